This is an optimization exercise on Yosys and OpenROAD, whose aim is small area, a short achievable clock period and few clock cycles per item, not a production implementation.
RTL that was checked went through simulation tests only; none was proved equivalent to the original.
The runs stand in the order in which they began. Some may have run side by side, so a run need not build on the results above it, and the first need not be the original design.
Some runs may be left out. An edit can pass the tests and still lose a function that they never use.
The RTL of runs 3 to 8, 11 to 21, 26, 27 and 29 was laid out without a check of its function.

[flow/config.mk]
export PLATFORM = sky130hd
export DESIGN_NAME = modbus_engine
export DESIGN_NICKNAME = modbus_engine
export VERILOG_FILES = /design/flow/design.v
export SDC_FILE = /design/flow/constraint.sdc
export NUM_CORES = 4
export LEC_CHECK = 0
export CAP_MARGIN = 20
export CORE_MARGIN = 2
export CORE_UTILIZATION = 25
export PLACE_DENSITY = 0.45
export SLEW_MARGIN = 20
[flow/design.v]
module modbus_engine #(
    parameter N_COIL    = 64,
    parameter N_DI      = 32,
    parameter N_HR      = 32,
    parameter N_IR      = 16,
    parameter BASE_COIL = 16'h0010,
    parameter BASE_DI   = 16'h0200,
    parameter BASE_HR   = 16'h0100,
    parameter BASE_IR   = 16'h0300,
    parameter EXC_ADDR  = 8'h02
) (
    input  wire               clk,
    input  wire               rst,
    input  wire               rx_valid,
    input  wire [7:0]         rx_data,
    output wire               rx_ready,
    output wire               tx_valid,
    output wire [7:0]         tx_data,
    output wire               tx_last,
    input  wire               tx_ready,
    input  wire [N_DI-1:0]    di_in,
    input  wire [16*N_IR-1:0] ir_in
);
    localparam S_RX   = 2'd0;
    localparam S_EXEC = 2'd1;
    localparam S_TX   = 2'd2;
    localparam [7:0] EXC_FUNC = 8'h01;
    localparam [7:0] EXC_DATA = 8'h03;
    reg  [1:0]  state;
    reg  [16:0] idx;           
    reg  [7:0]  fb [0:16];     
    reg  [7:0]  hold;          
    reg  [7:0]  rc_q;          
    reg  [7:0]  rlen_q;        
    reg  [7:0]  o;             
    reg  [N_COIL-1:0] coil;
    reg  [15:0]       hr [0:N_HR-1];
    wire [15:0] len_f  = {fb[4], fb[5]};
    wire [7:0]  fc     = fb[7];
    wire [15:0] addr   = {fb[8], fb[9]};
    wire [15:0] qty    = {fb[10], fb[11]};      
    wire [7:0]  bc_wm  = fb[12];
    wire [15:0] waddr  = {fb[12], fb[13]};      
    wire [15:0] wqty   = {fb[14], fb[15]};
    wire [7:0]  bc_rw  = fb[16];
    wire [16:0] ceil8_qty = ({1'b0, qty} + 17'd7) >> 3;
    wire [17:0] top_a1  = {2'b00, addr} + 18'd1;
    wire [17:0] top_aq  = {2'b00, addr} + {2'b00, qty};
    wire [17:0] top_wq  = {2'b00, waddr} + {2'b00, wqty};
    wire rng_coil1 = (addr  >= BASE_COIL) && (top_a1 <= BASE_COIL + N_COIL);
    wire rng_coil  = (addr  >= BASE_COIL) && (top_aq <= BASE_COIL + N_COIL);
    wire rng_di    = (addr  >= BASE_DI)   && (top_aq <= BASE_DI   + N_DI);
    wire rng_hr1   = (addr  >= BASE_HR)   && (top_a1 <= BASE_HR   + N_HR);
    wire rng_hr    = (addr  >= BASE_HR)   && (top_aq <= BASE_HR   + N_HR);
    wire rng_ir    = (addr  >= BASE_IR)   && (top_aq <= BASE_IR   + N_IR);
    wire rng_hrw   = (waddr >= BASE_HR)   && (top_wq <= BASE_HR   + N_HR);
    reg [7:0] rc_c;
    reg [7:0] rlen_c;
    always @(*) begin
        rc_c   = 8'h00;
        rlen_c = 8'd9;
        case (fc)
            8'h01, 8'h02: begin
                if (len_f < 16'd6 || qty < 16'd1 || qty > 16'd2000)
                    rc_c = EXC_DATA;
                else if (!(fc == 8'h01 ? rng_coil : rng_di))
                    rc_c = EXC_ADDR;
                rlen_c = 8'd9 + ceil8_qty[7:0];
            end
            8'h03, 8'h04: begin
                if (len_f < 16'd6 || qty < 16'd1 || qty > 16'd125)
                    rc_c = EXC_DATA;
                else if (!(fc == 8'h03 ? rng_hr : rng_ir))
                    rc_c = EXC_ADDR;
                rlen_c = 8'd9 + {qty[6:0], 1'b0};
            end
            8'h05: begin
                if (len_f < 16'd6 || (qty != 16'h0000 && qty != 16'hFF00))
                    rc_c = EXC_DATA;
                else if (!rng_coil1)
                    rc_c = EXC_ADDR;
                rlen_c = 8'd12;
            end
            8'h06: begin
                if (len_f < 16'd6)
                    rc_c = EXC_DATA;
                else if (!rng_hr1)
                    rc_c = EXC_ADDR;
                rlen_c = 8'd12;
            end
            8'h0F: begin
                if (len_f < 16'd7 || qty < 16'd1 || qty > 16'd1984 ||
                    {9'd0, bc_wm} < ceil8_qty || len_f - 16'd7 < {8'd0, bc_wm})
                    rc_c = EXC_DATA;
                else if (!rng_coil)
                    rc_c = EXC_ADDR;
                rlen_c = 8'd12;
            end
            8'h10: begin
                if (len_f < 16'd7 || qty < 16'd1 || qty > 16'd123 ||
                    {8'd0, bc_wm} != {qty[14:0], 1'b0} || len_f - 16'd7 < {8'd0, bc_wm})
                    rc_c = EXC_DATA;
                else if (!rng_hr)
                    rc_c = EXC_ADDR;
                rlen_c = 8'd12;
            end
            8'h16: begin
                if (len_f < 16'd8)
                    rc_c = EXC_DATA;
                else if (!rng_hr1)
                    rc_c = EXC_ADDR;
                rlen_c = 8'd14;
            end
            8'h17: begin
                if (len_f < 16'd11 || qty < 16'd1 || qty > 16'd125 ||
                    wqty < 16'd1 || wqty > 16'd121 ||
                    {8'd0, bc_rw} != {wqty[14:0], 1'b0} || len_f - 16'd11 < {8'd0, bc_rw})
                    rc_c = EXC_DATA;
                else if (!rng_hrw || !rng_hr)
                    rc_c = EXC_ADDR;
                rlen_c = 8'd9 + {qty[6:0], 1'b0};
            end
            default: rc_c = EXC_FUNC;
        endcase
        if (rc_c != 8'h00)
            rlen_c = 8'd9;
    end
    wire        rx_fire  = rx_valid && rx_ready;
    wire [15:0] len_now  = (idx == 17'd5) ? {fb[4], rx_data} : len_f;
    wire        rx_end   = (idx >= 17'd5) && (idx == {1'b0, len_now} + 17'd5);
    wire        runt     = len_now < 16'd2;
    wire [16:0] k_wm     = idx - 17'd13;
    wire [16:0] k_rw     = idx - 17'd17;
    wire        wr_mc    = rx_fire && fc == 8'h0F && idx >= 17'd13 && rc_c == 8'h00 && k_wm < ceil8_qty;
    wire        wr_mr    = rx_fire && fc == 8'h10 && idx >= 17'd13 && rc_c == 8'h00 && k_wm < {8'd0, bc_wm};
    wire        wr_rw    = rx_fire && fc == 8'h17 && idx >= 17'd17 && rc_c == 8'h00 && k_rw < {8'd0, bc_rw};
    wire [16:0] mr_reg   = {1'b0, addr}  - BASE_HR + {1'b0, k_wm[16:1]};
    wire [16:0] rw_reg   = {1'b0, waddr} - BASE_HR + {1'b0, k_rw[16:1]};
    wire [16:0] mc_bit   = {1'b0, addr}  - BASE_COIL + {k_wm[13:0], 3'b000};
    assign rx_ready = (state == S_RX);
    wire        is_echo  = (fc == 8'h05 || fc == 8'h06 || fc == 8'h0F || fc == 8'h10 || fc == 8'h16);
    wire        is_bits  = (fc == 8'h01 || fc == 8'h02);
    wire [7:0]  dj       = o - 8'd9;                        
    wire [16:0] rd_reg   = {1'b0, addr} - (fc == 8'h04 ? BASE_IR : BASE_HR) + {9'd0, 1'b0, dj[7:1]};
    wire [16:0] rd_bit   = {1'b0, addr} - (fc == 8'h02 ? BASE_DI : BASE_COIL) + {6'd0, dj, 3'b000};
    reg [15:0] rd_word;
    reg [7:0]  rd_bits;
    integer b;
    always @(*) begin
        if (fc == 8'h04)
            rd_word = ir_in[16*rd_reg[$clog2(N_IR)-1:0] +: 16];
        else
            rd_word = hr[rd_reg[$clog2(N_HR)-1:0]];
        for (b = 0; b < 8; b = b + 1) begin
            if ({6'd0, dj, 3'b000} + b < {1'b0, qty}) begin
                if (fc == 8'h02)
                    rd_bits[b] = di_in[(rd_bit + b) % N_DI];
                else
                    rd_bits[b] = coil[(rd_bit + b) % N_COIL];
            end else begin
                rd_bits[b] = 1'b0;
            end
        end
    end
    reg [7:0] tx_byte;
    always @(*) begin
        if (o <= 8'd3 || o == 8'd6)
            tx_byte = fb[o[2:0]];
        else if (o == 8'd4)
            tx_byte = 8'h00;
        else if (o == 8'd5)
            tx_byte = rlen_q - 8'd6;
        else if (o == 8'd7)
            tx_byte = (rc_q != 8'h00) ? (fc | 8'h80) : fc;
        else if (rc_q != 8'h00)
            tx_byte = rc_q;
        else if (is_echo)
            tx_byte = fb[o[3:0]];
        else if (o == 8'd8)
            tx_byte = rlen_q - 8'd9;
        else if (is_bits)
            tx_byte = rd_bits;
        else
            tx_byte = dj[0] ? rd_word[7:0] : rd_word[15:8];
    end
    assign tx_valid = (state == S_TX);
    assign tx_data  = tx_byte;
    assign tx_last  = (state == S_TX) && (o == rlen_q - 8'd1);
    integer i;
    always @(posedge clk) begin
        if (rst) begin
            state <= S_RX;
            idx   <= 17'd0;
            o     <= 8'd0;
            coil  <= {N_COIL{1'b0}};
            for (i = 0; i < N_HR; i = i + 1)
                hr[i] <= 16'h0000;
        end else begin
            case (state)
                S_RX: if (rx_fire) begin
                    if (idx <= 17'd16)
                        fb[idx[4:0]] <= rx_data;
                    if (wr_mc) begin
                        for (i = 0; i < 8; i = i + 1)
                            if ({k_wm[13:0], 3'b000} + i < {1'b0, qty})
                                coil[(mc_bit + i) % N_COIL] <= rx_data[i];
                    end
                    if (wr_mr || wr_rw) begin
                        if ((wr_mr ? k_wm[0] : k_rw[0]) == 1'b0)
                            hold <= rx_data;
                        else
                            hr[wr_mr ? mr_reg[$clog2(N_HR)-1:0] : rw_reg[$clog2(N_HR)-1:0]] <= {hold, rx_data};
                    end
                    if (rx_end) begin
                        idx <= 17'd0;
                        if (!runt)
                            state <= S_EXEC;
                    end else begin
                        idx <= idx + 17'd1;
                    end
                end
                S_EXEC: begin
                    rc_q   <= rc_c;
                    rlen_q <= rlen_c;
                    o      <= 8'd0;
                    state  <= S_TX;
                    if (rc_c == 8'h00) begin
                        case (fc)
                            8'h05: coil[(addr - BASE_COIL) % N_COIL] <= (qty == 16'hFF00);
                            8'h06: hr[(addr - BASE_HR) % N_HR] <= qty;
                            8'h16: hr[(addr - BASE_HR) % N_HR] <=
                                       (hr[(addr - BASE_HR) % N_HR] & qty) | (waddr & ~qty);
                            default: ;
                        endcase
                    end
                end
                S_TX: if (tx_ready) begin
                    if (o == rlen_q - 8'd1) begin
                        o     <= 8'd0;
                        state <= S_RX;
                    end else begin
                        o <= o + 8'd1;
                    end
                end
                default: state <= S_RX;
            endcase
        end
    end
endmodule
[flow/constraint.sdc]
create_clock -name core_clock -period 12.0 [get_ports {clk}]
set_input_delay 2.4000 -clock core_clock [delete_from_list [all_inputs] [get_ports {clk}]]
set_output_delay 2.4000 -clock core_clock [all_outputs]
set_load 0.01 [all_outputs]
[flow/run.sh]
#!/bin/bash
# synth_recipe.tcl (not shown) runs the flow's synth.tcl, then flattens the netlist and writes it again
# the make line also repeats each setting of config.mk as NAME=value (left out here)
make -C /OpenROAD-flow-scripts/flow DESIGN_CONFIG=/design/flow/config.mk WORK_HOME=/design/flow/orfs CLKGATE_MAP_FILE= SYNTH_SCRIPT=/design/flow/synth_recipe.tcl finish
==> run summary, run 1 <==
PLACE
-----------------------------------------------------------------------------------------
Cell area after placement                                                       72500 um2
PortBufs                                                                              310
Cell count after placement                                                           9604
Global placer's final weighted congestion                                            1.05
Half-perimeter wire length after placement                                      276000 um
Worst slack after detailed placement                                              1770 ps

LAYOUT
-----------------------------------------------------------------------------------------
Register with the most flip-flops                                                      hr
Multi-input gate area in the final layout                                       40900 um2
Sequential cell area                                                            21900 um2
Post-Layout Inst Area                                                           75700 um2
Fraction of layout instances using a drive strength above 1                         0.204
Largest register FFs                                                                  512
Layout fillers                                                                      26900
Nets@finish                                                                          6775
Signed area change from the synthesized netlist to the final layout                 16.3%
Final non-filler cell total                                                          9785

SYNTH
-----------------------------------------------------------------------------------------
Share of synthesized area occupied by flip-flops and latches                        0.336
Warning count from the yosys run                                                        1
Most used flip-flop cell after synthesis                                     sky130_fd_sc_hd__edfxtp_1
Top-count cell post-synth                                                    sky130_fd_sc_hd__edfxtp_1
Top cell type's share of synthesized area                                           0.307
Proportion of register bits with asynchronous set or reset after synthesis              0
Net Count, Synth                                                                     6684
Top cells by area in the synthesized netlist                                 sky130_fd_sc_hd__edfxtp_1 31%, sky130_fd_sc_hd__mux4_2 20%, sky130_fd_sc_hd__nor2_1 3.8%
Number of synthesized register bits                                                   761
Synth Area per Inst                                                              10.5 um2
Netlist area before placement                                                   65100 um2
Top cell type by total area after synthesis                                  sky130_fd_sc_hd__edfxtp_1
Top post-synthesis cells by count                                            666 x sky130_fd_sc_hd__edfxtp_1, 653 x sky130_fd_sc_hd__nor2_1, 584 x sky130_fd_sc_hd__mux4_2
Distinct cells, synth                                                                 129
EDFF count, synth                                                                     666
Synth Instances                                                                      6209

DIE
-----------------------------------------------------------------------------------------
Std-Cell Rows                                                                         187
Die area                                                                       265000 um2
Vertical extent of the die                                                         514 um
Starting Density                                                                    0.251
Die boundary width                                                                 514 um
Placeable core region                                                          259000 um2
Boundary Pins                                                                         311

GRT
-----------------------------------------------------------------------------------------
Initial antenna violation count                                                        48
Pin count of the biggest net entering global routing                                  100
Total routing resource utilization after global routing                             0.274
Via count of the first global-routing pass                                          58000
Total grt overflow                                                                      0
Wire length of the first global-routing pass                                    507000 um

TIMING
-----------------------------------------------------------------------------------------
Clock period minus final worst setup slack                                       11300 ps
Period utilization                                                                  0.941
Number of slew-limit violations in the final report                                     0
Worst Skew                                                                         143 ps
Max frequency                                                                    88.5 MHz
Setup violators final                                                                   0
Final hold violation count                                                              0
Unrepaired setup endpoints after global routing                                     false
Slew headroom                                                                       0.174
Worst-Margin Slew                                                                 1230 ps
Final total negative setup slack                                                     0 ps
Final worst setup slack                                                            703 ps

JOB
-----------------------------------------------------------------------------------------
Max cap viols                                                                           0

DETAILED ROUTING
-----------------------------------------------------------------------------------------
Final wirelength                                                                373000 um
Antenna Nets Post-Route                                                                 0
Mean routed wirelength per cell                                                   38.1 um
Routed vias                                                                         61500
Number of design rule violations left after detail routing                              0
Initial drt markers                                                                  9467
Via-to-Cell Ratio                                                                    6.29
Pre-Repair DR Iteration Count                                                           6

CLOCKING
-----------------------------------------------------------------------------------------
Number of gates resized after CTS                                                       0
CTS Root Cell                                                                sky130_fd_sc_hd__clkbuf_16
Clock transition at the registers of the reported paths                             60 ps
Hold bufs inserted after CTS                                                            0
Count of H-tree levels built during CTS                                                 3
Worst-skew pair later-pin latency                                                  820 ps
Max clock buf depth                                                                     3
Clock sink total                                                                      761
Setup bufs post-CTS                                                                     0
Cts bufs inserted                                                                      94
Clock tree from TritonCTS                                                           built

WORST SETUP PATH
-----------------------------------------------------------------------------------------
Sort of element at the start of the critical path                                    flop
Start-to-end type of the worst setup path                                    flop to output port
Critical path's largest stage delay                                                940 ps
Required time of the critical path                                                9600 ps
Slowest-stage cell, CP                                                       sky130_fd_sc_hd__o221ai_1
Critical Path Sink Type                                                       output port
Critical path cell sequence                                                  or4_1 > or3_1 > nor2_1 > buf_4 > inv_1 > fa_1 > inv_1 > ha_1 > xnor2_1 > buf_4 > xnor2_1 > mux4_2 > mux2i_1 > mux2_2 > o21ai_0 > a21oi_1 > o221ai_1 > clkdlybuf4s50_1
Maximum net fanout on the critical path                                                11
CP Data Arrival Time                                                              8900 ps

HOLD PATH
-----------------------------------------------------------------------------------------
Tightest Hold Check Type                                                     flop to flop

RUN STATUS
-----------------------------------------------------------------------------------------
Outcome                                                                      finished clean

[cell type report]
| type | instances | area share |
|---|---|---|
| Inverter | 132 | 0.00659 |
| Clock buffer | 117 | 0.0327 |
| Sequential cell | 761 | 0.289 |
| Clock inverter | 57 | 0.00927 |
| Timing Repair Buffer | 549 | 0.0661 |
| Antenna cell | 5 | 0.000165 |
| Tap cell | 3402 | 0.0562 |
| Multi-Input combinational cell | 4762 | 0.540 |
[layout by cell type, fill, tap and decap left out, types with 51 or more instances in the layout]
| cell | n |
|---|---|
| sky130_fd_sc_hd__nand3_1 | 139 |
| sky130_fd_sc_hd__edfxtp_1 | 666 |
| sky130_fd_sc_hd__nand2_1 | 474 |
| sky130_fd_sc_hd__ha_1 | 167 |
| sky130_fd_sc_hd__mux2i_1 | 111 |
| sky130_fd_sc_hd__or3_1 | 52 |
| sky130_fd_sc_hd__clkbuf_16 | 94 |
| sky130_fd_sc_hd__a21oi_1 | 275 |
| sky130_fd_sc_hd__o221ai_1 | 51 |
| sky130_fd_sc_hd__nor3_2 | 91 |
| sky130_fd_sc_hd__o21ai_0 | 236 |
| sky130_fd_sc_hd__mux4_2 | 584 |
| sky130_fd_sc_hd__o22ai_1 | 105 |
| sky130_fd_sc_hd__clkdlybuf4s50_1 | 301 |
| sky130_fd_sc_hd__xnor2_1 | 137 |
| sky130_fd_sc_hd__nand4_1 | 66 |
| sky130_fd_sc_hd__inv_1 | 121 |
| sky130_fd_sc_hd__nor2_1 | 646 |
| sky130_fd_sc_hd__nor4_1 | 75 |
| sky130_fd_sc_hd__a221oi_1 | 60 |
| sky130_fd_sc_hd__buf_4 | 225 |
| sky130_fd_sc_hd__a31oi_1 | 74 |
| sky130_fd_sc_hd__nor3_1 | 331 |
| sky130_fd_sc_hd__a22oi_1 | 51 |
| sky130_fd_sc_hd__dfxtp_1 | 93 |
| sky130_fd_sc_hd__xor2_1 | 76 |
[critical path: cells and delay by family (launching register included)]
kind	cells	cell delay, ps
compound gates	3	2120
simple gates	3	1490
buf+inv	5	1460
xor+xnor	2	940
fa+ha+maj	2	900
mux	3	770
flops	1	460
[per-layer routing]
layer,wire (um),global-route usage
met1,153000,0.373
met4,19900,0.123
met2,162000,0.414
met5,38,0
met3,37600,0.0585
[per-stage QoR]
step                hold slack (ps)   util
finish                          549  0.292
global route                    594  0.292
CTS                             551  0.292
detailed placement              549  0.280
global placement                529  0.279
floorplan                       477      -
[final timing paths]
kind / startpoint / cells after the start / end / slack (ps)
worst max register to register: idx[0]$_SDFFE_PP0P_ / 15 / coil[14]$_SDFFE_PP0P_ / 3510
worst min-delay path: coil[35]$_SDFFE_PP0P_ / 2 / coil[35]$_SDFFE_PP0P_ / 550
worst min register to register: coil[35]$_SDFFE_PP0P_ / 2 / coil[35]$_SDFFE_PP0P_ / 550
worst max-delay path: fb[7][5]$_DFFE_PP_ / 18 / tx_data[1] / 700
[kinds of logic after synthesis]
family	synth area share
AOI/OAI and AO/OA	0.149
buffers and inverters	0.0452
muxes	0.228
and+or+nand+nor	0.175
DFF	0.336
xor gates and xnor gates	0.0332
adders and majority gates	0.0343
Testbench counts, summed over its fixed seeds: cycles 109,307, items 3,200.
Power of run 1 is not shown: the default activity estimate is doubtful for this run.
==> run 2: changes to the inputs <==
==> flow/design.v (replaced) <==
module modbus_engine #(
    parameter N_COIL    = 64,
    parameter N_DI      = 32,
    parameter N_HR      = 32,
    parameter N_IR      = 16,
    parameter BASE_COIL = 16'h0010,
    parameter BASE_DI   = 16'h0200,
    parameter BASE_HR   = 16'h0100,
    parameter BASE_IR   = 16'h0300,
    parameter EXC_ADDR  = 8'h02
) (
    input  wire               clk,
    input  wire               rst,
    input  wire               rx_valid,
    input  wire [7:0]         rx_data,
    output wire               rx_ready,
    output wire               tx_valid,
    output wire [7:0]         tx_data,
    output wire               tx_last,
    input  wire               tx_ready,
    input  wire [N_DI-1:0]    di_in,
    input  wire [16*N_IR-1:0] ir_in
);
    integer i, b;
    reg  [4:0]  pos;         
    reg  [15:0] rem;         
    reg         rem1;        
    reg         decided;     
    reg         dec_q;       
    reg         pend;        
    reg  [1:0]  rc_q;        
    reg  [7:0]  f0, f1, f2, f3, f4, f5, f6, f7, f8, f9, f10, f11, f12, f13, f14, f15, f16;
    reg  [6:0]  wleft;       
    reg  [5:0]  wptr;        
    reg         we_q;        
    reg         cwe_q;       
    reg  [15:0] wd_q;
    reg  [5:0]  wa_q;
    reg  [7:0]  cm_q;        
    reg  [63:0]  coil;
    reg  [511:0] hr;
    reg  [31:0]  vld;
    reg         tx_act;
    reg  [6:0]  o;           
    reg  [1:0]  tx_exc;
    reg         tx_bits, tx_regs, tx_echo, tx_pin, tx_17, tx_rwok;
    reg  [6:0]  tx_lo;       
    reg  [4:0]  tx_ptr;      
    reg  [2:0]  tx_sh;       
    reg  [6:0]  tx_bl;       
    reg         txv_q, txl_q;
    reg  [7:0]  txd_q;
    wire [15:0] L   = {f4, f5};
    wire [7:0]  fc  = f7;
    wire [15:0] A   = {f8, f9};
    wire [15:0] Q   = {f10, f11};
    wire [15:0] WA  = {f12, f13};
    wire [15:0] WQ  = {f14, f15};
    wire fc01 = fc == 8'h01, fc02 = fc == 8'h02, fc03 = fc == 8'h03, fc04 = fc == 8'h04;
    wire fc05 = fc == 8'h05, fc06 = fc == 8'h06, fc0f = fc == 8'h0F, fc10 = fc == 8'h10;
    wire fc16 = fc == 8'h16, fc17 = fc == 8'h17;
    wire q0   = Q == 16'd0;
    wire wq0  = WQ == 16'd0;
    wire [7:0] ceil8 = ({1'b0, Q[10:0]} + 12'd7) >> 3;    
    wire [6:0] ca      = A[6:0] - 7'h10;                  
    wire a_coil        = (A[15:7] == 9'd0) && (A[6:0] >= 7'h10) && (A[6:0] <= 7'h4F);
    wire rng_coil      = a_coil && (Q[15:7] == 9'd0) && ({2'b00, ca[5:0]} + {1'b0, Q[6:0]} <= 8'd64);
    wire a_di          = A[15:5] == 11'h010;
    wire rng_di        = a_di && (Q[15:6] == 10'd0) && ({2'b00, A[4:0]} + {1'b0, Q[5:0]} <= 7'd32);
    wire a_hr          = A[15:5] == 11'h008;
    wire rng_hr        = a_hr && (Q[15:6] == 10'd0) && ({2'b00, A[4:0]} + {1'b0, Q[5:0]} <= 7'd32);
    wire a_ir          = A[15:4] == 12'h030;
    wire rng_ir        = a_ir && (Q[15:5] == 11'd0) && ({2'b00, A[3:0]} + {1'b0, Q[4:0]} <= 6'd16);
    wire rng_hrw       = (WA[15:5] == 11'h008) && (WQ[15:6] == 10'd0) &&
                         ({2'b00, WA[4:0]} + {1'b0, WQ[5:0]} <= 7'd32);
    reg e3, e2, e1;
    always @(*) begin
        e3 = 1'b0; e2 = 1'b0; e1 = 1'b0;
        case (fc)
            8'h01, 8'h02: begin
                e3 = L < 16'd6 || q0 || Q > 16'd2000;
                e2 = fc01 ? !rng_coil : !rng_di;
            end
            8'h03, 8'h04: begin
                e3 = L < 16'd6 || q0 || Q > 16'd125;
                e2 = fc03 ? !rng_hr : !rng_ir;
            end
            8'h05: begin
                e3 = L < 16'd6 || (!q0 && Q != 16'hFF00);
                e2 = !a_coil;
            end
            8'h06: begin
                e3 = L < 16'd6;
                e2 = !a_hr;
            end
            8'h0F: begin
                e3 = L < 16'd7 || q0 || Q > 16'd1984 || f12 < ceil8 ||
                     L < {8'd0, f12} + 16'd7;
                e2 = !rng_coil;
            end
            8'h10: begin
                e3 = L < 16'd7 || q0 || Q > 16'd123 || f12 != {Q[6:0], 1'b0} ||
                     L < {8'd0, f12} + 16'd7;
                e2 = !rng_hr;
            end
            8'h16: begin
                e3 = L < 16'd8;
                e2 = !a_hr;
            end
            8'h17: begin
                e3 = L < 16'd11 || q0 || Q > 16'd125 || wq0 || WQ > 16'd121 ||
                     f16 != {WQ[6:0], 1'b0} || L < {8'd0, f16} + 16'd11;
                e2 = !rng_hrw || !rng_hr;
            end
            default: e1 = 1'b1;
        endcase
    end
    wire [1:0] rc_c = e1 ? 2'd1 : e3 ? 2'd3 : e2 ? 2'd2 : 2'd0;
    wire       ok_c = rc_c == 2'd0;
    reg [4:0] dpos;
    always @(*) begin
        case (fc)
            8'h01, 8'h02, 8'h03, 8'h04, 8'h05, 8'h06: dpos = 5'd11;
            8'h0F, 8'h10: dpos = 5'd12;
            8'h16:        dpos = 5'd13;
            8'h17:        dpos = 5'd16;
            default:      dpos = 5'd8;
        endcase
    end
    wire        dec16  = dec_q && fc16;
    wire [4:0]  raddr  = dec16 ? f9[4:0] : tx_ptr;
    wire [15:0] hr_rd  = hr[16*raddr +: 16] & {16{vld[raddr]}};
    wire tx_hr_rd   = tx_act && tx_regs && !tx_pin;    
    wire tx_coil_rd = tx_act && tx_bits && !tx_pin;    
    wire blk_field = (pos <= 5'd13) && (pend || dec_q || (tx_act && o <= {2'b00, pos}));
    wire blk_haz   = (!decided && pos >= 5'd8 && pos == dpos &&
                      ((fc05 && tx_coil_rd) || ((fc06 || fc16) && tx_hr_rd))) ||
                     (wleft != 7'd0 && pend && (fc0f ? tx_coil_rd : tx_hr_rd));
    assign rx_ready = !blk_field && !dec_q && !blk_haz;
    wire        fire    = rx_valid && rx_ready;
    wire [15:0] L_now   = {f4, rx_data};
    wire        last    = (pos == 5'd5) ? (L_now == 16'd0) : (pos >= 5'd6) && rem1;
    wire        trig    = !decided && ((pos == 5'd7 && last) || (pos >= 5'd8 && (last || pos == dpos)));
    wire        rx_wr_busy = (wleft != 7'd0) || we_q;
    wire [7:0]  cmask   = (wleft >= 7'd8) ? 8'hFF : ((8'd1 << wleft[2:0]) - 8'd1);
    always @(posedge clk) begin
        if (rx_ready) begin
            if (pos == 5'd0)  f0  <= rx_data;
            if (pos == 5'd1)  f1  <= rx_data;
            if (pos == 5'd2)  f2  <= rx_data;
            if (pos == 5'd3)  f3  <= rx_data;
            if (pos == 5'd4)  f4  <= rx_data;
            if (pos == 5'd5)  f5  <= rx_data;
            if (pos == 5'd6)  f6  <= rx_data;
            if (pos == 5'd7)  f7  <= rx_data;
            if (pos == 5'd8)  f8  <= rx_data;
            if (pos == 5'd9)  f9  <= rx_data;
            if (pos == 5'd10) f10 <= rx_data;
            if (pos == 5'd11) f11 <= rx_data;
            if (pos == 5'd12) f12 <= rx_data;
            if (pos == 5'd13) f13 <= rx_data;
            if (pos == 5'd14) f14 <= rx_data;
            if (pos == 5'd15) f15 <= rx_data;
            if (pos == 5'd16) f16 <= rx_data;
        end
        if (fire) begin
            if (pos == 5'd5) begin
                rem  <= L_now;
                rem1 <= L_now == 16'd1;
            end else begin
                rem  <= rem - 16'd1;
                rem1 <= rem == 16'd2;
            end
        end
        we_q  <= 1'b0;
        cwe_q <= 1'b0;
        if (dec_q) begin
            rc_q <= rc_c;
            wleft <= !ok_c ? 7'd0 : fc0f ? Q[6:0] : fc10 ? f12[6:0] : fc17 ? f16[6:0] : 7'd0;
            wptr  <= fc0f ? ca[5:0] : fc10 ? {1'b0, f9[4:0]} : {1'b0, f13[4:0]};
            if (fc05) begin
                cwe_q <= ok_c;
                wa_q  <= ca[5:0];
                wd_q[7:0] <= {8{f10[0]}};
                cm_q  <= 8'h01;
            end
            if (fc06 || fc16) begin
                we_q <= ok_c;
                wa_q <= {1'b0, f9[4:0]};
                wd_q <= fc06 ? {f10, f11} : ((hr_rd & Q) | (WA & ~Q));
            end
        end else if (fire && wleft != 7'd0) begin
            if (fc0f) begin
                cwe_q     <= 1'b1;
                wd_q[7:0] <= rx_data;
                wa_q      <= wptr;
                cm_q      <= cmask;
                wptr      <= wptr + 6'd8;
                wleft     <= (wleft > 7'd8) ? wleft - 7'd8 : 7'd0;
            end else begin
                if (!wleft[0]) begin
                    wd_q[15:8] <= rx_data;
                end else begin
                    wd_q[7:0] <= rx_data;
                    we_q      <= 1'b1;
                    wa_q      <= wptr;
                    wptr      <= wptr + 6'd1;
                end
                wleft <= wleft - 7'd1;
            end
        end
        if (rst) begin
            pos     <= 5'd0;
            decided <= 1'b0;
            dec_q   <= 1'b0;
            wleft   <= 7'd0;
            we_q    <= 1'b0;
            cwe_q   <= 1'b0;
        end else begin
            dec_q <= fire && trig;
            if (fire) begin
                if (last)
                    pos <= 5'd0;
                else if (pos != 5'd17)
                    pos <= pos + 5'd1;
                if (last)
                    decided <= 1'b0;
                else if (trig)
                    decided <= 1'b1;
            end
        end
    end
    wire [15:0] dwin = {8'd0, wd_q[7:0]} << wa_q[2:0];
    wire [15:0] mwin = {8'd0, cm_q} << wa_q[2:0];
    wire [3:0]  cg   = {1'b0, wa_q[5:3]};
    always @(posedge clk) begin
        for (i = 0; i < 32; i = i + 1)
            if (we_q && wa_q[4:0] == i)
                hr[16*i +: 16] <= wd_q;
        if (rst) begin
            vld  <= 32'd0;
            coil <= 64'd0;
        end else begin
            for (i = 0; i < 32; i = i + 1)
                if (we_q && wa_q[4:0] == i)
                    vld[i] <= 1'b1;
            if (cwe_q) begin
                for (i = 0; i < 8; i = i + 1)
                    for (b = 0; b < 8; b = b + 1) begin
                        if (cg == i && mwin[b])
                            coil[8*i + b] <= dwin[b];
                        else if (cg + 4'd1 == i && mwin[8 + b])
                            coil[8*i + b] <= dwin[8 + b];
                    end
            end
        end
    end
    wire [127:0] bsp  = {32'd0, di_in, coil};
    wire [15:0]  bwin = bsp[8*tx_ptr[3:0] +: 16];
    wire [7:0]   bmask = (tx_bl >= 7'd8) ? 8'hFF : ((8'd1 << tx_bl[2:0]) - 8'd1);
    wire [7:0]   bbyte = (bwin >> tx_sh) & bmask;
    wire [15:0]  rword = tx_pin ? ir_in[16*tx_ptr[3:0] +: 16] : hr_rd;
    wire [7:0]   rbyte = o[0] ? rword[15:8] : rword[7:0];
    reg [7:0] tbyte;
    always @(*) begin
        case (o)
            7'd0: tbyte = f0;
            7'd1: tbyte = f1;
            7'd2: tbyte = f2;
            7'd3: tbyte = f3;
            7'd4: tbyte = 8'h00;
            7'd5: tbyte = tx_lo - 7'd5;
            7'd6: tbyte = f6;
            7'd7: tbyte = {f7[7] | (tx_exc != 2'd0), f7[6:0]};
            7'd8: tbyte = (tx_exc != 2'd0) ? {6'd0, tx_exc} : tx_echo ? f8 : {1'b0, tx_lo - 7'd8};
            default:
                if (tx_echo) begin
                    case (o[3:0])
                        4'd9:    tbyte = f9;
                        4'd10:   tbyte = f10;
                        4'd11:   tbyte = f11;
                        4'd12:   tbyte = f12;
                        default: tbyte = f13;
                    endcase
                end else if (tx_bits)
                    tbyte = bbyte;
                else
                    tbyte = rbyte;
        endcase
    end
    wire t_last   = o == tx_lo;
    wire gen_ok   = tx_act && !(tx_17 && o >= 7'd9 && !tx_rwok);
    wire gen_adv  = gen_ok && (!txv_q || tx_ready);
    wire tx_start = pend && (!tx_act || (gen_adv && t_last));
    wire       s_exc  = rc_q != 2'd0;
    wire       s_bits = !s_exc && (fc01 || fc02);
    wire       s_regs = !s_exc && (fc03 || fc04 || fc17);
    wire [6:0] s_lo   = s_exc ? 7'd8 : s_bits ? 7'd8 + {3'd0, ceil8[3:0]} :
                        s_regs ? 7'd8 + {Q[5:0], 1'b0} : fc16 ? 7'd13 : 7'd11;
    wire [6:0] s_bb   = fc01 ? {1'b0, ca[5:0]} : {2'b10, A[4:0]};
    always @(posedge clk) begin
        if (gen_adv) begin
            txd_q <= tbyte;
            txl_q <= t_last;
            o     <= o + 7'd1;
            if (o >= 7'd9) begin
                if (tx_bits) begin
                    tx_ptr <= tx_ptr + 5'd1;
                    tx_bl  <= (tx_bl > 7'd8) ? tx_bl - 7'd8 : 7'd0;
                end else if (!o[0])
                    tx_ptr <= tx_ptr + 5'd1;
            end
        end
        if (tx_start) begin
            o       <= 7'd0;
            tx_exc  <= rc_q;
            tx_bits <= s_bits;
            tx_regs <= s_regs;
            tx_echo <= !s_exc && (fc05 || fc06 || fc0f || fc10 || fc16);
            tx_pin  <= fc02 || fc04;
            tx_17   <= !s_exc && fc17;
            tx_lo   <= s_lo;
            tx_ptr  <= s_bits ? {1'b0, s_bb[6:3]} : (fc04 ? {1'b0, A[3:0]} : A[4:0]);
            tx_sh   <= s_bb[2:0];
            tx_bl   <= Q[6:0];
        end
        if (tx_start)
            tx_rwok <= 1'b0;
        else if (!rx_wr_busy)
            tx_rwok <= 1'b1;
        if (rst) begin
            tx_act <= 1'b0;
            txv_q  <= 1'b0;
            pend   <= 1'b0;
        end else begin
            if (gen_adv)
                txv_q <= 1'b1;
            else if (tx_ready)
                txv_q <= 1'b0;
            if (tx_start)
                tx_act <= 1'b1;
            else if (gen_adv && t_last)
                tx_act <= 1'b0;
            if (dec_q)
                pend <= 1'b1;
            else if (tx_start)
                pend <= 1'b0;
        end
    end
    assign tx_valid = txv_q;
    assign tx_data  = txd_q;
    assign tx_last  = txl_q;
endmodule
==> run 2 against run 1 <==
Still clean on timing, DRC and antenna; first-iteration DRC count is 59% lower; register-to-register slack better by 2200 ps; cell count is 32% lower; fmax is 67% higher; routed wire length is 52% lower; area after synthesis is 31% lower; highest routed layer unchanged.
==> run summary, run 2 <==
PLACE
-----------------------------------------------------------------------------------------
Half-perimeter wire length after placement                                      121000 um
PortBufs                                                                              310
Global placer's final weighted congestion                                           0.895
Cell area after placement                                                       51000 um2

CLOCKING
-----------------------------------------------------------------------------------------
Clock tree from TritonCTS                                                           built
Worst-skew pair later-pin latency                                                  740 ps
Number of gates resized after CTS                                                       0
Clock transition at the registers of the reported paths                             60 ps
Cts bufs inserted                                                                      98
Setup bufs post-CTS                                                                     0
Hold bufs inserted after CTS                                                            0
CTS Root Cell                                                                sky130_fd_sc_hd__clkbuf_16
Count of H-tree levels built during CTS                                                 3
Clock sink total                                                                      869
Max clock buf depth                                                                     3

DIE
-----------------------------------------------------------------------------------------
Placeable core region                                                          179000 um2
Die boundary width                                                                 429 um
Std-Cell Rows                                                                         155
Starting Density                                                                    0.252
Vertical extent of the die                                                         429 um
Die area                                                                       184000 um2
Boundary Pins                                                                         311

LAYOUT
-----------------------------------------------------------------------------------------
Signed area change from the synthesized netlist to the final layout                 20.3%
Register with the most flip-flops                                                      hr
Sequential cell area                                                            24800 um2
Most frequent cells in the layout                                            741 x sky130_fd_sc_hd__edfxtp_1, 536 x sky130_fd_sc_hd__nand2_1, 309 x sky130_fd_sc_hd__clkdlybuf4s50_1
Multi-input gate area in the final layout                                       19100 um2
Commonest non-fill, non-tap cell in the layout                               sky130_fd_sc_hd__edfxtp_1
Layout fillers                                                                      18300
Largest register FFs                                                                  512
Post-Layout Inst Area                                                           54200 um2
Fraction of layout instances using a drive strength above 1                         0.113
Nets@finish                                                                          4546

SYNTH
-----------------------------------------------------------------------------------------
Distinct cells, synth                                                                  99
Warning count from the yosys run                                                        1
EDFF count, synth                                                                     741
Synth Instances                                                                      3948
Top cells by area in the synthesized netlist                                 sky130_fd_sc_hd__edfxtp_1 49%, sky130_fd_sc_hd__mux4_2 6.1%, sky130_fd_sc_hd__dfxtp_1 5.7%
Top cell type by total area after synthesis                                  sky130_fd_sc_hd__edfxtp_1
Share of synthesized area occupied by flip-flops and latches                        0.550
Top cell type's share of synthesized area                                           0.493
Top post-synthesis cells by count                                            741 x sky130_fd_sc_hd__edfxtp_1, 538 x sky130_fd_sc_hd__nand2_1, 254 x sky130_fd_sc_hd__nor2_1
Net Count, Synth                                                                     4323
Netlist area before placement                                                   45100 um2
Top-count cell post-synth                                                    sky130_fd_sc_hd__edfxtp_1
Number of synthesized register bits                                                   869
Most used flip-flop cell after synthesis                                     sky130_fd_sc_hd__edfxtp_1
Synth Area per Inst                                                              11.4 um2
Proportion of register bits with asynchronous set or reset after synthesis              0

TIMING
-----------------------------------------------------------------------------------------
Unrepaired setup endpoints after global routing                                     false
Number of slew-limit violations in the final report                                     0
Clock period minus final worst setup slack                                        6750 ps
Setup violators final                                                                   0
Worst Hold Margin                                                                  486 ps
Max frequency                                                                     148 MHz
Final total negative setup slack                                                     0 ps
Worst-Margin Slew                                                                 1170 ps
Final hold violation count                                                              0
Slew headroom                                                                       0.219
Worst Skew                                                                        36.6 ps
Period utilization                                                                  0.563

WORST SETUP PATH
-----------------------------------------------------------------------------------------
Worst Setup SP                                                               f7[6]$_DFFE_PP_
CP Data Arrival Time                                                              4350 ps
End of the worst register-to-register path                                   txd_q[2]$_DFFE_PP_
Critical Path Sink Type                                                       output port
Maximum net fanout on the critical path                                                10
Sort of element at the start of the critical path                                    flop
Depth of the worst register-to-register path                                           12
FF-to-FF setup slack                                                              5710 ps
Setup crit end                                                                   rx_ready
Start-to-end type of the worst setup path                                    flop to output port
Required time of the critical path                                                9600 ps
Critical R2R Launch                                                          f7[1]$_DFFE_PP_

DETAILED ROUTING
-----------------------------------------------------------------------------------------
Via-to-Cell Ratio                                                                    5.34
Mean routed wirelength per cell                                                   27.2 um
Antenna Nets Post-Route                                                                 0
Final wirelength                                                                180000 um
Initial drt markers                                                                  3906
Routed vias                                                                         35300
Number of design rule violations left after detail routing                              0
Pre-Repair DR Iteration Count                                                           6

GRT
-----------------------------------------------------------------------------------------
Initial antenna violation count                                                        20
Pin count of the biggest net entering global routing                                  137
Total routing resource utilization after global routing                             0.190
Wire length of the first global-routing pass                                    256000 um
Total grt overflow                                                                      0
Via count of the first global-routing pass                                          34200

HOLD PATH
-----------------------------------------------------------------------------------------
Tightest Hold Check Type                                                     flop to flop

RUN STATUS
-----------------------------------------------------------------------------------------
Outcome                                                                      finished clean

JOB
-----------------------------------------------------------------------------------------
Max cap viols                                                                           0

-- run 2: changes by cell type after synthesis, moves of 63 or more --
cell                       before  now
sky130_fd_sc_hd__mux4_2       584  123
sky130_fd_sc_hd__clkbuf_1     357  187
sky130_fd_sc_hd__nor3_1       340  122
sky130_fd_sc_hd__edfxtp_1     666  741
sky130_fd_sc_hd__nor2_1       653  254
sky130_fd_sc_hd__o21ai_0      252  140
sky130_fd_sc_hd__ha_1         169   73
sky130_fd_sc_hd__xnor2_1      144   55
sky130_fd_sc_hd__a21oi_1      280  193
sky130_fd_sc_hd__nand2_1      475  538
sky130_fd_sc_hd__nor3_2        82    1
-- run 2: critical path: stages (launching register included) --
cell and delay (ps):
sky130_fd_sc_hd__edfxtp_1 500, sky130_fd_sc_hd__or3_1 630, sky130_fd_sc_hd__or3_1 610, sky130_fd_sc_hd__nand2_1 130, sky130_fd_sc_hd__a21oi_1 70, sky130_fd_sc_hd__nor2_1 160, sky130_fd_sc_hd__o211ai_1 360, sky130_fd_sc_hd__nor2_1 510
sky130_fd_sc_hd__clkdlybuf4s50_1 650
-- run 2: worst min-delay path by stage --
| stage | startpoint | end | cells past startpoint |
|---|---|---|---|
| finish | vld[13]$_SDFFE_PP0P_ | vld[13]$_SDFFE_PP0P_ | 2 |
| global route | vld[13]$_SDFFE_PP0P_ | vld[13]$_SDFFE_PP0P_ | 2 |
| CTS | decided$_SDFFE_PP0P_ | dec_q$_SDFF_PP0_ | 1 |
| detailed placement | decided$_SDFFE_PP0P_ | dec_q$_SDFF_PP0_ | 1 |
| global placement | vld[16]$_SDFFE_PP0P_ | vld[16]$_SDFFE_PP0P_ | 2 |
| floorplan | decided$_SDFFE_PP0P_ | dec_q$_SDFF_PP0_ | 1 |
-- run 2: logic make-up (layout without fill, tap and decap cells) --
logic type | after synthesis | in the layout | synth area share
other cells | 0 | 3 | 0
compound gates | 891 | 891 | 0.138
xor+xnor | 96 | 96 | 0.0186
mux | 289 | 289 | 0.0992
buf+inv | 369 | 675 | 0.0337
fa+ha+maj | 75 | 75 | 0.0211
flops | 869 | 869 | 0.550
simple gates | 1359 | 1359 | 0.139
-- run 2: metal layers --
metal / part of all wire / wire length [um] / vias up / global-route usage
li1: - / - / 15700 / -
met1: 0.44 / 78900 / 18000 / 0.259
met4: 0.034 / 6090 / 6 / 0.0611
met2: 0.47 / 83800 / 1373 / 0.307
met3: 0.060 / 10800 / 279 / 0.0287
met5: 0.00024 / 44 / - / 0
-- run 2: area by class of cell --
cell class,count,area share
timing repair buffer,413,0.0725
multi-input combinational,2710,0.351
inverter,79,0.00547
clock inverter,55,0.00964
tap,2355,0.0543
sequential,869,0.458
antenna,3,0.000138
clock buffer,128,0.0490
-- run 2: per-stage QoR --
step | util | setup WS (ps) | std cells
after global routing | 0.303 | 5100 | 6611
after CTS | 0.303 | 5190 | 6607
final | 0.303 | 5250 | 6612
after floorplan | - | 7370 | 3948
after detailed placement | 0.285 | 5640 | 6424
after global placement | 0.285 | 5700 | 6422
Testbench counts for the RTL of run 2, summed over its fixed seeds: cycles 78,628, items 3,200.
Power of run 2 is not shown: the default activity estimate is doubtful for this run.
==> run 3: changes to the inputs <==
==> flow/design.v (replaced) <==
module modbus_engine #(
    parameter N_COIL    = 64,
    parameter N_DI      = 32,
    parameter N_HR      = 32,
    parameter N_IR      = 16,
    parameter BASE_COIL = 16'h0010,
    parameter BASE_DI   = 16'h0200,
    parameter BASE_HR   = 16'h0100,
    parameter BASE_IR   = 16'h0300,
    parameter EXC_ADDR  = 8'h02
) (
    input  wire               clk,
    input  wire               rst,
    input  wire               rx_valid,
    input  wire [7:0]         rx_data,
    output wire               rx_ready,
    output wire               tx_valid,
    output wire [7:0]         tx_data,
    output wire               tx_last,
    input  wire               tx_ready,
    input  wire [N_DI-1:0]    di_in,
    input  wire [16*N_IR-1:0] ir_in
);
    integer i, b;
    reg         rdy_q;       
    reg  [4:0]  pos;         
    reg  [15:0] rem;         
    reg         rem1;        
    reg         decided;     
    reg         dec_q;       
    reg         short_q;     
    reg         pend;        
    reg  [1:0]  rc_q;        
    reg         p_hr, p_coil;  
    reg         hdr_ok;      
    reg         tstarted;    
    reg  [7:0]  f0, f1, f2, f3, f6, f7, f8, f9, f10, f11, f12, f13, f14, f15, f16;
    reg  [6:0]  wleft;       
    reg  [5:0]  wptr;        
    reg         w0f;         
    reg         dec16_q;     
    reg         we_q;        
    reg         cwe_q;       
    reg  [15:0] wd_q;
    reg  [5:0]  wa_q;
    reg  [7:0]  cm_q;        
    reg  [63:0]  coil;
    reg  [511:0] hr;
    reg         tx_act;
    reg         tx_desc;     
    reg  [6:0]  o;           
    reg  [1:0]  tx_exc;
    reg         tx_bits, tx_regs, tx_echo, tx_pin, tx_17, tx_rwok;
    reg  [6:0]  tx_lo;       
    reg  [4:0]  tp;          
    reg  [3:0]  tg, tg1;     
    reg  [2:0]  tsh;         
    reg  [6:0]  tbl;         
    reg  [15:0] rw_q;        
    reg  [7:0]  lo_q;        
    reg  [7:0]  bb_q;        
    reg         v0, v1, l0, l1;
    reg  [7:0]  d0, d1;
    wire [7:0]  fc  = f7;
    wire [15:0] A   = {f8, f9};
    wire [15:0] Q   = {f10, f11};
    wire [15:0] WA  = {f12, f13};
    wire [15:0] WQ  = {f14, f15};
    wire fc01 = fc == 8'h01, fc02 = fc == 8'h02, fc03 = fc == 8'h03, fc04 = fc == 8'h04;
    wire fc05 = fc == 8'h05, fc06 = fc == 8'h06, fc0f = fc == 8'h0F, fc10 = fc == 8'h10;
    wire fc16 = fc == 8'h16, fc17 = fc == 8'h17;
    wire q0   = Q == 16'd0;
    wire wq0  = WQ == 16'd0;
    wire [7:0] ceil8 = ({1'b0, Q[10:0]} + 12'd7) >> 3;    
    wire rem_lt12 = (rem[15:8] == 8'd0) && (rem[7:0] < f12);
    wire rem_lt16 = (rem[15:8] == 8'd0) && (rem[7:0] < f16);
    wire [6:0] ca      = A[6:0] - 7'h10;                  
    wire a_coil        = (A[15:7] == 9'd0) && (A[6:0] >= 7'h10) && (A[6:0] <= 7'h4F);
    wire rng_coil      = a_coil && (Q[15:7] == 9'd0) && ({2'b00, ca[5:0]} + {1'b0, Q[6:0]} <= 8'd64);
    wire a_di          = A[15:5] == 11'h010;
    wire rng_di        = a_di && (Q[15:6] == 10'd0) && ({2'b00, A[4:0]} + {1'b0, Q[5:0]} <= 7'd32);
    wire a_hr          = A[15:5] == 11'h008;
    wire rng_hr        = a_hr && (Q[15:6] == 10'd0) && ({2'b00, A[4:0]} + {1'b0, Q[5:0]} <= 7'd32);
    wire a_ir          = A[15:4] == 12'h030;
    wire rng_ir        = a_ir && (Q[15:5] == 11'd0) && ({2'b00, A[3:0]} + {1'b0, Q[4:0]} <= 6'd16);
    wire rng_hrw       = (WA[15:5] == 11'h008) && (WQ[15:6] == 10'd0) &&
                         ({2'b00, WA[4:0]} + {1'b0, WQ[5:0]} <= 7'd32);
    reg e3, e2, e1;
    always @(*) begin
        e3 = 1'b0; e2 = 1'b0; e1 = 1'b0;
        case (fc)
            8'h01, 8'h02: begin
                e3 = short_q || q0 || Q > 16'd2000;
                e2 = fc01 ? !rng_coil : !rng_di;
            end
            8'h03, 8'h04: begin
                e3 = short_q || q0 || Q > 16'd125;
                e2 = fc03 ? !rng_hr : !rng_ir;
            end
            8'h05: begin
                e3 = short_q || (!q0 && Q != 16'hFF00);
                e2 = !a_coil;
            end
            8'h06: begin
                e3 = short_q;
                e2 = !a_hr;
            end
            8'h0F: begin
                e3 = short_q || q0 || Q > 16'd1984 || f12 < ceil8 || rem_lt12;
                e2 = !rng_coil;
            end
            8'h10: begin
                e3 = short_q || q0 || Q > 16'd123 || f12 != {Q[6:0], 1'b0} || rem_lt12;
                e2 = !rng_hr;
            end
            8'h16: begin
                e3 = short_q;
                e2 = !a_hr;
            end
            8'h17: begin
                e3 = short_q || q0 || Q > 16'd125 || wq0 || WQ > 16'd121 ||
                     f16 != {WQ[6:0], 1'b0} || rem_lt16;
                e2 = !rng_hrw || !rng_hr;
            end
            default: e1 = 1'b1;
        endcase
    end
    wire [1:0] rc_c = e1 ? 2'd1 : e3 ? 2'd3 : e2 ? 2'd2 : 2'd0;
    wire       ok_c = rc_c == 2'd0;
    reg [4:0] dpos;
    always @(*) begin
        case (fc)
            8'h01, 8'h02, 8'h03, 8'h04, 8'h05, 8'h06: dpos = 5'd11;
            8'h0F, 8'h10: dpos = 5'd12;
            8'h16:        dpos = 5'd13;
            8'h17:        dpos = 5'd16;
            default:      dpos = 5'd8;
        endcase
    end
    wire datafc = fc0f || fc10 || fc17;
    wire [4:0]  raddr  = dec16_q ? f9[4:0] : tp;
    wire [15:0] hr_rd  = hr[16*raddr +: 16];
    wire t_last   = tx_desc && o == tx_lo;
    wire gen_ok   = tx_act && (o < 7'd5 || tx_desc) && !(tx_17 && o >= 7'd9 && !tx_rwok);
    wire gen_adv  = gen_ok && !v1;
    wire tx_free  = !tx_act || (gen_adv && t_last);
    wire tx_early = !pend && hdr_ok && !tstarted;
    wire tx_start = tx_free && (pend || tx_early);
    wire tx_load  = pend && (tx_free || !tx_desc);
    wire tx_hr_rd   = tx_act && tx_desc && tx_regs && !tx_pin;
    wire tx_coil_rd = tx_act && tx_desc && tx_bits && !tx_pin;
    wire        fire    = rx_valid && rdy_q;
    wire        last_r  = (pos >= 5'd6) && rem1;                     
    wire        last    = (pos == 5'd5) ? ({rem[15:8], rx_data} == 16'd0) : last_r;
    wire        trig    = !decided && ((pos == 5'd7 && last_r) || (pos >= 5'd8 && (last_r || pos == dpos)));
    wire [7:0]  cmask   = (wleft >= 7'd8) ? 8'hFF : ((8'd1 << wleft[2:0]) - 8'd1);
    wire [4:0] pos1     = last_r ? 5'd0 : (pos == 5'd17) ? pos : pos + 5'd1;
    wire       dec1     = trig;
    wire       decd1    = last_r ? 1'b0 : (trig | decided);
    wire       pend_n   = dec_q | (pend & !tx_load);
    wire       tact_n   = tx_start | (tx_act & !(gen_adv && t_last));
    wire [6:0] o_n      = tx_start ? 7'd0 : o + {6'd0, gen_adv};
    wire       tst_s    = tx_early | decided;                        
    wire       tst0     = tx_start ? tst_s : tstarted;
    wire       tst1     = tx_start ? (tst_s & !last_r) : (tstarted & !last_r);
    wire       hr_n     = tx_hr_rd   | (tx_load & p_hr);
    wire       coil_n   = tx_coil_rd | (tx_load & p_coil);
    wire       wnz0     = dec_q ? datafc : (wleft != 7'd0);
    wire       wnz1     = w0f ? (wleft > 7'd8) : (wleft > 7'd1);
    wire       hz_dec   = (fc05 & coil_n) | ((fc06 | fc16) & hr_n);   
    wire       hz_dat   = pend_n & (w0f ? coil_n : hr_n);             
    wire       bf0 = (pos  <= 5'd13) && (pend_n || dec_q || (tact_n && !tst0 && o_n <= {2'b00, pos}));
    wire       bf1 = (pos1 <= 5'd13) && (pend_n || dec1  || (tact_n && !tst1 && o_n <= {2'b00, pos1}));
    wire       hb0 = (!decided && pos  >= 5'd9 && pos  == dpos && hz_dec) || (wnz0 && hz_dat);
    wire       hb1 = (!decd1   && pos1 >= 5'd9 && pos1 == dpos && hz_dec) || (wnz1 && hz_dat);
    wire       rdy0 = !bf0 && !dec_q && !hb0;
    wire       rdy1 = !bf1 && !dec1  && !hb1;
    always @(posedge clk) begin
        if (rdy_q) begin
            if (pos == 5'd0)  f0  <= rx_data;
            if (pos == 5'd1)  f1  <= rx_data;
            if (pos == 5'd2)  f2  <= rx_data;
            if (pos == 5'd3)  f3  <= rx_data;
            if (pos == 5'd6)  f6  <= rx_data;
            if (pos == 5'd7)  f7  <= rx_data;
            if (pos == 5'd8)  f8  <= rx_data;
            if (pos == 5'd9)  f9  <= rx_data;
            if (pos == 5'd10) f10 <= rx_data;
            if (pos == 5'd11) f11 <= rx_data;
            if (pos == 5'd12) f12 <= rx_data;
            if (pos == 5'd13) f13 <= rx_data;
            if (pos == 5'd14) f14 <= rx_data;
            if (pos == 5'd15) f15 <= rx_data;
            if (pos == 5'd16) f16 <= rx_data;
        end
        if (fire) begin
            if (pos == 5'd4)
                rem[15:8] <= rx_data;
            else if (pos == 5'd5)
                rem[7:0]  <= rx_data;
            else
                rem <= rem - 16'd1;
            rem1 <= (pos == 5'd5) ? ({rem[15:8], rx_data} == 16'd1) : (rem == 16'd2);
        end
        if (fire && trig)
            short_q <= last_r && !(pos >= 5'd8 && pos == dpos);
        dec16_q <= fire && trig && fc16 && pos == 5'd13;
        we_q  <= 1'b0;
        cwe_q <= 1'b0;
        if (dec_q) begin
            rc_q   <= rc_c;
            p_hr   <= ok_c && (fc03 || fc17);
            p_coil <= ok_c && fc01;
            w0f    <= fc0f;
            wptr   <= fc0f ? ca[5:0] : fc10 ? {1'b0, f9[4:0]} : {1'b0, f13[4:0]};
            if (fc05) begin
                cwe_q <= ok_c;
                wa_q  <= ca[5:0];
                wd_q[7:0] <= {8{f10[0]}};
                cm_q  <= 8'h01;
            end
            if (fc06 || fc16) begin
                we_q <= ok_c;
                wa_q <= {1'b0, f9[4:0]};
                wd_q <= fc06 ? {f10, f11} : ((hr_rd & Q) | (WA & ~Q));
            end
        end else if (fire && wleft != 7'd0) begin
            if (w0f) begin
                cwe_q     <= 1'b1;
                wd_q[7:0] <= rx_data;
                wa_q      <= wptr;
                cm_q      <= cmask;
                wptr      <= wptr + 6'd8;
            end else begin
                if (!wleft[0]) begin
                    wd_q[15:8] <= rx_data;
                end else begin
                    wd_q[7:0] <= rx_data;
                    we_q      <= 1'b1;
                    wa_q      <= wptr;
                    wptr      <= wptr + 6'd1;
                end
            end
        end
        if (rst) begin
            rdy_q    <= 1'b0;
            pos      <= 5'd0;
            hdr_ok   <= 1'b0;
            tstarted <= 1'b0;
            decided  <= 1'b0;
            dec_q    <= 1'b0;
            dec16_q  <= 1'b0;
            pend     <= 1'b0;
            wleft    <= 7'd0;
            we_q     <= 1'b0;
            cwe_q    <= 1'b0;
        end else begin
            rdy_q <= fire ? rdy1 : rdy0;
            dec_q <= fire && trig;
            pend  <= pend_n;
            if (tx_start)
                tstarted <= tst_s && !(fire && last);
            else if (fire && last)
                tstarted <= 1'b0;
            if (fire && last)
                hdr_ok <= 1'b0;
            else if (fire && pos == 5'd5)
                hdr_ok <= {rem[15:8], rx_data[7:1]} != 15'd0;
            if (fire) begin
                if (last)
                    pos <= 5'd0;
                else if (pos != 5'd17)
                    pos <= pos + 5'd1;
                if (last)
                    decided <= 1'b0;
                else if (trig)
                    decided <= 1'b1;
            end
            if (dec_q)
                wleft <= !ok_c ? 7'd0 : fc0f ? Q[6:0] : fc10 ? f12[6:0] : fc17 ? f16[6:0] : 7'd0;
            else if (fire && wleft != 7'd0) begin
                if (w0f)
                    wleft <= (wleft > 7'd8) ? wleft - 7'd8 : 7'd0;
                else
                    wleft <= wleft - 7'd1;
            end
        end
    end
    wire [15:0] hwd  = rst ? 16'd0 : wd_q;
    wire [15:0] dwin = {8'd0, wd_q[7:0]} << wa_q[2:0];
    wire [15:0] mwin = {8'd0, cm_q} << wa_q[2:0];
    wire [3:0]  cg   = {1'b0, wa_q[5:3]};
    always @(posedge clk) begin
        for (i = 0; i < 32; i = i + 1)
            if (rst || (we_q && wa_q[4:0] == i))
                hr[16*i +: 16] <= hwd;
        if (rst) begin
            coil <= 64'd0;
        end else if (cwe_q) begin
            for (i = 0; i < 8; i = i + 1)
                for (b = 0; b < 8; b = b + 1) begin
                    if (cg == i && mwin[b])
                        coil[8*i + b] <= dwin[b];
                    else if (cg + 4'd1 == i && mwin[8 + b])
                        coil[8*i + b] <= dwin[8 + b];
                end
        end
    end
    wire       s_exc  = rc_q != 2'd0;
    wire       s_bits = !s_exc && (fc01 || fc02);
    wire       s_regs = !s_exc && (fc03 || fc04 || fc17);
    wire [3:0] s_c8   = ({1'b0, Q[6:0]} + 8'd7) >> 3;
    wire [6:0] s_lo   = s_exc ? 7'd8 : s_bits ? 7'd8 + {3'd0, s_c8} :
                        s_regs ? 7'd8 + {Q[5:0], 1'b0} : fc16 ? 7'd13 : 7'd11;
    wire [6:0] s_bb   = fc01 ? {1'b0, ca[5:0]} : {2'b10, A[4:0]};
    wire         bcons = gen_adv && tx_bits && o >= 7'd9;
    wire [3:0]   bg    = bcons ? tg1 : tg;
    wire [6:0]   tbl8  = (tbl > 7'd8) ? tbl - 7'd8 : 7'd0;
    wire [6:0]   bl    = bcons ? tbl8 : tbl;
    wire [127:0] bsp   = {32'd0, di_in, coil};
    wire [15:0]  bwin  = bsp[8*bg +: 16];
    wire [7:0]   bmask = (bl >= 7'd8) ? 8'hFF : ((8'd1 << bl[2:0]) - 8'd1);
    reg [7:0] tbyte;
    always @(*) begin
        case (o)
            7'd0: tbyte = f0;
            7'd1: tbyte = f1;
            7'd2: tbyte = f2;
            7'd3: tbyte = f3;
            7'd4: tbyte = 8'h00;
            7'd5: tbyte = {1'b0, tx_lo - 7'd5};
            7'd6: tbyte = f6;
            7'd7: tbyte = {f7[7] | (tx_exc != 2'd0), f7[6:0]};
            7'd8: tbyte = (tx_exc != 2'd0) ? {6'd0, tx_exc} : tx_echo ? f8 : {1'b0, tx_lo - 7'd8};
            default:
                if (tx_echo) begin
                    case (o[3:0])
                        4'd9:    tbyte = f9;
                        4'd10:   tbyte = f10;
                        4'd11:   tbyte = f11;
                        4'd12:   tbyte = f12;
                        default: tbyte = f13;
                    endcase
                end else if (tx_bits)
                    tbyte = bb_q;
                else
                    tbyte = o[0] ? rw_q[15:8] : lo_q;
        endcase
    end
    wire pop = v0 && tx_ready;
    always @(posedge clk) begin
        rw_q <= tx_pin ? ir_in[16*tp[3:0] +: 16] : hr_rd;
        bb_q <= (bwin >> tsh) & bmask;
        if (gen_adv) begin
            o <= o + 7'd1;
            if (o >= 7'd9) begin
                if (tx_bits) begin
                    tg  <= tg1;
                    tg1 <= tg1 + 4'd1;
                    tbl <= tbl8;
                end else if (o[0]) begin
                    tp   <= tp + 5'd1;
                    lo_q <= rw_q[7:0];
                end
            end
        end
        if (tx_start)
            o <= 7'd0;
        if (tx_start && !pend) begin
            tx_desc <= 1'b0;
            tx_bits <= 1'b0;
            tx_regs <= 1'b0;
            tx_17   <= 1'b0;
        end
        if (tx_load) begin
            tx_desc <= 1'b1;
            tx_exc  <= rc_q;
            tx_bits <= s_bits;
            tx_regs <= s_regs;
            tx_echo <= !s_exc && !s_bits && !s_regs;
            tx_pin  <= fc02 || fc04;
            tx_17   <= !s_exc && fc17;
            tx_lo   <= s_lo;
            tp      <= fc04 ? {1'b0, A[3:0]} : A[4:0];
            tg      <= s_bb[6:3];
            tg1     <= s_bb[6:3] + 4'd1;
            tsh     <= s_bb[2:0];
            tbl     <= Q[6:0];
        end
        if (tx_load)
            tx_rwok <= 1'b0;
        else if (wleft == 7'd0 && !we_q)
            tx_rwok <= 1'b1;
        if (pop) begin
            if (v1) begin
                d0 <= d1;
                l0 <= l1;
            end else begin
                d0 <= tbyte;
                l0 <= t_last;
            end
        end else if (!v0) begin
            d0 <= tbyte;
            l0 <= t_last;
        end
        if (gen_adv && v0 && !pop) begin
            d1 <= tbyte;
            l1 <= t_last;
        end
        if (rst) begin
            tx_act <= 1'b0;
            v0     <= 1'b0;
            v1     <= 1'b0;
        end else begin
            if (tx_start)
                tx_act <= 1'b1;
            else if (gen_adv && t_last)
                tx_act <= 1'b0;
            if (pop)
                v0 <= v1 || gen_adv;
            else if (!v0)
                v0 <= gen_adv;
            if (pop)
                v1 <= 1'b0;
            else if (gen_adv && v0)
                v1 <= 1'b1;
        end
    end
    assign rx_ready = rdy_q;
    assign tx_valid = v0;
    assign tx_data  = d0;
    assign tx_last  = l0;
endmodule
--- a/flow/config.mk
+++ b/flow/config.mk
@@ -8,5 +8,5 @@
 export CAP_MARGIN = 20
 export CORE_MARGIN = 2
-export CORE_UTILIZATION = 25
-export PLACE_DENSITY = 0.45
+export CORE_UTILIZATION = 50
+export PLACE_DENSITY = 0.6
 export SLEW_MARGIN = 20
==> run 3 against run 2 <==
Hold slack got worse by 94 ps; sequential cell count rose by 11; fmax grew 30%; design area is 4.0% lower; worst setup slack better by 1600 ps; clock skew up 8.2 ps; highest routed layer is now met4.
==> run summary, run 3 <==
GRT
-----------------------------------------------------------------------------------------
Initial antenna violation count                                                         8
Total routing resource utilization after global routing                             0.320
Wire length of the first global-routing pass                                    215000 um
Via count of the first global-routing pass                                          31800
Pin count of the biggest net entering global routing                                  114
Total grt overflow                                                                      0

PLACE
-----------------------------------------------------------------------------------------
Global placer's final weighted congestion                                           0.997
PortBufs                                                                              310
Cell count after placement                                                           4797
Cell area after placement                                                       49000 um2
Half-perimeter wire length after placement                                      103000 um

TIMING
-----------------------------------------------------------------------------------------
Setup violators final                                                                   0
Clock period minus final worst setup slack                                        5190 ps
Worst-Margin Slew                                                                 1140 ps
Final total negative setup slack                                                     0 ps
Unrepaired setup endpoints after global routing                                     false
Period utilization                                                                  0.432
Number of slew-limit violations in the final report                                     0
Slew headroom                                                                       0.233
Final hold violation count                                                              0
Max frequency                                                                     193 MHz
Worst Skew                                                                        44.8 ps

SYNTH
-----------------------------------------------------------------------------------------
Warning count from the yosys run                                                        1
Most used flip-flop cell after synthesis                                     sky130_fd_sc_hd__edfxtp_1
Top post-synthesis cells by count                                            754 x sky130_fd_sc_hd__edfxtp_1, 328 x sky130_fd_sc_hd__nand2_1, 208 x sky130_fd_sc_hd__mux4_2
Post-synthesis share of cell area spent on xor and xnor gates                      0.0171
Largest family of logic cells by synthesized area                            multiplexers
Simple-gate area share of the yosys netlist                                         0.104
Synth Instances                                                                      3486
Synth Area per Inst                                                              12.8 um2
Top cells by area in the synthesized netlist                                 sky130_fd_sc_hd__edfxtp_1 51%, sky130_fd_sc_hd__mux4_2 10%, sky130_fd_sc_hd__dfxtp_1 5.6%
Top-count cell post-synth                                                    sky130_fd_sc_hd__edfxtp_1
Post-synthesis mux area share                                                       0.139
Netlist area before placement                                                   44700 um2
Net Count, Synth                                                                     3862
Number of synthesized register bits                                                   880
Distinct cells, synth                                                                  96
Compound-Gate Fraction of Synth Area                                                0.125
Adder and majority cell fraction of the synthesized area                           0.0218
EDFF count, synth                                                                     754
Share of synthesized area occupied by flip-flops and latches                        0.563
Top cell type's share of synthesized area                                           0.507
Proportion of register bits with asynchronous set or reset after synthesis              0
Top cell type by total area after synthesis                                  sky130_fd_sc_hd__edfxtp_1

WORST SETUP PATH
-----------------------------------------------------------------------------------------
CP Data Arrival Time                                                              5690 ps
Start-to-end type of the worst setup path                                    flop to flop
Maximum net fanout on the critical path                                                39
Critical Path Sink Type                                                              flop
Required time of the critical path                                               12500 ps
Sort of element at the start of the critical path                                    flop

CLOCKING
-----------------------------------------------------------------------------------------
Number of gates resized after CTS                                                       0
Worst-skew pair later-pin latency                                                  690 ps
Setup bufs post-CTS                                                                     0
Clock transition at the registers of the reported paths                             60 ps
CTS Root Cell                                                                sky130_fd_sc_hd__clkbuf_16
Max clock buf depth                                                                     3
Clock sink total                                                                      880
Hold bufs inserted after CTS                                                            0
Count of H-tree levels built during CTS                                                 3
Clock tree from TritonCTS                                                           built
Cts bufs inserted                                                                      91

DETAILED ROUTING
-----------------------------------------------------------------------------------------
Routed vias                                                                         32800
Antenna Nets Post-Route                                                                 0
Via-to-Cell Ratio                                                                    6.60
Mean routed wirelength per cell                                                   29.6 um
Pre-Repair DR Iteration Count                                                          23
Number of design rule violations left after detail routing                              0
Final wirelength                                                                147000 um
Initial drt markers                                                                  4242

LAYOUT
-----------------------------------------------------------------------------------------
Commonest non-fill, non-tap cell in the layout                               sky130_fd_sc_hd__edfxtp_1
Largest register FFs                                                                  512
Fraction of layout instances using a drive strength above 1                         0.139
Post-Layout Inst Area                                                           52100 um2
Nets@finish                                                                          4102
Register with the most flip-flops                                                      hr
Most frequent cells in the layout                                            754 x sky130_fd_sc_hd__edfxtp_1, 328 x sky130_fd_sc_hd__nand2_1, 309 x sky130_fd_sc_hd__clkdlybuf4s50_1
Final non-filler cell total                                                          4966
Signed area change from the synthesized netlist to the final layout                 16.6%

DIE
-----------------------------------------------------------------------------------------
Vertical extent of the die                                                         303 um
Std-Cell Rows                                                                         109
Die area                                                                        91700 um2
Placeable core region                                                           88500 um2
Die boundary width                                                                 303 um
Starting Density                                                                    0.505
Boundary Pins                                                                         311

JOB
-----------------------------------------------------------------------------------------
Max cap viols                                                                           0

HOLD PATH
-----------------------------------------------------------------------------------------
Tightest Hold Check Type                                                     flop to flop

RUN STATUS
-----------------------------------------------------------------------------------------
Outcome                                                                      finished clean

==> run 3: cell types whose count changed in the layout (fill, tap and decap cells not counted), moves of 31 or more <==
cell / previous run / this run
sky130_fd_sc_hd__a211oi_1: 72 / 23
sky130_fd_sc_hd__mux2i_1: 141 / 110
sky130_fd_sc_hd__mux4_2: 123 / 208
sky130_fd_sc_hd__nand2_1: 536 / 328
sky130_fd_sc_hd__nand3_1: 162 / 90
sky130_fd_sc_hd__nor2_1: 219 / 162
==> run 3: final timing paths <==
path,endpoint,slack [ps],start,cells after the start
max,bb_q[2]$_DFF_P_,6810,o[0]$_SDFFE_PP0N_,13
min,lo_q[2]$_DFFE_PP_,390,rw_q[2]$_DFF_P_,0
max reg2reg,bb_q[2]$_DFF_P_,6810,o[0]$_SDFFE_PP0N_,13
min reg2reg,lo_q[2]$_DFFE_PP_,390,rw_q[2]$_DFF_P_,0
==> run 3: layout make-up <==
cell class / instances / area, um2
fillers: 6933 / 36400
flip-flops and latches: 880 / 25200
multi-input cells: 2279 / 18300
repair buffers: 387 / 3730
clock buffers: 109 / 2390
well taps: 1165 / 1460
clock inverters: 58 / 658
inverters: 87 / 327
diodes: 1 / 2.50
==> run 3: critical path, cell delays in order (launching register included) <==
cell,delay (ps)
sky130_fd_sc_hd__dfxtp_1,300
sky130_fd_sc_hd__buf_4,320
sky130_fd_sc_hd__ha_1,670
sky130_fd_sc_hd__o41ai_4,160
sky130_fd_sc_hd__a2111oi_4,440
sky130_fd_sc_hd__buf_4,310
sky130_fd_sc_hd__mux2i_4,250
sky130_fd_sc_hd__buf_4,520
sky130_fd_sc_hd__mux2i_1,580
sky130_fd_sc_hd__o22ai_1,140
sky130_fd_sc_hd__nor4_1,460
sky130_fd_sc_hd__a21oi_1,220
sky130_fd_sc_hd__a221oi_1,430
sky130_fd_sc_hd__o22ai_1,170
==> run 3: layer usage <==
layer / up-vias / track usage / share of wire
met5: - / 0 / 0
met4: 0 / 0.0911 / 0.029
met3: 234 / 0.0475 / 0.087
met2: 1789 / 0.504 / 0.47
met1: 16500 / 0.463 / 0.42
li1: 14300 / - / -
==> run 3: stage by stage <==
stage                     setup WS (ps)  hold WS, ps   util
after global placement             6630          388  0.553
after detailed placement           6530          389  0.553
after floorplan                    7320          386      -
after global routing               6550          411  0.588
final                              6810          392  0.588
after CTS                          6850          385  0.588
==> run 3: kinds of logic (layout without fill, tap and decap cells) <==
group / after synthesis / count (layout)
flip-flops: 880 / 880
buffers and inverters: 327 / 641
AO/OA/AOI/OAI: 804 / 804
AND/OR/NAND/NOR: 956 / 956
other: 0 / 1
multiplexers: 355 / 355
XOR/XNOR: 87 / 87
adder cells (fa/ha/maj): 77 / 77
Power of run 3 is not shown: the default activity estimate is doubtful for this run.
==> run 4: changes to the inputs <==
--- a/flow/config.mk
+++ b/flow/config.mk
@@ -6,4 +6,5 @@
 export NUM_CORES = 4
 export LEC_CHECK = 0
+export ABC_CLOCK_PERIOD_IN_PS = 4000
 export CAP_MARGIN = 20
 export CORE_MARGIN = 2
==> run 4 against run 3 <==
Via count stayed put; die area did not move; cell count unchanged; sequential share of layout area is the same; design area is the same; worst setup slack is the same; routed wire length is the same; non-clock buffer count is the same; global-route usage unchanged; synthesized cell count unchanged; clock-buffer cell count unchanged; register-to-register slack hardly changed; critical path type unchanged; critical endpoint unchanged.
==> run summary, run 4 <==
TIMING
-----------------------------------------------------------------------------------------
Max frequency                                                                     193 MHz
Worst Skew                                                                        44.8 ps
Period utilization                                                                  0.432
Final hold violation count                                                              0
Final total negative setup slack                                                     0 ps
Setup violators final                                                                   0
Worst-Margin Slew                                                                 1140 ps
Slew headroom                                                                       0.233
Number of slew-limit violations in the final report                                     0
Unrepaired setup endpoints after global routing                                     false
Clock period minus final worst setup slack                                        5190 ps

GRT
-----------------------------------------------------------------------------------------
Initial antenna violation count                                                         8
Total routing resource utilization after global routing                             0.320
Wire length of the first global-routing pass                                    215000 um
Total grt overflow                                                                      0
Pin count of the biggest net entering global routing                                  114
Via count of the first global-routing pass                                          31800

CLOCKING
-----------------------------------------------------------------------------------------
Clock transition at the registers of the reported paths                             60 ps
Count of H-tree levels built during CTS                                                 3
Max clock buf depth                                                                     3
Cts bufs inserted                                                                      91
Worst-skew pair later-pin latency                                                  690 ps
Hold bufs inserted after CTS                                                            0
Number of gates resized after CTS                                                       0
Clock tree from TritonCTS                                                           built
Setup bufs post-CTS                                                                     0
Clock sink total                                                                      880
CTS Root Cell                                                                sky130_fd_sc_hd__clkbuf_16

SYNTH
-----------------------------------------------------------------------------------------
Compound-Gate Fraction of Synth Area                                                0.125
Most used flip-flop cell after synthesis                                     sky130_fd_sc_hd__edfxtp_1
Warning count from the yosys run                                                        1
Top cell type's share of synthesized area                                           0.507
Net Count, Synth                                                                     3862
Proportion of register bits with asynchronous set or reset after synthesis              0
EDFF count, synth                                                                     754
Synth Area per Inst                                                              12.8 um2
Top cell type by total area after synthesis                                  sky130_fd_sc_hd__edfxtp_1
Simple-gate area share of the yosys netlist                                         0.104
Top cells by area in the synthesized netlist                                 sky130_fd_sc_hd__edfxtp_1 51%, sky130_fd_sc_hd__mux4_2 10%, sky130_fd_sc_hd__dfxtp_1 5.6%
Netlist area before placement                                                   44700 um2
Number of synthesized register bits                                                   880
Post-synthesis mux area share                                                       0.139
Top post-synthesis cells by count                                            754 x sky130_fd_sc_hd__edfxtp_1, 328 x sky130_fd_sc_hd__nand2_1, 208 x sky130_fd_sc_hd__mux4_2
Largest family of logic cells by synthesized area                            multiplexers
Adder and majority cell fraction of the synthesized area                           0.0218
Share of synthesized area occupied by flip-flops and latches                        0.563
Post-synthesis share of cell area spent on xor and xnor gates                      0.0171
Distinct cells, synth                                                                  96
Synth Instances                                                                      3486
Top-count cell post-synth                                                    sky130_fd_sc_hd__edfxtp_1

RUN STATUS
-----------------------------------------------------------------------------------------
Outcome                                                                      finished clean

LAYOUT
-----------------------------------------------------------------------------------------
Layout fillers                                                                       6933
Largest register FFs                                                                  512
Commonest non-fill, non-tap cell in the layout                               sky130_fd_sc_hd__edfxtp_1
Nets@finish                                                                          4102
Most frequent cells in the layout                                            754 x sky130_fd_sc_hd__edfxtp_1, 328 x sky130_fd_sc_hd__nand2_1, 309 x sky130_fd_sc_hd__clkdlybuf4s50_1
Register with the most flip-flops                                                      hr
Signed area change from the synthesized netlist to the final layout                 16.6%
Fraction of layout instances using a drive strength above 1                         0.139

DIE
-----------------------------------------------------------------------------------------
Die area                                                                        91700 um2
Placeable core region                                                           88500 um2
Starting Density                                                                    0.505
Vertical extent of the die                                                         303 um
Boundary Pins                                                                         311
Std-Cell Rows                                                                         109
Die boundary width                                                                 303 um

WORST SETUP PATH
-----------------------------------------------------------------------------------------
Slowest-stage cell, CP                                                       sky130_fd_sc_hd__ha_1
Critical Path Sink Type                                                              flop
Start-to-end type of the worst setup path                                    flop to flop
Maximum net fanout on the critical path                                                39
Critical path cell sequence                                                  buf_4 > ha_1 > o41ai_4 > a2111oi_4 > buf_4 > mux2i_4 > buf_4 > mux2i_1 > o22ai_1 > nor4_1 > a21oi_1 > a221oi_1 > o22ai_1
CP Data Arrival Time                                                              5690 ps
Most repeated library cell on the critical path                              sky130_fd_sc_hd__buf_4
Critical path's largest stage delay                                                670 ps
Sort of element at the start of the critical path                                    flop
Required time of the critical path                                               12500 ps

DETAILED ROUTING
-----------------------------------------------------------------------------------------
Initial drt markers                                                                  4242
Mean routed wirelength per cell                                                   29.6 um
Routed vias                                                                         32800
Final wirelength                                                                147000 um
Pre-Repair DR Iteration Count                                                          23
Antenna Nets Post-Route                                                                 0
Number of design rule violations left after detail routing                              0
Via-to-Cell Ratio                                                                    6.60

PLACE
-----------------------------------------------------------------------------------------
Half-perimeter wire length after placement                                      103000 um
Global placer's final weighted congestion                                           0.997
PortBufs                                                                              310

JOB
-----------------------------------------------------------------------------------------
Max cap viols                                                                           0

HOLD PATH
-----------------------------------------------------------------------------------------
Tightest Hold Check Type                                                     flop to flop

## run 4: cell counts after synthesis
Identical to the previous run, type by type.
## run 4: layout make-up
class / count / area [um2] / area share
antenna: 1 / 2.50 / 0.0000481
inverter: 87 / 327 / 0.00627
clock buffer: 109 / 2390 / 0.0458
multi-input combinational: 2279 / 18300 / 0.352
sequential: 880 / 25200 / 0.483
clock inverter: 58 / 658 / 0.0126
timing repair buffer: 387 / 3730 / 0.0716
tap: 1165 / 1460 / 0.0280
## run 4: critical path: cells and delay by family (launching register included)
family	cells	cell delay (ps)
AOI/OAI and AO/OA	6	1560
buffers and inverters	3	1150
muxes	2	830
adders and majority gates	1	670
and+or+nand+nor	1	460
DFF	1	300
## run 4: worst paths after layout
path	startpoint	end	slack (ps)	cells past startpoint
max	o[0]$_SDFFE_PP0N_	bb_q[2]$_DFF_P_	6810	13
min	rw_q[2]$_DFF_P_	lo_q[2]$_DFFE_PP_	390	0
max reg2reg	o[0]$_SDFFE_PP0N_	bb_q[2]$_DFF_P_	6810	13
min reg2reg	rw_q[2]$_DFF_P_	lo_q[2]$_DFFE_PP_	390	0
## run 4: stage by stage
stage	instance area, um2	util	hold WS, ps	worst slack (ps)	std cells
2_1_floorplan	44700	-	386	7320	3486
3_3_place_gp	49000	0.553	388	6630	4796
3_5_place_dp	49000	0.553	389	6530	4797
4_1_cts	52000	0.588	385	6850	4964
5_1_grt	52100	0.588	411	6550	4965
6_report	52100	0.588	392	6810	4966
## run 4: logic make-up after synthesis
logic type | count (synthesis)
and+or+nand+nor | 956
DFF | 880
AOI/OAI and AO/OA | 804
muxes | 355
buffers and inverters | 327
xor gates and xnor gates | 87
adders and majority gates | 77
## run 4: per-layer routing
layer / vias up / share of wire / wire length [um] / global-route usage
li1: 14300 / - / - / -
met5: - / 0 / 0 / 0
met3: 234 / 0.087 / 12700 / 0.0475
met4: 0 / 0.029 / 4300 / 0.0911
met2: 1789 / 0.47 / 68300 / 0.504
met1: 16500 / 0.42 / 61500 / 0.463
Power of run 4 is not shown: the default activity estimate is doubtful for this run.
==> run 5: changes to the inputs <==
--- a/flow/design.v
+++ b/flow/design.v
@@ -32,5 +32,8 @@
     reg         pend;        
     reg  [1:0]  rc_q;        
-    reg         p_hr, p_coil;  
+    reg         p_hr, p_coil, p_reg;  
+    reg         rc_ok;       
+    reg         ex_q;        
+    reg         rst_q;       
     reg         hdr_ok;      
     reg         tstarted;    
@@ -39,5 +42,4 @@
     reg  [5:0]  wptr;        
     reg         w0f;         
-    reg         dec16_q;     
     reg         we_q;        
     reg         cwe_q;       
@@ -53,8 +55,12 @@
     reg         tx_bits, tx_regs, tx_echo, tx_pin, tx_17, tx_rwok;
     reg  [6:0]  tx_lo;       
+    reg         o_lt5;       
+    reg         o_ge9;       
     reg  [4:0]  tp;          
-    reg  [3:0]  tg, tg1;     
+    reg  [4:0]  ra;          
+    reg  [3:0]  tg;          
     reg  [2:0]  tsh;         
     reg  [6:0]  tbl;         
+    reg         bpre;        
     reg  [15:0] rw_q;        
     reg  [7:0]  lo_q;        
@@ -139,8 +145,7 @@
     end
     wire datafc = fc0f || fc10 || fc17;
-    wire [4:0]  raddr  = dec16_q ? f9[4:0] : tp;
-    wire [15:0] hr_rd  = hr[16*raddr +: 16];
+    wire [15:0] hr_rd  = hr[16*ra +: 16];
     wire t_last   = tx_desc && o == tx_lo;
-    wire gen_ok   = tx_act && (o < 7'd5 || tx_desc) && !(tx_17 && o >= 7'd9 && !tx_rwok);
+    wire gen_ok   = tx_act && (o_lt5 || tx_desc) && !(tx_17 && o_ge9 && !tx_rwok);
     wire gen_adv  = gen_ok && !v1;
     wire tx_free  = !tx_act || (gen_adv && t_last);
@@ -150,4 +155,5 @@
     wire tx_hr_rd   = tx_act && tx_desc && tx_regs && !tx_pin;
     wire tx_coil_rd = tx_act && tx_desc && tx_bits && !tx_pin;
+    wire tx_reg_rd  = tx_act && tx_desc && tx_regs;
     wire        fire    = rx_valid && rdy_q;
     wire        last_r  = (pos >= 5'd6) && rem1;                     
@@ -166,14 +172,19 @@
     wire       hr_n     = tx_hr_rd   | (tx_load & p_hr);
     wire       coil_n   = tx_coil_rd | (tx_load & p_coil);
+    wire       reg_n    = tx_reg_rd  | (tx_load & p_reg);
     wire       wnz0     = dec_q ? datafc : (wleft != 7'd0);
-    wire       wnz1     = w0f ? (wleft > 7'd8) : (wleft > 7'd1);
-    wire       hz_dec   = (fc05 & coil_n) | ((fc06 | fc16) & hr_n);   
+    wire       wnz1     = !last_r && (w0f ? (wleft > 7'd8) : (wleft > 7'd1));
+    wire       hz_dec   = (fc05 & coil_n) | (fc06 & hr_n) | (fc16 & (hr_n | reg_n));
     wire       hz_dat   = pend_n & (w0f ? coil_n : hr_n);             
-    wire       bf0 = (pos  <= 5'd13) && (pend_n || dec_q || (tact_n && !tst0 && o_n <= {2'b00, pos}));
-    wire       bf1 = (pos1 <= 5'd13) && (pend_n || dec1  || (tact_n && !tst1 && o_n <= {2'b00, pos1}));
+    wire       desc_n   = tx_load | (tx_desc & !tx_start);
+    wire       own_n    = tact_n & !desc_n;
+    wire       bf0 = (pos  <= 5'd13) && (((pend_n || dec_q) && !own_n) || (tact_n && !tst0 && o_n <= {2'b00, pos}));
+    wire       bf1 = (pos1 <= 5'd13) && (((pend_n || dec1)  && !own_n) || (tact_n && !tst1 && o_n <= {2'b00, pos1}));
+    wire       dbub0 = dec_q && (pos  >= 5'd9) && datafc;              
+    wire       dbub1 = dec1  && (pos1 >= 5'd9) && datafc;
     wire       hb0 = (!decided && pos  >= 5'd9 && pos  == dpos && hz_dec) || (wnz0 && hz_dat);
     wire       hb1 = (!decd1   && pos1 >= 5'd9 && pos1 == dpos && hz_dec) || (wnz1 && hz_dat);
-    wire       rdy0 = !bf0 && !dec_q && !hb0;
-    wire       rdy1 = !bf1 && !dec1  && !hb1;
+    wire       rdy0 = !bf0 && !dbub0 && !hb0;
+    wire       rdy1 = !bf1 && !dbub1 && !hb1;
     always @(posedge clk) begin
         if (rdy_q) begin
@@ -205,15 +216,19 @@
         if (fire && trig)
             short_q <= last_r && !(pos >= 5'd8 && pos == dpos);
-        dec16_q <= fire && trig && fc16 && pos == 5'd13;
-        we_q  <= 1'b0;
-        cwe_q <= 1'b0;
+        rst_q <= rst;
         if (dec_q) begin
             rc_q   <= rc_c;
-            p_hr   <= ok_c && (fc03 || fc17);
-            p_coil <= ok_c && fc01;
+            rc_ok  <= ok_c;
+            p_hr   <= fc03 || fc17;
+            p_coil <= fc01;
+            p_reg  <= fc03 || fc04 || fc17;
             w0f    <= fc0f;
             wptr   <= fc0f ? ca[5:0] : fc10 ? {1'b0, f9[4:0]} : {1'b0, f13[4:0]};
+        end
+        we_q  <= 1'b0;
+        cwe_q <= 1'b0;
+        if (ex_q) begin
             if (fc05) begin
-                cwe_q <= ok_c;
+                cwe_q <= rc_ok;
                 wa_q  <= ca[5:0];
                 wd_q[7:0] <= {8{f10[0]}};
@@ -221,23 +236,22 @@
             end
             if (fc06 || fc16) begin
-                we_q <= ok_c;
+                we_q <= rc_ok;
                 wa_q <= {1'b0, f9[4:0]};
                 wd_q <= fc06 ? {f10, f11} : ((hr_rd & Q) | (WA & ~Q));
             end
-        end else if (fire && wleft != 7'd0) begin
-            if (w0f) begin
-                cwe_q     <= 1'b1;
+        end else if (rdy_q && wleft != 7'd0) begin
+            wa_q <= wptr;
+            cm_q <= cmask;
+            if (w0f || wleft[0])
                 wd_q[7:0] <= rx_data;
-                wa_q      <= wptr;
-                cm_q      <= cmask;
-                wptr      <= wptr + 6'd8;
-            end else begin
-                if (!wleft[0]) begin
-                    wd_q[15:8] <= rx_data;
-                end else begin
-                    wd_q[7:0] <= rx_data;
-                    we_q      <= 1'b1;
-                    wa_q      <= wptr;
-                    wptr      <= wptr + 6'd1;
+            else
+                wd_q[15:8] <= rx_data;
+            if (fire) begin
+                if (w0f) begin
+                    cwe_q <= rc_ok;
+                    wptr  <= wptr + 6'd8;
+                end else if (wleft[0]) begin
+                    we_q  <= rc_ok;
+                    wptr  <= wptr + 6'd1;
                 end
             end
@@ -250,5 +264,5 @@
             decided  <= 1'b0;
             dec_q    <= 1'b0;
-            dec16_q  <= 1'b0;
+            ex_q     <= 1'b0;
             pend     <= 1'b0;
             wleft    <= 7'd0;
@@ -258,4 +272,5 @@
             rdy_q <= fire ? rdy1 : rdy0;
             dec_q <= fire && trig;
+            ex_q  <= dec_q;
             pend  <= pend_n;
             if (tx_start)
@@ -278,5 +293,7 @@
             end
             if (dec_q)
-                wleft <= !ok_c ? 7'd0 : fc0f ? Q[6:0] : fc10 ? f12[6:0] : fc17 ? f16[6:0] : 7'd0;
+                wleft <= fc0f ? Q[6:0] : fc10 ? f12[6:0] : fc17 ? f16[6:0] : 7'd0;
+            else if (fire && last)
+                wleft <= 7'd0;
             else if (fire && wleft != 7'd0) begin
                 if (w0f)
@@ -287,5 +304,5 @@
         end
     end
-    wire [15:0] hwd  = rst ? 16'd0 : wd_q;
+    wire [15:0] hwd  = rst_q ? 16'd0 : wd_q;
     wire [15:0] dwin = {8'd0, wd_q[7:0]} << wa_q[2:0];
     wire [15:0] mwin = {8'd0, cm_q} << wa_q[2:0];
@@ -293,7 +310,7 @@
     always @(posedge clk) begin
         for (i = 0; i < 32; i = i + 1)
-            if (rst || (we_q && wa_q[4:0] == i))
+            if (rst_q || (we_q && wa_q[4:0] == i))
                 hr[16*i +: 16] <= hwd;
-        if (rst) begin
+        if (rst_q) begin
             coil <= 64'd0;
         end else if (cwe_q) begin
@@ -314,11 +331,11 @@
                         s_regs ? 7'd8 + {Q[5:0], 1'b0} : fc16 ? 7'd13 : 7'd11;
     wire [6:0] s_bb   = fc01 ? {1'b0, ca[5:0]} : {2'b10, A[4:0]};
-    wire         bcons = gen_adv && tx_bits && o >= 7'd9;
-    wire [3:0]   bg    = bcons ? tg1 : tg;
+    wire         bfetch = !bpre || (gen_adv && tx_bits && o_ge9);
     wire [6:0]   tbl8  = (tbl > 7'd8) ? tbl - 7'd8 : 7'd0;
-    wire [6:0]   bl    = bcons ? tbl8 : tbl;
     wire [127:0] bsp   = {32'd0, di_in, coil};
-    wire [15:0]  bwin  = bsp[8*bg +: 16];
-    wire [7:0]   bmask = (bl >= 7'd8) ? 8'hFF : ((8'd1 << bl[2:0]) - 8'd1);
+    wire [15:0]  bwin  = bsp[8*tg +: 16];
+    wire [7:0]   bmask = (tbl >= 7'd8) ? 8'hFF : ((8'd1 << tbl[2:0]) - 8'd1);
+    wire         rhi   = gen_adv && tx_regs && o_ge9 && o[0];      
+    wire [4:0]   tp_n  = tx_load ? (fc04 ? {1'b0, A[3:0]} : A[4:0]) : tp + {4'd0, rhi};
     reg [7:0] tbyte;
     always @(*) begin
@@ -350,21 +367,27 @@
     wire pop = v0 && tx_ready;
     always @(posedge clk) begin
-        rw_q <= tx_pin ? ir_in[16*tp[3:0] +: 16] : hr_rd;
-        bb_q <= (bwin >> tsh) & bmask;
+        rw_q <= tx_pin ? ir_in[16*ra[3:0] +: 16] : hr_rd;
+        tp   <= tp_n;
+        ra   <= (dec_q && fc16 && !short_q) ? f9[4:0] : tp_n;
+        if (rhi)
+            lo_q <= rw_q[7:0];
+        if (bfetch) begin
+            bb_q <= (bwin >> tsh) & bmask;
+            tg   <= tg + 4'd1;
+            tbl  <= tbl8;
+            bpre <= 1'b1;
+        end
         if (gen_adv) begin
             o <= o + 7'd1;
-            if (o >= 7'd9) begin
-                if (tx_bits) begin
-                    tg  <= tg1;
-                    tg1 <= tg1 + 4'd1;
-                    tbl <= tbl8;
-                end else if (o[0]) begin
-                    tp   <= tp + 5'd1;
-                    lo_q <= rw_q[7:0];
-                end
-            end
+            if (o == 7'd4)
+                o_lt5 <= 1'b0;
+            if (o == 7'd8)
+                o_ge9 <= 1'b1;
+        end
+        if (tx_start) begin
+            o     <= 7'd0;
+            o_lt5 <= 1'b1;
+            o_ge9 <= 1'b0;
         end
-        if (tx_start)
-            o <= 7'd0;
         if (tx_start && !pend) begin
             tx_desc <= 1'b0;
@@ -382,9 +405,8 @@
             tx_17   <= !s_exc && fc17;
             tx_lo   <= s_lo;
-            tp      <= fc04 ? {1'b0, A[3:0]} : A[4:0];
             tg      <= s_bb[6:3];
-            tg1     <= s_bb[6:3] + 4'd1;
             tsh     <= s_bb[2:0];
             tbl     <= Q[6:0];
+            bpre    <= 1'b0;
         end
         if (tx_load)
--- a/flow/config.mk
+++ b/flow/config.mk
@@ -6,5 +6,4 @@
 export NUM_CORES = 4
 export LEC_CHECK = 0
-export ABC_CLOCK_PERIOD_IN_PS = 4000
 export CAP_MARGIN = 20
 export CORE_MARGIN = 2
==> run 5 against run 4 <==
Global-route usage shrank 0.35 points; critical endpoint is now wleft[2]$_SDFFE_PP0P_; first-iteration DRC count shrank 1.2%; register-to-register slack gained 650 ps; highest routed layer is now met5; largest cell class unchanged; hold slack gained 8.7 ps.
==> run summary, run 5 <==
DETAILED ROUTING
-----------------------------------------------------------------------------------------
Final wirelength                                                                144000 um
Antenna Nets Post-Route                                                                 0
Initial drt markers                                                                  4191
Number of design rule violations left after detail routing                              0
Pre-Repair DR Iteration Count                                                          10
Wl on met1                                                                       59700 um
Mean routed wirelength per cell                                                   30.3 um
Sum of met3 wire segment lengths after detailed routing                          11200 um
Routed vias                                                                         30900
Via-to-Cell Ratio                                                                    6.49
Highest metal used                                                                   met5
Met2 routed WL                                                                   68200 um

LAYOUT
-----------------------------------------------------------------------------------------
Register with the most flip-flops                                                      hr
Post-Layout Inst Area                                                           52000 um2
Largest register FFs                                                                  512
Commonest non-fill, non-tap cell in the layout                               sky130_fd_sc_hd__edfxtp_1
Fraction of layout instances using a drive strength above 1                         0.156
Nets@finish                                                                          3892
Signed area change from the synthesized netlist to the final layout                 17.1%
Layout fillers                                                                       6770
Most frequent cells in the layout                                            752 x sky130_fd_sc_hd__edfxtp_1, 310 x sky130_fd_sc_hd__clkdlybuf4s50_1, 260 x sky130_fd_sc_hd__mux4_2

DIE
-----------------------------------------------------------------------------------------
Std-Cell Rows                                                                         109
Placeable core region                                                           88200 um2
Boundary Pins                                                                         311
Die boundary width                                                                 302 um
Vertical extent of the die                                                         302 um
Die area                                                                        91200 um2
Starting Density                                                                    0.503

WORST SETUP PATH
-----------------------------------------------------------------------------------------
FF-to-FF setup slack                                                              7460 ps
Maximum net fanout on the critical path                                                22
Buffers & Inverters on Critical Path                                                    2
Critical path cell sequence                                                  clkdlybuf4s50_1 > buf_4 > nor4_1 > nand2_1 > nor4_1 > a21oi_1 > o21ai_1 > a21oi_1 > o21ai_0 > o31ai_1
End of the worst register-to-register path                                   wleft[2]$_SDFFE_PP0P_
Crit path max-delay family                                                   compound AO/OA/AOI/OAI gates
Depth of the worst register-to-register path                                            8
Required time of the critical path                                               12530 ps
CP Data Arrival Time                                                              5500 ps
Slowest-stage cell, CP                                                       sky130_fd_sc_hd__o21ai_1
Critical R2R Launch                                                          pos[0]$_SDFFE_PP0P_
Sort of element at the start of the critical path                               input pin
Start-to-end type of the worst setup path                                    input pin to flop
Critical path's largest stage delay                                                700 ps
Critical Path Sink Type                                                              flop

SYNTH
-----------------------------------------------------------------------------------------
EDFF count, synth                                                                     752
Share of synthesized area occupied by flip-flops and latches                        0.570
Netlist area before placement                                                   44400 um2
Number of synthesized register bits                                                   887
Top-count cell post-synth                                                    sky130_fd_sc_hd__edfxtp_1
Warning count from the yosys run                                                        1
Most used flip-flop cell after synthesis                                     sky130_fd_sc_hd__edfxtp_1
Synth Instances                                                                      3269
Top cells by area in the synthesized netlist                                 sky130_fd_sc_hd__edfxtp_1 51%, sky130_fd_sc_hd__mux4_2 13%, sky130_fd_sc_hd__dfxtp_1 6.1%
Top cell type by total area after synthesis                                  sky130_fd_sc_hd__edfxtp_1
Proportion of register bits with asynchronous set or reset after synthesis              0
Top cell type's share of synthesized area                                           0.509
Distinct cells, synth                                                                  81
Synth Area per Inst                                                              13.6 um2
Top post-synthesis cells by count                                            752 x sky130_fd_sc_hd__edfxtp_1, 260 x sky130_fd_sc_hd__mux4_2, 194 x sky130_fd_sc_hd__nand2_1
Net Count, Synth                                                                     3645

PLACE
-----------------------------------------------------------------------------------------
PortBufs                                                                              310
Global placer's final weighted congestion                                           0.974
Cell area after placement                                                       48700 um2
Half-perimeter wire length after placement                                      101000 um

CLOCKING
-----------------------------------------------------------------------------------------
Clock sink total                                                                      887
Max clock buf depth                                                                     3
Setup bufs post-CTS                                                                     0
Worst-skew pair later-pin latency                                                  700 ps
CTS Root Cell                                                                sky130_fd_sc_hd__clkbuf_16
Cts bufs inserted                                                                      92
Clock transition at the registers of the reported paths                             60 ps
Count of H-tree levels built during CTS                                                 3
Clock tree from TritonCTS                                                           built
Hold bufs inserted after CTS                                                            0
Number of gates resized after CTS                                                       0

HOLD PATH
-----------------------------------------------------------------------------------------
Hold Path Sink                                                               lo_q[4]$_DFFE_PP_
Beginning of the worst hold path                                             rw_q[4]$_DFF_P_
Worst hold path cell count                                                              0
Tightest Hold Check Type                                                     flop to flop

TIMING
-----------------------------------------------------------------------------------------
Unrepaired setup endpoints after global routing                                     false
Final total negative setup slack                                                     0 ps
Setup violators final                                                                   0
Max frequency                                                                     201 MHz
Final hold violation count                                                              0
Slew headroom                                                                       0.219
Worst Skew                                                                        49.0 ps
Period utilization                                                                  0.414
Clock period minus final worst setup slack                                        4970 ps
Worst-Margin Slew                                                                 1170 ps
Number of slew-limit violations in the final report                                     0

RUN STATUS
-----------------------------------------------------------------------------------------
Outcome                                                                      finished clean

GRT
-----------------------------------------------------------------------------------------
Wire length of the first global-routing pass                                    208000 um
Total routing resource utilization after global routing                             0.316
Total grt overflow                                                                      0
Pin count of the biggest net entering global routing                                  159
Initial antenna violation count                                                         6
Via count of the first global-routing pass                                          30200

JOB
-----------------------------------------------------------------------------------------
Max cap viols                                                                           0

[run 5: changes by cell type after synthesis, sizes merged, moves of 17 or more]
cell / change
a21oi: -21
a311oi: -24
and3: -29
inv: -18
mux4: +52
nand2: -134
nand2b: +17
nand3: -27
nor2: +30
o22ai: -21
[run 5: how the worst max path moves through the flow]
stage	startpoint	endpoint	slack, ps	cells past startpoint
3_5_place_dp	rx_data[2]	wleft[2]$_SDFFE_PP0P_	6500	10
4_1_cts	rx_data[2]	wleft[2]$_SDFFE_PP0P_	7190	10
3_3_place_gp	rx_data[2]	wleft[2]$_SDFFE_PP0P_	6530	10
5_1_grt	rx_data[2]	wleft[2]$_SDFFE_PP0P_	6910	10
2_1_floorplan	rx_valid	wptr[5]$_DFF_P_	8110	6
6_report	rx_data[2]	wleft[2]$_SDFFE_PP0P_	7030	10
[run 5: per-layer routing]
metal | GRT usage | vias to the layer above
li1 | - | 13500
met1 | 0.439 | 15700
met2 | 0.506 | 1434
met3 | 0.0581 | 238
met4 | 0.105 | 2
met5 | 0.00518 | -
[run 5: worst reg2reg max path: cells and delay by family, from the launching register on]
kind                       cells  cell delay, ps
and+or+nand+nor                2            1650
DFF                            1             750
adders and majority gates      1             500
AOI/OAI and AO/OA              5            1530
[run 5: cell type report]
type                    instances  area [um2]  share of cell area
flip-flops and latches        887       25300               0.487
clock buffers                 116        2460              0.0474
inverters                      70         263             0.00506
diodes                          1        2.50           0.0000482
well taps                    1165        1460              0.0280
clock inverters                55         694              0.0134
multi-input cells            2091       18200               0.350
repair buffers                374        3610              0.0695
[run 5: cells by family (layout without fill, tap and decap cells)]
| kind of cell | count (synthesis) | after routing | share of synthesized area |
|---|---|---|---|
| and+or+nand+nor | 824 | 824 | 0.0920 |
| DFF | 887 | 887 | 0.570 |
| muxes | 424 | 424 | 0.170 |
| xor gates and xnor gates | 87 | 87 | 0.0172 |
| adders and majority gates | 76 | 76 | 0.0218 |
| buffers and inverters | 291 | 615 | 0.0251 |
| other | 0 | 1 | 0 |
| AOI/OAI and AO/OA | 680 | 680 | 0.104 |
[run 5: stage by stage]
step / utilization / std cells / hold slack [ps] / setup WS (ps)
global route: 0.589 / 4759 / 410 / 6910
CTS: 0.588 / 4758 / 400 / 7190
detailed placement: 0.552 / 4587 / 389 / 6500
global placement: 0.552 / 4587 / 391 / 6530
finish: 0.589 / 4759 / 400 / 7030
floorplan: - / 3269 / 386 / 8110
Power of run 5 is not shown: the default activity estimate is doubtful for this run.
==> run 6: changes to the inputs <==
==> flow/flow/run.sh (new file) <==
#!/bin/bash
# The standard layout; only the port buffer cell is chosen here (buf_2
# instead of the buffer ORFS picks by default). Every tool's output goes to
# standard.log in this folder.
export BUFFER_PORTS_ARGS="-buffer_cell sky130_fd_sc_hd__buf_2"
bash standard.sh > standard.log 2>&1
==> flow/standard.sh (new file) <==
#!/bin/bash
# synth_recipe.tcl (not shown) runs the flow's synth.tcl, then flattens the netlist and writes it again
# the make line also repeats each setting of config.mk as NAME=value (left out here)
make -C /OpenROAD-flow-scripts/flow DESIGN_CONFIG=/design/flow/config.mk WORK_HOME=/design/flow/orfs CLKGATE_MAP_FILE= SYNTH_SCRIPT=/design/flow/synth_recipe.tcl "${@:-finish}"
--- a/flow/config.mk
+++ b/flow/config.mk
@@ -6,7 +6,7 @@
 export NUM_CORES = 4
 export LEC_CHECK = 0
-export CAP_MARGIN = 20
+export CAP_MARGIN = 60
 export CORE_MARGIN = 2
 export CORE_UTILIZATION = 50
 export PLACE_DENSITY = 0.6
-export SLEW_MARGIN = 20
+export SLEW_MARGIN = 60
removed: flow/run.sh
==> run 6 against run 5 <==
Still clean on timing, DRC and antenna; utilization fell by 0.74 points; routed wire length up 2.0%; clock skew rose by 22 ps; fmax grew 18%; critical path depth decreased by 1; worst setup slack gained 760 ps.
==> run summary, run 6 <==
WORST SETUP PATH
-----------------------------------------------------------------------------------------
CP Data Arrival Time                                                              4750 ps
Maximum net fanout on the critical path                                                22
Depth of the worst register-to-register path                                           11
Sort of element at the start of the critical path                               input pin
Critical R2R Launch                                                          f9[0]$_DFFE_PP_
Start-to-end type of the worst setup path                                    input pin to flop
Worst Setup SP                                                                 rx_data[2]
Required time of the critical path                                               12550 ps
FF-to-FF setup slack                                                              8090 ps
Critical Path Sink Type                                                              flop
End of the worst register-to-register path                                   rc_ok$_DFFE_PP_

DETAILED ROUTING
-----------------------------------------------------------------------------------------
Initial drt markers                                                                  3705
Pre-Repair DR Iteration Count                                                          10
Final wirelength                                                                147000 um
Antenna Nets Post-Route                                                                 0
Via-to-Cell Ratio                                                                    6.53
Number of design rule violations left after detail routing                              0
Mean routed wirelength per cell                                                   30.6 um
Routed vias                                                                         31400

CLOCKING
-----------------------------------------------------------------------------------------
Hold bufs inserted after CTS                                                            0
Worst-skew pair later-pin latency                                                  710 ps
Number of gates resized after CTS                                                       0
Clock transition at the registers of the reported paths                             60 ps
Setup bufs post-CTS                                                                     0
CTS Root Cell                                                                sky130_fd_sc_hd__clkbuf_16
Max clock buf depth                                                                     3
Count of H-tree levels built during CTS                                                 3
Clock tree from TritonCTS                                                           built
Clock sink total                                                                      887
Cts bufs inserted                                                                      94

RUN STATUS
-----------------------------------------------------------------------------------------
Outcome                                                                      finished clean

LAYOUT
-----------------------------------------------------------------------------------------
Commonest non-fill, non-tap cell in the layout                               sky130_fd_sc_hd__edfxtp_1
Fraction of layout instances using a drive strength above 1                         0.270
Core occupancy in the finished layout                                               0.582
Signed area change from the synthesized netlist to the final layout                 15.6%
Most frequent cells in the layout                                            752 x sky130_fd_sc_hd__edfxtp_1, 316 x sky130_fd_sc_hd__buf_2, 260 x sky130_fd_sc_hd__mux4_2
Register with the most flip-flops                                                      hr
Nets@finish                                                                          3940
Largest register FFs                                                                  512

TIMING
-----------------------------------------------------------------------------------------
Unrepaired setup endpoints after global routing                                     false
Number of slew-limit violations in the final report                                     0
Final hold violation count                                                              0
Slew headroom                                                                       0.539
Worst Skew                                                                        71.4 ps
Max frequency                                                                     238 MHz
Worst-Margin Slew                                                                  672 ps
Period utilization                                                                  0.351
Clock period minus final worst setup slack                                        4210 ps
Final total negative setup slack                                                     0 ps
Setup violators final                                                                   0

PLACE
-----------------------------------------------------------------------------------------
Global placer's final weighted congestion                                           0.982
PortBufs                                                                              310
Half-perimeter wire length after placement                                      105000 um

SYNTH
-----------------------------------------------------------------------------------------
Number of synthesized register bits                                                   887
Share of synthesized area occupied by flip-flops and latches                        0.570
Synth Area per Inst                                                              13.6 um2
Net Count, Synth                                                                     3645
Synth Instances                                                                      3269
Top cell type by total area after synthesis                                  sky130_fd_sc_hd__edfxtp_1
Warning count from the yosys run                                                        1
Distinct cells, synth                                                                  81
Top cells by area in the synthesized netlist                                 sky130_fd_sc_hd__edfxtp_1 51%, sky130_fd_sc_hd__mux4_2 13%, sky130_fd_sc_hd__dfxtp_1 6.1%
Proportion of register bits with asynchronous set or reset after synthesis              0
Most used flip-flop cell after synthesis                                     sky130_fd_sc_hd__edfxtp_1
Netlist area before placement                                                   44400 um2
Top-count cell post-synth                                                    sky130_fd_sc_hd__edfxtp_1
EDFF count, synth                                                                     752
Top post-synthesis cells by count                                            752 x sky130_fd_sc_hd__edfxtp_1, 260 x sky130_fd_sc_hd__mux4_2, 194 x sky130_fd_sc_hd__nand2_1
Top cell type's share of synthesized area                                           0.509

HOLD PATH
-----------------------------------------------------------------------------------------
Worst hold path cell count                                                              0
Tightest Hold Check Type                                                     flop to flop
Beginning of the worst hold path                                             rw_q[7]$_DFF_P_
Hold Path Sink                                                               lo_q[7]$_DFFE_PP_

GRT
-----------------------------------------------------------------------------------------
Pin count of the biggest net entering global routing                                   63
Via count of the first global-routing pass                                          30700
Total routing resource utilization after global routing                             0.323
Initial antenna violation count                                                         8
Total grt overflow                                                                      0
Wire length of the first global-routing pass                                    213000 um

DIE
-----------------------------------------------------------------------------------------
Placeable core region                                                           88200 um2
Starting Density                                                                    0.503
Die area                                                                        91200 um2
Die boundary width                                                                 302 um
Std-Cell Rows                                                                         109
Vertical extent of the die                                                         302 um
Boundary Pins                                                                         311

JOB
-----------------------------------------------------------------------------------------
Max cap viols                                                                           0

[run 6: cell counts after synthesis]
No cell type changed its count.
[run 6: worst max-delay path: stages]
cell and delay [ps]:
sky130_fd_sc_hd__buf_2 280, sky130_fd_sc_hd__nor4_1 320, sky130_fd_sc_hd__nand2_1 120, sky130_fd_sc_hd__nor4_1 350, sky130_fd_sc_hd__a21oi_1 180, sky130_fd_sc_hd__o21ai_2 480
sky130_fd_sc_hd__a21oi_1 210, sky130_fd_sc_hd__o21ai_0 260, sky130_fd_sc_hd__o31ai_1 110
[run 6: logic make-up after synthesis]
kind of cell | Yosys count | share of synthesized area
AO/OA/AOI/OAI | 680 | 0.104
XOR/XNOR | 87 | 0.0172
adder cells (fa/ha/maj) | 76 | 0.0218
buffers and inverters | 291 | 0.0251
flip-flops | 887 | 0.570
multiplexers | 424 | 0.170
AND/OR/NAND/NOR | 824 | 0.0920
[run 6: cell type report]
type	count	area (um2)
clock buffers	120	2460
diodes	4	10.0
fillers	6879	36900
multi-input cells	2091	18500
well taps	1165	1460
inverters	70	264
repair buffers	420	2710
clock inverters	52	633
flip-flops and latches	887	25300
[run 6: worst max-delay path by stage]
| stage | to | slack (ps) |
|---|---|---|
| 2_1_floorplan | wptr[5]$_DFF_P_ | 8110 |
| 3_3_place_gp | wleft[2]$_SDFFE_PP0P_ | 7010 |
| 3_5_place_dp | wleft[2]$_SDFFE_PP0P_ | 7190 |
| 4_1_cts | wleft[2]$_SDFFE_PP0P_ | 7900 |
| 5_1_grt | wleft[2]$_SDFFE_PP0P_ | 7680 |
| 6_report | wleft[2]$_SDFFE_PP0P_ | 7790 |
[run 6: per-stage QoR]
stage / worst slack, ps / hold WS, ps / std cells / cell area, um2
after floorplan: 8110 / 386 / 3269 / 44400
after global placement: 7010 / 388 / 4582 / 47100
after detailed placement: 7190 / 399 / 4624 / 48000
after CTS: 7900 / 413 / 4796 / 51100
after global routing: 7680 / 415 / 4807 / 51300
final: 7790 / 410 / 4809 / 51300
[run 6: metal layers]
layer | GRT usage | share of wire | vias to the layer above
li1 | - | - | 13600
met1 | 0.447 | 0.41 | 16000
met2 | 0.521 | 0.48 | 1572
met3 | 0.0543 | 0.080 | 266
met4 | 0.109 | 0.035 | 0
met5 | 0 | 0 | -
Power of run 6 is not shown: the default activity estimate is doubtful for this run.
==> run 7: changes to the inputs <==
--- a/flow/design.v
+++ b/flow/design.v
@@ -27,4 +27,5 @@
     reg  [15:0] rem;         
     reg         rem1;        
+    reg         rhz;         
     reg         decided;     
     reg         dec_q;       
@@ -35,4 +36,5 @@
     reg         rc_ok;       
     reg         ex_q;        
+    reg         ex2_q;       
     reg         rst_q;       
     reg         hdr_ok;      
@@ -59,4 +61,5 @@
     reg  [4:0]  tp;          
     reg  [4:0]  ra;          
+    reg         rmw_q;       
     reg  [3:0]  tg;          
     reg  [2:0]  tsh;         
@@ -76,61 +79,47 @@
     wire fc05 = fc == 8'h05, fc06 = fc == 8'h06, fc0f = fc == 8'h0F, fc10 = fc == 8'h10;
     wire fc16 = fc == 8'h16, fc17 = fc == 8'h17;
-    wire q0   = Q == 16'd0;
-    wire wq0  = WQ == 16'd0;
-    wire [7:0] ceil8 = ({1'b0, Q[10:0]} + 12'd7) >> 3;    
+    wire known = fc01 | fc02 | fc03 | fc04 | fc05 | fc06 | fc0f | fc10 | fc16 | fc17;
+    wire [6:0] ca = A[6:0] - 7'h10;                       
+    reg       ac_q, ad_q, ah_q, ai_q, wah_q, wqr_q, wq0_q, wqb_q;
+    reg [6:0] lc_q;
+    reg [5:0] l32_q, lw_q;
+    reg [4:0] li_q;
+    reg       k01, k02, k03, k04, k05, k06, k0f, k10, k16, k17;
+    always @(posedge clk) begin
+        ac_q  <= (A[15:7] == 9'd0) && (A[6:0] >= 7'h10) && (A[6:0] <= 7'h4F);
+        lc_q  <= 7'd64 - {1'b0, ca[5:0]};
+        ad_q  <= A[15:5] == 11'h010;
+        ah_q  <= A[15:5] == 11'h008;
+        l32_q <= 6'd32 - {1'b0, A[4:0]};
+        ai_q  <= A[15:4] == 12'h030;
+        li_q  <= 5'd16 - {1'b0, A[3:0]};
+        wah_q <= WA[15:5] == 11'h008;
+        lw_q  <= 6'd32 - {1'b0, WA[4:0]};
+        wqr_q <= (WQ[15:6] == 10'd0) && (WQ[5:0] <= lw_q);
+        wq0_q <= WQ == 16'd0;
+        wqb_q <= WQ > 16'd121;
+        k01 <= fc01; k02 <= fc02; k03 <= fc03; k04 <= fc04; k05 <= fc05;
+        k06 <= fc06; k0f <= fc0f; k10 <= fc10; k16 <= fc16; k17 <= fc17;
+    end
+    wire q0       = Q == 16'd0;
     wire rem_lt12 = (rem[15:8] == 8'd0) && (rem[7:0] < f12);
     wire rem_lt16 = (rem[15:8] == 8'd0) && (rem[7:0] < f16);
-    wire [6:0] ca      = A[6:0] - 7'h10;                  
-    wire a_coil        = (A[15:7] == 9'd0) && (A[6:0] >= 7'h10) && (A[6:0] <= 7'h4F);
-    wire rng_coil      = a_coil && (Q[15:7] == 9'd0) && ({2'b00, ca[5:0]} + {1'b0, Q[6:0]} <= 8'd64);
-    wire a_di          = A[15:5] == 11'h010;
-    wire rng_di        = a_di && (Q[15:6] == 10'd0) && ({2'b00, A[4:0]} + {1'b0, Q[5:0]} <= 7'd32);
-    wire a_hr          = A[15:5] == 11'h008;
-    wire rng_hr        = a_hr && (Q[15:6] == 10'd0) && ({2'b00, A[4:0]} + {1'b0, Q[5:0]} <= 7'd32);
-    wire a_ir          = A[15:4] == 12'h030;
-    wire rng_ir        = a_ir && (Q[15:5] == 11'd0) && ({2'b00, A[3:0]} + {1'b0, Q[4:0]} <= 6'd16);
-    wire rng_hrw       = (WA[15:5] == 11'h008) && (WQ[15:6] == 10'd0) &&
-                         ({2'b00, WA[4:0]} + {1'b0, WQ[5:0]} <= 7'd32);
-    reg e3, e2, e1;
-    always @(*) begin
-        e3 = 1'b0; e2 = 1'b0; e1 = 1'b0;
-        case (fc)
-            8'h01, 8'h02: begin
-                e3 = short_q || q0 || Q > 16'd2000;
-                e2 = fc01 ? !rng_coil : !rng_di;
-            end
-            8'h03, 8'h04: begin
-                e3 = short_q || q0 || Q > 16'd125;
-                e2 = fc03 ? !rng_hr : !rng_ir;
-            end
-            8'h05: begin
-                e3 = short_q || (!q0 && Q != 16'hFF00);
-                e2 = !a_coil;
-            end
-            8'h06: begin
-                e3 = short_q;
-                e2 = !a_hr;
-            end
-            8'h0F: begin
-                e3 = short_q || q0 || Q > 16'd1984 || f12 < ceil8 || rem_lt12;
-                e2 = !rng_coil;
-            end
-            8'h10: begin
-                e3 = short_q || q0 || Q > 16'd123 || f12 != {Q[6:0], 1'b0} || rem_lt12;
-                e2 = !rng_hr;
-            end
-            8'h16: begin
-                e3 = short_q;
-                e2 = !a_hr;
-            end
-            8'h17: begin
-                e3 = short_q || q0 || Q > 16'd125 || wq0 || WQ > 16'd121 ||
-                     f16 != {WQ[6:0], 1'b0} || rem_lt16;
-                e2 = !rng_hrw || !rng_hr;
-            end
-            default: e1 = 1'b1;
-        endcase
-    end
-    wire [1:0] rc_c = e1 ? 2'd1 : e3 ? 2'd3 : e2 ? 2'd2 : 2'd0;
+    wire rng_coil = ac_q && (Q[15:7] == 9'd0)  && (Q[6:0] <= lc_q);
+    wire rng_di   = ad_q && (Q[15:6] == 10'd0) && (Q[5:0] <= l32_q);
+    wire rng_hr   = ah_q && (Q[15:6] == 10'd0) && (Q[5:0] <= l32_q);
+    wire rng_ir   = ai_q && (Q[15:5] == 11'd0) && (Q[4:0] <= li_q);
+    wire rng_hrw  = wah_q && wqr_q;
+    wire e3 = short_q ||
+        ((k01 | k02) && (q0 || Q > 16'd2000)) ||
+        ((k03 | k04) && (q0 || Q > 16'd125)) ||
+        (k05 && !q0 && Q != 16'hFF00) ||
+        (k0f && (q0 || Q > 16'd1984 || {f12, 3'b000} < Q[10:0] || rem_lt12)) ||
+        (k10 && (q0 || Q > 16'd123 || f12 != {Q[6:0], 1'b0} || rem_lt12)) ||
+        (k17 && (q0 || Q > 16'd125 || wq0_q || wqb_q || f16 != {WQ[6:0], 1'b0} || rem_lt16));
+    wire e2 =
+        (k01 && !rng_coil) || (k02 && !rng_di) || (k03 && !rng_hr) || (k04 && !rng_ir) ||
+        (k05 && !ac_q) || ((k06 | k16) && !ah_q) || (k0f && !rng_coil) || (k10 && !rng_hr) ||
+        (k17 && !(rng_hrw && rng_hr));
+    wire [1:0] rc_c = !known ? 2'd1 : e3 ? 2'd3 : e2 ? 2'd2 : 2'd0;
     wire       ok_c = rc_c == 2'd0;
     reg [4:0] dpos;
@@ -158,5 +147,6 @@
     wire        fire    = rx_valid && rdy_q;
     wire        last_r  = (pos >= 5'd6) && rem1;                     
-    wire        last    = (pos == 5'd5) ? ({rem[15:8], rx_data} == 16'd0) : last_r;
+    wire        last5   = (pos == 5'd5) && rhz && (rx_data == 8'd0);     
+    wire        last    = last5 || last_r;
     wire        trig    = !decided && ((pos == 5'd7 && last_r) || (pos >= 5'd8 && (last_r || pos == dpos)));
     wire [7:0]  cmask   = (wleft >= 7'd8) ? 8'hFF : ((8'd1 << wleft[2:0]) - 8'd1);
@@ -181,9 +171,8 @@
     wire       bf0 = (pos  <= 5'd13) && (((pend_n || dec_q) && !own_n) || (tact_n && !tst0 && o_n <= {2'b00, pos}));
     wire       bf1 = (pos1 <= 5'd13) && (((pend_n || dec1)  && !own_n) || (tact_n && !tst1 && o_n <= {2'b00, pos1}));
-    wire       dbub0 = dec_q && (pos  >= 5'd9) && datafc;              
-    wire       dbub1 = dec1  && (pos1 >= 5'd9) && datafc;
+    wire       dbub1 = dec1  && (pos1 >= 5'd9) && datafc;               
     wire       hb0 = (!decided && pos  >= 5'd9 && pos  == dpos && hz_dec) || (wnz0 && hz_dat);
     wire       hb1 = (!decd1   && pos1 >= 5'd9 && pos1 == dpos && hz_dec) || (wnz1 && hz_dat);
-    wire       rdy0 = !bf0 && !dbub0 && !hb0;
+    wire       rdy0 = !bf0 && !hb0;
     wire       rdy1 = !bf1 && !dbub1 && !hb1;
     always @(posedge clk) begin
@@ -212,5 +201,7 @@
             else
                 rem <= rem - 16'd1;
-            rem1 <= (pos == 5'd5) ? ({rem[15:8], rx_data} == 16'd1) : (rem == 16'd2);
+            if (pos == 5'd4)
+                rhz <= rx_data == 8'd0;
+            rem1 <= (pos == 5'd5) ? (rhz && rx_data == 8'd1) : (rem == 16'd2);
         end
         if (fire && trig)
@@ -229,5 +220,5 @@
         cwe_q <= 1'b0;
         if (ex_q) begin
-            if (fc05) begin
+            if (k05) begin
                 cwe_q <= rc_ok;
                 wa_q  <= ca[5:0];
@@ -235,10 +226,16 @@
                 cm_q  <= 8'h01;
             end
-            if (fc06 || fc16) begin
+            if (k06) begin
                 we_q <= rc_ok;
                 wa_q <= {1'b0, f9[4:0]};
-                wd_q <= fc06 ? {f10, f11} : ((hr_rd & Q) | (WA & ~Q));
+                wd_q <= {f10, f11};
             end
-        end else if (rdy_q && wleft != 7'd0) begin
+        end
+        if (ex2_q && k16) begin
+            we_q <= rc_ok;
+            wa_q <= {1'b0, f9[4:0]};
+            wd_q <= (rw_q & Q) | (WA & ~Q);
+        end
+        if (rdy_q && wleft != 7'd0) begin
             wa_q <= wptr;
             cm_q <= cmask;
@@ -265,4 +262,5 @@
             dec_q    <= 1'b0;
             ex_q     <= 1'b0;
+            ex2_q    <= 1'b0;
             pend     <= 1'b0;
             wleft    <= 7'd0;
@@ -273,13 +271,14 @@
             dec_q <= fire && trig;
             ex_q  <= dec_q;
+            ex2_q <= ex_q;
             pend  <= pend_n;
             if (tx_start)
-                tstarted <= tst_s && !(fire && last);
-            else if (fire && last)
+                tstarted <= tst_s && !(fire && last_r);
+            else if (fire && last_r)
                 tstarted <= 1'b0;
-            if (fire && last)
+            if (fire && last_r)
                 hdr_ok <= 1'b0;
             else if (fire && pos == 5'd5)
-                hdr_ok <= {rem[15:8], rx_data[7:1]} != 15'd0;
+                hdr_ok <= !(rhz && rx_data[7:1] == 7'd0);
             if (fire) begin
                 if (last)
@@ -287,5 +286,5 @@
                 else if (pos != 5'd17)
                     pos <= pos + 5'd1;
-                if (last)
+                if (last_r)
                     decided <= 1'b0;
                 else if (trig)
@@ -294,5 +293,5 @@
             if (dec_q)
                 wleft <= fc0f ? Q[6:0] : fc10 ? f12[6:0] : fc17 ? f16[6:0] : 7'd0;
-            else if (fire && last)
+            else if (fire && last_r)
                 wleft <= 7'd0;
             else if (fire && wleft != 7'd0) begin
@@ -337,4 +336,5 @@
     wire [7:0]   bmask = (tbl >= 7'd8) ? 8'hFF : ((8'd1 << tbl[2:0]) - 8'd1);
     wire         rhi   = gen_adv && tx_regs && o_ge9 && o[0];      
+    wire         rmw_n = dec_q && fc16 && !short_q;                 
     wire [4:0]   tp_n  = tx_load ? (fc04 ? {1'b0, A[3:0]} : A[4:0]) : tp + {4'd0, rhi};
     reg [7:0] tbyte;
@@ -367,7 +367,8 @@
     wire pop = v0 && tx_ready;
     always @(posedge clk) begin
-        rw_q <= tx_pin ? ir_in[16*ra[3:0] +: 16] : hr_rd;
+        rw_q <= (tx_pin && !rmw_q) ? ir_in[16*ra[3:0] +: 16] : hr_rd;
         tp   <= tp_n;
-        ra   <= (dec_q && fc16 && !short_q) ? f9[4:0] : tp_n;
+        ra   <= rmw_n ? f9[4:0] : tp_n;
+        rmw_q <= rmw_n;
         if (rhi)
             lo_q <= rw_q[7:0];
--- a/flow/config.mk
+++ b/flow/config.mk
@@ -9,4 +9,6 @@
 export CORE_MARGIN = 2
 export CORE_UTILIZATION = 50
+export CTS_CLUSTER_DIAMETER = 50
+export CTS_CLUSTER_SIZE = 24
 export PLACE_DENSITY = 0.6
 export SLEW_MARGIN = 60
==> run 7 against run 6 <==
Largest cell class unchanged; global-route usage is 0.94 points lower; critical endpoint is now wleft[5]$_SDFFE_PP0P_; area after synthesis up 1.2%; first-iteration DRC count down 1.5%; die area up 1.2%.
==> run summary, run 7 <==
SYNTH
-----------------------------------------------------------------------------------------
Simple-gate area share of the yosys netlist                                        0.0810
Share of synthesized area occupied by flip-flops and latches                        0.576
Proportion of register bits with asynchronous set or reset after synthesis              0
Most used flip-flop cell after synthesis                                     sky130_fd_sc_hd__edfxtp_1
Top-count cell post-synth                                                    sky130_fd_sc_hd__edfxtp_1
Top cell type's share of synthesized area                                           0.493
Top cells by area in the synthesized netlist                                 sky130_fd_sc_hd__edfxtp_1 49%, sky130_fd_sc_hd__mux4_2 13%, sky130_fd_sc_hd__dfxtp_1 8.3%
Post-synthesis share of cell area spent on xor and xnor gates                      0.0156
Compound-Gate Fraction of Synth Area                                                0.108
Warning count from the yosys run                                                        1
Top cell type by total area after synthesis                                  sky130_fd_sc_hd__edfxtp_1
Synth Area per Inst                                                              13.7 um2
Net Count, Synth                                                                     3670
Largest family of logic cells by synthesized area                            multiplexers
Netlist area before placement                                                   44900 um2
EDFF count, synth                                                                     737
Adder and majority cell fraction of the synthesized area                           0.0228
Number of synthesized register bits                                                   924
Top post-synthesis cells by count                                            737 x sky130_fd_sc_hd__edfxtp_1, 260 x sky130_fd_sc_hd__mux4_2, 189 x sky130_fd_sc_hd__nand2_1
Post-synthesis mux area share                                                       0.168
Synth Instances                                                                      3289
Distinct cells, synth                                                                  86

DETAILED ROUTING
-----------------------------------------------------------------------------------------
Via-to-Cell Ratio                                                                    6.49
Final wirelength                                                                146000 um
Pre-Repair DR Iteration Count                                                           7
Antenna Nets Post-Route                                                                 0
Mean routed wirelength per cell                                                   30.1 um
Initial drt markers                                                                  3650
Number of design rule violations left after detail routing                              0
Routed vias                                                                         31400

GRT
-----------------------------------------------------------------------------------------
Initial antenna violation count                                                        12
Via count of the first global-routing pass                                          30700
Wire length of the first global-routing pass                                    213000 um
Pin count of the biggest net entering global routing                                   65
Total grt overflow                                                                      0
Total routing resource utilization after global routing                             0.313

TIMING
-----------------------------------------------------------------------------------------
Slew headroom                                                                       0.584
Final hold violation count                                                              0
Period utilization                                                                  0.345
Unrepaired setup endpoints after global routing                                     false
Max frequency                                                                     241 MHz
Final worst setup slack                                                           7860 ps
Worst-Margin Slew                                                                  624 ps
Setup violators final                                                                   0
Worst Skew                                                                        47.4 ps
Final total negative setup slack                                                     0 ps
Clock period minus final worst setup slack                                        4140 ps
Number of slew-limit violations in the final report                                     0

WORST SETUP PATH
-----------------------------------------------------------------------------------------
Critical Path Sink Type                                                              flop
Critical path cell sequence                                                  buf_2 > nand2_1 > clkinv_1 > a21oi_2 > o311ai_2 > or3b_1 > o221ai_1 > a22oi_1 > nor2_1
CP Data Arrival Time                                                              4750 ps
Maximum net fanout on the critical path                                                13
Crit path max-delay family                                                   simple AND/OR/NAND/NOR gates
Buffers & Inverters on Critical Path                                                    2
Start-to-end type of the worst setup path                                    input pin to flop
Required time of the critical path                                               12610 ps
Critical path's largest stage delay                                                450 ps
Sort of element at the start of the critical path                               input pin
Slowest-stage cell, CP                                                       sky130_fd_sc_hd__a21oi_2

CLOCKING
-----------------------------------------------------------------------------------------
Number of gates resized after CTS                                                       0
Count of H-tree levels built during CTS                                                 3
Cts bufs inserted                                                                      98
Clock sink total                                                                      924
Max clock buf depth                                                                     3
Hold bufs inserted after CTS                                                            0
Clock tree from TritonCTS                                                           built
Worst-skew pair later-pin latency                                                  700 ps
Setup bufs post-CTS                                                                     0
CTS Root Cell                                                                sky130_fd_sc_hd__clkbuf_16
Clock transition at the registers of the reported paths                             70 ps

HOLD PATH
-----------------------------------------------------------------------------------------
Tightest Hold Check Type                                                     flop to flop

LAYOUT
-----------------------------------------------------------------------------------------
Largest register FFs                                                                  512
Signed area change from the synthesized netlist to the final layout                 17.2%
Most frequent cells in the layout                                            737 x sky130_fd_sc_hd__edfxtp_1, 310 x sky130_fd_sc_hd__buf_2, 260 x sky130_fd_sc_hd__mux4_2
Register with the most flip-flops                                                      hr
Commonest non-fill, non-tap cell in the layout                               sky130_fd_sc_hd__edfxtp_1
Fraction of layout instances using a drive strength above 1                         0.279
Nets@finish                                                                          3972

DIE
-----------------------------------------------------------------------------------------
Starting Density                                                                    0.507
Placeable core region                                                           88600 um2
Vertical extent of the die                                                         304 um
Boundary Pins                                                                         311
Std-Cell Rows                                                                         109
Die boundary width                                                                 304 um
Die area                                                                        92200 um2

RUN STATUS
-----------------------------------------------------------------------------------------
Outcome                                                                      finished clean

PLACE
-----------------------------------------------------------------------------------------
Worst slack after detailed placement                                              6970 ps
Half-perimeter wire length after placement                                      103000 um
Global placer's final weighted congestion                                            1.01
PortBufs                                                                              310

JOB
-----------------------------------------------------------------------------------------
Max cap viols                                                                           0

run 7: changes by cell type in the layout (fill, tap and decap cells not counted), moves of 16 or more:
| cell | change |
|---|---|
| sky130_fd_sc_hd__a21oi_1 | -27 |
| sky130_fd_sc_hd__buf_6 | +25 |
| sky130_fd_sc_hd__buf_8 | -16 |
| sky130_fd_sc_hd__clkbuf_1 | -23 |
| sky130_fd_sc_hd__dfxtp_1 | +55 |
| sky130_fd_sc_hd__inv_1 | +32 |
| sky130_fd_sc_hd__inv_6 | +16 |
| sky130_fd_sc_hd__inv_8 | +17 |
| sky130_fd_sc_hd__nor2_1 | -49 |
| sky130_fd_sc_hd__o21ai_0 | +19 |
| sky130_fd_sc_hd__o21ai_1 | +17 |
| sky130_fd_sc_hd__o22ai_1 | +18 |
run 7: kinds of logic after synthesis:
family          count (synthesis)
compound gates                711
xor+xnor                       80
fa+ha+maj                      82
buf+inv                       333
flops                         924
mux                           425
simple gates                  734
run 7: metrics by stage:
step	hold WS [ps]	instances	cell area, um2	utilization
final	458	4848	52600	0.594
after global routing	465	4844	52600	0.594
after CTS	463	4828	52300	0.590
after detailed placement	451	4642	48700	0.549
after global placement	441	4574	47500	0.536
after floorplan	403	3289	44900	-
run 7: area by class of cell:
| cell class | count | area, um2 |
|---|---|---|
| inverters | 104 | 390 |
| multi-input cells | 2032 | 18300 |
| flip-flops and latches | 924 | 25900 |
| fillers | 6915 | 36000 |
| diodes | 6 | 15.0 |
| repair buffers | 431 | 2910 |
| well taps | 1165 | 1460 |
| clock inverters | 83 | 1110 |
| clock buffers | 103 | 2520 |
run 7: path summary, 6_finish.rpt:
check                                      start                    end  slack, ps  depth (start not counted)
worst min-delay path             rw_q[3]$_DFF_P_      lo_q[3]$_DFFE_PP_        460                          0
worst min register to register   rw_q[3]$_DFF_P_      lo_q[3]$_DFFE_PP_        460                          0
worst max-delay path                    rx_valid  wleft[5]$_SDFFE_PP0P_       7860                          9
worst max register to register  f11[3]$_DFFE_PP_      rc_q[0]$_DFFE_PP_       8310                         11
run 7: layer usage:
| metal | vias to the layer above | global-route usage | part of all wire |
|---|---|---|---|
| met5 | - | 0 | 0.00013 |
| met4 | 4 | 0.107 | 0.037 |
| met3 | 263 | 0.0495 | 0.075 |
| met2 | 1472 | 0.502 | 0.47 |
| met1 | 16000 | 0.439 | 0.41 |
| li1 | 13700 | - | - |
Power of run 7 is not shown: the default activity estimate is doubtful for this run.
==> run 8: changes to the inputs <==
--- a/flow/config.mk
+++ b/flow/config.mk
@@ -6,9 +6,7 @@
 export NUM_CORES = 4
 export LEC_CHECK = 0
-export CAP_MARGIN = 60
+export CAP_MARGIN = 80
 export CORE_MARGIN = 2
 export CORE_UTILIZATION = 50
-export CTS_CLUSTER_DIAMETER = 50
-export CTS_CLUSTER_SIZE = 24
 export PLACE_DENSITY = 0.6
-export SLEW_MARGIN = 60
+export SLEW_MARGIN = 80
==> run 8 against run 7 <==
Critical path depth up 7; routed wire length grew 2.1%; die area unchanged; hold slack got worse by 14 ps; clock-buffer cell count increased by 21; via count rose by 4.2%; synthesized cell count did not move; fmax increased by 7.2%; utilization increased by 3.7 points; global-route usage up 0.59 points; area after synthesis unchanged; cell count increased by 5.8%.
==> run summary, run 8 <==
LAYOUT
-----------------------------------------------------------------------------------------
Final non-filler cell total                                                          5131
Most frequent cells in the layout                                            737 x sky130_fd_sc_hd__edfxtp_1, 466 x sky130_fd_sc_hd__buf_2, 260 x sky130_fd_sc_hd__mux4_2
Nets@finish                                                                          4264
Largest register FFs                                                                  512
Sequential cell area                                                            26000 um2
Fraction of layout instances using a drive strength above 1                         0.373
Core occupancy in the finished layout                                               0.631
Register with the most flip-flops                                                      hr
Commonest non-fill, non-tap cell in the layout                               sky130_fd_sc_hd__edfxtp_1
Layout fillers                                                                       6676
Signed area change from the synthesized netlist to the final layout                 24.5%
Multi-input gate area in the final layout                                       19900 um2

PLACE
-----------------------------------------------------------------------------------------
Half-perimeter wire length after placement                                      110000 um
PortBufs                                                                              310
Cell count after placement                                                           4926
Global placer's final weighted congestion                                            1.01

JOB
-----------------------------------------------------------------------------------------
Max cap viols                                                                           0

SYNTH
-----------------------------------------------------------------------------------------
Most used flip-flop cell after synthesis                                     sky130_fd_sc_hd__edfxtp_1
Top post-synthesis cells by count                                            737 x sky130_fd_sc_hd__edfxtp_1, 260 x sky130_fd_sc_hd__mux4_2, 189 x sky130_fd_sc_hd__nand2_1
Top cell type by total area after synthesis                                  sky130_fd_sc_hd__edfxtp_1
Synth Area per Inst                                                              13.7 um2
Number of synthesized register bits                                                   924
Net Count, Synth                                                                     3670
Top cell type's share of synthesized area                                           0.493
Share of synthesized area occupied by flip-flops and latches                        0.576
Warning count from the yosys run                                                        1
Netlist area before placement                                                   44900 um2
Distinct cells, synth                                                                  86
Synth Instances                                                                      3289
Proportion of register bits with asynchronous set or reset after synthesis              0
EDFF count, synth                                                                     737
Top cells by area in the synthesized netlist                                 sky130_fd_sc_hd__edfxtp_1 49%, sky130_fd_sc_hd__mux4_2 13%, sky130_fd_sc_hd__dfxtp_1 8.3%
Top-count cell post-synth                                                    sky130_fd_sc_hd__edfxtp_1

GRT
-----------------------------------------------------------------------------------------
Wire length of the first global-routing pass                                    218000 um
Initial antenna violation count                                                         2
Pin count of the biggest net entering global routing                                   46
Via count of the first global-routing pass                                          32300
Total grt overflow                                                                      0
Total routing resource utilization after global routing                             0.319

TIMING
-----------------------------------------------------------------------------------------
Worst Hold Margin                                                                  444 ps
Number of slew-limit violations in the final report                                     0
Setup violators final                                                                   0
Worst-Margin Slew                                                                  350 ps
Final hold violation count                                                              0
Slew headroom                                                                       0.767
Unrepaired setup endpoints after global routing                                     false
Worst Skew                                                                        73.1 ps
Period utilization                                                                  0.322
Final total negative setup slack                                                     0 ps
Max frequency                                                                     259 MHz
Clock period minus final worst setup slack                                        3870 ps

DIE
-----------------------------------------------------------------------------------------
Placeable core region                                                           88600 um2
Vertical extent of the die                                                         304 um
Starting Density                                                                    0.507
Boundary Pins                                                                         311
Std-Cell Rows                                                                         109
Die boundary width                                                                 304 um
Die area                                                                        92200 um2

CLOCKING
-----------------------------------------------------------------------------------------
Hold bufs inserted after CTS                                                            0
Cts bufs inserted                                                                      94
Number of gates resized after CTS                                                       0
Clock sink total                                                                      924
Setup bufs post-CTS                                                                     0
CTS Root Cell                                                                sky130_fd_sc_hd__clkbuf_16
Count of H-tree levels built during CTS                                                 3
Clock tree from TritonCTS                                                           built
Max clock buf depth                                                                     3
Clock transition at the registers of the reported paths                             60 ps
Worst-skew pair later-pin latency                                                  730 ps

DETAILED ROUTING
-----------------------------------------------------------------------------------------
Final wirelength                                                                149000 um
Mean routed wirelength per cell                                                   29.0 um
Via-to-Cell Ratio                                                                    6.38
Antenna Nets Post-Route                                                                 0
Number of design rule violations left after detail routing                              0
Routed vias                                                                         32800
Initial drt markers                                                                  3577
Pre-Repair DR Iteration Count                                                           9

WORST SETUP PATH
-----------------------------------------------------------------------------------------
Start-to-end type of the worst setup path                                    flop to flop
CP Data Arrival Time                                                              4230 ps
Sort of element at the start of the critical path                                    flop
Required time of the critical path                                               12370 ps
Critical Path Sink Type                                                              flop
Maximum net fanout on the critical path                                                 6

RUN STATUS
-----------------------------------------------------------------------------------------
Outcome                                                                      finished clean

HOLD PATH
-----------------------------------------------------------------------------------------
Tightest Hold Check Type                                                     flop to flop

run 8: cells by family (layout without fill, tap and decap cells):
family	after synthesis	after routing	synth area share
adder cells (fa/ha/maj)	82	82	0.0228
flip-flops	924	924	0.576
buffers and inverters	333	1008	0.0285
multiplexers	425	425	0.168
AO/OA/AOI/OAI	711	711	0.108
AND/OR/NAND/NOR	734	734	0.0810
XOR/XNOR	80	80	0.0156
other	0	2	0
run 8: path summary, 6_finish.rpt:
check                                  startpoint                 to  slack, ps  cells after the start
worst min-delay path             f13[0]$_DFFE_PP_    lw_q[0]$_DFF_P_        440                      0
worst min register to register   f13[0]$_DFFE_PP_    lw_q[0]$_DFF_P_        440                      0
worst max-delay path            wa_q[0]$_DFFE_PP_  hr[476]$_DFFE_PP_       8130                     16
worst max register to register  wa_q[0]$_DFFE_PP_  hr[476]$_DFFE_PP_       8130                     16
run 8: through the flow:
| stage | worst slack [ps] | area [um2] |
|---|---|---|
| after floorplan | 8090 | 44900 |
| after global placement | 7180 | 47500 |
| after detailed placement | 7720 | 52200 |
| after CTS | 8080 | 55300 |
| after global routing | 7950 | 55900 |
| final | 8130 | 55900 |
run 8: cell type report:
| class | count | share of cell area |
|---|---|---|
| Multi-Input combinational cell | 2032 | 0.356 |
| Clock inverter | 53 | 0.0104 |
| Timing Repair Buffer | 727 | 0.0904 |
| Sequential cell | 924 | 0.464 |
| Tap cell | 1165 | 0.0261 |
| Inverter | 104 | 0.00714 |
| Clock buffer | 124 | 0.0455 |
| Antenna cell | 2 | 0.0000895 |
run 8: worst max-delay path, stage by stage, from the launching register on:
cell and delay, ps:
sky130_fd_sc_hd__edfxtp_1 450, sky130_fd_sc_hd__buf_2 190, sky130_fd_sc_hd__buf_2 170, sky130_fd_sc_hd__buf_2 190, sky130_fd_sc_hd__buf_2 180, sky130_fd_sc_hd__buf_2 160, sky130_fd_sc_hd__buf_2 150, sky130_fd_sc_hd__buf_2 150
sky130_fd_sc_hd__buf_1 190, sky130_fd_sc_hd__buf_2 200, sky130_fd_sc_hd__nor2b_4 190, sky130_fd_sc_hd__buf_2 240, sky130_fd_sc_hd__nand3_2 180, sky130_fd_sc_hd__o21bai_4 190, sky130_fd_sc_hd__buf_4 190, sky130_fd_sc_hd__buf_2 230
sky130_fd_sc_hd__buf_2 230
run 8: per-layer routing:
layer / up-vias / wire length, um / share of wire / global-route usage
met5: - / 0 / 0 / 0
met2: 1545 / 70700 / 0.47 / 0.513
met4: 0 / 5350 / 0.036 / 0.118
met1: 16700 / 61700 / 0.41 / 0.450
met3: 263 / 11100 / 0.075 / 0.0399
li1: 14300 / - / - / -
Power of run 8 is not shown: the default activity estimate is doubtful for this run.
==> run 9: changes to the inputs <==
--- a/flow/design.v
+++ b/flow/design.v
@@ -142,4 +142,6 @@
     wire tx_start = tx_free && (pend || tx_early);
     wire tx_load  = pend && (tx_free || !tx_desc);
+    wire dload    = dec_q && tx_act && !tx_desc;
+    wire any_load = tx_load || dload;
     wire tx_hr_rd   = tx_act && tx_desc && tx_regs && !tx_pin;
     wire tx_coil_rd = tx_act && tx_desc && tx_bits && !tx_pin;
@@ -151,8 +153,17 @@
     wire        trig    = !decided && ((pos == 5'd7 && last_r) || (pos >= 5'd8 && (last_r || pos == dpos)));
     wire [7:0]  cmask   = (wleft >= 7'd8) ? 8'hFF : ((8'd1 << wleft[2:0]) - 8'd1);
+    wire        wdat    = wleft != 7'd0;
+    wire [6:0]  wl_dec  = fc0f ? Q[6:0] : fc10 ? f12[6:0] : fc17 ? f16[6:0] : 7'd0;
+    wire [6:0]  wl_dn   = !wdat ? 7'd0 : w0f ? ((wleft > 7'd8) ? wleft - 7'd8 : 7'd0) : wleft - 7'd1;
+    wire [6:0]  wl0     = dec_q ? wl_dec : wleft;
+    wire [6:0]  wl1     = dec_q ? wl_dec : last_r ? 7'd0 : wl_dn;
+    wire [5:0]  wp_dec  = fc0f ? ca[5:0] : fc10 ? {1'b0, f9[4:0]} : {1'b0, f13[4:0]};
+    wire [5:0]  wp0     = dec_q ? wp_dec : wptr;
+    wire [5:0]  wp1     = dec_q ? wp_dec : (wdat && w0f) ? wptr + 6'd8 :
+                          (wdat && wleft[0]) ? wptr + 6'd1 : wptr;
     wire [4:0] pos1     = last_r ? 5'd0 : (pos == 5'd17) ? pos : pos + 5'd1;
     wire       dec1     = trig;
     wire       decd1    = last_r ? 1'b0 : (trig | decided);
-    wire       pend_n   = dec_q | (pend & !tx_load);
+    wire       pend_n   = (dec_q & !dload) | (pend & !tx_load);
     wire       tact_n   = tx_start | (tx_act & !(gen_adv && t_last));
     wire [6:0] o_n      = tx_start ? 7'd0 : o + {6'd0, gen_adv};
@@ -160,14 +171,14 @@
     wire       tst0     = tx_start ? tst_s : tstarted;
     wire       tst1     = tx_start ? (tst_s & !last_r) : (tstarted & !last_r);
-    wire       hr_n     = tx_hr_rd   | (tx_load & p_hr);
-    wire       coil_n   = tx_coil_rd | (tx_load & p_coil);
-    wire       reg_n    = tx_reg_rd  | (tx_load & p_reg);
+    wire       hr_n     = tx_hr_rd   | (tx_load & p_hr)   | (dload & (fc03 | fc17));
+    wire       coil_n   = tx_coil_rd | (tx_load & p_coil) | (dload & fc01);
+    wire       reg_n    = tx_reg_rd  | (tx_load & p_reg)  | (dload & (fc03 | fc04 | fc17));
     wire       wnz0     = dec_q ? datafc : (wleft != 7'd0);
     wire       wnz1     = !last_r && (w0f ? (wleft > 7'd8) : (wleft > 7'd1));
     wire       hz_dec   = (fc05 & coil_n) | (fc06 & hr_n) | (fc16 & (hr_n | reg_n));
     wire       hz_dat   = pend_n & (w0f ? coil_n : hr_n);             
-    wire       desc_n   = tx_load | (tx_desc & !tx_start);
+    wire       desc_n   = any_load | (tx_desc & !tx_start);
     wire       own_n    = tact_n & !desc_n;
-    wire       bf0 = (pos  <= 5'd13) && (((pend_n || dec_q) && !own_n) || (tact_n && !tst0 && o_n <= {2'b00, pos}));
+    wire       bf0 = (pos  <= 5'd13) && ((pend_n && !own_n) || (tact_n && !tst0 && o_n <= {2'b00, pos}));
     wire       bf1 = (pos1 <= 5'd13) && (((pend_n || dec1)  && !own_n) || (tact_n && !tst1 && o_n <= {2'b00, pos1}));
     wire       dbub1 = dec1  && (pos1 >= 5'd9) && datafc;               
@@ -215,5 +226,4 @@
             p_reg  <= fc03 || fc04 || fc17;
             w0f    <= fc0f;
-            wptr   <= fc0f ? ca[5:0] : fc10 ? {1'b0, f9[4:0]} : {1'b0, f13[4:0]};
         end
         we_q  <= 1'b0;
@@ -244,13 +254,11 @@
             else
                 wd_q[15:8] <= rx_data;
-            if (fire) begin
-                if (w0f) begin
-                    cwe_q <= rc_ok;
-                    wptr  <= wptr + 6'd8;
-                end else if (wleft[0]) begin
-                    we_q  <= rc_ok;
-                    wptr  <= wptr + 6'd1;
-                end
-            end
+        end
+        wptr <= fire ? wp1 : wp0;
+        if (fire && wdat) begin
+            if (w0f)
+                cwe_q <= rc_ok;
+            else if (wleft[0])
+                we_q  <= rc_ok;
         end
         if (rst) begin
@@ -273,32 +281,9 @@
             ex2_q <= ex_q;
             pend  <= pend_n;
-            if (tx_start)
-                tstarted <= tst_s && !(fire && last_r);
-            else if (fire && last_r)
-                tstarted <= 1'b0;
-            if (fire && last_r)
-                hdr_ok <= 1'b0;
-            else if (fire && pos == 5'd5)
-                hdr_ok <= !(rhz && rx_data[7:1] == 7'd0);
-            if (fire) begin
-                if (last)
-                    pos <= 5'd0;
-                else if (pos != 5'd17)
-                    pos <= pos + 5'd1;
-                if (last_r)
-                    decided <= 1'b0;
-                else if (trig)
-                    decided <= 1'b1;
-            end
-            if (dec_q)
-                wleft <= fc0f ? Q[6:0] : fc10 ? f12[6:0] : fc17 ? f16[6:0] : 7'd0;
-            else if (fire && last_r)
-                wleft <= 7'd0;
-            else if (fire && wleft != 7'd0) begin
-                if (w0f)
-                    wleft <= (wleft > 7'd8) ? wleft - 7'd8 : 7'd0;
-                else
-                    wleft <= wleft - 7'd1;
-            end
+            tstarted <= fire ? tst1 : tst0;
+            hdr_ok   <= fire ? (pos == 5'd5 ? !(rhz && rx_data[7:1] == 7'd0) : hdr_ok & !last_r) : hdr_ok;
+            pos      <= fire ? (last5 ? 5'd0 : pos1) : pos;
+            decided  <= fire ? decd1 : decided;
+            wleft    <= fire ? wl1 : wl0;
         end
     end
@@ -323,5 +308,6 @@
         end
     end
-    wire       s_exc  = rc_q != 2'd0;
+    wire [1:0] s_rc   = dload ? rc_c : rc_q;
+    wire       s_exc  = s_rc != 2'd0;
     wire       s_bits = !s_exc && (fc01 || fc02);
     wire       s_regs = !s_exc && (fc03 || fc04 || fc17);
@@ -337,5 +323,5 @@
     wire         rhi   = gen_adv && tx_regs && o_ge9 && o[0];      
     wire         rmw_n = dec_q && fc16 && !short_q;                 
-    wire [4:0]   tp_n  = tx_load ? (fc04 ? {1'b0, A[3:0]} : A[4:0]) : tp + {4'd0, rhi};
+    wire [4:0]   tp_n  = any_load ? (fc04 ? {1'b0, A[3:0]} : A[4:0]) : tp + {4'd0, rhi};
     reg [7:0] tbyte;
     always @(*) begin
@@ -397,7 +383,7 @@
             tx_17   <= 1'b0;
         end
-        if (tx_load) begin
+        if (any_load) begin
             tx_desc <= 1'b1;
-            tx_exc  <= rc_q;
+            tx_exc  <= s_rc;
             tx_bits <= s_bits;
             tx_regs <= s_regs;
@@ -411,5 +397,5 @@
             bpre    <= 1'b0;
         end
-        if (tx_load)
+        if (any_load)
             tx_rwok <= 1'b0;
         else if (wleft == 7'd0 && !we_q)
--- a/flow/config.mk
+++ b/flow/config.mk
@@ -6,7 +6,7 @@
 export NUM_CORES = 4
 export LEC_CHECK = 0
-export CAP_MARGIN = 80
+export CAP_MARGIN = 70
 export CORE_MARGIN = 2
 export CORE_UTILIZATION = 50
 export PLACE_DENSITY = 0.6
-export SLEW_MARGIN = 80
+export SLEW_MARGIN = 70
==> run 9 against run 8 <==
Still clean on timing, DRC and antenna; utilization down 3.6 points; fmax shrank 2.5%; first-iteration DRC count grew 4.1%; hold slack worse by 8.0 ps; critical endpoint is now rdy_q$_SDFF_PP0_.
==> run summary, run 9 <==
RUN STATUS
-----------------------------------------------------------------------------------------
Outcome                                                                      finished clean

WORST SETUP PATH
-----------------------------------------------------------------------------------------
Critical path cell sequence                                                  nor2_1 > or4b_2 > o31a_1 > a21oi_4 > buf_4 > nor2b_1 > ha_1 > nor2b_1 > o21a_1 > o21a_1 > o21a_1 > o22ai_1 > and4b_1 > nor3_1 > o2bb2ai_1
Critical path's largest stage delay                                                800 ps
End of the worst register-to-register path                                   rdy_q$_SDFF_PP0_
FF-to-FF setup slack                                                              8030 ps
Crit path max-delay family                                                   compound AO/OA/AOI/OAI gates
Worst Setup SP                                                               tx_desc$_SDFFE_PN1P_
Depth of the worst register-to-register path                                           15
Required time of the critical path                                               12570 ps
Setup crit end                                                               rdy_q$_SDFF_PP0_
Number of stages on the worst setup path                                               15
Critical R2R Launch                                                          tx_desc$_SDFFE_PN1P_
CP Data Arrival Time                                                              4540 ps
Buffers & Inverters on Critical Path                                                    1
Most repeated library cell on the critical path                              sky130_fd_sc_hd__o21a_1
Slowest-stage cell, CP                                                       sky130_fd_sc_hd__or4b_2
Start-to-end type of the worst setup path                                    flop to flop
Sort of element at the start of the critical path                                    flop
Critical Path Sink Type                                                              flop
Maximum net fanout on the critical path                                                11

GRT
-----------------------------------------------------------------------------------------
Most Used Layer, Global Route                                                        met2
Initial antenna violation count                                                        14
Total grt overflow                                                                      0
Via count of the first global-routing pass                                          32000
Met3 track demand over resource                                                    0.0677
Wire length of the first global-routing pass                                    217000 um
Pin count of the biggest net entering global routing                                   61
Total routing resource utilization after global routing                             0.319
M2 GR Usage                                                                         0.514
Global routing met1 resource utilization                                            0.435

SYNTH
-----------------------------------------------------------------------------------------
Synth Instances                                                                      3327
EDFF count, synth                                                                     740
Simple-gate area share of the yosys netlist                                        0.0849
Largest family of logic cells by synthesized area                            multiplexers
Top post-synthesis cells by count                                            740 x sky130_fd_sc_hd__edfxtp_1, 260 x sky130_fd_sc_hd__mux4_2, 201 x sky130_fd_sc_hd__nand2_1
Net Count, Synth                                                                     3715
Post-synthesis mux area share                                                       0.167
Top cells by area in the synthesized netlist                                 sky130_fd_sc_hd__edfxtp_1 49%, sky130_fd_sc_hd__mux4_2 13%, sky130_fd_sc_hd__dfxtp_1 8.2%
Number of synthesized register bits                                                   924
Compound-Gate Fraction of Synth Area                                                0.105
Top cell type by total area after synthesis                                  sky130_fd_sc_hd__edfxtp_1
Netlist area before placement                                                   45200 um2
Share of synthesized area occupied by flip-flops and latches                        0.574
Warning count from the yosys run                                                        1
Distinct cells, synth                                                                  93
Synth Area per Inst                                                              13.6 um2
Adder and majority cell fraction of the synthesized area                           0.0244
Proportion of register bits with asynchronous set or reset after synthesis              0
Post-synthesis share of cell area spent on xor and xnor gates                      0.0161
Most used flip-flop cell after synthesis                                     sky130_fd_sc_hd__edfxtp_1
Top-count cell post-synth                                                    sky130_fd_sc_hd__edfxtp_1
Top cell type's share of synthesized area                                           0.492

LAYOUT
-----------------------------------------------------------------------------------------
Nets@finish                                                                          4094
Signed area change from the synthesized netlist to the final layout                 18.2%
Fraction of layout instances using a drive strength above 1                         0.292
Largest register FFs                                                                  512
Register with the most flip-flops                                                      hr
Commonest non-fill, non-tap cell in the layout                               sky130_fd_sc_hd__edfxtp_1
Most frequent cells in the layout                                            740 x sky130_fd_sc_hd__edfxtp_1, 349 x sky130_fd_sc_hd__buf_2, 260 x sky130_fd_sc_hd__mux4_2

DETAILED ROUTING
-----------------------------------------------------------------------------------------
Via-to-Cell Ratio                                                                    6.48
Pre-Repair DR Iteration Count                                                           8
Final wirelength                                                                149000 um
Antenna Nets Post-Route                                                                 0
Routed vias                                                                         32200
Initial drt markers                                                                  3724
Mean routed wirelength per cell                                                   30.0 um
Number of design rule violations left after detail routing                              0

DIE
-----------------------------------------------------------------------------------------
Die boundary width                                                                 305 um
Vertical extent of the die                                                         305 um
Boundary Pins                                                                         311
Placeable core region                                                           89700 um2
Std-Cell Rows                                                                         110
Starting Density                                                                    0.503
Die area                                                                        92700 um2

CLOCKING
-----------------------------------------------------------------------------------------
Clock tree from TritonCTS                                                           built
Worst-skew pair later-pin latency                                                  710 ps
Clock transition at the registers of the reported paths                             70 ps
Cts bufs inserted                                                                      98
Count of H-tree levels built during CTS                                                 3
CTS Root Cell                                                                sky130_fd_sc_hd__clkbuf_16
Clock sink total                                                                      924
Number of gates resized after CTS                                                       0
Setup bufs post-CTS                                                                     0
Max clock buf depth                                                                     3
Hold bufs inserted after CTS                                                            0

PLACE
-----------------------------------------------------------------------------------------
PortBufs                                                                              310
Half-perimeter wire length after placement                                      108000 um
Global placer's final weighted congestion                                            1.02

TIMING
-----------------------------------------------------------------------------------------
Setup violators final                                                                   0
Final total negative setup slack                                                     0 ps
Number of slew-limit violations in the final report                                     0
Max frequency                                                                     252 MHz
Period utilization                                                                  0.330
Worst Skew                                                                        57.0 ps
Slew headroom                                                                       0.670
Worst-Margin Slew                                                                  496 ps
Clock period minus final worst setup slack                                        3970 ps
Final hold violation count                                                              0
Unrepaired setup endpoints after global routing                                     false

JOB
-----------------------------------------------------------------------------------------
Max cap viols                                                                           0

HOLD PATH
-----------------------------------------------------------------------------------------
Tightest Hold Check Type                                                     flop to flop

run 9: cell types whose count changed after synthesis, sizes merged, moves of 7 or more:
cell / change
a211oi: +12
a222oi: +7
a22oi: -11
a41o: -8
ha: +7
inv: +18
mux2: -9
mux2i: +8
nand2: +12
nor2: +21
nor3: -15
run 9: how the worst min path moves through the flow:
stage,from,endpoint,cells past startpoint
finish,rw_q[4]$_DFF_P_,lo_q[4]$_DFFE_PP_,0
global route,rw_q[3]$_DFF_P_,lo_q[3]$_DFFE_PP_,0
CTS,rw_q[3]$_DFF_P_,lo_q[3]$_DFFE_PP_,0
detailed placement,rw_q[3]$_DFF_P_,lo_q[3]$_DFFE_PP_,0
global placement,rw_q[7]$_DFF_P_,lo_q[7]$_DFFE_PP_,0
floorplan,rw_q[6]$_DFF_P_,lo_q[6]$_DFFE_PP_,0
run 9: per-layer routing:
layer / share of wire / up-vias
met2: 0.48 / 1538
met5: 0.00049 / -
met3: 0.081 / 299
met1: 0.41 / 16400
met4: 0.035 / 2
li1: - / 13900
run 9: area by class of cell:
cell class	count	area, um2
fillers	7036	36300
flip-flops and latches	924	25900
multi-input cells	2062	18900
repair buffers	498	3420
clock buffers	132	2660
well taps	1176	1470
clock inverters	52	564
inverters	122	460
diodes	4	10.0
run 9: cells by family (layout without fill, tap and decap cells):
group	count (synthesis)	in the layout
buffers and inverters	341	804
flip-flops	924	924
AND/OR/NAND/NOR	771	771
adder cells (fa/ha/maj)	88	88
multiplexers	424	424
XOR/XNOR	83	83
other	0	4
AO/OA/AOI/OAI	696	696
run 9: through the flow:
| step | hold WS, ps | area, um2 | worst slack [ps] | cells | utilization |
|---|---|---|---|---|---|
| final | 436 | 53400 | 8030 | 4970 | 0.595 |
| after global routing | 449 | 53400 | 7790 | 4968 | 0.595 |
| after CTS | 440 | 53200 | 8070 | 4956 | 0.593 |
| after detailed placement | 422 | 50000 | 7610 | 4772 | 0.557 |
| after global placement | 417 | 47800 | 6790 | 4642 | 0.533 |
| after floorplan | 403 | 45200 | 8110 | 3327 | - |
run 9: worst reg2reg max path: stages (launching register included):
cell	delay, ps
sky130_fd_sc_hd__dfxtp_1	440
sky130_fd_sc_hd__nor2_1	90
sky130_fd_sc_hd__or4b_2	800
sky130_fd_sc_hd__o31a_1	450
sky130_fd_sc_hd__a21oi_4	250
sky130_fd_sc_hd__buf_4	230
sky130_fd_sc_hd__nor2b_1	90
sky130_fd_sc_hd__ha_1	280
sky130_fd_sc_hd__nor2b_1	130
sky130_fd_sc_hd__o21a_1	160
sky130_fd_sc_hd__o21a_1	160
sky130_fd_sc_hd__o21a_1	160
sky130_fd_sc_hd__o22ai_1	180
sky130_fd_sc_hd__and4b_1	230
sky130_fd_sc_hd__nor3_1	50
sky130_fd_sc_hd__o2bb2ai_1	140
Testbench counts for the RTL of run 9, summed over its fixed seeds: cycles 65,638, items 3,200.
Power of run 9 is not shown: the default activity estimate is doubtful for this run.
==> run 10: changes to the inputs <==
--- a/flow/config.mk
+++ b/flow/config.mk
@@ -6,7 +6,9 @@
 export NUM_CORES = 4
 export LEC_CHECK = 0
-export CAP_MARGIN = 70
+export CAP_MARGIN = 60
 export CORE_MARGIN = 2
 export CORE_UTILIZATION = 50
+export CTS_CLUSTER_DIAMETER = 70
+export CTS_CLUSTER_SIZE = 30
 export PLACE_DENSITY = 0.6
-export SLEW_MARGIN = 70
+export SLEW_MARGIN = 60
==> run 10 against run 9 <==
Utilization fell by 2.4 points; worst setup slack got worse by 80 ps; clock-buffer cell count fell by 68; hold slack improved by 16 ps; sequential cell count unchanged; synthesized cell count unchanged; die area is the same; critical path depth is 14 lower; register-to-register slack improved by 90 ps; still clean on timing, DRC and antenna; routed wire length is 1.7% lower.
==> run summary, run 10 <==
RUN STATUS
-----------------------------------------------------------------------------------------
Outcome                                                                      finished clean

WORST SETUP PATH
-----------------------------------------------------------------------------------------
Critical Path Sink Type                                                       output port
Sort of element at the start of the critical path                                    flop
Start-to-end type of the worst setup path                                    flop to output port
Buffers & Inverters on Critical Path                                                    1
Slowest-stage cell, CP                                                       sky130_fd_sc_hd__dfxtp_1
Critical path cell sequence                                                         buf_2
Maximum net fanout on the critical path                                                 7
CP Data Arrival Time                                                              1650 ps
Required time of the critical path                                                9600 ps
Critical path's largest stage delay                                                700 ps
Crit path max-delay family                                                     flip-flops

DETAILED ROUTING
-----------------------------------------------------------------------------------------
Routed vias                                                                         31400
Initial drt markers                                                                  3474
Final wirelength                                                                146000 um
Pre-Repair DR Iteration Count                                                           9
Via-to-Cell Ratio                                                                    6.51
Mean routed wirelength per cell                                                   30.4 um
Antenna Nets Post-Route                                                                 0
Number of design rule violations left after detail routing                              0

LAYOUT
-----------------------------------------------------------------------------------------
Fraction of layout instances using a drive strength above 1                         0.255
Commonest non-fill, non-tap cell in the layout                               sky130_fd_sc_hd__edfxtp_1
Sequential cell area                                                            25900 um2
Register with the most flip-flops                                                      hr
Layout fillers                                                                       7230
Nets@finish                                                                          3983
Largest register FFs                                                                  512
Signed area change from the synthesized netlist to the final layout                 13.4%
Multi-input gate area in the final layout                                       18500 um2
Most frequent cells in the layout                                            740 x sky130_fd_sc_hd__edfxtp_1, 308 x sky130_fd_sc_hd__buf_2, 260 x sky130_fd_sc_hd__mux4_2

JOB
-----------------------------------------------------------------------------------------
Max cap viols                                                                           0

SYNTH
-----------------------------------------------------------------------------------------
Top cell type by total area after synthesis                                  sky130_fd_sc_hd__edfxtp_1
Top cell type's share of synthesized area                                           0.492
Post-synthesis share of cell area spent on xor and xnor gates                      0.0161
Most used flip-flop cell after synthesis                                     sky130_fd_sc_hd__edfxtp_1
Synth Area per Inst                                                              13.6 um2
Top cells by area in the synthesized netlist                                 sky130_fd_sc_hd__edfxtp_1 49%, sky130_fd_sc_hd__mux4_2 13%, sky130_fd_sc_hd__dfxtp_1 8.2%
Warning count from the yosys run                                                        1
Top-count cell post-synth                                                    sky130_fd_sc_hd__edfxtp_1
EDFF count, synth                                                                     740
Adder and majority cell fraction of the synthesized area                           0.0244
Largest family of logic cells by synthesized area                            multiplexers
Top post-synthesis cells by count                                            740 x sky130_fd_sc_hd__edfxtp_1, 260 x sky130_fd_sc_hd__mux4_2, 201 x sky130_fd_sc_hd__nand2_1
Simple-gate area share of the yosys netlist                                        0.0849
Distinct cells, synth                                                                  93
Post-synthesis mux area share                                                       0.167
Synth Instances                                                                      3327
Share of synthesized area occupied by flip-flops and latches                        0.574
Compound-Gate Fraction of Synth Area                                                0.105
Number of synthesized register bits                                                   924
Netlist area before placement                                                   45200 um2
Net Count, Synth                                                                     3715
Proportion of register bits with asynchronous set or reset after synthesis              0

TIMING
-----------------------------------------------------------------------------------------
Period utilization                                                                  0.337
Slew headroom                                                                       0.582
Final hold violation count                                                              0
Number of slew-limit violations in the final report                                     0
Final total negative setup slack                                                     0 ps
Setup violators final                                                                   0
Worst-Margin Slew                                                                  622 ps
Worst Skew                                                                        62.6 ps
Unrepaired setup endpoints after global routing                                     false
Max frequency                                                                     247 MHz
Clock period minus final worst setup slack                                        4050 ps

HOLD PATH
-----------------------------------------------------------------------------------------
Tightest Hold Check Type                                                     flop to flop

DIE
-----------------------------------------------------------------------------------------
Starting Density                                                                    0.503
Die area                                                                        92700 um2
Die boundary width                                                                 305 um
Std-Cell Rows                                                                         110
Placeable core region                                                           89700 um2
Boundary Pins                                                                         311
Vertical extent of the die                                                         305 um

GRT
-----------------------------------------------------------------------------------------
Global routing met1 resource utilization                                            0.429
M2 GR Usage                                                                         0.511
Via count of the first global-routing pass                                          30700
Total routing resource utilization after global routing                             0.311
Met3 track demand over resource                                                    0.0582
Pin count of the biggest net entering global routing                                   63
Most Used Layer, Global Route                                                        met2
Total grt overflow                                                                      0
Wire length of the first global-routing pass                                    211000 um
Initial antenna violation count                                                        16

CLOCKING
-----------------------------------------------------------------------------------------
Clock transition at the registers of the reported paths                            100 ps
Count of H-tree levels built during CTS                                                 2
Setup bufs post-CTS                                                                     0
CTS Root Cell                                                                sky130_fd_sc_hd__clkbuf_16
Clock tree from TritonCTS                                                           built
Cts bufs inserted                                                                      54
Worst-skew pair later-pin latency                                                  720 ps
Clock sink total                                                                      924
Number of gates resized after CTS                                                       0
Max clock buf depth                                                                     3
Hold bufs inserted after CTS                                                            0

PLACE
-----------------------------------------------------------------------------------------
Global placer's final weighted congestion                                            1.02
PortBufs                                                                              310
Half-perimeter wire length after placement                                      106000 um

==> run 10: area by class of cell <==
cell class | count | share of cell area
sequential | 924 | 0.506
clock buffer | 64 | 0.0277
timing repair buffer | 431 | 0.0559
inverter | 122 | 0.00894
clock inverter | 38 | 0.0114
multi-input combinational | 2062 | 0.361
antenna | 5 | 0.000244
tap | 1176 | 0.0287
==> run 10: layer usage <==
metal / vias up / part of all wire
met3: 225 / 0.078
met5: - / 0.00014
met2: 1424 / 0.48
met1: 16100 / 0.41
li1: 13700 / -
met4: 4 / 0.028
==> run 10: worst paths after layout <==
kind	start	to	slack, ps	depth (start not counted)
hold / removal	rw_q[1]$_DFF_P_	lo_q[1]$_DFFE_PP_	450	0
setup / recovery	rdy_q$_SDFF_PP0_	rx_ready	7950	1
hold reg to reg	rw_q[1]$_DFF_P_	lo_q[1]$_DFFE_PP_	450	0
setup reg to reg	tx_act$_SDFFE_PP0P_	rdy_q$_SDFF_PP0_	8120	14
==> run 10: logic make-up (layout without fill, tap and decap cells) <==
group / after synthesis / count (layout)
other: 0 / 5
xor gates and xnor gates: 83 / 83
and+or+nand+nor: 771 / 771
DFF: 924 / 924
AOI/OAI and AO/OA: 696 / 696
muxes: 424 / 424
buffers and inverters: 341 / 655
adders and majority gates: 88 / 88
==> run 10: stage by stage <==
step                       util  std cells  setup slack [ps]  cell area (um2)  hold WS, ps
after global placement    0.533       4642              6790            47800          417
final                     0.571       4822              7950            51200          452
after global routing      0.571       4820              7880            51200          468
after CTS                 0.567       4799              7960            50900          455
after detailed placement  0.545       4697              7250            48900          430
after floorplan               -       3327              8110            45200          403
Power of run 10 is not shown: the default activity estimate is doubtful for this run.
==> run 11: changes to the inputs <==
--- a/flow/design.v
+++ b/flow/design.v
@@ -167,5 +167,8 @@
     wire       pend_n   = (dec_q & !dload) | (pend & !tx_load);
     wire       tact_n   = tx_start | (tx_act & !(gen_adv && t_last));
-    wire [6:0] o_n      = tx_start ? 7'd0 : o + {6'd0, gen_adv};
+    wire [6:0] pz0      = {2'b00, pos};
+    wire [6:0] pz1      = last_r ? 7'd0 : (pos == 5'd17) ? pz0 : pz0 + 7'd1;
+    wire       ole0     = tx_start || (gen_adv ? (o < pz0) : (o <= pz0));
+    wire       ole1     = tx_start || (gen_adv ? (o < pz1) : (o <= pz1));
     wire       tst_s    = tx_early | decided;                        
     wire       tst0     = tx_start ? tst_s : tstarted;
@@ -180,6 +183,6 @@
     wire       desc_n   = any_load | (tx_desc & !tx_start);
     wire       own_n    = tact_n & !desc_n;
-    wire       bf0 = (pos  <= 5'd13) && ((pend_n && !own_n) || (tact_n && !tst0 && o_n <= {2'b00, pos}));
-    wire       bf1 = (pos1 <= 5'd13) && (((pend_n || dec1)  && !own_n) || (tact_n && !tst1 && o_n <= {2'b00, pos1}));
+    wire       bf0 = (pos  <= 5'd13) && ((pend_n && !own_n) || (tact_n && !tst0 && ole0));
+    wire       bf1 = (pos1 <= 5'd13) && (((pend_n || dec1)  && !own_n) || (tact_n && !tst1 && ole1));
     wire       dbub1 = dec1  && (pos1 >= 5'd9) && datafc;               
     wire       hb0 = (!decided && pos  >= 5'd9 && pos  == dpos && hz_dec) || (wnz0 && hz_dat);
==> run 11 against run 10 <==
Still clean; fmax increased by 3.6%; global-route usage about the same; die area decreased by 0.22%; register-to-register slack improved by 90 ps; utilization decreased by 0.28 points; critical endpoint unchanged; largest cell class unchanged.
==> run summary, run 11 <==
LAYOUT
-----------------------------------------------------------------------------------------
Largest register FFs                                                                  512
Commonest non-fill, non-tap cell in the layout                               sky130_fd_sc_hd__edfxtp_1
Fraction of layout instances using a drive strength above 1                         0.256
Core occupancy in the finished layout                                               0.568
Layout fillers                                                                       7170
Register with the most flip-flops                                                      hr
Post-Layout Inst Area                                                           50900 um2
Signed area change from the synthesized netlist to the final layout                 12.9%
Nets@finish                                                                          3948
Most frequent cells in the layout                                            740 x sky130_fd_sc_hd__edfxtp_1, 306 x sky130_fd_sc_hd__buf_2, 260 x sky130_fd_sc_hd__mux4_2

DETAILED ROUTING
-----------------------------------------------------------------------------------------
Final wirelength                                                                146000 um
Initial drt markers                                                                  3417
Pre-Repair DR Iteration Count                                                           6
Via-to-Cell Ratio                                                                    6.49
Antenna Nets Post-Route                                                                 0
Routed vias                                                                         31000
Number of design rule violations left after detail routing                              0
Mean routed wirelength per cell                                                   30.5 um

SYNTH
-----------------------------------------------------------------------------------------
Netlist area before placement                                                   45100 um2
Number of synthesized register bits                                                   924
Net Count, Synth                                                                     3706
Top post-synthesis cells by count                                            740 x sky130_fd_sc_hd__edfxtp_1, 260 x sky130_fd_sc_hd__mux4_2, 206 x sky130_fd_sc_hd__nand2_1
Distinct cells, synth                                                                  79
Synth Area per Inst                                                              13.6 um2
Share of synthesized area occupied by flip-flops and latches                        0.575
Top cells by area in the synthesized netlist                                 sky130_fd_sc_hd__edfxtp_1 49%, sky130_fd_sc_hd__mux4_2 13%, sky130_fd_sc_hd__dfxtp_1 8.2%
Proportion of register bits with asynchronous set or reset after synthesis              0
Most used flip-flop cell after synthesis                                     sky130_fd_sc_hd__edfxtp_1
EDFF count, synth                                                                     740
Top-count cell post-synth                                                    sky130_fd_sc_hd__edfxtp_1
Top cell type by total area after synthesis                                  sky130_fd_sc_hd__edfxtp_1
Synth Instances                                                                      3319
Warning count from the yosys run                                                        1
Top cell type's share of synthesized area                                           0.493

DIE
-----------------------------------------------------------------------------------------
Boundary Pins                                                                         311
Placeable core region                                                           89600 um2
Vertical extent of the die                                                         304 um
Die area                                                                        92500 um2
Starting Density                                                                    0.503
Die boundary width                                                                 304 um
Std-Cell Rows                                                                         110

WORST SETUP PATH
-----------------------------------------------------------------------------------------
Start-to-end type of the worst setup path                                    flop to output port
Critical path cell sequence                                                         buf_2
Sort of element at the start of the critical path                                    flop
Critical Path Sink Type                                                       output port
Required time of the critical path                                                9600 ps
Crit path max-delay family                                                     flip-flops
Critical path's largest stage delay                                                580 ps
CP Data Arrival Time                                                              1500 ps
Maximum net fanout on the critical path                                                 7
Slowest-stage cell, CP                                                       sky130_fd_sc_hd__dfxtp_2
Buffers & Inverters on Critical Path                                                    1

CLOCKING
-----------------------------------------------------------------------------------------
Clock transition at the registers of the reported paths                            110 ps
Hold bufs inserted after CTS                                                            0
Count of H-tree levels built during CTS                                                 2
Clock tree from TritonCTS                                                           built
Worst-skew pair later-pin latency                                                  700 ps
Clock sink total                                                                      924
Setup bufs post-CTS                                                                     0
Max clock buf depth                                                                     3
Number of gates resized after CTS                                                       0
Cts bufs inserted                                                                      50
CTS Root Cell                                                                sky130_fd_sc_hd__clkbuf_16

TIMING
-----------------------------------------------------------------------------------------
Clock period minus final worst setup slack                                        3900 ps
Final total negative setup slack                                                     0 ps
Setup violators final                                                                   0
Final hold violation count                                                              0
Max frequency                                                                     256 MHz
Worst Skew                                                                        46.9 ps
Slew headroom                                                                       0.600
Period utilization                                                                  0.325
Worst-Margin Slew                                                                  583 ps
Number of slew-limit violations in the final report                                     0
Unrepaired setup endpoints after global routing                                     false

PLACE
-----------------------------------------------------------------------------------------
Cell area after placement                                                       48900 um2
Global placer's final weighted congestion                                           0.995
PortBufs                                                                              310
Half-perimeter wire length after placement                                      105000 um

HOLD PATH
-----------------------------------------------------------------------------------------
Tightest Hold Check Type                                                     flop to flop

GRT
-----------------------------------------------------------------------------------------
Pin count of the biggest net entering global routing                                   69
Met3 track demand over resource                                                    0.0525
Most Used Layer, Global Route                                                        met2
Global routing met1 resource utilization                                            0.426
Via count of the first global-routing pass                                          30600
M2 GR Usage                                                                         0.513
Total grt overflow                                                                      0
Total routing resource utilization after global routing                             0.311
Wire length of the first global-routing pass                                    212000 um
Initial antenna violation count                                                         5

JOB
-----------------------------------------------------------------------------------------
Max cap viols                                                                           0

RUN STATUS
-----------------------------------------------------------------------------------------
Outcome                                                                      finished clean

[run 11: changes by cell type in the layout (fill, tap and decap cells not counted), moves of 8 or more]
cell and change:
sky130_fd_sc_hd__xor2_1 +8, sky130_fd_sc_hd__nor2_1 -8, sky130_fd_sc_hd__buf_6 -12, sky130_fd_sc_hd__a31oi_1 -11
sky130_fd_sc_hd__o21ai_0 +14, sky130_fd_sc_hd__nand3_1 -13, sky130_fd_sc_hd__buf_4 -13, sky130_fd_sc_hd__inv_1 -11
sky130_fd_sc_hd__a22oi_1 +9, sky130_fd_sc_hd__a21oi_1 +19, sky130_fd_sc_hd__xnor2_1 -11, sky130_fd_sc_hd__buf_8 +10
[run 11: path summary, 6_finish.rpt]
check | start | to | slack [ps] | cells after the start
min reg2reg | rw_q[4]$_DFF_P_ | lo_q[4]$_DFFE_PP_ | 480 | 0
max reg2reg | o[0]$_SDFFE_PP0P_ | d0[4]$_DFFE_PP_ | 8210 | 10
max | rdy_q$_SDFF_PP0_ | rx_ready | 8100 | 1
min | rw_q[4]$_DFF_P_ | lo_q[4]$_DFFE_PP_ | 480 | 0
[run 11: final cells by class]
type                       instances  area, um2  share of cell area
clock inverter                    32        455             0.00895
timing repair buffer             412       2800              0.0550
multi-input combinational       2065      18500               0.363
sequential                       924      25900               0.510
inverter                         108        407             0.00799
tap                             1176       1470              0.0289
clock buffer                      59       1340              0.0263
antenna                            1       2.50           0.0000492
[run 11: worst register-to-register path, cell delays in order, from the launching register on]
cell and delay (ps):
sky130_fd_sc_hd__dfxtp_2 720, sky130_fd_sc_hd__inv_1 290, sky130_fd_sc_hd__ha_1 500, sky130_fd_sc_hd__nor3_1 450, sky130_fd_sc_hd__nor2_1 160, sky130_fd_sc_hd__o21ai_2 360
sky130_fd_sc_hd__a22oi_1 270, sky130_fd_sc_hd__nand2_1 140, sky130_fd_sc_hd__o21ai_0 190, sky130_fd_sc_hd__o2111ai_1 350, sky130_fd_sc_hd__mux2_2 220
[run 11: stage by stage]
step                      hold slack (ps)  std cells  worst slack, ps
after floorplan                       403       3319             8220
after global placement                451       4615             7590
after detailed placement              458       4677             7760
after CTS                             478       4768             8070
after global routing                  489       4776             8050
final                                 481       4777             8100
[run 11: logic make-up (layout without fill, tap and decap cells)]
logic type | Yosys count | count (layout) | synth area share
muxes | 415 | 415 | 0.165
adders and majority gates | 87 | 87 | 0.0242
buffers and inverters | 330 | 611 | 0.0280
other | 0 | 1 | 0
DFF | 924 | 924 | 0.575
and+or+nand+nor | 763 | 763 | 0.0852
xor gates and xnor gates | 80 | 80 | 0.0155
AOI/OAI and AO/OA | 720 | 720 | 0.107
[run 11: layer usage]
layer  up-vias  share of wire
met4         0          0.031
met3       202          0.072
met5         -              0
li1      13600              -
met2      1330           0.48
met1     15900           0.41
Power of run 11 is not shown: the default activity estimate is doubtful for this run.
==> run 12: changes to the inputs <==
--- a/flow/design.v
+++ b/flow/design.v
@@ -154,8 +154,9 @@
     wire [7:0]  cmask   = (wleft >= 7'd8) ? 8'hFF : ((8'd1 << wleft[2:0]) - 8'd1);
     wire        wdat    = wleft != 7'd0;
-    wire [6:0]  wl_dec  = fc0f ? Q[6:0] : fc10 ? f12[6:0] : fc17 ? f16[6:0] : 7'd0;
+    wire [6:0]  wl_dec  = short_q ? 7'd0 : fc0f ? Q[6:0] : fc10 ? f12[6:0] : fc17 ? f16[6:0] : 7'd0;
+    wire        hi_dec  = dec_q && (fc10 || fc17) && !short_q;
     wire [6:0]  wl_dn   = !wdat ? 7'd0 : w0f ? ((wleft > 7'd8) ? wleft - 7'd8 : 7'd0) : wleft - 7'd1;
     wire [6:0]  wl0     = dec_q ? wl_dec : wleft;
-    wire [6:0]  wl1     = dec_q ? wl_dec : last_r ? 7'd0 : wl_dn;
+    wire [6:0]  wl1     = dec_q ? (hi_dec ? wl_dec - 7'd1 : wl_dec) : last_r ? 7'd0 : wl_dn;
     wire [5:0]  wp_dec  = fc0f ? ca[5:0] : fc10 ? {1'b0, f9[4:0]} : {1'b0, f13[4:0]};
     wire [5:0]  wp0     = dec_q ? wp_dec : wptr;
@@ -178,12 +179,13 @@
     wire       reg_n    = tx_reg_rd  | (tx_load & p_reg)  | (dload & (fc03 | fc04 | fc17));
     wire       wnz0     = dec_q ? datafc : (wleft != 7'd0);
-    wire       wnz1     = !last_r && (w0f ? (wleft > 7'd8) : (wleft > 7'd1));
+    wire       wnz1     = dec_q ? datafc : !last_r && (w0f ? (wleft > 7'd8) : (wleft > 7'd1));
     wire       hz_dec   = (fc05 & coil_n) | (fc06 & hr_n) | (fc16 & (hr_n | reg_n));
-    wire       hz_dat   = pend_n & (w0f ? coil_n : hr_n);             
+    wire       w0f_n    = dec_q ? fc0f : w0f;
+    wire       hz_dat   = pend_n & (w0f_n ? coil_n : hr_n);           
     wire       desc_n   = any_load | (tx_desc & !tx_start);
     wire       own_n    = tact_n & !desc_n;
     wire       bf0 = (pos  <= 5'd13) && ((pend_n && !own_n) || (tact_n && !tst0 && ole0));
     wire       bf1 = (pos1 <= 5'd13) && (((pend_n || dec1)  && !own_n) || (tact_n && !tst1 && ole1));
-    wire       dbub1 = dec1  && (pos1 >= 5'd9) && datafc;               
+    wire       dbub1 = dec1  && (pos1 >= 5'd9) && fc0f;                 
     wire       hb0 = (!decided && pos  >= 5'd9 && pos  == dpos && hz_dec) || (wnz0 && hz_dat);
     wire       hb1 = (!decd1   && pos1 >= 5'd9 && pos1 == dpos && hz_dec) || (wnz1 && hz_dat);
@@ -250,5 +252,7 @@
             wd_q <= (rw_q & Q) | (WA & ~Q);
         end
-        if (rdy_q && wleft != 7'd0) begin
+        if (rdy_q && hi_dec)
+            wd_q[15:8] <= rx_data;
+        if (rdy_q && wleft != 7'd0 && !dec_q) begin
             wa_q <= wptr;
             cm_q <= cmask;
@@ -318,4 +322,7 @@
     wire [6:0] s_lo   = s_exc ? 7'd8 : s_bits ? 7'd8 + {3'd0, s_c8} :
                         s_regs ? 7'd8 + {Q[5:0], 1'b0} : fc16 ? 7'd13 : 7'd11;
+    wire [5:0] rd_end = {1'b0, A[4:0]} + Q[5:0];
+    wire [5:0] wr_end = {1'b0, WA[4:0]} + WQ[5:0];
+    wire       rw_apart = (rd_end <= {1'b0, WA[4:0]}) || (wr_end <= {1'b0, A[4:0]});
     wire [6:0] s_bb   = fc01 ? {1'b0, ca[5:0]} : {2'b10, A[4:0]};
     wire         bfetch = !bpre || (gen_adv && tx_bits && o_ge9);
@@ -401,5 +408,5 @@
         end
         if (any_load)
-            tx_rwok <= 1'b0;
+            tx_rwok <= rw_apart;
         else if (wleft == 7'd0 && !we_q)
             tx_rwok <= 1'b1;
==> run 12 against run 11 <==
Still clean on timing, DRC and antenna; non-clock buffer count up 9; worst setup slack worse by 28 ps; utilization rose by 0.077 points; critical path depth up 13; die area rose by 1.8%; critical path type is now flop to flop; largest cell class unchanged.
==> run summary, run 12 <==
SYNTH
-----------------------------------------------------------------------------------------
Largest family of logic cells by synthesized area                            multiplexers
Top cell type by total area after synthesis                                  sky130_fd_sc_hd__edfxtp_1
Post-synthesis mux area share                                                       0.165
Share of synthesized area occupied by flip-flops and latches                        0.564
Simple-gate area share of the yosys netlist                                        0.0869
Number of synthesized register bits                                                   924
Netlist area before placement                                                   45900 um2
Adder and majority cell fraction of the synthesized area                           0.0306
Most used flip-flop cell after synthesis                                     sky130_fd_sc_hd__edfxtp_1
Post-synthesis share of cell area spent on xor and xnor gates                      0.0176
Distinct cells, synth                                                                  88
Synth Area per Inst                                                              13.5 um2
Proportion of register bits with asynchronous set or reset after synthesis              0
Compound-Gate Fraction of Synth Area                                                0.107
Top cells by area in the synthesized netlist                                 sky130_fd_sc_hd__edfxtp_1 48%, sky130_fd_sc_hd__mux4_2 13%, sky130_fd_sc_hd__dfxtp_1 8.0%
Synth Instances                                                                      3403
Net Count, Synth                                                                     3814
EDFF count, synth                                                                     740
Top-count cell post-synth                                                    sky130_fd_sc_hd__edfxtp_1
Warning count from the yosys run                                                        1
Top post-synthesis cells by count                                            740 x sky130_fd_sc_hd__edfxtp_1, 260 x sky130_fd_sc_hd__mux4_2, 185 x sky130_fd_sc_hd__nand2_1
Top cell type's share of synthesized area                                           0.484

DIE
-----------------------------------------------------------------------------------------
Starting Density                                                                    0.503
Die boundary width                                                                 307 um
Std-Cell Rows                                                                         111
Placeable core region                                                           91200 um2
Die area                                                                        94200 um2
Boundary Pins                                                                         311
Vertical extent of the die                                                         307 um

TIMING
-----------------------------------------------------------------------------------------
Final worst setup slack                                                           8070 ps
Worst Skew                                                                        35.6 ps
Clock period minus final worst setup slack                                        3930 ps
Slew headroom                                                                       0.593
Unrepaired setup endpoints after global routing                                     false
Period utilization                                                                  0.328
Max frequency                                                                     254 MHz
Final hold violation count                                                              0
Worst-Margin Slew                                                                  611 ps
Setup violators final                                                                   0
Final total negative setup slack                                                     0 ps
Number of slew-limit violations in the final report                                     0

PLACE
-----------------------------------------------------------------------------------------
PortBufs                                                                              310
Worst slack after detailed placement                                              7510 ps
Half-perimeter wire length after placement                                      107000 um
Global placer's final weighted congestion                                           0.969

CLOCKING
-----------------------------------------------------------------------------------------
Clock tree from TritonCTS                                                           built
Max clock buf depth                                                                     3
Cts bufs inserted                                                                      53
Setup bufs post-CTS                                                                     0
Hold bufs inserted after CTS                                                            0
Number of gates resized after CTS                                                       0
CTS Root Cell                                                                sky130_fd_sc_hd__clkbuf_16
Clock sink total                                                                      924
Count of H-tree levels built during CTS                                                 2
Worst-skew pair later-pin latency                                                  700 ps
Clock transition at the registers of the reported paths                            100 ps

LAYOUT
-----------------------------------------------------------------------------------------
Register with the most flip-flops                                                      hr
Largest register FFs                                                                  512
Signed area change from the synthesized netlist to the final layout                 13.1%
Commonest non-fill, non-tap cell in the layout                               sky130_fd_sc_hd__edfxtp_1
Nets@finish                                                                          4074
Fraction of layout instances using a drive strength above 1                         0.259
Most frequent cells in the layout                                            740 x sky130_fd_sc_hd__edfxtp_1, 311 x sky130_fd_sc_hd__buf_2, 260 x sky130_fd_sc_hd__mux4_2

DETAILED ROUTING
-----------------------------------------------------------------------------------------
Mean routed wirelength per cell                                                   30.5 um
Antenna Nets Post-Route                                                                 0
Pre-Repair DR Iteration Count                                                           7
Routed vias                                                                         32000
Initial drt markers                                                                  4311
Via-to-Cell Ratio                                                                    6.54
Number of design rule violations left after detail routing                              0
Final wirelength                                                                150000 um

WORST SETUP PATH
-----------------------------------------------------------------------------------------
Critical path's largest stage delay                                                550 ps
Start-to-end type of the worst setup path                                    flop to flop
Required time of the critical path                                               12540 ps
Slowest-stage cell, CP                                                       sky130_fd_sc_hd__dfxtp_1
Sort of element at the start of the critical path                                    flop
Critical path cell sequence                                                  inv_1 > ha_1 > o211a_1 > a21o_1 > a21oi_1 > inv_1 > ha_1 > nand4b_1 > a21oi_1 > a2111oi_0 > nor3_1 > or4_1 > nand4_1 > o22ai_1
Worst Setup SP                                                               pos[0]$_SDFFE_PP0P_
Depth of the worst register-to-register path                                           14
End of the worst register-to-register path                                   rdy_q$_SDFF_PP0_
Critical Path Sink Type                                                              flop
FF-to-FF setup slack                                                              8070 ps
CP Data Arrival Time                                                              4470 ps
Critical R2R Launch                                                          pos[0]$_SDFFE_PP0P_
Maximum net fanout on the critical path                                                15

GRT
-----------------------------------------------------------------------------------------
Total routing resource utilization after global routing                             0.315
Pin count of the biggest net entering global routing                                  113
Total grt overflow                                                                      0
Initial antenna violation count                                                        14
Wire length of the first global-routing pass                                    217000 um
Via count of the first global-routing pass                                          31100

HOLD PATH
-----------------------------------------------------------------------------------------
Tightest Hold Check Type                                                     flop to flop
Beginning of the worst hold path                                             rw_q[5]$_DFF_P_
Hold Path Sink                                                               lo_q[5]$_DFFE_PP_
Worst hold path cell count                                                              0

RUN STATUS
-----------------------------------------------------------------------------------------
Outcome                                                                      finished clean

JOB
-----------------------------------------------------------------------------------------
Max cap viols                                                                           0

-- run 12: area by class of cell --
cell class	instances	area (um2)
flip-flops and latches	924	25900
diodes	9	22.5
repair buffers	421	2820
multi-input cells	2146	19300
fillers	7379	39300
inverters	117	443
clock inverters	38	546
clock buffers	59	1390
well taps	1186	1480
-- run 12: cell families after synthesis --
group / Yosys count
xor+xnor: 92
simple gates: 788
mux: 429
compound gates: 726
fa+ha+maj: 111
buf+inv: 333
flops: 924
-- run 12: worst max path at each step --
stage	endpoint	slack [ps]	cells after the start
global placement	wptr[0]$_DFFE_PP_	7560	7
finish	rdy_q$_SDFF_PP0_	8070	14
CTS	rdy_q$_SDFF_PP0_	7970	14
global route	rdy_q$_SDFF_PP0_	7740	14
floorplan	bb_q[2]$_DFFE_PP_	8230	7
detailed placement	wptr[2]$_DFFE_PP_	7510	7
-- run 12: through the flow --
stage | hold WS (ps) | std cells | util | instance area, um2
2_1_floorplan | 408 | 3403 | - | 45900
3_3_place_gp | 455 | 4732 | 0.533 | 48600
3_5_place_dp | 446 | 4781 | 0.544 | 49700
4_1_cts | 466 | 4878 | 0.566 | 51600
5_1_grt | 496 | 4894 | 0.569 | 51900
6_report | 473 | 4900 | 0.569 | 51900
-- run 12: metal layers --
layer	vias to the layer above	wire length (um)	GRT usage
met5	-	39	0
met4	6	4190	0.0833
met3	182	11400	0.0481
met2	1432	70500	0.505
met1	16400	63400	0.452
li1	14000	-	-
-- run 12: critical path: cells and delay by family (launching register included) --
family | cells | cell delay (ps)
and+or+nand+nor | 4 | 740
DFF | 1 | 550
AOI/OAI and AO/OA | 6 | 1610
buffers and inverters | 2 | 300
adders and majority gates | 2 | 610
Power of run 12 is not shown: the default activity estimate is doubtful for this run.
==> run 13: changes to the inputs <==
--- a/flow/design.v
+++ b/flow/design.v
@@ -193,5 +193,5 @@
     wire       rdy1 = !bf1 && !dbub1 && !hb1;
     always @(posedge clk) begin
-        if (rdy_q) begin
+        if (fire) begin
             if (pos == 5'd0)  f0  <= rx_data;
             if (pos == 5'd1)  f1  <= rx_data;
@@ -252,7 +252,7 @@
             wd_q <= (rw_q & Q) | (WA & ~Q);
         end
-        if (rdy_q && hi_dec)
+        if (fire && hi_dec)
             wd_q[15:8] <= rx_data;
-        if (rdy_q && wleft != 7'd0 && !dec_q) begin
+        if (fire && wleft != 7'd0 && !dec_q) begin
             wa_q <= wptr;
             cm_q <= cmask;
==> run 13 against run 12 <==
Cell count down 1.2%; critical path type unchanged; design area down 0.47%; area after synthesis down 0.31%.
==> run summary, run 13 <==
DETAILED ROUTING
-----------------------------------------------------------------------------------------
Number of design rule violations left after detail routing                              0
Antenna Nets Post-Route                                                                 0
Pre-Repair DR Iteration Count                                                          10
Routed vias                                                                         32000
Mean routed wirelength per cell                                                   30.7 um
Final wirelength                                                                149000 um
Via-to-Cell Ratio                                                                    6.61
Initial drt markers                                                                  3979

HOLD PATH
-----------------------------------------------------------------------------------------
Tightest Hold Check Type                                                     flop to flop
Beginning of the worst hold path                                             rw_q[6]$_DFF_P_
Hold Path Sink                                                               lo_q[6]$_DFFE_PP_
Worst hold path cell count                                                              0

LAYOUT
-----------------------------------------------------------------------------------------
Ant. Diodes                                                                             0
Most frequent cells in the layout                                            740 x sky130_fd_sc_hd__edfxtp_1, 306 x sky130_fd_sc_hd__buf_2, 260 x sky130_fd_sc_hd__mux4_2
Nets@finish                                                                          4032
Signed area change from the synthesized netlist to the final layout                 12.9%
Largest register FFs                                                                  512
Commonest non-fill, non-tap cell in the layout                               sky130_fd_sc_hd__edfxtp_1
Fraction of layout instances using a drive strength above 1                         0.262
Register with the most flip-flops                                                      hr

CLOCKING
-----------------------------------------------------------------------------------------
Count of H-tree levels built during CTS                                                 2
CTS Root Cell                                                                sky130_fd_sc_hd__clkbuf_16
Clock sink total                                                                      924
Clock tree from TritonCTS                                                           built
Cts bufs inserted                                                                      54
Worst-skew pair later-pin latency                                                  680 ps
Clock transition at the registers of the reported paths                            100 ps
Setup bufs post-CTS                                                                     0
Hold bufs inserted after CTS                                                            0
Max clock buf depth                                                                     3
Number of gates resized after CTS                                                       0

SYNTH
-----------------------------------------------------------------------------------------
Warning count from the yosys run                                                        1
Number of synthesized register bits                                                   924
Top post-synthesis cells by count                                            740 x sky130_fd_sc_hd__edfxtp_1, 260 x sky130_fd_sc_hd__mux4_2, 187 x sky130_fd_sc_hd__clkbuf_1
Top cells by area in the synthesized netlist                                 sky130_fd_sc_hd__edfxtp_1 49%, sky130_fd_sc_hd__mux4_2 13%, sky130_fd_sc_hd__dfxtp_1 8.1%
Synth Instances                                                                      3372
Net Count, Synth                                                                     3781
Share of synthesized area occupied by flip-flops and latches                        0.566
Top-count cell post-synth                                                    sky130_fd_sc_hd__edfxtp_1
Netlist area before placement                                                   45700 um2
EDFF count, synth                                                                     740
Top cell type by total area after synthesis                                  sky130_fd_sc_hd__edfxtp_1
Proportion of register bits with asynchronous set or reset after synthesis              0
Most used flip-flop cell after synthesis                                     sky130_fd_sc_hd__edfxtp_1
Synth Area per Inst                                                              13.6 um2
Top cell type's share of synthesized area                                           0.486
Distinct cells, synth                                                                  85

PLACE
-----------------------------------------------------------------------------------------
PortBufs                                                                              310
Half-perimeter wire length after placement                                      107000 um
Global placer's final weighted congestion                                           0.997

JOB
-----------------------------------------------------------------------------------------
Max cap viols                                                                           0

WORST SETUP PATH
-----------------------------------------------------------------------------------------
Required time of the critical path                                               12460 ps
Sort of element at the start of the critical path                                    flop
End of the worst register-to-register path                                   tx_lo[5]$_SDFFCE_PP0N_
Crit path max-delay family                                                   simple AND/OR/NAND/NOR gates
Buffers & Inverters on Critical Path                                                    2
CP Data Arrival Time                                                              4390 ps
Depth of the worst register-to-register path                                           11
Slowest-stage cell, CP                                                       sky130_fd_sc_hd__edfxtp_1
Worst Setup SP                                                               f11[2]$_DFFE_PP_
Maximum net fanout on the critical path                                                11
Start-to-end type of the worst setup path                                    flop to flop
FF-to-FF setup slack                                                              8080 ps
Critical path cell sequence                                                  buf_4 > inv_1 > ha_1 > or4b_1 > or3_1 > a21o_2 > a22oi_1 > and4bb_1 > nand4_2 > o31a_1 > nor3_1
Critical Path Sink Type                                                              flop
Critical R2R Launch                                                          f11[2]$_DFFE_PP_
Critical path's largest stage delay                                                570 ps

TIMING
-----------------------------------------------------------------------------------------
Setup violators final                                                                   0
Number of slew-limit violations in the final report                                     0
Max frequency                                                                     255 MHz
Clock period minus final worst setup slack                                        3920 ps
Worst-Margin Slew                                                                  625 ps
Final hold violation count                                                              0
Period utilization                                                                  0.327
Worst Skew                                                                        40.9 ps
Slew headroom                                                                       0.584
Unrepaired setup endpoints after global routing                                     false
Final total negative setup slack                                                     0 ps

GRT
-----------------------------------------------------------------------------------------
Total routing resource utilization after global routing                             0.315
Wire length of the first global-routing pass                                    217000 um
Initial antenna violation count                                                         8
Via count of the first global-routing pass                                          31600
Pin count of the biggest net entering global routing                                  114
Total grt overflow                                                                      0

DIE
-----------------------------------------------------------------------------------------
Std-Cell Rows                                                                         110
Die boundary width                                                                 306 um
Placeable core region                                                           90300 um2
Vertical extent of the die                                                         306 um
Boundary Pins                                                                         311
Starting Density                                                                    0.507
Die area                                                                        93900 um2

RUN STATUS
-----------------------------------------------------------------------------------------
Outcome                                                                      finished clean

[run 13: cell count changes in the layout (fill, tap and decap cells not counted), sizes merged, moves of 10 or more]
cell	change
a21oi	-12
and3	+10
xor2	+10
o21ai	+16
nand2	-20
and2	-12
nor3	-12
[run 13: metrics by stage]
stage	hold slack, ps	area, um2	worst slack [ps]	utilization	instances
floorplan	408	45700	7500	-	3372
global placement	428	48400	6980	0.536	4683
detailed placement	433	49500	7020	0.548	4731
CTS	456	51400	7770	0.569	4830
global route	465	51700	7950	0.572	4842
finish	458	51700	8080	0.572	4842
[run 13: worst max path at each step]
stage	cells past startpoint	endpoint	slack, ps
after global routing	7	wd_q[7]$_DFF_P_	7950
after CTS	7	wd_q[7]$_DFF_P_	7770
after detailed placement	7	wd_q[7]$_DFF_P_	7020
after global placement	7	wd_q[1]$_DFF_P_	6980
after floorplan	6	flop	7500
final	11	tx_lo[5]$_SDFFCE_PP0N_	8080
[run 13: cell type report]
| class | count | area (um2) |
|---|---|---|
| clock buffers | 59 | 1390 |
| repair buffers | 420 | 2730 |
| inverters | 118 | 444 |
| multi-input cells | 2105 | 19100 |
| flip-flops and latches | 924 | 25900 |
| fillers | 7314 | 38600 |
| clock inverters | 40 | 567 |
| well taps | 1176 | 1470 |
[run 13: cell families after synthesis]
family                     after synthesis  synth area share
AOI/OAI and AO/OA                      724             0.107
xor gates and xnor gates                95            0.0182
adders and majority gates              109            0.0301
buffers and inverters                  343            0.0285
DFF                                    924             0.566
muxes                                  439             0.168
and+or+nand+nor                        738            0.0820
[run 13: routing by layer]
metal / global-route usage / wire [um]
met5: 0 / 27
met4: 0.0882 / 4620
met3: 0.0429 / 11500
met2: 0.511 / 70800
met1: 0.447 / 61800
Power of run 13 is not shown: the default activity estimate is doubtful for this run.
==> run 14: changes to the inputs <==
--- a/flow/design.v
+++ b/flow/design.v
@@ -25,4 +25,5 @@
     reg         rdy_q;       
     reg  [4:0]  pos;         
+    reg  [4:0]  posp1;       
     reg  [15:0] rem;         
     reg         rem1;        
@@ -56,4 +57,6 @@
     reg  [1:0]  tx_exc;
     reg         tx_bits, tx_regs, tx_echo, tx_pin, tx_17, tx_rwok;
+    reg  [5:0]  wend_q;      
+    reg         rwq_ok;      
     reg  [6:0]  tx_lo;       
     reg         o_lt5;       
@@ -86,4 +89,5 @@
     reg [4:0] li_q;
     reg       k01, k02, k03, k04, k05, k06, k0f, k10, k16, k17;
+    reg [4:0] dpm1;          
     always @(posedge clk) begin
         ac_q  <= (A[15:7] == 9'd0) && (A[6:0] >= 7'h10) && (A[6:0] <= 7'h4F);
@@ -101,6 +105,8 @@
         k01 <= fc01; k02 <= fc02; k03 <= fc03; k04 <= fc04; k05 <= fc05;
         k06 <= fc06; k0f <= fc0f; k10 <= fc10; k16 <= fc16; k17 <= fc17;
+        dpm1 <= dpos - 5'd1;
     end
     wire q0       = Q == 16'd0;
+    wire [5:0] wr_end = {1'b0, WA[4:0]} + WQ[5:0];        
     wire rem_lt12 = (rem[15:8] == 8'd0) && (rem[7:0] < f12);
     wire rem_lt16 = (rem[15:8] == 8'd0) && (rem[7:0] < f16);
@@ -133,8 +139,8 @@
         endcase
     end
-    wire datafc = fc0f || fc10 || fc17;
+    wire datafc = k0f || k10 || k17;      
     wire [15:0] hr_rd  = hr[16*ra +: 16];
     wire t_last   = tx_desc && o == tx_lo;
-    wire gen_ok   = tx_act && (o_lt5 || tx_desc) && !(tx_17 && o_ge9 && !tx_rwok);
+    wire gen_ok   = tx_act && (o_lt5 || tx_desc) && !(tx_17 && o_ge9 && o[0] && !tx_rwok && !rwq_ok);
     wire gen_adv  = gen_ok && !v1;
     wire tx_free  = !tx_act || (gen_adv && t_last);
@@ -154,14 +160,18 @@
     wire [7:0]  cmask   = (wleft >= 7'd8) ? 8'hFF : ((8'd1 << wleft[2:0]) - 8'd1);
     wire        wdat    = wleft != 7'd0;
-    wire [6:0]  wl_dec  = short_q ? 7'd0 : fc0f ? Q[6:0] : fc10 ? f12[6:0] : fc17 ? f16[6:0] : 7'd0;
-    wire        hi_dec  = dec_q && (fc10 || fc17) && !short_q;
+    wire [6:0]  wl_dec  = short_q ? 7'd0 : k0f ? Q[6:0] : k10 ? f12[6:0] : k17 ? f16[6:0] : 7'd0;
+    wire [6:0]  wl_dm1  = short_q ? 7'd0 : k10 ? f12[6:0] - 7'd1 : f16[6:0] - 7'd1;
+    wire        hi_dec  = dec_q && (k10 || k17) && !short_q;
     wire [6:0]  wl_dn   = !wdat ? 7'd0 : w0f ? ((wleft > 7'd8) ? wleft - 7'd8 : 7'd0) : wleft - 7'd1;
     wire [6:0]  wl0     = dec_q ? wl_dec : wleft;
-    wire [6:0]  wl1     = dec_q ? (hi_dec ? wl_dec - 7'd1 : wl_dec) : last_r ? 7'd0 : wl_dn;
-    wire [5:0]  wp_dec  = fc0f ? ca[5:0] : fc10 ? {1'b0, f9[4:0]} : {1'b0, f13[4:0]};
+    wire [6:0]  wl1     = dec_q ? (hi_dec ? wl_dm1 : wl_dec) : last_r ? 7'd0 : wl_dn;
+    wire [5:0]  wp_dec  = k0f ? ca[5:0] : k10 ? {1'b0, f9[4:0]} : {1'b0, f13[4:0]};
     wire [5:0]  wp0     = dec_q ? wp_dec : wptr;
     wire [5:0]  wp1     = dec_q ? wp_dec : (wdat && w0f) ? wptr + 6'd8 :
                           (wdat && wleft[0]) ? wptr + 6'd1 : wptr;
-    wire [4:0] pos1     = last_r ? 5'd0 : (pos == 5'd17) ? pos : pos + 5'd1;
+    wire [4:0] pos1     = last_r ? 5'd0 : posp1;
+    wire       p1le13   = last_r || pos <= 5'd12;                      
+    wire       p1ge9    = !last_r && pos >= 5'd8;                      
+    wire       p1dp     = !last_r && pos == dpm1;                      
     wire       dec1     = trig;
     wire       decd1    = last_r ? 1'b0 : (trig | decided);
@@ -180,14 +190,14 @@
     wire       wnz0     = dec_q ? datafc : (wleft != 7'd0);
     wire       wnz1     = dec_q ? datafc : !last_r && (w0f ? (wleft > 7'd8) : (wleft > 7'd1));
-    wire       hz_dec   = (fc05 & coil_n) | (fc06 & hr_n) | (fc16 & (hr_n | reg_n));
-    wire       w0f_n    = dec_q ? fc0f : w0f;
+    wire       hz_dec   = (k05 & coil_n) | (k06 & hr_n) | (k16 & (hr_n | reg_n));
+    wire       w0f_n    = dec_q ? k0f : w0f;
     wire       hz_dat   = pend_n & (w0f_n ? coil_n : hr_n);           
     wire       desc_n   = any_load | (tx_desc & !tx_start);
     wire       own_n    = tact_n & !desc_n;
     wire       bf0 = (pos  <= 5'd13) && ((pend_n && !own_n) || (tact_n && !tst0 && ole0));
-    wire       bf1 = (pos1 <= 5'd13) && (((pend_n || dec1)  && !own_n) || (tact_n && !tst1 && ole1));
-    wire       dbub1 = dec1  && (pos1 >= 5'd9) && fc0f;                 
+    wire       bf1 = p1le13 && (((pend_n || dec1)  && !own_n) || (tact_n && !tst1 && ole1));
+    wire       dbub1 = dec1  && p1ge9 && k0f;                           
     wire       hb0 = (!decided && pos  >= 5'd9 && pos  == dpos && hz_dec) || (wnz0 && hz_dat);
-    wire       hb1 = (!decd1   && pos1 >= 5'd9 && pos1 == dpos && hz_dec) || (wnz1 && hz_dat);
+    wire       hb1 = (!decd1   && p1ge9 && p1dp && hz_dec) || (wnz1 && hz_dat);
     wire       rdy0 = !bf0 && !hb0;
     wire       rdy1 = !bf1 && !dbub1 && !hb1;
@@ -230,5 +240,6 @@
             p_coil <= fc01;
             p_reg  <= fc03 || fc04 || fc17;
-            w0f    <= fc0f;
+            w0f    <= k0f;
+            wend_q <= wr_end;
         end
         we_q  <= 1'b0;
@@ -272,4 +283,5 @@
             rdy_q    <= 1'b0;
             pos      <= 5'd0;
+            posp1    <= 5'd1;
             hdr_ok   <= 1'b0;
             tstarted <= 1'b0;
@@ -291,4 +303,5 @@
             hdr_ok   <= fire ? (pos == 5'd5 ? !(rhz && rx_data[7:1] == 7'd0) : hdr_ok & !last_r) : hdr_ok;
             pos      <= fire ? (last5 ? 5'd0 : pos1) : pos;
+            posp1    <= fire ? ((last5 || last_r) ? 5'd1 : (posp1 == 5'd17) ? posp1 : posp1 + 5'd1) : posp1;
             decided  <= fire ? decd1 : decided;
             wleft    <= fire ? wl1 : wl0;
@@ -323,5 +336,4 @@
                         s_regs ? 7'd8 + {Q[5:0], 1'b0} : fc16 ? 7'd13 : 7'd11;
     wire [5:0] rd_end = {1'b0, A[4:0]} + Q[5:0];
-    wire [5:0] wr_end = {1'b0, WA[4:0]} + WQ[5:0];
     wire       rw_apart = (rd_end <= {1'b0, WA[4:0]}) || (wr_end <= {1'b0, A[4:0]});
     wire [6:0] s_bb   = fc01 ? {1'b0, ca[5:0]} : {2'b10, A[4:0]};
@@ -366,4 +378,6 @@
         tp   <= tp_n;
         ra   <= rmw_n ? f9[4:0] : tp_n;
+        rwq_ok <= !((we_q && wa_q[4:0] == ra) ||
+                    (wleft != 7'd0 && {1'b0, ra} >= wptr && {1'b0, ra} < wend_q));
         rmw_q <= rmw_n;
         if (rhi)
==> run 14 against run 13 <==
Cell count is 3.9% higher; largest cell class unchanged; area after synthesis grew 1.6%; utilization fell by 0.069 points; die area up 1.5%; via count is 0.56% higher; register-to-register slack hardly changed; first-iteration DRC count is 3.8% lower; sequential cell count is 17 higher; hold slack gained 27 ps; highest routed layer unchanged; non-clock buffer count is 7 higher.
==> run summary, run 14 <==
HOLD PATH
-----------------------------------------------------------------------------------------
Tightest Hold Check Type                                                     flop to flop
Beginning of the worst hold path                                             o_lt5$_SDFFE_PP1P_
Worst hold path cell count                                                              1
Hold Path Sink                                                               o_lt5$_SDFFE_PP1P_

SYNTH
-----------------------------------------------------------------------------------------
EDFF count, synth                                                                     746
Number of synthesized register bits                                                   941
Adder and majority cell fraction of the synthesized area                           0.0332
Distinct cells, synth                                                                  76
Top cell type by total area after synthesis                                  sky130_fd_sc_hd__edfxtp_1
Top cells by area in the synthesized netlist                                 sky130_fd_sc_hd__edfxtp_1 48%, sky130_fd_sc_hd__mux4_2 12%, sky130_fd_sc_hd__dfxtp_1 8.4%
Most used flip-flop cell after synthesis                                     sky130_fd_sc_hd__edfxtp_1
Share of synthesized area occupied by flip-flops and latches                        0.566
Largest family of logic cells by synthesized area                            multiplexers
Simple-gate area share of the yosys netlist                                        0.0806
Top post-synthesis cells by count                                            746 x sky130_fd_sc_hd__edfxtp_1, 255 x sky130_fd_sc_hd__mux4_2, 199 x sky130_fd_sc_hd__nand2_1
Post-synthesis mux area share                                                       0.163
Synth Instances                                                                      3476
Net Count, Synth                                                                     3898
Proportion of register bits with asynchronous set or reset after synthesis              0
Post-synthesis share of cell area spent on xor and xnor gates                      0.0205
Top cell type's share of synthesized area                                           0.482
Synth Area per Inst                                                              13.4 um2
Top-count cell post-synth                                                    sky130_fd_sc_hd__edfxtp_1
Warning count from the yosys run                                                        1
Compound-Gate Fraction of Synth Area                                                0.109
Netlist area before placement                                                   46500 um2

CLOCKING
-----------------------------------------------------------------------------------------
Clock tree from TritonCTS                                                           built
Clock transition at the registers of the reported paths                             80 ps
Worst-skew pair later-pin latency                                                  690 ps
Hold bufs inserted after CTS                                                            0
Setup bufs post-CTS                                                                     0
Number of gates resized after CTS                                                       0
Cts bufs inserted                                                                      53
Count of H-tree levels built during CTS                                                 2
Max clock buf depth                                                                     3
Clock sink total                                                                      941
CTS Root Cell                                                                sky130_fd_sc_hd__clkbuf_16

DIE
-----------------------------------------------------------------------------------------
Die area                                                                        95400 um2
Boundary Pins                                                                         311
Starting Density                                                                    0.505
Placeable core region                                                           91900 um2
Vertical extent of the die                                                         309 um
Std-Cell Rows                                                                         111
Die boundary width                                                                 309 um

TIMING
-----------------------------------------------------------------------------------------
Max frequency                                                                     239 MHz
Setup violators final                                                                   0
Slew headroom                                                                       0.591
Worst Skew                                                                        45.9 ps
Clock period minus final worst setup slack                                        4180 ps
Unrepaired setup endpoints after global routing                                     false
Final total negative setup slack                                                     0 ps
Worst-Margin Slew                                                                  596 ps
Final hold violation count                                                              0
Period utilization                                                                  0.348
Number of slew-limit violations in the final report                                     0

PLACE
-----------------------------------------------------------------------------------------
Global placer's final weighted congestion                                            1.04
Cell area after placement                                                       50400 um2
PortBufs                                                                              310
Half-perimeter wire length after placement                                      108000 um

WORST SETUP PATH
-----------------------------------------------------------------------------------------
Depth of the worst register-to-register path                                            9
Critical R2R Launch                                                          f11[7]$_DFFE_PP_
CP Data Arrival Time                                                              4770 ps
End of the worst register-to-register path                                   tx_lo[3]$_SDFFCE_PP1N_
Sort of element at the start of the critical path                               input pin
FF-to-FF setup slack                                                              8080 ps
Required time of the critical path                                               12590 ps
Start-to-end type of the worst setup path                                    input pin to flop
Maximum net fanout on the critical path                                                21
Critical Path Sink Type                                                              flop

LAYOUT
-----------------------------------------------------------------------------------------
Post-Layout Inst Area                                                           52500 um2
Commonest non-fill, non-tap cell in the layout                               sky130_fd_sc_hd__edfxtp_1
Most frequent cells in the layout                                            746 x sky130_fd_sc_hd__edfxtp_1, 309 x sky130_fd_sc_hd__buf_2, 255 x sky130_fd_sc_hd__mux4_2
Fraction of layout instances using a drive strength above 1                         0.254
Layout fillers                                                                       7508
Signed area change from the synthesized netlist to the final layout                 13.1%
Largest register FFs                                                                  512
Nets@finish                                                                          4157
Register with the most flip-flops                                                      hr

JOB
-----------------------------------------------------------------------------------------
Max cap viols                                                                           0

DETAILED ROUTING
-----------------------------------------------------------------------------------------
Mean routed wirelength per cell                                                   30.0 um
Pre-Repair DR Iteration Count                                                           6
Final wirelength                                                                151000 um
Initial drt markers                                                                  3828
Antenna Nets Post-Route                                                                 0
Via-to-Cell Ratio                                                                    6.40
Routed vias                                                                         32200
Number of design rule violations left after detail routing                              0

GRT
-----------------------------------------------------------------------------------------
Total routing resource utilization after global routing                             0.316
Initial antenna violation count                                                        13
Total grt overflow                                                                      0
Via count of the first global-routing pass                                          31700
Pin count of the biggest net entering global routing                                   68
Wire length of the first global-routing pass                                    219000 um

RUN STATUS
-----------------------------------------------------------------------------------------
Outcome                                                                      finished clean

## run 14: cell types whose count changed in the layout (fill, tap and decap cells not counted), sizes merged, moves of 11 or more
| cell | before | now |
|---|---|---|
| a31oi | 20 | 32 |
| o21ai | 162 | 183 |
| nor3 | 109 | 123 |
| diode | 0 | 11 |
| dfxtp | 184 | 195 |
| ha | 107 | 120 |
| a21oi | 162 | 175 |
| nand2 | 165 | 199 |
## run 14: kinds of logic after synthesis
family          after synthesis
xor+xnor                    109
flops                       941
simple gates                765
compound gates              761
mux                         432
fa+ha+maj                   122
buf+inv                     346
## run 14: routing by layer
layer	GRT usage	vias up	part of all wire
met4	0.121	6	0.042
li1	-	14200	-
met2	0.512	1356	0.47
met5	0.00910	-	0.00099
met3	0.0516	255	0.075
met1	0.431	16400	0.41
## run 14: area by class of cell
| cell class | count | area, um2 | share of cell area |
|---|---|---|---|
| Clock buffer | 56 | 1350 | 0.0256 |
| Timing Repair Buffer | 427 | 2830 | 0.0539 |
| Multi-Input combinational cell | 2189 | 19400 | 0.370 |
| Antenna cell | 11 | 27.5 | 0.000524 |
| Tap cell | 1243 | 1560 | 0.0296 |
| Clock inverter | 39 | 546 | 0.0104 |
| Inverter | 123 | 463 | 0.00881 |
| Sequential cell | 941 | 26300 | 0.501 |
## run 14: worst max-delay path, stage by stage
cell and delay, ps:
sky130_fd_sc_hd__buf_2 270, sky130_fd_sc_hd__nor4_1 420, sky130_fd_sc_hd__nand4_1 330, sky130_fd_sc_hd__o21a_1 380
sky130_fd_sc_hd__a41o_1 320, sky130_fd_sc_hd__or3b_2 470, sky130_fd_sc_hd__a21oi_1 140
## run 14: metrics by stage
stage                     cells  hold WS (ps)  setup WS (ps)   util
after floorplan            3476           408           7590      -
after global placement     4864           449           6930  0.536
after detailed placement   4912           449           7180  0.548
after CTS                  5007           472           7880  0.569
after global routing       5019           509           7730  0.571
final                      5029           485           7820  0.571
## run 14: worst max path at each step
stage | startpoint | to | depth (start not counted)
finish | rx_data[3] | posp1[1]$_SDFFE_PP0P_ | 7
global route | rx_data[3] | posp1[1]$_SDFFE_PP0P_ | 7
CTS | pos[0]$_SDFFE_PP0P_ | rdy_q$_SDFF_PP0_ | 15
detailed placement | rx_data[3] | posp1[1]$_SDFFE_PP0P_ | 7
global placement | rx_valid | wd_q[3]$_DFF_P_ | 7
floorplan | rx_valid | flop | 6
Power of run 14 is not shown: the default activity estimate is doubtful for this run.
==> run 15: changes to the inputs <==
--- a/flow/design.v
+++ b/flow/design.v
@@ -148,6 +148,5 @@
     wire tx_start = tx_free && (pend || tx_early);
     wire tx_load  = pend && (tx_free || !tx_desc);
-    wire dload    = dec_q && tx_act && !tx_desc;
-    wire any_load = tx_load || dload;
+    wire any_load = tx_load;
     wire tx_hr_rd   = tx_act && tx_desc && tx_regs && !tx_pin;
     wire tx_coil_rd = tx_act && tx_desc && tx_bits && !tx_pin;
@@ -176,5 +175,5 @@
     wire       dec1     = trig;
     wire       decd1    = last_r ? 1'b0 : (trig | decided);
-    wire       pend_n   = (dec_q & !dload) | (pend & !tx_load);
+    wire       pend_n   = dec_q | (pend & !tx_load);
     wire       tact_n   = tx_start | (tx_act & !(gen_adv && t_last));
     wire [6:0] pz0      = {2'b00, pos};
@@ -185,7 +184,7 @@
     wire       tst0     = tx_start ? tst_s : tstarted;
     wire       tst1     = tx_start ? (tst_s & !last_r) : (tstarted & !last_r);
-    wire       hr_n     = tx_hr_rd   | (tx_load & p_hr)   | (dload & (fc03 | fc17));
-    wire       coil_n   = tx_coil_rd | (tx_load & p_coil) | (dload & fc01);
-    wire       reg_n    = tx_reg_rd  | (tx_load & p_reg)  | (dload & (fc03 | fc04 | fc17));
+    wire       hr_n     = tx_hr_rd   | (tx_load & p_hr);
+    wire       coil_n   = tx_coil_rd | (tx_load & p_coil);
+    wire       reg_n    = tx_reg_rd  | (tx_load & p_reg);
     wire       wnz0     = dec_q ? datafc : (wleft != 7'd0);
     wire       wnz1     = dec_q ? datafc : !last_r && (w0f ? (wleft > 7'd8) : (wleft > 7'd1));
@@ -263,7 +262,7 @@
             wd_q <= (rw_q & Q) | (WA & ~Q);
         end
-        if (fire && hi_dec)
+        if (rdy_q && hi_dec)
             wd_q[15:8] <= rx_data;
-        if (fire && wleft != 7'd0 && !dec_q) begin
+        if (rdy_q && wleft != 7'd0 && !dec_q) begin
             wa_q <= wptr;
             cm_q <= cmask;
@@ -328,5 +327,5 @@
         end
     end
-    wire [1:0] s_rc   = dload ? rc_c : rc_q;
+    wire [1:0] s_rc   = rc_q;
     wire       s_exc  = s_rc != 2'd0;
     wire       s_bits = !s_exc && (fc01 || fc02);
==> run 15 against run 14 <==
Die area is 0.20% higher; hold slack worse by 23 ps; sequential share of layout area is 0.17 points higher; still clean; sequential cell count stayed put; clock skew is 12 ps higher; register-to-register slack better by 160 ps; first-iteration DRC count is 1.4% lower; critical path type unchanged; via count is 0.17% higher; non-clock buffer count is 14 lower.
==> run summary, run 15 <==
RUN STATUS
-----------------------------------------------------------------------------------------
Outcome                                                                      finished clean

TIMING
-----------------------------------------------------------------------------------------
Max frequency                                                                     252 MHz
Final total negative setup slack                                                     0 ps
Clock period minus final worst setup slack                                        3970 ps
Worst-Margin Slew                                                                  598 ps
Period utilization                                                                  0.331
Slew headroom                                                                       0.590
Final hold violation count                                                              0
Number of slew-limit violations in the final report                                     0
Setup violators final                                                                   0
Worst Hold Margin                                                                  461 ps
Final worst setup slack                                                           8030 ps
Unrepaired setup endpoints after global routing                                     false
Worst Skew                                                                        57.5 ps

DETAILED ROUTING
-----------------------------------------------------------------------------------------
Routed vias                                                                         32300
Pre-Repair DR Iteration Count                                                           8
Initial drt markers                                                                  3775
Final wirelength                                                                151000 um
Via-to-Cell Ratio                                                                    6.45
Antenna Nets Post-Route                                                                 0
Mean routed wirelength per cell                                                   30.2 um
Number of design rule violations left after detail routing                              0

SYNTH
-----------------------------------------------------------------------------------------
Number of synthesized register bits                                                   941
Most used flip-flop cell after synthesis                                     sky130_fd_sc_hd__edfxtp_1
Synth Area per Inst                                                              13.4 um2
Distinct cells, synth                                                                  86
Top post-synthesis cells by count                                            746 x sky130_fd_sc_hd__edfxtp_1, 260 x sky130_fd_sc_hd__mux4_2, 200 x sky130_fd_sc_hd__nand2_1
Net Count, Synth                                                                     3890
Proportion of register bits with asynchronous set or reset after synthesis              0
Top cells by area in the synthesized netlist                                 sky130_fd_sc_hd__edfxtp_1 48%, sky130_fd_sc_hd__mux4_2 13%, sky130_fd_sc_hd__dfxtp_1 8.4%
Share of synthesized area occupied by flip-flops and latches                        0.565
EDFF count, synth                                                                     746
Top cell type by total area after synthesis                                  sky130_fd_sc_hd__edfxtp_1
Synth Instances                                                                      3468
Top cell type's share of synthesized area                                           0.481
Netlist area before placement                                                   46600 um2
Top-count cell post-synth                                                    sky130_fd_sc_hd__edfxtp_1
Warning count from the yosys run                                                        1

JOB
-----------------------------------------------------------------------------------------
Max cap viols                                                                           0

LAYOUT
-----------------------------------------------------------------------------------------
Largest register FFs                                                                  512
Sequential cell area                                                            26300 um2
Register with the most flip-flops                                                      hr
Signed area change from the synthesized netlist to the final layout                 12.5%
Commonest non-fill, non-tap cell in the layout                               sky130_fd_sc_hd__edfxtp_1
Most frequent cells in the layout                                            746 x sky130_fd_sc_hd__edfxtp_1, 312 x sky130_fd_sc_hd__buf_2, 260 x sky130_fd_sc_hd__mux4_2
Layout fillers                                                                       7405
Fraction of layout instances using a drive strength above 1                         0.249
Nets@finish                                                                          4130
Multi-input gate area in the final layout                                       19400 um2
Post-Layout Inst Area                                                           52400 um2

CLOCKING
-----------------------------------------------------------------------------------------
Max clock buf depth                                                                     3
Hold bufs inserted after CTS                                                            0
Count of H-tree levels built during CTS                                                 2
Clock tree from TritonCTS                                                           built
Number of gates resized after CTS                                                       0
Clock sink total                                                                      941
Clock transition at the registers of the reported paths                            100 ps
Worst-skew pair later-pin latency                                                  690 ps
Setup bufs post-CTS                                                                     0
CTS Root Cell                                                                sky130_fd_sc_hd__clkbuf_16
Cts bufs inserted                                                                      55

PLACE
-----------------------------------------------------------------------------------------
Worst slack after detailed placement                                              7380 ps
Global placer's final weighted congestion                                            1.00
PortBufs                                                                              310
Half-perimeter wire length after placement                                      109000 um
Cell area after placement                                                       50100 um2

WORST SETUP PATH
-----------------------------------------------------------------------------------------
Sort of element at the start of the critical path                               input pin
Critical Path Sink Type                                                              flop
Critical path's largest stage delay                                                470 ps
Maximum net fanout on the critical path                                                20
Crit path max-delay family                                                   simple AND/OR/NAND/NOR gates
Required time of the critical path                                               12580 ps
Buffers & Inverters on Critical Path                                                    1
CP Data Arrival Time                                                              4550 ps
Start-to-end type of the worst setup path                                    input pin to flop
Slowest-stage cell, CP                                                       sky130_fd_sc_hd__or3b_2
Critical path cell sequence                                                  buf_2 > nor4_1 > nand4_1 > o21a_1 > a41o_1 > or3b_2 > a21oi_1

DIE
-----------------------------------------------------------------------------------------
Die area                                                                        95600 um2
Std-Cell Rows                                                                         111
Placeable core region                                                           91900 um2
Boundary Pins                                                                         311
Vertical extent of the die                                                         309 um
Die boundary width                                                                 309 um
Starting Density                                                                    0.506

HOLD PATH
-----------------------------------------------------------------------------------------
Tightest Hold Check Type                                                     flop to flop

GRT
-----------------------------------------------------------------------------------------
Via count of the first global-routing pass                                          31900
Wire length of the first global-routing pass                                    220000 um
Initial antenna violation count                                                        11
Total grt overflow                                                                      0
Pin count of the biggest net entering global routing                                  113
Total routing resource utilization after global routing                             0.317

==> run 15: cell types whose count changed after synthesis, sizes merged, moves of 10 or more <==
cell     change
and2        +11
nor3        -13
o21ai       -12
buf         +12
o22ai       +16
a31oi       -12
o2111ai     -10
or3         -10
==> run 15: worst reg2reg max path, stage by stage (launching register included) <==
cell and delay, ps:
sky130_fd_sc_hd__dfxtp_1 650, sky130_fd_sc_hd__inv_1 140, sky130_fd_sc_hd__ha_1 310, sky130_fd_sc_hd__o21a_1 220, sky130_fd_sc_hd__o21ai_2 380, sky130_fd_sc_hd__nand3_1 150
sky130_fd_sc_hd__ha_1 350, sky130_fd_sc_hd__a21oi_1 80, sky130_fd_sc_hd__a21oi_1 130, sky130_fd_sc_hd__a2111oi_0 80, sky130_fd_sc_hd__a211oi_1 290, sky130_fd_sc_hd__nor3_1 90
sky130_fd_sc_hd__a221oi_1 490, sky130_fd_sc_hd__a22oi_1 120, sky130_fd_sc_hd__o211ai_1 190
==> run 15: cell type report <==
class | count | area share
flip-flops and latches | 941 | 0.503
multi-input cells | 2172 | 0.370
repair buffers | 413 | 0.0503
well taps | 1243 | 0.0297
clock buffers | 60 | 0.0268
clock inverters | 40 | 0.0114
inverters | 125 | 0.00896
diodes | 3 | 0.000143
==> run 15: final timing paths <==
kind / cells past startpoint / slack, ps / start / to
setup / recovery: 7 / 8030 / rx_data[3] / posp1[1]$_SDFFE_PP0P_
hold / removal: 2 / 460 / o_lt5$_SDFFE_PN1P_ / o_lt5$_SDFFE_PN1P_
setup reg to reg: 14 / 8240 / pos[0]$_SDFFE_PP0P_ / rdy_q$_SDFF_PP0_
hold reg to reg: 2 / 460 / o_lt5$_SDFFE_PN1P_ / o_lt5$_SDFFE_PN1P_
==> run 15: cells by family after synthesis <==
kind of cell | after synthesis | synth area share
buf+inv | 355 | 0.0299
mux | 434 | 0.164
xor+xnor | 112 | 0.0211
simple gates | 763 | 0.0815
flops | 941 | 0.565
fa+ha+maj | 122 | 0.0331
compound gates | 741 | 0.106
==> run 15: stage by stage <==
| stage | std cells | utilization |
|---|---|---|
| after floorplan | 3468 | - |
| after global placement | 4838 | 0.535 |
| after detailed placement | 4884 | 0.545 |
| after CTS | 4984 | 0.567 |
| after global routing | 4996 | 0.570 |
| final | 4997 | 0.570 |
==> run 15: routing by layer <==
layer	track usage	vias up	part of all wire
li1	-	14100	-
met1	0.430	16500	0.41
met2	0.525	1400	0.49
met3	0.0465	249	0.069
met4	0.108	6	0.038
met5	0	-	0.00027
Power of run 15 is not shown: the default activity estimate is doubtful for this run.
==> run 16: changes to the inputs <==
--- a/flow/design.v
+++ b/flow/design.v
@@ -25,5 +25,4 @@
     reg         rdy_q;       
     reg  [4:0]  pos;         
-    reg  [4:0]  posp1;       
     reg  [15:0] rem;         
     reg         rem1;        
@@ -169,5 +168,5 @@
     wire [5:0]  wp1     = dec_q ? wp_dec : (wdat && w0f) ? wptr + 6'd8 :
                           (wdat && wleft[0]) ? wptr + 6'd1 : wptr;
-    wire [4:0] pos1     = last_r ? 5'd0 : posp1;
+    wire [4:0] pos1     = last_r ? 5'd0 : (pos == 5'd17) ? pos : pos + 5'd1;
     wire       p1le13   = last_r || pos <= 5'd12;                      
     wire       p1ge9    = !last_r && pos >= 5'd8;                      
@@ -178,7 +177,9 @@
     wire       tact_n   = tx_start | (tx_act & !(gen_adv && t_last));
     wire [6:0] pz0      = {2'b00, pos};
-    wire [6:0] pz1      = last_r ? 7'd0 : (pos == 5'd17) ? pz0 : pz0 + 7'd1;
-    wire       ole0     = tx_start || (gen_adv ? (o < pz0) : (o <= pz0));
-    wire       ole1     = tx_start || (gen_adv ? (o < pz1) : (o <= pz1));
+    wire       o_le_p   = o <= pz0;
+    wire       o_eq_p1  = o == pz0 + 7'd1;
+    wire       ole0     = tx_start || (gen_adv ? (o < pz0) : o_le_p);
+    wire       ole1     = tx_start || (last_r ? (!gen_adv && o == 7'd0) :
+                                       gen_adv ? o_le_p : (o_le_p || o_eq_p1));
     wire       tst_s    = tx_early | decided;                        
     wire       tst0     = tx_start ? tst_s : tstarted;
@@ -282,5 +283,4 @@
             rdy_q    <= 1'b0;
             pos      <= 5'd0;
-            posp1    <= 5'd1;
             hdr_ok   <= 1'b0;
             tstarted <= 1'b0;
@@ -302,5 +302,4 @@
             hdr_ok   <= fire ? (pos == 5'd5 ? !(rhz && rx_data[7:1] == 7'd0) : hdr_ok & !last_r) : hdr_ok;
             pos      <= fire ? (last5 ? 5'd0 : pos1) : pos;
-            posp1    <= fire ? ((last5 || last_r) ? 5'd1 : (posp1 == 5'd17) ? posp1 : posp1 + 5'd1) : posp1;
             decided  <= fire ? decd1 : decided;
             wleft    <= fire ? wl1 : wl0;
==> run 16 against run 15 <==
Highest routed layer is now met4; worst setup slack got worse by 250 ps; die area decreased by 1.1%; still clean on timing, DRC and antenna; first-iteration DRC count is 0.85% lower; synthesized cell count down 1.5%; global-route usage fell by 0.15 points.
==> run summary, run 16 <==
WORST SETUP PATH
-----------------------------------------------------------------------------------------
Start-to-end type of the worst setup path                                    input pin to flop
Critical R2R Launch                                                          ra[0]$_DFF_P_
Depth of the worst register-to-register path                                           10
Worst Setup SP                                                                   rx_valid
Critical Path Sink Type                                                              flop
CP Data Arrival Time                                                              4830 ps
Sort of element at the start of the critical path                               input pin
Critical path cell sequence                                                  buf_2 > nand2_1 > buf_4 > inv_2 > nand3_1 > nor2_4 > mux2i_1 > o21ai_0 > a21boi_0 > o22ai_1
End of the worst register-to-register path                                   rw_q[12]$_DFF_P_
Slowest-stage cell, CP                                                       sky130_fd_sc_hd__inv_2
Required time of the critical path                                               12620 ps
Maximum net fanout on the critical path                                                23
FF-to-FF setup slack                                                              8220 ps
Critical path's largest stage delay                                                450 ps

DETAILED ROUTING
-----------------------------------------------------------------------------------------
Initial drt markers                                                                  3743
Wl on met1                                                                       63000 um
Mean routed wirelength per cell                                                   30.4 um
Pre-Repair DR Iteration Count                                                           6
Via-to-Cell Ratio                                                                    6.51
Routed vias                                                                         32000
Highest metal used                                                                   met4
Met2 routed WL                                                                   71300 um
Number of design rule violations left after detail routing                              0
Antenna Nets Post-Route                                                                 0
Final wirelength                                                                149000 um
Sum of met3 wire segment lengths after detailed routing                          11100 um

CLOCKING
-----------------------------------------------------------------------------------------
Cts bufs inserted                                                                      56
Clock tree from TritonCTS                                                           built
Worst-skew pair later-pin latency                                                  720 ps
Clock sink total                                                                      936
Hold bufs inserted after CTS                                                            0
Max clock buf depth                                                                     3
Clock transition at the registers of the reported paths                            100 ps
CTS Root Cell                                                                sky130_fd_sc_hd__clkbuf_16
Count of H-tree levels built during CTS                                                 2
Number of gates resized after CTS                                                       0
Setup bufs post-CTS                                                                     0

DIE
-----------------------------------------------------------------------------------------
Die area                                                                        94600 um2
Vertical extent of the die                                                         308 um
Boundary Pins                                                                         311
Die boundary width                                                                 308 um
Starting Density                                                                    0.503
Std-Cell Rows                                                                         111
Placeable core region                                                           91500 um2

SYNTH
-----------------------------------------------------------------------------------------
Most used flip-flop cell after synthesis                                     sky130_fd_sc_hd__edfxtp_1
Net Count, Synth                                                                     3831
Synth Instances                                                                      3417
Top-count cell post-synth                                                    sky130_fd_sc_hd__edfxtp_1
Top post-synthesis cells by count                                            746 x sky130_fd_sc_hd__edfxtp_1, 260 x sky130_fd_sc_hd__mux4_2, 190 x sky130_fd_sc_hd__dfxtp_1, 190 x sky130_fd_sc_hd__nor2_1, 178 x sky130_fd_sc_hd__clkbuf_1
Warning count from the yosys run                                                        1
Distinct cells, synth                                                                  76
Top cell type's share of synthesized area                                           0.486
Share of synthesized area occupied by flip-flops and latches                        0.569
Top cells by area in the synthesized netlist                                 sky130_fd_sc_hd__edfxtp_1 49%, sky130_fd_sc_hd__mux4_2 13%, sky130_fd_sc_hd__dfxtp_1 8.3%
EDFF count, synth                                                                     746
Top cell type by total area after synthesis                                  sky130_fd_sc_hd__edfxtp_1
Proportion of register bits with asynchronous set or reset after synthesis              0
Netlist area before placement                                                   46100 um2
Number of synthesized register bits                                                   936
Synth Area per Inst                                                              13.5 um2

GRT
-----------------------------------------------------------------------------------------
Via count of the first global-routing pass                                          31200
Total routing resource utilization after global routing                             0.316
Initial antenna violation count                                                         6
Total grt overflow                                                                      0
Pin count of the biggest net entering global routing                                   63
Wire length of the first global-routing pass                                    218000 um

JOB
-----------------------------------------------------------------------------------------
Max cap viols                                                                           0

TIMING
-----------------------------------------------------------------------------------------
Clock period minus final worst setup slack                                        4220 ps
Number of slew-limit violations in the final report                                     0
Setup violators final                                                                   0
Final total negative setup slack                                                     0 ps
Worst-Margin Slew                                                                  602 ps
Slew headroom                                                                       0.587
Period utilization                                                                  0.351
Worst Skew                                                                        46.1 ps
Max frequency                                                                     237 MHz
Unrepaired setup endpoints after global routing                                     false
Final hold violation count                                                              0

LAYOUT
-----------------------------------------------------------------------------------------
Nets@finish                                                                          4089
Signed area change from the synthesized netlist to the final layout                 13.3%
Commonest non-fill, non-tap cell in the layout                               sky130_fd_sc_hd__edfxtp_1
Largest register FFs                                                                  512
Most frequent cells in the layout                                            746 x sky130_fd_sc_hd__edfxtp_1, 315 x sky130_fd_sc_hd__buf_2, 260 x sky130_fd_sc_hd__mux4_2
Register with the most flip-flops                                                      hr
Fraction of layout instances using a drive strength above 1                         0.254

PLACE
-----------------------------------------------------------------------------------------
Half-perimeter wire length after placement                                      109000 um
PortBufs                                                                              310
Global placer's final weighted congestion                                            1.00

RUN STATUS
-----------------------------------------------------------------------------------------
Outcome                                                                      finished clean

HOLD PATH
-----------------------------------------------------------------------------------------
Tightest Hold Check Type                                                     flop to flop

run 16: cell types whose count changed after synthesis, moves of 16 or more:
cell | previous run | this run
sky130_fd_sc_hd__nand3_1 | 61 | 43
sky130_fd_sc_hd__nor3_1 | 109 | 125
sky130_fd_sc_hd__nor2_1 | 156 | 190
sky130_fd_sc_hd__o22ai_1 | 96 | 69
sky130_fd_sc_hd__buf_1 | 18 | 34
sky130_fd_sc_hd__nand2_1 | 200 | 172
sky130_fd_sc_hd__buf_2 | 36 | 9
run 16: logic make-up after synthesis:
| kind of cell | synth area share |
|---|---|
| AO/OA/AOI/OAI | 0.106 |
| XOR/XNOR | 0.0196 |
| adder cells (fa/ha/maj) | 0.0315 |
| buffers and inverters | 0.0283 |
| flip-flops | 0.569 |
| multiplexers | 0.165 |
| AND/OR/NAND/NOR | 0.0810 |
run 16: stage by stage:
step	setup WS [ps]	cells	instance area, um2	utilization	hold WS [ps]
finish	7780	4911	52200	0.570	471
global route	7600	4908	52200	0.570	480
CTS	7680	4896	51900	0.568	471
detailed placement	6970	4792	49800	0.544	437
global placement	6410	4746	48800	0.533	424
floorplan	7770	3417	46100	-	408
run 16: cell type report:
class | count | area (um2)
Clock buffer | 62 | 1420
Inverter | 123 | 462
Timing Repair Buffer | 421 | 2750
Tap cell | 1186 | 1480
Sequential cell | 936 | 26200
Multi-Input combinational cell | 2137 | 19100
Clock inverter | 42 | 708
Antenna cell | 4 | 10.0
Fill cell | 7374 | 39300
run 16: worst min-delay path by stage:
stage	cells after the start	from	to	slack, ps
final	0	rw_q[5]$_DFF_P_	lo_q[5]$_DFFE_PP_	470
after global routing	0	rw_q[5]$_DFF_P_	lo_q[5]$_DFFE_PP_	480
after CTS	0	rc_q[1]$_DFFE_PP_	tx_exc[1]$_DFFE_PP_	470
after detailed placement	0	rc_q[0]$_DFFE_PP_	tx_exc[0]$_DFFE_PP_	440
after global placement	0	rc_q[0]$_DFFE_PP_	tx_exc[0]$_DFFE_PP_	420
after floorplan	0	rw_q[0]$_DFF_P_	lo_q[0]$_DFFE_PP_	410
run 16: routing by layer:
layer	GRT usage	vias up
li1	-	14000
met1	0.449	16400
met4	0.0801	0
met3	0.0478	190
met2	0.512	1390
met5	0	-
run 16: worst max-delay path: cells and delay by family:
kind / cells / cell delay (ps)
AOI/OAI and AO/OA: 3 / 470
and+or+nand+nor: 3 / 860
buffers and inverters: 3 / 810
muxes: 1 / 280
Power of run 16 is not shown: the default activity estimate is doubtful for this run.
==> run 17: changes to the inputs <==
--- a/flow/design.v
+++ b/flow/design.v
@@ -25,4 +25,6 @@
     reg         rdy_q;       
     reg  [4:0]  pos;         
+    reg  [16:0] posh;        
+    reg         wdat_q;      
     reg  [15:0] rem;         
     reg         rem1;        
@@ -204,24 +206,24 @@
     always @(posedge clk) begin
         if (fire) begin
-            if (pos == 5'd0)  f0  <= rx_data;
-            if (pos == 5'd1)  f1  <= rx_data;
-            if (pos == 5'd2)  f2  <= rx_data;
-            if (pos == 5'd3)  f3  <= rx_data;
-            if (pos == 5'd6)  f6  <= rx_data;
-            if (pos == 5'd7)  f7  <= rx_data;
-            if (pos == 5'd8)  f8  <= rx_data;
-            if (pos == 5'd9)  f9  <= rx_data;
-            if (pos == 5'd10) f10 <= rx_data;
-            if (pos == 5'd11) f11 <= rx_data;
-            if (pos == 5'd12) f12 <= rx_data;
-            if (pos == 5'd13) f13 <= rx_data;
-            if (pos == 5'd14) f14 <= rx_data;
-            if (pos == 5'd15) f15 <= rx_data;
-            if (pos == 5'd16) f16 <= rx_data;
+            if (posh[0])  f0  <= rx_data;
+            if (posh[1])  f1  <= rx_data;
+            if (posh[2])  f2  <= rx_data;
+            if (posh[3])  f3  <= rx_data;
+            if (posh[6])  f6  <= rx_data;
+            if (posh[7])  f7  <= rx_data;
+            if (posh[8])  f8  <= rx_data;
+            if (posh[9])  f9  <= rx_data;
+            if (posh[10]) f10 <= rx_data;
+            if (posh[11]) f11 <= rx_data;
+            if (posh[12]) f12 <= rx_data;
+            if (posh[13]) f13 <= rx_data;
+            if (posh[14]) f14 <= rx_data;
+            if (posh[15]) f15 <= rx_data;
+            if (posh[16]) f16 <= rx_data;
         end
         if (fire) begin
-            if (pos == 5'd4)
+            if (posh[4])
                 rem[15:8] <= rx_data;
-            else if (pos == 5'd5)
+            else if (posh[5])
                 rem[7:0]  <= rx_data;
             else
@@ -263,7 +265,7 @@
             wd_q <= (rw_q & Q) | (WA & ~Q);
         end
-        if (rdy_q && hi_dec)
+        if (fire && hi_dec)
             wd_q[15:8] <= rx_data;
-        if (rdy_q && wleft != 7'd0 && !dec_q) begin
+        if (fire && wdat_q && !dec_q) begin
             wa_q <= wptr;
             cm_q <= cmask;
@@ -283,4 +285,6 @@
             rdy_q    <= 1'b0;
             pos      <= 5'd0;
+            posh     <= 17'd1;
+            wdat_q   <= 1'b0;
             hdr_ok   <= 1'b0;
             tstarted <= 1'b0;
@@ -302,4 +306,6 @@
             hdr_ok   <= fire ? (pos == 5'd5 ? !(rhz && rx_data[7:1] == 7'd0) : hdr_ok & !last_r) : hdr_ok;
             pos      <= fire ? (last5 ? 5'd0 : pos1) : pos;
+            posh     <= fire ? ((last5 || last_r) ? 17'd1 : {posh[15:0], 1'b0}) : posh;
+            wdat_q   <= fire ? (wl1 != 7'd0) : (wl0 != 7'd0);
             decided  <= fire ? decd1 : decided;
             wleft    <= fire ? wl1 : wl0;
==> run 17 against run 16 <==
Cell count grew 3.2%; worst setup slack gained 150 ps; clock skew is essentially flat; utilization is essentially flat; die area grew 1.9%; fmax grew 3.6%.
==> run summary, run 17 <==
CLOCKING
-----------------------------------------------------------------------------------------
Clock sink total                                                                      954
Clock transition at the registers of the reported paths                             90 ps
CTS Root Cell                                                                sky130_fd_sc_hd__clkbuf_16
Clock tree from TritonCTS                                                           built
Number of gates resized after CTS                                                       0
Max clock buf depth                                                                     3
Setup bufs post-CTS                                                                     0
Worst-skew pair later-pin latency                                                  700 ps
Cts bufs inserted                                                                      56
Hold bufs inserted after CTS                                                            0
Count of H-tree levels built during CTS                                                 2

GRT
-----------------------------------------------------------------------------------------
Via count of the first global-routing pass                                          32000
Total routing resource utilization after global routing                             0.313
Initial antenna violation count                                                         9
Wire length of the first global-routing pass                                    219000 um
Total grt overflow                                                                      0
Pin count of the biggest net entering global routing                                   70

SYNTH
-----------------------------------------------------------------------------------------
Top-count cell post-synth                                                    sky130_fd_sc_hd__edfxtp_1
Net Count, Synth                                                                     3939
Top cells by area in the synthesized netlist                                 sky130_fd_sc_hd__edfxtp_1 48%, sky130_fd_sc_hd__mux4_2 12%, sky130_fd_sc_hd__dfxtp_1 8.9%
Top post-synthesis cells by count                                            746 x sky130_fd_sc_hd__edfxtp_1, 260 x sky130_fd_sc_hd__mux4_2, 228 x sky130_fd_sc_hd__nand2_1
Top cell type's share of synthesized area                                           0.477
Share of synthesized area occupied by flip-flops and latches                        0.566
Compound-Gate Fraction of Synth Area                                                0.110
Post-synthesis share of cell area spent on xor and xnor gates                      0.0200
Proportion of register bits with asynchronous set or reset after synthesis              0
Top cell type by total area after synthesis                                  sky130_fd_sc_hd__edfxtp_1
Adder and majority cell fraction of the synthesized area                           0.0304
Largest family of logic cells by synthesized area                            multiplexers
Synth Area per Inst                                                              13.3 um2
Number of synthesized register bits                                                   954
Distinct cells, synth                                                                  81
Warning count from the yosys run                                                        1
Synth Instances                                                                      3526
Most used flip-flop cell after synthesis                                     sky130_fd_sc_hd__edfxtp_1
Simple-gate area share of the yosys netlist                                        0.0810
EDFF count, synth                                                                     746
Netlist area before placement                                                   47000 um2
Post-synthesis mux area share                                                       0.163

DIE
-----------------------------------------------------------------------------------------
Placeable core region                                                           93200 um2
Std-Cell Rows                                                                         112
Die area                                                                        96400 um2
Vertical extent of the die                                                         310 um
Boundary Pins                                                                         311
Die boundary width                                                                 310 um
Starting Density                                                                    0.504

LAYOUT
-----------------------------------------------------------------------------------------
Commonest non-fill, non-tap cell in the layout                               sky130_fd_sc_hd__edfxtp_1
Register with the most flip-flops                                                      hr
Signed area change from the synthesized netlist to the final layout                 13.2%
Layout fillers                                                                       7552
Most frequent cells in the layout                                            746 x sky130_fd_sc_hd__edfxtp_1, 311 x sky130_fd_sc_hd__buf_2, 260 x sky130_fd_sc_hd__mux4_2
Largest register FFs                                                                  512
Nets@finish                                                                          4178
Fraction of layout instances using a drive strength above 1                         0.248

WORST SETUP PATH
-----------------------------------------------------------------------------------------
Slowest-stage cell, CP                                                       sky130_fd_sc_hd__or4_1
Maximum net fanout on the critical path                                                21
Critical path's largest stage delay                                                570 ps
Sort of element at the start of the critical path                               input pin
Critical path cell sequence                                                  buf_2 > or4_1 > nor4_1 > nand3_1 > o21a_2 > and3_1 > a22oi_1 > nor2_1
Critical Path Sink Type                                                              flop
Buffers & Inverters on Critical Path                                                    1
CP Data Arrival Time                                                              4640 ps
Crit path max-delay family                                                   simple AND/OR/NAND/NOR gates
Start-to-end type of the worst setup path                                    input pin to flop
Required time of the critical path                                               12570 ps

HOLD PATH
-----------------------------------------------------------------------------------------
Tightest Hold Check Type                                                     flop to flop

TIMING
-----------------------------------------------------------------------------------------
Max frequency                                                                     246 MHz
Unrepaired setup endpoints after global routing                                     false
Setup violators final                                                                   0
Slew headroom                                                                       0.579
Final hold violation count                                                              0
Number of slew-limit violations in the final report                                     0
Clock period minus final worst setup slack                                        4070 ps
Period utilization                                                                  0.339
Worst Skew                                                                        45.9 ps
Final total negative setup slack                                                     0 ps
Worst-Margin Slew                                                                  623 ps

DETAILED ROUTING
-----------------------------------------------------------------------------------------
Routed vias                                                                         32700
Via-to-Cell Ratio                                                                    6.44
Mean routed wirelength per cell                                                   29.7 um
Antenna Nets Post-Route                                                                 0
Final wirelength                                                                150000 um
Number of design rule violations left after detail routing                              0
Initial drt markers                                                                  4114
Pre-Repair DR Iteration Count                                                           6

PLACE
-----------------------------------------------------------------------------------------
PortBufs                                                                              310
Global placer's final weighted congestion                                           0.980
Half-perimeter wire length after placement                                      107000 um

RUN STATUS
-----------------------------------------------------------------------------------------
Outcome                                                                      finished clean

JOB
-----------------------------------------------------------------------------------------
Max cap viols                                                                           0

run 17: changes by cell type after synthesis, sizes merged, moves of 18 or more:
cell / previous run / this run
nand2: 172 / 228
dfxtp: 190 / 208
nor2: 190 / 136
o21ai: 158 / 178
run 17: worst paths after layout:
check                                        endpoint  depth (start not counted)                  start  slack, ps
worst max-delay path              pos[1]$_SDFFE_PP0P_                          8             rx_data[3]       7930
worst min-delay path            posh[13]$_SDFFE_PP0P_                          2  posh[13]$_SDFFE_PP0P_        450
worst max register to register      rc_q[1]$_DFFE_PP_                         10       f11[3]$_DFFE_PP_       8680
worst min register to register  posh[13]$_SDFFE_PP0P_                          2  posh[13]$_SDFFE_PP0P_        450
run 17: tightest hold or removal path, cell delays in order, from the launching register on:
cell                      delay (ps)
sky130_fd_sc_hd__dfxtp_1         310
sky130_fd_sc_hd__nand2_1          50
sky130_fd_sc_hd__a21oi_1          50
run 17: cell families after synthesis:
family,count (synthesis)
DFF,954
AOI/OAI and AO/OA,779
and+or+nand+nor,773
muxes,438
buffers and inverters,362
adders and majority gates,113
xor gates and xnor gates,107
run 17: per-stage QoR:
| stage | hold slack [ps] | cells | area, um2 | setup WS, ps | util |
|---|---|---|---|---|---|
| after global routing | 474 | 5066 | 53200 | 7810 | 0.570 |
| after floorplan | 408 | 3526 | 47000 | 7770 | - |
| after CTS | 454 | 5050 | 52800 | 7680 | 0.567 |
| after detailed placement | 443 | 4946 | 50800 | 6940 | 0.545 |
| after global placement | 435 | 4896 | 49600 | 6880 | 0.533 |
| final | 452 | 5068 | 53200 | 7930 | 0.570 |
run 17: final cells by class:
cell class / count / area [um2] / area share
Multi-Input combinational cell: 2210 / 19600 / 0.368
Inverter: 120 / 450 / 0.00847
Timing Repair Buffer: 423 / 2880 / 0.0543
Antenna cell: 3 / 7.51 / 0.000141
Tap cell: 1254 / 1570 / 0.0295
Clock buffer: 62 / 1470 / 0.0276
Sequential cell: 954 / 26600 / 0.500
Clock inverter: 42 / 617 / 0.0116
run 17: layer usage:
metal | up-vias | global-route usage | share of wire
met1 | 16600 | 0.437 | 0.42
met4 | 2 | 0.109 | 0.039
li1 | 14300 | - | -
met2 | 1467 | 0.502 | 0.47
met3 | 241 | 0.0471 | 0.071
met5 | - | 0 | 0.00010
Power of run 17 is not shown: the default activity estimate is doubtful for this run.
==> run 18: changes to the inputs <==
--- a/flow/design.v
+++ b/flow/design.v
@@ -25,6 +25,4 @@
     reg         rdy_q;       
     reg  [4:0]  pos;         
-    reg  [16:0] posh;        
-    reg         wdat_q;      
     reg  [15:0] rem;         
     reg         rem1;        
@@ -206,24 +204,24 @@
     always @(posedge clk) begin
         if (fire) begin
-            if (posh[0])  f0  <= rx_data;
-            if (posh[1])  f1  <= rx_data;
-            if (posh[2])  f2  <= rx_data;
-            if (posh[3])  f3  <= rx_data;
-            if (posh[6])  f6  <= rx_data;
-            if (posh[7])  f7  <= rx_data;
-            if (posh[8])  f8  <= rx_data;
-            if (posh[9])  f9  <= rx_data;
-            if (posh[10]) f10 <= rx_data;
-            if (posh[11]) f11 <= rx_data;
-            if (posh[12]) f12 <= rx_data;
-            if (posh[13]) f13 <= rx_data;
-            if (posh[14]) f14 <= rx_data;
-            if (posh[15]) f15 <= rx_data;
-            if (posh[16]) f16 <= rx_data;
+            if (pos == 5'd0)  f0  <= rx_data;
+            if (pos == 5'd1)  f1  <= rx_data;
+            if (pos == 5'd2)  f2  <= rx_data;
+            if (pos == 5'd3)  f3  <= rx_data;
+            if (pos == 5'd6)  f6  <= rx_data;
+            if (pos == 5'd7)  f7  <= rx_data;
+            if (pos == 5'd8)  f8  <= rx_data;
+            if (pos == 5'd9)  f9  <= rx_data;
+            if (pos == 5'd10) f10 <= rx_data;
+            if (pos == 5'd11) f11 <= rx_data;
+            if (pos == 5'd12) f12 <= rx_data;
+            if (pos == 5'd13) f13 <= rx_data;
+            if (pos == 5'd14) f14 <= rx_data;
+            if (pos == 5'd15) f15 <= rx_data;
+            if (pos == 5'd16) f16 <= rx_data;
         end
         if (fire) begin
-            if (posh[4])
+            if (pos == 5'd4)
                 rem[15:8] <= rx_data;
-            else if (posh[5])
+            else if (pos == 5'd5)
                 rem[7:0]  <= rx_data;
             else
@@ -265,7 +263,7 @@
             wd_q <= (rw_q & Q) | (WA & ~Q);
         end
-        if (fire && hi_dec)
+        if (rdy_q && hi_dec)
             wd_q[15:8] <= rx_data;
-        if (fire && wdat_q && !dec_q) begin
+        if (rdy_q && wleft != 7'd0 && !dec_q) begin
             wa_q <= wptr;
             cm_q <= cmask;
@@ -285,6 +283,4 @@
             rdy_q    <= 1'b0;
             pos      <= 5'd0;
-            posh     <= 17'd1;
-            wdat_q   <= 1'b0;
             hdr_ok   <= 1'b0;
             tstarted <= 1'b0;
@@ -306,6 +302,4 @@
             hdr_ok   <= fire ? (pos == 5'd5 ? !(rhz && rx_data[7:1] == 7'd0) : hdr_ok & !last_r) : hdr_ok;
             pos      <= fire ? (last5 ? 5'd0 : pos1) : pos;
-            posh     <= fire ? ((last5 || last_r) ? 17'd1 : {posh[15:0], 1'b0}) : posh;
-            wdat_q   <= fire ? (wl1 != 7'd0) : (wl0 != 7'd0);
             decided  <= fire ? decd1 : decided;
             wleft    <= fire ? wl1 : wl0;
@@ -339,6 +333,4 @@
     wire [6:0] s_lo   = s_exc ? 7'd8 : s_bits ? 7'd8 + {3'd0, s_c8} :
                         s_regs ? 7'd8 + {Q[5:0], 1'b0} : fc16 ? 7'd13 : 7'd11;
-    wire [5:0] rd_end = {1'b0, A[4:0]} + Q[5:0];
-    wire       rw_apart = (rd_end <= {1'b0, WA[4:0]}) || (wr_end <= {1'b0, A[4:0]});
     wire [6:0] s_bb   = fc01 ? {1'b0, ca[5:0]} : {2'b10, A[4:0]};
     wire         bfetch = !bpre || (gen_adv && tx_bits && o_ge9);
@@ -426,5 +418,5 @@
         end
         if (any_load)
-            tx_rwok <= rw_apart;
+            tx_rwok <= 1'b0;
         else if (wleft == 7'd0 && !we_q)
             tx_rwok <= 1'b1;
==> run 18 against run 17 <==
Cell count shrank 3.8%; utilization rose by 0.13 points; global-route usage decreased by 0.81 points; area after synthesis down 2.5%; clock skew shrank 2.1 ps; sequential share of layout area rose by 0.69 points; routed wire length shrank 4.5%; design area fell by 2.7%; non-clock buffer count fell by 8; worst setup slack improved by 43 ps; sequential cell count decreased by 18.
==> run summary, run 18 <==
SYNTH
-----------------------------------------------------------------------------------------
Top post-synthesis cells by count                                            745 x sky130_fd_sc_hd__edfxtp_1, 255 x sky130_fd_sc_hd__mux4_2, 211 x sky130_fd_sc_hd__nand2_1
EDFF count, synth                                                                     745
Net Count, Synth                                                                     3796
Netlist area before placement                                                   45800 um2
Top cell type's share of synthesized area                                           0.489
Top cell type by total area after synthesis                                  sky130_fd_sc_hd__edfxtp_1
Top cells by area in the synthesized netlist                                 sky130_fd_sc_hd__edfxtp_1 49%, sky130_fd_sc_hd__mux4_2 13%, sky130_fd_sc_hd__dfxtp_1 8.3%
Warning count from the yosys run                                                        1
Synth Instances                                                                      3398
Number of synthesized register bits                                                   936
Share of synthesized area occupied by flip-flops and latches                        0.572
Proportion of register bits with asynchronous set or reset after synthesis              0
Synth Area per Inst                                                              13.5 um2
Top-count cell post-synth                                                    sky130_fd_sc_hd__edfxtp_1
Distinct cells, synth                                                                  84
Most used flip-flop cell after synthesis                                     sky130_fd_sc_hd__edfxtp_1

DIE
-----------------------------------------------------------------------------------------
Boundary Pins                                                                         311
Starting Density                                                                    0.506
Vertical extent of the die                                                         307 um
Die boundary width                                                                 307 um
Std-Cell Rows                                                                         110
Die area                                                                        94000 um2
Placeable core region                                                           90400 um2

PLACE
-----------------------------------------------------------------------------------------
Global placer's final weighted congestion                                           0.947
Half-perimeter wire length after placement                                      103000 um
Cell count after placement                                                           4758
PortBufs                                                                              310

GRT
-----------------------------------------------------------------------------------------
Total routing resource utilization after global routing                             0.305
Wire length of the first global-routing pass                                    210000 um
Initial antenna violation count                                                        10
Total grt overflow                                                                      0
Most Used Layer, Global Route                                                        met2
Via count of the first global-routing pass                                          31100
Global routing met1 resource utilization                                            0.415
Pin count of the biggest net entering global routing                                   70
M2 GR Usage                                                                         0.502
Met3 track demand over resource                                                    0.0595

CLOCKING
-----------------------------------------------------------------------------------------
Clock transition at the registers of the reported paths                            100 ps
Clock sink total                                                                      936
Setup bufs post-CTS                                                                     0
Count of H-tree levels built during CTS                                                 2
Max clock buf depth                                                                     3
Clock tree from TritonCTS                                                           built
Worst-skew pair later-pin latency                                                  690 ps
CTS Root Cell                                                                sky130_fd_sc_hd__clkbuf_16
Hold bufs inserted after CTS                                                            0
Number of gates resized after CTS                                                       0
Cts bufs inserted                                                                      53

TIMING
-----------------------------------------------------------------------------------------
Final total negative setup slack                                                     0 ps
Setup violators final                                                                   0
Worst Skew                                                                        43.9 ps
Unrepaired setup endpoints after global routing                                     false
Slew headroom                                                                       0.552
Worst-Margin Slew                                                                  654 ps
Final hold violation count                                                              0
Number of slew-limit violations in the final report                                     0
Max frequency                                                                     249 MHz
Period utilization                                                                  0.335
Clock period minus final worst setup slack                                        4020 ps

WORST SETUP PATH
-----------------------------------------------------------------------------------------
Most repeated library cell on the critical path                              sky130_fd_sc_hd__o21ai_2
Slowest-stage cell, CP                                                       sky130_fd_sc_hd__nor4_1
Critical path cell sequence                                                  buf_2 > nor4_1 > nand4_1 > o21ai_2 > o21ai_2 > or2_2 > or3_1 > a21oi_1
FF-to-FF setup slack                                                              8340 ps
Maximum net fanout on the critical path                                                21
CP Data Arrival Time                                                              4660 ps
Depth of the worst register-to-register path                                           11
Required time of the critical path                                               12630 ps
Sort of element at the start of the critical path                               input pin
Buffers & Inverters on Critical Path                                                    1
Critical path's largest stage delay                                                410 ps
Start-to-end type of the worst setup path                                    input pin to flop
End of the worst register-to-register path                                   rc_q[1]$_DFFE_PP_
Critical R2R Launch                                                          f11[3]$_DFFE_PP_
Critical Path Sink Type                                                              flop
Crit path max-delay family                                                   simple AND/OR/NAND/NOR gates

DETAILED ROUTING
-----------------------------------------------------------------------------------------
Final wirelength                                                                144000 um
Routed vias                                                                         31400
Mean routed wirelength per cell                                                   29.5 um
Initial drt markers                                                                  3362
Via-to-Cell Ratio                                                                    6.44
Pre-Repair DR Iteration Count                                                           9
Antenna Nets Post-Route                                                                 0
Number of design rule violations left after detail routing                              0

LAYOUT
-----------------------------------------------------------------------------------------
Layout fillers                                                                       7291
Largest register FFs                                                                  512
Most frequent cells in the layout                                            745 x sky130_fd_sc_hd__edfxtp_1, 311 x sky130_fd_sc_hd__buf_2, 255 x sky130_fd_sc_hd__mux4_2
Fraction of layout instances using a drive strength above 1                         0.256
Nets@finish                                                                          4044
Commonest non-fill, non-tap cell in the layout                               sky130_fd_sc_hd__edfxtp_1
Signed area change from the synthesized netlist to the final layout                 12.9%
Final non-filler cell total                                                          4873
Register with the most flip-flops                                                      hr

HOLD PATH
-----------------------------------------------------------------------------------------
Beginning of the worst hold path                                             o_lt5$_SDFFE_PN1P_
Worst hold path cell count                                                              1
Tightest Hold Check Type                                                     flop to flop
Hold Path Sink                                                               o_lt5$_SDFFE_PN1P_

JOB
-----------------------------------------------------------------------------------------
Max cap viols                                                                           0

RUN STATUS
-----------------------------------------------------------------------------------------
Outcome                                                                      finished clean

run 18: cell types whose count changed in the layout (fill, tap and decap cells not counted), moves of 18 or more:
| cell | previous run | this run |
|---|---|---|
| sky130_fd_sc_hd__a21oi_1 | 182 | 149 |
| sky130_fd_sc_hd__nor2_1 | 130 | 154 |
| sky130_fd_sc_hd__a211oi_1 | 36 | 14 |
| sky130_fd_sc_hd__nand2_1 | 221 | 203 |
| sky130_fd_sc_hd__and3_1 | 30 | 9 |
run 18: cells by family after synthesis:
family	after synthesis	share of synthesized area
compound gates	736	0.107
xor+xnor	103	0.0197
fa+ha+maj	98	0.0269
buf+inv	341	0.0296
flops	936	0.572
mux	426	0.164
simple gates	758	0.0816
run 18: cell type report:
| type | count | area (um2) | area share |
|---|---|---|---|
| sequential | 936 | 26200 | 0.507 |
| multi-input combinational | 2121 | 18800 | 0.364 |
| timing repair buffer | 415 | 2760 | 0.0533 |
| tap | 1176 | 1470 | 0.0285 |
| clock buffer | 60 | 1370 | 0.0265 |
| clock inverter | 40 | 603 | 0.0117 |
| inverter | 119 | 448 | 0.00866 |
| antenna | 6 | 15.0 | 0.000290 |
run 18: metal layers:
layer / wire length (um) / up-vias
li1: - / 13800
met1: 59200 / 16100
met2: 69300 / 1306
met3: 10800 / 214
met4: 4250 / 12
met5: 67 / -
run 18: worst max path at each step:
stage               start                  end  slack, ps  depth (start not counted)
6_report       rx_data[3]  pos[3]$_SDFFE_PP0P_       7980                          8
5_1_grt        rx_data[2]  pos[3]$_SDFFE_PP0P_       7780                          8
3_5_place_dp   rx_data[3]  pos[3]$_SDFFE_PP0P_       7240                          8
3_3_place_gp   rx_data[3]  pos[3]$_SDFFE_PP0P_       7340                          8
4_1_cts        rx_data[2]  pos[3]$_SDFFE_PP0P_       7990                          8
2_1_floorplan    rx_valid     f12[0]$_DFFE_PP_       7880                          5
run 18: through the flow:
stage	utilization	setup slack [ps]	instance area (um2)	hold slack, ps
CTS	0.569	7990	51500	468
global route	0.572	7780	51700	489
global placement	0.535	7340	48400	446
detailed placement	0.547	7240	49500	445
floorplan	-	7880	45800	408
finish	0.572	7980	51700	470
Power of run 18 is not shown: the default activity estimate is doubtful for this run.
==> run 19: changes to the inputs <==
--- a/flow/design.v
+++ b/flow/design.v
@@ -203,5 +203,5 @@
     wire       rdy1 = !bf1 && !dbub1 && !hb1;
     always @(posedge clk) begin
-        if (fire) begin
+        if (rdy_q) begin
             if (pos == 5'd0)  f0  <= rx_data;
             if (pos == 5'd1)  f1  <= rx_data;
==> run 19 against run 18 <==
Synthesized cell count is 1.1% lower; die area hardly changed; worst setup slack better by 160 ps; clock skew is 11 ps higher; hold slack worse by 2.5 ps; sequential share of layout area is 0.33 points higher; utilization is 0.88 points lower; largest cell class unchanged; highest routed layer unchanged.
==> run summary, run 19 <==
CLOCKING
-----------------------------------------------------------------------------------------
Count of H-tree levels built during CTS                                                 2
Number of gates resized after CTS                                                       0
Clock tree from TritonCTS                                                           built
Hold bufs inserted after CTS                                                            0
Worst-skew pair later-pin latency                                                  690 ps
Clock sink total                                                                      936
Cts bufs inserted                                                                      50
Max clock buf depth                                                                     3
Clock transition at the registers of the reported paths                             90 ps
Setup bufs post-CTS                                                                     0
CTS Root Cell                                                                sky130_fd_sc_hd__clkbuf_16

WORST SETUP PATH
-----------------------------------------------------------------------------------------
Sort of element at the start of the critical path                                    flop
Start-to-end type of the worst setup path                                    flop to output port
Crit path max-delay family                                                     flip-flops
Slowest-stage cell, CP                                                       sky130_fd_sc_hd__dfxtp_2
Critical path cell sequence                                                         buf_2
Critical Path Sink Type                                                       output port
Critical path's largest stage delay                                                570 ps
Maximum net fanout on the critical path                                                 9
Required time of the critical path                                                9600 ps
CP Data Arrival Time                                                              1460 ps
Buffers & Inverters on Critical Path                                                    1

DETAILED ROUTING
-----------------------------------------------------------------------------------------
Mean routed wirelength per cell                                                   28.3 um
Final wirelength                                                                137000 um
Antenna Nets Post-Route                                                                 0
Pre-Repair DR Iteration Count                                                           8
Routed vias                                                                         31200
Initial drt markers                                                                  3469
Number of design rule violations left after detail routing                              0
Via-to-Cell Ratio                                                                    6.43

SYNTH
-----------------------------------------------------------------------------------------
Net Count, Synth                                                                     3760
Synth Area per Inst                                                              13.6 um2
Top cell type's share of synthesized area                                           0.488
EDFF count, synth                                                                     745
Top post-synthesis cells by count                                            745 x sky130_fd_sc_hd__edfxtp_1, 260 x sky130_fd_sc_hd__mux4_2, 191 x sky130_fd_sc_hd__dfxtp_1
Warning count from the yosys run                                                        1
Top cells by area in the synthesized netlist                                 sky130_fd_sc_hd__edfxtp_1 49%, sky130_fd_sc_hd__mux4_2 13%, sky130_fd_sc_hd__dfxtp_1 8.3%
Distinct cells, synth                                                                  89
Share of synthesized area occupied by flip-flops and latches                        0.572
Most used flip-flop cell after synthesis                                     sky130_fd_sc_hd__edfxtp_1
Synth Instances                                                                      3362
Top cell type by total area after synthesis                                  sky130_fd_sc_hd__edfxtp_1
Proportion of register bits with asynchronous set or reset after synthesis              0
Number of synthesized register bits                                                   936
Netlist area before placement                                                   45800 um2
Top-count cell post-synth                                                    sky130_fd_sc_hd__edfxtp_1

LAYOUT
-----------------------------------------------------------------------------------------
Signed area change from the synthesized netlist to the final layout                 12.1%
Commonest non-fill, non-tap cell in the layout                               sky130_fd_sc_hd__edfxtp_1
Sequential cell area                                                            26200 um2
Multi-input gate area in the final layout                                       18700 um2
Fraction of layout instances using a drive strength above 1                         0.253
Register with the most flip-flops                                                      hr
Nets@finish                                                                          4014
Largest register FFs                                                                  512
Layout fillers                                                                       7341
Most frequent cells in the layout                                            745 x sky130_fd_sc_hd__edfxtp_1, 315 x sky130_fd_sc_hd__buf_2, 260 x sky130_fd_sc_hd__mux4_2

HOLD PATH
-----------------------------------------------------------------------------------------
Tightest Hold Check Type                                                     flop to flop

RUN STATUS
-----------------------------------------------------------------------------------------
Outcome                                                                      finished clean

PLACE
-----------------------------------------------------------------------------------------
PortBufs                                                                              310
Global placer's final weighted congestion                                           0.956
Half-perimeter wire length after placement                                       97000 um

GRT
-----------------------------------------------------------------------------------------
Via count of the first global-routing pass                                          30700
Total routing resource utilization after global routing                             0.289
Initial antenna violation count                                                         3
Pin count of the biggest net entering global routing                                   67
Wire length of the first global-routing pass                                    202000 um
Total grt overflow                                                                      0

JOB
-----------------------------------------------------------------------------------------
Max cap viols                                                                           0

TIMING
-----------------------------------------------------------------------------------------
Worst-Margin Slew                                                                  733 ps
Final hold violation count                                                              0
Number of slew-limit violations in the final report                                     0
Clock period minus final worst setup slack                                        3860 ps
Unrepaired setup endpoints after global routing                                     false
Slew headroom                                                                       0.511
Max frequency                                                                     259 MHz
Period utilization                                                                  0.322
Setup violators final                                                                   0
Worst Skew                                                                        54.4 ps
Final total negative setup slack                                                     0 ps

DIE
-----------------------------------------------------------------------------------------
Boundary Pins                                                                         311
Vertical extent of the die                                                         307 um
Die boundary width                                                                 307 um
Die area                                                                        94100 um2
Starting Density                                                                    0.502
Std-Cell Rows                                                                         111
Placeable core region                                                           91200 um2

## run 19: per-layer routing
layer	up-vias	wire, um	track usage
met5	-	13	0
met1	15900	56300	0.397
met3	188	10300	0.0478
met4	2	3800	0.0775
met2	1326	66700	0.480
li1	13700	-	-
## run 19: worst paths after layout
check,start,endpoint,slack (ps),cells after the start
setup / recovery,rdy_q$_SDFF_PP0_,rx_ready,8140,1
setup reg to reg,o[0]$_SDFFE_PN0N_,d0[7]$_DFFE_PP_,8240,9
hold reg to reg,rc_q[0]$_DFFE_PP_,tx_exc[0]$_DFFE_PP_,470,0
hold / removal,rc_q[0]$_DFFE_PP_,tx_exc[0]$_DFFE_PP_,470,0
## run 19: stage by stage
step | hold WS (ps) | instance area (um2) | utilization | setup WS, ps | std cells
after global routing | 482 | 51400 | 0.563 | 8080 | 4842
after floorplan | 408 | 45800 | - | 8170 | 3362
after CTS | 464 | 51000 | 0.559 | 8110 | 4824
after detailed placement | 439 | 49300 | 0.541 | 7570 | 4732
after global placement | 430 | 48400 | 0.530 | 7390 | 4679
final | 468 | 51400 | 0.563 | 8140 | 4844
## run 19: layout make-up
type,count,share of cell area
Antenna cell,2,0.0000974
Clock buffer,64,0.0260
Clock inverter,28,0.00689
Inverter,124,0.00906
Multi-Input combinational cell,2080,0.364
Sequential cell,936,0.510
Tap cell,1186,0.0289
Timing Repair Buffer,424,0.0548
## run 19: logic make-up (layout without fill, tap and decap cells)
group | Yosys count | in the layout | synth area share
adder cells (fa/ha/maj) | 98 | 98 | 0.0269
XOR/XNOR | 103 | 103 | 0.0197
multiplexers | 436 | 436 | 0.167
flip-flops | 936 | 936 | 0.572
AND/OR/NAND/NOR | 735 | 735 | 0.0803
other | 0 | 2 | 0
AO/OA/AOI/OAI | 708 | 708 | 0.104
buffers and inverters | 346 | 640 | 0.0306
Power of run 19 is not shown: the default activity estimate is doubtful for this run.
==> run 20: changes to the inputs <==
--- a/flow/design.v
+++ b/flow/design.v
@@ -24,4 +24,5 @@
     integer i, b;
     reg         rdy_q;       
+    reg         fld_q;       
     reg  [4:0]  pos;         
     reg  [15:0] rem;         
@@ -203,5 +204,5 @@
     wire       rdy1 = !bf1 && !dbub1 && !hb1;
     always @(posedge clk) begin
-        if (rdy_q) begin
+        if (fld_q) begin
             if (pos == 5'd0)  f0  <= rx_data;
             if (pos == 5'd1)  f1  <= rx_data;
@@ -263,7 +264,7 @@
             wd_q <= (rw_q & Q) | (WA & ~Q);
         end
-        if (rdy_q && hi_dec)
+        if (hi_dec)
             wd_q[15:8] <= rx_data;
-        if (rdy_q && wleft != 7'd0 && !dec_q) begin
+        if (wleft != 7'd0 && !dec_q) begin
             wa_q <= wptr;
             cm_q <= cmask;
@@ -282,4 +283,5 @@
         if (rst) begin
             rdy_q    <= 1'b0;
+            fld_q    <= 1'b0;
             pos      <= 5'd0;
             hdr_ok   <= 1'b0;
@@ -295,4 +297,5 @@
         end else begin
             rdy_q <= fire ? rdy1 : rdy0;
+            fld_q <= fire ? !bf1 : !bf0;
             dec_q <= fire && trig;
             ex_q  <= dec_q;
==> run 20 against run 19 <==
Clock skew is 1.3 ps higher; routed wire length rose by 7.1%; design area up 1.2%; hold slack improved by 12 ps; register-to-register slack about the same; sequential cell count grew 1; highest routed layer unchanged.
==> run summary, run 20 <==
RUN STATUS
-----------------------------------------------------------------------------------------
Outcome                                                                      finished clean

TIMING
-----------------------------------------------------------------------------------------
Final worst setup slack                                                           8080 ps
Max frequency                                                                     255 MHz
Final total negative setup slack                                                     0 ps
Period utilization                                                                  0.327
Setup violators final                                                                   0
Final hold violation count                                                              0
Unrepaired setup endpoints after global routing                                     false
Slew headroom                                                                       0.537
Number of slew-limit violations in the final report                                     0
Clock period minus final worst setup slack                                        3920 ps
Worst-Margin Slew                                                                  675 ps
Worst Skew                                                                        55.7 ps

WORST SETUP PATH
-----------------------------------------------------------------------------------------
Start-to-end type of the worst setup path                                    input pin to flop
Critical path's largest stage delay                                                480 ps
Sort of element at the start of the critical path                               input pin
Critical path cell sequence                                                  buf_2 > nor4_1 > nand4_1 > o21ai_1 > o21ai_1 > nor3_1 > a21oi_1 > nor2_1
Worst Setup SP                                                                 rx_data[2]
Slowest-stage cell, CP                                                       sky130_fd_sc_hd__o21ai_1
CP Data Arrival Time                                                              4550 ps
Critical Path Sink Type                                                              flop
Critical R2R Launch                                                          f11[3]$_DFFE_PP_
Required time of the critical path                                               12630 ps
Most repeated library cell on the critical path                              sky130_fd_sc_hd__o21ai_1
Maximum net fanout on the critical path                                                22

PLACE
-----------------------------------------------------------------------------------------
PortBufs                                                                              310
Half-perimeter wire length after placement                                      107000 um
Cell area after placement                                                       49800 um2
Global placer's final weighted congestion                                           0.995
Worst slack after detailed placement                                              7450 ps
Cell count after placement                                                           4782

SYNTH
-----------------------------------------------------------------------------------------
Share of synthesized area occupied by flip-flops and latches                        0.570
EDFF count, synth                                                                     745
Warning count from the yosys run                                                        1
Top post-synthesis cells by count                                            745 x sky130_fd_sc_hd__edfxtp_1, 260 x sky130_fd_sc_hd__mux4_2, 201 x sky130_fd_sc_hd__nand2_1
Distinct cells, synth                                                                  86
Synth Area per Inst                                                              13.5 um2
Top-count cell post-synth                                                    sky130_fd_sc_hd__edfxtp_1
Proportion of register bits with asynchronous set or reset after synthesis              0
Synth Instances                                                                      3416
Top cells by area in the synthesized netlist                                 sky130_fd_sc_hd__edfxtp_1 49%, sky130_fd_sc_hd__mux4_2 13%, sky130_fd_sc_hd__dfxtp_1 8.4%
Top cell type's share of synthesized area                                           0.486
Netlist area before placement                                                   46000 um2
Number of synthesized register bits                                                   937
Most used flip-flop cell after synthesis                                     sky130_fd_sc_hd__edfxtp_1
Top cell type by total area after synthesis                                  sky130_fd_sc_hd__edfxtp_1
Net Count, Synth                                                                     3814

GRT
-----------------------------------------------------------------------------------------
Via count of the first global-routing pass                                          30800
Initial antenna violation count                                                        14
Total routing resource utilization after global routing                             0.310
Pin count of the biggest net entering global routing                                   70
Wire length of the first global-routing pass                                    213000 um
Total grt overflow                                                                      0

CLOCKING
-----------------------------------------------------------------------------------------
Number of gates resized after CTS                                                       0
Clock transition at the registers of the reported paths                            100 ps
Max clock buf depth                                                                     3
Setup bufs post-CTS                                                                     0
Clock tree from TritonCTS                                                           built
Worst-skew pair later-pin latency                                                  700 ps
Cts bufs inserted                                                                      53
Hold bufs inserted after CTS                                                            0
CTS Root Cell                                                                sky130_fd_sc_hd__clkbuf_16
Clock sink total                                                                      937
Count of H-tree levels built during CTS                                                 2

DIE
-----------------------------------------------------------------------------------------
Boundary Pins                                                                         311
Std-Cell Rows                                                                         111
Die area                                                                        94500 um2
Vertical extent of the die                                                         307 um
Starting Density                                                                    0.503
Die boundary width                                                                 307 um
Placeable core region                                                           91400 um2

DETAILED ROUTING
-----------------------------------------------------------------------------------------
Initial drt markers                                                                  3555
Routed vias                                                                         31500
Via-to-Cell Ratio                                                                    6.43
Final wirelength                                                                147000 um
Antenna Nets Post-Route                                                                 0
Pre-Repair DR Iteration Count                                                           9
Number of design rule violations left after detail routing                              0
Mean routed wirelength per cell                                                   30.0 um

LAYOUT
-----------------------------------------------------------------------------------------
Commonest non-fill, non-tap cell in the layout                               sky130_fd_sc_hd__edfxtp_1
Largest register FFs                                                                  512
Post-Layout Inst Area                                                           52000 um2
Signed area change from the synthesized netlist to the final layout                 13.0%
Nets@finish                                                                          4060
Register with the most flip-flops                                                      hr
Final non-filler cell total                                                          4895
Most frequent cells in the layout                                            745 x sky130_fd_sc_hd__edfxtp_1, 312 x sky130_fd_sc_hd__buf_2, 260 x sky130_fd_sc_hd__mux4_2
Fraction of layout instances using a drive strength above 1                         0.254

HOLD PATH
-----------------------------------------------------------------------------------------
Tightest Hold Check Type                                                     flop to flop
Beginning of the worst hold path                                             rw_q[6]$_DFF_P_

JOB
-----------------------------------------------------------------------------------------
Max cap viols                                                                           0

## run 20: kinds of logic after synthesis
logic type / count (synthesis) / share of synthesized area
muxes: 435 / 0.166
buffers and inverters: 342 / 0.0284
DFF: 937 / 0.570
xor gates and xnor gates: 103 / 0.0196
AOI/OAI and AO/OA: 728 / 0.105
and+or+nand+nor: 773 / 0.0839
adders and majority gates: 98 / 0.0268
## run 20: worst max-delay path, delay by kind of cell
kind                   cells  cell delay (ps)
AO/OA/AOI/OAI              3              860
buffers and inverters      1              280
AND/OR/NAND/NOR            4             1010
## run 20: layer usage
metal,GRT usage,share of wire,vias up,routed length (um)
met4,0.0834,0.027,10,3960
met2,0.508,0.48,1308,70500
met5,0,0.00047,-,69
met1,0.432,0.42,16100,61600
met3,0.0502,0.073,182,10700
li1,-,-,13900,-
## run 20: through the flow
step                      utilization  hold slack, ps
after floorplan                     -             408
after global placement          0.533             449
after detailed placement        0.544             449
after CTS                       0.567             467
after global routing            0.569             484
final                           0.569             480
## run 20: area by class of cell
class / instances / area [um2]
clock buffers: 58 / 1380
well taps: 1186 / 1480
multi-input cells: 2137 / 19000
repair buffers: 417 / 2780
flip-flops and latches: 937 / 26200
inverters: 116 / 435
diodes: 5 / 12.5
clock inverters: 39 / 644
fillers: 7349 / 39400
## run 20: final timing paths
kind	depth (start not counted)	slack [ps]	to
max reg2reg	10	8230	rc_q[1]$_DFFE_PP_
max	8	8080	pos[1]$_SDFFE_PP0P_
min reg2reg	0	480	lo_q[6]$_DFFE_PP_
min	0	480	lo_q[6]$_DFFE_PP_
Power of run 20 is not shown: the default activity estimate is doubtful for this run.
==> run 21: changes to the inputs <==
--- a/flow/config.mk
+++ b/flow/config.mk
@@ -8,7 +8,7 @@
 export CAP_MARGIN = 60
 export CORE_MARGIN = 2
-export CORE_UTILIZATION = 50
+export CORE_UTILIZATION = 60
 export CTS_CLUSTER_DIAMETER = 70
 export CTS_CLUSTER_SIZE = 30
-export PLACE_DENSITY = 0.6
+export PLACE_DENSITY = 0.7
 export SLEW_MARGIN = 60
==> run 21 against run 20 <==
Still clean on timing, DRC and antenna; fmax rose by 0.39%; area after synthesis did not move; synthesized cell count did not move; first-iteration DRC count rose by 20%; clock skew fell by 19 ps; worst setup slack improved by 15 ps; sequential share of layout area rose by 0.46 points; critical path depth did not move; sequential cell count did not move; global-route usage rose by 4.8 points; design area fell by 0.89%; critical path type unchanged; highest routed layer unchanged.
==> run summary, run 21 <==
GRT
-----------------------------------------------------------------------------------------
Wire length of the first global-routing pass                                    207000 um
Pin count of the biggest net entering global routing                                   66
Initial antenna violation count                                                         8
Total grt overflow                                                                      0
Via count of the first global-routing pass                                          31500
Total routing resource utilization after global routing                             0.358

SYNTH
-----------------------------------------------------------------------------------------
Synth Area per Inst                                                              13.5 um2
Top cells by area in the synthesized netlist                                 sky130_fd_sc_hd__edfxtp_1 49%, sky130_fd_sc_hd__mux4_2 13%, sky130_fd_sc_hd__dfxtp_1 8.4%
Top cell type's share of synthesized area                                           0.486
Synth Instances                                                                      3416
Top-count cell post-synth                                                    sky130_fd_sc_hd__edfxtp_1
Netlist area before placement                                                   46000 um2
Top post-synthesis cells by count                                            745 x sky130_fd_sc_hd__edfxtp_1, 260 x sky130_fd_sc_hd__mux4_2, 201 x sky130_fd_sc_hd__nand2_1
EDFF count, synth                                                                     745
Distinct cells, synth                                                                  86
Most used flip-flop cell after synthesis                                     sky130_fd_sc_hd__edfxtp_1
Warning count from the yosys run                                                        1
Number of synthesized register bits                                                   937
Net Count, Synth                                                                     3814
Top cell type by total area after synthesis                                  sky130_fd_sc_hd__edfxtp_1
Share of synthesized area occupied by flip-flops and latches                        0.570
Proportion of register bits with asynchronous set or reset after synthesis              0

WORST SETUP PATH
-----------------------------------------------------------------------------------------
Slowest-stage cell, CP                                                       sky130_fd_sc_hd__o21ai_1
Most repeated library cell on the critical path                              sky130_fd_sc_hd__o21ai_1
Worst Setup SP                                                                 rx_data[3]
FF-to-FF setup slack                                                              8120 ps
Setup crit end                                                               pos[4]$_SDFFE_PP0P_
Critical path's largest stage delay                                                470 ps
Critical Path Sink Type                                                              flop
Required time of the critical path                                               12560 ps
Maximum net fanout on the critical path                                                21
Start-to-end type of the worst setup path                                    input pin to flop
Critical R2R Launch                                                          f11[3]$_DFFE_PP_
Sort of element at the start of the critical path                               input pin
CP Data Arrival Time                                                              4470 ps
Critical path cell sequence                                                  buf_2 > nor4_1 > nand4_1 > o21ai_1 > o21ai_1 > nor3_1 > a21oi_1 > nor2_1
End of the worst register-to-register path                                   rc_q[1]$_DFFE_PP_
Depth of the worst register-to-register path                                           11

LAYOUT
-----------------------------------------------------------------------------------------
Nets@finish                                                                          4054
Fraction of layout instances using a drive strength above 1                         0.252
Most frequent cells in the layout                                            745 x sky130_fd_sc_hd__edfxtp_1, 310 x sky130_fd_sc_hd__buf_2, 260 x sky130_fd_sc_hd__mux4_2
Largest register FFs                                                                  512
Commonest non-fill, non-tap cell in the layout                               sky130_fd_sc_hd__edfxtp_1
Signed area change from the synthesized netlist to the final layout                 12.0%
Register with the most flip-flops                                                      hr
Layout fillers                                                                       5276

CLOCKING
-----------------------------------------------------------------------------------------
Clock sink total                                                                      937
Clock tree from TritonCTS                                                           built
Clock transition at the registers of the reported paths                            100 ps
CTS Root Cell                                                                sky130_fd_sc_hd__clkbuf_16
Hold bufs inserted after CTS                                                            0
Cts bufs inserted                                                                      50
Number of gates resized after CTS                                                       0
Max clock buf depth                                                                     3
Worst-skew pair later-pin latency                                                  650 ps
Setup bufs post-CTS                                                                     0
Count of H-tree levels built during CTS                                                 2

DIE
-----------------------------------------------------------------------------------------
Std-Cell Rows                                                                         101
Boundary Pins                                                                         311
Starting Density                                                                    0.606
Die boundary width                                                                 281 um
Vertical extent of the die                                                         281 um
Placeable core region                                                           75900 um2
Die area                                                                        78900 um2

TIMING
-----------------------------------------------------------------------------------------
Period utilization                                                                  0.326
Max frequency                                                                     256 MHz
Worst Skew                                                                        36.3 ps
Final total negative setup slack                                                     0 ps
Slew headroom                                                                       0.562
Final worst setup slack                                                           8090 ps
Number of slew-limit violations in the final report                                     0
Clock period minus final worst setup slack                                        3910 ps
Worst-Margin Slew                                                                  639 ps
Setup violators final                                                                   0
Worst Hold Margin                                                                  477 ps
Unrepaired setup endpoints after global routing                                     false
Final hold violation count                                                              0

PLACE
-----------------------------------------------------------------------------------------
Half-perimeter wire length after placement                                      101000 um
PortBufs                                                                              310
Global placer's final weighted congestion                                           0.984
Worst slack after detailed placement                                              7470 ps

DETAILED ROUTING
-----------------------------------------------------------------------------------------
Routed vias                                                                         32400
Number of design rule violations left after detail routing                              0
Antenna Nets Post-Route                                                                 0
Initial drt markers                                                                  4260
Final wirelength                                                                141000 um
Mean routed wirelength per cell                                                   29.8 um
Pre-Repair DR Iteration Count                                                           8
Via-to-Cell Ratio                                                                    6.86

RUN STATUS
-----------------------------------------------------------------------------------------
Outcome                                                                      finished clean

JOB
-----------------------------------------------------------------------------------------
Max cap viols                                                                           0

HOLD PATH
-----------------------------------------------------------------------------------------
Tightest Hold Check Type                                                     flop to flop

-- run 21: cell count changes in the layout (fill, tap and decap cells not counted), moves of 4 or more --
cell	before	now
sky130_fd_sc_hd__clkinv_16	8	4
sky130_fd_sc_hd__o21bai_2	12	16
sky130_fd_sc_hd__o21bai_4	4	0
sky130_fd_sc_hd__mux2i_2	6	12
sky130_fd_sc_hd__clkinv_8	4	9
sky130_fd_sc_hd__inv_8	6	1
sky130_fd_sc_hd__buf_4	56	65
sky130_fd_sc_hd__mux2i_1	139	132
sky130_fd_sc_hd__buf_8	13	7
-- run 21: layer usage --
layer / vias to the layer above / global-route usage / share of wire
li1: 13800 / - / -
met1: 16300 / 0.483 / 0.38
met2: 1920 / 0.577 / 0.48
met3: 375 / 0.0669 / 0.095
met4: 4 / 0.148 / 0.049
met5: - / 0 / 0.00019
-- run 21: through the flow --
| stage | utilization | cells | area [um2] |
|---|---|---|---|
| after floorplan | - | 3416 | 46000 |
| after global placement | 0.638 | 4580 | 48500 |
| after detailed placement | 0.650 | 4621 | 49400 |
| after CTS | 0.675 | 4710 | 51300 |
| after global routing | 0.679 | 4725 | 51500 |
| final | 0.679 | 4725 | 51500 |
-- run 21: cell type report --
cell class	instances	area [um2]	area share
Clock inverter	30	522	0.0101
Inverter	116	435	0.00845
Tap cell	1030	1290	0.0250
Sequential cell	937	26200	0.509
Clock buffer	59	1370	0.0266
Multi-Input combinational cell	2137	19000	0.368
Antenna cell	2	5.00	0.0000971
Timing Repair Buffer	414	2700	0.0523
-- run 21: worst max-delay path: cells and delay by family --
kind,cells,cell delay (ps)
simple gates,4,950
compound gates,3,830
buf+inv,1,290
-- run 21: worst min-delay path by stage --
stage	start	endpoint	slack (ps)	cells after the start
2_1_floorplan	rw_q[0]$_DFF_P_	lo_q[0]$_DFFE_PP_	410	0
3_3_place_gp	flop	dpm1[0]$_DFF_P_	440	1
3_5_place_dp	rw_q[6]$_DFF_P_	lo_q[6]$_DFFE_PP_	440	0
4_1_cts	rw_q[6]$_DFF_P_	lo_q[6]$_DFFE_PP_	470	0
5_1_grt	rw_q[6]$_DFF_P_	lo_q[6]$_DFFE_PP_	470	0
6_report	o_lt5$_SDFFE_PN1P_	o_lt5$_SDFFE_PN1P_	480	1
-- run 21: cell families after synthesis --
group | after synthesis | synth area share
AO/OA/AOI/OAI | 728 | 0.105
XOR/XNOR | 103 | 0.0196
adder cells (fa/ha/maj) | 98 | 0.0268
buffers and inverters | 342 | 0.0284
flip-flops | 937 | 0.570
multiplexers | 435 | 0.166
AND/OR/NAND/NOR | 773 | 0.0839
Power of run 21 is not shown: the default activity estimate is doubtful for this run.
==> run 22: changes to the inputs <==
--- a/flow/design.v
+++ b/flow/design.v
@@ -29,4 +29,5 @@
     reg         rem1;        
     reg         rhz;         
+    reg         z5;          
     reg         decided;     
     reg         dec_q;       
@@ -107,20 +108,34 @@
         dpm1 <= dpos - 5'd1;
     end
-    wire q0       = Q == 16'd0;
+    reg  q0_r, qa_r, qb_r, qc_r, qd_r, qff_r, rgc_r, rg32_r, rgi_r;
+    wire [15:0] Qn = {f10, rx_data};
+    always @(posedge clk)
+        if (fire && pos == 5'd11) begin
+            q0_r   <= Qn == 16'd0;
+            qa_r   <= Qn > 16'd2000;
+            qb_r   <= Qn > 16'd125;
+            qc_r   <= Qn > 16'd1984;
+            qd_r   <= Qn > 16'd123;
+            qff_r  <= Qn == 16'hFF00;
+            rgc_r  <= (Qn[15:7] == 9'd0)  && (Qn[6:0] <= lc_q);
+            rg32_r <= (Qn[15:6] == 10'd0) && (Qn[5:0] <= l32_q);
+            rgi_r  <= (Qn[15:5] == 11'd0) && (Qn[4:0] <= li_q);
+        end
+    wire q0       = q0_r;
     wire [5:0] wr_end = {1'b0, WA[4:0]} + WQ[5:0];        
     wire rem_lt12 = (rem[15:8] == 8'd0) && (rem[7:0] < f12);
     wire rem_lt16 = (rem[15:8] == 8'd0) && (rem[7:0] < f16);
-    wire rng_coil = ac_q && (Q[15:7] == 9'd0)  && (Q[6:0] <= lc_q);
-    wire rng_di   = ad_q && (Q[15:6] == 10'd0) && (Q[5:0] <= l32_q);
-    wire rng_hr   = ah_q && (Q[15:6] == 10'd0) && (Q[5:0] <= l32_q);
-    wire rng_ir   = ai_q && (Q[15:5] == 11'd0) && (Q[4:0] <= li_q);
+    wire rng_coil = ac_q && rgc_r;
+    wire rng_di   = ad_q && rg32_r;
+    wire rng_hr   = ah_q && rg32_r;
+    wire rng_ir   = ai_q && rgi_r;
     wire rng_hrw  = wah_q && wqr_q;
     wire e3 = short_q ||
-        ((k01 | k02) && (q0 || Q > 16'd2000)) ||
-        ((k03 | k04) && (q0 || Q > 16'd125)) ||
-        (k05 && !q0 && Q != 16'hFF00) ||
-        (k0f && (q0 || Q > 16'd1984 || {f12, 3'b000} < Q[10:0] || rem_lt12)) ||
-        (k10 && (q0 || Q > 16'd123 || f12 != {Q[6:0], 1'b0} || rem_lt12)) ||
-        (k17 && (q0 || Q > 16'd125 || wq0_q || wqb_q || f16 != {WQ[6:0], 1'b0} || rem_lt16));
+        ((k01 | k02) && (q0 || qa_r)) ||
+        ((k03 | k04) && (q0 || qb_r)) ||
+        (k05 && !q0 && !qff_r) ||
+        (k0f && (q0 || qc_r || {f12, 3'b000} < Q[10:0] || rem_lt12)) ||
+        (k10 && (q0 || qd_r || f12 != {Q[6:0], 1'b0} || rem_lt12)) ||
+        (k17 && (q0 || qb_r || wq0_q || wqb_q || f16 != {WQ[6:0], 1'b0} || rem_lt16));
     wire e2 =
         (k01 && !rng_coil) || (k02 && !rng_di) || (k03 && !rng_hr) || (k04 && !rng_ir) ||
@@ -205,9 +220,9 @@
     always @(posedge clk) begin
         if (fld_q) begin
-            if (pos == 5'd0)  f0  <= rx_data;
+            if (pos == 5'd0 || z5) f0 <= rx_data;
             if (pos == 5'd1)  f1  <= rx_data;
             if (pos == 5'd2)  f2  <= rx_data;
             if (pos == 5'd3)  f3  <= rx_data;
-            if (pos == 5'd6)  f6  <= rx_data;
+            if (pos == 5'd6 && !z5) f6 <= rx_data;
             if (pos == 5'd7)  f7  <= rx_data;
             if (pos == 5'd8)  f8  <= rx_data;
@@ -285,4 +300,5 @@
             fld_q    <= 1'b0;
             pos      <= 5'd0;
+            z5       <= 1'b0;
             hdr_ok   <= 1'b0;
             tstarted <= 1'b0;
@@ -304,5 +320,6 @@
             tstarted <= fire ? tst1 : tst0;
             hdr_ok   <= fire ? (pos == 5'd5 ? !(rhz && rx_data[7:1] == 7'd0) : hdr_ok & !last_r) : hdr_ok;
-            pos      <= fire ? (last5 ? 5'd0 : pos1) : pos;
+            pos      <= z5 ? {4'd0, fire} : fire ? pos1 : pos;
+            z5       <= fire && last5;
             decided  <= fire ? decd1 : decided;
             wleft    <= fire ? wl1 : wl0;
==> run 22 against run 21 <==
Sequential cell count is 10 higher; largest cell class unchanged; critical path depth is 2 higher; via count rose by 4.0%; clock skew is 41 ps higher; first-iteration DRC count rose by 21%; worst setup slack lost 11 ps; routed wire length grew 12%.
==> run summary, run 22 <==
CLOCKING
-----------------------------------------------------------------------------------------
Clock sink total                                                                      947
Clock transition at the registers of the reported paths                            110 ps
Number of gates resized after CTS                                                       0
Worst-skew pair later-pin latency                                                  680 ps
Hold bufs inserted after CTS                                                            0
Setup bufs post-CTS                                                                     0
Clock tree from TritonCTS                                                           built
Cts bufs inserted                                                                      45
Max clock buf depth                                                                     3
CTS Root Cell                                                                sky130_fd_sc_hd__clkbuf_16
Count of H-tree levels built during CTS                                                 2

SYNTH
-----------------------------------------------------------------------------------------
Post-synthesis mux area share                                                       0.166
Share of synthesized area occupied by flip-flops and latches                        0.575
Netlist area before placement                                                   46100 um2
Simple-gate area share of the yosys netlist                                        0.0799
EDFF count, synth                                                                     754
Largest family of logic cells by synthesized area                            multiplexers
Warning count from the yosys run                                                        1
Synth Area per Inst                                                              13.6 um2
Most used flip-flop cell after synthesis                                     sky130_fd_sc_hd__edfxtp_1
Post-synthesis share of cell area spent on xor and xnor gates                      0.0196
Compound-Gate Fraction of Synth Area                                                0.103
Number of synthesized register bits                                                   947
Top post-synthesis cells by count                                            754 x sky130_fd_sc_hd__edfxtp_1, 260 x sky130_fd_sc_hd__mux4_2, 207 x sky130_fd_sc_hd__nand2_1
Top cells by area in the synthesized netlist                                 sky130_fd_sc_hd__edfxtp_1 49%, sky130_fd_sc_hd__mux4_2 13%, sky130_fd_sc_hd__dfxtp_1 8.4%
Net Count, Synth                                                                     3800
Proportion of register bits with asynchronous set or reset after synthesis              0
Top-count cell post-synth                                                    sky130_fd_sc_hd__edfxtp_1
Top cell type's share of synthesized area                                           0.491
Synth Instances                                                                      3403
Distinct cells, synth                                                                  83
Top cell type by total area after synthesis                                  sky130_fd_sc_hd__edfxtp_1
Adder and majority cell fraction of the synthesized area                           0.0265

DETAILED ROUTING
-----------------------------------------------------------------------------------------
Initial drt markers                                                                  5175
Via-to-Cell Ratio                                                                    7.16
Mean routed wirelength per cell                                                   33.6 um
Pre-Repair DR Iteration Count                                                           7
Antenna Nets Post-Route                                                                 0
Routed vias                                                                         33700
Final wirelength                                                                158000 um
Number of design rule violations left after detail routing                              0

LAYOUT
-----------------------------------------------------------------------------------------
Most frequent cells in the layout                                            754 x sky130_fd_sc_hd__edfxtp_1, 309 x sky130_fd_sc_hd__buf_2, 260 x sky130_fd_sc_hd__mux4_2
Commonest non-fill, non-tap cell in the layout                               sky130_fd_sc_hd__edfxtp_1
Largest register FFs                                                                  512
Fraction of layout instances using a drive strength above 1                         0.252
Signed area change from the synthesized netlist to the final layout                 11.3%
Nets@finish                                                                          4028
Register with the most flip-flops                                                      hr

WORST SETUP PATH
-----------------------------------------------------------------------------------------
Start-to-end type of the worst setup path                                    input pin to flop
CP Data Arrival Time                                                              4420 ps
Critical Path Sink Type                                                              flop
Critical R2R Launch                                                          o[0]$_SDFFE_PN0P_
Setup crit end                                                               rgc_r$_DFFE_PP_
Sort of element at the start of the critical path                               input pin
Maximum net fanout on the critical path                                                24
End of the worst register-to-register path                                   d0[3]$_DFFE_PP_
Worst Setup SP                                                                 rx_data[1]
Depth of the worst register-to-register path                                            9
FF-to-FF setup slack                                                              8490 ps
Required time of the critical path                                               12500 ps

GRT
-----------------------------------------------------------------------------------------
Wire length of the first global-routing pass                                    225000 um
Initial antenna violation count                                                        15
Total grt overflow                                                                      0
Total routing resource utilization after global routing                             0.397
Pin count of the biggest net entering global routing                                   69
Via count of the first global-routing pass                                          32600

TIMING
-----------------------------------------------------------------------------------------
Clock period minus final worst setup slack                                        3920 ps
Final total negative setup slack                                                     0 ps
Setup violators final                                                                   0
Final hold violation count                                                              0
Number of slew-limit violations in the final report                                     0
Worst Skew                                                                        77.2 ps
Period utilization                                                                  0.327
Slew headroom                                                                       0.509
Worst Hold Margin                                                                  470 ps
Unrepaired setup endpoints after global routing                                     false
Worst-Margin Slew                                                                  716 ps
Max frequency                                                                     255 MHz

RUN STATUS
-----------------------------------------------------------------------------------------
Outcome                                                                      finished clean

PLACE
-----------------------------------------------------------------------------------------
PortBufs                                                                              310
Global placer's final weighted congestion                                            1.08
Half-perimeter wire length after placement                                      111000 um

DIE
-----------------------------------------------------------------------------------------
Starting Density                                                                    0.606
Std-Cell Rows                                                                         101
Boundary Pins                                                                         311
Placeable core region                                                           76100 um2
Vertical extent of the die                                                         281 um
Die boundary width                                                                 281 um
Die area                                                                        79100 um2

JOB
-----------------------------------------------------------------------------------------
Max cap viols                                                                           0

HOLD PATH
-----------------------------------------------------------------------------------------
Tightest Hold Check Type                                                     flop to flop

run 22: final cells by class:
class                           count  area [um2]
Sequential cell                   947       26500
Fill cell                        5177       24700
Multi-Input combinational cell   2107       18800
Timing Repair Buffer              412        2680
Tap cell                         1030        1290
Clock buffer                       64        1240
Inverter                          118         448
Clock inverter                     20         305
Antenna cell                        6        15.0
run 22: metal layers:
layer	up-vias	wire length (um)	part of all wire	track usage
li1	13800	-	-	-
met5	-	27	0.00017	0
met3	573	18200	0.12	0.0819
met4	4	10100	0.064	0.209
met1	16700	56800	0.36	0.525
met2	2661	73000	0.46	0.625
run 22: worst min path at each step:
stage / startpoint / end / slack [ps] / cells past startpoint
after detailed placement: o_lt5$_SDFFE_PN1P_ / o_lt5$_SDFFE_PN1P_ / 450 / 1
after global placement: o_lt5$_SDFFE_PN1P_ / o_lt5$_SDFFE_PN1P_ / 440 / 1
final: rc_q[0]$_DFFE_PP_ / tx_exc[0]$_DFFE_PP_ / 470 / 0
after global routing: o_lt5$_SDFFE_PN1P_ / o_lt5$_SDFFE_PN1P_ / 490 / 1
after CTS: o_lt5$_SDFFE_PN1P_ / o_lt5$_SDFFE_PN1P_ / 470 / 1
after floorplan: rw_q[0]$_DFF_P_ / lo_q[0]$_DFFE_PN_ / 410 / 0
run 22: worst max-delay path, cell delays in order:
cell and delay (ps):
sky130_fd_sc_hd__buf_2 450, sky130_fd_sc_hd__ha_1 340, sky130_fd_sc_hd__nor2b_1 140, sky130_fd_sc_hd__o21a_1 150, sky130_fd_sc_hd__o21ai_0 140, sky130_fd_sc_hd__nand2b_1 110
sky130_fd_sc_hd__a21o_1 190, sky130_fd_sc_hd__a21o_1 170, sky130_fd_sc_hd__a21o_1 170, sky130_fd_sc_hd__a21oi_1 130
run 22: metrics by stage:
stage                     utilization  instance area (um2)  worst slack [ps]  instances
after floorplan                     -                46100              8040       3403
after global placement          0.638                48500              7420       4559
after detailed placement        0.649                49400              7440       4599
after CTS                       0.670                50900              8100       4683
after global routing            0.675                51300              7980       4699
final                           0.675                51400              8080       4704
run 22: cells by family (layout without fill, tap and decap cells):
family                     after synthesis  in the layout
adders and majority gates               97             97
xor gates and xnor gates               103            103
muxes                                  436            436
and+or+nand+nor                        752            752
other                                    0              6
buffers and inverters                  349            614
AOI/OAI and AO/OA                      719            719
DFF                                    947            947
Testbench counts for the RTL of run 22, summed over its fixed seeds: cycles 64,209, items 3,200.
Power of run 22 is not shown: the default activity estimate is doubtful for this run.
==> run 23: changes to the inputs <==
--- a/flow/config.mk
+++ b/flow/config.mk
@@ -8,7 +8,7 @@
 export CAP_MARGIN = 60
 export CORE_MARGIN = 2
-export CORE_UTILIZATION = 60
+export CORE_UTILIZATION = 50
 export CTS_CLUSTER_DIAMETER = 70
 export CTS_CLUSTER_SIZE = 30
-export PLACE_DENSITY = 0.7
+export PLACE_DENSITY = 0.6
 export SLEW_MARGIN = 60
==> run 23 against run 22 <==
Via count fell by 5.6%; area after synthesis did not move; non-clock buffer count fell by 5; fmax rose by 4.6%; critical path depth rose by 1; critical path type unchanged.
==> run summary, run 23 <==
LAYOUT
-----------------------------------------------------------------------------------------
Register with the most flip-flops                                                      hr
Fraction of layout instances using a drive strength above 1                         0.259
Signed area change from the synthesized netlist to the final layout                 12.5%
Commonest non-fill, non-tap cell in the layout                               sky130_fd_sc_hd__edfxtp_1
Nets@finish                                                                          4033
Most frequent cells in the layout                                            754 x sky130_fd_sc_hd__edfxtp_1, 309 x sky130_fd_sc_hd__buf_2, 260 x sky130_fd_sc_hd__mux4_2
Largest register FFs                                                                  512
Layout fillers                                                                       7344

WORST SETUP PATH
-----------------------------------------------------------------------------------------
Most repeated library cell on the critical path                              sky130_fd_sc_hd__a21o_1
Start-to-end type of the worst setup path                                    input pin to flop
CP Data Arrival Time                                                              4290 ps
Required time of the critical path                                               12540 ps
Slowest-stage cell, CP                                                       sky130_fd_sc_hd__buf_4
Sort of element at the start of the critical path                               input pin
Maximum net fanout on the critical path                                                24
Critical path's largest stage delay                                                300 ps
Critical path cell sequence                                                  buf_2 > buf_4 > ha_1 > nor2b_1 > o21a_1 > o21ai_0 > nand2b_1 > a21o_1 > a21o_1 > a21o_1 > a21oi_1
Critical Path Sink Type                                                              flop

GRT
-----------------------------------------------------------------------------------------
Total routing resource utilization after global routing                             0.313
Wire length of the first global-routing pass                                    217000 um
Initial antenna violation count                                                        15
Pin count of the biggest net entering global routing                                   74
Total grt overflow                                                                      0
Via count of the first global-routing pass                                          31400

SYNTH
-----------------------------------------------------------------------------------------
Proportion of register bits with asynchronous set or reset after synthesis              0
Number of synthesized register bits                                                   947
Top cell type by total area after synthesis                                  sky130_fd_sc_hd__edfxtp_1
Synth Area per Inst                                                              13.6 um2
Share of synthesized area occupied by flip-flops and latches                        0.575
Net Count, Synth                                                                     3800
Distinct cells, synth                                                                  83
Top cells by area in the synthesized netlist                                 sky130_fd_sc_hd__edfxtp_1 49%, sky130_fd_sc_hd__mux4_2 13%, sky130_fd_sc_hd__dfxtp_1 8.4%
EDFF count, synth                                                                     754
Most used flip-flop cell after synthesis                                     sky130_fd_sc_hd__edfxtp_1
Top-count cell post-synth                                                    sky130_fd_sc_hd__edfxtp_1
Top post-synthesis cells by count                                            754 x sky130_fd_sc_hd__edfxtp_1, 260 x sky130_fd_sc_hd__mux4_2, 207 x sky130_fd_sc_hd__nand2_1
Warning count from the yosys run                                                        1
Synth Instances                                                                      3403
Top cell type's share of synthesized area                                           0.491
Netlist area before placement                                                   46100 um2

DETAILED ROUTING
-----------------------------------------------------------------------------------------
Via-to-Cell Ratio                                                                    6.52
Antenna Nets Post-Route                                                                 0
Mean routed wirelength per cell                                                   30.6 um
Number of design rule violations left after detail routing                              0
Final wirelength                                                                149000 um
Initial drt markers                                                                  4051
Pre-Repair DR Iteration Count                                                          10
Routed vias                                                                         31800

DIE
-----------------------------------------------------------------------------------------
Die area                                                                        94700 um2
Boundary Pins                                                                         311
Starting Density                                                                    0.504
Std-Cell Rows                                                                         111
Die boundary width                                                                 308 um
Placeable core region                                                           91500 um2
Vertical extent of the die                                                         308 um

CLOCKING
-----------------------------------------------------------------------------------------
Clock sink total                                                                      947
Clock transition at the registers of the reported paths                            110 ps
Setup bufs post-CTS                                                                     0
Number of gates resized after CTS                                                       0
CTS Root Cell                                                                sky130_fd_sc_hd__clkbuf_16
Hold bufs inserted after CTS                                                            0
Count of H-tree levels built during CTS                                                 2
Worst-skew pair later-pin latency                                                  700 ps
Clock tree from TritonCTS                                                           built
Max clock buf depth                                                                     3
Cts bufs inserted                                                                      55

RUN STATUS
-----------------------------------------------------------------------------------------
Outcome                                                                      finished clean

PLACE
-----------------------------------------------------------------------------------------
Half-perimeter wire length after placement                                      106000 um
PortBufs                                                                              310
Global placer's final weighted congestion                                           0.969

JOB
-----------------------------------------------------------------------------------------
Max cap viols                                                                           0

TIMING
-----------------------------------------------------------------------------------------
Final total negative setup slack                                                     0 ps
Worst Skew                                                                        46.4 ps
Period utilization                                                                  0.312
Max frequency                                                                     267 MHz
Slew headroom                                                                       0.514
Number of slew-limit violations in the final report                                     0
Unrepaired setup endpoints after global routing                                     false
Final hold violation count                                                              0
Clock period minus final worst setup slack                                        3750 ps
Setup violators final                                                                   0
Worst-Margin Slew                                                                  709 ps

HOLD PATH
-----------------------------------------------------------------------------------------
Tightest Hold Check Type                                                     flop to flop

run 23: cell counts after synthesis:
Identical to the previous run, type by type.
run 23: worst paths after layout:
check,from,end,slack (ps),cells past startpoint
max,rx_data[1],rgc_r$_DFFE_PP_,8250,11
max reg2reg,o[0]$_SDFFE_PN0P_,d0[6]$_DFFE_PP_,8460,9
min reg2reg,o_lt5$_SDFFE_PN1P_,o_lt5$_SDFFE_PN1P_,480,1
min,o_lt5$_SDFFE_PN1P_,o_lt5$_SDFFE_PN1P_,480,1
run 23: routing by layer:
layer  part of all wire  vias to the layer above  global-route usage
li1                   -                    13900                   -
met1               0.41                    16300               0.432
met2               0.48                     1416               0.511
met3              0.075                      261              0.0430
met4              0.041                        4               0.113
met5            0.00015                        -                   0
run 23: cells by family after synthesis:
family / share of synthesized area
flip-flops: 0.575
buffers and inverters: 0.0300
adder cells (fa/ha/maj): 0.0265
AO/OA/AOI/OAI: 0.103
multiplexers: 0.166
XOR/XNOR: 0.0196
AND/OR/NAND/NOR: 0.0799
run 23: critical path: cells and delay by family:
| family | cells | cell delay [ps] |
|---|---|---|
| compound gates | 6 | 950 |
| buf+inv | 2 | 370 |
| simple gates | 2 | 240 |
| fa+ha+maj | 1 | 300 |
run 23: layout make-up:
class	count	area [um2]	area share
well taps	1186	1480	0.0286
clock inverters	47	592	0.0114
diodes	8	20.0	0.000386
flip-flops and latches	947	26500	0.511
multi-input cells	2107	18800	0.363
inverters	118	449	0.00866
repair buffers	407	2590	0.0500
clock buffers	57	1390	0.0269
run 23: metrics by stage:
step / hold slack, ps / util / setup slack [ps] / area, um2 / std cells
3_5_place_dp: 447 / 0.542 / 7600 / 49600 / 4755
2_1_floorplan: 408 / - / 8040 / 46100 / 3403
5_1_grt: 480 / 0.567 / 8180 / 51900 / 4871
4_1_cts: 452 / 0.564 / 8310 / 51600 / 4859
3_3_place_gp: 451 / 0.533 / 7490 / 48800 / 4722
6_report: 479 / 0.567 / 8250 / 51900 / 4877
Power of run 23 is not shown: the default activity estimate is doubtful for this run.
==> run 24: changes to the inputs <==
--- a/flow/design.v
+++ b/flow/design.v
@@ -58,5 +58,4 @@
     reg  [1:0]  tx_exc;
     reg         tx_bits, tx_regs, tx_echo, tx_pin, tx_17, tx_rwok;
-    reg  [5:0]  wend_q;      
     reg         rwq_ok;      
     reg  [6:0]  tx_lo;       
@@ -86,19 +85,16 @@
     wire [6:0] ca = A[6:0] - 7'h10;                       
     reg       ac_q, ad_q, ah_q, ai_q, wah_q, wqr_q, wq0_q, wqb_q;
-    reg [6:0] lc_q;
-    reg [5:0] l32_q, lw_q;
-    reg [4:0] li_q;
+    wire [6:0] lc_q  = 7'd64 - {1'b0, ca[5:0]};
+    wire [5:0] l32_q = 6'd32 - {1'b0, A[4:0]};
+    wire [4:0] li_q  = 5'd16 - {1'b0, A[3:0]};
+    wire [5:0] lw_q  = 6'd32 - {1'b0, WA[4:0]};
     reg       k01, k02, k03, k04, k05, k06, k0f, k10, k16, k17;
     reg [4:0] dpm1;          
     always @(posedge clk) begin
         ac_q  <= (A[15:7] == 9'd0) && (A[6:0] >= 7'h10) && (A[6:0] <= 7'h4F);
-        lc_q  <= 7'd64 - {1'b0, ca[5:0]};
         ad_q  <= A[15:5] == 11'h010;
         ah_q  <= A[15:5] == 11'h008;
-        l32_q <= 6'd32 - {1'b0, A[4:0]};
         ai_q  <= A[15:4] == 12'h030;
-        li_q  <= 5'd16 - {1'b0, A[3:0]};
         wah_q <= WA[15:5] == 11'h008;
-        lw_q  <= 6'd32 - {1'b0, WA[4:0]};
         wqr_q <= (WQ[15:6] == 10'd0) && (WQ[5:0] <= lw_q);
         wq0_q <= WQ == 16'd0;
@@ -257,5 +253,4 @@
             p_reg  <= fc03 || fc04 || fc17;
             w0f    <= k0f;
-            wend_q <= wr_end;
         end
         we_q  <= 1'b0;
@@ -395,5 +390,5 @@
         ra   <= rmw_n ? f9[4:0] : tp_n;
         rwq_ok <= !((we_q && wa_q[4:0] == ra) ||
-                    (wleft != 7'd0 && {1'b0, ra} >= wptr && {1'b0, ra} < wend_q));
+                    (wleft != 7'd0 && {1'b0, ra} >= wptr && {1'b0, ra} < wr_end));
         rmw_q <= rmw_n;
         if (rhi)
--- a/flow/config.mk
+++ b/flow/config.mk
@@ -6,5 +6,5 @@
 export NUM_CORES = 4
 export LEC_CHECK = 0
-export CAP_MARGIN = 60
+export CAP_MARGIN = 50
 export CORE_MARGIN = 2
 export CORE_UTILIZATION = 50
@@ -12,3 +12,3 @@
 export CTS_CLUSTER_SIZE = 30
 export PLACE_DENSITY = 0.6
-export SLEW_MARGIN = 60
+export SLEW_MARGIN = 50
==> run 24 against run 23 <==
Clock skew grew 6.2 ps; clock-buffer cell count grew 4; register-to-register slack lost 410 ps; sequential cell count shrank 22; sequential share of layout area grew 0.056 points; synthesized cell count shrank 0.94%; die area shrank 1.0%.
==> run summary, run 24 <==
WORST SETUP PATH
-----------------------------------------------------------------------------------------
Critical path cell sequence                                                  buf_4 > inv_1 > ha_1 > and2_1 > o21ai_1 > a22oi_1 > a211oi_1 > or4_1 > mux2_2
Required time of the critical path                                               12410 ps
Start-to-end type of the worst setup path                                    flop to flop
Critical Path Sink Type                                                              flop
CP Data Arrival Time                                                              4360 ps
Worst Setup SP                                                               o[0]$_SDFFE_PN0N_
Critical path's largest stage delay                                                720 ps
FF-to-FF setup slack                                                              8050 ps
Critical R2R Launch                                                          o[0]$_SDFFE_PN0N_
End of the worst register-to-register path                                   d0[6]$_DFFE_PP_
Maximum net fanout on the critical path                                                16
Sort of element at the start of the critical path                                    flop
Depth of the worst register-to-register path                                            9
Slowest-stage cell, CP                                                       sky130_fd_sc_hd__or4_1

SYNTH
-----------------------------------------------------------------------------------------
Simple-gate area share of the yosys netlist                                        0.0810
Top cell type's share of synthesized area                                           0.492
Top cell type by total area after synthesis                                  sky130_fd_sc_hd__edfxtp_1
Distinct cells, synth                                                                  83
Compound-Gate Fraction of Synth Area                                                0.104
EDFF count, synth                                                                     748
Synth Instances                                                                      3371
Number of synthesized register bits                                                   925
Post-synthesis share of cell area spent on xor and xnor gates                      0.0206
Top cells by area in the synthesized netlist                                 sky130_fd_sc_hd__edfxtp_1 49%, sky130_fd_sc_hd__mux4_2 13%, sky130_fd_sc_hd__dfxtp_1 7.8%
Adder and majority cell fraction of the synthesized area                           0.0268
Warning count from the yosys run                                                        1
Share of synthesized area occupied by flip-flops and latches                        0.570
Netlist area before placement                                                   45600 um2
Largest family of logic cells by synthesized area                            multiplexers
Net Count, Synth                                                                     3768
Most used flip-flop cell after synthesis                                     sky130_fd_sc_hd__edfxtp_1
Proportion of register bits with asynchronous set or reset after synthesis              0
Top-count cell post-synth                                                    sky130_fd_sc_hd__edfxtp_1
Top post-synthesis cells by count                                            748 x sky130_fd_sc_hd__edfxtp_1, 260 x sky130_fd_sc_hd__mux4_2, 191 x sky130_fd_sc_hd__nand2_1
Synth Area per Inst                                                              13.5 um2
Post-synthesis mux area share                                                       0.169

TIMING
-----------------------------------------------------------------------------------------
Slew headroom                                                                       0.504
Max frequency                                                                     253 MHz
Final hold violation count                                                              0
Number of slew-limit violations in the final report                                     0
Unrepaired setup endpoints after global routing                                     false
Setup violators final                                                                   0
Period utilization                                                                  0.330
Clock period minus final worst setup slack                                        3950 ps
Worst Skew                                                                        52.6 ps
Worst-Margin Slew                                                                  738 ps
Final total negative setup slack                                                     0 ps

CLOCKING
-----------------------------------------------------------------------------------------
Hold bufs inserted after CTS                                                            0
CTS Root Cell                                                                sky130_fd_sc_hd__clkbuf_16
Setup bufs post-CTS                                                                     0
Clock sink total                                                                      925
Number of gates resized after CTS                                                       0
Clock transition at the registers of the reported paths                            100 ps
Count of H-tree levels built during CTS                                                 2
Clock tree from TritonCTS                                                           built
Cts bufs inserted                                                                      53
Max clock buf depth                                                                     3
Worst-skew pair later-pin latency                                                  690 ps

DIE
-----------------------------------------------------------------------------------------
Die area                                                                        93700 um2
Die boundary width                                                                 306 um
Placeable core region                                                           90300 um2
Boundary Pins                                                                         311
Std-Cell Rows                                                                         110
Starting Density                                                                    0.505
Vertical extent of the die                                                         306 um

GRT
-----------------------------------------------------------------------------------------
Total grt overflow                                                                      0
Initial antenna violation count                                                        15
Via count of the first global-routing pass                                          30500
Wire length of the first global-routing pass                                    214000 um
Pin count of the biggest net entering global routing                                   91
Total routing resource utilization after global routing                             0.312

HOLD PATH
-----------------------------------------------------------------------------------------
Beginning of the worst hold path                                             rw_q[7]$_DFF_P_
Tightest Hold Check Type                                                     flop to flop
Hold Path Sink                                                               lo_q[7]$_DFFE_PN_
Worst hold path cell count                                                              0

DETAILED ROUTING
-----------------------------------------------------------------------------------------
Pre-Repair DR Iteration Count                                                           6
Final wirelength                                                                147000 um
Number of design rule violations left after detail routing                              0
Antenna Nets Post-Route                                                                 0
Routed vias                                                                         31300
Initial drt markers                                                                  3898
Mean routed wirelength per cell                                                   30.6 um
Via-to-Cell Ratio                                                                    6.51

LAYOUT
-----------------------------------------------------------------------------------------
Nets@finish                                                                          3978
Layout fillers                                                                       7241
Most frequent cells in the layout                                            748 x sky130_fd_sc_hd__edfxtp_1, 310 x sky130_fd_sc_hd__buf_2, 260 x sky130_fd_sc_hd__mux4_2
Final non-filler cell total                                                          4804
Register with the most flip-flops                                                      hr
Core occupancy in the finished layout                                               0.563
Largest register FFs                                                                  512
Signed area change from the synthesized netlist to the final layout                 11.4%
Commonest non-fill, non-tap cell in the layout                               sky130_fd_sc_hd__edfxtp_1
Fraction of layout instances using a drive strength above 1                         0.241

PLACE
-----------------------------------------------------------------------------------------
Half-perimeter wire length after placement                                      104000 um
Cell count after placement                                                           4684
Global placer's final weighted congestion                                           0.990
PortBufs                                                                              310

RUN STATUS
-----------------------------------------------------------------------------------------
Outcome                                                                      finished clean

JOB
-----------------------------------------------------------------------------------------
Max cap viols                                                                           0

[run 24: changes by cell type after synthesis, sizes merged, moves of 7 or more]
cell / change
nand4: +8
and2: +7
dfxtp: -16
o31ai: -8
xor2: +8
nand2: -16
inv: -17
[run 24: final cells by class]
class | count | area (um2) | area share
sequential | 925 | 26000 | 0.512
multi-input combinational | 2113 | 18600 | 0.367
timing repair buffer | 390 | 2350 | 0.0463
tap | 1176 | 1470 | 0.0289
clock buffer | 61 | 1370 | 0.0269
clock inverter | 38 | 609 | 0.0120
inverter | 98 | 368 | 0.00723
antenna | 3 | 7.51 | 0.000148
[run 24: worst max path at each step]
stage | cells past startpoint | slack, ps | to
final | 9 | 8050 | d0[6]$_DFFE_PP_
after global placement | 10 | 7410 | rgc_r$_DFFE_PP_
after global routing | 10 | 8030 | rg32_r$_DFFE_PP_
after floorplan | 3 | 7890 | q0_r$_DFFE_PP_
after CTS | 10 | 8180 | rgc_r$_DFFE_PP_
after detailed placement | 10 | 7470 | rgc_r$_DFFE_PP_
[run 24: per-layer routing]
metal  wire (um)  global-route usage  vias up
li1            -                   -    13700
met2       70900               0.516     1342
met3        9810              0.0411      231
met5          26                   0        -
met4        5240              0.0992        4
met1       60900               0.432    16000
[run 24: logic make-up (layout without fill, tap and decap cells)]
family,count (synthesis),after routing
muxes,441,441
DFF,925,925
and+or+nand+nor,750,750
other,0,3
AOI/OAI and AO/OA,719,719
buffers and inverters,333,587
xor gates and xnor gates,106,106
adders and majority gates,97,97
[run 24: stage by stage]
step / hold slack [ps] / cell area, um2 / setup slack (ps)
finish: 450 / 50800 / 8050
global route: 462 / 50800 / 8030
CTS: 447 / 50600 / 8180
detailed placement: 422 / 48600 / 7470
global placement: 422 / 48200 / 7410
floorplan: 408 / 45600 / 7890
[run 24: critical path: cells and delay by family (launching register included)]
| family | cells | cell delay [ps] |
|---|---|---|
| and+or+nand+nor | 2 | 1190 |
| AOI/OAI and AO/OA | 3 | 910 |
| adders and majority gates | 1 | 580 |
| buffers and inverters | 2 | 400 |
| muxes | 1 | 320 |
| DFF | 1 | 300 |
Testbench counts for the RTL of run 24, summed over its fixed seeds: cycles 64,209, items 3,200.
Power of run 24 is not shown: the default activity estimate is doubtful for this run.
==> run 25: changes to the inputs <==
--- a/flow/config.mk
+++ b/flow/config.mk
@@ -6,9 +6,9 @@
 export NUM_CORES = 4
 export LEC_CHECK = 0
-export CAP_MARGIN = 50
+export CAP_MARGIN = 60
 export CORE_MARGIN = 2
 export CORE_UTILIZATION = 50
-export CTS_CLUSTER_DIAMETER = 70
-export CTS_CLUSTER_SIZE = 30
+export CTS_CLUSTER_DIAMETER = 80
+export CTS_CLUSTER_SIZE = 32
 export PLACE_DENSITY = 0.6
-export SLEW_MARGIN = 50
+export SLEW_MARGIN = 60
==> run 25 against run 24 <==
Still clean; synthesized cell count unchanged; via count rose by 0.77%; clock-buffer cell count shrank 6; area after synthesis stayed put; sequential cell count is the same; sequential share of layout area down 0.16 points; non-clock buffer count is 19 higher; global-route usage is 0.11 points higher; cell count about the same; critical endpoint is now rg32_r$_DFFE_PP_; largest cell class unchanged.
==> run summary, run 25 <==
RUN STATUS
-----------------------------------------------------------------------------------------
Outcome                                                                      finished clean

WORST SETUP PATH
-----------------------------------------------------------------------------------------
Critical Path Sink Type                                                              flop
Sort of element at the start of the critical path                               input pin
Critical path's largest stage delay                                                410 ps
CP Data Arrival Time                                                              4170 ps
Required time of the critical path                                               12410 ps
Maximum net fanout on the critical path                                                20
Slowest-stage cell, CP                                                       sky130_fd_sc_hd__buf_2
Start-to-end type of the worst setup path                                    input pin to flop
Critical path cell sequence                                                  buf_2 > inv_1 > ha_1 > nor2b_1 > o21a_1 > o21ai_0 > nand2b_1 > a21o_1 > a21oi_1 > a31oi_1 > nor3_1

SYNTH
-----------------------------------------------------------------------------------------
Compound-Gate Fraction of Synth Area                                                0.104
Simple-gate area share of the yosys netlist                                        0.0810
Number of synthesized register bits                                                   925
Synth Area per Inst                                                              13.5 um2
Warning count from the yosys run                                                        1
Top post-synthesis cells by count                                            748 x sky130_fd_sc_hd__edfxtp_1, 260 x sky130_fd_sc_hd__mux4_2, 191 x sky130_fd_sc_hd__nand2_1
Top-count cell post-synth                                                    sky130_fd_sc_hd__edfxtp_1
Adder and majority cell fraction of the synthesized area                           0.0268
Post-synthesis share of cell area spent on xor and xnor gates                      0.0206
Most used flip-flop cell after synthesis                                     sky130_fd_sc_hd__edfxtp_1
Top cells by area in the synthesized netlist                                 sky130_fd_sc_hd__edfxtp_1 49%, sky130_fd_sc_hd__mux4_2 13%, sky130_fd_sc_hd__dfxtp_1 7.8%
EDFF count, synth                                                                     748
Distinct cells, synth                                                                  83
Proportion of register bits with asynchronous set or reset after synthesis              0
Top cell type by total area after synthesis                                  sky130_fd_sc_hd__edfxtp_1
Netlist area before placement                                                   45600 um2
Top cell type's share of synthesized area                                           0.492
Net Count, Synth                                                                     3768
Largest family of logic cells by synthesized area                            multiplexers
Synth Instances                                                                      3371
Post-synthesis mux area share                                                       0.169
Share of synthesized area occupied by flip-flops and latches                        0.570

DIE
-----------------------------------------------------------------------------------------
Die area                                                                        93700 um2
Placeable core region                                                           90300 um2
Vertical extent of the die                                                         306 um
Boundary Pins                                                                         311
Starting Density                                                                    0.505
Std-Cell Rows                                                                         110
Die boundary width                                                                 306 um

LAYOUT
-----------------------------------------------------------------------------------------
Signed area change from the synthesized netlist to the final layout                 11.8%
Commonest non-fill, non-tap cell in the layout                               sky130_fd_sc_hd__edfxtp_1
Most frequent cells in the layout                                            748 x sky130_fd_sc_hd__edfxtp_1, 309 x sky130_fd_sc_hd__buf_2, 260 x sky130_fd_sc_hd__mux4_2
Largest register FFs                                                                  512
Register with the most flip-flops                                                      hr
Fraction of layout instances using a drive strength above 1                         0.250
Nets@finish                                                                          3989

GRT
-----------------------------------------------------------------------------------------
Initial antenna violation count                                                        11
Wire length of the first global-routing pass                                    215000 um
Pin count of the biggest net entering global routing                                   68
Total grt overflow                                                                      0
Via count of the first global-routing pass                                          30700
Total routing resource utilization after global routing                             0.313

TIMING
-----------------------------------------------------------------------------------------
Setup violators final                                                                   0
Final total negative setup slack                                                     0 ps
Slew headroom                                                                       0.554
Period utilization                                                                  0.313
Final hold violation count                                                              0
Worst Hold Margin                                                                  456 ps
Number of slew-limit violations in the final report                                     0
Worst-Margin Slew                                                                  651 ps
Worst Skew                                                                        46.2 ps
Unrepaired setup endpoints after global routing                                     false
Max frequency                                                                     266 MHz
Clock period minus final worst setup slack                                        3760 ps

CLOCKING
-----------------------------------------------------------------------------------------
Max clock buf depth                                                                     3
Clock tree from TritonCTS                                                           built
Number of gates resized after CTS                                                       0
CTS Root Cell                                                                sky130_fd_sc_hd__clkbuf_16
Count of H-tree levels built during CTS                                                 2
Clock transition at the registers of the reported paths                            120 ps
Clock sink total                                                                      925
Worst-skew pair later-pin latency                                                  660 ps
Hold bufs inserted after CTS                                                            0
Setup bufs post-CTS                                                                     0
Cts bufs inserted                                                                      45

PLACE
-----------------------------------------------------------------------------------------
Global placer's final weighted congestion                                           0.990
Half-perimeter wire length after placement                                      106000 um
PortBufs                                                                              310

DETAILED ROUTING
-----------------------------------------------------------------------------------------
Initial drt markers                                                                  4280
Routed vias                                                                         31500
Pre-Repair DR Iteration Count                                                           8
Mean routed wirelength per cell                                                   30.8 um
Antenna Nets Post-Route                                                                 0
Number of design rule violations left after detail routing                              0
Via-to-Cell Ratio                                                                    6.56
Final wirelength                                                                148000 um

HOLD PATH
-----------------------------------------------------------------------------------------
Tightest Hold Check Type                                                     flop to flop

JOB
-----------------------------------------------------------------------------------------
Max cap viols                                                                           0

-- run 25: layout make-up --
| type | instances | area, um2 |
|---|---|---|
| Tap cell | 1176 | 1470 |
| Clock inverter | 25 | 433 |
| Timing Repair Buffer | 409 | 2650 |
| Inverter | 98 | 368 |
| Clock buffer | 55 | 1180 |
| Multi-Input combinational cell | 2113 | 18900 |
| Sequential cell | 925 | 26000 |
| Fill cell | 7223 | 39300 |
| Antenna cell | 5 | 12.5 |
-- run 25: path summary, 6_finish.rpt --
path,endpoint,depth (start not counted),start,slack (ps)
setup / recovery,rg32_r$_DFFE_PP_,11,rx_data[0],8240
hold reg to reg,lo_q[7]$_DFFE_PN_,0,rw_q[7]$_DFF_P_,460
setup reg to reg,d0[6]$_DFFE_PP_,9,o[0]$_SDFFE_PN0N_,8380
hold / removal,lo_q[7]$_DFFE_PN_,0,rw_q[7]$_DFF_P_,460
-- run 25: per-stage QoR --
step / area [um2] / cells / utilization / worst slack [ps]
6_report: 51000 / 4806 / 0.565 / 8240
5_1_grt: 51000 / 4802 / 0.565 / 8120
4_1_cts: 50800 / 4797 / 0.563 / 8140
3_5_place_dp: 49200 / 4717 / 0.545 / 7450
3_3_place_gp: 48200 / 4673 / 0.534 / 7410
2_1_floorplan: 45600 / 3371 / - / 7890
-- run 25: cells by family after synthesis --
logic type,count (synthesis)
fa+ha+maj,97
flops,925
simple gates,750
compound gates,719
xor+xnor,106
buf+inv,333
mux,441
-- run 25: critical path: cells and delay by family --
kind                       cells  cell delay, ps
buffers and inverters          2             660
AOI/OAI and AO/OA              5             540
and+or+nand+nor                3             310
adders and majority gates      1             250
-- run 25: per-layer routing --
layer | vias up | routed length [um] | GRT usage
li1 | 13700 | - | -
met1 | 16200 | 60700 | 0.437
met2 | 1376 | 72100 | 0.519
met3 | 216 | 9930 | 0.0354
met4 | 0 | 5030 | 0.0970
met5 | - | 0 | 0
Power of run 25 is not shown: the default activity estimate is doubtful for this run.
==> run 26: changes to the inputs <==
--- a/flow/design.v
+++ b/flow/design.v
@@ -23,4 +23,18 @@
 );
     integer i, b;
+    function le16;
+        input [15:0] x, y;
+        integer k;
+        reg lt, eq;
+        begin
+            lt = 1'b0;
+            eq = 1'b1;
+            for (k = 15; k >= 0; k = k - 1) begin
+                lt = lt | (eq & ~x[k] & y[k]);
+                eq = eq & ~(x[k] ^ y[k]);
+            end
+            le16 = lt | eq;
+        end
+    endfunction
     reg         rdy_q;       
     reg         fld_q;       
@@ -97,5 +111,5 @@
         ai_q  <= A[15:4] == 12'h030;
         wah_q <= WA[15:5] == 11'h008;
-        wqr_q <= (WQ[15:6] == 10'd0) && (WQ[5:0] <= lw_q);
+        wqr_q <= (WQ[15:6] == 10'd0) && le16({10'd0, WQ[5:0]}, {10'd0, lw_q});
         wq0_q <= WQ == 16'd0;
         wqb_q <= WQ > 16'd121;
@@ -109,17 +123,17 @@
         if (fire && pos == 5'd11) begin
             q0_r   <= Qn == 16'd0;
-            qa_r   <= Qn > 16'd2000;
-            qb_r   <= Qn > 16'd125;
-            qc_r   <= Qn > 16'd1984;
-            qd_r   <= Qn > 16'd123;
+            qa_r   <= !le16(Qn, 16'd2000);
+            qb_r   <= !le16(Qn, 16'd125);
+            qc_r   <= !le16(Qn, 16'd1984);
+            qd_r   <= !le16(Qn, 16'd123);
             qff_r  <= Qn == 16'hFF00;
-            rgc_r  <= (Qn[15:7] == 9'd0)  && (Qn[6:0] <= lc_q);
-            rg32_r <= (Qn[15:6] == 10'd0) && (Qn[5:0] <= l32_q);
-            rgi_r  <= (Qn[15:5] == 11'd0) && (Qn[4:0] <= li_q);
+            rgc_r  <= (Qn[15:7] == 9'd0)  && le16({9'd0, Qn[6:0]}, {9'd0, lc_q});
+            rg32_r <= (Qn[15:6] == 10'd0) && le16({10'd0, Qn[5:0]}, {10'd0, l32_q});
+            rgi_r  <= (Qn[15:5] == 11'd0) && le16({11'd0, Qn[4:0]}, {11'd0, li_q});
         end
     wire q0       = q0_r;
     wire [5:0] wr_end = {1'b0, WA[4:0]} + WQ[5:0];        
-    wire rem_lt12 = (rem[15:8] == 8'd0) && (rem[7:0] < f12);
-    wire rem_lt16 = (rem[15:8] == 8'd0) && (rem[7:0] < f16);
+    wire rem_lt12 = (rem[15:8] == 8'd0) && !le16({8'd0, f12}, {8'd0, rem[7:0]});
+    wire rem_lt16 = (rem[15:8] == 8'd0) && !le16({8'd0, f16}, {8'd0, rem[7:0]});
     wire rng_coil = ac_q && rgc_r;
     wire rng_di   = ad_q && rg32_r;
@@ -189,7 +203,7 @@
     wire       tact_n   = tx_start | (tx_act & !(gen_adv && t_last));
     wire [6:0] pz0      = {2'b00, pos};
-    wire       o_le_p   = o <= pz0;
+    wire       o_le_p   = le16({9'd0, o}, {9'd0, pz0});
     wire       o_eq_p1  = o == pz0 + 7'd1;
-    wire       ole0     = tx_start || (gen_adv ? (o < pz0) : o_le_p);
+    wire       ole0     = tx_start || (gen_adv ? !le16({9'd0, pz0}, {9'd0, o}) : o_le_p);
     wire       ole1     = tx_start || (last_r ? (!gen_adv && o == 7'd0) :
                                        gen_adv ? o_le_p : (o_le_p || o_eq_p1));
--- a/flow/config.mk
+++ b/flow/config.mk
@@ -9,6 +9,6 @@
 export CORE_MARGIN = 2
 export CORE_UTILIZATION = 50
-export CTS_CLUSTER_DIAMETER = 80
-export CTS_CLUSTER_SIZE = 32
+export CTS_CLUSTER_DIAMETER = 70
+export CTS_CLUSTER_SIZE = 30
 export PLACE_DENSITY = 0.6
 export SLEW_MARGIN = 60
==> run 26 against run 25 <==
Still clean on timing, DRC and antenna; via count is essentially flat; hold slack gained 16 ps; first-iteration DRC count shrank 16%; cell count grew 1.2%; global-route usage shrank 0.094 points; routed wire length shrank 0.37%.
==> run summary, run 26 <==
JOB
-----------------------------------------------------------------------------------------
Max cap viols                                                                           0

CLOCKING
-----------------------------------------------------------------------------------------
Clock sink total                                                                      925
CTS Root Cell                                                                sky130_fd_sc_hd__clkbuf_16
Max clock buf depth                                                                     3
Cts bufs inserted                                                                      53
Clock tree from TritonCTS                                                           built
Setup bufs post-CTS                                                                     0
Clock transition at the registers of the reported paths                             90 ps
Worst-skew pair later-pin latency                                                  690 ps
Number of gates resized after CTS                                                       0
Count of H-tree levels built during CTS                                                 2
Hold bufs inserted after CTS                                                            0

SYNTH
-----------------------------------------------------------------------------------------
Number of synthesized register bits                                                   925
Net Count, Synth                                                                     3755
Netlist area before placement                                                   45600 um2
Top cell type's share of synthesized area                                           0.493
Proportion of register bits with asynchronous set or reset after synthesis              0
Top post-synthesis cells by count                                            748 x sky130_fd_sc_hd__edfxtp_1, 260 x sky130_fd_sc_hd__mux4_2, 202 x sky130_fd_sc_hd__a21oi_1
Top cell type by total area after synthesis                                  sky130_fd_sc_hd__edfxtp_1
Top-count cell post-synth                                                    sky130_fd_sc_hd__edfxtp_1
Top cells by area in the synthesized netlist                                 sky130_fd_sc_hd__edfxtp_1 49%, sky130_fd_sc_hd__mux4_2 13%, sky130_fd_sc_hd__dfxtp_1 7.8%
Most used flip-flop cell after synthesis                                     sky130_fd_sc_hd__edfxtp_1
Warning count from the yosys run                                                        1
EDFF count, synth                                                                     748
Synth Instances                                                                      3386
Distinct cells, synth                                                                  82
Synth Area per Inst                                                              13.5 um2
Share of synthesized area occupied by flip-flops and latches                        0.571

WORST SETUP PATH
-----------------------------------------------------------------------------------------
Depth of the worst register-to-register path                                           10
Crit path max-delay family                                                    adder cells
End of the worst register-to-register path                                   rw_q[14]$_DFF_P_
Maximum net fanout on the critical path                                                25
Number of stages on the worst setup path                                               10
Critical path's largest stage delay                                                340 ps
Critical path cell sequence                                                  buf_2 > buf_4 > nor2b_1 > maj3_2 > maj3_2 > maj3_1 > maj3_2 > a21oi_1 > o21a_1 > o21a_1
Most repeated library cell on the critical path                              sky130_fd_sc_hd__maj3_2
Slowest-stage cell, CP                                                       sky130_fd_sc_hd__maj3_1
Buffers & Inverters on Critical Path                                                    2
Start-to-end type of the worst setup path                                    input pin to flop
Required time of the critical path                                               12530 ps
CP Data Arrival Time                                                              4630 ps
FF-to-FF setup slack                                                              8260 ps
Critical R2R Launch                                                          ra[0]$_DFF_P_
Sort of element at the start of the critical path                               input pin
Critical Path Sink Type                                                              flop

DIE
-----------------------------------------------------------------------------------------
Vertical extent of the die                                                         306 um
Die boundary width                                                                 306 um
Boundary Pins                                                                         311
Std-Cell Rows                                                                         110
Die area                                                                        93600 um2
Starting Density                                                                    0.506
Placeable core region                                                           90100 um2

TIMING
-----------------------------------------------------------------------------------------
Unrepaired setup endpoints after global routing                                     false
Worst-Margin Slew                                                                  592 ps
Setup violators final                                                                   0
Final total negative setup slack                                                     0 ps
Max frequency                                                                     244 MHz
Final hold violation count                                                              0
Worst Skew                                                                        48.8 ps
Clock period minus final worst setup slack                                        4100 ps
Period utilization                                                                  0.342
Number of slew-limit violations in the final report                                     0
Slew headroom                                                                       0.594

LAYOUT
-----------------------------------------------------------------------------------------
Largest register FFs                                                                  512
Most frequent cells in the layout                                            748 x sky130_fd_sc_hd__edfxtp_1, 309 x sky130_fd_sc_hd__buf_2, 260 x sky130_fd_sc_hd__mux4_2
Commonest non-fill, non-tap cell in the layout                               sky130_fd_sc_hd__edfxtp_1
Nets@finish                                                                          4007
Register with the most flip-flops                                                      hr
Signed area change from the synthesized netlist to the final layout                 13.5%
Fraction of layout instances using a drive strength above 1                         0.268
Core occupancy in the finished layout                                               0.574

HOLD PATH
-----------------------------------------------------------------------------------------
Tightest Hold Check Type                                                     flop to flop
Beginning of the worst hold path                                             o_lt5$_SDFFE_PN1P_
Hold Path Sink                                                               o_lt5$_SDFFE_PN1P_
Worst hold path cell count                                                              2

GRT
-----------------------------------------------------------------------------------------
Via count of the first global-routing pass                                          31000
Wire length of the first global-routing pass                                    214000 um
Pin count of the biggest net entering global routing                                   61
Initial antenna violation count                                                         8
Total routing resource utilization after global routing                             0.312
Total grt overflow                                                                      0

DETAILED ROUTING
-----------------------------------------------------------------------------------------
Mean routed wirelength per cell                                                   30.3 um
Via-to-Cell Ratio                                                                    6.48
Initial drt markers                                                                  3602
Number of design rule violations left after detail routing                              0
Pre-Repair DR Iteration Count                                                           9
Final wirelength                                                                147000 um
Routed vias                                                                         31500
Antenna Nets Post-Route                                                                 0

RUN STATUS
-----------------------------------------------------------------------------------------
Outcome                                                                      finished clean

PLACE
-----------------------------------------------------------------------------------------
Half-perimeter wire length after placement                                      107000 um
PortBufs                                                                              310
Global placer's final weighted congestion                                           0.959

[run 26: area by class of cell]
| class | instances | area, um2 |
|---|---|---|
| Fill cell | 7249 | 38400 |
| Sequential cell | 925 | 26000 |
| Multi-Input combinational cell | 2114 | 18800 |
| Timing Repair Buffer | 443 | 3010 |
| Tap cell | 1176 | 1470 |
| Clock buffer | 61 | 1390 |
| Clock inverter | 39 | 609 |
| Inverter | 101 | 382 |
| Antenna cell | 3 | 7.51 |
[run 26: worst max-delay path by stage]
stage	from	end	slack [ps]
after floorplan	rx_data[0]	rgc_r$_DFFE_PP_	7630
after global placement	rx_data[0]	rgc_r$_DFFE_PP_	7250
after detailed placement	rx_data[0]	rgc_r$_DFFE_PP_	7300
after CTS	rx_data[0]	rgc_r$_DFFE_PP_	7980
after global routing	rx_data[0]	rgc_r$_DFFE_PP_	7870
final	rx_data[0]	rgc_r$_DFFE_PP_	7900
[run 26: metrics by stage]
stage          setup slack, ps  area (um2)  std cells  hold slack (ps)
6_report                  7900       51700       4862              472
2_1_floorplan             7630       45600       3386              403
3_5_place_dp              7300       49400       4741              462
3_3_place_gp              7250       48200       4676              456
5_1_grt                   7870       51700       4860              499
4_1_cts                   7980       51400       4841              475
[run 26: logic make-up after synthesis]
| logic type | after synthesis | share of synthesized area |
|---|---|---|
| buffers and inverters | 347 | 0.0304 |
| flip-flops | 925 | 0.571 |
| multiplexers | 434 | 0.168 |
| XOR/XNOR | 111 | 0.0213 |
| AO/OA/AOI/OAI | 721 | 0.105 |
| AND/OR/NAND/NOR | 763 | 0.0818 |
| adder cells (fa/ha/maj) | 85 | 0.0228 |
[run 26: worst min-delay path: cells and delay by family (launching register included)]
kind | cells | cell delay (ps)
DFF | 1 | 320
AOI/OAI and AO/OA | 1 | 70
and+or+nand+nor | 1 | 50
[run 26: metal layers]
layer  vias to the layer above  track usage  wire, um
met4                         2       0.0970      4840
li1                      13800            -         -
met2                      1363        0.510     70800
met3                       229       0.0506     10700
met5                         -            0        11
met1                     16100        0.431     60900
Power of run 26 is not shown: the default activity estimate is doubtful for this run.
==> run 27: changes to the inputs <==
--- a/flow/design.v
+++ b/flow/design.v
@@ -87,4 +87,5 @@
     reg  [7:0]  bb_q;        
     reg         v0, v1, l0, l1;
+    reg         e0;          
     reg  [7:0]  d0, d1;
     wire [7:0]  fc  = f7;
@@ -398,5 +399,5 @@
         endcase
     end
-    wire pop = v0 && tx_ready;
+    wire pop = !e0 && tx_ready;
     always @(posedge clk) begin
         rw_q <= (tx_pin && !rmw_q) ? ir_in[16*ra[3:0] +: 16] : hr_rd;
@@ -458,9 +459,9 @@
                 l0 <= t_last;
             end
-        end else if (!v0) begin
+        end else if (e0) begin
             d0 <= tbyte;
             l0 <= t_last;
         end
-        if (gen_adv && v0 && !pop) begin
+        if (gen_adv && !e0 && !pop) begin
             d1 <= tbyte;
             l1 <= t_last;
@@ -469,4 +470,5 @@
             tx_act <= 1'b0;
             v0     <= 1'b0;
+            e0     <= 1'b1;
             v1     <= 1'b0;
         end else begin
@@ -475,11 +477,14 @@
             else if (gen_adv && t_last)
                 tx_act <= 1'b0;
-            if (pop)
+            if (pop) begin
                 v0 <= v1 || gen_adv;
-            else if (!v0)
+                e0 <= !(v1 || gen_adv);
+            end else if (e0) begin
                 v0 <= gen_adv;
+                e0 <= !gen_adv;
+            end
             if (pop)
                 v1 <= 1'b0;
-            else if (gen_adv && v0)
+            else if (gen_adv && !e0)
                 v1 <= 1'b1;
         end
==> run 27 against run 26 <==
Still clean on timing, DRC and antenna; cell count grew 0.27%; hold slack better by 9.8 ps; fmax increased by 7.1%; clock-buffer cell count rose by 1; area after synthesis is essentially flat; routed wire length up 2.9%; first-iteration DRC count rose by 19%; global-route usage increased by 1.1 points; sequential cell count is 1 higher; clock skew decreased by 4.5 ps; largest cell class unchanged.
==> run summary, run 27 <==
DETAILED ROUTING
-----------------------------------------------------------------------------------------
Pre-Repair DR Iteration Count                                                           9
Mean routed wirelength per cell                                                   31.1 um
Initial drt markers                                                                  4291
Antenna Nets Post-Route                                                                 0
Final wirelength                                                                152000 um
Number of design rule violations left after detail routing                              0
Via-to-Cell Ratio                                                                    6.56
Routed vias                                                                         32000

WORST SETUP PATH
-----------------------------------------------------------------------------------------
Most repeated library cell on the critical path                              sky130_fd_sc_hd__a21oi_1
CP Data Arrival Time                                                              4300 ps
Buffers & Inverters on Critical Path                                                    2
FF-to-FF setup slack                                                              8560 ps
Critical path's largest stage delay                                                330 ps
Setup crit end                                                               rgc_r$_DFFE_PP_
Crit path max-delay family                                                   compound AO/OA/AOI/OAI gates
Worst Setup SP                                                                 rx_data[0]
Number of stages on the worst setup path                                               10
Required time of the critical path                                               12470 ps
Critical path cell sequence                                                  buf_2 > buf_4 > nor2b_1 > maj3_1 > a21oi_1 > o31a_1 > a21oi_1 > a21oi_1 > o21a_1 > o21a_1
Critical R2R Launch                                                          o[0]$_SDFFE_PN0N_
Sort of element at the start of the critical path                               input pin
Slowest-stage cell, CP                                                       sky130_fd_sc_hd__o31a_1
Depth of the worst register-to-register path                                            9
Start-to-end type of the worst setup path                                    input pin to flop
End of the worst register-to-register path                                   d0[5]$_DFFE_PP_
Critical Path Sink Type                                                              flop
Maximum net fanout on the critical path                                                25

SYNTH
-----------------------------------------------------------------------------------------
Top-count cell post-synth                                                    sky130_fd_sc_hd__edfxtp_1
Top cell type's share of synthesized area                                           0.493
Post-synthesis mux area share                                                       0.167
Distinct cells, synth                                                                  82
Adder and majority cell fraction of the synthesized area                           0.0202
Proportion of register bits with asynchronous set or reset after synthesis              0
Synth Area per Inst                                                              13.4 um2
Simple-gate area share of the yosys netlist                                        0.0839
Warning count from the yosys run                                                        1
Share of synthesized area occupied by flip-flops and latches                        0.571
Most used flip-flop cell after synthesis                                     sky130_fd_sc_hd__edfxtp_1
Netlist area before placement                                                   45500 um2
Number of synthesized register bits                                                   926
Net Count, Synth                                                                     3770
Top post-synthesis cells by count                                            748 x sky130_fd_sc_hd__edfxtp_1, 260 x sky130_fd_sc_hd__mux4_2, 224 x sky130_fd_sc_hd__nand2_1
Top cells by area in the synthesized netlist                                 sky130_fd_sc_hd__edfxtp_1 49%, sky130_fd_sc_hd__mux4_2 13%, sky130_fd_sc_hd__dfxtp_1 7.8%
Post-synthesis share of cell area spent on xor and xnor gates                      0.0198
Largest family of logic cells by synthesized area                            multiplexers
Top cell type by total area after synthesis                                  sky130_fd_sc_hd__edfxtp_1
Compound-Gate Fraction of Synth Area                                                0.108
EDFF count, synth                                                                     748
Synth Instances                                                                      3402

TIMING
-----------------------------------------------------------------------------------------
Slew headroom                                                                       0.511
Final hold violation count                                                              0
Max frequency                                                                     261 MHz
Worst-Margin Slew                                                                  713 ps
Unrepaired setup endpoints after global routing                                     false
Period utilization                                                                  0.319
Final total negative setup slack                                                     0 ps
Number of slew-limit violations in the final report                                     0
Worst Skew                                                                        44.2 ps
Setup violators final                                                                   0
Clock period minus final worst setup slack                                        3830 ps

LAYOUT
-----------------------------------------------------------------------------------------
Register with the most flip-flops                                                      hr
Signed area change from the synthesized netlist to the final layout                 13.2%
Final non-filler cell total                                                          4875
Largest register FFs                                                                  512
Layout fillers                                                                       7221
Fraction of layout instances using a drive strength above 1                         0.260
Commonest non-fill, non-tap cell in the layout                               sky130_fd_sc_hd__edfxtp_1
Nets@finish                                                                          4022
Most frequent cells in the layout                                            748 x sky130_fd_sc_hd__edfxtp_1, 318 x sky130_fd_sc_hd__buf_2, 260 x sky130_fd_sc_hd__mux4_2

CLOCKING
-----------------------------------------------------------------------------------------
CTS Root Cell                                                                sky130_fd_sc_hd__clkbuf_16
Worst-skew pair later-pin latency                                                  700 ps
Count of H-tree levels built during CTS                                                 2
Cts bufs inserted                                                                      54
Clock transition at the registers of the reported paths                            100 ps
Hold bufs inserted after CTS                                                            0
Clock tree from TritonCTS                                                           built
Number of gates resized after CTS                                                       0
Clock sink total                                                                      926
Setup bufs post-CTS                                                                     0
Max clock buf depth                                                                     3

GRT
-----------------------------------------------------------------------------------------
Via count of the first global-routing pass                                          31300
Total routing resource utilization after global routing                             0.323
Pin count of the biggest net entering global routing                                   69
Initial antenna violation count                                                         9
Wire length of the first global-routing pass                                    220000 um
Total grt overflow                                                                      0

DIE
-----------------------------------------------------------------------------------------
Die area                                                                        93500 um2
Vertical extent of the die                                                         306 um
Boundary Pins                                                                         311
Placeable core region                                                           90100 um2
Starting Density                                                                    0.505
Std-Cell Rows                                                                         110
Die boundary width                                                                 306 um

JOB
-----------------------------------------------------------------------------------------
Max cap viols                                                                           0

PLACE
-----------------------------------------------------------------------------------------
Cell count after placement                                                           4756
PortBufs                                                                              310
Global placer's final weighted congestion                                            1.05
Half-perimeter wire length after placement                                      108000 um

RUN STATUS
-----------------------------------------------------------------------------------------
Outcome                                                                      finished clean

HOLD PATH
-----------------------------------------------------------------------------------------
Tightest Hold Check Type                                                     flop to flop

==> run 27: cell types whose count changed after synthesis, sizes merged, moves of 10 or more <==
cell and delta:
nand2 +30, xnor2 +10, o21ai +25, nand2b +12
xor2 -18, maj3 -10, a21oi -27
==> run 27: how the worst min path moves through the flow <==
stage,to,depth (start not counted),from,slack [ps]
after global routing,v0$_SDFFE_PP0P_,2,v0$_SDFFE_PP0P_,510
after floorplan,lo_q[2]$_DFFE_PP_,0,rw_q[2]$_DFF_P_,400
final,v0$_SDFFE_PP0P_,2,v0$_SDFFE_PP0P_,480
after global placement,dpm1[0]$_DFF_P_,1,flop,460
after CTS,v0$_SDFFE_PP0P_,2,v0$_SDFFE_PP0P_,490
after detailed placement,v0$_SDFFE_PP0P_,2,v0$_SDFFE_PP0P_,470
==> run 27: routing by layer <==
metal,global-route usage,part of all wire
met5,0,0.00014
met4,0.121,0.042
met3,0.0535,0.076
met2,0.521,0.48
met1,0.444,0.41
==> run 27: per-stage QoR <==
step | util | hold WS [ps] | setup WS, ps | instance area [um2]
2_1_floorplan | - | 403 | 7820 | 45500
3_3_place_gp | 0.535 | 462 | 7450 | 48200
3_5_place_dp | 0.545 | 470 | 7470 | 49100
4_1_cts | 0.568 | 490 | 8210 | 51200
5_1_grt | 0.572 | 511 | 8120 | 51600
6_report | 0.572 | 481 | 8170 | 51600
==> run 27: logic make-up after synthesis <==
| family | after synthesis |
|---|---|
| multiplexers | 430 |
| AND/OR/NAND/NOR | 792 |
| buffers and inverters | 345 |
| AO/OA/AOI/OAI | 732 |
| XOR/XNOR | 103 |
| adder cells (fa/ha/maj) | 74 |
| flip-flops | 926 |
==> run 27: cell type report <==
cell class | instances | area (um2) | share of cell area
multi-input cells | 2131 | 18800 | 0.364
inverters | 103 | 387 | 0.00750
clock buffers | 62 | 1400 | 0.0272
repair buffers | 438 | 2880 | 0.0559
flip-flops and latches | 926 | 26100 | 0.505
well taps | 1176 | 1470 | 0.0285
diodes | 4 | 10.0 | 0.000194
clock inverters | 35 | 613 | 0.0119
==> run 27: worst reg2reg max path, delay by kind of cell, from the launching register on <==
| kind | cells | cell delay (ps) |
|---|---|---|
| multiplexers | 1 | 220 |
| flip-flops | 1 | 690 |
| buffers and inverters | 1 | 190 |
| adder cells (fa/ha/maj) | 1 | 410 |
| AO/OA/AOI/OAI | 3 | 1110 |
| AND/OR/NAND/NOR | 3 | 690 |
Power of run 27 is not shown: the default activity estimate is doubtful for this run.
==> run 28: changes to the inputs <==
==> flow/design.v: back to that of run 24 <==
==> run 28 against run 27 <==
Synthesized cell count decreased by 0.91%; non-clock buffer count decreased by 27; utilization decreased by 0.35 points; sequential cell count decreased by 1; design area decreased by 0.46%; cell count decreased by 1.0%; first-iteration DRC count increased by 0.98%; area after synthesis increased by 0.19%; worst setup slack improved by 150 ps; hold slack got worse by 31 ps; clock-buffer cell count decreased by 1.
==> run summary, run 28 <==
SYNTH
-----------------------------------------------------------------------------------------
Warning count from the yosys run                                                        1
Top cells by area in the synthesized netlist                                 sky130_fd_sc_hd__edfxtp_1 49%, sky130_fd_sc_hd__mux4_2 13%, sky130_fd_sc_hd__dfxtp_1 7.8%
Net Count, Synth                                                                     3768
Netlist area before placement                                                   45600 um2
Top cell type's share of synthesized area                                           0.492
Share of synthesized area occupied by flip-flops and latches                        0.570
EDFF count, synth                                                                     748
Synth Instances                                                                      3371
Most used flip-flop cell after synthesis                                     sky130_fd_sc_hd__edfxtp_1
Number of synthesized register bits                                                   925
Distinct cells, synth                                                                  83
Top-count cell post-synth                                                    sky130_fd_sc_hd__edfxtp_1
Proportion of register bits with asynchronous set or reset after synthesis              0
Synth Area per Inst                                                              13.5 um2
Top post-synthesis cells by count                                            748 x sky130_fd_sc_hd__edfxtp_1, 260 x sky130_fd_sc_hd__mux4_2, 191 x sky130_fd_sc_hd__nand2_1
Top cell type by total area after synthesis                                  sky130_fd_sc_hd__edfxtp_1

CLOCKING
-----------------------------------------------------------------------------------------
Hold bufs inserted after CTS                                                            0
Count of H-tree levels built during CTS                                                 2
Clock tree from TritonCTS                                                           built
Worst-skew pair later-pin latency                                                  690 ps
Setup bufs post-CTS                                                                     0
Cts bufs inserted                                                                      53
Max clock buf depth                                                                     3
Number of gates resized after CTS                                                       0
CTS Root Cell                                                                sky130_fd_sc_hd__clkbuf_16
Clock sink total                                                                      925
Clock transition at the registers of the reported paths                            110 ps

DETAILED ROUTING
-----------------------------------------------------------------------------------------
Number of design rule violations left after detail routing                              0
Via-to-Cell Ratio                                                                    6.54
Pre-Repair DR Iteration Count                                                           9
Antenna Nets Post-Route                                                                 0
Final wirelength                                                                148000 um
Mean routed wirelength per cell                                                   30.7 um
Initial drt markers                                                                  4333
Routed vias                                                                         31600

TIMING
-----------------------------------------------------------------------------------------
Max frequency                                                                     272 MHz
Final worst setup slack                                                           8320 ps
Setup violators final                                                                   0
Final hold violation count                                                              0
Final total negative setup slack                                                     0 ps
Unrepaired setup endpoints after global routing                                     false
Number of slew-limit violations in the final report                                     0
Worst Skew                                                                        53.2 ps
Period utilization                                                                  0.307
Clock period minus final worst setup slack                                        3680 ps
Worst-Margin Slew                                                                  669 ps
Slew headroom                                                                       0.541

WORST SETUP PATH
-----------------------------------------------------------------------------------------
Critical path's largest stage delay                                                400 ps
Critical path cell sequence                                                  buf_2 > inv_1 > ha_1 > nor2b_1 > o21a_1 > o21ai_0 > nand2b_1 > a21o_1 > a21oi_1 > a31oi_1 > nor3_1
Start-to-end type of the worst setup path                                    input pin to flop
Critical Path Sink Type                                                              flop
Slowest-stage cell, CP                                                       sky130_fd_sc_hd__buf_2
Maximum net fanout on the critical path                                                20
Buffers & Inverters on Critical Path                                                    2
Sort of element at the start of the critical path                               input pin
CP Data Arrival Time                                                              4130 ps
Required time of the critical path                                               12450 ps
Crit path max-delay family                                                   buffers and inverters

GRT
-----------------------------------------------------------------------------------------
Initial antenna violation count                                                        11
Total routing resource utilization after global routing                             0.315
Total grt overflow                                                                      0
Pin count of the biggest net entering global routing                                   68
Via count of the first global-routing pass                                          30900
Wire length of the first global-routing pass                                    216000 um

LAYOUT
-----------------------------------------------------------------------------------------
Commonest non-fill, non-tap cell in the layout                               sky130_fd_sc_hd__edfxtp_1
Fraction of layout instances using a drive strength above 1                         0.253
Nets@finish                                                                          3999
Largest register FFs                                                                  512
Post-Layout Inst Area                                                           51300 um2
Most frequent cells in the layout                                            748 x sky130_fd_sc_hd__edfxtp_1, 309 x sky130_fd_sc_hd__buf_2, 260 x sky130_fd_sc_hd__mux4_2
Register with the most flip-flops                                                      hr
Core occupancy in the finished layout                                               0.569
Signed area change from the synthesized netlist to the final layout                 12.5%

HOLD PATH
-----------------------------------------------------------------------------------------
Tightest Hold Check Type                                                     flop to flop

PLACE
-----------------------------------------------------------------------------------------
Cell area after placement                                                       49200 um2
Worst slack after detailed placement                                              7450 ps
Half-perimeter wire length after placement                                      106000 um
Global placer's final weighted congestion                                           0.990
PortBufs                                                                              310

DIE
-----------------------------------------------------------------------------------------
Boundary Pins                                                                         311
Vertical extent of the die                                                         306 um
Die boundary width                                                                 306 um
Placeable core region                                                           90300 um2
Die area                                                                        93700 um2
Std-Cell Rows                                                                         110
Starting Density                                                                    0.505

JOB
-----------------------------------------------------------------------------------------
Max cap viols                                                                           0

RUN STATUS
-----------------------------------------------------------------------------------------
Outcome                                                                      finished clean

[run 28: cell count changes after synthesis, moves of 8 or more]
cell / change
sky130_fd_sc_hd__nand2_1: -33
sky130_fd_sc_hd__ha_1: +29
sky130_fd_sc_hd__nor2_1: -21
sky130_fd_sc_hd__o21ai_0: -20
sky130_fd_sc_hd__o21ai_1: +20
sky130_fd_sc_hd__o22ai_1: +18
sky130_fd_sc_hd__nand2b_1: -13
sky130_fd_sc_hd__a21o_1: +11
sky130_fd_sc_hd__a22oi_1: -11
sky130_fd_sc_hd__mux2i_1: +11
sky130_fd_sc_hd__nand3_1: +9
sky130_fd_sc_hd__nand4_1: +9
sky130_fd_sc_hd__o2111ai_1: -8
sky130_fd_sc_hd__xor2_1: +8
[run 28: metal layers]
layer / vias to the layer above / part of all wire / GRT usage
met5: - / 0 / 0
met1: 16200 / 0.41 / 0.436
li1: 13700 / - / -
met4: 0 / 0.035 / 0.104
met2: 1389 / 0.49 / 0.520
met3: 217 / 0.070 / 0.0384
[run 28: logic make-up (layout without fill, tap and decap cells)]
family	Yosys count	count (layout)	share of synthesized area
simple gates	750	750	0.0810
mux	441	441	0.169
xor+xnor	106	106	0.0206
other cells	0	6	0
flops	925	925	0.570
compound gates	719	719	0.104
buf+inv	333	605	0.0288
fa+ha+maj	97	97	0.0268
[run 28: metrics by stage]
step	hold WS (ps)	instances
after floorplan	408	3371
after global placement	422	4673
after detailed placement	422	4717
after CTS	446	4813
after global routing	462	4820
final	450	4825
[run 28: final timing paths]
check                                  startpoint                 to  slack [ps]  depth (start not counted)
worst min-delay path              rw_q[7]$_DFF_P_  lo_q[7]$_DFFE_PN_         450                          0
worst max-delay path                   rx_data[0]   rg32_r$_DFFE_PP_        8320                         11
worst max register to register  o[0]$_SDFFE_PN0N_    d0[6]$_DFFE_PP_        8410                          9
worst min register to register    rw_q[7]$_DFF_P_  lo_q[7]$_DFFE_PN_         450                          0
[run 28: final cells by class]
| cell class | count | area, um2 |
|---|---|---|
| Multi-Input combinational cell | 2113 | 18800 |
| Antenna cell | 6 | 15.0 |
| Sequential cell | 925 | 26000 |
| Fill cell | 7202 | 39000 |
| Tap cell | 1176 | 1470 |
| Clock buffer | 61 | 1380 |
| Timing Repair Buffer | 411 | 2680 |
| Clock inverter | 35 | 549 |
| Inverter | 98 | 368 |
[run 28: worst register-to-register path, delay by kind of cell (launching register included)]
kind / cells / cell delay [ps]
buf+inv: 2 / 410
simple gates: 2 / 1160
compound gates: 3 / 740
fa+ha+maj: 1 / 420
flops: 1 / 300
mux: 1 / 320
Testbench counts for the RTL of run 28, summed over its fixed seeds: cycles 64,209, items 3,200.
Power of run 28 is not shown: the default activity estimate is doubtful for this run.
==> run 29: changes to the inputs <==
--- a/flow/design.v
+++ b/flow/design.v
@@ -73,4 +73,5 @@
     reg  [7:0]  bb_q;        
     reg         v0, v1, l0, l1;
+    reg         e0;          
     reg  [7:0]  d0, d1;
     wire [7:0]  fc  = f7;
@@ -384,5 +385,5 @@
         endcase
     end
-    wire pop = v0 && tx_ready;
+    wire pop = !e0 && tx_ready;
     always @(posedge clk) begin
         rw_q <= (tx_pin && !rmw_q) ? ir_in[16*ra[3:0] +: 16] : hr_rd;
@@ -444,9 +445,9 @@
                 l0 <= t_last;
             end
-        end else if (!v0) begin
+        end else if (e0) begin
             d0 <= tbyte;
             l0 <= t_last;
         end
-        if (gen_adv && v0 && !pop) begin
+        if (gen_adv && !e0 && !pop) begin
             d1 <= tbyte;
             l1 <= t_last;
@@ -455,4 +456,5 @@
             tx_act <= 1'b0;
             v0     <= 1'b0;
+            e0     <= 1'b1;
             v1     <= 1'b0;
         end else begin
@@ -461,11 +463,14 @@
             else if (gen_adv && t_last)
                 tx_act <= 1'b0;
-            if (pop)
+            if (pop) begin
                 v0 <= v1 || gen_adv;
-            else if (!v0)
+                e0 <= !(v1 || gen_adv);
+            end else if (e0) begin
                 v0 <= gen_adv;
+                e0 <= !gen_adv;
+            end
             if (pop)
                 v1 <= 1'b0;
-            else if (gen_adv && v0)
+            else if (gen_adv && !e0)
                 v1 <= 1'b1;
         end
==> run 29 against run 28 <==
Still clean; synthesized cell count up 1.2%; register-to-register slack lost 140 ps; non-clock buffer count decreased by 1; area after synthesis increased by 0.44%; sequential cell count rose by 1; global-route usage is 0.57 points lower; clock-buffer cell count is 5 lower; sequential share of layout area down 0.18 points; fmax decreased by 3.5%; die area grew 0.43%; hold slack improved by 19 ps; clock skew down 11 ps; critical path type is now flop to output port.
==> run summary, run 29 <==
LAYOUT
-----------------------------------------------------------------------------------------
Most frequent cells in the layout                                            748 x sky130_fd_sc_hd__edfxtp_1, 308 x sky130_fd_sc_hd__buf_2, 260 x sky130_fd_sc_hd__mux4_2
Largest register FFs                                                                  512
Post-Layout Inst Area                                                           51600 um2
Signed area change from the synthesized netlist to the final layout                 12.5%
Commonest non-fill, non-tap cell in the layout                               sky130_fd_sc_hd__edfxtp_1
Fraction of layout instances using a drive strength above 1                         0.253
Nets@finish                                                                          4037
Layout fillers                                                                       7380
Register with the most flip-flops                                                      hr

DIE
-----------------------------------------------------------------------------------------
Vertical extent of the die                                                         307 um
Boundary Pins                                                                         311
Starting Density                                                                    0.502
Std-Cell Rows                                                                         111
Placeable core region                                                           91200 um2
Die boundary width                                                                 307 um
Die area                                                                        94100 um2

SYNTH
-----------------------------------------------------------------------------------------
Top cells by area in the synthesized netlist                                 sky130_fd_sc_hd__edfxtp_1 49%, sky130_fd_sc_hd__mux4_2 13%, sky130_fd_sc_hd__dfxtp_1 7.8%
Most used flip-flop cell after synthesis                                     sky130_fd_sc_hd__edfxtp_1
Synth Area per Inst                                                              13.4 um2
Top-count cell post-synth                                                    sky130_fd_sc_hd__edfxtp_1
Warning count from the yosys run                                                        1
Netlist area before placement                                                   45800 um2
Top cell type by total area after synthesis                                  sky130_fd_sc_hd__edfxtp_1
Net Count, Synth                                                                     3807
EDFF count, synth                                                                     748
Distinct cells, synth                                                                  83
Top post-synthesis cells by count                                            748 x sky130_fd_sc_hd__edfxtp_1, 260 x sky130_fd_sc_hd__mux4_2, 203 x sky130_fd_sc_hd__nand2_1
Share of synthesized area occupied by flip-flops and latches                        0.568
Top cell type's share of synthesized area                                           0.490
Synth Instances                                                                      3410
Number of synthesized register bits                                                   926
Proportion of register bits with asynchronous set or reset after synthesis              0

DETAILED ROUTING
-----------------------------------------------------------------------------------------
Mean routed wirelength per cell                                                   30.0 um
Sum of met3 wire segment lengths after detailed routing                           9660 um
Initial drt markers                                                                  3853
Wl on met1                                                                       59600 um
Antenna Nets Post-Route                                                                 0
Highest metal used                                                                   met5
Pre-Repair DR Iteration Count                                                           8
Routed vias                                                                         31800
Final wirelength                                                                146000 um
Number of design rule violations left after detail routing                              0
Met2 routed WL                                                                   70900 um
Via-to-Cell Ratio                                                                    6.52

WORST SETUP PATH
-----------------------------------------------------------------------------------------
Maximum net fanout on the critical path                                                 2
Required time of the critical path                                                9600 ps
Sort of element at the start of the critical path                                    flop
CP Data Arrival Time                                                              1420 ps
Slowest-stage cell, CP                                                       sky130_fd_sc_hd__dfxtp_1
Critical path cell sequence                                                         buf_2
FF-to-FF setup slack                                                              8270 ps
Depth of the worst register-to-register path                                           11
Critical R2R Launch                                                          o[0]$_SDFFE_PN0N_
Start-to-end type of the worst setup path                                    flop to output port
Buffers & Inverters on Critical Path                                                    1
Critical path's largest stage delay                                                540 ps
End of the worst register-to-register path                                   d0[3]$_DFFE_PP_
Critical Path Sink Type                                                       output port
Crit path max-delay family                                                     flip-flops
Number of stages on the worst setup path                                                1

GRT
-----------------------------------------------------------------------------------------
Via count of the first global-routing pass                                          31200
Pin count of the biggest net entering global routing                                   68
Wire length of the first global-routing pass                                    213000 um
Total routing resource utilization after global routing                             0.309
Initial antenna violation count                                                         8
Total grt overflow                                                                      0

TIMING
-----------------------------------------------------------------------------------------
Setup violators final                                                                   0
Final worst setup slack                                                           8180 ps
Clock period minus final worst setup slack                                        3820 ps
Worst-Margin Slew                                                                  703 ps
Final hold violation count                                                              0
Final total negative setup slack                                                     0 ps
Number of slew-limit violations in the final report                                     0
Worst Skew                                                                        41.9 ps
Slew headroom                                                                       0.518
Unrepaired setup endpoints after global routing                                     false
Worst Hold Margin                                                                  469 ps
Period utilization                                                                  0.318
Max frequency                                                                     262 MHz

HOLD PATH
-----------------------------------------------------------------------------------------
Worst hold path cell count                                                              2
Beginning of the worst hold path                                             o_lt5$_SDFFE_PN1P_
Tightest Hold Check Type                                                     flop to flop
Hold Path Sink                                                               o_lt5$_SDFFE_PN1P_

CLOCKING
-----------------------------------------------------------------------------------------
Worst-skew pair later-pin latency                                                  680 ps
Max clock buf depth                                                                     3
Clock transition at the registers of the reported paths                            100 ps
Hold bufs inserted after CTS                                                            0
Clock tree from TritonCTS                                                           built
Setup bufs post-CTS                                                                     0
Number of gates resized after CTS                                                       0
Cts bufs inserted                                                                      52
Clock sink total                                                                      926
Count of H-tree levels built during CTS                                                 2
CTS Root Cell                                                                sky130_fd_sc_hd__clkbuf_16

PLACE
-----------------------------------------------------------------------------------------
PortBufs                                                                              310
Half-perimeter wire length after placement                                      104000 um
Global placer's final weighted congestion                                           0.974
Worst slack after detailed placement                                              7330 ps
Cell area after placement                                                       49400 um2

RUN STATUS
-----------------------------------------------------------------------------------------
Outcome                                                                      finished clean

JOB
-----------------------------------------------------------------------------------------
Max cap viols                                                                           0

-- run 29: cell count changes after synthesis, sizes merged, moves of 7 or more --
cell / before / now
mux2: 37 / 30
nor2: 152 / 183
xnor2: 64 / 74
buf: 60 / 71
clkbuf: 175 / 163
and2: 20 / 12
xor2: 41 / 34
a22oi: 16 / 28
nand2: 191 / 203
-- run 29: kinds of logic (layout without fill, tap and decap cells) --
kind of cell | count (synthesis) | in the layout | share of synthesized area
flip-flops | 926 | 926 | 0.568
AND/OR/NAND/NOR | 783 | 783 | 0.0835
AO/OA/AOI/OAI | 734 | 734 | 0.106
multiplexers | 430 | 430 | 0.166
buffers and inverters | 332 | 604 | 0.0298
XOR/XNOR | 108 | 108 | 0.0206
adder cells (fa/ha/maj) | 97 | 97 | 0.0266
other | 0 | 5 | 0
-- run 29: through the flow --
step,util,instances
after global routing,0.565,4869
after detailed placement,0.541,4766
after global placement,0.530,4722
after floorplan,-,3410
after CTS,0.563,4862
final,0.565,4873
-- run 29: how the worst max path moves through the flow --
stage / startpoint / end
detailed placement: rx_data[1] / rgc_r$_DFFE_PP_
global placement: rx_data[1] / rgc_r$_DFFE_PP_
global route: rx_data[0] / rg32_r$_DFFE_PP_
floorplan: rx_data[1] / rgc_r$_DFFE_PP_
CTS: rx_data[1] / rgc_r$_DFFE_PP_
finish: rdy_q$_SDFF_PP0_ / rx_ready
-- run 29: metal layers --
layer	GRT usage	up-vias
li1	-	13900
met1	0.419	16300
met2	0.512	1333
met3	0.0433	247
met4	0.110	6
met5	0	-
-- run 29: layout make-up --
class,instances,area [um2],share of cell area
flip-flops and latches,926,26100,0.505
multi-input cells,2152,19000,0.368
repair buffers,410,2720,0.0528
well taps,1186,1480,0.0288
clock buffers,56,1330,0.0257
clock inverters,40,633,0.0123
inverters,98,368,0.00713
diodes,5,12.5,0.000243
-- run 29: worst register-to-register path, delay by kind of cell (launching register included) --
| family | cells | cell delay [ps] |
|---|---|---|
| simple gates | 3 | 740 |
| flops | 1 | 320 |
| mux | 1 | 250 |
| compound gates | 4 | 1310 |
| buf+inv | 2 | 530 |
| fa+ha+maj | 1 | 450 |
Power of run 29 is not shown: the default activity estimate is doubtful for this run.
==> run 30: changes to the inputs <==
--- a/flow/design.v
+++ b/flow/design.v
@@ -73,5 +73,4 @@
     reg  [7:0]  bb_q;        
     reg         v0, v1, l0, l1;
-    reg         e0;          
     reg  [7:0]  d0, d1;
     wire [7:0]  fc  = f7;
@@ -385,5 +384,5 @@
         endcase
     end
-    wire pop = !e0 && tx_ready;
+    wire pop = v0 && tx_ready;
     always @(posedge clk) begin
         rw_q <= (tx_pin && !rmw_q) ? ir_in[16*ra[3:0] +: 16] : hr_rd;
@@ -445,9 +444,9 @@
                 l0 <= t_last;
             end
-        end else if (e0) begin
+        end else if (!v0) begin
             d0 <= tbyte;
             l0 <= t_last;
         end
-        if (gen_adv && !e0 && !pop) begin
+        if (gen_adv && v0 && !pop) begin
             d1 <= tbyte;
             l1 <= t_last;
@@ -456,5 +455,4 @@
             tx_act <= 1'b0;
             v0     <= 1'b0;
-            e0     <= 1'b1;
             v1     <= 1'b0;
         end else begin
@@ -463,14 +461,11 @@
             else if (gen_adv && t_last)
                 tx_act <= 1'b0;
-            if (pop) begin
+            if (pop)
                 v0 <= v1 || gen_adv;
-                e0 <= !(v1 || gen_adv);
-            end else if (e0) begin
+            else if (!v0)
                 v0 <= gen_adv;
-                e0 <= !gen_adv;
-            end
             if (pop)
                 v1 <= 1'b0;
-            else if (gen_adv && !e0)
+            else if (gen_adv && v0)
                 v1 <= 1'b1;
         end
--- a/flow/config.mk
+++ b/flow/config.mk
@@ -11,4 +11,4 @@
 export CTS_CLUSTER_DIAMETER = 70
 export CTS_CLUSTER_SIZE = 30
-export PLACE_DENSITY = 0.6
+export PLACE_DENSITY = 0.5
 export SLEW_MARGIN = 60
==> run 30 against run 29 <==
Fmax down 0.41%; non-clock buffer count unchanged; area after synthesis down 0.43%; clock skew about the same; clock-buffer cell count up 4; worst setup slack worse by 16 ps; routed wire length up 0.70%; first-iteration DRC count down 5.9%; critical path type is now flop to flop; largest cell class unchanged.
==> run summary, run 30 <==
CLOCKING
-----------------------------------------------------------------------------------------
Clock transition at the registers of the reported paths                            100 ps
Clock sink total                                                                      925
Cts bufs inserted                                                                      54
Worst-skew pair later-pin latency                                                  690 ps
Number of gates resized after CTS                                                       0
Count of H-tree levels built during CTS                                                 2
Clock tree from TritonCTS                                                           built
CTS Root Cell                                                                sky130_fd_sc_hd__clkbuf_16
Hold bufs inserted after CTS                                                            0
Setup bufs post-CTS                                                                     0
Max clock buf depth                                                                     3

SYNTH
-----------------------------------------------------------------------------------------
Top-count cell post-synth                                                    sky130_fd_sc_hd__edfxtp_1
Top cell type's share of synthesized area                                           0.492
Most used flip-flop cell after synthesis                                     sky130_fd_sc_hd__edfxtp_1
EDFF count, synth                                                                     748
Net Count, Synth                                                                     3768
Top cell type by total area after synthesis                                  sky130_fd_sc_hd__edfxtp_1
Distinct cells, synth                                                                  83
Proportion of register bits with asynchronous set or reset after synthesis              0
Warning count from the yosys run                                                        1
Number of synthesized register bits                                                   925
Synth Area per Inst                                                              13.5 um2
Share of synthesized area occupied by flip-flops and latches                        0.570
Top post-synthesis cells by count                                            748 x sky130_fd_sc_hd__edfxtp_1, 260 x sky130_fd_sc_hd__mux4_2, 191 x sky130_fd_sc_hd__nand2_1
Synth Instances                                                                      3371
Top cells by area in the synthesized netlist                                 sky130_fd_sc_hd__edfxtp_1 49%, sky130_fd_sc_hd__mux4_2 13%, sky130_fd_sc_hd__dfxtp_1 7.8%
Netlist area before placement                                                   45600 um2

LAYOUT
-----------------------------------------------------------------------------------------
Most frequent cells in the layout                                            748 x sky130_fd_sc_hd__edfxtp_1, 309 x sky130_fd_sc_hd__buf_2, 260 x sky130_fd_sc_hd__mux4_2
Nets@finish                                                                          3999
Fraction of layout instances using a drive strength above 1                         0.257
Register with the most flip-flops                                                      hr
Signed area change from the synthesized netlist to the final layout                 12.6%
Largest register FFs                                                                  512
Commonest non-fill, non-tap cell in the layout                               sky130_fd_sc_hd__edfxtp_1

WORST SETUP PATH
-----------------------------------------------------------------------------------------
Buffers & Inverters on Critical Path                                                    1
Required time of the critical path                                               12420 ps
Critical path's largest stage delay                                                690 ps
Critical path cell sequence                                                  buf_4 > ha_2 > nor3_1 > nor2_1 > o21ai_2 > a22oi_1 > a211oi_1 > or4_1 > mux2_2
Start-to-end type of the worst setup path                                    flop to flop
Sort of element at the start of the critical path                                    flop
Critical Path Sink Type                                                              flop
CP Data Arrival Time                                                              4250 ps
Crit path max-delay family                                                   simple AND/OR/NAND/NOR gates
Maximum net fanout on the critical path                                                18
Slowest-stage cell, CP                                                       sky130_fd_sc_hd__or4_1

TIMING
-----------------------------------------------------------------------------------------
Clock period minus final worst setup slack                                        3830 ps
Number of slew-limit violations in the final report                                     0
Period utilization                                                                  0.319
Final total negative setup slack                                                     0 ps
Final hold violation count                                                              0
Worst Skew                                                                        42.4 ps
Worst-Margin Slew                                                                  609 ps
Setup violators final                                                                   0
Unrepaired setup endpoints after global routing                                     false
Max frequency                                                                     261 MHz
Slew headroom                                                                       0.582

DIE
-----------------------------------------------------------------------------------------
Die area                                                                        93700 um2
Starting Density                                                                    0.505
Boundary Pins                                                                         311
Vertical extent of the die                                                         306 um
Std-Cell Rows                                                                         110
Placeable core region                                                           90300 um2
Die boundary width                                                                 306 um

PLACE
-----------------------------------------------------------------------------------------
Half-perimeter wire length after placement                                      105000 um
Global placer's final weighted congestion                                            1.04
PortBufs                                                                              310

DETAILED ROUTING
-----------------------------------------------------------------------------------------
Met2 routed WL                                                                   71600 um
Antenna Nets Post-Route                                                                 0
Mean routed wirelength per cell                                                   30.5 um
Initial drt markers                                                                  3626
Number of design rule violations left after detail routing                              0
Final wirelength                                                                147000 um
Highest metal used                                                                   met5
Routed vias                                                                         31500
Wl on met1                                                                       59900 um
Sum of met3 wire segment lengths after detailed routing                          10800 um
Pre-Repair DR Iteration Count                                                           6
Via-to-Cell Ratio                                                                    6.53

JOB
-----------------------------------------------------------------------------------------
Max cap viols                                                                           0

GRT
-----------------------------------------------------------------------------------------
Pin count of the biggest net entering global routing                                   66
Initial antenna violation count                                                        11
Total grt overflow                                                                      0
Via count of the first global-routing pass                                          31100
Total routing resource utilization after global routing                             0.312
Wire length of the first global-routing pass                                    214000 um

RUN STATUS
-----------------------------------------------------------------------------------------
Outcome                                                                      finished clean

HOLD PATH
-----------------------------------------------------------------------------------------
Tightest Hold Check Type                                                     flop to flop

==> run 30: changes by cell type after synthesis, moves of 12 or more <==
cell / before / now
sky130_fd_sc_hd__a22oi_1: 28 / 16
sky130_fd_sc_hd__nor2_1: 179 / 152
sky130_fd_sc_hd__o21ai_1: 1 / 24
sky130_fd_sc_hd__nand2_1: 203 / 191
sky130_fd_sc_hd__o21ai_0: 174 / 147
sky130_fd_sc_hd__clkbuf_1: 163 / 175
==> run 30: kinds of logic (layout without fill, tap and decap cells) <==
| family | Yosys count | count (layout) | share of synthesized area |
|---|---|---|---|
| multiplexers | 441 | 441 | 0.169 |
| flip-flops | 925 | 925 | 0.570 |
| AO/OA/AOI/OAI | 719 | 719 | 0.104 |
| other | 0 | 2 | 0 |
| XOR/XNOR | 106 | 106 | 0.0206 |
| AND/OR/NAND/NOR | 750 | 750 | 0.0810 |
| buffers and inverters | 333 | 609 | 0.0288 |
| adder cells (fa/ha/maj) | 97 | 97 | 0.0268 |
==> run 30: worst reg2reg max path, stage by stage (launching register included) <==
cell and delay [ps]:
sky130_fd_sc_hd__dfxtp_1 320, sky130_fd_sc_hd__buf_4 320, sky130_fd_sc_hd__ha_2 610, sky130_fd_sc_hd__nor3_1 180, sky130_fd_sc_hd__nor2_1 300, sky130_fd_sc_hd__o21ai_2 190, sky130_fd_sc_hd__a22oi_1 510, sky130_fd_sc_hd__a211oi_1 150
sky130_fd_sc_hd__or4_1 690, sky130_fd_sc_hd__mux2_2 320
==> run 30: area by class of cell <==
type	instances	area, um2
fill	7296	38900
clock inverter	41	549
antenna	2	5.00
multi-input combinational	2113	18900
tap	1176	1470
inverter	98	368
timing repair buffer	410	2630
sequential	925	26000
clock buffer	60	1450
==> run 30: per-stage QoR <==
stage                util  instance area (um2)  hold WS (ps)  std cells  worst slack (ps)
floorplan               -                45600           408       3371              7890
global placement    0.534                48200           431       4674              7540
finish              0.569                51400           460       4825              8170
CTS                 0.566                51100           457       4812              8250
global route        0.569                51400           472       4824              8090
detailed placement  0.544                49100           431       4711              7520
==> run 30: path summary, 6_finish.rpt <==
kind / endpoint / depth (start not counted) / slack, ps / start
min reg2reg: tx_exc[0]$_DFFE_PP_ / 0 / 460 / rc_q[0]$_DFFE_PP_
max: d0[6]$_DFFE_PP_ / 9 / 8170 / o[0]$_SDFFE_PN0N_
max reg2reg: d0[6]$_DFFE_PP_ / 9 / 8170 / o[0]$_SDFFE_PN0N_
min: tx_exc[0]$_DFFE_PP_ / 0 / 460 / rc_q[0]$_DFFE_PP_
==> run 30: layer usage <==
| layer | global-route usage | vias to the layer above |
|---|---|---|
| met5 | 0 | - |
| met4 | 0.0970 | 8 |
| met3 | 0.0509 | 237 |
| met2 | 0.517 | 1379 |
| met1 | 0.425 | 16200 |
| li1 | - | 13700 |
Testbench counts for the RTL of run 30, summed over its fixed seeds: cycles 64,209, items 3,200.
Power of run 30 is not shown: the default activity estimate is doubtful for this run.
==> run 31: changes to the inputs <==
--- a/flow/config.mk
+++ b/flow/config.mk
@@ -6,9 +6,9 @@
 export NUM_CORES = 4
 export LEC_CHECK = 0
-export CAP_MARGIN = 60
+export CAP_MARGIN = 70
 export CORE_MARGIN = 2
 export CORE_UTILIZATION = 50
 export CTS_CLUSTER_DIAMETER = 70
 export CTS_CLUSTER_SIZE = 30
-export PLACE_DENSITY = 0.5
-export SLEW_MARGIN = 60
+export PLACE_DENSITY = 0.6
+export SLEW_MARGIN = 70
==> run 31 against run 30 <==
First-iteration DRC count grew 5.7%; worst setup slack gained 67 ps; die area is the same; utilization grew 0.95 points; area after synthesis is the same; hold slack is essentially flat; critical endpoint is now rgc_r$_DFFE_PP_.
==> run summary, run 31 <==
GRT
-----------------------------------------------------------------------------------------
Wire length of the first global-routing pass                                    216000 um
Pin count of the biggest net entering global routing                                   50
Total grt overflow                                                                      0
Via count of the first global-routing pass                                          31200
Total routing resource utilization after global routing                             0.314
Initial antenna violation count                                                        13

WORST SETUP PATH
-----------------------------------------------------------------------------------------
Start-to-end type of the worst setup path                                    input pin to flop
Slowest-stage cell, CP                                                       sky130_fd_sc_hd__buf_4
Sort of element at the start of the critical path                               input pin
Maximum net fanout on the critical path                                                24
Critical Path Sink Type                                                              flop
Crit path max-delay family                                                   compound AO/OA/AOI/OAI gates
FF-to-FF setup slack                                                              8410 ps
Buffers & Inverters on Critical Path                                                    1
Required time of the critical path                                               12500 ps
Critical path cell sequence                                                  buf_4 > ha_1 > nor2b_1 > o21a_1 > o21ai_0 > nand2b_1 > a21o_1 > a21o_1 > a21o_1 > a21oi_1
Most repeated library cell on the critical path                              sky130_fd_sc_hd__a21o_1
CP Data Arrival Time                                                              4270 ps
Critical path's largest stage delay                                                300 ps

DETAILED ROUTING
-----------------------------------------------------------------------------------------
Met2 routed WL                                                                   72100 um
Pre-Repair DR Iteration Count                                                           7
Initial drt markers                                                                  3834
Number of design rule violations left after detail routing                              0
Via-to-Cell Ratio                                                                    6.50
Routed vias                                                                         31700
Wl on met1                                                                       60700 um
Mean routed wirelength per cell                                                   30.3 um
Final wirelength                                                                148000 um
Highest metal used                                                                   met5
Sum of met3 wire segment lengths after detailed routing                           9910 um
Antenna Nets Post-Route                                                                 0

SYNTH
-----------------------------------------------------------------------------------------
Share of synthesized area occupied by flip-flops and latches                        0.570
Top cell type's share of synthesized area                                           0.492
Netlist area before placement                                                   45600 um2
Net Count, Synth                                                                     3768
Most used flip-flop cell after synthesis                                     sky130_fd_sc_hd__edfxtp_1
Top cells by area in the synthesized netlist                                 sky130_fd_sc_hd__edfxtp_1 49%, sky130_fd_sc_hd__mux4_2 13%, sky130_fd_sc_hd__dfxtp_1 7.8%
Number of synthesized register bits                                                   925
Top post-synthesis cells by count                                            748 x sky130_fd_sc_hd__edfxtp_1, 260 x sky130_fd_sc_hd__mux4_2, 191 x sky130_fd_sc_hd__nand2_1
Synth Instances                                                                      3371
Proportion of register bits with asynchronous set or reset after synthesis              0
Top cell type by total area after synthesis                                  sky130_fd_sc_hd__edfxtp_1
Synth Area per Inst                                                              13.5 um2
Top-count cell post-synth                                                    sky130_fd_sc_hd__edfxtp_1
Warning count from the yosys run                                                        1
Distinct cells, synth                                                                  83
EDFF count, synth                                                                     748

RUN STATUS
-----------------------------------------------------------------------------------------
Outcome                                                                      finished clean

DIE
-----------------------------------------------------------------------------------------
Die area                                                                        93700 um2
Std-Cell Rows                                                                         110
Die boundary width                                                                 306 um
Placeable core region                                                           90300 um2
Boundary Pins                                                                         311
Starting Density                                                                    0.505
Vertical extent of the die                                                         306 um

LAYOUT
-----------------------------------------------------------------------------------------
Core occupancy in the finished layout                                               0.579
Most frequent cells in the layout                                            748 x sky130_fd_sc_hd__edfxtp_1, 337 x sky130_fd_sc_hd__buf_2, 260 x sky130_fd_sc_hd__mux4_2
Largest register FFs                                                                  512
Layout fillers                                                                       7151
Sequential cell area                                                            26000 um2
Register with the most flip-flops                                                      hr
Multi-input gate area in the final layout                                       19300 um2
Nets@finish                                                                          4061
Fraction of layout instances using a drive strength above 1                         0.286
Signed area change from the synthesized netlist to the final layout                 14.5%
Commonest non-fill, non-tap cell in the layout                               sky130_fd_sc_hd__edfxtp_1

TIMING
-----------------------------------------------------------------------------------------
Worst Skew                                                                        43.5 ps
Worst Hold Margin                                                                  460 ps
Slew headroom                                                                       0.695
Max frequency                                                                     266 MHz
Final total negative setup slack                                                     0 ps
Worst-Margin Slew                                                                  445 ps
Unrepaired setup endpoints after global routing                                     false
Clock period minus final worst setup slack                                        3760 ps
Number of slew-limit violations in the final report                                     0
Final hold violation count                                                              0
Setup violators final                                                                   0
Period utilization                                                                  0.314

CLOCKING
-----------------------------------------------------------------------------------------
Clock tree from TritonCTS                                                           built
Cts bufs inserted                                                                      52
Setup bufs post-CTS                                                                     0
Clock transition at the registers of the reported paths                            110 ps
Clock sink total                                                                      925
CTS Root Cell                                                                sky130_fd_sc_hd__clkbuf_16
Worst-skew pair later-pin latency                                                  670 ps
Max clock buf depth                                                                     3
Number of gates resized after CTS                                                       0
Hold bufs inserted after CTS                                                            0
Count of H-tree levels built during CTS                                                 2

PLACE
-----------------------------------------------------------------------------------------
Global placer's final weighted congestion                                           0.990
PortBufs                                                                              310
Half-perimeter wire length after placement                                      109000 um

JOB
-----------------------------------------------------------------------------------------
Max cap viols                                                                           0

HOLD PATH
-----------------------------------------------------------------------------------------
Tightest Hold Check Type                                                     flop to flop

run 31: cell type report:
type                    count  share of cell area
flip-flops and latches    925               0.499
well taps                1176              0.0282
repair buffers            474              0.0614
diodes                      4            0.000192
inverters                  98             0.00704
multi-input cells        2113               0.370
clock buffers              54              0.0251
clock inverters            37             0.00999
run 31: path summary, 6_finish.rpt:
path	startpoint	cells after the start	end
setup / recovery	rx_data[1]	10	rgc_r$_DFFE_PP_
hold / removal	o_lt5$_SDFFE_PN1P_	1	o_lt5$_SDFFE_PN1P_
setup reg to reg	o[0]$_SDFFE_PN0N_	9	d0[6]$_DFFE_PP_
hold reg to reg	o_lt5$_SDFFE_PN1P_	1	o_lt5$_SDFFE_PN1P_
run 31: cells by family after synthesis:
kind of cell	after synthesis	share of synthesized area
xor gates and xnor gates	106	0.0206
and+or+nand+nor	750	0.0810
adders and majority gates	97	0.0268
buffers and inverters	333	0.0288
AOI/OAI and AO/OA	719	0.104
muxes	441	0.169
DFF	925	0.570
run 31: metrics by stage:
stage          setup WS, ps  cell area, um2  instances
3_3_place_gp           7410           48200       4673
6_report               8240           52200       4881
4_1_cts                8300           52000       4873
5_1_grt                8190           52200       4879
2_1_floorplan          7890           45600       3371
3_5_place_dp           7620           50200       4782
run 31: per-layer routing:
metal | vias up | global-route usage
met1 | 16200 | 0.435
met4 | 2 | 0.102
met3 | 230 | 0.0367
met2 | 1400 | 0.521
met5 | - | 0
li1 | 13900 | -
Power of run 31 is not shown: the default activity estimate is doubtful for this run.
==> run 32: changes to the inputs <==
--- a/flow/config.mk
+++ b/flow/config.mk
@@ -6,9 +6,9 @@
 export NUM_CORES = 4
 export LEC_CHECK = 0
-export CAP_MARGIN = 70
+export CAP_MARGIN = 60
 export CORE_MARGIN = 2
-export CORE_UTILIZATION = 50
+export CORE_UTILIZATION = 45
 export CTS_CLUSTER_DIAMETER = 70
 export CTS_CLUSTER_SIZE = 30
 export PLACE_DENSITY = 0.6
-export SLEW_MARGIN = 70
+export SLEW_MARGIN = 60
==> run 32 against run 31 <==
Clock skew shrank 7.5 ps; critical path type unchanged; fmax shrank 1.3%; synthesized cell count is the same; utilization shrank 6.1 points; clock-buffer cell count grew 9; cell count grew 3.1%; critical endpoint is now wleft[2]$_SDFFE_PP0P_.
==> run summary, run 32 <==
CLOCKING
-----------------------------------------------------------------------------------------
Clock sink total                                                                      925
Clock tree from TritonCTS                                                           built
CTS Root Cell                                                                sky130_fd_sc_hd__clkbuf_16
Count of H-tree levels built during CTS                                                 2
Worst-skew pair later-pin latency                                                  720 ps
Number of gates resized after CTS                                                       0
Clock transition at the registers of the reported paths                             80 ps
Hold bufs inserted after CTS                                                            0
Cts bufs inserted                                                                      57
Max clock buf depth                                                                     3
Setup bufs post-CTS                                                                     0

GRT
-----------------------------------------------------------------------------------------
Via count of the first global-routing pass                                          30100
Wire length of the first global-routing pass                                    206000 um
Total grt overflow                                                                      0
Initial antenna violation count                                                        16
Pin count of the biggest net entering global routing                                   66
Total routing resource utilization after global routing                             0.270

DIE
-----------------------------------------------------------------------------------------
Die area                                                                       104000 um2
Vertical extent of the die                                                         322 um
Starting Density                                                                    0.455
Placeable core region                                                          100000 um2
Boundary Pins                                                                         311
Die boundary width                                                                 322 um
Std-Cell Rows                                                                         116

WORST SETUP PATH
-----------------------------------------------------------------------------------------
CP Data Arrival Time                                                              4450 ps
Buffers & Inverters on Critical Path                                                    3
FF-to-FF setup slack                                                              8280 ps
Required time of the critical path                                               12640 ps
End of the worst register-to-register path                                   d0[6]$_DFFE_PP_
Depth of the worst register-to-register path                                            9
Maximum net fanout on the critical path                                                15
Sort of element at the start of the critical path                               input pin
Start-to-end type of the worst setup path                                    input pin to flop
Critical Path Sink Type                                                              flop
Critical path's largest stage delay                                                580 ps
Critical path cell sequence                                                  buf_2 > nand2_1 > buf_4 > clkinv_1 > nor2_1 > nor2_1 > o221a_2 > nor2_1
Most repeated library cell on the critical path                              sky130_fd_sc_hd__nor2_1
Slowest-stage cell, CP                                                       sky130_fd_sc_hd__clkinv_1
Crit path max-delay family                                                   buffers and inverters
Critical R2R Launch                                                          o[0]$_SDFFE_PN0N_

LAYOUT
-----------------------------------------------------------------------------------------
Post-Layout Inst Area                                                           51900 um2
Largest register FFs                                                                  512
Nets@finish                                                                          4016
Most frequent cells in the layout                                            748 x sky130_fd_sc_hd__edfxtp_1, 311 x sky130_fd_sc_hd__buf_2, 260 x sky130_fd_sc_hd__mux4_2
Signed area change from the synthesized netlist to the final layout                 13.7%
Commonest non-fill, non-tap cell in the layout                               sky130_fd_sc_hd__edfxtp_1
Register with the most flip-flops                                                      hr
Fraction of layout instances using a drive strength above 1                         0.256

HOLD PATH
-----------------------------------------------------------------------------------------
Worst hold path cell count                                                              0
Tightest Hold Check Type                                                     flop to flop
Beginning of the worst hold path                                             rc_q[1]$_DFFE_PP_
Hold Path Sink                                                               tx_exc[1]$_DFFE_PP_

TIMING
-----------------------------------------------------------------------------------------
Slew headroom                                                                       0.586
Worst Skew                                                                        36.0 ps
Period utilization                                                                  0.318
Final total negative setup slack                                                     0 ps
Unrepaired setup endpoints after global routing                                     false
Final worst setup slack                                                           8190 ps
Max frequency                                                                     262 MHz
Setup violators final                                                                   0
Worst-Margin Slew                                                                  604 ps
Number of slew-limit violations in the final report                                     0
Clock period minus final worst setup slack                                        3810 ps
Final hold violation count                                                              0

DETAILED ROUTING
-----------------------------------------------------------------------------------------
Initial drt markers                                                                  3180
Number of design rule violations left after detail routing                              0
Pre-Repair DR Iteration Count                                                           6
Antenna Nets Post-Route                                                                 0
Mean routed wirelength per cell                                                   28.0 um
Routed vias                                                                         31100
Final wirelength                                                                141000 um
Via-to-Cell Ratio                                                                    6.17

SYNTH
-----------------------------------------------------------------------------------------
Distinct cells, synth                                                                  83
Share of synthesized area occupied by flip-flops and latches                        0.570
Net Count, Synth                                                                     3768
Proportion of register bits with asynchronous set or reset after synthesis              0
Top cells by area in the synthesized netlist                                 sky130_fd_sc_hd__edfxtp_1 49%, sky130_fd_sc_hd__mux4_2 13%, sky130_fd_sc_hd__dfxtp_1 7.8%
Top cell type's share of synthesized area                                           0.492
Top-count cell post-synth                                                    sky130_fd_sc_hd__edfxtp_1
Top post-synthesis cells by count                                            748 x sky130_fd_sc_hd__edfxtp_1, 260 x sky130_fd_sc_hd__mux4_2, 191 x sky130_fd_sc_hd__nand2_1
Most used flip-flop cell after synthesis                                     sky130_fd_sc_hd__edfxtp_1
Top cell type by total area after synthesis                                  sky130_fd_sc_hd__edfxtp_1
Number of synthesized register bits                                                   925
Synth Instances                                                                      3371
Netlist area before placement                                                   45600 um2
Synth Area per Inst                                                              13.5 um2
Warning count from the yosys run                                                        1
EDFF count, synth                                                                     748

PLACE
-----------------------------------------------------------------------------------------
Worst slack after detailed placement                                              7570 ps
Cell area after placement                                                       49700 um2
Global placer's final weighted congestion                                           0.986
PortBufs                                                                              310
Half-perimeter wire length after placement                                       99200 um

RUN STATUS
-----------------------------------------------------------------------------------------
Outcome                                                                      finished clean

JOB
-----------------------------------------------------------------------------------------
Max cap viols                                                                           0

[run 32: worst max path at each step]
stage	startpoint	end	slack, ps	cells past startpoint
after floorplan	rx_valid	q0_r$_DFFE_PP_	7890	3
after global placement	rx_data[1]	rgc_r$_DFFE_PP_	7560	11
after detailed placement	rx_data[1]	rgc_r$_DFFE_PP_	7570	11
after CTS	o[0]$_SDFFE_PN0N_	d0[6]$_DFFE_PP_	8120	9
after global routing	rx_valid	wleft[2]$_SDFFE_PP0P_	8120	8
final	rx_valid	wleft[2]$_SDFFE_PP0P_	8190	8
[run 32: final cells by class]
| cell class | instances | area (um2) |
|---|---|---|
| Clock inverter | 44 | 624 |
| Inverter | 98 | 368 |
| Sequential cell | 925 | 26000 |
| Tap cell | 1357 | 1700 |
| Timing Repair Buffer | 424 | 2850 |
| Multi-Input combinational cell | 2113 | 18800 |
| Clock buffer | 63 | 1480 |
| Fill cell | 8526 | 48400 |
| Antenna cell | 6 | 15.0 |
[run 32: logic make-up after synthesis]
kind of cell,count (synthesis),share of synthesized area
AOI/OAI and AO/OA,719,0.104
xor gates and xnor gates,106,0.0206
adders and majority gates,97,0.0268
buffers and inverters,333,0.0288
DFF,925,0.570
muxes,441,0.169
and+or+nand+nor,750,0.0810
[run 32: through the flow]
stage	util	hold slack [ps]	std cells
after CTS	0.516	452	5022
after detailed placement	0.495	430	4915
after floorplan	-	408	3371
after global placement	0.484	425	4860
final	0.517	450	5030
after global routing	0.517	485	5025
[run 32: per-layer routing]
| metal | part of all wire | GRT usage | vias to the layer above |
|---|---|---|---|
| met3 | 0.076 | 0.0500 | 247 |
| met1 | 0.42 | 0.372 | 15800 |
| met2 | 0.47 | 0.433 | 1256 |
| met4 | 0.034 | 0.0890 | 10 |
| li1 | - | - | 13800 |
| met5 | 0.00039 | 0 | - |
[run 32: worst register-to-register path: stages, from the launching register on]
cell and delay (ps):
sky130_fd_sc_hd__dfxtp_1 320, sky130_fd_sc_hd__buf_4 300, sky130_fd_sc_hd__ha_2 630, sky130_fd_sc_hd__nor3_1 160, sky130_fd_sc_hd__nor2_1 270, sky130_fd_sc_hd__o21ai_2 180, sky130_fd_sc_hd__a22oi_1 420, sky130_fd_sc_hd__a211oi_1 170
sky130_fd_sc_hd__or4_1 690, sky130_fd_sc_hd__mux2_2 320
Power of run 32 is not shown: the default activity estimate is doubtful for this run.
==> run 33: changes to the inputs <==
--- a/flow/config.mk
+++ b/flow/config.mk
@@ -8,7 +8,7 @@
 export CAP_MARGIN = 60
 export CORE_MARGIN = 2
-export CORE_UTILIZATION = 45
-export CTS_CLUSTER_DIAMETER = 70
-export CTS_CLUSTER_SIZE = 30
+export CORE_UTILIZATION = 50
+export CTS_CLUSTER_DIAMETER = 60
+export CTS_CLUSTER_SIZE = 28
 export PLACE_DENSITY = 0.6
 export SLEW_MARGIN = 60
==> run 33 against run 32 <==
Design area rose by 1.0%; hold slack got worse by 13 ps; global-route usage rose by 4.7 points; clock skew rose by 15 ps; area after synthesis did not move; critical path depth rose by 3; non-clock buffer count fell by 13; register-to-register slack improved by 100 ps; highest routed layer is now met4; critical path type unchanged; first-iteration DRC count rose by 28%; worst setup slack improved by 78 ps; still clean on timing, DRC and antenna; cell count fell by 3.0%; utilization rose by 6.3 points.
==> run summary, run 33 <==
SYNTH
-----------------------------------------------------------------------------------------
Most used flip-flop cell after synthesis                                     sky130_fd_sc_hd__edfxtp_1
EDFF count, synth                                                                     748
Netlist area before placement                                                   45600 um2
Distinct cells, synth                                                                  83
Warning count from the yosys run                                                        1
Share of synthesized area occupied by flip-flops and latches                        0.570
Number of synthesized register bits                                                   925
Top-count cell post-synth                                                    sky130_fd_sc_hd__edfxtp_1
Proportion of register bits with asynchronous set or reset after synthesis              0
Synth Area per Inst                                                              13.5 um2
Top cell type by total area after synthesis                                  sky130_fd_sc_hd__edfxtp_1
Top cell type's share of synthesized area                                           0.492
Top post-synthesis cells by count                                            748 x sky130_fd_sc_hd__edfxtp_1, 260 x sky130_fd_sc_hd__mux4_2, 191 x sky130_fd_sc_hd__nand2_1
Net Count, Synth                                                                     3768
Synth Instances                                                                      3371
Top cells by area in the synthesized netlist                                 sky130_fd_sc_hd__edfxtp_1 49%, sky130_fd_sc_hd__mux4_2 13%, sky130_fd_sc_hd__dfxtp_1 7.8%

GRT
-----------------------------------------------------------------------------------------
Wire length of the first global-routing pass                                    217000 um
Initial antenna violation count                                                        10
Via count of the first global-routing pass                                          31200
Total routing resource utilization after global routing                             0.317
Total grt overflow                                                                      0
Pin count of the biggest net entering global routing                                   68

LAYOUT
-----------------------------------------------------------------------------------------
Most frequent cells in the layout                                            748 x sky130_fd_sc_hd__edfxtp_1, 309 x sky130_fd_sc_hd__buf_2, 260 x sky130_fd_sc_hd__mux4_2
Fraction of layout instances using a drive strength above 1                         0.266
Nets@finish                                                                          4026
Multi-input gate area in the final layout                                       18800 um2
Register with the most flip-flops                                                      hr
Signed area change from the synthesized netlist to the final layout                 14.8%
Largest register FFs                                                                  512
Sequential cell area                                                            26000 um2
Layout fillers                                                                       7110
Commonest non-fill, non-tap cell in the layout                               sky130_fd_sc_hd__edfxtp_1

TIMING
-----------------------------------------------------------------------------------------
Clock period minus final worst setup slack                                        3740 ps
Max frequency                                                                     268 MHz
Period utilization                                                                  0.311
Unrepaired setup endpoints after global routing                                     false
Setup violators final                                                                   0
Slew headroom                                                                       0.573
Number of slew-limit violations in the final report                                     0
Worst-Margin Slew                                                                  623 ps
Final total negative setup slack                                                     0 ps
Final hold violation count                                                              0
Worst Skew                                                                        50.8 ps

DETAILED ROUTING
-----------------------------------------------------------------------------------------
Antenna Nets Post-Route                                                                 0
Sum of met3 wire segment lengths after detailed routing                          10300 um
Mean routed wirelength per cell                                                   30.5 um
Highest metal used                                                                   met4
Pre-Repair DR Iteration Count                                                           9
Final wirelength                                                                149000 um
Via-to-Cell Ratio                                                                    6.49
Number of design rule violations left after detail routing                              0
Wl on met1                                                                       61100 um
Routed vias                                                                         31700
Met2 routed WL                                                                   72200 um
Initial drt markers                                                                  4063

CLOCKING
-----------------------------------------------------------------------------------------
Clock transition at the registers of the reported paths                             60 ps
CTS Root Cell                                                                sky130_fd_sc_hd__clkbuf_16
Setup bufs post-CTS                                                                     0
Worst-skew pair later-pin latency                                                  690 ps
Max clock buf depth                                                                     3
Clock sink total                                                                      925
Hold bufs inserted after CTS                                                            0
Number of gates resized after CTS                                                       0
Cts bufs inserted                                                                      80
Clock tree from TritonCTS                                                           built
Count of H-tree levels built during CTS                                                 3

WORST SETUP PATH
-----------------------------------------------------------------------------------------
End of the worst register-to-register path                                   d0[6]$_DFFE_PP_
FF-to-FF setup slack                                                              8380 ps
CP Data Arrival Time                                                              4130 ps
Start-to-end type of the worst setup path                                    input pin to flop
Critical Path Sink Type                                                              flop
Setup crit end                                                               rg32_r$_DFFE_PP_
Required time of the critical path                                               12400 ps
Critical R2R Launch                                                          o[0]$_SDFFE_PN0N_
Maximum net fanout on the critical path                                                20
Sort of element at the start of the critical path                               input pin
Depth of the worst register-to-register path                                            9
Worst Setup SP                                                                 rx_data[0]

DIE
-----------------------------------------------------------------------------------------
Placeable core region                                                           90300 um2
Die area                                                                        93700 um2
Std-Cell Rows                                                                         110
Vertical extent of the die                                                         306 um
Boundary Pins                                                                         311
Starting Density                                                                    0.505
Die boundary width                                                                 306 um

HOLD PATH
-----------------------------------------------------------------------------------------
Tightest Hold Check Type                                                     flop to flop

PLACE
-----------------------------------------------------------------------------------------
Half-perimeter wire length after placement                                      106000 um
Global placer's final weighted congestion                                           0.990
PortBufs                                                                              310

JOB
-----------------------------------------------------------------------------------------
Max cap viols                                                                           0

RUN STATUS
-----------------------------------------------------------------------------------------
Outcome                                                                      finished clean

## run 33: cell counts after synthesis
No cell type changed its count.
## run 33: kinds of logic after synthesis
kind of cell             after synthesis  share of synthesized area
adder cells (fa/ha/maj)               97                     0.0268
AND/OR/NAND/NOR                      750                     0.0810
buffers and inverters                333                     0.0288
flip-flops                           925                      0.570
XOR/XNOR                             106                     0.0206
multiplexers                         441                      0.169
AO/OA/AOI/OAI                        719                      0.104
## run 33: cell type report
type	count	area share
diodes	5	0.000239
clock buffers	87	0.0401
clock inverters	62	0.0176
inverters	98	0.00702
multi-input cells	2113	0.360
flip-flops and latches	925	0.497
well taps	1176	0.0281
repair buffers	411	0.0507
## run 33: worst min-delay path by stage
stage / startpoint / end / cells after the start
after floorplan: rw_q[0]$_DFF_P_ / lo_q[0]$_DFFE_PN_ / 0
after global placement: rw_q[7]$_DFF_P_ / lo_q[7]$_DFFE_PN_ / 0
after detailed placement: rw_q[7]$_DFF_P_ / lo_q[7]$_DFFE_PN_ / 0
after CTS: rw_q[7]$_DFF_P_ / lo_q[7]$_DFFE_PN_ / 0
after global routing: rc_q[1]$_DFFE_PP_ / tx_exc[1]$_DFFE_PP_ / 0
final: rw_q[7]$_DFF_P_ / lo_q[7]$_DFFE_PN_ / 0
## run 33: per-stage QoR
stage	setup WS, ps	util	hold slack [ps]	instance area (um2)	std cells
global placement	7410	0.534	422	48200	4673
floorplan	7890	-	408	45600	3371
finish	8260	0.580	436	52400	4877
detailed placement	7450	0.545	422	49200	4717
CTS	8130	0.578	437	52200	4866
global route	8110	0.580	449	52400	4873
## run 33: worst max-delay path, cell delays in order
cell	delay [ps]
sky130_fd_sc_hd__buf_2	400
sky130_fd_sc_hd__inv_1	240
sky130_fd_sc_hd__ha_1	250
sky130_fd_sc_hd__nor2b_1	110
sky130_fd_sc_hd__o21a_1	120
sky130_fd_sc_hd__o21ai_0	70
sky130_fd_sc_hd__nand2b_1	130
sky130_fd_sc_hd__a21o_1	140
sky130_fd_sc_hd__a21oi_1	60
sky130_fd_sc_hd__a31oi_1	150
sky130_fd_sc_hd__nor3_1	60
## run 33: metal layers
metal / up-vias / track usage
met5: - / 0
met2: 1346 / 0.522
li1: 13800 / -
met4: 0 / 0.108
met1: 16200 / 0.436
met3: 228 / 0.0426
Power of run 33 is not shown: the default activity estimate is doubtful for this run.

## what the ideal ports hide
In the flow no input, the clock included, has a driving cell. The finished layouts below were timed again as built, in two steps. Step 1 assumes that a clkbuf_16 drives the clock port and a buf_2 every other input. Step 2 moves the port delays by t, midway between the first and last clock arrival at a register: inputs arrive t later, outputs are due t later. That takes back most of the time a late clock gives input paths. Three values: no drivers, after step 1, after step 2; two values: the first two.
| run | t (ns) | slack for setup (ns) | hold WS [ns] | worst setup path after step 2 | worst slew at a driven data input, ns |
|---|---|---|---|---|---|
| run 1 | 0.834 | 0.703 / 0.616 / 1.450 | 0.549 / 0.549 / 0.549 | register to output | 0.15 |
| run 2 | 0.795 | 5.250 / 5.173 / 5.706 | 0.486 / 0.486 / 0.486 | register to register | 0.14 |
| run 3 | 0.737 | 6.811 / 6.811 / 6.766 | 0.392 / 0.392 / 0.392 | input to register | 0.21 |
| run 4 | 0.737 | 6.811 / 6.811 / 6.766 | 0.392 / 0.392 / 0.392 | input to register | 0.21 |
| run 5 | 0.740 | 7.030 / 7.072 / 6.332 | 0.400 / 0.400 / 0.400 | input to register | 0.18 |
| run 6 | 0.736 | 7.794 / 7.835 / 7.099 | 0.410 / 0.410 / 0.410 | input to register | 0.13 |
| run 7 | 0.738 | 7.855 / 7.865 / 7.126 | 0.458 / 0.458 / 0.458 | input to register | 0.11 |
| run 8 | 0.760 | 8.133 / 8.110 / 7.570 | 0.444 / 0.444 / 0.444 | input to register | 0.12 |
| run 9 | 0.754 | 8.035 / 8.035 / 7.567 | 0.436 / 0.436 / 0.436 | input to register | 0.21 |
| run 10 | 0.752 | 7.955 / 7.892 / 7.419 | 0.452 / 0.452 / 0.452 | input to register | 0.20 |
| run 11 | 0.750 | 8.095 / 8.020 / 7.780 | 0.481 / 0.481 / 0.481 | input to register | 0.12 |
| run 12 | 0.754 | 8.067 / 8.067 / 7.644 | 0.473 / 0.473 / 0.473 | input to register | 0.15 |
| run 13 | 0.738 | 8.075 / 8.075 / 7.396 | 0.458 / 0.458 / 0.458 | input to register | 0.15 |
| run 14 | 0.737 | 7.820 / 7.870 / 7.133 | 0.485 / 0.485 / 0.485 | input to register | 0.15 |
| run 15 | 0.727 | 8.030 / 7.991 / 7.350 | 0.461 / 0.461 / 0.461 | input to register | 0.15 |
| run 16 | 0.766 | 7.784 / 7.831 / 7.066 | 0.471 / 0.471 / 0.471 | input to register | 0.13 |
| run 17 | 0.754 | 7.933 / 7.875 / 7.227 | 0.452 / 0.452 / 0.452 | input to register | 0.17 |
| run 18 | 0.746 | 7.976 / 7.994 / 7.275 | 0.470 / 0.470 / 0.470 | input to register | 0.16 |
| run 19 | 0.735 | 8.139 / 8.069 / 7.561 | 0.468 / 0.468 / 0.468 | input to register | 0.08 |
| run 20 | 0.748 | 8.077 / 8.119 / 7.372 | 0.480 / 0.480 / 0.480 | input to register | 0.18 |
| run 21 | 0.702 | 8.093 / 8.124 / 7.433 | 0.477 / 0.477 / 0.477 | input to register | 0.13 |
| run 22 | 0.712 | 8.081 / 8.101 / 7.390 | 0.470 / 0.470 / 0.470 | input to register | 0.16 |
| run 23 | 0.745 | 8.253 / 8.287 / 7.553 | 0.479 / 0.479 / 0.479 | input to register | 0.19 |
| run 24 | 0.732 | 8.046 / 8.046 / 7.460 | 0.450 / 0.450 / 0.450 | input to register | 0.17 |
| run 25 | 0.704 | 8.243 / 8.287 / 7.584 | 0.456 / 0.456 / 0.456 | input to register | 0.18 |
| run 26 | 0.732 | 7.895 / 7.945 / 7.213 | 0.472 / 0.472 / 0.472 | input to register | 0.13 |
| run 27 | 0.751 | 8.168 / 8.210 / 7.459 | 0.481 / 0.481 / 0.481 | input to register | 0.17 |
| run 28 | 0.738 | 8.319 / 8.312 / 7.622 | 0.450 / 0.450 / 0.450 | input to register | 0.19 |
| run 29 | 0.730 | 8.184 / 8.116 / 7.513 | 0.469 / 0.469 / 0.469 | input to register | 0.15 |
| run 30 | 0.744 | 8.168 / 8.168 / 7.495 | 0.460 / 0.460 / 0.460 | input to register | 0.15 |
| run 31 | 0.719 | 8.235 / 8.277 / 7.561 | 0.460 / 0.460 / 0.460 | input to register | 0.20 |
| run 32 | 0.774 | 8.186 / 8.235 / 7.461 | 0.450 / 0.450 / 0.450 | input to register | 0.18 |
| run 33 | 0.735 | 8.264 / 8.304 / 7.571 | 0.436 / 0.436 / 0.436 | input to register | 0.18 |
After both steps every run listed still meets setup and hold. For run 7, which loses most, drivers alone change the setup slack by +0.010 ns; drivers and shift together by -0.729 ns.
